This is an optimization exercise on Yosys and OpenROAD, whose aim is small area, a short achievable clock period and few clock cycles per item, not a production implementation. RTL that was checked went through simulation tests only; none was proved equivalent to the original. Order is by start time. A run may have started before the one above it ended, and the first run may already hold edits. Not every run is shown, and edits may drop behaviour that the tests do not exercise. For runs 5 to 8, 10, 13, 14, 16 to 18, 21 to 24, 26, 27, 29, 30, 35 to 37, 43, 45, 46 and 54, only the layout was checked, not whether the RTL still works. The clock input has no modelled driver; a real chip could not lean on it and would need a root buffer or a full tree.

==> design/flow/design.v <==
module olidx_voice_codec (
    input  wire       clk,
    input  wire       rst,         
    input  wire       in_valid,
    output wire       in_ready,
    input  wire [7:0] in_data,
    input  wire       in_unpack,   
    output wire       out_valid,
    input  wire       out_ready,
    output wire [7:0] out_data,
    output wire       out_last,
    output wire [6:0] out_chk
);
    localparam [7:0] ULEN = 8'd155;    
    localparam [7:0] PLEN = 8'd128;    
    localparam S_LOAD = 1'b0;
    localparam S_EMIT = 1'b1;
    reg         state;
    reg         mode;       
    reg  [7:0]  idx;        
    reg  [6:0]  acc;        
    reg  [1239:0] bq;       
    wire in_fire  = in_valid && in_ready;
    wire out_fire = out_valid && out_ready;
    wire       load_mode = (idx == 8'd0) ? in_unpack : mode;
    wire [7:0] in_len    = load_mode ? PLEN : ULEN;
    wire [7:0] out_len   = mode ? ULEN : PLEN;
    assign in_ready  = (state == S_LOAD);
    assign out_valid = (state == S_EMIT);
    assign out_last  = (idx == out_len - 8'd1);
    always @(posedge clk) begin
        if (rst) begin
            state <= S_LOAD;
            mode  <= 1'b0;
            idx   <= 8'd0;
            acc   <= 7'd0;
        end else if (state == S_LOAD) begin
            if (in_fire) begin
                if (idx == 8'd0)
                    mode <= in_unpack;
                if (idx == in_len - 8'd1) begin
                    state <= S_EMIT;
                    idx   <= 8'd0;
                end else begin
                    idx <= idx + 8'd1;
                end
            end
        end else begin
            if (out_fire) begin
                if (out_last) begin
                    state <= S_LOAD;
                    idx   <= 8'd0;
                    acc   <= 7'd0;
                end else begin
                    idx <= idx + 8'd1;
                    acc <= acc + out_data[6:0];
                end
            end
        end
    end
    integer i;
    always @(posedge clk) begin
        if (in_fire) begin
            for (i = 0; i < 155; i = i + 1)
                if (idx == i[7:0])
                    bq[8*i +: 8] <= in_data;
        end
    end
    wire [1023:0] pk;
    genvar s, r;
    generate
        for (s = 0; s < 6; s = s + 1) begin : g_pack_slot
            localparam integer U = 21 * s;
            localparam integer P = 17 * s;
            for (r = 0; r < 11; r = r + 1) begin : g_whole
                assign pk[8*(P+r) +: 8] = bq[8*(U+r) +: 8];    
            end
            assign pk[8*(P+11) +: 8] = {4'b0, bq[8*(U+12) +: 2], bq[8*(U+11) +: 2]};  
            assign pk[8*(P+12) +: 8] = {1'b0, bq[8*(U+20) +: 4], bq[8*(U+13) +: 3]};  
            assign pk[8*(P+13) +: 8] = {3'b0, bq[8*(U+15) +: 3], bq[8*(U+14) +: 2]};  
            assign pk[8*(P+14) +: 8] = bq[8*(U+16) +: 8];                             
            assign pk[8*(P+15) +: 8] = {2'b0, bq[8*(U+18) +: 5], bq[8*(U+17) +: 1]};  
            assign pk[8*(P+16) +: 8] = bq[8*(U+19) +: 8];                             
        end
    endgenerate
    generate
        for (r = 0; r < 8; r = r + 1) begin : g_pack_peg
            assign pk[8*(102+r) +: 8] = bq[8*(126+r) +: 8];   
        end
        for (r = 0; r < 4; r = r + 1) begin : g_pack_lfo
            assign pk[8*(112+r) +: 8] = bq[8*(137+r) +: 8];   
        end
        for (r = 0; r < 10; r = r + 1) begin : g_pack_name
            assign pk[8*(118+r) +: 8] = bq[8*(145+r) +: 8];   
        end
    endgenerate
    assign pk[8*110 +: 8] = {3'b0, bq[8*134 +: 5]};                                  
    assign pk[8*111 +: 8] = {4'b0, bq[8*136 +: 1], bq[8*135 +: 3]};                  
    assign pk[8*116 +: 8] = {1'b0, bq[8*143 +: 3], bq[8*142 +: 3], bq[8*141 +: 1]};  
    assign pk[8*117 +: 8] = bq[8*144 +: 8];                                          
    wire [1239:0] up;
    generate
        for (s = 0; s < 6; s = s + 1) begin : g_unpk_slot
            localparam integer U = 21 * s;
            localparam integer P = 17 * s;
            for (r = 0; r < 11; r = r + 1) begin : g_whole
                assign up[8*(U+r) +: 8] = bq[8*(P+r) +: 8];
            end
            assign up[8*(U+11) +: 8] = {6'b0, bq[8*(P+11)     +: 2]};  
            assign up[8*(U+12) +: 8] = {6'b0, bq[8*(P+11) + 2 +: 2]};  
            assign up[8*(U+13) +: 8] = {5'b0, bq[8*(P+12)     +: 3]};  
            assign up[8*(U+14) +: 8] = {6'b0, bq[8*(P+13)     +: 2]};  
            assign up[8*(U+15) +: 8] = {5'b0, bq[8*(P+13) + 2 +: 3]};  
            assign up[8*(U+16) +: 8] = bq[8*(P+14) +: 8];              
            assign up[8*(U+17) +: 8] = {7'b0, bq[8*(P+15)     +: 1]};  
            assign up[8*(U+18) +: 8] = {3'b0, bq[8*(P+15) + 1 +: 5]};  
            assign up[8*(U+19) +: 8] = bq[8*(P+16) +: 8];              
            assign up[8*(U+20) +: 8] = {4'b0, bq[8*(P+12) + 3 +: 4]};  
        end
    endgenerate
    generate
        for (r = 0; r < 8; r = r + 1) begin : g_unpk_peg
            assign up[8*(126+r) +: 8] = bq[8*(102+r) +: 8];
        end
        for (r = 0; r < 4; r = r + 1) begin : g_unpk_lfo
            assign up[8*(137+r) +: 8] = bq[8*(112+r) +: 8];
        end
        for (r = 0; r < 10; r = r + 1) begin : g_unpk_name
            assign up[8*(145+r) +: 8] = bq[8*(118+r) +: 8];
        end
    endgenerate
    assign up[8*134 +: 8] = {3'b0, bq[8*110     +: 5]};  
    assign up[8*135 +: 8] = {5'b0, bq[8*111     +: 3]};  
    assign up[8*136 +: 8] = {7'b0, bq[8*111 + 3 +: 1]};  
    assign up[8*141 +: 8] = {7'b0, bq[8*116     +: 1]};  
    assign up[8*142 +: 8] = {5'b0, bq[8*116 + 1 +: 3]};  
    assign up[8*143 +: 8] = {5'b0, bq[8*116 + 4 +: 3]};  
    assign up[8*144 +: 8] = bq[8*117 +: 8];              
    assign out_data = mode ? up[8*idx +: 8] : pk[8*idx[6:0] +: 8];
    assign out_chk  = 7'd0 - (acc + out_data[6:0]);
endmodule
==> design/flow/run.sh <==
#!/bin/bash
# synth_recipe.tcl (not shown) runs the flow's synth.tcl, then flattens the netlist and writes it again
# the make line also repeats each setting of config.mk as NAME=value (left out here)
make -C /OpenROAD-flow-scripts/flow DESIGN_CONFIG=/design/flow/config.mk WORK_HOME=/design/flow/orfs CLKGATE_MAP_FILE= SYNTH_SCRIPT=/design/flow/synth_recipe.tcl finish
==> design/flow/config.mk <==
export PLATFORM = sky130hd
export DESIGN_NAME = olidx_voice_codec
export DESIGN_NICKNAME = olidx_voice_codec
export VERILOG_FILES = /design/flow/design.v
export SDC_FILE = /design/flow/constraint.sdc
export NUM_CORES = 4
export LEC_CHECK = 0
export CAP_MARGIN = 20
export CORE_MARGIN = 2
export CORE_UTILIZATION = 40
export PLACE_DENSITY = 0.6
export SLEW_MARGIN = 20
==> design/flow/constraint.sdc <==
create_clock -name core_clock -period 9.0 [get_ports {clk}]
set_input_delay 1.8000 -clock core_clock [delete_from_list [all_inputs] [get_ports {clk}]]
set_output_delay 1.8000 -clock core_clock [all_outputs]
set_load 0.01 [all_outputs]
==> results by group, run 1 <==
Status
  – Status: timing/DRC/antenna clean

STA
  – RSZ-0062 raised after global routing: no
  – Fin crit share: between 90% and 100%
  – Final TNS setup: 0 ns
  – Slew Viols, Final: 0
  – Fmax: 115 MHz
  – Min Clock Period, post-route: 8.70 ns
  – Final hold vios: 0
  – Worst clock skew: about 0.035 ns
  – Slew HR: 10.0%
  – Worst-margin pin slew: 1.35 ns
  – Setup Viol. Count Final: 0

Synthesis
  – Post-synth top area cell: edfxtp_1
  – Compound-Gate Fraction of Synth Area: 5.70%
  – Largest family of logic cells by synthesized area: multiplexers
  – Ranking of synthesized cells by area: edfxtp_1 (67%), mux4_2 (15%), mux2i_1 (2.2%)
  – Syn Area/Cell: between 15 and 20 sq um
  – Dominant synthesized flop cell: edfxtp_1
  – Synth top cells by count: edfxtp_1 (1,177), mux4_2 (343), nor2_1 (243), nand2_1 (134), mux2i_1 (113)
  – Mux contribution to synthesized area: 18.8%
  – XOR/XNOR Fraction of Synth Area: 0.284%
  – Mapped cell area: ~52,000 sq um
  – Sequential-to-total area share from yosys stat: 68.0%
  – Syn. warnings: 1
  – Post-synth net total: 2,968
  – Simple logic cell fraction of the synthesized area: 4.42%
  – Number of synthesized flops with an enable pin: 1,177
  – Top-count cell post-synth: edfxtp_1
  – Cells after Synth: 2,943
  – Post-synth top area share: 67.4%
  – Post-synthesis adder-cell area fraction: 0.300%
  – Yosys reg bits: 1,194
  – Unique masters post-synth: 86
  – FFs w/ async S/R, synth: 0%

Critical path
  – Worst path top cell family by delay: compound AO/OA/AOI/OAI gates
  – Critical path's slowest cell: o311ai_0
  – Max incr delay on CP: roughly 0.81 ns
  – Worst setup path class: flop to output port
  – FF-to-FF setup slack: about 3.4 ns
  – Critical-path maximum fanout: 52
  – Worst path required time: 7.20 ns
  – R2R cell count: 16
  – Crit start category: flop
  – Worst setup EP type: output port
  – Buf/Inv on CP: 3
  – CP cell instances: buf_12, nor2b_4, buf_4, o2bb2ai_1, a221oi_1, o311ai_0, a21oi_1, o21ai_1, ha_1, a31oi_1, o21ai_0, nor3_1, nor2_1, a221o_1, nor2_1, xnor2_1, clkdlybuf4s50_1
  – CP arrival: 6.90 ns
  – Cell mode on critical path: nor2_1
  – RR Endpoint: acc[6]
  – RR Startpoint: idx[1]

CTS
  – Root buf cell: clkbuf_16
  – Clk latency of the worst-skew pair: 0.77 ns
  – Total CTS buffers: 130
  – Clk buf depth: 3
  – CTS tree: done
  – # clock sinks: around 1,200
  – H-tree levels: 4
  – Clock transition at path regs: around 0.060 ns

Worst hold path
  – HP Class: flop to flop
  – Worst Hold Path Cells: 2
  – Worst hold path startpoint: acc[0]
  – Hold Path Sink: acc[0]

Floorplan
  – Die area: 134,000 sq um
  – Core area: 130,000 sq um
  – # IOs: 31
  – Row Count: about 130
  – Initial core utilization: around two fifths
  – DIE HEIGHT: 366 um
  – Die X: roughly 370 um

Routing
  – DRC: 0
  – Final wirelength: 170,000 um
  – Post-detailed-route count of antenna-violating nets: 0
  – DR iter-0 viols: 4,370
  – Routed vias/inst: 6.37
  – First-pass iteration count of the detailed router: 5
  – Vias: 30,900
  – WL per Instance: 35.0 um

Global route
  – Met2 Usage GRT: ~38%
  – Total track usage: 25.0%
  – Grt ovf: 0
  – Largest net degree at the start of global routing: around 90
  – Vias in the first global route: 30,600
  – First-pass GRT wire length: 239,000 um
  – Gr busiest metal: met2
  – Met1 Track Usage GR: 34.5%
  – Met3 Usage GRT: 6.02%
  – Initial antenna violation count: 5

Flow run
  – Max-capacitance violation count: 0

Cells and area
  – Layout area overhead: 12.8%
  – Share of cells above drive strength 1: 23.9%
  – Fin nets: 3,034

Place
  – GPL Wtd Cong: 0.981
  – HPWL after detailed placement: 112,000 um
  – I/O Buffers: 30
worst register-to-register path, stage by stage, from the launching register on:
cell and delay (ns):
dfxtp_4 0.59, buf_12 0.36, nor2b_4 0.53, buf_4 0.33, o2bb2ai_1 0.31, a221oi_1 0.26, o311ai_0 0.81, a21oi_1 0.16
o21ai_1 0.47, ha_1 0.37, a31oi_1 0.17, o21ai_0 0.16, nor3_1 0.30, nand3_1 0.14, o221ai_1 0.22, nor2_1 0.12
a32o_1 0.23
sequential cells by signal (all words and copies together), names as in the netlist:
signal and flops:
state 1, idx 8, mode 1, acc 7
bq 1177
metrics by stage:
stage | cell area, sq um | setup WS [ns] | instances | hold slack, ns | util, %
floorplan | 52500 | 2.35 | 2943 | 0.461 | -
global placement | 54800 | 0.833 | 4611 | 0.484 | 42.2
detailed placement | 54800 | 0.822 | 4611 | 0.499 | 42.2
CTS | 59000 | 0.00407 | 4849 | 0.514 | 45.5
global route | 59200 | 0.113 | 4856 | 0.564 | 45.6
finish | 59200 | 0.303 | 4857 | 0.511 | 45.6
how the worst max path moves through the flow:
| stage | from | end | cells past startpoint |
|---|---|---|---|
| 2_1_floorplan | idx[1] | out_chk[6] | 21 |
| 3_3_place_gp | idx[1] | out_chk[6] | 19 |
| 3_5_place_dp | idx[1] | out_chk[6] | 19 |
| 4_1_cts | idx[0] | out_chk[6] | 17 |
| 5_1_grt | idx[0] | out_chk[6] | 19 |
| 6_report | idx[1] | out_chk[6] | 17 |
layout by cell type, fill, tap and decap left out, types with 9 or more instances in the layout:
master	Yosys	routed
mux4_2	343	343
a31oi_1	20	20
buf_12	3	21
clkbuf_16	0	135
a21oi_1	96	94
edfxtp_1	1177	1177
o221ai_1	9	9
bufinv_16	0	14
o2bb2ai_1	12	12
clkinv_2	0	18
a221o_1	14	14
nand2_1	134	134
buf_4	46	99
o21ai_0	91	91
inv_1	18	18
a22o_1	17	17
dfxtp_1	17	11
a22oi_1	30	29
clkbuf_1	69	22
mux2i_1	113	113
nand3_1	41	41
mux2_2	56	56
nor2_1	243	240
a221oi_1	36	36
o211ai_1	9	9
clkinv_1	3	36
a211oi_1	15	14
nor2b_1	18	14
xnor2_1	13	13
ha_1	11	11
and2_1	9	10
nand2b_1	10	10
clkdlybuf4s50_1	0	22
mux4_1	14	14
nor3_1	23	23
layout make-up:
| cell class | count | area [sq um] |
|---|---|---|
| fill | 11100 | 70600 |
| multi-input combinational | 1514 | 15500 |
| clock inverter | 80 | 797 |
| inverter | 23 | 91.3 |
| clock buffer | 157 | 3450 |
| tap | 1742 | 2180 |
| timing repair buffer | 146 | 1450 |
| antenna | 1 | 2.50 |
| sequential | 1194 | 35700 |
timing repair:
| item | 4_1_cts | 5_1_grt |
|---|---|---|
| gates resized for setup | 0 | 5 |
| hold buffers | 0 | 0 |
| setup endpoints to repair | 1 | 1 |
| pin swaps | 0 | 0 |
| setup buffers | 1 | 6 |
per-layer routing:
layer | vias to the layer above | part of all wire [%] | wire (um)
li1 | 12300 | - | -
met1 | 16300 | 39 | 66600
met2 | 2042 | 45 | 77300
met3 | 361 | 11 | 18100
met4 | 6 | 4.7 | 7910
met5 | - | 0.028 | 48
logic make-up after synthesis:
family,after synthesis
flip-flops,1194
multiplexers,526
AND/OR/NAND/NOR,523
AO/OA/AOI/OAI,436
buffers and inverters,235
XOR/XNOR,17
adder cells (fa/ha/maj),12
Testbench counts, summed over its fixed seeds: cycles 54,336, records 192.
Power of run 1 is not shown: the default activity estimate is doubtful for this run.
==> inputs of run 2 (changes only) <==
==> design/flow/design.v (replaced) <==
module olidx_voice_codec (
    input  wire       clk,
    input  wire       rst,         
    input  wire       in_valid,
    output wire       in_ready,
    input  wire [7:0] in_data,
    input  wire       in_unpack,   
    output wire       out_valid,
    input  wire       out_ready,
    output wire [7:0] out_data,
    output wire       out_last,
    output wire [6:0] out_chk
);
    function automatic dec_cons(input m, input v, input [4:0] s);
        begin
            if (!v && !m)     dec_cons = (s <= 5'd20);
            else if (!v)      dec_cons = !(s == 5'd11 || s == 5'd14 || s == 5'd17 || s == 5'd20);
            else if (!m)      dec_cons = 1'b1;
            else              dec_cons = !(s == 5'd9 || s == 5'd15 || s == 5'd16);
        end
    endfunction
    function automatic dec_prod(input m, input v, input [4:0] s);
        begin
            if (!v && !m)     dec_prod = !(s == 5'd11 || (s >= 5'd13 && s <= 5'd19));
            else if (!v)      dec_prod = 1'b1;
            else if (!m)      dec_prod = !(s == 5'd9 || s == 5'd15 || s == 5'd16);
            else              dec_prod = 1'b1;
        end
    endfunction
    reg        mode;        
    reg  [2:0] sec;         
    reg  [4:0] k;           
    reg  [2:0] hb;          
    reg  [4:0] hc;          
    reg  [7:0] hd;          
    reg  [5:0] he;          
    reg  [7:0] hf;          
    reg  [7:0] o_data;
    reg        o_v, o_last;
    reg  [6:0] ck;
    reg  [7:0] s_data;
    reg        s_v, s_last, s_first;
    reg        rdy;
    wire voice = (sec == 3'd6);
    wire first = (sec == 3'd0) && (k == 5'd0);
    wire lastb = voice && (k == 5'd28);
    wire cons  = dec_cons(mode, voice, k);
    wire prod  = dec_prod(mode, voice, k);
    wire need  = cons || (mode && (voice ? (k == 5'd9 || k == 5'd15 || k == 5'd16)
                                          : (k == 5'd11 || k == 5'd14 || k == 5'd17)));
    wire go    = cons ? (rdy && in_valid) : ((!need || in_valid) && !s_v);
    wire push  = go && prod;
    wire pop   = o_v && out_ready;
    wire send  = voice ? (k == 5'd28) : (mode ? (k == 5'd20) : (k == 5'd24));
    reg [7:0] b;
    always @* begin
        b = in_data;
        if (!mode && !voice) begin
            case (k)
                5'd12: b = {4'b0, in_data[1:0], hb[1:0]};
                5'd20: b = {1'b0, in_data[3:0], hb};
                5'd21: b = {3'b0, hc};
                5'd22: b = hd;
                5'd23: b = {2'b0, he};
                5'd24: b = hf;
                default: b = in_data;
            endcase
        end else if (!mode) begin
            case (k)
                5'd8:  b = {3'b0, in_data[4:0]};
                5'd10: b = {4'b0, in_data[0], hb};
                5'd17: b = {1'b0, in_data[2:0], he[3:0]};
                default: b = in_data;
            endcase
        end else if (!voice) begin
            case (k)
                5'd11: b = {6'b0, in_data[1:0]};
                5'd12: b = {6'b0, in_data[3:2]};
                5'd13: b = {5'b0, in_data[2:0]};
                5'd14: b = {6'b0, in_data[1:0]};
                5'd15: b = {5'b0, in_data[4:2]};
                5'd17: b = {7'b0, in_data[0]};
                5'd18: b = {3'b0, in_data[5:1]};
                5'd20: b = {4'b0, hd[6:3]};
                default: b = in_data;
            endcase
        end else begin
            case (k)
                5'd8:  b = {3'b0, in_data[4:0]};
                5'd9:  b = {5'b0, in_data[2:0]};
                5'd10: b = {7'b0, in_data[3]};
                5'd15: b = {7'b0, in_data[0]};
                5'd16: b = {5'b0, in_data[3:1]};
                5'd17: b = {5'b0, in_data[6:4]};
                default: b = in_data;
            endcase
        end
    end
    wire       mode_n = (go && first) ? in_unpack : mode;
    wire [2:0] sec_n  = rst ? 3'd0 : (go && send) ? (voice ? 3'd0 : sec + 3'd1) : sec;
    wire [4:0] k_n    = rst ? 5'd0 : go ? (send ? 5'd0 : k + 5'd1) : k;
    wire       ld_o   = !o_v || pop;
    wire       s_v_n  = !rst && !ld_o && (s_v || push);
    always @(posedge clk) begin
        mode <= mode_n;
        sec  <= sec_n;
        k    <= k_n;
        rdy  <= rst || (dec_cons(mode_n, sec_n == 3'd6, k_n) &&
                        (!dec_prod(mode_n, sec_n == 3'd6, k_n) || !s_v_n));
        s_v  <= s_v_n;
    end
    always @(posedge clk) begin
        if (go) begin
            if (k == 5'd9 || k == 5'd11 || k == 5'd13) hb <= in_data[2:0];
            if (k == 5'd14) hc[1:0] <= in_data[1:0];
            if (k == 5'd15) hc[4:2] <= in_data[2:0];
            if (k == 5'd13 || (k == 5'd16 && !mode)) hd <= in_data;
            if (k == 5'd15 || k == 5'd17) he[0] <= in_data[0];
            if (k == 5'd16 || k == 5'd18) he[5:1] <= in_data[4:0];
            if (k == 5'd19) hf <= in_data;
        end
    end
    always @(posedge clk) begin
        if (rst) begin
            o_v <= 1'b0;
        end else if (ld_o) begin
            if (s_v) begin
                o_data <= s_data;
                o_last <= s_last;
                ck     <= (s_first ? 7'd0 : ck) - s_data[6:0];
                o_v    <= 1'b1;
            end else begin
                o_data <= b;
                o_last <= lastb;
                if (push)
                    ck <= (first ? 7'd0 : ck) - b[6:0];
                o_v    <= push;
            end
        end
        if (!ld_o && push) begin
            s_data  <= b;
            s_last  <= lastb;
            s_first <= first;
        end
    end
    assign in_ready  = rdy;
    assign out_valid = o_v;
    assign out_data  = o_data;
    assign out_last  = o_last;
    assign out_chk   = ck;
endmodule
==> run 2 against run 1 <==
Effect of this change:
- worst setup slack better by 3.6 ns
- final area shrank 91%
- via count shrank 87%
- sequential share of layout area fell by 25 points
- still clean on timing, DRC and antenna
- first-iteration DRC count shrank 91%
- wire length decreased by 92%
- utilization grew 1.7 points
- register-to-register slack better by 0.73 ns
==> results by group, run 2 <==
Status
  – Status: timing/DRC/antenna clean

Routing
  – Vias: 4,138
  – DR iter-0 viols: 403
  – DRC: 0
  – Routed vias/inst: 6.18
  – First-pass iteration count of the detailed router: 5
  – WL per Instance: ~20 um
  – Final wirelength: 13,100 um
  – Post-detailed-route count of antenna-violating nets: 0

Critical path
  – Worst path required time: between 9 and 10 ns
  – R2R cell count: 16
  – Worst path top cell family by delay: compound AO/OA/AOI/OAI gates
  – Worst setup path class: input port to flop
  – Buf/Inv on CP: 2
  – Crit start category: input port
  – Critical path's slowest cell: clkdlybuf4s50_1
  – Max incr delay on CP: roughly 0.66 ns
  – Critical-path maximum fanout: 13
  – CP arrival: 5.14 ns
  – CP cell instances: clkdlybuf4s50_1, a22oi_1, nand4_1, nor4b_1, a211oi_1, o21ai_0, o22ai_1, ha_1, fa_1, inv_1, a21o_1, a21oi_1, o21bai_1, a21oi_1, xnor2_1, xnor2_1, o21ai_0
  – Worst setup EP type: flop
  – RR Startpoint: k[4]
  – RR Endpoint: ck[6]
  – FF-to-FF setup slack: between 4 and 5 ns

STA
  – Slew HR: 44.8%
  – Final hold vios: 0
  – Slew Viols, Final: 0
  – Hold_ws: 0.519 ns
  – Fmax: ~200 MHz
  – Min Clock Period, post-route: 5.08 ns
  – Worst clock skew: 0.0106 ns
  – Final TNS setup: 0 ns
  – RSZ-0062 raised after global routing: no
  – Setup Viol. Count Final: 0
  – Worst-margin pin slew: 0.828 ns
  – Fin crit share: between 50% and 60%

Synthesis
  – Dominant synthesized flop cell: edfxtp_1
  – Yosys reg bits: 68
  – Post-synth net total: 537
  – Ranking of synthesized cells by area: edfxtp_1 (36%), dfxtp_1 (5.1%), ha_1 (4.5%)
  – Syn. warnings: 1
  – Synth top cells by count: edfxtp_1 (56), nand2_1 (40), a21oi_1 (38), nor2_1 (36), inv_1 (30)
  – Post-synth top area share: 35.6%
  – Syn Area/Cell: 9.36 sq um
  – Top-count cell post-synth: edfxtp_1
  – FFs w/ async S/R, synth: 0%
  – Cells after Synth: 505
  – Post-synth top area cell: edfxtp_1
  – Number of synthesized flops with an enable pin: 56
  – Mapped cell area: 4730 sq um
  – Sequential-to-total area share from yosys stat: 40.7%
  – Unique masters post-synth: 73

CTS
  – CTS tree: done
  – CTS Hold Bufs: 0
  – Total CTS buffers: 9
  – # clock sinks: 68
  – Clk latency of the worst-skew pair: 0.34 ns
  – Resize count post-CTS: 0
  – Post-CTS Setup Bufs: 0
  – Root buf cell: clkbuf_16
  – Clock transition at path regs: 0.05 ns
  – Clk buf depth: 2
  – H-tree levels: 3

Floorplan
  – Core area: 11,500 sq um
  – Row Count: 39
  – # IOs: 31
  – Initial core utilization: 41.2%
  – Die area: 12,700 sq um
  – DIE HEIGHT: 113 um
  – Die X: 113 um

Global route
  – Largest net degree at the start of global routing: between 40 and 50
  – Vias in the first global route: 3,922
  – Grt ovf: 0
  – First-pass GRT wire length: 21,000 um
  – Total track usage: 21.1%
  – Initial antenna violation count: 0

Cells and area
  – Commonest cells after routing, fill and taps aside: edfxtp_1 (56), nand2_1 (40), a21oi_1 (38)
  – Most common cell after layout, fill and taps aside: edfxtp_1
  – Antenna fix cells: 0
  – Share of cells above drive strength 1: 7.78%
  – Fin nets: 554
  – Non-filler instance count after layout: 670
  – Final Instance Area: 5420 sq um
  – Layout area overhead: 14.7%
  – Final-layout fill cell count: 1,086

Place
  – I/O Buffers: 30
  – GPL Wtd Cong: 0.902
  – DP Area: 5120 sq um
  – HPWL after detailed placement: 9270 um
  – Cells after DPL: ~650

Worst hold path
  – Hold Path Sink: o_v
  – Worst hold path startpoint: o_v
  – Worst Hold Path Cells: 2
  – HP Class: flop to flop

Flow run
  – Max-capacitance violation count: 0
run 2: cell types whose count changed after synthesis, sizes merged, moves of 20 or more:
cell    delta
nor2     -208
mux2      -48
clkbuf    -49
buf      -131
nand2     -94
mux2i    -107
a22oi     -20
a221oi    -26
o21ai     -68
nand3     -25
mux4     -357
edfxtp  -1121
a21oi     -58
run 2: logic make-up after synthesis:
family                   count (synthesis)  share of synthesized area, %
AND/OR/NAND/NOR                        176                          19.7
AO/OA/AOI/OAI                          151                          22.8
flip-flops                              68                          40.7
buffers and inverters                   62                          5.53
adder cells (fa/ha/maj)                 19                          5.35
XOR/XNOR                                15                          2.78
multiplexers                            14                          3.18
run 2: cell type report:
cell class              instances  area [sq um]  share of cell area [%]
multi-input cells             375          2550                    47.1
flip-flops and latches         68          1920                    35.4
repair buffers                 38           360                    6.65
clock buffers                  15           289                    5.33
well taps                     143           179                    3.30
inverters                      30           113                    2.08
clock inverters                 1          5.00                  0.0923
run 2: how the worst max path moves through the flow:
stage / start / endpoint / slack (ns) / cells after the start
6_report: in_data[1] / ck[6] / 3.92 / 17
5_1_grt: in_data[1] / ck[6] / 3.62 / 17
4_1_cts: in_data[1] / ck[6] / 3.94 / 17
3_5_place_dp: in_data[1] / ck[6] / 3.59 / 17
3_3_place_gp: in_data[1] / ck[6] / 3.73 / 17
2_1_floorplan: in_data[4] / ck[6] / 4.73 / 16
run 2: layer usage:
layer	part of all wire [%]	GRT usage, %	vias up
met2	46	33.1	161
met5	0	0	-
met3	6.5	4.39	22
li1	-	-	1933
met4	2.2	7.89	0
met1	45	29.0	2022
run 2: stage by stage:
stage	worst slack, ns	utilization, %
5_1_grt	3.62	47.3
3_5_place_dp	3.59	44.6
3_3_place_gp	3.73	44.6
6_report	3.92	47.3
4_1_cts	3.94	47.2
2_1_floorplan	4.73	-
Testbench counts for the RTL of run 2, summed over its fixed seeds: cycles 32,240, records 192.
Power of run 2 is not shown: the default activity estimate is doubtful for this run.
==> inputs of run 3 (changes only) <==
--- a/design/flow/config.mk
+++ b/design/flow/config.mk
@@ -8,5 +8,7 @@
 export CAP_MARGIN = 20
 export CORE_MARGIN = 2
 export CORE_UTILIZATION = 40
+export CTS_BUF_LIST = sky130_fd_sc_hd__clkbuf_2 sky130_fd_sc_hd__clkbuf_4
+export CTS_CLUSTER_SIZE = 30
 export PLACE_DENSITY = 0.6
 export SLEW_MARGIN = 20
==> run 3 against run 2 <==
Effect of this change:
- still clean on timing, DRC and antenna
- synthesized cell count unchanged
- non-clock buffer count is 1 lower
- global-route usage is essentially flat
- register-to-register slack about the same
- clock-buffer cell count fell by 3
- worst hold slack better by 0.0093 ns
- via count fell by 0.70%
- critical path type unchanged
- highest routed layer unchanged
==> results by group, run 3 <==
Status
  – Status: timing/DRC/antenna clean

Routing
  – DR iter-0 viols: 410
  – Final wirelength: 13,000 um
  – WL per Instance: ~19 um
  – Routed vias/inst: slightly above 6
  – DRC: 0
  – Post-detailed-route count of antenna-violating nets: 0
  – First-pass iteration count of the detailed router: 5
  – Vias: 4,109

Cells and area
  – Commonest cells after routing, fill and taps aside: edfxtp_1 (56), nand2_1 (40), a21oi_1 (38)
  – Share of cells above drive strength 1: 7.79%
  – Multi-input logic area: 2550 sq um
  – Reg area: 1920 sq um
  – Fin nets: 553
  – Layout area overhead: 11.2%
  – Most common cell after layout, fill and taps aside: edfxtp_1
  – Final-layout fill cell count: 1,099

STA
  – Min Clock Period, post-route: approximately 5.0 ns
  – Setup Viol. Count Final: 0
  – Slew HR: ~34%
  – RSZ-0062 raised after global routing: no
  – Worst clock skew: about 0.020 ns
  – Final hold vios: 0
  – Slew Viols, Final: 0
  – Fin crit share: a little under three fifths
  – Fmax: between 200 and 250 MHz
  – Worst-margin pin slew: 0.991 ns
  – Final TNS setup: 0 ns

CTS
  – H-tree levels: 3
  – Total CTS buffers: 9
  – Clk buf depth: 2
  – Clock transition at path regs: 0.11 ns
  – Post-CTS Setup Bufs: 0
  – # clock sinks: 68
  – CTS tree: done
  – Root buf cell: clkbuf_4
  – Clk latency of the worst-skew pair: 0.46 ns
  – CTS Hold Bufs: 0
  – Resize count post-CTS: 0

Synthesis
  – Post-synth net total: 537
  – Syn Area/Cell: 9.36 sq um
  – Post-synth top area cell: edfxtp_1
  – Top-count cell post-synth: edfxtp_1
  – Post-synth top area share: between 30 and 40%
  – Synth top cells by count: edfxtp_1 (56), nand2_1 (40), a21oi_1 (38), nor2_1 (36), inv_1 (30)
  – Yosys reg bits: between 60 and 70
  – Syn. warnings: 1
  – Mapped cell area: 4730 sq um
  – Sequential-to-total area share from yosys stat: 40.7%
  – Number of synthesized flops with an enable pin: 56
  – Cells after Synth: 505
  – FFs w/ async S/R, synth: 0%
  – Unique masters post-synth: 73
  – Dominant synthesized flop cell: edfxtp_1
  – Ranking of synthesized cells by area: edfxtp_1 (36%), dfxtp_1 (5.1%), ha_1 (4.5%)

Critical path
  – Critical path's slowest cell: clkdlybuf4s50_1
  – CP cell instances: clkdlybuf4s50_1, a22oi_1, nand4_1, nor4b_1, a211oi_1, o21ai_0, o22ai_1, ha_1, fa_1, inv_1, a21o_1, a21oi_1, o21bai_1, a21oi_1, xnor2_1, xnor2_1, o21ai_0
  – FF-to-FF setup slack: 4.09 ns
  – Critical-path maximum fanout: 13
  – CP arrival: 5.15 ns
  – RR Endpoint: ck[6]
  – R2R cell count: 16
  – Crit start category: input port
  – Max incr delay on CP: 0.68 ns
  – Worst setup EP type: flop
  – Worst setup path class: input port to flop
  – Worst path required time: 9.19 ns
  – RR Startpoint: k[4]

Global route
  – Grt ovf: 0
  – Total track usage: 21.1%
  – Initial antenna violation count: 1
  – First-pass GRT wire length: between 20,000 and 25,000 um
  – Vias in the first global route: 3,889
  – Largest net degree at the start of global routing: 42

Place
  – GPL Wtd Cong: 0.902
  – HPWL after detailed placement: 9270 um
  – I/O Buffers: 30

Floorplan
  – # IOs: 31
  – Row Count: 39
  – Core area: 11,500 sq um
  – Die area: about 13,000 sq um
  – Initial core utilization: just over 40%
  – Die X: between 100 and 150 um
  – DIE HEIGHT: 113 um

Flow run
  – Max-capacitance violation count: 0

Worst hold path
  – HP Class: flop to flop
  – Worst hold path startpoint: o_v
  – Worst Hold Path Cells: 2
  – Hold Path Sink: o_v
[run 3: logic make-up (layout without fill, tap and decap cells)]
group | after synthesis | in the layout | share of synthesized area (%)
adder cells (fa/ha/maj) | 19 | 19 | 5.35
flip-flops | 68 | 68 | 40.7
buffers and inverters | 62 | 83 | 5.53
other | 0 | 1 | 0
AND/OR/NAND/NOR | 176 | 176 | 19.7
XOR/XNOR | 15 | 15 | 2.78
multiplexers | 14 | 14 | 3.18
AO/OA/AOI/OAI | 151 | 151 | 22.8
[run 3: layout make-up]
cell class / instances / area share [%]
tap: 143 / 3.40
antenna: 1 / 0.0476
clock buffer: 12 / 1.71
clock inverter: 4 / 0.809
inverter: 30 / 2.14
sequential: 68 / 36.6
multi-input combinational: 375 / 48.6
timing repair buffer: 37 / 6.71
[run 3: critical path: cells and delay by family]
kind / cells / cell delay, ns
buffers and inverters: 2 / 0.76
adders and majority gates: 2 / 0.67
AOI/OAI and AO/OA: 9 / 1.22
xor gates and xnor gates: 2 / 0.29
and+or+nand+nor: 2 / 0.42
[run 3: per-layer routing]
metal | track usage [%] | vias up | routed length, um
met1 | 28.8 | 2008 | 5920
met4 | 9.59 | 0 | 355
met2 | 33.3 | 145 | 6000
met3 | 3.27 | 23 | 762
li1 | - | 1933 | -
met5 | 0 | - | 0
[run 3: worst max path at each step]
stage                     from    end  cells past startpoint  slack, ns
detailed placement  in_data[1]  ck[6]                     17       3.59
floorplan           in_data[4]  ck[6]                     16       4.73
global placement    in_data[1]  ck[6]                     17       3.73
global route        in_data[1]  ck[6]                     17       3.77
CTS                 in_data[1]  ck[6]                     17       4.09
finish              in_data[1]  ck[6]                     17       4.03
[run 3: stage by stage]
stage                     setup WS (ns)  cells  cell area (sq um)  hold slack [ns]  utilization, %
after CTS                          4.09    669               5250            0.539            45.8
after floorplan                    4.73    505               4730            0.501               -
after global routing               3.77    670               5260            0.549            45.8
after detailed placement           3.59    653               5120            0.520            44.6
final                              4.03    670               5260            0.529            45.8
after global placement             3.73    653               5120            0.497            44.6
Power of run 3 is not shown: the default activity estimate is doubtful for this run.
==> inputs of run 4 (changes only) <==
==> design/flow/config.mk (replaced) <==
export PLATFORM = sky130hd
export DESIGN_NAME = olidx_voice_codec
export DESIGN_NICKNAME = olidx_voice_codec
export VERILOG_FILES = /design/flow/design.v
export SDC_FILE = /design/flow/constraint.sdc
export NUM_CORES = 4
export LEC_CHECK = 0
export ABC_CLOCK_PERIOD_IN_PS = 2500
export CAP_MARGIN = 20
export CORE_MARGIN = 2
export CORE_UTILIZATION = 40
export PLACE_DENSITY = 0.6
export SETUP_SLACK_MARGIN = 5
export SLEW_MARGIN = 20
==> run 4 against run 3 <==
Effect of this change:
- utilization up 4.3 points
- critical endpoint unchanged
- critical path type unchanged
- register-to-register slack better by 0.77 ns
- die area unchanged
- sequential share of layout area down 3.0 points
==> results by group, run 4 <==
Synthesis
  – Syn. warnings: 1
  – Post-synth top area cell: edfxtp_1
  – Sequential-to-total area share from yosys stat: 40.7%
  – Cells after Synth: between 500 and 600
  – Unique masters post-synth: 73
  – Synth top cells by count: edfxtp_1 (56), nand2_1 (40), a21oi_1 (38), nor2_1 (36), inv_1 (30)
  – Syn Area/Cell: approximately 9.4 sq um
  – Dominant synthesized flop cell: edfxtp_1
  – Ranking of synthesized cells by area: edfxtp_1 (36%), dfxtp_1 (5.1%), ha_1 (4.5%)
  – Mapped cell area: ~4700 sq um
  – Post-synth top area share: 35.6%
  – Yosys reg bits: 68
  – FFs w/ async S/R, synth: 0%
  – Number of synthesized flops with an enable pin: 56
  – Top-count cell post-synth: edfxtp_1
  – Post-synth net total: 537

STA
  – RSZ-0062 raised after global routing: yes
  – Worst-margin pin slew: 0.984 ns
  – Setup Viol. Count Final: 0
  – Slew Viols, Final: 0
  – Slew HR: between 30 and 40%
  – Min Clock Period, post-route: approximately 4.2 ns
  – Final hold vios: 0
  – Fmax: roughly 240 MHz
  – Worst clock skew: between 0.01 and 0.015 ns
  – Fin crit share: 46.8%
  – Final TNS setup: 0 ns

Floorplan
  – Die area: 12,700 sq um
  – Initial core utilization: 41.2%
  – Die X: 113 um
  – DIE HEIGHT: 113 um
  – Row Count: 39
  – # IOs: 31
  – Core area: approximately 11,000 sq um

Global route
  – Grt ovf: 0
  – Vias in the first global route: 4,116
  – Initial antenna violation count: 0
  – Total track usage: 21.6%
  – First-pass GRT wire length: roughly 22,000 um
  – Largest net degree at the start of global routing: 42

Critical path
  – Worst setup EP type: flop
  – Worst path required time: approximately 9.1 ns
  – CP arrival: 4.29 ns
  – Worst setup path class: input port to flop
  – Critical-path maximum fanout: 2
  – Crit start category: input port

CTS
  – # clock sinks: 68
  – CTS Hold Bufs: 0
  – Clk buf depth: 2
  – Clock transition at path regs: 0.06 ns
  – H-tree levels: 3
  – Clk latency of the worst-skew pair: 0.35 ns
  – Total CTS buffers: 9
  – Root buf cell: clkbuf_16
  – CTS tree: done

Status
  – Status: timing/DRC/antenna clean

Cells and area
  – Fin nets: 567
  – Final-layout fill cell count: 1,073
  – Most common cell after layout, fill and taps aside: edfxtp_1
  – Share of cells above drive strength 1: 17.0%
  – Antenna fix cells: 0
  – Reg area: 1930 sq um
  – Multi-input logic area: about 2800 sq um
  – Commonest cells after routing, fill and taps aside: edfxtp_1 (56), nand2_1 (40), a21oi_1 (34), nor2_1 (34), inv_1 (27)
  – Layout area overhead: 21.6%

Worst hold path
  – HP Class: flop to flop

Routing
  – Routed vias/inst: 6.19
  – WL per Instance: 19.8 um
  – Vias: 4,226
  – DR iter-0 viols: ~540
  – Final wirelength: 13,600 um
  – DRC: 0
  – Post-detailed-route count of antenna-violating nets: 0
  – First-pass iteration count of the detailed router: 6

Place
  – I/O Buffers: 30
  – GPL Wtd Cong: 0.948
  – HPWL after detailed placement: roughly 9000 um

Flow run
  – Max-capacitance violation count: 0
## run 4: cell counts after synthesis
No cell type changed its count.
## run 4: final cells by class
cell class	instances	area share, %
inverters	30	2.02
well taps	143	3.11
multi-input cells	377	48.0
repair buffers	49	7.99
flip-flops and latches	68	33.6
clock buffers	16	5.27
## run 4: metal layers
metal,track usage [%],share of wire [%]
met1,29.2,43
met2,34.3,48
met3,5.03,7.4
met4,7.48,2.0
met5,0,0
## run 4: final timing paths
check	endpoint	slack [ns]	from	cells past startpoint
setup reg to reg	ck[6]	4.86	k[1]	18
setup / recovery	ck[6]	4.79	in_data[4]	17
hold / removal	o_v	0.52	o_v	2
hold reg to reg	o_v	0.52	o_v	2
## run 4: cell families after synthesis
family                   synth area share [%]
AO/OA/AOI/OAI                            22.8
XOR/XNOR                                 2.78
adder cells (fa/ha/maj)                  5.35
buffers and inverters                    5.53
flip-flops                               40.7
multiplexers                             3.18
AND/OR/NAND/NOR                          19.7
## run 4: per-stage QoR
stage	hold WS (ns)	util (%)	area [sq um]	cells	setup WS [ns]
after floorplan	0.501	-	4740	505	4.81
after global placement	0.497	44.5	5100	650	3.76
after detailed placement	0.520	44.6	5110	650	3.64
after CTS	0.531	48.7	5590	675	4.75
after global routing	0.570	50.1	5750	683	4.61
final	0.522	50.1	5750	683	4.79
## run 4: critical path, stage by stage
cell      delay, ns
buf_8          0.10
a22oi_2        0.19
nand4_1        0.13
nor4b_2        0.29
a211oi_1       0.09
o21ai_1        0.12
o22ai_2        0.11
ha_2           0.23
fa_2           0.35
inv_2          0.05
a21o_1         0.11
a21oi_2        0.07
o21bai_1       0.16
a21oi_2        0.08
xnor2_1        0.19
xnor2_1        0.14
o21ai_1        0.07
## run 4: repair_timing
action	CTS	global route
setup endpoints to repair	32	6
pin swaps	16	16
gates resized for setup	64	20
cloned	1	1
setup buffers	8	7
Power of run 4 is not shown: the default activity estimate is doubtful for this run.
==> inputs of run 5 (changes only) <==
--- a/design/flow/design.v
+++ b/design/flow/design.v
@@ -36,10 +36,10 @@
     reg  [5:0] he;          
     reg  [7:0] hf;          
     reg  [7:0] o_data;
-    reg        o_v, o_last;
+    reg        o_v, o_last, o_new;
     reg  [6:0] ck;
     reg  [7:0] s_data;
-    reg        s_v, s_last, s_first;
+    reg        s_v, s_last;
     reg        rdy;
     wire voice = (sec == 3'd6);
     wire first = (sec == 3'd0) && (k == 5'd0);
@@ -51,6 +51,9 @@
     wire go    = cons ? (rdy && in_valid) : ((!need || in_valid) && !s_v);
     wire push  = go && prod;
     wire pop   = o_v && out_ready;
+    wire ld_o  = !o_v || pop;
+    wire to_o  = push && !lastb && ld_o;
+    wire to_s  = push && (lastb || !ld_o);
     wire send  = voice ? (k == 5'd28) : (mode ? (k == 5'd20) : (k == 5'd24));
     reg [7:0] b;
     always @* begin
@@ -69,7 +72,7 @@
             case (k)
                 5'd8:  b = {3'b0, in_data[4:0]};
                 5'd10: b = {4'b0, in_data[0], hb};
-                5'd17: b = {1'b0, in_data[2:0], he[3:0]};
+                5'd17: b = {1'b0, in_data[2:0], hd[2:0], hc[2]};
                 default: b = in_data;
             endcase
         end else if (!voice) begin
@@ -96,52 +99,51 @@
             endcase
         end
     end
-    wire       mode_n = (go && first) ? in_unpack : mode;
-    wire [2:0] sec_n  = rst ? 3'd0 : (go && send) ? (voice ? 3'd0 : sec + 3'd1) : sec;
-    wire [4:0] k_n    = rst ? 5'd0 : go ? (send ? 5'd0 : k + 5'd1) : k;
-    wire       ld_o   = !o_v || pop;
-    wire       s_v_n  = !rst && !ld_o && (s_v || push);
+    wire [2:0] sec_n = rst ? 3'd0 : (go && send) ? (voice ? 3'd0 : sec + 3'd1) : sec;
+    wire [4:0] k_n   = rst ? 5'd0 : go ? (send ? 5'd0 : k + 5'd1) : k;
+    wire       s_v_n = !rst && (s_v ? !ld_o : to_s);
     always @(posedge clk) begin
-        mode <= mode_n;
+        if (go && first)
+            mode <= in_unpack;
         sec  <= sec_n;
         k    <= k_n;
-        rdy  <= rst || (dec_cons(mode_n, sec_n == 3'd6, k_n) &&
-                        (!dec_prod(mode_n, sec_n == 3'd6, k_n) || !s_v_n));
+        rdy  <= rst || (dec_cons(mode, sec_n == 3'd6, k_n) &&
+                        (!dec_prod(mode, sec_n == 3'd6, k_n) || !s_v_n));
         s_v  <= s_v_n;
     end
     always @(posedge clk) begin
-        if (go) begin
-            if (k == 5'd9 || k == 5'd11 || k == 5'd13) hb <= in_data[2:0];
-            if (k == 5'd14) hc[1:0] <= in_data[1:0];
-            if (k == 5'd15) hc[4:2] <= in_data[2:0];
-            if (k == 5'd13 || (k == 5'd16 && !mode)) hd <= in_data;
-            if (k == 5'd15 || k == 5'd17) he[0] <= in_data[0];
-            if (k == 5'd16 || k == 5'd18) he[5:1] <= in_data[4:0];
-            if (k == 5'd19) hf <= in_data;
-        end
+        if (k == 5'd9 || k == 5'd11 || k == 5'd13) hb <= in_data[2:0];
+        if (k == 5'd14) hc[1:0] <= in_data[1:0];
+        if (k == 5'd15) hc[4:2] <= in_data[2:0];
+        if ((k == 5'd13 && mode) || (k == 5'd16 && !mode)) hd <= in_data;
+        if (k == 5'd17) he[0] <= in_data[0];
+        if (k == 5'd18) he[5:1] <= in_data[4:0];
+        if (k == 5'd19) hf <= in_data;
     end
     always @(posedge clk) begin
+        if (ld_o) begin
+            o_data <= s_v ? s_data : b;
+            o_last <= s_v && s_last;
+        end
+        if (!s_v) begin
+            s_data <= b;
+            s_last <= lastb;
+        end
         if (rst) begin
-            o_v <= 1'b0;
-        end else if (ld_o) begin
-            if (s_v) begin
-                o_data <= s_data;
-                o_last <= s_last;
-                ck     <= (s_first ? 7'd0 : ck) - s_data[6:0];
-                o_v    <= 1'b1;
-            end else begin
-                o_data <= b;
-                o_last <= lastb;
-                if (push)
-                    ck <= (first ? 7'd0 : ck) - b[6:0];
-                o_v    <= push;
-            end
+            o_v   <= 1'b0;
+            o_new <= 1'b0;
+        end else begin
+            o_v   <= ld_o ? (s_v || to_o) : 1'b1;
+            o_new <= to_o;
         end
-        if (!ld_o && push) begin
-            s_data  <= b;
-            s_last  <= lastb;
-            s_first <= first;
-        end
+        if (rst)
+            ck <= 7'd0;
+        else if (ld_o && s_v)
+            ck <= (o_last ? 7'd0 : ck) - s_data[6:0];
+        else if (o_new)
+            ck <= ck - o_data[6:0];
+        else if (pop && o_last)
+            ck <= 7'd0;
     end
     assign in_ready  = rdy;
     assign out_valid = o_v;
==> run 5 against run 4 <==
Effect of this change:
- via count down 8.4%
- first-iteration DRC count down 36%
- non-clock buffer count down 14
- utilization down 3.9 points
==> results by group, run 5 <==
STA
  – Min Clock Period, post-route: between 3 and 4 ns
  – Worst-margin pin slew: 0.898 ns
  – Slew Viols, Final: 0
  – RSZ-0062 raised after global routing: yes
  – Worst clock skew: 0.0108 ns
  – Final hold vios: 0
  – Fin crit share: approximately 44%
  – Slew HR: 40.0%
  – Setup Viol. Count Final: 0
  – Fmax: approximately 250 MHz
  – Final TNS setup: 0 ns

Synthesis
  – Post-synth top area share: 28.1%
  – Top-count cell post-synth: a21oi_1
  – XOR/XNOR Fraction of Synth Area: 3.20%
  – Post-synth top area cell: edfxtp_1
  – Dominant synthesized flop cell: edfxtp_1
  – Unique masters post-synth: 71
  – Largest family of logic cells by synthesized area: compound AO/OA/AOI/OAI gates
  – Mapped cell area: approximately 4400 sq um
  – FFs w/ async S/R, synth: 0%
  – Post-synthesis adder-cell area fraction: 6.00%
  – Sequential-to-total area share from yosys stat: 40.5%
  – Number of synthesized flops with an enable pin: 41
  – Compound-Gate Fraction of Synth Area: 24.0%
  – Syn. warnings: 1
  – Simple logic cell fraction of the synthesized area: a little under a fifth
  – Synth top cells by count: a21oi_1 (44), edfxtp_1 (41), nor2_1 (40), nand2_1 (34), inv_1 (29)
  – Yosys reg bits: 68
  – Cells after Synth: between 400 and 500
  – Ranking of synthesized cells by area: edfxtp_1 (28%), dfxtp_1 (12%), a21oi_1 (5.0%)
  – Syn Area/Cell: 9.06 sq um
  – Post-synth net total: 515
  – Mux contribution to synthesized area: 2.43%

Global route
  – Grt ovf: 0
  – Met2 Usage GRT: 32.0%
  – Met3 Usage GRT: 4.88%
  – Vias in the first global route: 3,665
  – Gr busiest metal: met2
  – Met1 Track Usage GR: 27.8%
  – Total track usage: 20.6%
  – Largest net degree at the start of global routing: 25
  – First-pass GRT wire length: 18,800 um
  – Initial antenna violation count: 0

Critical path
  – RR Endpoint: rdy
  – Worst path required time: 9.23 ns
  – Max incr delay on CP: 0.62 ns
  – Worst setup path class: flop to flop
  – CP arrival: 4.16 ns
  – Critical-path maximum fanout: 15
  – Cell mode on critical path: mux2i_1
  – Worst setup EP type: flop
  – Crit start category: flop
  – RR Startpoint: k[0]
  – Critical path's slowest cell: dfxtp_1
  – CP cell instances: inv_1, ha_1, and4bb_1, or4_4, o211ai_2, mux2_2, a32oi_1, o21bai_1, mux2i_1, mux2i_1, o211ai_1
  – FF-to-FF setup slack: 5.07 ns
  – R2R cell count: 11

Status
  – Status: timing/DRC/antenna clean

CTS
  – Total CTS buffers: 9
  – Clock transition at path regs: 0.07 ns
  – # clock sinks: 68
  – H-tree levels: 3
  – Clk buf depth: 2
  – CTS Hold Bufs: 0
  – CTS tree: done
  – Clk latency of the worst-skew pair: 0.36 ns
  – Root buf cell: clkbuf_8

Floorplan
  – # IOs: 31
  – Core area: 10,700 sq um
  – Initial core utilization: 40.7%
  – Die X: approximately 110 um
  – DIE HEIGHT: 109 um
  – Die area: between 10,000 and 15,000 sq um
  – Row Count: 38

Routing
  – Post-detailed-route count of antenna-violating nets: 0
  – Top Metal Used: met4
  – DR iter-0 viols: 342
  – Routed vias/inst: 6.03
  – Routed wl met3: 893 um
  – Final wirelength: 11,300 um
  – Vias: 3,871
  – First-pass iteration count of the detailed router: 6
  – DRC: 0
  – WL per Instance: 17.6 um
  – M1 WL: 4940 um
  – Met2 routed WL: 5310 um

Worst hold path
  – Worst Hold Path Cells: 2
  – HP Class: flop to flop
  – Worst hold path startpoint: s_data[7]
  – Hold Path Sink: s_data[7]

Place
  – DP Area: ~4700 sq um
  – I/O Buffers: 30
  – HPWL after detailed placement: slightly below 8000 um
  – GPL Wtd Cong: ~0.92

Cells and area
  – Most common cell after layout, fill and taps aside: a21oi_1
  – Layout area overhead: 13.6%
  – Fin nets: 529
  – Final Instance Area: ~5000 sq um
  – Antenna fix cells: 0
  – Commonest cells after routing, fill and taps aside: a21oi_1 (44), edfxtp_1 (41), nor2_1 (40)
  – Share of cells above drive strength 1: 6.57%
  – Final-layout fill cell count: 1,080

Flow run
  – Max-capacitance violation count: 0
==> run 5: cell count changes after synthesis, sizes merged, moves of 5 or more <==
cell    before  now
nand2       40   34
clkbuf      20   26
nor4         0    5
dfxtp       12   27
a21oi       38   44
edfxtp      56   41
o21ai       26   31
mux2         8    2
nand2b      12    7
buf         12    6
and2        10    3
==> run 5: per-stage QoR <==
stage          util, %  hold WS (ns)  worst slack [ns]  instances
2_1_floorplan        -         0.430              5.55        483
3_3_place_gp      44.2         0.448              4.77        623
3_5_place_dp      44.2         0.453              4.63        623
4_1_cts           45.8         0.467              5.01        639
5_1_grt           46.3         0.490              4.84        642
6_report          46.3         0.462              5.07        642
==> run 5: cells by family after synthesis <==
group / after synthesis
xor+xnor: 16
buf+inv: 62
simple gates: 151
mux: 10
compound gates: 156
fa+ha+maj: 20
flops: 68
==> run 5: worst max path at each step <==
stage                  start   to  slack, ns  cells past startpoint
floorplan           in_valid  rdy       5.55                      8
global placement    in_valid  rdy       4.77                      9
detailed placement  in_valid  rdy       4.63                      9
CTS                     k[0]  rdy       5.01                     12
global route            k[0]  rdy       4.84                     11
finish                  k[0]  rdy       5.07                     11
==> run 5: final cells by class <==
cell class	count	area [sq um]	area share, %
inverter	30	113	2.27
multi-input combinational	353	2400	48.4
clock inverter	5	27.5	0.554
timing repair buffer	35	338	6.80
sequential	68	1770	35.6
clock buffer	11	141	2.84
tap	140	175	3.52
==> run 5: worst max-delay path: cells and delay by family, from the launching register on <==
| family | cells | cell delay [ns] |
|---|---|---|
| AND/OR/NAND/NOR | 2 | 0.86 |
| AO/OA/AOI/OAI | 4 | 0.81 |
| multiplexers | 3 | 0.89 |
| buffers and inverters | 1 | 0.23 |
| flip-flops | 1 | 0.62 |
| adder cells (fa/ha/maj) | 1 | 0.38 |
==> run 5: timing repair <==
action,in CTS,in global routing
setup buffers,0,3
pin swaps,0,0
setup endpoints to repair,1,11
resized for setup,1,4
Power of run 5 is not shown: the default activity estimate is doubtful for this run.
==> inputs of run 6 (changes only) <==
--- a/design/flow/config.mk
+++ b/design/flow/config.mk
@@ -9,6 +9,7 @@
 export CAP_MARGIN = 20
 export CORE_MARGIN = 2
 export CORE_UTILIZATION = 40
+export CTS_BUF_LIST = sky130_fd_sc_hd__clkbuf_4 sky130_fd_sc_hd__clkbuf_8
 export PLACE_DENSITY = 0.6
 export SETUP_SLACK_MARGIN = 5
 export SLEW_MARGIN = 20
==> run 6 against run 5 <==
Effect of this change:
- via count about the same
- clock skew is 0.00079 ns lower
- worst hold slack barely moved
- clock-buffer cell count is the same
- non-clock buffer count unchanged
- global-route usage unchanged
- still clean
- critical path depth unchanged
- final cell count unchanged
- area after synthesis did not move
==> results by group, run 6 <==
Status
  – Status: timing/DRC/antenna clean

Synthesis
  – Top-count cell post-synth: a21oi_1
  – Number of synthesized flops with an enable pin: 41
  – Cells after Synth: 483
  – Syn Area/Cell: 9.06 sq um
  – Syn. warnings: 1
  – Post-synth top area cell: edfxtp_1
  – Unique masters post-synth: 71
  – Mapped cell area: around 4400 sq um
  – Post-synth net total: ~500
  – Post-synth top area share: 28.1%
  – Ranking of synthesized cells by area: edfxtp_1 (28%), dfxtp_1 (12%), a21oi_1 (5.0%)
  – FFs w/ async S/R, synth: 0%
  – Synth top cells by count: a21oi_1 (44), edfxtp_1 (41), nor2_1 (40), nand2_1 (34), inv_1 (29)
  – Yosys reg bits: 68
  – Dominant synthesized flop cell: edfxtp_1
  – Sequential-to-total area share from yosys stat: 40.5%

Routing
  – WL per Instance: 17.7 um
  – Final wirelength: 11,300 um
  – Routed vias/inst: 6.03
  – DR iter-0 viols: 335
  – Vias: 3,869
  – DRC: 0
  – First-pass iteration count of the detailed router: 6
  – Post-detailed-route count of antenna-violating nets: 0

Floorplan
  – # IOs: 31
  – Core area: 10,700 sq um
  – DIE HEIGHT: 109 um
  – Initial core utilization: roughly 41%
  – Die area: ~12,000 sq um
  – Die X: 109 um
  – Row Count: 38

CTS
  – H-tree levels: 3
  – CTS tree: done
  – Total CTS buffers: 9
  – Clock transition at path regs: 0.07 ns
  – # clock sinks: 68
  – Clk buf depth: 2
  – CTS Hold Bufs: 0
  – Root buf cell: clkbuf_8
  – Clk latency of the worst-skew pair: 0.36 ns

STA
  – Setup Viol. Count Final: 0
  – Final TNS setup: 0 ns
  – Slew Viols, Final: 0
  – Worst-margin pin slew: roughly 0.9 ns
  – Fin worst setup slack: 5.08 ns
  – Slew HR: 39.7%
  – Final hold vios: 0
  – Worst clock skew: 0.00997 ns
  – Min Clock Period, post-route: around 3.9 ns
  – Hold_ws: 0.462 ns
  – RSZ-0062 raised after global routing: yes
  – Fin crit share: between 40% and 50%
  – Fmax: 255 MHz

Place
  – Pre-CTS setup slack: 4.63 ns
  – DP Area: 4750 sq um
  – HPWL after detailed placement: between 7000 and 8000 um
  – GPL Wtd Cong: 0.918
  – I/O Buffers: 30

Critical path
  – Max incr delay on CP: 0.62 ns
  – Worst setup path class: flop to flop
  – Cell mode on critical path: mux2i_1
  – Critical-path maximum fanout: 15
  – RR Startpoint: k[0]
  – CP cell instances: inv_1, ha_1, and4bb_1, or4_4, o211ai_2, mux2_2, a32oi_1, o21bai_1, mux2i_1, mux2i_1, o211ai_1
  – Worst path required time: ~9 ns
  – RR Endpoint: rdy
  – R2R cell count: 11
  – FF-to-FF setup slack: roughly 5.1 ns
  – Crit start category: flop
  – Worst setup EP type: flop
  – Crit path depth: 11
  – Critical path's slowest cell: dfxtp_1
  – CP arrival: around 4.2 ns
  – Buf/Inv on CP: 1
  – Worst path top cell family by delay: multiplexers

Worst hold path
  – Worst hold path startpoint: s_data[7]
  – Worst Hold Path Cells: 2
  – Hold Path Sink: s_data[7]
  – HP Class: flop to flop

Cells and area
  – Layout area overhead: 13.7%
  – Share of cells above drive strength 1: 6.77%
  – Commonest cells after routing, fill and taps aside: a21oi_1 (44), edfxtp_1 (41), nor2_1 (40)
  – Most common cell after layout, fill and taps aside: a21oi_1
  – Antenna fix cells: 0
  – Final Instance Area: 4970 sq um
  – Fin nets: about 530

Flow run
  – Max-capacitance violation count: 0

Global route
  – Vias in the first global route: 3,665
  – Largest net degree at the start of global routing: 25
  – First-pass GRT wire length: 18,800 um
  – Initial antenna violation count: 0
  – Total track usage: a little over 20%
  – Grt ovf: 0
[run 6: cell counts after synthesis]
Identical to the previous run, type by type.
[run 6: worst min-delay path, delay by kind of cell, from the launching register on]
family	cells	cell delay [ns]
flip-flops	1	0.30
AO/OA/AOI/OAI	1	0.07
buffers and inverters	1	0.04
[run 6: cells by family after synthesis]
group	after synthesis	share of synthesized area (%)
simple gates	151	18.4
xor+xnor	16	3.20
fa+ha+maj	20	6.00
compound gates	156	24.0
buf+inv	62	5.43
flops	68	40.5
mux	10	2.43
[run 6: worst max path at each step]
stage | from | to | slack [ns]
5_1_grt | k[0] | rdy | 4.84
2_1_floorplan | in_valid | rdy | 5.55
6_report | k[0] | rdy | 5.08
3_3_place_gp | in_valid | rdy | 4.77
4_1_cts | k[0] | rdy | 5.01
3_5_place_dp | in_valid | rdy | 4.63
[run 6: final cells by class]
class	instances	area, sq um
fillers	1080	5770
multi-input cells	353	2400
flip-flops and latches	68	1770
repair buffers	35	338
well taps	140	175
clock buffers	11	145
inverters	30	113
clock inverters	5	27.5
[run 6: routing by layer]
metal	up-vias	routed length (um)	track usage [%]
met5	-	0	0
met4	0	204	8.06
met3	17	899	4.88
met2	189	5300	32.0
met1	1822	4930	27.8
li1	1841	-	-
[run 6: repair_timing]
action / in CTS / in global routing
pin swaps: 0 / 0
resized for setup: 1 / 4
endpoints found under the setup margin: 1 / 11
setup buffers: 0 / 3
[run 6: per-stage QoR]
stage,instances,utilization [%]
floorplan,483,-
global placement,623,44.2
detailed placement,623,44.2
CTS,639,45.9
global route,642,46.3
finish,642,46.3
Power of run 6 is not shown: the default activity estimate is doubtful for this run.
==> inputs of run 7 (changes only) <==
==> design/flow/flow/run.sh (new file) <==
#!/bin/bash
# Standard ORFS layout (standard.sh) with a tighter timing-repair
# target, no footprint restriction on resizing and plain buffers on the ports.
# The full make output goes to standard.log in this folder.
bash standard.sh SETUP_SLACK_MARGIN=6.5 MATCH_CELL_FOOTPRINT=0 'BUFFER_PORTS_ARGS=-buffer_cell sky130_fd_sc_hd__buf_2'  finish > standard.log 2>&1
==> design/flow/standard.sh (new file) <==
#!/bin/bash
# synth_recipe.tcl (not shown) runs the flow's synth.tcl, then flattens the netlist and writes it again
# the make line also repeats each setting of config.mk as NAME=value (left out here)
make -C /OpenROAD-flow-scripts/flow DESIGN_CONFIG=/design/flow/config.mk WORK_HOME=/design/flow/orfs CLKGATE_MAP_FILE= SYNTH_SCRIPT=/design/flow/synth_recipe.tcl "${@:-finish}"
--- a/design/flow/config.mk
+++ b/design/flow/config.mk
@@ -9,7 +9,6 @@
 export CAP_MARGIN = 20
 export CORE_MARGIN = 2
 export CORE_UTILIZATION = 40
-export CTS_BUF_LIST = sky130_fd_sc_hd__clkbuf_4 sky130_fd_sc_hd__clkbuf_8
 export PLACE_DENSITY = 0.6
 export SETUP_SLACK_MARGIN = 5
 export SLEW_MARGIN = 20
removed: design/flow/run.sh
==> run 7 against run 6 <==
Effect of this change:
- non-clock buffer count is 64 higher
- wire length up 13%
- maximum frequency up 21%
==> results by group, run 7 <==
Critical path
  – CP cell instances: buf_12, nand2_8, mux2i_4, mux2i_4, buf_6, or4_1, a221oi_2, mux2i_1, mux2i_1, o211ai_1
  – Worst setup EP type: flop
  – Worst setup path class: input port to flop
  – Critical path's slowest cell: or4_1
  – FF-to-FF setup slack: 5.86 ns
  – RR Startpoint: sec[2]
  – Crit start category: input port
  – Critical-path maximum fanout: 3
  – Crit path from: in_valid
  – Max incr delay on CP: ~0.42 ns
  – CP arrival: between 3 and 4 ns
  – Worst path top cell family by delay: multiplexers
  – RR Endpoint: rdy
  – Crit path depth: 10
  – Buf/Inv on CP: 2
  – Worst path required time: 9.28 ns
  – R2R cell count: 8

Synthesis
  – Post-synth top area share: 28.1%
  – Cells after Synth: 483
  – Synth top cells by count: a21oi_1 (44), edfxtp_1 (41), nor2_1 (40), nand2_1 (34), inv_1 (29)
  – Top-count cell post-synth: a21oi_1
  – Largest family of logic cells by synthesized area: compound AO/OA/AOI/OAI gates
  – Mapped cell area: 4380 sq um
  – Post-synth net total: approximately 520
  – Ranking of synthesized cells by area: edfxtp_1 (28%), dfxtp_1 (12%), a21oi_1 (5.0%)
  – XOR/XNOR Fraction of Synth Area: 3.20%
  – Sequential-to-total area share from yosys stat: roughly 40%
  – Unique masters post-synth: 71
  – Yosys reg bits: 68
  – Mux contribution to synthesized area: 2.43%
  – Syn Area/Cell: ~9.1 sq um
  – Post-synthesis adder-cell area fraction: 6.00%
  – Syn. warnings: 1
  – Post-synth top area cell: edfxtp_1
  – Compound-Gate Fraction of Synth Area: 24.0%
  – Number of synthesized flops with an enable pin: 41
  – FFs w/ async S/R, synth: 0%
  – Dominant synthesized flop cell: edfxtp_1
  – Simple logic cell fraction of the synthesized area: 18.4%

CTS
  – H-tree levels: 3
  – Root buf cell: clkbuf_8
  – Clock transition at path regs: 0.07 ns
  – Clk buf depth: 2
  – # clock sinks: 68
  – CTS tree: done
  – Clk latency of the worst-skew pair: around 0.36 ns
  – Total CTS buffers: 9

Floorplan
  – Initial core utilization: 40.7%
  – # IOs: 31
  – Die X: 109 um
  – Row Count: 38
  – Die area: 11,800 sq um
  – Core area: 10,700 sq um
  – DIE HEIGHT: 109 um

Cells and area
  – Commonest cells after routing, fill and taps aside: buf_4 (54), edfxtp_1 (41), a21oi_1 (35)
  – Share of cells above drive strength 1: between 30% and 40%
  – Layout area overhead: 35.8%
  – Fin nets: 594
  – Final Instance Area: 5950 sq um
  – Most common cell after layout, fill and taps aside: buf_4
  – Antenna fix cells: 0
  – Non-filler instance count after layout: 707
  – Final-layout fill cell count: 960

Routing
  – Post-detailed-route count of antenna-violating nets: 0
  – WL per Instance: 18.1 um
  – First-pass iteration count of the detailed router: 5
  – DRC: 0
  – Vias: 4,179
  – DR iter-0 viols: 325
  – Routed vias/inst: a little under 6
  – Final wirelength: about 13,000 um

Global route
  – Largest net degree at the start of global routing: 25
  – Total track usage: 22.2%
  – Grt ovf: 0
  – Vias in the first global route: around 4,000
  – First-pass GRT wire length: around 20,000 um
  – Initial antenna violation count: 0

STA
  – Min Clock Period, post-route: 3.23 ns
  – Worst-margin pin slew: 1.01 ns
  – Final TNS setup: 0 ns
  – Slew Viols, Final: 0
  – Fmax: 309 MHz
  – Final hold vios: 0
  – Slew HR: 32.4%
  – RSZ-0062 raised after global routing: yes
  – Setup Viol. Count Final: 0
  – Fin crit share: 35.9%
  – Worst clock skew: 0.00866 ns

Flow run
  – Max-capacitance violation count: 0

Place
  – GPL Wtd Cong: ~0.83
  – I/O Buffers: 30
  – HPWL after detailed placement: 8040 um
  – DP Area: roughly 4800 sq um
  – Cells after DPL: slightly above 600

Worst hold path
  – HP Class: flop to flop
  – Worst Hold Path Cells: 2
  – Worst hold path startpoint: s_data[7]
  – Hold Path Sink: s_data[7]

Status
  – Status: timing/DRC/antenna clean
==> run 7: changes by cell type in the layout (fill, tap and decap cells not counted), sizes merged <==
cell,before,now
buf,5,98
clkdlybuf4s50,30,0
clkinvlp,1,0
inv,31,30
mux2i,8,9
clkbuf,11,15
clkinv,3,2
==> run 7: cell type report <==
| cell class | count | area [sq um] | share of cell area [%] |
|---|---|---|---|
| timing repair buffer | 99 | 865 | 14.5 |
| sequential | 68 | 1810 | 30.4 |
| inverter | 30 | 125 | 2.10 |
| clock buffer | 14 | 173 | 2.90 |
| tap | 140 | 175 | 2.95 |
| multi-input combinational | 354 | 2790 | 47.0 |
| clock inverter | 2 | 10.0 | 0.168 |
==> run 7: worst min-delay path, cell delays in order (launching register included) <==
cell and delay (ns):
dfxtp_1 0.30, inv_1 0.04, a21oi_1 0.08
==> run 7: worst max-delay path by stage <==
stage	slack, ns	to
3_3_place_gp	5.29	rdy
6_report	5.77	rdy
2_1_floorplan	5.73	rdy
3_5_place_dp	5.30	rdy
5_1_grt	5.71	rdy
4_1_cts	5.80	rdy
==> run 7: what timing repair did <==
item,in CTS,in global routing
setup buffers,59,8
gates resized for setup,92,25
pin swaps,26,15
cloned,1,0
hold buffers,0,0
setup endpoints to repair,49,54
==> run 7: routing by layer <==
| metal | track usage [%] | vias to the layer above | part of all wire (%) |
|---|---|---|---|
| li1 | - | 1978 | - |
| met3 | 4.04 | 35 | 5.5 |
| met5 | 0 | - | 0 |
| met2 | 35.8 | 165 | 48 |
| met4 | 10.6 | 0 | 3.0 |
| met1 | 28.7 | 2001 | 43 |
==> run 7: through the flow <==
stage | setup slack, ns | hold WS [ns] | util [%]
after floorplan | 5.73 | 0.430 | -
after global routing | 5.71 | 0.502 | 55.3
final | 5.77 | 0.477 | 55.3
after CTS | 5.80 | 0.477 | 53.8
after detailed placement | 5.30 | 0.467 | 44.7
after global placement | 5.29 | 0.446 | 44.7
Power of run 7 is not shown: the default activity estimate is doubtful for this run.
==> inputs of run 8 (changes only) <==
==> design/flow/flow/run.sh (replaced) <==
#!/bin/bash
# Standard ORFS layout (standard.sh) with a tighter timing-repair
# target, no footprint restriction on resizing and plain buffers on the ports.
# The full make output goes to standard.log in this folder.
bash standard.sh SETUP_SLACK_MARGIN=5.5 MATCH_CELL_FOOTPRINT=0 'BUFFER_PORTS_ARGS=-buffer_cell sky130_fd_sc_hd__buf_2'  finish > standard.log 2>&1
==> run 8 against run 7 <==
Effect of this change:
- clock skew increased by 0.0013 ns
- wire length down 9.1%
- maximum frequency shrank 4.4%
- sequential cell count is the same
- global-route usage down 1.1 points
- critical path depth down 1
- via count decreased by 7.2%
- clock-buffer cell count grew 1
- worst setup slack worse by 0.15 ns
- synthesized cell count stayed put
- area after synthesis did not move
- largest cell class unchanged
==> results by group, run 8 <==
Status
  – Status: timing/DRC/antenna clean

Global route
  – Vias in the first global route: around 3,800
  – Total track usage: 21.1%
  – Grt ovf: 0
  – Largest net degree at the start of global routing: 25
  – Initial antenna violation count: 0
  – First-pass GRT wire length: 19,200 um

Synthesis
  – Synth top cells by count: a21oi_1 (44), edfxtp_1 (41), nor2_1 (40), nand2_1 (34), inv_1 (29)
  – Top-count cell post-synth: a21oi_1
  – Unique masters post-synth: 71
  – Syn. warnings: 1
  – Mapped cell area: 4380 sq um
  – Yosys reg bits: ~70
  – Number of synthesized flops with an enable pin: 41
  – Dominant synthesized flop cell: edfxtp_1
  – Syn Area/Cell: 9.06 sq um
  – Post-synth top area share: around 28%
  – Ranking of synthesized cells by area: edfxtp_1 (28%), dfxtp_1 (12%), a21oi_1 (5.0%)
  – Post-synth net total: roughly 500
  – FFs w/ async S/R, synth: 0%
  – Sequential-to-total area share from yosys stat: 40.5%
  – Post-synth top area cell: edfxtp_1
  – Cells after Synth: 483

Place
  – I/O Buffers: 30
  – HPWL after detailed placement: just over 8000 um
  – GPL Wtd Cong: 0.876
  – DP Area: 4600 sq um

Critical path
  – Worst path required time: 9.25 ns
  – RR Startpoint: k[0]
  – Worst setup EP type: flop
  – R2R cell count: 10
  – RR Endpoint: rdy
  – Worst setup path class: input port to flop
  – CP arrival: 3.63 ns
  – Critical-path maximum fanout: 6
  – FF-to-FF setup slack: 5.63 ns
  – Crit start category: input port

Floorplan
  – # IOs: 31
  – Initial core utilization: 40.7%
  – Row Count: 38
  – Core area: 10,700 sq um
  – Die X: 109 um
  – DIE HEIGHT: approximately 110 um
  – Die area: 11,800 sq um

Routing
  – DR iter-0 viols: 313
  – WL per Instance: 18.0 um
  – Routed vias/inst: 6.02
  – Final wirelength: ~12,000 um
  – Vias: 3,880
  – Post-detailed-route count of antenna-violating nets: 0
  – DRC: 0
  – First-pass iteration count of the detailed router: 9

Worst hold path
  – Worst hold path startpoint: s_data[7]
  – Hold Path Sink: s_data[7]
  – Worst Hold Path Cells: 2
  – HP Class: flop to flop

Cells and area
  – Final Instance Area: 4900 sq um
  – Share of cells above drive strength 1: between 10% and 20%
  – Layout area overhead: 12.0%
  – Most common cell after layout, fill and taps aside: a21oi_1
  – Commonest cells after routing, fill and taps aside: a21oi_1 (43), edfxtp_1 (41), nor2_1 (40)
  – Post-layout util: 45.6%
  – Antenna fix cells: 0
  – Fin nets: 532

STA
  – Setup Viol. Count Final: 0
  – Fin crit share: 37.6%
  – RSZ-0062 raised after global routing: yes
  – Worst-margin pin slew: about 0.84 ns
  – Fmax: 296 MHz
  – Slew HR: 44.0%
  – Worst clock skew: 0.00997 ns
  – Final hold vios: 0
  – Slew Viols, Final: 0
  – Min Clock Period, post-route: roughly 3.4 ns
  – Final TNS setup: 0 ns

CTS
  – Clk latency of the worst-skew pair: 0.37 ns
  – CTS tree: done
  – Clk buf depth: 2
  – H-tree levels: 3
  – Total CTS buffers: 9
  – Root buf cell: clkbuf_8
  – CTS Hold Bufs: 0
  – Clock transition at path regs: 0.07 ns
  – # clock sinks: 68

Flow run
  – Max-capacitance violation count: 0
[run 8: cell counts after synthesis]
No cell type changed its count.
[run 8: cell type report]
type | instances | area [sq um]
fill | 1080 | 5840
clock buffer | 15 | 146
timing repair buffer | 37 | 203
sequential | 68 | 1780
multi-input combinational | 354 | 2480
inverter | 30 | 113
tap | 140 | 175
[run 8: kinds of logic (layout without fill, tap and decap cells)]
group,after synthesis,in the layout,share of synthesized area [%]
AO/OA/AOI/OAI,156,156,24.0
XOR/XNOR,16,16,3.20
adder cells (fa/ha/maj),20,20,6.00
buffers and inverters,62,82,5.43
flip-flops,68,68,40.5
multiplexers,10,11,2.43
AND/OR/NAND/NOR,151,151,18.4
[run 8: critical path, stage by stage]
cell      delay [ns]
buf_2           0.10
nand2_1         0.10
mux2i_4         0.25
mux2i_4         0.16
or4_4           0.55
a221oi_2        0.28
mux2i_1         0.12
mux2i_1         0.16
o211ai_1        0.09
[run 8: layer usage]
metal / vias to the layer above / part of all wire, % / GRT usage (%)
met4: 0 / 2.0 / 6.96
met3: 19 / 6.5 / 4.58
li1: 1844 / - / -
met2: 136 / 46 / 33.2
met5: - / 0 / 0
met1: 1881 / 45 / 28.8
[run 8: worst max-delay path by stage]
stage | start | end | slack (ns) | cells after the start
after CTS | in_valid | rdy | 5.49 | 9
after detailed placement | k[0] | rdy | 4.88 | 11
after global routing | mode | rdy | 5.43 | 9
after floorplan | in_valid | rdy | 5.55 | 8
final | in_valid | rdy | 5.62 | 9
after global placement | k[0] | rdy | 4.96 | 12
[run 8: timing repair]
item                                    in CTS  in global routing
gates cloned                                 1                  0
setup buffers                                3                  2
endpoints found under the setup margin      19                  8
gates resized for setup                     13                 10
endpoints found under the hold margin        0                  0
pin swaps                                    0                  1
[run 8: stage by stage]
stage               worst slack [ns]  std cells  hold slack (ns)
floorplan                       5.55        483            0.430
finish                          5.62        644            0.463
CTS                             5.49        642            0.469
detailed placement              4.88        623            0.459
global route                    5.43        644            0.502
global placement                4.96        623            0.445
Power of run 8 is not shown: the default activity estimate is doubtful for this run.
==> inputs of run 9 (changes only) <==
--- a/design/flow/design.v
+++ b/design/flow/design.v
@@ -48,13 +48,46 @@
     wire prod  = dec_prod(mode, voice, k);
     wire need  = cons || (mode && (voice ? (k == 5'd9 || k == 5'd15 || k == 5'd16)
                                           : (k == 5'd11 || k == 5'd14 || k == 5'd17)));
-    wire go    = cons ? (rdy && in_valid) : ((!need || in_valid) && !s_v);
-    wire push  = go && prod;
+    wire send  = voice ? (k == 5'd28) : (mode ? (k == 5'd20) : (k == 5'd24));
+    wire go1   = cons ? rdy : !s_v;               
+    wire go0   = !cons && !need && !s_v;          
+    wire go    = in_valid ? go1 : go0;
+    wire push1 = go1 && prod;
+    wire push0 = go0 && prod;
     wire pop   = o_v && out_ready;
-    wire ld_o  = !o_v || pop;
-    wire to_o  = push && !lastb && ld_o;
-    wire to_s  = push && (lastb || !ld_o);
-    wire send  = voice ? (k == 5'd28) : (mode ? (k == 5'd20) : (k == 5'd24));
+    wire ld_o  = !o_v || out_ready;
+    wire [2:0] sec_a = send ? (voice ? 3'd0 : sec + 3'd1) : sec;
+    wire [4:0] k_a   = send ? 5'd0 : k + 5'd1;
+    wire       v_a   = (sec_a == 3'd6);
+    wire       cons_a = dec_cons(mode, v_a, k_a);
+    wire       prod_a = dec_prod(mode, v_a, k_a);
+    wire sv11 = !s_v && push1 && lastb;
+    wire sv01 = !s_v && push0 && lastb;
+    wire sv10 = s_v ? o_v : (push1 && (lastb || o_v));
+    wire sv00 = s_v ? o_v : (push0 && (lastb || o_v));
+    wire c1 = go1 ? cons_a : cons, p1 = go1 ? prod_a : prod;
+    wire c0 = go0 ? cons_a : cons, p0 = go0 ? prod_a : prod;
+    wire r11 = c1 && (!p1 || !sv11);
+    wire r10 = c1 && (!p1 || !sv10);
+    wire r01 = c0 && (!p0 || !sv01);
+    wire r00 = c0 && (!p0 || !sv00);
+    wire ov1 = s_v || (push1 && !lastb);
+    wire ov0 = s_v || (push0 && !lastb);
+    wire on1 = push1 && !lastb && !s_v;
+    wire on0 = push0 && !lastb && !s_v;
+    reg s_v_n, rdy_n, o_v_n, o_new_n;
+    always @* begin
+        case ({in_valid, out_ready})
+            2'b11: begin s_v_n = sv11; rdy_n = r11; o_v_n = ov1;         o_new_n = on1; end
+            2'b10: begin s_v_n = sv10; rdy_n = r10; o_v_n = o_v || ov1;  o_new_n = on1 && !o_v; end
+            2'b01: begin s_v_n = sv01; rdy_n = r01; o_v_n = ov0;         o_new_n = on0; end
+            default: begin s_v_n = sv00; rdy_n = r00; o_v_n = o_v || ov0; o_new_n = on0 && !o_v; end
+        endcase
+    end
+    wire [6:0] ck_sub = (o_last ? 7'd0 : ck) - s_data[6:0];
+    wire [6:0] ck_new = ck - o_data[6:0];
+    wire [6:0] ck1 = s_v ? ck_sub : o_new ? ck_new : (o_v && o_last) ? 7'd0 : ck;
+    wire [6:0] ck0 = (s_v && !o_v) ? ck_sub : o_new ? ck_new : ck;
     reg [7:0] b;
     always @* begin
         b = in_data;
@@ -99,17 +132,28 @@
             endcase
         end
     end
-    wire [2:0] sec_n = rst ? 3'd0 : (go && send) ? (voice ? 3'd0 : sec + 3'd1) : sec;
-    wire [4:0] k_n   = rst ? 5'd0 : go ? (send ? 5'd0 : k + 5'd1) : k;
-    wire       s_v_n = !rst && (s_v ? !ld_o : to_s);
     always @(posedge clk) begin
         if (go && first)
             mode <= in_unpack;
-        sec  <= sec_n;
-        k    <= k_n;
-        rdy  <= rst || (dec_cons(mode, sec_n == 3'd6, k_n) &&
-                        (!dec_prod(mode, sec_n == 3'd6, k_n) || !s_v_n));
-        s_v  <= s_v_n;
+        if (rst) begin
+            sec   <= 3'd0;
+            k     <= 5'd0;
+            rdy   <= 1'b1;
+            s_v   <= 1'b0;
+            o_v   <= 1'b0;
+            o_new <= 1'b0;
+            ck    <= 7'd0;
+        end else begin
+            if (go) begin
+                sec <= sec_a;
+                k   <= k_a;
+            end
+            rdy   <= rdy_n;
+            s_v   <= s_v_n;
+            o_v   <= o_v_n;
+            o_new <= o_new_n;
+            ck    <= out_ready ? ck1 : ck0;
+        end
     end
     always @(posedge clk) begin
         if (k == 5'd9 || k == 5'd11 || k == 5'd13) hb <= in_data[2:0];
@@ -129,21 +173,6 @@
             s_data <= b;
             s_last <= lastb;
         end
-        if (rst) begin
-            o_v   <= 1'b0;
-            o_new <= 1'b0;
-        end else begin
-            o_v   <= ld_o ? (s_v || to_o) : 1'b1;
-            o_new <= to_o;
-        end
-        if (rst)
-            ck <= 7'd0;
-        else if (ld_o && s_v)
-            ck <= (o_last ? 7'd0 : ck) - s_data[6:0];
-        else if (o_new)
-            ck <= ck - o_data[6:0];
-        else if (pop && o_last)
-            ck <= 7'd0;
     end
     assign in_ready  = rdy;
     assign out_valid = o_v;
==> design/flow/flow/run.sh (replaced) <==
#!/bin/bash
# Standard ORFS layout (standard.sh) with a tighter timing-repair
# target, no footprint restriction on resizing and plain buffers on the ports.
# The full make output goes to standard.log in this folder.
bash standard.sh SETUP_SLACK_MARGIN=6.5 MATCH_CELL_FOOTPRINT=0 'BUFFER_PORTS_ARGS=-buffer_cell sky130_fd_sc_hd__buf_2'  finish > standard.log 2>&1
==> run 9 against run 8 <==
Effect of this change:
- wire length increased by 24%
- worst setup slack improved by 0.57 ns
- clock-buffer cell count fell by 6
- highest routed layer unchanged
- sequential cell count unchanged
- still clean
- final area is 33% higher
- non-clock buffer count rose by 80
==> results by group, run 9 <==
STA
  – Fin crit share: 31.2%
  – Final TNS setup: 0 ns
  – Worst clock skew: 0.00726 ns
  – Final hold vios: 0
  – Setup Viol. Count Final: 0
  – RSZ-0062 raised after global routing: yes
  – Min Clock Period, post-route: 2.81 ns
  – Worst-margin pin slew: around 0.78 ns
  – Slew HR: a little under half
  – Fmax: 356 MHz
  – Slew Viols, Final: 0

Floorplan
  – Core area: 11,500 sq um
  – Initial core utilization: about 41%
  – # IOs: 31
  – Die X: 112 um
  – DIE HEIGHT: 112 um
  – Die area: 12,600 sq um
  – Row Count: 39

Synthesis
  – Unique masters post-synth: 75
  – Sequential-to-total area share from yosys stat: a little under two fifths
  – Top-count cell post-synth: edfxtp_1
  – Yosys reg bits: a little under 70
  – Mapped cell area: 4710 sq um
  – Largest family of logic cells by synthesized area: compound AO/OA/AOI/OAI gates
  – Mux contribution to synthesized area: 1.83%
  – Post-synthesis adder-cell area fraction: between 5 and 6%
  – Number of synthesized flops with an enable pin: 41
  – Synth top cells by count: edfxtp_1 (41), nor2_1 (38), a21oi_1 (35), inv_1 (32), nand2_1 (29)
  – Post-synth top area share: 26.2%
  – Syn Area/Cell: 9.17 sq um
  – XOR/XNOR Fraction of Synth Area: roughly 2.2%
  – FFs w/ async S/R, synth: 0%
  – Cells after Synth: 513
  – Ranking of synthesized cells by area: edfxtp_1 (26%), dfxtp_1 (11%), ha_1 (4.5%)
  – Post-synth top area cell: edfxtp_1
  – Syn. warnings: 1
  – Compound-Gate Fraction of Synth Area: 26.0%
  – Post-synth net total: 545
  – Dominant synthesized flop cell: edfxtp_1
  – Simple logic cell fraction of the synthesized area: 20.1%

CTS
  – CTS tree: done
  – CTS Hold Bufs: 0
  – Clk buf depth: 2
  – Total CTS buffers: 9
  – Clk latency of the worst-skew pair: approximately 0.34 ns
  – Root buf cell: clkbuf_16
  – # clock sinks: just under 70
  – Clock transition at path regs: 0.05 ns
  – H-tree levels: 3

Cells and area
  – Final-layout fill cell count: 956
  – Commonest cells after routing, fill and taps aside: buf_4 (64), edfxtp_1 (41), nor2_1 (33)
  – Final Instance Area: 6540 sq um
  – Fin nets: 631
  – Share of cells above drive strength 1: approximately 38%
  – Layout area overhead: 38.9%
  – Antenna fix cells: 0
  – Most common cell after layout, fill and taps aside: buf_4

Critical path
  – Worst path top cell family by delay: compound AO/OA/AOI/OAI gates
  – Buf/Inv on CP: 3
  – Worst setup path class: input port to flop
  – CP arrival: 2.90 ns
  – CP cell instances: buf_12, buf_4, buf_6, a22o_1, nand3_2, nand3_2, a21oi_2, nor3_2, a22o_1
  – Critical path's slowest cell: a22o_1
  – Critical-path maximum fanout: 5
  – Crit start category: input port
  – Worst setup EP type: flop
  – Max incr delay on CP: 0.23 ns
  – Worst path required time: ~9 ns

Global route
  – First-pass GRT wire length: 23,100 um
  – Largest net degree at the start of global routing: 36
  – Total track usage: 22.7%
  – Grt ovf: 0
  – Vias in the first global route: 4,479
  – Initial antenna violation count: 0

Routing
  – DRC: 0
  – Final wirelength: 14,400 um
  – Routed vias/inst: 6.14
  – Vias: 4,585
  – DR iter-0 viols: roughly 630
  – First-pass iteration count of the detailed router: 5
  – WL per Instance: 19.2 um
  – Post-detailed-route count of antenna-violating nets: 0

Status
  – Status: timing/DRC/antenna clean

Place
  – GPL Wtd Cong: 0.883
  – DP Area: 4950 sq um
  – I/O Buffers: 30
  – HPWL after detailed placement: ~8600 um

Worst hold path
  – HP Class: flop to flop

Flow run
  – Max-capacitance violation count: 0
run 9: changes by cell type in the layout (fill, tap and decap cells not counted), moves of 8 or more:
cell / change
clkbuf_16: +11
buf_4: +57
clkbuf_8: -9
dfxtp_1: -8
buf_2: -17
o21ai_0: -9
buf_6: +28
a21oi_1: -15
run 9: kinds of logic (layout without fill, tap and decap cells):
kind of cell | count (synthesis) | after routing
mux | 8 | 8
flops | 68 | 68
fa+ha+maj | 19 | 19
buf+inv | 74 | 165
compound gates | 165 | 165
xor+xnor | 12 | 12
simple gates | 167 | 167
run 9: path summary, 6_finish.rpt:
path	cells after the start	from	slack, ns	endpoint
setup / recovery	9	in_data[0]	6.19	o_data[3]
hold / removal	2	s_data[5]	0.48	s_data[5]
setup reg to reg	11	k[0]	6.41	k[3]
hold reg to reg	2	s_data[5]	0.48	s_data[5]
run 9: cell type report:
cell class              count  area (sq um)  area share [%]
inverters                  32           130            1.99
multi-input cells         371          3020            46.2
clock buffers               9           225            3.45
flip-flops and latches     68          1800            27.6
clock inverters             7          90.1            1.38
well taps                 143           179            2.74
repair buffers            117          1090            16.7
run 9: metrics by stage:
step	hold slack (ns)	worst slack [ns]	utilization, %	cells
floorplan	0.447	6.05	-	513
finish	0.483	6.19	57.0	747
global placement	0.475	5.27	43.2	648
global route	0.518	6.11	57.0	747
CTS	0.482	6.24	53.8	726
detailed placement	0.476	5.20	43.2	648
run 9: worst reg2reg max path, delay by kind of cell, from the launching register on:
family                     cells  cell delay (ns)
buffers and inverters          3             0.40
DFF                            1             0.37
adders and majority gates      1             0.16
AOI/OAI and AO/OA              5             1.04
and+or+nand+nor                2             0.47
run 9: per-layer routing:
layer  up-vias  share of wire, %  GRT usage [%]
met1      2245                42           29.3
met3        33               5.9           4.48
met2       188                49           38.4
met4         0               2.6           7.48
li1       2119                 -              -
met5         -                 0              0
run 9: timing repair:
action / in CTS / in global routing
setup endpoints to repair: 63 / 53
pin swaps: 34 / 28
gates cloned: 1 / 1
gates resized for setup: 104 / 40
setup buffers: 61 / 20
Testbench counts for the RTL of run 9, summed over its fixed seeds: cycles 32,432, records 192.
Power of run 9 is not shown: the default activity estimate is doubtful for this run.
==> inputs of run 10 (changes only) <==
==> design/flow/design.v (replaced) <==
module olidx_voice_codec (
    input  wire       clk,
    input  wire       rst,         
    input  wire       in_valid,
    output wire       in_ready,
    input  wire [7:0] in_data,
    input  wire       in_unpack,   
    output wire       out_valid,
    input  wire       out_ready,
    output wire [7:0] out_data,
    output wire       out_last,
    output wire [6:0] out_chk
);
    function automatic dec_cons(input m, input v, input [4:0] s);
        begin
            if (!m)           dec_cons = !(v && s == 5'd29);
            else if (!v)      dec_cons = !(s == 5'd11 || s == 5'd14 || s == 5'd17 || s == 5'd20);
            else              dec_cons = !(s == 5'd9 || s == 5'd15 || s == 5'd16);
        end
    endfunction
    function automatic dec_prod(input m, input v, input s0, input [4:0] s);
        begin
            if (!m && !v)     dec_prod = !((s0 && s <= 5'd3) || (s >= 5'd16 && s <= 5'd19));
            else              dec_prod = 1'b1;
        end
    endfunction
    reg        mode;        
    reg        nmode;       
    reg        f;           
    reg  [2:0] sec;         
    reg  [4:0] k;           
    reg  [7:0] r0, r1, r2, r3;    
    reg  [2:0] hb;                
    reg  [3:0] ht;                
    reg  [7:0] o_data;
    reg        o_v, o_last, o_new;
    reg  [6:0] ck;
    reg  [7:0] s_data;
    reg        s_v, s_last;
    reg        rdy;
    wire voice = (sec == 3'd6);
    wire first = (sec == 3'd0) && (k == 5'd0);
    wire m     = first ? nmode : mode;       
    wire lastb = voice && (k == (m ? 5'd28 : 5'd29));
    wire cons  = dec_cons(m, voice, k);
    wire prod  = dec_prod(m, voice, sec == 3'd0, k);
    wire need  = cons || (m && (voice ? (k == 5'd9 || k == 5'd15 || k == 5'd16)
                                       : (k == 5'd11 || k == 5'd14 || k == 5'd17)));
    wire send  = voice ? (k == (m ? 5'd28 : 5'd29)) : (k == 5'd20);
    wire inlast = voice && (k == 5'd28);      
    wire go1   = cons ? rdy : !s_v;               
    wire go0   = !cons && !need && !s_v;          
    wire go    = in_valid ? go1 : go0;
    wire push1 = go1 && prod;
    wire push0 = go0 && prod;
    wire ld_o  = !o_v || out_ready;
    wire [2:0] sec_a  = send ? (voice ? 3'd0 : sec + 3'd1) : sec;
    wire [4:0] k_a    = send ? 5'd0 : k + 5'd1;
    wire       v_a    = (sec_a == 3'd6);
    wire       f_a    = (sec_a == 3'd0) && (k_a == 5'd0);
    wire       cons_a = f_a || dec_cons(m, v_a, k_a);
    wire       prod_a = f_a || dec_prod(m, v_a, sec_a == 3'd0, k_a);
    wire       cons_c = first || cons;
    wire       prod_c = first || prod;
    wire       f1     = f ? 1'b0 : (go1 && inlast);
    wire       f0     = f;
    wire       fa1    = f_a && f1;       
    wire       fc1    = first && f1;
    wire       fc0    = first && f0;
    wire sv11 = !s_v && push1 && lastb;
    wire sv01 = !s_v && push0 && lastb;
    wire sv10 = s_v ? o_v : (push1 && (lastb || o_v));
    wire sv00 = s_v ? o_v : (push0 && (lastb || o_v));
    wire c1 = go1 ? (cons_a && !fa1) : (cons_c && !fc1), p1 = go1 ? prod_a : prod_c;
    wire c0 = go0 ? cons_a : (cons_c && !fc0),           p0 = go0 ? prod_a : prod_c;
    wire r11 = c1 && (!p1 || !sv11);
    wire r10 = c1 && (!p1 || !sv10);
    wire r01 = c0 && (!p0 || !sv01);
    wire r00 = c0 && (!p0 || !sv00);
    wire ov1 = s_v || (push1 && !lastb);
    wire ov0 = s_v || (push0 && !lastb);
    wire on1 = push1 && !lastb && !s_v;
    wire on0 = push0 && !lastb && !s_v;
    reg s_v_n, rdy_n, o_v_n, o_new_n;
    always @* begin
        case ({in_valid, out_ready})
            2'b11: begin s_v_n = sv11; rdy_n = r11; o_v_n = ov1;         o_new_n = on1; end
            2'b10: begin s_v_n = sv10; rdy_n = r10; o_v_n = o_v || ov1;  o_new_n = on1 && !o_v; end
            2'b01: begin s_v_n = sv01; rdy_n = r01; o_v_n = ov0;         o_new_n = on0; end
            default: begin s_v_n = sv00; rdy_n = r00; o_v_n = o_v || ov0; o_new_n = on0 && !o_v; end
        endcase
    end
    wire [6:0] ck_sub = (o_last ? 7'd0 : ck) - s_data[6:0];
    wire [6:0] ck_new = ck - o_data[6:0];
    wire [6:0] ck1 = s_v ? ck_sub : o_new ? ck_new : (o_v && o_last) ? 7'd0 : ck;
    wire [6:0] ck0 = (s_v && !o_v) ? ck_sub : o_new ? ck_new : ck;
    reg  [1:0] wi;          
    reg        we;          
    reg  [7:0] wd;          
    always @* begin
        wi = k[1:0];
        we = 1'b1;
        wd = in_data;
        if (!voice) begin
            case (k)
                5'd11: we = 1'b0;
                5'd12: begin wi = 2'd3; wd = {4'b0, in_data[1:0], ht[1:0]}; end
                5'd13: we = 1'b0;
                5'd14: we = 1'b0;
                5'd15: begin wi = 2'd0; wd = {3'b0, in_data[2:0], ht[1:0]}; end
                5'd16: wi = 2'd1;
                5'd17: we = 1'b0;
                5'd18: begin wi = 2'd2; wd = {2'b0, in_data[4:0], ht[0]}; end
                5'd19: wi = 2'd3;
                5'd20: we = 1'b0;
                default: ;
            endcase
        end else begin
            case (k)
                5'd8:  wd = {3'b0, in_data[4:0]};
                5'd9:  we = 1'b0;
                5'd10: begin wi = 2'd1; wd = {4'b0, in_data[0], ht[2:0]}; end
                5'd11, 5'd12, 5'd13, 5'd14: wi = k[1:0] - 2'd1;
                5'd15: we = 1'b0;
                5'd16: we = 1'b0;
                5'd17: begin wi = 2'd2; wd = {1'b0, in_data[2:0], ht[3:0]}; end
                5'd29: we = 1'b0;
                default: if (k >= 5'd18) wi = k[1:0] + 2'd1;
            endcase
        end
    end
    wire wr = go && we && (first || !m);
    always @(posedge clk) begin
        if (wr && wi == 2'd0) r0 <= wd;
        if (wr && wi == 2'd1) r1 <= wd;
        if (wr && wi == 2'd2) r2 <= wd;
        if (wr && wi == 2'd3) r3 <= wd;
        if (m && !voice && k == 5'd13) r0 <= in_data;    
        if (!voice && k == 5'd13) hb <= in_data[2:0];
        if (voice ? (k == 5'd9 || k == 5'd15) : (k == 5'd11 || k == 5'd14 || k == 5'd17))
            ht[2:0] <= in_data[2:0];
        if (voice && k == 5'd16)
            ht[3:1] <= in_data[2:0];
    end
    reg [7:0] rk;
    always @* begin
        case (k[1:0])
            2'd0: rk = r0;
            2'd1: rk = r1;
            2'd2: rk = r2;
            default: rk = r3;
        endcase
    end
    reg [7:0] b;
    always @* begin
        b = in_data;
        if (first) begin
            b = in_data;
        end else if (!mode) begin
            b = (!voice && k == 5'd20) ? {1'b0, in_data[3:0], hb} : rk;
        end else if (!voice) begin
            case (k)
                5'd11: b = {6'b0, in_data[1:0]};
                5'd12: b = {6'b0, in_data[3:2]};
                5'd13: b = {5'b0, in_data[2:0]};
                5'd14: b = {6'b0, in_data[1:0]};
                5'd15: b = {5'b0, in_data[4:2]};
                5'd17: b = {7'b0, in_data[0]};
                5'd18: b = {3'b0, in_data[5:1]};
                5'd20: b = {4'b0, r0[6:3]};
                default: b = in_data;
            endcase
        end else begin
            case (k)
                5'd8:  b = {3'b0, in_data[4:0]};
                5'd9:  b = {5'b0, in_data[2:0]};
                5'd10: b = {7'b0, in_data[3]};
                5'd15: b = {7'b0, in_data[0]};
                5'd16: b = {5'b0, in_data[3:1]};
                5'd17: b = {5'b0, in_data[6:4]};
                default: b = in_data;
            endcase
        end
    end
    always @(posedge clk) begin
        if (go && first)
            mode <= nmode;
        if (f && in_valid)
            nmode <= in_unpack;
        if (rst) begin
            f     <= 1'b1;
            sec   <= 3'd0;
            k     <= 5'd0;
            rdy   <= 1'b0;
            s_v   <= 1'b0;
            o_v   <= 1'b0;
            o_new <= 1'b0;
            ck    <= 7'd0;
        end else begin
            f     <= in_valid ? f1 : f0;
            if (go) begin
                sec <= sec_a;
                k   <= k_a;
            end
            rdy   <= rdy_n;
            s_v   <= s_v_n;
            o_v   <= o_v_n;
            o_new <= o_new_n;
            ck    <= out_ready ? ck1 : ck0;
        end
    end
    always @(posedge clk) begin
        if (ld_o) begin
            o_data <= s_v ? s_data : b;
            o_last <= s_v && s_last;
        end
        if (!s_v) begin
            s_data <= b;
            s_last <= lastb;
        end
    end
    assign in_ready  = rdy;
    assign out_valid = o_v;
    assign out_data  = o_data;
    assign out_last  = o_last;
    assign out_chk   = ck;
endmodule
==> design/flow/flow/run.sh (replaced) <==
#!/bin/bash
# Standard ORFS layout (standard.sh) with a tighter timing-repair
# target, no footprint restriction on resizing and plain buffers on the ports.
# The full make output goes to standard.log in this folder.
bash standard.sh SETUP_SLACK_MARGIN=6.0 MATCH_CELL_FOOTPRINT=0 'BUFFER_PORTS_ARGS=-buffer_cell sky130_fd_sc_hd__buf_2'  finish > standard.log 2>&1
==> run 10 against run 9 <==
Effect of this change:
- area after synthesis up 11%
- via count rose by 5.2%
- maximum frequency shrank 8.2%
- sequential cell count rose by 11
- wire length up 8.4%
- critical path depth rose by 1
- utilization down 6.6 points
- synthesized cell count is 11% higher
- first-iteration DRC count down 12%
- still clean
- register-to-register slack worse by 0.47 ns
==> results by group, run 10 <==
STA
  – Final TNS setup: 0 ns
  – Min Clock Period, post-route: 3.06 ns
  – Final hold vios: 0
  – RSZ-0062 raised after global routing: yes
  – Fmax: 326 MHz
  – Slew HR: 48.4%
  – Worst clock skew: 0.00380 ns
  – Worst-margin pin slew: roughly 0.77 ns
  – Hold_ws: 0.479 ns
  – Fin crit share: 34.0%
  – Fin worst setup slack: 5.94 ns
  – Setup Viol. Count Final: 0
  – Slew Viols, Final: 0

Flow run
  – Max-capacitance violation count: 0

CTS
  – Clk buf depth: 2
  – CTS Hold Bufs: 0
  – Root buf cell: clkbuf_16
  – CTS tree: done
  – H-tree levels: 3
  – # clock sinks: between 70 and 80
  – Clk latency of the worst-skew pair: roughly 0.35 ns
  – Clock transition at path regs: 0.06 ns
  – Total CTS buffers: 9

Cells and area
  – Layout area overhead: 22.5%
  – Commonest cells after routing, fill and taps aside: edfxtp_1 (51), nor2_1 (50), nand2_1 (44)
  – Fin nets: 637
  – Final-layout fill cell count: 1,143
  – Share of cells above drive strength 1: between 20% and 30%
  – Antenna fix cells: 0
  – Post-layout util: 50.4%
  – Final Instance Area: 6390 sq um
  – Non-filler instance count after layout: about 800
  – Most common cell after layout, fill and taps aside: edfxtp_1

Floorplan
  – Die X: 118 um
  – DIE HEIGHT: 118 um
  – Core area: 12,700 sq um
  – Die area: around 14,000 sq um
  – Initial core utilization: 41.1%
  – Row Count: 41
  – # IOs: 31

Critical path
  – Worst setup path class: flop to flop
  – Worst path required time: 9.06 ns
  – RR Startpoint: k[0]
  – Max incr delay on CP: slightly above 0.4 ns
  – CP arrival: between 3 and 4 ns
  – Worst setup EP type: flop
  – FF-to-FF setup slack: 5.94 ns
  – Crit start category: flop
  – Critical-path maximum fanout: 8
  – RR Endpoint: r1[5]
  – CP cell instances: clkinvlp_4, ha_4, nor4b_4, buf_4, a21bo_4, a211o_1, nor3b_4, o31a_1, a211oi_2, and3_4
  – Critical path's slowest cell: dfxtp_4
  – R2R cell count: 10

Place
  – GPL Wtd Cong: ~0.94
  – HPWL after detailed placement: 10,500 um
  – Cells after DPL: 736
  – I/O Buffers: 30
  – DP Area: 5530 sq um
  – Pre-CTS setup slack: just over 5 ns

Routing
  – DR iter-0 viols: 557
  – Routed wl met3: 1250 um
  – Met2 routed WL: roughly 7400 um
  – First-pass iteration count of the detailed router: 8
  – DRC: 0
  – Post-detailed-route count of antenna-violating nets: 0
  – Routed vias/inst: 6.18
  – Vias: 4,823
  – Top Metal Used: met4
  – WL per Instance: 19.9 um
  – Final wirelength: 15,600 um
  – M1 WL: between 6000 and 7000 um

Global route
  – Vias in the first global route: around 4,700
  – Initial antenna violation count: 0
  – Largest net degree at the start of global routing: 25
  – First-pass GRT wire length: 25,000 um
  – Grt ovf: 0
  – Total track usage: roughly 23%

Worst hold path
  – HP Class: flop to flop
  – Worst Hold Path Cells: 2
  – Hold Path Sink: s_data[7]
  – Worst hold path startpoint: s_data[7]

Synthesis
  – Dominant synthesized flop cell: edfxtp_1
  – Yosys reg bits: 79
  – Post-synth net total: 599
  – Number of synthesized flops with an enable pin: 51
  – Post-synth top area cell: edfxtp_1
  – Syn Area/Cell: 9.20 sq um
  – Post-synth top area share: 29.4%
  – Ranking of synthesized cells by area: edfxtp_1 (29%), dfxtp_1 (11%), ha_1 (4.1%)
  – Synth top cells by count: nor2_1 (52), edfxtp_1 (51), nand2_1 (46), a21oi_1 (40), clkbuf_1 (29)
  – Cells after Synth: 567
  – Sequential-to-total area share from yosys stat: 40.1%
  – Top-count cell post-synth: nor2_1
  – Syn. warnings: 1
  – FFs w/ async S/R, synth: 0%
  – Mapped cell area: between 5000 and 6000 sq um
  – Unique masters post-synth: between 70 and 80

Status
  – Status: timing/DRC/antenna clean
## run 10: cell count changes in the layout (fill, tap and decap cells not counted), moves of 6 or more
cell      delta
a21oi_1     +11
a21oi_2      -6
a222oi_1     +6
a22oi_1     +11
buf_2       +11
buf_4       -38
buf_6       -24
dfxtp_1      +9
edfxtp_1    +10
mux2_2       +6
nand2_1     +17
nor2_1      +17
o21ai_0      +7
## run 10: what timing repair did
action	4_1_cts	5_1_grt
pin swaps	19	17
resized for setup	40	28
setup buffers	22	7
setup endpoints to repair	90	48
gates cloned	1	0
## run 10: final cells by class
type / instances / area, sq um / area share [%]
flip-flops and latches: 79 / 2110 / 33.0
multi-input cells: 425 / 3160 / 49.5
inverters: 28 / 114 / 1.78
well taps: 172 / 215 / 3.37
clock buffers: 9 / 225 / 3.53
repair buffers: 62 / 495 / 7.76
clock inverters: 6 / 68.8 / 1.08
## run 10: worst max path at each step
stage | start | to | cells after the start
after CTS | in_valid | rdy | 9
after global routing | k[0] | r1[5] | 10
after detailed placement | k[1] | r2[5] | 9
after global placement | k[0] | r2[5] | 8
after floorplan | in_valid | r2[0] | 4
final | k[0] | r1[5] | 10
## run 10: critical path, delay by kind of cell, from the launching register on
family / cells / cell delay, ns
DFF: 1 / 0.41
and+or+nand+nor: 3 / 0.63
AOI/OAI and AO/OA: 4 / 1.16
buffers and inverters: 2 / 0.34
adders and majority gates: 1 / 0.22
## run 10: kinds of logic (layout without fill, tap and decap cells)
logic type,Yosys count,after routing,share of synthesized area [%]
xor gates and xnor gates,15,15,2.52
buffers and inverters,63,105,4.80
adders and majority gates,19,19,4.85
and+or+nand+nor,195,195,19.5
AOI/OAI and AO/OA,183,183,25.4
muxes,13,13,2.74
DFF,79,79,40.1
## run 10: layer usage
metal / vias to the layer above / track usage [%]
met4: 0 / 7.91
li1: 2248 / -
met1: 2296 / 29.4
met2: 245 / 37.1
met3: 34 / 4.68
met5: - / 0
Power of run 10 is not shown: the default activity estimate is doubtful for this run.
==> inputs of run 11 (changes only) <==
==> design/flow/design.v: back to that of run 9 <==
==> design/flow/flow/run.sh (replaced) <==
#!/bin/bash
# Standard ORFS layout (standard.sh) with a tighter timing-repair
# target, no footprint restriction on resizing and plain buffers on the ports.
# The full make output goes to standard.log in this folder.
bash standard.sh SETUP_SLACK_MARGIN=5.5 MATCH_CELL_FOOTPRINT=0 'BUFFER_PORTS_ARGS=-buffer_cell sky130_fd_sc_hd__buf_2'  finish > standard.log 2>&1
==> run 11 against run 10 <==
Effect of this change:
- still clean on timing, DRC and antenna
- worst hold slack improved by 0.0083 ns
- synthesized cell count decreased by 9.5%
- first-iteration DRC count down 6.3%
- critical path depth shrank 2
- sequential cell count shrank 11
- die area shrank 9.4%
- global-route usage shrank 2.5 points
- clock-buffer cell count is the same
- maximum frequency fell by 6.1%
- register-to-register slack got worse by 0.20 ns
- final area fell by 19%
- sequential share of layout area rose by 1.1 points
- largest cell class unchanged
- highest routed layer unchanged
==> results by group, run 11 <==
STA
  – Worst-margin pin slew: 0.937 ns
  – Slew HR: a little under two fifths
  – Min Clock Period, post-route: 3.26 ns
  – Fmax: 306 MHz
  – Final hold vios: 0
  – RSZ-0062 raised after global routing: no
  – Worst clock skew: 0.00415 ns
  – Fin worst setup slack: 5.74 ns
  – Fin crit share: a little over a third
  – Final TNS setup: 0 ns
  – Slew Viols, Final: 0
  – Setup Viol. Count Final: 0

CTS
  – Clk latency of the worst-skew pair: between 0.3 and 0.4 ns
  – # clock sinks: between 60 and 70
  – CTS tree: done
  – Clk buf depth: 2
  – H-tree levels: 3
  – Total CTS buffers: 9
  – Root buf cell: clkbuf_16
  – Clock transition at path regs: roughly 0.060 ns
  – CTS Hold Bufs: 0

Routing
  – Vias: between 4,000 and 5,000
  – Final wirelength: between 10,000 and 15,000 um
  – DRC: 0
  – Post-detailed-route count of antenna-violating nets: 0
  – Routed vias/inst: between 6 and 7
  – WL per Instance: about 19 um
  – First-pass iteration count of the detailed router: 5
  – DR iter-0 viols: 522

Synthesis
  – Cells after Synth: 513
  – Unique masters post-synth: 75
  – Syn Area/Cell: 9.17 sq um
  – Mux contribution to synthesized area: 1.83%
  – Ranking of synthesized cells by area: edfxtp_1 (26%), dfxtp_1 (11%), ha_1 (4.5%)
  – Post-synth top area cell: edfxtp_1
  – Syn. warnings: 1
  – Number of synthesized flops with an enable pin: 41
  – FFs w/ async S/R, synth: 0%
  – Compound-Gate Fraction of Synth Area: 26.0%
  – Largest family of logic cells by synthesized area: compound AO/OA/AOI/OAI gates
  – Simple logic cell fraction of the synthesized area: roughly a fifth
  – Yosys reg bits: 68
  – Post-synth net total: 545
  – Post-synthesis adder-cell area fraction: 5.37%
  – Post-synth top area share: 26.2%
  – XOR/XNOR Fraction of Synth Area: 2.23%
  – Mapped cell area: 4710 sq um
  – Sequential-to-total area share from yosys stat: 37.6%
  – Dominant synthesized flop cell: edfxtp_1
  – Synth top cells by count: edfxtp_1 (41), nor2_1 (38), a21oi_1 (35), inv_1 (32), nand2_1 (29)
  – Top-count cell post-synth: edfxtp_1

Critical path
  – CP Capture Point: o_data[1]
  – Worst path required time: 9.17 ns
  – FF-to-FF setup slack: 5.74 ns
  – Crit start category: flop
  – R2R cell count: 8
  – RR Endpoint: o_data[1]
  – Worst setup EP type: flop
  – CP arrival: 3.43 ns
  – Worst setup path class: flop to flop
  – Critical-path maximum fanout: 18
  – RR Startpoint: k[0]
  – Crit path from: k[0]

Place
  – Pre-CTS setup slack: 5.48 ns
  – I/O Buffers: 30
  – HPWL after detailed placement: slightly below 9000 um
  – GPL Wtd Cong: ~0.85
  – Cells after DPL: between 600 and 700

Floorplan
  – Core area: about 11,000 sq um
  – Die area: 12,600 sq um
  – Row Count: 39
  – Initial core utilization: 41.0%
  – Die X: 112 um
  – DIE HEIGHT: between 100 and 150 um
  – # IOs: 31

Cells and area
  – Commonest cells after routing, fill and taps aside: edfxtp_1 (41), nor2_1 (38), a21oi_1 (35)
  – Non-filler instance count after layout: 666
  – Fin nets: 550
  – Share of cells above drive strength 1: 13.4%
  – Antenna fix cells: 0
  – Layout area overhead: 10.6%
  – Most common cell after layout, fill and taps aside: edfxtp_1

Worst hold path
  – HP Class: flop to flop

Global route
  – Total track usage: 20.0%
  – Vias in the first global route: about 3,900
  – First-pass GRT wire length: ~20,000 um
  – Initial antenna violation count: 0
  – Grt ovf: 0
  – Largest net degree at the start of global routing: 41

Status
  – Status: timing/DRC/antenna clean

Flow run
  – Max-capacitance violation count: 0
==> run 11: cell types whose count changed in the layout (fill, tap and decap cells not counted), moves of 7 or more <==
cell      change
a22oi_1       -8
buf_4        -21
edfxtp_1     -10
inv_1         +7
nand2_1      -15
nand3_1       +7
nor2_1       -12
==> run 11: layout make-up <==
cell class	count	area, sq um
Clock buffer	9	225
Inverter	32	120
Timing Repair Buffer	36	208
Sequential cell	68	1770
Clock inverter	7	75.1
Multi-Input combinational cell	371	2620
Fill cell	1087	6260
Tap cell	143	179
==> run 11: timing repair <==
item	4_1_cts	5_1_grt
resized for setup	0	2
endpoints found under the hold margin	0	0
setup buffers	0	1
endpoints found under the setup margin	0	10
==> run 11: worst min path at each step <==
stage,start,end,slack (ns),depth (start not counted)
after detailed placement,s_data[7],s_data[7],0.48,1
after floorplan,s_data[5],s_data[5],0.45,2
after global placement,s_data[7],s_data[7],0.48,1
final,s_data[7],s_data[7],0.49,1
after global routing,s_data[7],s_data[7],0.52,1
after CTS,s_data[7],s_data[7],0.49,1
==> run 11: kinds of logic after synthesis <==
family	after synthesis
buffers and inverters	74
AND/OR/NAND/NOR	167
flip-flops	68
XOR/XNOR	12
AO/OA/AOI/OAI	165
multiplexers	8
adder cells (fa/ha/maj)	19
==> run 11: worst max-delay path: stages (launching register included) <==
cell and delay (ns):
dfxtp_1 0.52, inv_1 0.20, ha_1 0.44, and4b_1 0.46, nor4b_4 0.45, nand2_1 0.10, a311oi_1 0.49, o21ai_0 0.26
o21ai_0 0.17
==> run 11: metrics by stage <==
stage	area, sq um	hold slack (ns)	utilization, %
2_1_floorplan	4710	0.453	-
6_report	5200	0.487	45.4
3_5_place_dp	4870	0.484	42.5
3_3_place_gp	4870	0.478	42.5
4_1_cts	5170	0.493	45.1
5_1_grt	5200	0.517	45.4
==> run 11: layer usage <==
layer | global-route usage [%] | up-vias | wire, um | part of all wire [%]
met5 | 0 | - | 0 | 0
met4 | 7.56 | 0 | 307 | 2.5
met3 | 4.43 | 23 | 683 | 5.5
met2 | 31.1 | 148 | 5850 | 47
met1 | 27.4 | 1989 | 5680 | 45
li1 | - | 1953 | - | -
Testbench counts for the RTL of run 11, summed over its fixed seeds: cycles 32,432, records 192.
Power of run 11 is not shown: the default activity estimate is doubtful for this run.
==> inputs of run 12 (changes only) <==
==> design/flow/flow/run.sh (replaced) <==
#!/bin/bash
# Standard ORFS layout (standard.sh) with a tighter timing-repair
# target, no footprint restriction on resizing and plain buffers on the ports.
# The full make output goes to standard.log in this folder.
bash standard.sh SETUP_SLACK_MARGIN=6.0 MATCH_CELL_FOOTPRINT=0 'BUFFER_PORTS_ARGS=-buffer_cell sky130_fd_sc_hd__buf_2'  finish > standard.log 2>&1
==> run 12 against run 11 <==
Effect of this change:
- highest routed layer unchanged
- maximum frequency up 12%
- critical endpoint is now o_data[2]
- area after synthesis stayed put
- utilization up 0.96 points
- still clean
- worst hold slack got worse by 0.0037 ns
- register-to-register slack improved by 0.42 ns
==> results by group, run 12 <==
Synthesis
  – Sequential-to-total area share from yosys stat: 37.6%
  – Ranking of synthesized cells by area: edfxtp_1 (26%), dfxtp_1 (11%), ha_1 (4.5%)
  – Syn. warnings: 1
  – Mapped cell area: 4710 sq um
  – Post-synth top area share: 26.2%
  – Number of synthesized flops with an enable pin: 41
  – Post-synth top area cell: edfxtp_1
  – Top-count cell post-synth: edfxtp_1
  – FFs w/ async S/R, synth: 0%
  – Post-synth net total: 545
  – Cells after Synth: about 510
  – Syn Area/Cell: 9.17 sq um
  – Yosys reg bits: 68
  – Synth top cells by count: edfxtp_1 (41), nor2_1 (38), a21oi_1 (35), inv_1 (32), nand2_1 (29)
  – Dominant synthesized flop cell: edfxtp_1
  – Unique masters post-synth: 75

Floorplan
  – Die area: ~13,000 sq um
  – DIE HEIGHT: 112 um
  – Initial core utilization: 41.0%
  – Row Count: 39
  – Die X: 112 um
  – # IOs: 31
  – Core area: 11,500 sq um

Routing
  – DRC: 0
  – Post-detailed-route count of antenna-violating nets: 0
  – WL per Instance: about 19 um
  – DR iter-0 viols: 402
  – First-pass iteration count of the detailed router: 6
  – Vias: 4,173
  – Final wirelength: 13,000 um
  – Routed vias/inst: 6.21

Critical path
  – Worst setup path class: input port to flop
  – Cell mode on critical path: a221oi_1
  – Critical-path maximum fanout: 8
  – Critical path's slowest cell: a221oi_1
  – Worst path top cell family by delay: compound AO/OA/AOI/OAI gates
  – Worst path required time: 9.07 ns
  – Max incr delay on CP: 0.42 ns
  – CP arrival: 2.99 ns
  – Crit start category: input port
  – Buf/Inv on CP: 1
  – CP cell instances: buf_2, a221oi_1, nand2_1, a21oi_1, a221oi_1, o211ai_1, o21ai_1
  – Worst setup EP type: flop

Cells and area
  – Commonest cells after routing, fill and taps aside: edfxtp_1 (41), nor2_1 (36), a21oi_1 (35)
  – Most common cell after layout, fill and taps aside: edfxtp_1
  – Share of cells above drive strength 1: 16.8%
  – Layout area overhead: 12.9%
  – Fin nets: 556
  – Final-layout fill cell count: 1,111
  – Antenna fix cells: 0

CTS
  – CTS tree: done
  – Clk latency of the worst-skew pair: roughly 0.35 ns
  – Total CTS buffers: 9
  – Root buf cell: clkbuf_16
  – CTS Hold Bufs: 0
  – Clock transition at path regs: approximately 0.06 ns
  – Clk buf depth: 2
  – # clock sinks: 68
  – H-tree levels: 3

STA
  – Min Clock Period, post-route: just under 3 ns
  – Fin crit share: 32.4%
  – Setup Viol. Count Final: 0
  – Final TNS setup: 0 ns
  – Final hold vios: 0
  – Worst-margin pin slew: 0.941 ns
  – RSZ-0062 raised after global routing: yes
  – Fmax: 343 MHz
  – Worst clock skew: 0.00689 ns
  – Slew Viols, Final: 0
  – Slew HR: 37.3%

Global route
  – First-pass GRT wire length: 21,200 um
  – Initial antenna violation count: 0
  – Largest net degree at the start of global routing: 41
  – Grt ovf: 0
  – Total track usage: approximately a fifth
  – Vias in the first global route: 3,998

Place
  – I/O Buffers: 30
  – GPL Wtd Cong: 0.864
  – HPWL after detailed placement: around 8800 um

Worst hold path
  – HP Class: flop to flop

Status
  – Status: timing/DRC/antenna clean

Flow run
  – Max-capacitance violation count: 0
==> run 12: cell counts after synthesis <==
Identical to the previous run, type by type.
==> run 12: stage by stage <==
| stage | instances | util [%] | hold WS (ns) | area [sq um] | worst slack (ns) |
|---|---|---|---|---|---|
| detailed placement | 648 | 42.4 | 0.476 | 4870 | 5.47 |
| floorplan | 513 | - | 0.453 | 4710 | 5.97 |
| global placement | 648 | 42.4 | 0.476 | 4870 | 5.58 |
| global route | 672 | 46.3 | 0.509 | 5310 | 5.97 |
| CTS | 666 | 45.3 | 0.488 | 5200 | 6.00 |
| finish | 672 | 46.3 | 0.483 | 5310 | 6.09 |
==> run 12: final cells by class <==
| class | count | area (sq um) | area share [%] |
|---|---|---|---|
| inverter | 32 | 128 | 2.40 |
| multi-input combinational | 372 | 2690 | 50.6 |
| clock inverter | 5 | 53.8 | 1.01 |
| tap | 143 | 179 | 3.37 |
| sequential | 68 | 1780 | 33.5 |
| timing repair buffer | 41 | 251 | 4.73 |
| clock buffer | 11 | 233 | 4.38 |
==> run 12: layer usage <==
metal  GRT usage, %  up-vias  share of wire, %
met5              0        -                 0
met3           3.73       33               5.3
li1               -     1968                 -
met2           33.5      154                47
met1           28.0     2018                44
met4           10.2        0               3.4
==> run 12: path summary, 6_finish.rpt <==
path,from,end,slack [ns],cells past startpoint
setup reg to reg,k[0],k[3],6.16,10
hold / removal,s_data[7],s_data[7],0.48,1
hold reg to reg,s_data[7],s_data[7],0.48,1
setup / recovery,in_data[4],o_data[2],6.09,7
==> run 12: kinds of logic (layout without fill, tap and decap cells) <==
logic type	Yosys count	in the layout	share of synthesized area, %
compound gates	165	165	26.0
fa+ha+maj	19	19	5.37
xor+xnor	12	12	2.23
buf+inv	74	89	6.83
simple gates	167	168	20.1
flops	68	68	37.6
mux	8	8	1.83
==> run 12: what timing repair did <==
item / in CTS / in global routing
pin swaps: 4 / 8
setup endpoints to repair: 26 / 23
resized for setup: 10 / 19
gates cloned: 1 / 0
setup buffers: 1 / 6
Power of run 12 is not shown: the default activity estimate is doubtful for this run.
==> inputs of run 13 (changes only) <==
==> design/flow/design.v (replaced) <==
module olidx_voice_codec (
    input  wire       clk,
    input  wire       rst,         
    input  wire       in_valid,
    output wire       in_ready,
    input  wire [7:0] in_data,
    input  wire       in_unpack,   
    output wire       out_valid,
    input  wire       out_ready,
    output wire [7:0] out_data,
    output wire       out_last,
    output wire [6:0] out_chk
);
    function automatic dec_cons(input m, input v, input [4:0] s);
        begin
            if (!v && !m)     dec_cons = (s <= 5'd20);
            else if (!v)      dec_cons = !(s == 5'd11 || s == 5'd14 || s == 5'd17 || s == 5'd20);
            else if (!m)      dec_cons = 1'b1;
            else              dec_cons = !(s == 5'd9 || s == 5'd15 || s == 5'd16);
        end
    endfunction
    function automatic dec_prod(input m, input v, input [4:0] s);
        begin
            if (!v && !m)     dec_prod = !(s == 5'd11 || (s >= 5'd13 && s <= 5'd19));
            else if (!v)      dec_prod = 1'b1;
            else if (!m)      dec_prod = !(s == 5'd9 || s == 5'd15 || s == 5'd16);
            else              dec_prod = 1'b1;
        end
    endfunction
    reg        mode;        
    reg  [2:0] sec;         
    reg  [4:0] k;           
    reg  [2:0] hb;          
    reg  [4:0] hc;          
    reg  [7:0] hd;          
    reg  [5:0] he;          
    reg  [7:0] hf;          
    reg  [7:0] ir;
    reg        ir_u, ir_v;
    reg  [7:0] o_data;
    reg        o_v, o_last, o_new;
    reg  [6:0] ck;
    reg  [7:0] s_data;
    reg        s_v, s_last;
    reg        rdy;
    wire voice = (sec == 3'd6);
    wire first = (sec == 3'd0) && (k == 5'd0);
    wire lastb = voice && (k == 5'd28);
    wire cons  = dec_cons(mode, voice, k);
    wire prod  = dec_prod(mode, voice, k);
    wire need  = cons || (mode && (voice ? (k == 5'd9 || k == 5'd15 || k == 5'd16)
                                          : (k == 5'd11 || k == 5'd14 || k == 5'd17)));
    wire send  = voice ? (k == 5'd28) : (mode ? (k == 5'd20) : (k == 5'd24));
    wire go    = (!need || ir_v) && (!prod || !s_v);
    wire push  = go && prod;
    wire take  = go && cons;
    wire ld_o  = !o_v || out_ready;
    wire [2:0] sec_a  = send ? (voice ? 3'd0 : sec + 3'd1) : sec;
    wire [4:0] k_a    = send ? 5'd0 : k + 5'd1;
    wire [2:0] sec_n  = go ? sec_a : sec;
    wire [4:0] k_n    = go ? k_a : k;
    wire       cons_n = dec_cons(mode, sec_n == 3'd6, k_n);
    wire       prod_n = dec_prod(mode, sec_n == 3'd6, k_n);
    wire sv1  = !s_v && push && lastb;                        
    wire sv0  = s_v ? o_v : (push && (lastb || o_v));         
    wire irv1 = rdy || (ir_v && !take);                        
    wire irv0 = !rdy && ir_v && !take;                         
    wire ov1  = s_v || (push && !lastb);
    wire on1  = push && !lastb;
    wire rd1  = cons_n && (!prod_n || !sv1);
    wire rd0  = cons_n && (!prod_n || !sv0);
    reg s_v_n, rdy_n, o_v_n, o_new_n, ir_v_n;
    always @* begin
        ir_v_n = in_valid ? irv1 : irv0;
        if (out_ready) begin
            s_v_n = sv1; o_v_n = ov1;        o_new_n = on1;
            rdy_n = !ir_v_n || rd1;
        end else begin
            s_v_n = sv0; o_v_n = o_v || ov1; o_new_n = on1 && !o_v;
            rdy_n = !ir_v_n || rd0;
        end
    end
    wire [6:0] ck_sub = (o_last ? 7'd0 : ck) - s_data[6:0];
    wire [6:0] ck_new = ck - o_data[6:0];
    wire [6:0] ck1 = s_v ? ck_sub : o_new ? ck_new : (o_v && o_last) ? 7'd0 : ck;
    wire [6:0] ck0 = (s_v && !o_v) ? ck_sub : o_new ? ck_new : ck;
    reg [7:0] b;
    always @* begin
        b = ir;
        if (!mode && !voice) begin
            case (k)
                5'd12: b = {4'b0, ir[1:0], hb[1:0]};
                5'd20: b = {1'b0, ir[3:0], hb};
                5'd21: b = {3'b0, hc};
                5'd22: b = hd;
                5'd23: b = {2'b0, he};
                5'd24: b = hf;
                default: b = ir;
            endcase
        end else if (!mode) begin
            case (k)
                5'd8:  b = {3'b0, ir[4:0]};
                5'd10: b = {4'b0, ir[0], hb};
                5'd17: b = {1'b0, ir[2:0], hd[2:0], hc[2]};
                default: b = ir;
            endcase
        end else if (!voice) begin
            case (k)
                5'd11: b = {6'b0, ir[1:0]};
                5'd12: b = {6'b0, ir[3:2]};
                5'd13: b = {5'b0, ir[2:0]};
                5'd14: b = {6'b0, ir[1:0]};
                5'd15: b = {5'b0, ir[4:2]};
                5'd17: b = {7'b0, ir[0]};
                5'd18: b = {3'b0, ir[5:1]};
                5'd20: b = {4'b0, hd[6:3]};
                default: b = ir;
            endcase
        end else begin
            case (k)
                5'd8:  b = {3'b0, ir[4:0]};
                5'd9:  b = {5'b0, ir[2:0]};
                5'd10: b = {7'b0, ir[3]};
                5'd15: b = {7'b0, ir[0]};
                5'd16: b = {5'b0, ir[3:1]};
                5'd17: b = {5'b0, ir[6:4]};
                default: b = ir;
            endcase
        end
    end
    always @(posedge clk) begin
        if (rdy) begin
            ir   <= in_data;
            ir_u <= in_unpack;
        end
        if (go && first)
            mode <= ir_u;
        if (rst) begin
            sec   <= 3'd0;
            k     <= 5'd0;
            rdy   <= 1'b1;
            ir_v  <= 1'b0;
            s_v   <= 1'b0;
            o_v   <= 1'b0;
            o_new <= 1'b0;
            ck    <= 7'd0;
        end else begin
            sec   <= sec_n;
            k     <= k_n;
            rdy   <= rdy_n;
            ir_v  <= ir_v_n;
            s_v   <= s_v_n;
            o_v   <= o_v_n;
            o_new <= o_new_n;
            ck    <= out_ready ? ck1 : ck0;
        end
    end
    always @(posedge clk) begin
        if (k == 5'd9 || k == 5'd11 || k == 5'd13) hb <= ir[2:0];
        if (k == 5'd14) hc[1:0] <= ir[1:0];
        if (k == 5'd15) hc[4:2] <= ir[2:0];
        if ((k == 5'd13 && mode) || (k == 5'd16 && !mode)) hd <= ir;
        if (k == 5'd17) he[0] <= ir[0];
        if (k == 5'd18) he[5:1] <= ir[4:0];
        if (k == 5'd19) hf <= ir;
    end
    always @(posedge clk) begin
        if (ld_o) begin
            o_data <= s_v ? s_data : b;
            o_last <= s_v && s_last;
        end
        if (!s_v) begin
            s_data <= b;
            s_last <= lastb;
        end
    end
    assign in_ready  = rdy;
    assign out_valid = o_v;
    assign out_data  = o_data;
    assign out_last  = o_last;
    assign out_chk   = ck;
endmodule
==> design/flow/flow/run.sh (replaced) <==
#!/bin/bash
# Standard ORFS layout (standard.sh) with a tighter timing-repair
# target, no footprint restriction on resizing and plain buffers on the ports.
# The full make output goes to standard.log in this folder.
bash standard.sh SETUP_SLACK_MARGIN=6.3 MATCH_CELL_FOOTPRINT=0 'BUFFER_PORTS_ARGS=-buffer_cell sky130_fd_sc_hd__buf_2'  finish > standard.log 2>&1
==> run 13 against run 12 <==
Effect of this change:
- still clean
- global-route usage grew 0.42 points
- clock skew shrank 0.0023 ns
- area after synthesis shrank 0.64%
- wire length increased by 6.1%
- clock-buffer cell count stayed put
- critical path type is now flop to flop
- highest routed layer unchanged
==> results by group, run 13 <==
Routing
  – Routed vias/inst: 6.20
  – DR iter-0 viols: 416
  – Post-detailed-route count of antenna-violating nets: 0
  – WL per Instance: 19.9 um
  – First-pass iteration count of the detailed router: 7
  – Vias: 4,305
  – DRC: 0
  – Final wirelength: 13,800 um

STA
  – Fin crit share: 38.3%
  – Worst-margin pin slew: 0.956 ns
  – Fmax: 290 MHz
  – Min Clock Period, post-route: 3.45 ns
  – Setup Viol. Count Final: 0
  – Slew HR: 35.9%
  – Final TNS setup: 0 ns
  – Final hold vios: 0
  – Worst clock skew: 0.00460 ns
  – Slew Viols, Final: 0
  – RSZ-0062 raised after global routing: yes

Global route
  – Total track usage: 21.5%
  – Vias in the first global route: 3,885
  – First-pass GRT wire length: about 21,000 um
  – Largest net degree at the start of global routing: 24
  – Grt ovf: 0
  – Initial antenna violation count: 0

Cells and area
  – Most common cell after layout, fill and taps aside: edfxtp_1
  – Commonest cells after routing, fill and taps aside: edfxtp_1 (50), buf_4 (44), nand2_1 (41)
  – Reg area: 2080 sq um
  – Share of cells above drive strength 1: 30.9%
  – Final-layout fill cell count: 985
  – Fin nets: 578
  – Antenna fix cells: 0
  – Layout area overhead: 29.2%
  – Multi-input logic area: between 2000 and 3000 sq um

Worst hold path
  – HP Class: flop to flop

Floorplan
  – Die X: 112 um
  – Die area: 12,600 sq um
  – # IOs: 31
  – Row Count: 39
  – DIE HEIGHT: 112 um
  – Initial core utilization: slightly above 40%
  – Core area: 11,400 sq um

Synthesis
  – Synth top cells by count: edfxtp_1 (50), nand2_1 (43), nor2_1 (34), a21oi_1 (31), dfxtp_1 (28)
  – Post-synthesis adder-cell area fraction: 5.62%
  – Compound-Gate Fraction of Synth Area: between 20% and 30%
  – Ranking of synthesized cells by area: edfxtp_1 (32%), dfxtp_1 (12%), ha_1 (4.5%)
  – Unique masters post-synth: 83
  – Number of synthesized flops with an enable pin: 50
  – Simple logic cell fraction of the synthesized area: 17.7%
  – Mapped cell area: around 4700 sq um
  – FFs w/ async S/R, synth: 0%
  – Post-synth top area cell: edfxtp_1
  – Dominant synthesized flop cell: edfxtp_1
  – Sequential-to-total area share from yosys stat: 44.1%
  – Yosys reg bits: between 70 and 80
  – Syn. warnings: 1
  – XOR/XNOR Fraction of Synth Area: 2.25%
  – Syn Area/Cell: 9.66 sq um
  – Post-synth net total: 516
  – Top-count cell post-synth: edfxtp_1
  – Cells after Synth: between 400 and 500
  – Post-synth top area share: 32.1%
  – Largest family of logic cells by synthesized area: compound AO/OA/AOI/OAI gates
  – Mux contribution to synthesized area: 1.34%

Critical path
  – Worst path required time: 9.25 ns
  – Critical-path maximum fanout: 6
  – Worst setup path class: flop to flop
  – Worst setup EP type: flop
  – CP arrival: 3.70 ns
  – Crit start category: flop

CTS
  – Total CTS buffers: 9
  – Clock transition at path regs: 0.06 ns
  – H-tree levels: 3
  – Clk buf depth: 2
  – # clock sinks: 78
  – CTS tree: done
  – Clk latency of the worst-skew pair: 0.34 ns
  – CTS Hold Bufs: 0
  – Root buf cell: clkbuf_16

Place
  – I/O Buffers: 30
  – GPL Wtd Cong: 0.899
  – HPWL after detailed placement: 8990 um

Flow run
  – Max-capacitance violation count: 0

Status
  – Status: timing/DRC/antenna clean
## run 13: final cells by class
type                    instances  area share [%]
clock buffers                  11            3.85
clock inverters                 5            1.39
inverters                      28            2.03
multi-input cells             350            46.4
flip-flops and latches         78            34.5
well taps                     143            2.96
repair buffers                 79            8.89
## run 13: final timing paths
path / startpoint / end / slack (ns) / depth (start not counted)
hold reg to reg: ir_u / mode / 0.42 / 0
setup / recovery: k[1] / rdy / 5.55 / 13
setup reg to reg: k[1] / rdy / 5.55 / 13
hold / removal: ir_u / mode / 0.42 / 0
## run 13: kinds of logic after synthesis
logic type                 Yosys count
AOI/OAI and AO/OA                  157
xor gates and xnor gates            12
adders and majority gates           20
buffers and inverters               57
DFF                                 78
muxes                                6
and+or+nand+nor                    154
## run 13: routing by layer
| metal | part of all wire (%) | vias to the layer above | global-route usage (%) |
|---|---|---|---|
| li1 | - | 1980 | - |
| met1 | 43 | 2053 | 29.5 |
| met2 | 47 | 236 | 33.5 |
| met3 | 7.7 | 36 | 5.67 |
| met4 | 2.5 | 0 | 6.99 |
| met5 | 0 | - | 0 |
## run 13: critical path, stage by stage, from the launching register on
cell	delay, ns
dfxtp_4	0.38
ha_4	0.17
and3_4	0.18
ha_4	0.16
and4bb_4	0.38
nand2_2	0.08
a311oi_4	0.40
or4b_4	0.27
buf_4	0.13
a2bb2oi_4	0.19
nand2_2	0.08
or4_4	0.52
and4b_1	0.18
o311ai_1	0.24
## run 13: timing repair
| item | CTS | global route |
|---|---|---|
| setup buffers | 15 | 32 |
| gates resized for setup | 34 | 48 |
| cloned | 1 | 0 |
| endpoints found under the setup margin | 43 | 36 |
| pin swaps | 9 | 23 |
## run 13: through the flow
stage | area [sq um] | hold slack (ns) | setup WS, ns | util (%) | instances
floorplan | 4820 | 0.400 | 5.62 | - | 484
global placement | 5030 | 0.406 | 5.01 | 44.0 | 630
detailed placement | 5030 | 0.408 | 4.85 | 44.0 | 630
CTS | 5590 | 0.423 | 5.58 | 49.0 | 662
global route | 6040 | 0.442 | 5.44 | 52.9 | 694
finish | 6040 | 0.419 | 5.55 | 52.9 | 694
Power of run 13 is not shown: the default activity estimate is doubtful for this run.
==> inputs of run 14 (changes only) <==
--- a/design/flow/design.v
+++ b/design/flow/design.v
@@ -59,8 +59,10 @@
     wire [4:0] k_a    = send ? 5'd0 : k + 5'd1;
     wire [2:0] sec_n  = go ? sec_a : sec;
     wire [4:0] k_n    = go ? k_a : k;
-    wire       cons_n = dec_cons(mode, sec_n == 3'd6, k_n);
-    wire       prod_n = dec_prod(mode, sec_n == 3'd6, k_n);
+    wire       cons_a = dec_cons(mode, sec_a == 3'd6, k_a);
+    wire       prod_a = dec_prod(mode, sec_a == 3'd6, k_a);
+    wire       cons_n = go ? cons_a : cons;
+    wire       prod_n = go ? prod_a : prod;
     wire sv1  = !s_v && push && lastb;                        
     wire sv0  = s_v ? o_v : (push && (lastb || o_v));         
     wire irv1 = rdy || (ir_v && !take);                        
==> run 14 against run 13 <==
Effect of this change:
- register-to-register slack better by 0.80 ns
- sequential cell count unchanged
- final area down 4.1%
- first-iteration DRC count up 0.96%
- non-clock buffer count down 13
- final cell count up 1.0%
- critical endpoint is now out_data[4]
- largest cell class unchanged
- highest routed layer unchanged
==> results by group, run 14 <==
Cells and area
  – Layout area overhead: 20.1%
  – Antenna fix cells: 0
  – Fin nets: between 500 and 600
  – Share of cells above drive strength 1: around 25%
  – Most common cell after layout, fill and taps aside: edfxtp_1
  – Post-layout util: 48.6%
  – Commonest cells after routing, fill and taps aside: edfxtp_1 (50), nand2_1 (43), buf_4 (34)

STA
  – Slew Viols, Final: 0
  – Fmax: around 370 MHz
  – Hold_ws: 0.438 ns
  – Min Clock Period, post-route: 2.73 ns
  – Final TNS setup: 0 ns
  – RSZ-0062 raised after global routing: yes
  – Setup Viol. Count Final: 0
  – Worst-margin pin slew: around 0.66 ns
  – Slew HR: 56.0%
  – Fin worst setup slack: around 6.3 ns
  – Final hold vios: 0
  – Worst clock skew: 0.00682 ns
  – Fin crit share: 30.3%

CTS
  – Clk buf depth: 2
  – H-tree levels: 3
  – CTS Hold Bufs: 0
  – Total CTS buffers: 9
  – Root buf cell: clkbuf_16
  – CTS tree: done
  – Clock transition at path regs: roughly 0.06 ns
  – Clk latency of the worst-skew pair: 0.34 ns
  – # clock sinks: 78

Routing
  – WL per Instance: ~18 um
  – DR iter-0 viols: 420
  – Routed vias/inst: 6.05
  – Vias: ~4,200
  – DRC: 0
  – Final wirelength: 12,800 um
  – First-pass iteration count of the detailed router: 6
  – Post-detailed-route count of antenna-violating nets: 0

Global route
  – Vias in the first global route: 3,944
  – Grt ovf: 0
  – First-pass GRT wire length: around 20,000 um
  – Total track usage: 20.0%
  – Largest net degree at the start of global routing: 34
  – Initial antenna violation count: 0

Critical path
  – Worst path required time: a little over 7 ns
  – Critical-path maximum fanout: 2
  – Buf/Inv on CP: 1
  – Max incr delay on CP: 0.42 ns
  – Crit start category: flop
  – Worst setup EP type: output port
  – Worst path top cell family by delay: flip-flops
  – Worst setup path class: flop to output port
  – Critical path's slowest cell: edfxtp_1
  – CP arrival: 0.93 ns
  – CP cell instances: buf_2

Synthesis
  – Post-synth top area cell: edfxtp_1
  – Cells after Synth: 509
  – XOR/XNOR Fraction of Synth Area: 1.82%
  – Post-synth net total: 541
  – Synth top cells by count: edfxtp_1 (50), nand2_1 (43), inv_1 (35), nor2_1 (34), a21oi_1 (31)
  – Post-synth top area share: 31.1%
  – Mux contribution to synthesized area: 0.649%
  – Unique masters post-synth: 78
  – Post-synthesis adder-cell area fraction: 5.24%
  – Syn. warnings: 1
  – Yosys reg bits: 78
  – Ranking of synthesized cells by area: edfxtp_1 (31%), dfxtp_1 (12%), ha_1 (4.4%)
  – Compound-Gate Fraction of Synth Area: a little under a quarter
  – FFs w/ async S/R, synth: 0%
  – Mapped cell area: 4820 sq um
  – Number of synthesized flops with an enable pin: 50
  – Top-count cell post-synth: edfxtp_1
  – Syn Area/Cell: 9.48 sq um
  – Sequential-to-total area share from yosys stat: 42.7%
  – Simple logic cell fraction of the synthesized area: 20.7%
  – Largest family of logic cells by synthesized area: compound AO/OA/AOI/OAI gates
  – Dominant synthesized flop cell: edfxtp_1

Place
  – GPL Wtd Cong: 0.913
  – Pre-CTS setup slack: 5.68 ns
  – HPWL after detailed placement: 8590 um
  – I/O Buffers: 30

Floorplan
  – DIE HEIGHT: between 100 and 150 um
  – Die X: between 100 and 150 um
  – Row Count: 40
  – Core area: ~12,000 sq um
  – # IOs: 31
  – Initial core utilization: ~40%
  – Die area: 13,000 sq um

Worst hold path
  – HP Class: flop to flop

Flow run
  – Max-capacitance violation count: 0

Status
  – Status: timing/DRC/antenna clean
==> run 14: cell types whose count changed after synthesis, sizes merged, moves of 5 or more <==
cell	before	now
nor3	9	15
inv	26	35
nand4	1	6
and4b	1	6
nand3	3	8
a21o	10	3
==> run 14: kinds of logic after synthesis <==
group,after synthesis
AO/OA/AOI/OAI,148
XOR/XNOR,10
adder cells (fa/ha/maj),19
buffers and inverters,73
flip-flops,78
multiplexers,3
AND/OR/NAND/NOR,178
==> run 14: per-layer routing <==
layer | part of all wire (%) | vias up | wire, um | track usage, %
met5 | 0 | - | 0 | 0
met4 | 2.8 | 0 | 353 | 10.7
met3 | 6.4 | 31 | 816 | 3.51
met2 | 46 | 190 | 5830 | 30.9
met1 | 45 | 2019 | 5790 | 26.9
li1 | - | 2004 | - | -
==> run 14: path summary, 6_finish.rpt <==
kind	start	cells after the start	endpoint	slack [ns]
setup reg to reg	k[0]	9	o_data[5]	6.35
hold / removal	ir_u	0	mode	0.44
setup / recovery	o_data[4]	1	out_data[4]	6.27
hold reg to reg	ir_u	0	mode	0.44
==> run 14: final cells by class <==
class / count / area, sq um
tap: 147 / 184
multi-input combinational: 358 / 2650
sequential: 78 / 2080
clock buffer: 10 / 229
timing repair buffer: 66 / 434
clock inverter: 6 / 68.8
fill: 1092 / 6120
inverter: 36 / 139
==> run 14: worst reg2reg max path: cells and delay by family (launching register included) <==
kind | cells | cell delay, ns
muxes | 1 | 0.25
DFF | 1 | 0.42
adders and majority gates | 1 | 0.23
and+or+nand+nor | 3 | 0.87
AOI/OAI and AO/OA | 3 | 0.44
buffers and inverters | 1 | 0.18
==> run 14: repair_timing <==
action                                  CTS  global route
endpoints found under the hold margin     0             0
pin swaps                                 3            12
gates resized for setup                  25            24
setup buffers                            11            21
endpoints found under the setup margin   55            32
==> run 14: through the flow <==
step	instance area [sq um]	std cells
3_3_place_gp	5070	653
2_1_floorplan	4910	509
5_1_grt	5790	701
4_1_cts	5540	680
6_report	5790	701
3_5_place_dp	5070	653
Power of run 14 is not shown: the default activity estimate is doubtful for this run.
==> inputs of run 15 (changes only) <==
==> design/flow/design.v: back to that of run 9 <==
==> design/flow/flow/run.sh (replaced) <==
#!/bin/bash
# Standard ORFS layout (standard.sh) with a tighter timing-repair
# target, no footprint restriction on resizing and plain buffers on the ports.
# The full make output goes to standard.log in this folder.
bash standard.sh SETUP_SLACK_MARGIN=6.0 MATCH_CELL_FOOTPRINT=0 'BUFFER_PORTS_ARGS=-buffer_cell sky130_fd_sc_hd__buf_2'  finish > standard.log 2>&1
--- a/design/flow/config.mk
+++ b/design/flow/config.mk
@@ -9,6 +9,9 @@
 export CAP_MARGIN = 20
 export CORE_MARGIN = 2
 export CORE_UTILIZATION = 40
+export CTS_BUF_LIST = sky130_fd_sc_hd__clkbuf_8
+export CTS_CLUSTER_DIAMETER = 60
+export CTS_CLUSTER_SIZE = 30
 export PLACE_DENSITY = 0.6
 export SETUP_SLACK_MARGIN = 5
 export SLEW_MARGIN = 20
==> run 15 against run 14 <==
Effect of this change:
- still clean
- register-to-register slack worse by 0.26 ns
- utilization fell by 3.2 points
- clock skew increased by 0.0022 ns
- worst hold slack better by 0.048 ns
- maximum frequency down 7.9%
- area after synthesis shrank 2.4%
==> results by group, run 15 <==
Synthesis
  – Cells after Synth: 513
  – Ranking of synthesized cells by area: edfxtp_1 (26%), dfxtp_1 (11%), ha_1 (4.5%)
  – Top-count cell post-synth: edfxtp_1
  – Number of synthesized flops with an enable pin: 41
  – Synth top cells by count: edfxtp_1 (41), nor2_1 (38), a21oi_1 (35), inv_1 (32), nand2_1 (29)
  – Post-synth net total: between 500 and 600
  – Mapped cell area: ~4700 sq um
  – Yosys reg bits: 68
  – Sequential-to-total area share from yosys stat: 37.6%
  – Syn Area/Cell: 9.17 sq um
  – Post-synth top area cell: edfxtp_1
  – Dominant synthesized flop cell: edfxtp_1
  – Syn. warnings: 1
  – Post-synth top area share: 26.2%
  – FFs w/ async S/R, synth: 0%
  – Unique masters post-synth: between 70 and 80

Floorplan
  – Row Count: 39
  – Core area: 11,500 sq um
  – Die X: 112 um
  – DIE HEIGHT: 112 um
  – Initial core utilization: 41.0%
  – Die area: 12,600 sq um
  – # IOs: 31

Place
  – Cells after DPL: 648
  – HPWL after detailed placement: 8750 um
  – GPL Wtd Cong: about 0.86
  – I/O Buffers: 30

STA
  – Final TNS setup: 0 ns
  – Slew HR: 37.2%
  – Min Clock Period, post-route: 2.96 ns
  – RSZ-0062 raised after global routing: yes
  – Hold_ws: 0.486 ns
  – Slew Viols, Final: 0
  – Final hold vios: 0
  – Worst-margin pin slew: about 0.94 ns
  – Fin crit share: 32.9%
  – Worst clock skew: 0.00906 ns
  – Fmax: 338 MHz
  – Setup Viol. Count Final: 0

Routing
  – Routed vias/inst: 6.19
  – DRC: 0
  – Post-detailed-route count of antenna-violating nets: 0
  – WL per Instance: 19.3 um
  – Final wirelength: roughly 13,000 um
  – DR iter-0 viols: 440
  – First-pass iteration count of the detailed router: 5
  – Vias: 4,154

Critical path
  – FF-to-FF setup slack: 6.09 ns
  – Worst setup EP type: flop
  – Worst path required time: just over 9 ns
  – Critical-path maximum fanout: 14
  – Max incr delay on CP: 0.33 ns
  – CP arrival: 3.03 ns
  – Worst setup path class: input port to flop
  – Crit start category: input port
  – CP cell instances: buf_2, a222oi_1, a31oi_1, a211oi_1, a311o_1, o21ai_0
  – Critical path's slowest cell: a211oi_1

Global route
  – Grt ovf: 0
  – Vias in the first global route: 3,931
  – Largest net degree at the start of global routing: 41
  – Initial antenna violation count: 0
  – Total track usage: 20.8%
  – First-pass GRT wire length: between 20,000 and 25,000 um

CTS
  – # clock sinks: 68
  – Total CTS buffers: 9
  – H-tree levels: 3
  – CTS Hold Bufs: 0
  – Clk buf depth: 2
  – Clock transition at path regs: 0.08 ns
  – Root buf cell: clkbuf_8
  – Clk latency of the worst-skew pair: 0.36 ns
  – CTS tree: done

Cells and area
  – Most common cell after layout, fill and taps aside: edfxtp_1
  – Final-layout fill cell count: 1,122
  – Non-filler instance count after layout: between 600 and 700
  – Antenna fix cells: 0
  – Share of cells above drive strength 1: roughly 16%
  – Fin nets: between 500 and 600
  – Commonest cells after routing, fill and taps aside: edfxtp_1 (41), nor2_1 (36), a21oi_1 (35)
  – Layout area overhead: 10.6%

Worst hold path
  – HP Class: flop to flop

Flow run
  – Max-capacitance violation count: 0

Status
  – Status: timing/DRC/antenna clean
==> run 15: cell families (layout without fill, tap and decap cells) <==
group	after synthesis	in the layout	share of synthesized area, %
buffers and inverters	74	88	6.83
AO/OA/AOI/OAI	165	165	26.0
multiplexers	8	8	1.83
adder cells (fa/ha/maj)	19	19	5.37
AND/OR/NAND/NOR	167	168	20.1
flip-flops	68	68	37.6
XOR/XNOR	12	12	2.23
==> run 15: path summary, 6_finish.rpt <==
check / startpoint / endpoint / depth (start not counted)
worst max-delay path: in_data[1] / o_data[4] / 6
worst min-delay path: s_data[7] / s_data[7] / 1
worst max register to register: k[0] / o_data[1] / 8
worst min register to register: s_data[7] / s_data[7] / 1
==> run 15: area by class of cell <==
| cell class | instances | area, sq um | area share, % |
|---|---|---|---|
| Clock inverter | 7 | 61.3 | 1.18 |
| Sequential cell | 68 | 1780 | 34.2 |
| Tap cell | 143 | 179 | 3.44 |
| Timing Repair Buffer | 40 | 240 | 4.62 |
| Multi-Input combinational cell | 372 | 2690 | 51.8 |
| Clock buffer | 9 | 124 | 2.38 |
| Inverter | 32 | 124 | 2.38 |
==> run 15: routing by layer <==
layer  part of all wire, %  GRT usage (%)  vias up
met5                     0              0        -
met4                   2.4           7.97        0
met3                   6.3           3.62       25
met2                    48           33.1      156
met1                    44           28.3     2013
li1                      -              -     1960
==> run 15: timing repair <==
action,in CTS,in global routing
setup buffers,1,5
pin swaps,3,6
hold endpoints to repair,0,0
setup endpoints to repair,25,21
resized for setup,10,17
cloned,1,0
==> run 15: through the flow <==
stage	utilization, %	setup WS, ns	cell area [sq um]
floorplan	-	5.97	4710
global placement	42.4	5.58	4870
detailed placement	42.4	5.47	4870
CTS	44.5	6.01	5100
global route	45.4	5.98	5200
finish	45.4	6.04	5200
==> run 15: critical path: cells and delay by family <==
| family | cells | cell delay, ns |
|---|---|---|
| buffers and inverters | 1 | 0.20 |
| AO/OA/AOI/OAI | 5 | 1.03 |
Testbench counts for the RTL of run 15, summed over its fixed seeds: cycles 32,432, records 192.
Power of run 15 is not shown: the default activity estimate is doubtful for this run.
==> inputs of run 16 (changes only) <==
==> design/flow/design.v: back to that of run 14 <==
==> design/flow/flow/run.sh (replaced) <==
#!/bin/bash
# Standard ORFS layout (standard.sh) with a tighter timing-repair
# target, no footprint restriction on resizing and plain buffers on the ports.
# The full make output goes to standard.log in this folder.
bash standard.sh SETUP_SLACK_MARGIN=6.3 MATCH_CELL_FOOTPRINT=0 'BUFFER_PORTS_ARGS=-buffer_cell sky130_fd_sc_hd__buf_2'  finish > standard.log 2>&1
--- a/design/flow/config.mk
+++ b/design/flow/config.mk
@@ -10,8 +10,6 @@
 export CORE_MARGIN = 2
 export CORE_UTILIZATION = 40
 export CTS_BUF_LIST = sky130_fd_sc_hd__clkbuf_8
-export CTS_CLUSTER_DIAMETER = 60
-export CTS_CLUSTER_SIZE = 30
 export PLACE_DENSITY = 0.6
 export SETUP_SLACK_MARGIN = 5
 export SLEW_MARGIN = 20
==> run 16 against run 15 <==
Effect of this change:
- synthesized cell count shrank 0.78%
- final cell count increased by 4.8%
- sequential share of layout area up 2.3 points
- via count grew 1.7%
- critical path depth decreased by 5
- clock-buffer cell count unchanged
- wire length decreased by 0.32%
- sequential cell count up 10
- first-iteration DRC count rose by 5.2%
- final area increased by 9.7%
- critical path type is now flop to output port
==> results by group, run 16 <==
Status
  – Status: timing/DRC/antenna clean

CTS
  – Root buf cell: clkbuf_8
  – Clk buf depth: 2
  – H-tree levels: 3
  – Total CTS buffers: 9
  – Clk latency of the worst-skew pair: 0.37 ns
  – # clock sinks: 78
  – CTS tree: done
  – Clock transition at path regs: 0.08 ns

Synthesis
  – Ranking of synthesized cells by area: edfxtp_1 (31%), dfxtp_1 (12%), ha_1 (4.4%)
  – Syn Area/Cell: between 9 and 10 sq um
  – Dominant synthesized flop cell: edfxtp_1
  – Unique masters post-synth: 78
  – FFs w/ async S/R, synth: 0%
  – Post-synth top area cell: edfxtp_1
  – Yosys reg bits: 78
  – Top-count cell post-synth: edfxtp_1
  – Sequential-to-total area share from yosys stat: 42.7%
  – Cells after Synth: 509
  – Synth top cells by count: edfxtp_1 (50), nand2_1 (43), inv_1 (35), nor2_1 (34), a21oi_1 (31)
  – Post-synth net total: between 500 and 600
  – Syn. warnings: 1
  – Mapped cell area: roughly 4800 sq um
  – Post-synth top area share: 31.1%
  – Number of synthesized flops with an enable pin: 50

Floorplan
  – # IOs: 31
  – Die area: 13,000 sq um
  – Initial core utilization: 40.5%
  – DIE HEIGHT: around 110 um
  – Core area: between 10,000 and 15,000 sq um
  – Die X: 114 um
  – Row Count: 40

Cells and area
  – Multi-input logic area: between 2000 and 3000 sq um
  – Antenna fix cells: 0
  – Non-filler instance count after layout: 703
  – Reg area: 2090 sq um
  – Final-layout fill cell count: ~1,100
  – Most common cell after layout, fill and taps aside: edfxtp_1
  – Commonest cells after routing, fill and taps aside: edfxtp_1 (50), nand2_1 (43), buf_4 (36)
  – Fin nets: 583
  – Share of cells above drive strength 1: approximately 25%
  – Layout area overhead: 18.4%

STA
  – Final hold vios: 0
  – Worst-margin pin slew: about 0.66 ns
  – Slew Viols, Final: 0
  – Slew HR: 55.9%
  – Min Clock Period, post-route: 2.77 ns
  – Worst clock skew: 0.00878 ns
  – Final TNS setup: 0 ns
  – Fmax: 361 MHz
  – Setup Viol. Count Final: 0
  – Fin crit share: 30.8%
  – RSZ-0062 raised after global routing: yes

Routing
  – DR iter-0 viols: 463
  – Routed vias/inst: about 6
  – DRC: 0
  – Final wirelength: 12,900 um
  – Post-detailed-route count of antenna-violating nets: 0
  – WL per Instance: 18.3 um
  – Vias: 4,226
  – First-pass iteration count of the detailed router: 5

Critical path
  – Worst setup path class: flop to output port
  – RR Startpoint: k[0]
  – Crit start category: flop
  – Worst path required time: 7.20 ns
  – Worst path top cell family by delay: flip-flops
  – Critical-path maximum fanout: 2
  – Worst setup EP type: output port
  – Crit path from: o_data[4]
  – CP arrival: 0.97 ns
  – Critical path's slowest cell: edfxtp_1
  – CP cell instances: buf_2
  – Buf/Inv on CP: 1
  – Max incr delay on CP: 0.43 ns

Global route
  – Vias in the first global route: 3,945
  – Total track usage: between 20% and 30%
  – Largest net degree at the start of global routing: 34
  – Initial antenna violation count: 0
  – Grt ovf: 0
  – First-pass GRT wire length: 20,400 um

Place
  – I/O Buffers: 30
  – Cells after DPL: 653
  – GPL Wtd Cong: 0.913
  – HPWL after detailed placement: 8590 um

Flow run
  – Max-capacitance violation count: 0

Worst hold path
  – Worst hold path startpoint: ir_u
  – HP Class: flop to flop
==> run 16: cell families (layout without fill, tap and decap cells) <==
| kind of cell | count (synthesis) | after routing | share of synthesized area [%] |
|---|---|---|---|
| simple gates | 178 | 178 | 20.7 |
| compound gates | 148 | 148 | 22.5 |
| flops | 78 | 78 | 42.7 |
| buf+inv | 73 | 120 | 6.33 |
| fa+ha+maj | 19 | 19 | 5.24 |
| xor+xnor | 10 | 10 | 1.82 |
| mux | 3 | 3 | 0.649 |
==> run 16: what timing repair did <==
action | in CTS | in global routing
setup endpoints to repair | 60 | 31
hold buffers | 0 | 0
pin swaps | 3 | 13
cloned | 0 | 0
resized for setup | 31 | 20
setup buffers | 13 | 21
==> run 16: routing by layer <==
| layer | share of wire, % | global-route usage [%] | vias to the layer above | routed length, um |
|---|---|---|---|---|
| li1 | - | - | 1998 | - |
| met1 | 46 | 26.9 | 2010 | 5920 |
| met2 | 46 | 31.1 | 188 | 5930 |
| met3 | 5.5 | 3.35 | 30 | 705 |
| met4 | 2.5 | 10.7 | 0 | 323 |
| met5 | 0 | 0 | - | 0 |
==> run 16: area by class of cell <==
type | instances | share of cell area [%]
Timing Repair Buffer | 68 | 7.87
Tap cell | 147 | 3.22
Clock inverter | 7 | 1.27
Inverter | 36 | 2.43
Multi-Input combinational cell | 358 | 46.5
Sequential cell | 78 | 36.6
Clock buffer | 9 | 2.17
==> run 16: worst paths after layout <==
kind                 endpoint  slack (ns)  cells past startpoint
setup / recovery  out_data[4]        6.23                      1
hold / removal           mode        0.44                      0
setup reg to reg    o_data[5]        6.34                      9
hold reg to reg          mode        0.44                      0
==> run 16: stage by stage <==
step / hold WS [ns] / instance area (sq um) / util, % / setup slack [ns]
2_1_floorplan: 0.400 / 4910 / - / 6.19
3_3_place_gp: 0.409 / 5070 / 42.6 / 5.76
3_5_place_dp: 0.421 / 5070 / 42.6 / 5.68
4_1_cts: 0.441 / 5470 / 45.9 / 6.23
5_1_grt: 0.456 / 5710 / 47.9 / 6.18
6_report: 0.444 / 5710 / 47.9 / 6.23
Power of run 16 is not shown: the default activity estimate is doubtful for this run.
==> inputs of run 17 (changes only) <==
--- a/design/flow/design.v
+++ b/design/flow/design.v
@@ -167,7 +167,10 @@
         if (k == 5'd19) hf <= ir;
     end
     always @(posedge clk) begin
-        if (ld_o) begin
+        if (rst) begin
+            o_data <= 8'd0;
+            o_last <= 1'b0;
+        end else if (ld_o) begin
             o_data <= s_v ? s_data : b;
             o_last <= s_v && s_last;
         end
==> run 17 against run 16 <==
Effect of this change:
- still clean on timing, DRC and antenna
- clock-buffer cell count stayed put
- final cell count is 1.0% higher
- clock skew is 0.0046 ns higher
- non-clock buffer count is 19 lower
- maximum frequency is 3.7% higher
- wire length is 3.9% higher
- critical path type unchanged
- critical endpoint is now out_valid
==> results by group, run 17 <==
STA
  – Worst clock skew: 0.0134 ns
  – Min Clock Period, post-route: 2.67 ns
  – Final hold vios: 0
  – Setup Viol. Count Final: 0
  – RSZ-0062 raised after global routing: yes
  – Slew Viols, Final: 0
  – Fmax: 374 MHz
  – Worst-margin pin slew: between 0.8 and 0.9 ns
  – Final TNS setup: 0 ns
  – Fin crit share: 29.7%
  – Slew HR: 44.1%

Routing
  – Routed vias/inst: 6.02
  – M1 WL: 6050 um
  – Vias: 4,275
  – Met2 routed WL: 6230 um
  – DR iter-0 viols: 344
  – Final wirelength: approximately 13,000 um
  – WL per Instance: around 19 um
  – Top Metal Used: met4
  – Routed wl met3: roughly 950 um
  – DRC: 0
  – First-pass iteration count of the detailed router: 5
  – Post-detailed-route count of antenna-violating nets: 0

Cells and area
  – Commonest cells after routing, fill and taps aside: nor2_1 (45), nand2_1 (43), edfxtp_1 (41)
  – Final Instance Area: 5630 sq um
  – Multi-input logic area: around 2800 sq um
  – Layout area overhead: 14.7%
  – Reg area: roughly 2000 sq um
  – Most common cell after layout, fill and taps aside: nor2_1
  – Fin nets: a little under 600
  – Share of cells above drive strength 1: 23.3%
  – Antenna fix cells: 0
  – Final-layout fill cell count: 1,167

Critical path
  – Worst path required time: between 7 and 8 ns
  – Critical-path maximum fanout: 4
  – Worst setup EP type: output port
  – Buf/Inv on CP: 1
  – CP arrival: 0.87 ns
  – RR Endpoint: o_data[7]
  – RR Startpoint: k[1]
  – Worst setup path class: flop to output port
  – CP cell instances: buf_2
  – Crit start category: flop
  – R2R cell count: 9
  – Crit path from: o_v
  – Max incr delay on CP: 0.37 ns
  – Worst path top cell family by delay: flip-flops
  – Critical path's slowest cell: dfxtp_2
  – FF-to-FF setup slack: 6.37 ns

Global route
  – Vias in the first global route: 3,929
  – Largest net degree at the start of global routing: 34
  – Initial antenna violation count: 0
  – Met1 Track Usage GR: 28.8%
  – Gr busiest metal: met2
  – Met2 Usage GRT: about a third
  – Met3 Usage GRT: 4.38%
  – Grt ovf: 0
  – First-pass GRT wire length: around 21,000 um
  – Total track usage: 20.7%

Synthesis
  – Post-synth top area cell: edfxtp_1
  – Yosys reg bits: 78
  – Sequential-to-total area share from yosys stat: 40.2%
  – FFs w/ async S/R, synth: 0%
  – Ranking of synthesized cells by area: edfxtp_1 (25%), dfxtp_1 (15%), ha_1 (4.3%)
  – Top-count cell post-synth: nor2_1
  – Cells after Synth: 538
  – Syn. warnings: 1
  – Post-synth top area share: 25.1%
  – Number of synthesized flops with an enable pin: 41
  – Syn Area/Cell: 9.12 sq um
  – Mapped cell area: 4910 sq um
  – Dominant synthesized flop cell: edfxtp_1
  – Synth top cells by count: nor2_1 (49), nand2_1 (43), edfxtp_1 (41), dfxtp_1 (37), a21oi_1 (36)
  – Post-synth net total: 570
  – Unique masters post-synth: 86

Floorplan
  – # IOs: 31
  – Die X: between 100 and 150 um
  – Initial core utilization: 40.8%
  – DIE HEIGHT: 115 um
  – Core area: 12,000 sq um
  – Row Count: 40
  – Die area: 13,200 sq um

Worst hold path
  – Hold Path Sink: mode
  – Worst Hold Path Cells: 0
  – HP Class: flop to flop
  – Worst hold path startpoint: ir_u

Place
  – GPL Wtd Cong: 0.954
  – DP Area: 5080 sq um
  – I/O Buffers: 30
  – HPWL after detailed placement: 9160 um

CTS
  – Total CTS buffers: 9
  – H-tree levels: 3
  – Clock transition at path regs: 0.09 ns
  – # clock sinks: 78
  – CTS tree: done
  – Clk latency of the worst-skew pair: 0.37 ns
  – Root buf cell: clkbuf_8
  – Clk buf depth: 2
  – CTS Hold Bufs: 0

Flow run
  – Max-capacitance violation count: 0

Status
  – Status: timing/DRC/antenna clean
## run 17: changes by cell type after synthesis, moves of 4 or more
cell | before | now
edfxtp_1 | 50 | 41
a2111oi_0 | 0 | 4
o21a_1 | 3 | 7
a21o_1 | 2 | 6
buf_2 | 7 | 11
dfxtp_1 | 28 | 37
inv_1 | 35 | 27
a221oi_1 | 16 | 9
or3_1 | 6 | 2
nor2_1 | 34 | 49
a21oi_1 | 31 | 36
nand3_1 | 8 | 14
clkbuf_1 | 24 | 20
## run 17: area by class of cell
type / instances / area share [%]
clock inverter: 7 / 2.11
timing repair buffer: 49 / 5.49
clock buffer: 9 / 2.20
inverter: 28 / 1.87
sequential: 78 / 35.9
tap: 147 / 3.27
multi-input combinational: 392 / 49.1
## run 17: worst max path at each step
stage / cells after the start / endpoint / slack [ns]
finish: 1 / out_valid / 6.33
global placement: 8 / ck[6] / 5.87
global route: 9 / o_data[7] / 6.27
CTS: 1 / out_chk[1] / 6.28
detailed placement: 8 / ck[6] / 5.82
floorplan: 8 / ck[6] / 6.18
## run 17: stage by stage
stage,hold WS [ns],util (%),cells,setup slack [ns]
6_report,0.426,46.8,710,6.33
5_1_grt,0.427,46.8,710,6.27
4_1_cts,0.425,45.3,700,6.28
3_5_place_dp,0.406,42.3,678,5.82
3_3_place_gp,0.410,42.3,678,5.87
2_1_floorplan,0.400,-,538,6.18
## run 17: cell families after synthesis
logic type | after synthesis | share of synthesized area [%]
multiplexers | 4 | 0.867
adder cells (fa/ha/maj) | 20 | 5.36
XOR/XNOR | 10 | 1.94
flip-flops | 78 | 40.2
buffers and inverters | 68 | 6.22
AO/OA/AOI/OAI | 160 | 23.5
AND/OR/NAND/NOR | 198 | 21.9
## run 17: what timing repair did
| action | 4_1_cts | 5_1_grt |
|---|---|---|
| gates resized for setup | 34 | 31 |
| endpoints found under the hold margin | 0 | 0 |
| pin swaps | 2 | 3 |
| setup buffers | 6 | 10 |
| setup endpoints to repair | 41 | 31 |
Power of run 17 is not shown: the default activity estimate is doubtful for this run.
==> inputs of run 18 (changes only) <==
--- a/design/flow/design.v
+++ b/design/flow/design.v
@@ -38,7 +38,8 @@
     reg  [7:0] ir;
     reg        ir_u, ir_v;
     reg  [7:0] o_data;
-    reg        o_v, o_last, o_new;
+    reg        o_v, o_last;
+    reg        p_v, p_first, p_in_s;   
     reg  [6:0] ck;
     reg  [7:0] s_data;
     reg        s_v, s_last;
@@ -68,24 +69,23 @@
     wire irv1 = rdy || (ir_v && !take);                        
     wire irv0 = !rdy && ir_v && !take;                         
     wire ov1  = s_v || (push && !lastb);
-    wire on1  = push && !lastb;
     wire rd1  = cons_n && (!prod_n || !sv1);
     wire rd0  = cons_n && (!prod_n || !sv0);
-    reg s_v_n, rdy_n, o_v_n, o_new_n, ir_v_n;
+    reg s_v_n, rdy_n, o_v_n, ir_v_n;
     always @* begin
         ir_v_n = in_valid ? irv1 : irv0;
         if (out_ready) begin
-            s_v_n = sv1; o_v_n = ov1;        o_new_n = on1;
+            s_v_n = sv1; o_v_n = ov1;
             rdy_n = !ir_v_n || rd1;
         end else begin
-            s_v_n = sv0; o_v_n = o_v || ov1; o_new_n = on1 && !o_v;
+            s_v_n = sv0; o_v_n = o_v || ov1;
             rdy_n = !ir_v_n || rd0;
         end
     end
-    wire [6:0] ck_sub = (o_last ? 7'd0 : ck) - s_data[6:0];
-    wire [6:0] ck_new = ck - o_data[6:0];
-    wire [6:0] ck1 = s_v ? ck_sub : o_new ? ck_new : (o_v && o_last) ? 7'd0 : ck;
-    wire [6:0] ck0 = (s_v && !o_v) ? ck_sub : o_new ? ck_new : ck;
+    wire       ck_en = p_v && !(o_v && o_last);
+    wire [6:0] ck_n  = (p_first ? 7'd0 : ck) - (p_in_s ? s_data[6:0] : o_data[6:0]);
+    wire       in_s1 = lastb;
+    wire       in_s0 = lastb || o_v;
     reg [7:0] b;
     always @* begin
         b = ir;
@@ -144,7 +144,7 @@
             ir_v  <= 1'b0;
             s_v   <= 1'b0;
             o_v   <= 1'b0;
-            o_new <= 1'b0;
+            p_v   <= 1'b0;
             ck    <= 7'd0;
         end else begin
             sec   <= sec_n;
@@ -153,8 +153,18 @@
             ir_v  <= ir_v_n;
             s_v   <= s_v_n;
             o_v   <= o_v_n;
-            o_new <= o_new_n;
-            ck    <= out_ready ? ck1 : ck0;
+            if (ck_en)
+                ck <= ck_n;
+            if (push) begin
+                p_v     <= 1'b1;
+                p_first <= first;
+                p_in_s  <= out_ready ? in_s1 : in_s0;
+            end else begin
+                if (ck_en)
+                    p_v <= 1'b0;
+                if (ld_o)
+                    p_in_s <= 1'b0;
+            end
         end
     end
     always @(posedge clk) begin
==> run 18 against run 17 <==
Effect of this change:
- sequential share of layout area fell by 0.72 points
- clock skew about the same
- final area is 4.3% higher
- critical endpoint is now k[3]
- clock-buffer cell count stayed put
- worst hold slack gained 0.036 ns
- still clean
- register-to-register slack worse by 0.08 ns
- via count rose by 4.1%
- largest cell class unchanged
==> results by group, run 18 <==
Status
  – Status: timing/DRC/antenna clean

STA
  – Final hold vios: 0
  – Fin worst setup slack: 6.29 ns
  – Worst-margin pin slew: ~0.87 ns
  – Setup Viol. Count Final: 0
  – Min Clock Period, post-route: about 2.7 ns
  – Fin crit share: 30.2%
  – RSZ-0062 raised after global routing: yes
  – Worst clock skew: 0.0134 ns
  – Final TNS setup: 0 ns
  – Slew HR: 42.1%
  – Slew Viols, Final: 0
  – Fmax: between 300 and 400 MHz

Routing
  – WL per Instance: 19.3 um
  – Post-detailed-route count of antenna-violating nets: 0
  – Vias: 4,452
  – Final wirelength: 14,000 um
  – DR iter-0 viols: 510
  – First-pass iteration count of the detailed router: 5
  – DRC: 0
  – Routed vias/inst: 6.16

Critical path
  – Critical path's slowest cell: or4b_1
  – Worst setup path class: flop to flop
  – FF-to-FF setup slack: 6.29 ns
  – Worst path required time: 9.30 ns
  – CP arrival: 3.02 ns
  – Buf/Inv on CP: 2
  – Crit start category: flop
  – Max incr delay on CP: between 0.4 and 0.5 ns
  – Worst path top cell family by delay: compound AO/OA/AOI/OAI gates
  – CP cell instances: clkinvlp_4, ha_4, buf_4, nor4bb_2, a211oi_2, a311o_1, a21boi_4, and2b_1, or4b_1, a21oi_1
  – Critical-path maximum fanout: 7
  – Worst setup EP type: flop

Global route
  – Grt ovf: 0
  – Largest net degree at the start of global routing: 48
  – Vias in the first global route: 4,117
  – Total track usage: 21.2%
  – Initial antenna violation count: 0
  – First-pass GRT wire length: around 22,000 um

CTS
  – CTS tree: done
  – Clk latency of the worst-skew pair: ~0.38 ns
  – Clock transition at path regs: 0.09 ns
  – H-tree levels: 3
  – Clk buf depth: 2
  – Root buf cell: clkbuf_8
  – Total CTS buffers: 9
  – # clock sinks: 80

Synthesis
  – Post-synth top area share: 26.5%
  – Number of synthesized flops with an enable pin: 43
  – Top-count cell post-synth: nand2_1
  – Syn. warnings: 1
  – Mapped cell area: ~5000 sq um
  – Unique masters post-synth: 80
  – Syn Area/Cell: 9.28 sq um
  – Yosys reg bits: 80
  – Synth top cells by count: nand2_1 (52), edfxtp_1 (43), nor2_1 (41), dfxtp_1 (37), clkbuf_1 (35)
  – Sequential-to-total area share from yosys stat: 41.7%
  – Ranking of synthesized cells by area: edfxtp_1 (27%), dfxtp_1 (15%), nand2_1 (4.0%)
  – Post-synth top area cell: edfxtp_1
  – Post-synth net total: 550
  – FFs w/ async S/R, synth: 0%
  – Dominant synthesized flop cell: edfxtp_1
  – Cells after Synth: around 530

Place
  – DP Area: around 5000 sq um
  – Pre-CTS setup slack: between 5 and 6 ns
  – I/O Buffers: 30
  – HPWL after detailed placement: 8770 um
  – GPL Wtd Cong: 0.892

Cells and area
  – Final-layout fill cell count: 1,105
  – Multi-input logic area: roughly 2800 sq um
  – Share of cells above drive strength 1: 27.1%
  – Most common cell after layout, fill and taps aside: nand2_1
  – Post-layout util: 49.0%
  – Commonest cells after routing, fill and taps aside: nand2_1 (52), buf_4 (46), edfxtp_1 (43)
  – Reg area: between 2000 and 2500 sq um
  – Antenna fix cells: 0
  – Fin nets: ~600
  – Layout area overhead: 20.4%
  – Final Instance Area: slightly below 6000 sq um

Floorplan
  – Row Count: 40
  – Die X: 114 um
  – # IOs: 31
  – Core area: 12,000 sq um
  – Initial core utilization: about 41%
  – DIE HEIGHT: 114 um
  – Die area: 13,100 sq um

Flow run
  – Max-capacitance violation count: 0

Worst hold path
  – HP Class: flop to flop
## run 18: cell types whose count changed after synthesis, moves of 6 or more
cell and delta:
clkbuf_1 +15, inv_1 -12, a21oi_1 -9, nand2_1 +9, buf_2 -8, mux2i_1 +8, nor2_1 -8, and2_1 +6
ha_1 -6, nand4_1 +6, o21ai_1 -6
## run 18: worst paths after layout
| check | depth (start not counted) | end | from |
|---|---|---|---|
| setup / recovery | 10 | k[3] | k[1] |
| hold / removal | 0 | mode | ir_u |
| setup reg to reg | 10 | k[3] | k[1] |
| hold reg to reg | 0 | mode | ir_u |
## run 18: stage by stage
stage                     instances  hold WS (ns)
after global placement          661         0.408
after floorplan                 525         0.400
after detailed placement        661         0.406
final                           723         0.462
after CTS                       692         0.459
after global routing            723         0.460
## run 18: what timing repair did
item | CTS | global route
endpoints found under the setup margin | 42 | 35
endpoints found under the hold margin | 0 | 0
pin swaps | 6 | 19
setup buffers | 15 | 31
hold buffers | 0 | 0
gates resized for setup | 31 | 37
## run 18: kinds of logic after synthesis
| group | count (synthesis) | share of synthesized area (%) |
|---|---|---|
| buf+inv | 62 | 5.34 |
| simple gates | 203 | 22.7 |
| xor+xnor | 4 | 0.719 |
| compound gates | 151 | 23.5 |
| fa+ha+maj | 13 | 3.44 |
| flops | 80 | 41.7 |
| mux | 12 | 2.52 |
## run 18: worst register-to-register path, cell delays in order (launching register included)
cell and delay (ns):
dfxtp_4 0.42, clkinvlp_4 0.18, ha_4 0.22, buf_4 0.16, nor4bb_2 0.19, a211oi_2 0.22
a311o_1 0.24, a21boi_4 0.25, and2b_1 0.17, or4b_1 0.43, a21oi_1 0.15
## run 18: final cells by class
cell class	count	share of cell area, %
clock buffers	9	2.11
clock inverters	7	1.60
inverters	16	1.22
multi-input cells	383	47.3
flip-flops and latches	80	35.2
well taps	147	3.14
repair buffers	81	9.41
## run 18: per-layer routing
metal	GRT usage (%)	up-vias	routed length [um]	share of wire, %
met5	0	-	0	0
met4	5.61	0	274	2.0
met3	6.14	30	1010	7.2
met2	33.2	230	6470	46
met1	28.9	2110	6230	45
li1	-	2082	-	-
Power of run 18 is not shown: the default activity estimate is doubtful for this run.
==> inputs of run 19 (changes only) <==
--- a/design/flow/design.v
+++ b/design/flow/design.v
@@ -177,10 +177,7 @@
         if (k == 5'd19) hf <= ir;
     end
     always @(posedge clk) begin
-        if (rst) begin
-            o_data <= 8'd0;
-            o_last <= 1'b0;
-        end else if (ld_o) begin
+        if (ld_o) begin
             o_data <= s_v ? s_data : b;
             o_last <= s_v && s_last;
         end
==> run 19 against run 18 <==
Effect of this change:
- sequential cell count is the same
- final area is 7.3% lower
- wire length down 14%
- worst setup slack lost 0.013 ns
- critical path type is now flop to output port
- register-to-register slack improved by 0.09 ns
- first-iteration DRC count fell by 27%
- via count fell by 14%
==> results by group, run 19 <==
Synthesis
  – Unique masters post-synth: 74
  – Dominant synthesized flop cell: edfxtp_1
  – Post-synth top area cell: edfxtp_1
  – Yosys reg bits: 80
  – Sequential-to-total area share from yosys stat: a little under half
  – Syn Area/Cell: 9.85 sq um
  – FFs w/ async S/R, synth: 0%
  – Post-synth net total: 496
  – Synth top cells by count: edfxtp_1 (52), nand2_1 (43), a21oi_1 (38), nor2_1 (34), dfxtp_1 (28)
  – Ranking of synthesized cells by area: edfxtp_1 (34%), dfxtp_1 (12%), a21oi_1 (4.1%)
  – Post-synth top area share: 33.7%
  – Top-count cell post-synth: edfxtp_1
  – Syn. warnings: 1
  – Number of synthesized flops with an enable pin: 52
  – Cells after Synth: 471
  – Mapped cell area: 4640 sq um

Routing
  – WL per Instance: 18.5 um
  – Routed vias/inst: 5.90
  – Final wirelength: 12,100 um
  – DR iter-0 viols: between 300 and 400
  – Post-detailed-route count of antenna-violating nets: 0
  – DRC: 0
  – Vias: about 3,800
  – First-pass iteration count of the detailed router: 6

Critical path
  – Max incr delay on CP: about 0.40 ns
  – Worst path required time: 7.20 ns
  – Buf/Inv on CP: 1
  – RR Startpoint: k[0]
  – Worst setup path class: flop to output port
  – Worst setup EP type: output port
  – R2R cell count: 10
  – RR Endpoint: o_data[7]
  – Crit path from: o_data[5]
  – FF-to-FF setup slack: 6.38 ns
  – CP arrival: 0.93 ns
  – CP cell instances: buf_2
  – Critical path's slowest cell: edfxtp_1
  – Worst path top cell family by delay: flip-flops
  – Critical-path maximum fanout: 2
  – Crit start category: flop

Cells and area
  – Most common cell after layout, fill and taps aside: edfxtp_1
  – Layout area overhead: 17.3%
  – Fin nets: 529
  – Share of cells above drive strength 1: 25.0%
  – Antenna fix cells: 0
  – Commonest cells after routing, fill and taps aside: edfxtp_1 (52), nand2_1 (43), a21oi_1 (35)

Floorplan
  – Die area: 12,500 sq um
  – Die X: 112 um
  – # IOs: 31
  – Row Count: 39
  – Core area: 11,400 sq um
  – DIE HEIGHT: 112 um
  – Initial core utilization: 40.8%

Global route
  – Total track usage: about a fifth
  – Vias in the first global route: 3,597
  – Largest net degree at the start of global routing: 31
  – Initial antenna violation count: 0
  – First-pass GRT wire length: about 19,000 um
  – Grt ovf: 0

Worst hold path
  – Hold Path Sink: mode
  – Worst hold path startpoint: ir_u
  – Worst Hold Path Cells: 0
  – HP Class: flop to flop

CTS
  – Total CTS buffers: 9
  – Clock transition at path regs: roughly 0.090 ns
  – CTS tree: done
  – # clock sinks: 80
  – Root buf cell: clkbuf_8
  – Clk latency of the worst-skew pair: 0.37 ns
  – H-tree levels: 3
  – Clk buf depth: 2

STA
  – Final TNS setup: 0 ns
  – Fmax: 367 MHz
  – Worst-margin pin slew: 0.629 ns
  – Min Clock Period, post-route: 2.73 ns
  – Final hold vios: 0
  – Worst clock skew: 0.0141 ns
  – Setup Viol. Count Final: 0
  – Slew Viols, Final: 0
  – Fin crit share: between 30% and 40%
  – RSZ-0062 raised after global routing: yes
  – Hold_ws: 0.428 ns
  – Slew HR: around 58%

Place
  – GPL Wtd Cong: between 0.9 and 1
  – HPWL after detailed placement: 8270 um
  – I/O Buffers: 30

Status
  – Status: timing/DRC/antenna clean

Flow run
  – Max-capacitance violation count: 0
==> run 19: worst max-delay path by stage <==
stage | end | slack [ns] | cells after the start
floorplan | o_data[7] | 6.31 | 11
finish | out_data[5] | 6.27 | 1
global placement | sec[2] | 5.96 | 8
global route | out_data[3] | 6.24 | 1
detailed placement | p_in_s | 5.84 | 7
CTS | p_in_s | 6.24 | 8
==> run 19: area by class of cell <==
| class | instances | area (sq um) |
|---|---|---|
| well taps | 143 | 179 |
| fillers | 1044 | 5930 |
| clock inverters | 7 | 88.8 |
| multi-input cells | 335 | 2450 |
| inverters | 19 | 76.3 |
| repair buffers | 59 | 374 |
| flip-flops and latches | 80 | 2150 |
| clock buffers | 9 | 124 |
==> run 19: through the flow <==
step	instances	instance area [sq um]	setup slack (ns)	util, %
6_report	652	5440	6.27	47.8
3_3_place_gp	611	4830	5.96	42.5
4_1_cts	642	5240	6.24	46.0
3_5_place_dp	611	4830	5.84	42.5
2_1_floorplan	471	4690	6.31	-
5_1_grt	652	5440	6.24	47.8
==> run 19: kinds of logic after synthesis <==
kind of cell    count (synthesis)  synth area share, %
simple gates                  163                 19.7
compound gates                146                 22.6
flops                          80                 45.8
buf+inv                        56                 5.45
fa+ha+maj                      12                 3.40
mux                             9                 2.00
xor+xnor                        5                 1.11
==> run 19: per-layer routing <==
metal / global-route usage, % / share of wire [%] / vias up
met1: 26.6 / 45 / 1816
met3: 4.25 / 6.2 / 23
met2: 29.5 / 46 / 153
li1: - / - / 1852
met4: 9.30 / 3.0 / 0
met5: 0 / 0 / -
==> run 19: timing repair <==
item / 4_1_cts / 5_1_grt
setup endpoints to repair: 46 / 41
hold endpoints to repair: 0 / 0
setup buffers: 15 / 10
pin swaps: 0 / 8
hold buffers: 0 / 0
gates cloned: 0 / 0
resized for setup: 24 / 32
Testbench counts for the RTL of run 19, summed over its fixed seeds: cycles 32,440, records 192.
Power of run 19 is not shown: the default activity estimate is doubtful for this run.
==> inputs of run 20 (changes only) <==
==> design/flow/flow/run.sh (replaced) <==
#!/bin/bash
# Standard ORFS layout (standard.sh) with a tighter timing-repair
# target, no footprint restriction on resizing and plain buffers on the ports.
# The full make output goes to standard.log in this folder.
bash standard.sh SETUP_SLACK_MARGIN=6.4 MATCH_CELL_FOOTPRINT=0 'BUFFER_PORTS_ARGS=-buffer_cell sky130_fd_sc_hd__buf_2'  finish > standard.log 2>&1
==> run 20 against run 19 <==
Effect of this change:
- area after synthesis is the same
- die area is the same
- first-iteration DRC count shrank 10%
- final area grew 5.4%
- critical path depth is the same
- synthesized cell count is the same
- critical endpoint is now out_data[0]
- largest cell class unchanged
==> results by group, run 20 <==
CTS
  – Clk latency of the worst-skew pair: approximately 0.38 ns
  – Total CTS buffers: 9
  – CTS Hold Bufs: 0
  – # clock sinks: 80
  – H-tree levels: 3
  – CTS tree: done
  – Clock transition at path regs: 0.08 ns
  – Clk buf depth: 2
  – Root buf cell: clkbuf_8

Cells and area
  – Final-layout fill cell count: 1,043
  – Fin nets: 546
  – Final Instance Area: 5740 sq um
  – Layout area overhead: 23.7%
  – Commonest cells after routing, fill and taps aside: edfxtp_1 (52), buf_4 (44), nand2_1 (43)
  – Most common cell after layout, fill and taps aside: edfxtp_1
  – Antenna fix cells: 0
  – Share of cells above drive strength 1: 29.3%

Critical path
  – Crit start category: flop
  – Worst path top cell family by delay: flip-flops
  – CP cell instances: buf_2
  – Critical-path maximum fanout: 2
  – RR Startpoint: k[0]
  – Worst path required time: 7.20 ns
  – RR Endpoint: o_data[7]
  – Worst setup path class: flop to output port
  – CP arrival: 0.94 ns
  – FF-to-FF setup slack: 6.42 ns
  – Critical path's slowest cell: edfxtp_1
  – Worst setup EP type: output port
  – Buf/Inv on CP: 1
  – R2R cell count: 9
  – Max incr delay on CP: 0.41 ns

Synthesis
  – Yosys reg bits: 80
  – Sequential-to-total area share from yosys stat: 45.8%
  – Post-synth top area share: between 30% and 40%
  – Post-synth top area cell: edfxtp_1
  – Post-synth net total: 496
  – Syn. warnings: 1
  – Top-count cell post-synth: edfxtp_1
  – Dominant synthesized flop cell: edfxtp_1
  – Syn Area/Cell: 9.85 sq um
  – Synth top cells by count: edfxtp_1 (52), nand2_1 (43), a21oi_1 (38), nor2_1 (34), dfxtp_1 (28)
  – FFs w/ async S/R, synth: 0%
  – Unique masters post-synth: 74
  – Mapped cell area: 4640 sq um
  – Ranking of synthesized cells by area: edfxtp_1 (34%), dfxtp_1 (12%), a21oi_1 (4.1%)
  – Cells after Synth: 471
  – Number of synthesized flops with an enable pin: 52

STA
  – Final TNS setup: 0 ns
  – Hold_ws: 0.450 ns
  – Fmax: 365 MHz
  – Slew Viols, Final: 0
  – RSZ-0062 raised after global routing: yes
  – Min Clock Period, post-route: between 2 and 3 ns
  – Setup Viol. Count Final: 0
  – Final hold vios: 0
  – Fin crit share: 30.4%
  – Worst-margin pin slew: 0.694 ns
  – Slew HR: 53.7%
  – Worst clock skew: 0.0129 ns

Worst hold path
  – Worst hold path startpoint: ir_u
  – Worst Hold Path Cells: 0
  – Hold Path Sink: mode
  – HP Class: flop to flop

Floorplan
  – Row Count: 39
  – Core area: 11,400 sq um
  – Initial core utilization: 40.8%
  – # IOs: 31
  – Die X: 112 um
  – Die area: 12,500 sq um
  – DIE HEIGHT: 112 um

Routing
  – DRC: 0
  – DR iter-0 viols: 335
  – Final wirelength: 12,700 um
  – Vias: 4,010
  – Routed vias/inst: 5.99
  – WL per Instance: 19.0 um
  – Post-detailed-route count of antenna-violating nets: 0
  – First-pass iteration count of the detailed router: 6

Global route
  – Largest net degree at the start of global routing: 31
  – Initial antenna violation count: 0
  – Vias in the first global route: 3,724
  – Total track usage: 20.4%
  – First-pass GRT wire length: 20,100 um
  – Grt ovf: 0

Place
  – I/O Buffers: 30
  – GPL Wtd Cong: 0.923
  – DP Area: about 4800 sq um
  – HPWL after detailed placement: 8240 um

Status
  – Status: timing/DRC/antenna clean

Flow run
  – Max-capacitance violation count: 0
## run 20: per-stage QoR
| stage | std cells | util (%) | worst slack, ns |
|---|---|---|---|
| after floorplan | 471 | - | 6.37 |
| after global placement | 610 | 42.6 | 6.01 |
| after detailed placement | 610 | 42.6 | 5.90 |
| after CTS | 655 | 48.4 | 6.24 |
| after global routing | 669 | 50.4 | 6.23 |
| final | 669 | 50.4 | 6.26 |
## run 20: area by class of cell
cell class	count	area (sq um)	share of cell area, %
Multi-Input combinational cell	335	2520	43.9
Sequential cell	80	2150	37.6
Timing Repair Buffer	76	568	9.90
Tap cell	143	179	3.12
Clock buffer	9	124	2.16
Clock inverter	7	115	2.01
Inverter	19	78.8	1.37
## run 20: worst max path at each step
stage	slack (ns)	start	cells after the start	to
2_1_floorplan	6.37	k[3]	12	o_data[7]
3_5_place_dp	5.90	k[2]	7	p_in_s
4_1_cts	6.24	o_data[0]	1	out_data[0]
5_1_grt	6.23	o_data[0]	1	out_data[0]
3_3_place_gp	6.01	k[2]	8	sec[2]
6_report	6.26	o_data[0]	1	out_data[0]
## run 20: layer usage
| layer | wire [um] | vias to the layer above | global-route usage, % |
|---|---|---|---|
| met3 | 905 | 37 | 4.41 |
| met2 | 5830 | 178 | 31.9 |
| met5 | 0 | - | 0 |
| met4 | 476 | 0 | 9.22 |
| met1 | 5530 | 1913 | 27.3 |
| li1 | - | 1882 | - |
## run 20: kinds of logic (layout without fill, tap and decap cells)
kind of cell / count (synthesis) / count (layout) / synth area share [%]
flops: 80 / 80 / 45.8
simple gates: 163 / 163 / 19.7
buf+inv: 56 / 111 / 5.45
compound gates: 146 / 146 / 22.6
mux: 9 / 9 / 2.00
fa+ha+maj: 12 / 12 / 3.40
xor+xnor: 5 / 5 / 1.11
## run 20: timing repair
| item | 4_1_cts | 5_1_grt |
|---|---|---|
| endpoints found under the setup margin | 53 | 41 |
| pin swaps | 5 | 9 |
| setup buffers | 29 | 14 |
| gates resized for setup | 52 | 28 |
Power of run 20 is not shown: the default activity estimate is doubtful for this run.
==> inputs of run 21 (changes only) <==
--- a/design/flow/design.v
+++ b/design/flow/design.v
@@ -41,8 +41,7 @@
     reg        o_v, o_last;
     reg        p_v, p_first, p_in_s;   
     reg  [6:0] ck;
-    reg  [7:0] s_data;
-    reg        s_v, s_last;
+    reg        s_v;         
     reg        rdy;
     wire voice = (sec == 3'd6);
     wire first = (sec == 3'd0) && (k == 5'd0);
@@ -52,7 +51,10 @@
     wire need  = cons || (mode && (voice ? (k == 5'd9 || k == 5'd15 || k == 5'd16)
                                           : (k == 5'd11 || k == 5'd14 || k == 5'd17)));
     wire send  = voice ? (k == 5'd28) : (mode ? (k == 5'd20) : (k == 5'd24));
-    wire go    = (!need || ir_v) && (!prod || !s_v);
+    wire hfw   = !mode && !voice && (k == 5'd19);
+    wire hfl   = !mode && !voice && (k >= 5'd20);
+    wire room  = hfl ? (!o_v || out_ready) : !s_v;
+    wire go    = (!need || ir_v) && (!(prod || hfw) || room);
     wire push  = go && prod;
     wire take  = go && cons;
     wire ld_o  = !o_v || out_ready;
@@ -61,16 +63,18 @@
     wire [2:0] sec_n  = go ? sec_a : sec;
     wire [4:0] k_n    = go ? k_a : k;
     wire       cons_a = dec_cons(mode, sec_a == 3'd6, k_a);
-    wire       prod_a = dec_prod(mode, sec_a == 3'd6, k_a);
+    wire       prod_a = dec_prod(mode, sec_a == 3'd6, k_a) || (!mode && sec_a != 3'd6 && k_a == 5'd19);
+    wire       hfl_a  = !mode && sec_a != 3'd6 && k_a >= 5'd20;
     wire       cons_n = go ? cons_a : cons;
-    wire       prod_n = go ? prod_a : prod;
+    wire       prod_n = go ? prod_a : (prod || hfw);
+    wire       hfl_n  = go ? hfl_a : hfl;
     wire sv1  = !s_v && push && lastb;                        
     wire sv0  = s_v ? o_v : (push && (lastb || o_v));         
     wire irv1 = rdy || (ir_v && !take);                        
     wire irv0 = !rdy && ir_v && !take;                         
     wire ov1  = s_v || (push && !lastb);
-    wire rd1  = cons_n && (!prod_n || !sv1);
-    wire rd0  = cons_n && (!prod_n || !sv0);
+    wire rd1  = cons_n && (!prod_n || (hfl_n ? !ov1 : !sv1));
+    wire rd0  = cons_n && (!prod_n || (hfl_n ? !(o_v || ov1) : !sv0));
     reg s_v_n, rdy_n, o_v_n, ir_v_n;
     always @* begin
         ir_v_n = in_valid ? irv1 : irv0;
@@ -83,7 +87,7 @@
         end
     end
     wire       ck_en = p_v && !(o_v && o_last);
-    wire [6:0] ck_n  = (p_first ? 7'd0 : ck) - (p_in_s ? s_data[6:0] : o_data[6:0]);
+    wire [6:0] ck_n  = (p_first ? 7'd0 : ck) - (p_in_s ? hf[6:0] : o_data[6:0]);
     wire       in_s1 = lastb;
     wire       in_s0 = lastb || o_v;
     reg [7:0] b;
@@ -174,16 +178,13 @@
         if ((k == 5'd13 && mode) || (k == 5'd16 && !mode)) hd <= ir;
         if (k == 5'd17) he[0] <= ir[0];
         if (k == 5'd18) he[5:1] <= ir[4:0];
-        if (k == 5'd19) hf <= ir;
+        if (!s_v && !hfl)
+            hf <= hfw ? ir : b;
     end
     always @(posedge clk) begin
         if (ld_o) begin
-            o_data <= s_v ? s_data : b;
-            o_last <= s_v && s_last;
-        end
-        if (!s_v) begin
-            s_data <= b;
-            s_last <= lastb;
+            o_data <= s_v ? hf : b;
+            o_last <= s_v && first;
         end
     end
     assign in_ready  = rdy;
==> design/flow/flow/run.sh (replaced) <==
#!/bin/bash
# Standard ORFS layout (standard.sh) with a tighter timing-repair
# target, no footprint restriction on resizing and plain buffers on the ports.
# The full make output goes to standard.log in this folder.
bash standard.sh SETUP_SLACK_MARGIN=6.3 MATCH_CELL_FOOTPRINT=0 'BUFFER_PORTS_ARGS=-buffer_cell sky130_fd_sc_hd__buf_2'  finish > standard.log 2>&1
==> run 21 against run 20 <==
Effect of this change:
- clock-buffer cell count grew 1
- largest cell class unchanged
- still clean on timing, DRC and antenna
- via count is 0.67% lower
- worst setup slack worse by 0.084 ns
- register-to-register slack worse by 0.05 ns
- critical endpoint is now rdy
==> results by group, run 21 <==
Place
  – GPL Wtd Cong: 0.928
  – HPWL after detailed placement: 8230 um
  – I/O Buffers: 30

Routing
  – Final wirelength: 12,600 um
  – Routed vias/inst: 6.10
  – DRC: 0
  – Met2 routed WL: around 5700 um
  – WL per Instance: 19.3 um
  – M1 WL: 5550 um
  – Routed wl met3: 1030 um
  – Top Metal Used: met4
  – First-pass iteration count of the detailed router: 6
  – DR iter-0 viols: 592
  – Post-detailed-route count of antenna-violating nets: 0
  – Vias: 3,983

STA
  – Worst-margin pin slew: 0.689 ns
  – RSZ-0062 raised after global routing: yes
  – Setup Viol. Count Final: 0
  – Fin crit share: 31.4%
  – Worst clock skew: 0.00923 ns
  – Min Clock Period, post-route: 2.82 ns
  – Fmax: 354 MHz
  – Slew HR: 53.9%
  – Final hold vios: 0
  – Slew Viols, Final: 0
  – Final TNS setup: 0 ns

Synthesis
  – Syn. warnings: 1
  – Post-synth top area share: 33.4%
  – Sequential-to-total area share from yosys stat: between 40% and 50%
  – Top-count cell post-synth: edfxtp_1
  – Ranking of synthesized cells by area: edfxtp_1 (33%), dfxtp_1 (8.7%), a21oi_1 (4.8%)
  – FFs w/ async S/R, synth: 0%
  – Post-synth top area cell: edfxtp_1
  – Cells after Synth: 452
  – Syn Area/Cell: 10.1 sq um
  – Dominant synthesized flop cell: edfxtp_1
  – Unique masters post-synth: 88
  – Number of synthesized flops with an enable pin: 51
  – Yosys reg bits: 71
  – Post-synth net total: 477
  – Mapped cell area: 4580 sq um
  – Synth top cells by count: edfxtp_1 (51), a21oi_1 (44), nand2_1 (31), nor2_1 (28), dfxtp_1 (20)

Critical path
  – Critical path's slowest cell: a22oi_1
  – Cell mode on critical path: buf_6
  – Worst path top cell family by delay: compound AO/OA/AOI/OAI gates
  – FF-to-FF setup slack: 6.37 ns
  – CP arrival: 3.08 ns
  – Critical-path maximum fanout: 7
  – Crit start category: input port
  – Buf/Inv on CP: 2
  – Max incr delay on CP: 0.24 ns
  – CP cell instances: buf_6, nor2b_4, mux2i_4, o21bai_4, nand2_4, buf_6, a41oi_1, a22oi_1, o21ai_1
  – Worst setup path class: input port to flop
  – Worst setup EP type: flop
  – Worst path required time: ~9.3 ns

CTS
  – Clk latency of the worst-skew pair: 0.37 ns
  – Total CTS buffers: 9
  – # clock sinks: between 70 and 80
  – Clk buf depth: 2
  – Clock transition at path regs: roughly 0.080 ns
  – H-tree levels: 3
  – Root buf cell: clkbuf_8
  – CTS tree: done

Floorplan
  – # IOs: 31
  – Initial core utilization: 40.5%
  – Die X: 111 um
  – Row Count: 39
  – Core area: ~11,000 sq um
  – DIE HEIGHT: 111 um
  – Die area: ~12,000 sq um

Cells and area
  – Share of cells above drive strength 1: around a third
  – Layout area overhead: 20.2%
  – Final-layout fill cell count: 1,051
  – Most common cell after layout, fill and taps aside: edfxtp_1
  – Fin nets: 530
  – Antenna fix cells: 0
  – Commonest cells after routing, fill and taps aside: edfxtp_1 (51), a21oi_1 (43), buf_4 (42)

Status
  – Status: timing/DRC/antenna clean

Global route
  – Met3 Usage GRT: 5.14%
  – Total track usage: 20.0%
  – Gr busiest metal: met2
  – Largest net degree at the start of global routing: 36
  – Vias in the first global route: 3,611
  – Met2 Usage GRT: 30.6%
  – First-pass GRT wire length: 19,400 um
  – Initial antenna violation count: 0
  – Grt ovf: 0
  – Met1 Track Usage GR: roughly 27%

Flow run
  – Max-capacitance violation count: 0

Worst hold path
  – HP Class: flop to flop
## run 21: cell count changes after synthesis, moves of 5 or more
cell,previous run,this run
o21ai_1,0,7
a21oi_1,38,44
nand3_1,8,15
o21ai_0,25,13
mux2_2,2,10
nor2_1,34,28
o31ai_1,7,2
clkbuf_1,22,13
nand2_1,43,31
dfxtp_1,28,20
or3_1,6,1
## run 21: cell type report
cell class	instances	area, sq um	share of cell area (%)
multi-input combinational	333	2580	46.9
sequential	71	1960	35.5
timing repair buffer	76	538	9.77
tap	143	179	3.25
clock buffer	10	138	2.50
clock inverter	6	60.1	1.09
inverter	14	55.1	0.999
## run 21: worst paths after layout
| path | endpoint | startpoint | cells after the start |
|---|---|---|---|
| min | mode | ir_u | 0 |
| max | rdy | out_ready | 9 |
| max reg2reg | k[3] | k[0] | 10 |
| min reg2reg | mode | ir_u | 0 |
## run 21: worst reg2reg max path, stage by stage, from the launching register on
cell	delay, ns
dfxtp_4	0.40
inv_4	0.12
ha_4	0.26
and4bb_4	0.33
nor4_2	0.08
or3_4	0.40
o21bai_4	0.21
nand2_4	0.11
buf_4	0.15
or3_4	0.38
a21oi_2	0.11
## run 21: repair_timing
action | in CTS | in global routing
hold buffers | 0 | 0
setup buffers | 10 | 33
gates resized for setup | 21 | 39
pin swaps | 1 | 9
endpoints found under the setup margin | 44 | 37
## run 21: cells by family after synthesis
| logic type | after synthesis | synth area share, % |
|---|---|---|
| compound gates | 146 | 23.7 |
| xor+xnor | 9 | 2.02 |
| fa+ha+maj | 12 | 3.44 |
| buf+inv | 48 | 5.54 |
| flops | 71 | 42.1 |
| mux | 19 | 4.53 |
| simple gates | 147 | 18.7 |
## run 21: through the flow
step / cell area [sq um] / hold slack (ns) / setup WS [ns] / std cells / utilization, %
detailed placement: 4760 / 0.410 / 5.76 / 594 / 42.0
finish: 5510 / 0.427 / 6.18 / 653 / 48.7
CTS: 5110 / 0.430 / 6.21 / 620 / 45.1
floorplan: 4610 / 0.400 / 6.12 / 452 / -
global route: 5510 / 0.446 / 6.13 / 653 / 48.7
global placement: 4760 / 0.408 / 5.78 / 594 / 42.0
Power of run 21 is not shown: the default activity estimate is doubtful for this run.
==> inputs of run 22 (changes only) <==
--- a/design/flow/config.mk
+++ b/design/flow/config.mk
@@ -8,8 +8,8 @@
 export ABC_CLOCK_PERIOD_IN_PS = 2500
 export CAP_MARGIN = 20
 export CORE_MARGIN = 2
-export CORE_UTILIZATION = 40
+export CORE_UTILIZATION = 55
 export CTS_BUF_LIST = sky130_fd_sc_hd__clkbuf_8
-export PLACE_DENSITY = 0.6
+export PLACE_DENSITY = 0.7
 export SETUP_SLACK_MARGIN = 5
 export SLEW_MARGIN = 20
==> run 22 against run 21 <==
Effect of this change:
- still clean on timing, DRC and antenna
- non-clock buffer count decreased by 8
- final area decreased by 2.3%
- first-iteration DRC count decreased by 19%
- die area decreased by 26%
- maximum frequency increased by 1.5%
- worst setup slack improved by 0.043 ns
- global-route usage increased by 8.0 points
- worst hold slack improved by 0.0033 ns
- final cell count decreased by 6.9%
- utilization increased by 17 points
- sequential share of layout area increased by 0.83 points
- synthesized cell count unchanged
- critical path type unchanged
- largest cell class unchanged
- highest routed layer unchanged
==> results by group, run 22 <==
Status
  – Status: timing/DRC/antenna clean

Critical path
  – RR Endpoint: rdy
  – CP cell instances: buf_6, nor2b_4, mux2i_4, o21bai_4, nand2_4, nand4b_1, a311oi_1, o21ai_1
  – Worst path top cell family by delay: compound AO/OA/AOI/OAI gates
  – CP arrival: 3.01 ns
  – Worst path required time: 9.23 ns
  – Buf/Inv on CP: 1
  – Max incr delay on CP: 0.33 ns
  – Critical-path maximum fanout: 6
  – Critical path's slowest cell: a311oi_1
  – R2R cell count: 10
  – Worst setup EP type: flop
  – FF-to-FF setup slack: 6.34 ns
  – RR Startpoint: k[1]
  – Worst setup path class: input port to flop
  – Crit start category: input port

Place
  – I/O Buffers: 30
  – Cells after DPL: 555
  – GPL Wtd Cong: between 1 and 1.5
  – HPWL after detailed placement: 8100 um

Routing
  – Final wirelength: 12,900 um
  – DR iter-0 viols: 480
  – DRC: 0
  – Vias: roughly 4,000
  – Post-detailed-route count of antenna-violating nets: 0
  – Routed vias/inst: 6.76
  – WL per Instance: 21.1 um
  – First-pass iteration count of the detailed router: 19

Global route
  – First-pass GRT wire length: 19,200 um
  – Vias in the first global route: 3,614
  – Gr busiest metal: met2
  – Met1 Track Usage GR: 38.8%
  – Met3 Usage GRT: 5.93%
  – Total track usage: 28.0%
  – Met2 Usage GRT: around 43%
  – Largest net degree at the start of global routing: 36
  – Grt ovf: 0
  – Initial antenna violation count: 0

Synthesis
  – Syn Area/Cell: 10.1 sq um
  – Post-synth top area cell: edfxtp_1
  – Simple logic cell fraction of the synthesized area: 18.7%
  – FFs w/ async S/R, synth: 0%
  – Post-synth net total: between 400 and 500
  – Post-synthesis adder-cell area fraction: around 3.4%
  – Synth top cells by count: edfxtp_1 (51), a21oi_1 (44), nand2_1 (31), nor2_1 (28), dfxtp_1 (20)
  – Mux contribution to synthesized area: under 10%
  – Number of synthesized flops with an enable pin: between 50 and 60
  – Largest family of logic cells by synthesized area: compound AO/OA/AOI/OAI gates
  – Cells after Synth: about 450
  – Unique masters post-synth: just under 90
  – XOR/XNOR Fraction of Synth Area: between 2 and 2.5%
  – Compound-Gate Fraction of Synth Area: 23.7%
  – Top-count cell post-synth: edfxtp_1
  – Sequential-to-total area share from yosys stat: 42.1%
  – Dominant synthesized flop cell: edfxtp_1
  – Ranking of synthesized cells by area: edfxtp_1 (33%), dfxtp_1 (8.7%), a21oi_1 (4.8%)
  – Syn. warnings: 1
  – Mapped cell area: 4580 sq um
  – Post-synth top area share: 33.4%
  – Yosys reg bits: 71

Floorplan
  – Initial core utilization: roughly 56%
  – Die X: 95.3 um
  – Core area: 8130 sq um
  – Row Count: 33
  – # IOs: 31
  – Die area: 9080 sq um
  – DIE HEIGHT: around 95 um

Cells and area
  – Layout area overhead: 17.4%
  – Antenna fix cells: 0
  – Fin nets: 523
  – Most common cell after layout, fill and taps aside: edfxtp_1
  – Commonest cells after routing, fill and taps aside: edfxtp_1 (51), a21oi_1 (43), buf_4 (36)
  – Non-filler instance count after layout: 608
  – Share of cells above drive strength 1: 30.6%

Worst hold path
  – Worst hold path startpoint: ir_u
  – HP Class: flop to flop
  – Hold Path Sink: mode
  – Worst Hold Path Cells: 0

STA
  – Setup Viol. Count Final: 0
  – Final hold vios: 0
  – Slew HR: 48.5%
  – Final TNS setup: 0 ns
  – Slew Viols, Final: 0
  – Fmax: 360 MHz
  – Worst clock skew: 0.0172 ns
  – Min Clock Period, post-route: 2.78 ns
  – Fin crit share: a little under a third
  – Worst-margin pin slew: 0.770 ns
  – RSZ-0062 raised after global routing: yes

CTS
  – CTS Hold Bufs: 0
  – Clk buf depth: 2
  – Clock transition at path regs: 0.07 ns
  – Root buf cell: clkbuf_8
  – H-tree levels: 3
  – CTS tree: done
  – Total CTS buffers: 9
  – # clock sinks: 71
  – Clk latency of the worst-skew pair: 0.36 ns

Flow run
  – Max-capacitance violation count: 0
[run 22: cell counts after synthesis]
Identical to the previous run, type by type.
[run 22: what timing repair did]
| action | in CTS | in global routing |
|---|---|---|
| cloned | 0 | 1 |
| setup endpoints to repair | 42 | 36 |
| pin swaps | 3 | 7 |
| resized for setup | 29 | 22 |
| setup buffers | 14 | 22 |
[run 22: layer usage]
layer  wire length (um)  vias to the layer above
met1               5240                     1951
met3               1240                       47
li1                   -                     1856
met5                  0                        -
met2               5920                      257
met4                447                        0
[run 22: how the worst max path moves through the flow]
| stage | startpoint | to | cells after the start | slack [ns] |
|---|---|---|---|---|
| after global placement | out_ready | rdy | 8 | 5.79 |
| after floorplan | out_ready | rdy | 7 | 6.12 |
| final | out_ready | rdy | 8 | 6.22 |
| after detailed placement | out_ready | rdy | 8 | 5.76 |
| after CTS | k[0] | o_data[6] | 10 | 6.26 |
| after global routing | out_ready | rdy | 8 | 6.17 |
[run 22: cell type report]
type                    instances  area [sq um]
clock buffers                   9           124
clock inverters                 7          88.8
fillers                       626          2750
inverters                      14          56.3
multi-input cells             334          2580
flip-flops and latches         71          1950
well taps                     105           131
repair buffers                 68           449
[run 22: stage by stage]
step	utilization [%]	hold slack, ns	setup WS (ns)	area (sq um)
2_1_floorplan	-	0.400	6.12	4610
3_3_place_gp	57.8	0.405	5.79	4700
3_5_place_dp	57.8	0.412	5.76	4700
4_1_cts	63.2	0.435	6.26	5140
5_1_grt	66.1	0.455	6.17	5380
6_report	66.1	0.430	6.22	5380
[run 22: cell families (layout without fill, tap and decap cells)]
kind of cell,after synthesis,after routing
AND/OR/NAND/NOR,147,148
buffers and inverters,48,98
XOR/XNOR,9,9
flip-flops,71,71
AO/OA/AOI/OAI,146,146
adder cells (fa/ha/maj),12,12
multiplexers,19,19
[run 22: worst reg2reg max path, delay by kind of cell (launching register included)]
family	cells	cell delay, ns
and+or+nand+nor	5	1.01
AOI/OAI and AO/OA	3	0.64
adders and majority gates	2	0.45
DFF	1	0.43
Power of run 22 is not shown: the default activity estimate is doubtful for this run.
==> inputs of run 23 (changes only) <==
--- a/design/flow/design.v
+++ b/design/flow/design.v
@@ -19,11 +19,10 @@
             else              dec_cons = !(s == 5'd9 || s == 5'd15 || s == 5'd16);
         end
     endfunction
-    function automatic dec_prod(input m, input v, input [4:0] s);
+    function automatic dec_prod(input m, input v, input s0, input [4:0] s);
         begin
-            if (!v && !m)     dec_prod = !(s == 5'd11 || (s >= 5'd13 && s <= 5'd19));
-            else if (!v)      dec_prod = 1'b1;
-            else if (!m)      dec_prod = !(s == 5'd9 || s == 5'd15 || s == 5'd16);
+            if (!v && !m)     dec_prod = !((s0 && s <= 5'd1) || (s >= 5'd14 && s <= 5'd19));
+            else if (!m)      dec_prod = (s != 5'd16);
             else              dec_prod = 1'b1;
         end
     endfunction
@@ -41,40 +40,40 @@
     reg        o_v, o_last;
     reg        p_v, p_first, p_in_s;   
     reg  [6:0] ck;
-    reg        s_v;         
+    reg  [7:0] s_data;
+    reg        s_v, s_last;
     reg        rdy;
     wire voice = (sec == 3'd6);
     wire first = (sec == 3'd0) && (k == 5'd0);
+    wire m     = first ? ir_u : mode;         
+    wire pk    = !m && !voice;                
+    wire pv    = !m && voice;                 
     wire lastb = voice && (k == 5'd28);
-    wire cons  = dec_cons(mode, voice, k);
-    wire prod  = dec_prod(mode, voice, k);
-    wire need  = cons || (mode && (voice ? (k == 5'd9 || k == 5'd15 || k == 5'd16)
-                                          : (k == 5'd11 || k == 5'd14 || k == 5'd17)));
-    wire send  = voice ? (k == 5'd28) : (mode ? (k == 5'd20) : (k == 5'd24));
-    wire hfw   = !mode && !voice && (k == 5'd19);
-    wire hfl   = !mode && !voice && (k >= 5'd20);
-    wire room  = hfl ? (!o_v || out_ready) : !s_v;
-    wire go    = (!need || ir_v) && (!(prod || hfw) || room);
+    wire cons  = dec_cons(m, voice, k);
+    wire prod  = dec_prod(m, voice, sec == 3'd0, k);
+    wire need  = cons || (m && (voice ? (k == 5'd9 || k == 5'd15 || k == 5'd16)
+                                       : (k == 5'd11 || k == 5'd14 || k == 5'd17)));
+    wire send  = voice ? (k == 5'd28) : (m ? (k == 5'd20) : (k == 5'd22));
+    wire go    = (!need || ir_v) && (!prod || !s_v);
     wire push  = go && prod;
     wire take  = go && cons;
     wire ld_o  = !o_v || out_ready;
     wire [2:0] sec_a  = send ? (voice ? 3'd0 : sec + 3'd1) : sec;
     wire [4:0] k_a    = send ? 5'd0 : k + 5'd1;
+    wire       f_a    = (sec_a == 3'd0) && (k_a == 5'd0);
     wire [2:0] sec_n  = go ? sec_a : sec;
     wire [4:0] k_n    = go ? k_a : k;
-    wire       cons_a = dec_cons(mode, sec_a == 3'd6, k_a);
-    wire       prod_a = dec_prod(mode, sec_a == 3'd6, k_a) || (!mode && sec_a != 3'd6 && k_a == 5'd19);
-    wire       hfl_a  = !mode && sec_a != 3'd6 && k_a >= 5'd20;
+    wire       cons_a = f_a || dec_cons(m, sec_a == 3'd6, k_a);
+    wire       prod_a = f_a || dec_prod(m, sec_a == 3'd6, sec_a == 3'd0, k_a);
     wire       cons_n = go ? cons_a : cons;
-    wire       prod_n = go ? prod_a : (prod || hfw);
-    wire       hfl_n  = go ? hfl_a : hfl;
+    wire       prod_n = go ? prod_a : (prod || first);
     wire sv1  = !s_v && push && lastb;                        
     wire sv0  = s_v ? o_v : (push && (lastb || o_v));         
     wire irv1 = rdy || (ir_v && !take);                        
     wire irv0 = !rdy && ir_v && !take;                         
     wire ov1  = s_v || (push && !lastb);
-    wire rd1  = cons_n && (!prod_n || (hfl_n ? !ov1 : !sv1));
-    wire rd0  = cons_n && (!prod_n || (hfl_n ? !(o_v || ov1) : !sv0));
+    wire rd1  = cons_n && (!prod_n || !sv1);
+    wire rd0  = cons_n && (!prod_n || !sv0);
     reg s_v_n, rdy_n, o_v_n, ir_v_n;
     always @* begin
         ir_v_n = in_valid ? irv1 : irv0;
@@ -87,28 +86,29 @@
         end
     end
     wire       ck_en = p_v && !(o_v && o_last);
-    wire [6:0] ck_n  = (p_first ? 7'd0 : ck) - (p_in_s ? hf[6:0] : o_data[6:0]);
+    wire [6:0] ck_n  = (p_first ? 7'd0 : ck) - (p_in_s ? s_data[6:0] : o_data[6:0]);
     wire       in_s1 = lastb;
     wire       in_s0 = lastb || o_v;
+    wire       ring_f = (pv && k >= 5'd12) ? !k[0] : k[0];
+    wire [7:0] ring   = ring_f ? hf : hd;
     reg [7:0] b;
     always @* begin
         b = ir;
-        if (!mode && !voice) begin
-            case (k)
-                5'd12: b = {4'b0, ir[1:0], hb[1:0]};
-                5'd20: b = {1'b0, ir[3:0], hb};
-                5'd21: b = {3'b0, hc};
-                5'd22: b = hd;
-                5'd23: b = {2'b0, he};
-                5'd24: b = hf;
-                default: b = ir;
-            endcase
-        end else if (!mode) begin
-            case (k)
-                5'd8:  b = {3'b0, ir[4:0]};
-                5'd10: b = {4'b0, ir[0], hb};
-                5'd17: b = {1'b0, ir[2:0], hd[2:0], hc[2]};
-                default: b = ir;
+        if (pk) begin
+            case (k)
+                5'd0:  b = {2'b0, he};                     
+                5'd13: b = {4'b0, hc[3:0]};                
+                5'd20: b = {1'b0, ir[3:0], hb};            
+                5'd21: b = {3'b0, hc};                     
+                default: b = ring;                         
+            endcase
+        end else if (pv) begin
+            case (k)
+                5'd0:  b = {2'b0, he};                     
+                5'd10: b = {3'b0, hd[4:0]};                
+                5'd11: b = {4'b0, hc[0], hb};              
+                5'd17: b = {1'b0, ir[2:0], he[3:0]};       
+                default: b = (k <= 5'd15) ? ring : ir;
             endcase
         end else if (!voice) begin
             case (k)
@@ -161,7 +161,7 @@
                 ck <= ck_n;
             if (push) begin
                 p_v     <= 1'b1;
-                p_first <= first;
+                p_first <= (sec == 3'd0) && (k == 5'd0 || (pk && k == 5'd2));
                 p_in_s  <= out_ready ? in_s1 : in_s0;
             end else begin
                 if (ck_en)
@@ -171,20 +171,30 @@
             end
         end
     end
+    wire hd_w = pk ? ((!k[0] && k <= 5'd10) || k == 5'd16)
+              : pv ? ((!k[0] && k <= 5'd8) || k == 5'd12 || k == 5'd14)
+              : (!voice && k == 5'd13);
+    wire hf_w = pk ? ((k[0] && k <= 5'd9) || k == 5'd19)
+              : pv && ((k[0] && k <= 5'd7) || k == 5'd11 || k == 5'd13);
     always @(posedge clk) begin
-        if (k == 5'd9 || k == 5'd11 || k == 5'd13) hb <= ir[2:0];
-        if (k == 5'd14) hc[1:0] <= ir[1:0];
-        if (k == 5'd15) hc[4:2] <= ir[2:0];
-        if ((k == 5'd13 && mode) || (k == 5'd16 && !mode)) hd <= ir;
-        if (k == 5'd17) he[0] <= ir[0];
-        if (k == 5'd18) he[5:1] <= ir[4:0];
-        if (!s_v && !hfl)
-            hf <= hfw ? ir : b;
+        if (go) begin
+            if (hd_w) hd <= ir;
+            if (hf_w) hf <= ir;
+            if (pk ? (k == 5'd13) : (pv && k == 5'd9)) hb <= ir[2:0];
+            if (pk ? (k == 5'd11 || k == 5'd14) : (pv && k == 5'd10)) hc[1:0] <= ir[1:0];
+            if (pk && (k == 5'd12 || k == 5'd15)) hc[4:2] <= ir[2:0];
+            if (pk ? (k == 5'd17) : (pv && k == 5'd15)) he[0] <= ir[0];
+            if (pk ? (k == 5'd18) : (pv && k == 5'd16)) he[5:1] <= ir[4:0];
+        end
     end
     always @(posedge clk) begin
         if (ld_o) begin
-            o_data <= s_v ? hf : b;
-            o_last <= s_v && first;
+            o_data <= s_v ? s_data : b;
+            o_last <= s_v && s_last;
+        end
+        if (!s_v) begin
+            s_data <= b;
+            s_last <= lastb;
         end
     end
     assign in_ready  = rdy;
--- a/design/flow/config.mk
+++ b/design/flow/config.mk
@@ -8,8 +8,8 @@
 export ABC_CLOCK_PERIOD_IN_PS = 2500
 export CAP_MARGIN = 20
 export CORE_MARGIN = 2
-export CORE_UTILIZATION = 55
+export CORE_UTILIZATION = 40
 export CTS_BUF_LIST = sky130_fd_sc_hd__clkbuf_8
-export PLACE_DENSITY = 0.7
+export PLACE_DENSITY = 0.6
 export SETUP_SLACK_MARGIN = 5
 export SLEW_MARGIN = 20
==> run 23 against run 22 <==
Effect of this change:
- worst hold slack improved by 0.034 ns
- final cell count rose by 26%
- utilization is 16 points lower
- sequential cell count is 9 higher
- sequential share of layout area is 1.6 points lower
- worst setup slack improved by 0.027 ns
- critical path depth down 7
- non-clock buffer count is 6 higher
- critical endpoint is now out_data[0]
- largest cell class unchanged
==> results by group, run 23 <==
STA
  – Fin crit share: 30.6%
  – Worst-margin pin slew: 0.831 ns
  – Fin worst setup slack: between 6 and 7 ns
  – Setup Viol. Count Final: 0
  – Slew HR: 43.9%
  – Min Clock Period, post-route: between 2 and 3 ns
  – Fmax: between 300 and 400 MHz
  – RSZ-0062 raised after global routing: yes
  – Slew Viols, Final: 0
  – Worst clock skew: roughly 0.012 ns
  – Final hold vios: 0
  – Final TNS setup: 0 ns

Place
  – I/O Buffers: 30
  – HPWL after detailed placement: 10,000 um
  – Pre-CTS setup slack: 4.94 ns
  – GPL Wtd Cong: ~0.98

Worst hold path
  – Hold Path Sink: s_data[7]
  – Worst Hold Path Cells: 1
  – Worst hold path startpoint: s_data[7]
  – HP Class: flop to flop

Synthesis
  – Syn. warnings: 1
  – Post-synth top area share: between 30 and 40%
  – Cells after Synth: 541
  – Dominant synthesized flop cell: edfxtp_1
  – Sequential-to-total area share from yosys stat: 41.8%
  – Top-count cell post-synth: edfxtp_1
  – Post-synth top area cell: edfxtp_1
  – Syn Area/Cell: roughly 9.4 sq um
  – Yosys reg bits: 80
  – Post-synth net total: 566
  – Unique masters post-synth: 84
  – Ranking of synthesized cells by area: edfxtp_1 (31%), dfxtp_1 (11%), a21oi_1 (3.5%)
  – Synth top cells by count: edfxtp_1 (52), nand2_1 (47), a21oi_1 (36), nor2_1 (36), dfxtp_1 (28)
  – Mapped cell area: 5080 sq um
  – FFs w/ async S/R, synth: 0%
  – Number of synthesized flops with an enable pin: 52

CTS
  – CTS Hold Bufs: 0
  – CTS tree: done
  – Root buf cell: clkbuf_8
  – Clock transition at path regs: approximately 0.09 ns
  – Clk latency of the worst-skew pair: 0.38 ns
  – H-tree levels: 3
  – # clock sinks: 80
  – Total CTS buffers: 9
  – Clk buf depth: 2

Critical path
  – Buf/Inv on CP: 1
  – Crit start category: flop
  – Critical-path maximum fanout: 2
  – RR Endpoint: sec[0]
  – CP arrival: 0.95 ns
  – Crit path depth: 1
  – FF-to-FF setup slack: 6.35 ns
  – Worst setup EP type: output port
  – CP cell instances: buf_2
  – Max incr delay on CP: 0.41 ns
  – RR Startpoint: k[1]
  – Critical path's slowest cell: edfxtp_1
  – Worst path required time: 7.20 ns
  – R2R cell count: 10
  – Worst setup path class: flop to output port
  – Worst path top cell family by delay: flip-flops

Floorplan
  – Row Count: 41
  – Die X: 117 um
  – DIE HEIGHT: 117 um
  – Die area: 13,600 sq um
  – # IOs: 31
  – Core area: ~13,000 sq um
  – Initial core utilization: about two fifths

Cells and area
  – Layout area overhead: 22.8%
  – Fin nets: slightly above 600
  – Share of cells above drive strength 1: 27.9%
  – Reg area: around 2200 sq um
  – Final-layout fill cell count: approximately 1,200
  – Most common cell after layout, fill and taps aside: edfxtp_1
  – Multi-input logic area: approximately 3100 sq um
  – Commonest cells after routing, fill and taps aside: edfxtp_1 (52), nand2_1 (46), buf_4 (39)

Flow run
  – Max-capacitance violation count: 0

Routing
  – First-pass iteration count of the detailed router: 7
  – Routed vias/inst: 6.10
  – DRC: 0
  – Vias: 4,678
  – Final wirelength: between 15,000 and 20,000 um
  – DR iter-0 viols: 607
  – WL per Instance: 19.8 um
  – Post-detailed-route count of antenna-violating nets: 0

Status
  – Status: timing/DRC/antenna clean

Global route
  – Vias in the first global route: roughly 4,300
  – Grt ovf: 0
  – First-pass GRT wire length: around 23,000 um
  – Total track usage: roughly 22%
  – Largest net degree at the start of global routing: 36
  – Initial antenna violation count: 1
## run 23: cells by family after synthesis
kind of cell    after synthesis  share of synthesized area (%)
buf+inv                      54                           4.41
xor+xnor                      6                           1.18
mux                          20                           4.02
simple gates                206                           22.0
compound gates              163                           23.5
flops                        80                           41.8
fa+ha+maj                    12                           3.11
## run 23: how the worst max path moves through the flow
stage	end	from	slack, ns
final	out_data[0]	o_data[0]	6.25
after global routing	sec[0]	k[1]	6.21
after CTS	out_last	o_last	6.21
after detailed placement	hf[4]	k[0]	4.94
after global placement	hf[3]	k[0]	5.10
after floorplan	hf[0]	k[3]	6.31
## run 23: layout make-up
class / count / area share, %
Antenna cell: 1 / 0.0402
Clock buffer: 9 / 1.99
Clock inverter: 7 / 1.22
Inverter: 17 / 1.10
Multi-Input combinational cell: 407 / 49.2
Sequential cell: 80 / 34.7
Tap cell: 172 / 3.45
Timing Repair Buffer: 74 / 8.25
## run 23: repair_timing
item,in CTS,in global routing
setup buffers,22,19
gates resized for setup,52,25
hold endpoints to repair,0,0
pin swaps,10,16
setup endpoints to repair,81,60
## run 23: per-layer routing
metal | track usage, % | share of wire [%] | wire, um
met1 | 29.9 | 42 | 6410
met2 | 35.3 | 46 | 7070
met3 | 5.81 | 8.7 | 1330
met4 | 7.61 | 2.7 | 404
met5 | 0 | 0 | 0
## run 23: per-stage QoR
stage | hold slack, ns | utilization (%) | instances | cell area (sq um)
2_1_floorplan | 0.422 | - | 541 | 5210
3_3_place_gp | 0.439 | 43.1 | 709 | 5400
3_5_place_dp | 0.444 | 43.1 | 709 | 5400
4_1_cts | 0.465 | 47.6 | 747 | 5960
5_1_grt | 0.483 | 49.8 | 767 | 6230
6_report | 0.464 | 49.8 | 767 | 6230
Power of run 23 is not shown: the default activity estimate is doubtful for this run.
==> inputs of run 24 (changes only) <==
==> design/flow/design.v: back to that of run 18 <==
==> design/flow/flow/run.sh (replaced) <==
#!/bin/bash
# Standard ORFS layout (standard.sh) with a tighter timing-repair
# target, no footprint restriction on resizing and plain buffers on the ports.
# The full make output goes to standard.log in this folder.
bash standard.sh SETUP_SLACK_MARGIN=6.2 MATCH_CELL_FOOTPRINT=0 'BUFFER_PORTS_ARGS=-buffer_cell sky130_fd_sc_hd__buf_2'  finish > standard.log 2>&1
==> run 24 against run 23 <==
Effect of this change:
- worst setup slack better by 0.019 ns
- register-to-register slack worse by 0.08 ns
- synthesized cell count is 3.0% lower
- critical path depth is 9 higher
- wire length is 11% lower
- clock-buffer cell count is 1 higher
- worst hold slack worse by 0.038 ns
- global-route usage is 1.4 points lower
- utilization is 1.6 points lower
- via count is 6.8% lower
- critical path type is now flop to flop
- critical endpoint is now o_data[3]
- largest cell class unchanged
- highest routed layer unchanged
==> results by group, run 24 <==
Routing
  – Post-detailed-route count of antenna-violating nets: 0
  – M1 WL: 5900 um
  – DR iter-0 viols: 575
  – Met2 routed WL: 6250 um
  – Routed vias/inst: 6.07
  – First-pass iteration count of the detailed router: 5
  – DRC: 0
  – Vias: approximately 4,400
  – Routed wl met3: 972 um
  – WL per Instance: 18.9 um
  – Top Metal Used: met4
  – Final wirelength: 13,600 um

Global route
  – First-pass GRT wire length: 21,100 um
  – Met1 Track Usage GR: 27.9%
  – Grt ovf: 0
  – Initial antenna violation count: 0
  – Met2 Usage GRT: 32.7%
  – Vias in the first global route: 3,917
  – Largest net degree at the start of global routing: between 40 and 50
  – Gr busiest metal: met2
  – Total track usage: 21.0%
  – Met3 Usage GRT: 4.82%

Floorplan
  – DIE HEIGHT: 114 um
  – Core area: 12,000 sq um
  – Die X: approximately 110 um
  – Row Count: 40
  – Die area: 13,100 sq um
  – Initial core utilization: roughly two fifths
  – # IOs: 31

Synthesis
  – Post-synth top area cell: edfxtp_1
  – Sequential-to-total area share from yosys stat: between 40% and 50%
  – Post-synth net total: 550
  – Ranking of synthesized cells by area: edfxtp_1 (27%), dfxtp_1 (15%), nand2_1 (4.0%)
  – Top-count cell post-synth: nand2_1
  – Synth top cells by count: nand2_1 (52), edfxtp_1 (43), nor2_1 (41), dfxtp_1 (37), clkbuf_1 (35)
  – Yosys reg bits: 80
  – Unique masters post-synth: 80
  – Post-synth top area share: 26.5%
  – FFs w/ async S/R, synth: 0%
  – Syn. warnings: 1
  – Cells after Synth: 525
  – Mapped cell area: 4870 sq um
  – Syn Area/Cell: between 9 and 10 sq um
  – Number of synthesized flops with an enable pin: 43
  – Dominant synthesized flop cell: edfxtp_1

Cells and area
  – Final Instance Area: 5770 sq um
  – Antenna fix cells: 0
  – Share of cells above drive strength 1: 22.9%
  – Most common cell after layout, fill and taps aside: nand2_1
  – Post-layout util: 48.2%
  – Final-layout fill cell count: 1,121
  – Commonest cells after routing, fill and taps aside: nand2_1 (52), edfxtp_1 (43), buf_4 (43)
  – Layout area overhead: 18.4%
  – Fin nets: just under 600

STA
  – Setup Viol. Count Final: 0
  – Final TNS setup: 0 ns
  – Slew HR: 41.4%
  – Final hold vios: 0
  – Fmax: around 370 MHz
  – Worst clock skew: between 0.015 and 0.02 ns
  – Slew Viols, Final: 0
  – Min Clock Period, post-route: about 2.7 ns
  – Hold_ws: 0.426 ns
  – Fin crit share: 30.4%
  – Worst-margin pin slew: 0.878 ns
  – RSZ-0062 raised after global routing: yes

CTS
  – Clock transition at path regs: 0.08 ns
  – Clk buf depth: 2
  – H-tree levels: 3
  – CTS Hold Bufs: 0
  – CTS tree: done
  – Clk latency of the worst-skew pair: 0.38 ns
  – Total CTS buffers: 9
  – Root buf cell: clkbuf_8
  – # clock sinks: 80

Critical path
  – Worst setup path class: flop to flop
  – Max incr delay on CP: 0.43 ns
  – CP arrival: 3.05 ns
  – Critical path's slowest cell: dfxtp_4
  – Worst path top cell family by delay: compound AO/OA/AOI/OAI gates
  – Critical-path maximum fanout: 8
  – CP cell instances: clkinvlp_4, ha_4, and3b_1, o21bai_4, a2111oi_4, buf_4, nor3_1, o221a_1, o31ai_1, o21a_1
  – Worst setup EP type: flop
  – Buf/Inv on CP: 2
  – Crit start category: flop
  – Worst path required time: just over 9 ns

Place
  – I/O Buffers: 30
  – DP Area: 5050 sq um
  – HPWL after detailed placement: a little under 9000 um
  – GPL Wtd Cong: slightly below 0.9

Worst hold path
  – HP Class: flop to flop

Flow run
  – Max-capacitance violation count: 0

Status
  – Status: timing/DRC/antenna clean
run 24: cell types whose count changed after synthesis, sizes merged, moves of 6 or more:
cell    before  now
a211oi      11    5
a21oi       38   28
clkbuf      27   36
dfxtp       28   37
edfxtp      52   43
mux2i       17   10
nand3       19   11
nand4        4   10
nor3        25   11
or3          8    2
run 24: final timing paths:
| kind | startpoint | to | slack (ns) | cells after the start |
|---|---|---|---|---|
| max reg2reg | k[1] | o_data[3] | 6.27 | 10 |
| min reg2reg | ir_u | mode | 0.43 | 0 |
| max | k[1] | o_data[3] | 6.27 | 10 |
| min | ir_u | mode | 0.43 | 0 |
run 24: area by class of cell:
class                           instances  area [sq um]  share of cell area, %
Clock inverter                          6          78.8                   1.37
Tap cell                              147           184                   3.19
Inverter                               16          67.6                   1.17
Clock buffer                           10           138                   2.39
Timing Repair Buffer                   76           494                   8.57
Multi-Input combinational cell        383          2760                   47.9
Sequential cell                        80          2040                   35.4
run 24: per-stage QoR:
step                worst slack [ns]  cells
floorplan                       6.16    525
global placement                5.38    661
detailed placement              5.29    661
CTS                             6.18    687
global route                    6.14    718
finish                          6.27    718
run 24: cell families (layout without fill, tap and decap cells):
logic type                 Yosys count  count (layout)  synth area share (%)
AOI/OAI and AO/OA                  151             151                  23.5
xor gates and xnor gates             4               4                 0.719
adders and majority gates           13              13                  3.44
buffers and inverters               62             108                  5.34
DFF                                 80              80                  41.7
muxes                               12              12                  2.52
and+or+nand+nor                    203             203                  22.7
run 24: worst register-to-register path, delay by kind of cell (launching register included):
| family | cells | cell delay [ns] |
|---|---|---|
| and+or+nand+nor | 2 | 0.28 |
| adders and majority gates | 1 | 0.24 |
| AOI/OAI and AO/OA | 5 | 1.32 |
| buffers and inverters | 2 | 0.41 |
| DFF | 1 | 0.43 |
run 24: timing repair:
| item | in CTS | in global routing |
|---|---|---|
| endpoints found under the setup margin | 32 | 21 |
| setup buffers | 10 | 31 |
| resized for setup | 20 | 23 |
| pin swaps | 5 | 15 |
| cloned | 0 | 0 |
Power of run 24 is not shown: the default activity estimate is doubtful for this run.
==> inputs of run 25 (changes only) <==
--- a/design/flow/design.v
+++ b/design/flow/design.v
@@ -177,10 +177,7 @@
         if (k == 5'd19) hf <= ir;
     end
     always @(posedge clk) begin
-        if (rst) begin
-            o_data <= 8'd0;
-            o_last <= 1'b0;
-        end else if (ld_o) begin
+        if (ld_o) begin
             o_data <= s_v ? s_data : b;
             o_last <= s_v && s_last;
         end
==> run 25 against run 24 <==
Effect of this change:
- synthesized cell count down 10%
- final area down 10%
- global-route usage down 1.3 points
- register-to-register slack worse by 0.06 ns
- worst setup slack worse by 0.063 ns
- clock-buffer cell count down 1
- critical path depth down 1
- still clean
- first-iteration DRC count down 48%
- maximum frequency down 2.3%
- utilization down 2.6 points
- sequential cell count unchanged
- worst hold slack better by 0.027 ns
==> results by group, run 25 <==
Status
  – Status: timing/DRC/antenna clean

Cells and area
  – Final Instance Area: 5180 sq um
  – Antenna fix cells: 0
  – Layout area overhead: 11.8%
  – Commonest cells after routing, fill and taps aside: edfxtp_1 (52), nand2_1 (43), a21oi_1 (38)
  – Non-filler instance count after layout: 637
  – Share of cells above drive strength 1: about a fifth
  – Fin nets: 514
  – Most common cell after layout, fill and taps aside: edfxtp_1

Synthesis
  – Post-synth net total: 496
  – Synth top cells by count: edfxtp_1 (52), nand2_1 (43), a21oi_1 (38), nor2_1 (34), dfxtp_1 (28)
  – Mapped cell area: approximately 4600 sq um
  – Syn. warnings: 1
  – Syn Area/Cell: 9.85 sq um
  – Dominant synthesized flop cell: edfxtp_1
  – FFs w/ async S/R, synth: 0%
  – Post-synth top area cell: edfxtp_1
  – Sequential-to-total area share from yosys stat: 45.8%
  – Ranking of synthesized cells by area: edfxtp_1 (34%), dfxtp_1 (12%), a21oi_1 (4.1%)
  – Post-synth top area share: 33.7%
  – Cells after Synth: roughly 470
  – Yosys reg bits: 80
  – Top-count cell post-synth: edfxtp_1
  – Number of synthesized flops with an enable pin: 52
  – Unique masters post-synth: 74

Routing
  – DR iter-0 viols: 297
  – WL per Instance: 18.9 um
  – Vias: between 3,000 and 4,000
  – DRC: 0
  – Routed vias/inst: roughly 6
  – Final wirelength: ~12,000 um
  – First-pass iteration count of the detailed router: 5
  – Post-detailed-route count of antenna-violating nets: 0

Critical path
  – Worst setup path class: flop to flop
  – Crit start category: flop
  – RR Startpoint: k[1]
  – RR Endpoint: o_data[3]
  – Crit path from: k[1]
  – Critical-path maximum fanout: 9
  – R2R cell count: 9
  – CP Capture Point: o_data[3]
  – Worst path required time: between 9 and 10 ns
  – Worst setup EP type: flop
  – FF-to-FF setup slack: 6.20 ns
  – CP arrival: ~2.9 ns

STA
  – Worst clock skew: around 0.017 ns
  – Fin worst setup slack: 6.20 ns
  – Setup Viol. Count Final: 0
  – RSZ-0062 raised after global routing: yes
  – Slew HR: 56.9%
  – Final hold vios: 0
  – Slew Viols, Final: 0
  – Final TNS setup: 0 ns
  – Worst-margin pin slew: 0.643 ns
  – Fin crit share: 31.1%
  – Min Clock Period, post-route: 2.80 ns
  – Fmax: 358 MHz

Place
  – I/O Buffers: 30
  – DP Area: 4830 sq um
  – Cells after DPL: ~600
  – GPL Wtd Cong: 0.932
  – HPWL after detailed placement: between 8000 and 9000 um
  – Pre-CTS setup slack: roughly 5.9 ns

Floorplan
  – Initial core utilization: 40.8%
  – # IOs: 31
  – Die X: roughly 110 um
  – Core area: 11,400 sq um
  – DIE HEIGHT: approximately 110 um
  – Die area: around 12,000 sq um
  – Row Count: 39

Worst hold path
  – Worst hold path startpoint: ir_u
  – HP Class: flop to flop

Global route
  – Initial antenna violation count: 0
  – Total track usage: 19.6%
  – Vias in the first global route: 3,536
  – First-pass GRT wire length: 19,300 um
  – Grt ovf: 0
  – Largest net degree at the start of global routing: 31

CTS
  – H-tree levels: 3
  – Clock transition at path regs: 0.09 ns
  – Total CTS buffers: 9
  – Clk buf depth: 2
  – Root buf cell: clkbuf_8
  – # clock sinks: 80
  – CTS tree: done
  – Clk latency of the worst-skew pair: 0.38 ns

Flow run
  – Max-capacitance violation count: 0
run 25: kinds of logic (layout without fill, tap and decap cells):
group,after synthesis,after routing,synth area share (%)
xor gates and xnor gates,5,5,1.11
DFF,80,80,45.8
adders and majority gates,12,12,3.40
AOI/OAI and AO/OA,146,146,22.6
muxes,9,9,2.00
buffers and inverters,56,79,5.45
and+or+nand+nor,163,163,19.7
run 25: timing repair:
action,in CTS,in global routing
resized for setup,16,9
hold buffers,0,0
pin swaps,0,2
setup buffers,7,3
endpoints found under the setup margin,30,18
hold endpoints to repair,0,0
run 25: metal layers:
metal / up-vias / global-route usage (%) / wire (um)
met5: - / 0 / 0
met4: 0 / 6.42 / 238
met3: 21 / 4.84 / 685
met2: 124 / 31.5 / 5620
met1: 1862 / 26.2 / 5490
li1: 1814 / - / -
run 25: worst min path at each step:
stage	endpoint	slack, ns	cells past startpoint
CTS	mode	0.45	0
global route	mode	0.48	0
finish	mode	0.45	0
floorplan	mode	0.40	0
global placement	mode	0.43	0
detailed placement	mode	0.43	0
run 25: final cells by class:
type	instances	area, sq um
well taps	143	179
fillers	1097	6180
inverters	19	71.3
multi-input cells	335	2350
flip-flops and latches	80	2140
repair buffers	44	255
clock buffers	9	124
clock inverters	7	66.3
run 25: per-stage QoR:
step / hold WS, ns / util [%]
3_3_place_gp: 0.435 / 42.5
6_report: 0.453 / 45.6
2_1_floorplan: 0.400 / -
4_1_cts: 0.455 / 45.0
5_1_grt: 0.483 / 45.6
3_5_place_dp: 0.434 / 42.5
run 25: critical path, cell delays in order (launching register included):
cell	delay, ns
dfxtp_4	0.38
inv_1	0.10
ha_2	0.29
nor2_1	0.07
a211oi_1	0.58
o31ai_1	0.27
a21o_1	0.21
a22o_1	0.22
o2111a_1	0.15
a211o_1	0.29
Testbench counts for the RTL of run 25, summed over its fixed seeds: cycles 32,440, records 192.
Power of run 25 is not shown: the default activity estimate is doubtful for this run.
==> inputs of run 26 (changes only) <==
--- a/design/flow/design.v
+++ b/design/flow/design.v
@@ -30,6 +30,7 @@
     reg        mode;        
     reg  [2:0] sec;         
     reg  [4:0] k;           
+    reg        r_cons, r_prod, r_need, r_send;
     reg  [2:0] hb;          
     reg  [4:0] hc;          
     reg  [7:0] hd;          
@@ -47,11 +48,10 @@
     wire voice = (sec == 3'd6);
     wire first = (sec == 3'd0) && (k == 5'd0);
     wire lastb = voice && (k == 5'd28);
-    wire cons  = dec_cons(mode, voice, k);
-    wire prod  = dec_prod(mode, voice, k);
-    wire need  = cons || (mode && (voice ? (k == 5'd9 || k == 5'd15 || k == 5'd16)
-                                          : (k == 5'd11 || k == 5'd14 || k == 5'd17)));
-    wire send  = voice ? (k == 5'd28) : (mode ? (k == 5'd20) : (k == 5'd24));
+    wire cons  = r_cons;
+    wire prod  = r_prod;
+    wire need  = r_need;
+    wire send  = r_send;
     wire go    = (!need || ir_v) && (!prod || !s_v);
     wire push  = go && prod;
     wire take  = go && cons;
@@ -60,8 +60,12 @@
     wire [4:0] k_a    = send ? 5'd0 : k + 5'd1;
     wire [2:0] sec_n  = go ? sec_a : sec;
     wire [4:0] k_n    = go ? k_a : k;
-    wire       cons_a = dec_cons(mode, sec_a == 3'd6, k_a);
-    wire       prod_a = dec_prod(mode, sec_a == 3'd6, k_a);
+    wire       v_a    = (sec_a == 3'd6);
+    wire       cons_a = dec_cons(mode, v_a, k_a);
+    wire       prod_a = dec_prod(mode, v_a, k_a);
+    wire       need_a = cons_a || (mode && (v_a ? (k_a == 5'd9 || k_a == 5'd15 || k_a == 5'd16)
+                                                : (k_a == 5'd11 || k_a == 5'd14 || k_a == 5'd17)));
+    wire       send_a = v_a ? (k_a == 5'd28) : (mode ? (k_a == 5'd20) : (k_a == 5'd24));
     wire       cons_n = go ? cons_a : cons;
     wire       prod_n = go ? prod_a : prod;
     wire sv1  = !s_v && push && lastb;                        
@@ -140,6 +144,10 @@
         if (rst) begin
             sec   <= 3'd0;
             k     <= 5'd0;
+            r_cons <= 1'b1;              
+            r_prod <= 1'b1;
+            r_need <= 1'b1;
+            r_send <= 1'b0;
             rdy   <= 1'b1;
             ir_v  <= 1'b0;
             s_v   <= 1'b0;
@@ -149,6 +157,12 @@
         end else begin
             sec   <= sec_n;
             k     <= k_n;
+            if (go) begin
+                r_cons <= cons_a;
+                r_prod <= prod_a;
+                r_need <= need_a;
+                r_send <= send_a;
+            end
             rdy   <= rdy_n;
             ir_v  <= ir_v_n;
             s_v   <= s_v_n;
@@ -177,7 +191,10 @@
         if (k == 5'd19) hf <= ir;
     end
     always @(posedge clk) begin
-        if (ld_o) begin
+        if (rst) begin
+            o_data <= 8'd0;
+            o_last <= 1'b0;
+        end else if (ld_o) begin
             o_data <= s_v ? s_data : b;
             o_last <= s_v && s_last;
         end
==> design/flow/flow/run.sh (replaced) <==
#!/bin/bash
# Standard ORFS layout (standard.sh) with a tighter timing-repair
# target, no footprint restriction on resizing and plain buffers on the ports.
# The full make output goes to standard.log in this folder.
bash standard.sh SETUP_SLACK_MARGIN=6.3 MATCH_CELL_FOOTPRINT=0 'BUFFER_PORTS_ARGS=-buffer_cell sky130_fd_sc_hd__buf_2'  finish > standard.log 2>&1
==> run 26 against run 25 <==
Effect of this change:
- wire length is 7.1% higher
- critical path type is now flop to output port
- critical path depth is 7 lower
- synthesized cell count is 8.1% higher
- highest routed layer unchanged
- global-route usage is 0.98 points higher
==> results by group, run 26 <==
CTS
  – Clk latency of the worst-skew pair: 0.36 ns
  – CTS Hold Bufs: 0
  – Clock transition at path regs: 0.08 ns
  – H-tree levels: 3
  – CTS tree: done
  – # clock sinks: 84
  – Root buf cell: clkbuf_8
  – Clk buf depth: 2
  – Total CTS buffers: 9

Synthesis
  – Yosys reg bits: 84
  – Post-synth net total: 534
  – Dominant synthesized flop cell: edfxtp_1
  – Mapped cell area: 4810 sq um
  – Post-synth top area share: about 27%
  – Number of synthesized flops with an enable pin: 43
  – Syn Area/Cell: 9.45 sq um
  – Synth top cells by count: nand2_1 (51), edfxtp_1 (43), dfxtp_1 (41), a21oi_1 (34), nand3_1 (28)
  – Cells after Synth: 509
  – FFs w/ async S/R, synth: 0%
  – Syn. warnings: 1
  – Unique masters post-synth: 78
  – Top-count cell post-synth: nand2_1
  – Ranking of synthesized cells by area: edfxtp_1 (27%), dfxtp_1 (17%), nand2_1 (4.0%)
  – Post-synth top area cell: edfxtp_1
  – Sequential-to-total area share from yosys stat: a little over two fifths

Cells and area
  – Commonest cells after routing, fill and taps aside: nand2_1 (51), edfxtp_1 (43), a21oi_1 (34)
  – Layout area overhead: 12.6%
  – Post-layout util: 45.7%
  – Non-filler instance count after layout: 679
  – Antenna fix cells: 0
  – Share of cells above drive strength 1: 19.2%
  – Fin nets: around 550
  – Most common cell after layout, fill and taps aside: nand2_1

Routing
  – WL per Instance: 19.0 um
  – First-pass iteration count of the detailed router: 7
  – Post-detailed-route count of antenna-violating nets: 0
  – DRC: 0
  – Vias: between 4,000 and 5,000
  – Final wirelength: 12,900 um
  – DR iter-0 viols: 432
  – Routed vias/inst: 6.08

Place
  – Cells after DPL: 654
  – HPWL after detailed placement: 9040 um
  – GPL Wtd Cong: 0.886
  – I/O Buffers: 30

STA
  – Setup Viol. Count Final: 0
  – Final TNS setup: 0 ns
  – Slew HR: between 50% and 60%
  – Worst clock skew: 0.00851 ns
  – Hold_ws: 0.441 ns
  – Fmax: 366 MHz
  – Min Clock Period, post-route: between 2 and 3 ns
  – Slew Viols, Final: 0
  – RSZ-0062 raised after global routing: yes
  – Worst-margin pin slew: 0.725 ns
  – Fin crit share: 30.4%
  – Final hold vios: 0

Critical path
  – RR Startpoint: k[0]
  – Max incr delay on CP: 0.33 ns
  – Worst setup path class: flop to output port
  – Critical path's slowest cell: dfxtp_2
  – CP arrival: a little over 0.9 ns
  – Crit start category: flop
  – Worst setup EP type: output port
  – Crit path from: rdy
  – Worst path required time: 7.20 ns
  – CP cell instances: buf_8, buf_6
  – R2R cell count: 7
  – Critical-path maximum fanout: 2

Global route
  – Largest net degree at the start of global routing: 35
  – Grt ovf: 0
  – Total track usage: roughly 20%
  – Vias in the first global route: 3,944
  – Initial antenna violation count: 0
  – First-pass GRT wire length: 20,800 um

Floorplan
  – DIE HEIGHT: ~110 um
  – Initial core utilization: about 41%
  – Core area: 11,900 sq um
  – Die X: ~110 um
  – # IOs: 31
  – Die area: 12,900 sq um
  – Row Count: 40

Status
  – Status: timing/DRC/antenna clean

Worst hold path
  – HP Class: flop to flop
  – Worst Hold Path Cells: 0
  – Worst hold path startpoint: ir_u

Flow run
  – Max-capacitance violation count: 0
-- run 26: cell type report --
class	count	area, sq um
clock inverter	6	78.8
timing repair buffer	43	270
tap	147	184
inverter	16	60.1
multi-input combinational	373	2540
fill	1136	6440
clock buffer	10	138
sequential	84	2140
-- run 26: worst paths after layout --
kind	to	slack [ns]
hold reg to reg	mode	0.44
setup reg to reg	r_need	6.38
hold / removal	mode	0.44
setup / recovery	in_ready	6.27
-- run 26: cell families after synthesis --
| family | after synthesis | synth area share [%] |
|---|---|---|
| XOR/XNOR | 5 | 1.22 |
| flip-flops | 84 | 43.9 |
| adder cells (fa/ha/maj) | 12 | 3.28 |
| AO/OA/AOI/OAI | 151 | 22.7 |
| multiplexers | 8 | 1.74 |
| buffers and inverters | 52 | 4.79 |
| AND/OR/NAND/NOR | 197 | 22.3 |
-- run 26: metrics by stage --
stage	instance area (sq um)	setup WS, ns
2_1_floorplan	4810	6.36
3_3_place_gp	5000	5.97
3_5_place_dp	5000	5.94
4_1_cts	5310	6.25
5_1_grt	5420	6.24
6_report	5420	6.27
-- run 26: layer usage --
metal / up-vias / global-route usage [%] / share of wire (%)
li1: 1978 / - / -
met1: 1970 / 28.5 / 46
met2: 163 / 32.9 / 46
met3: 18 / 4.04 / 5.7
met4: 0 / 6.34 / 1.9
met5: - / 0 / 0
-- run 26: worst max-delay path: cells and delay by family (launching register included) --
family / cells / cell delay [ns]
flops: 1 / 0.33
buf+inv: 2 / 0.23
-- run 26: what timing repair did --
action,4_1_cts,5_1_grt
endpoints found under the hold margin,0,0
setup buffers,3,6
pin swaps,0,1
endpoints found under the setup margin,22,33
cloned,0,0
gates resized for setup,19,23
Power of run 26 is not shown: the default activity estimate is doubtful for this run.
==> inputs of run 27 (changes only) <==
--- a/design/flow/design.v
+++ b/design/flow/design.v
@@ -191,10 +191,7 @@
         if (k == 5'd19) hf <= ir;
     end
     always @(posedge clk) begin
-        if (rst) begin
-            o_data <= 8'd0;
-            o_last <= 1'b0;
-        end else if (ld_o) begin
+        if (ld_o) begin
             o_data <= s_v ? s_data : b;
             o_last <= s_v && s_last;
         end
==> run 27 against run 26 <==
Effect of this change:
- still clean on timing, DRC and antenna
- wire length shrank 2.4%
- sequential cell count is the same
- area after synthesis shrank 0.91%
- synthesized cell count shrank 6.9%
- register-to-register slack gained 0.08 ns
- first-iteration DRC count shrank 0.69%
- final area shrank 1.8%
- global-route usage shrank 0.34 points
- critical path depth shrank 1
- die area shrank 0.88%
- sequential share of layout area grew 2.3 points
- critical path type unchanged
==> results by group, run 27 <==
STA
  – Min Clock Period, post-route: ~2.7 ns
  – Slew Viols, Final: 0
  – Fin crit share: a little under a third
  – Setup Viol. Count Final: 0
  – Final TNS setup: 0 ns
  – Worst clock skew: 0.0118 ns
  – Final hold vios: 0
  – Slew HR: 49.3%
  – Worst-margin pin slew: around 0.76 ns
  – RSZ-0062 raised after global routing: yes
  – Fmax: 364 MHz

CTS
  – H-tree levels: 3
  – Clock transition at path regs: 0.09 ns
  – CTS tree: done
  – Root buf cell: clkbuf_8
  – Clk latency of the worst-skew pair: 0.38 ns
  – # clock sinks: 84
  – Clk buf depth: 2
  – Total CTS buffers: 9

Critical path
  – Buf/Inv on CP: 1
  – CP Capture Point: out_data[0]
  – Crit path depth: 1
  – CP cell instances: buf_2
  – Worst setup path class: flop to output port
  – R2R cell count: 8
  – Crit start category: flop
  – FF-to-FF setup slack: 6.46 ns
  – RR Startpoint: k[0]
  – Max incr delay on CP: ~0.4 ns
  – Worst setup EP type: output port
  – Critical path's slowest cell: edfxtp_1
  – Crit path from: o_data[0]
  – RR Endpoint: o_data[3]
  – Worst path required time: 7.20 ns
  – CP arrival: 0.94 ns
  – Critical-path maximum fanout: 2
  – Worst path top cell family by delay: flip-flops

Cells and area
  – Layout area overhead: 11.6%
  – Most common cell after layout, fill and taps aside: edfxtp_1
  – Final-layout fill cell count: ~1,100
  – Commonest cells after routing, fill and taps aside: edfxtp_1 (52), nand2_1 (44), a21oi_1 (34)
  – Share of cells above drive strength 1: 20.2%
  – Antenna fix cells: 0
  – Fin nets: a little over 500

Place
  – HPWL after detailed placement: 8670 um
  – I/O Buffers: 30
  – GPL Wtd Cong: 0.956

Floorplan
  – Initial core utilization: 41.4%
  – DIE HEIGHT: 113 um
  – # IOs: 31
  – Core area: 11,500 sq um
  – Die X: 113 um
  – Row Count: 39
  – Die area: 12,800 sq um

Synthesis
  – Largest family of logic cells by synthesized area: compound AO/OA/AOI/OAI gates
  – Mapped cell area: 4770 sq um
  – Sequential-to-total area share from yosys stat: 46.2%
  – Syn. warnings: 1
  – Ranking of synthesized cells by area: edfxtp_1 (33%), dfxtp_1 (13%), a21oi_1 (3.6%)
  – Post-synth top area cell: edfxtp_1
  – Unique masters post-synth: 83
  – Simple logic cell fraction of the synthesized area: 19.7%
  – Syn Area/Cell: 10.1 sq um
  – Synth top cells by count: edfxtp_1 (52), nand2_1 (44), a21oi_1 (34), dfxtp_1 (32), nor2_1 (26)
  – FFs w/ async S/R, synth: 0%
  – Post-synth net total: 499
  – Number of synthesized flops with an enable pin: 52
  – Yosys reg bits: 84
  – Dominant synthesized flop cell: edfxtp_1
  – Compound-Gate Fraction of Synth Area: 22.7%
  – Post-synth top area share: 32.8%
  – Mux contribution to synthesized area: around 2.5%
  – Cells after Synth: 474
  – XOR/XNOR Fraction of Synth Area: 0.709%
  – Top-count cell post-synth: edfxtp_1
  – Post-synthesis adder-cell area fraction: 3.31%

Routing
  – First-pass iteration count of the detailed router: 23
  – DR iter-0 viols: 429
  – WL per Instance: 19.7 um
  – Final wirelength: 12,600 um
  – DRC: 0
  – Routed vias/inst: between 6 and 7
  – Vias: 3,929
  – Post-detailed-route count of antenna-violating nets: 0

Status
  – Status: timing/DRC/antenna clean

Global route
  – Grt ovf: 0
  – First-pass GRT wire length: 20,200 um
  – Largest net degree at the start of global routing: 30
  – Vias in the first global route: ~3,700
  – Total track usage: approximately a fifth
  – Initial antenna violation count: 0

Worst hold path
  – HP Class: flop to flop

Flow run
  – Max-capacitance violation count: 0
run 27: cell count changes after synthesis, sizes merged, moves of 7 or more:
cell,previous run,this run
edfxtp,43,52
nand3,28,8
o21ai,21,13
nand2,51,44
dfxtp,41,32
run 27: how the worst min path moves through the flow:
stage,to,cells past startpoint,startpoint
after global routing,mode,0,ir_u
after CTS,mode,0,ir_u
after detailed placement,mode,0,ir_u
after floorplan,mode,0,ir_u
final,mode,0,ir_u
after global placement,mode,0,ir_u
run 27: repair_timing:
action | 4_1_cts | 5_1_grt
setup buffers | 5 | 4
gates resized for setup | 17 | 22
setup endpoints to repair | 32 | 30
hold buffers | 0 | 0
run 27: layer usage:
metal / global-route usage (%) / routed length [um] / vias up
met1: 27.3 / 5710 / 1865
met5: 0 / 0 / -
met3: 4.34 / 688 / 37
met4: 8.86 / 400 / 0
li1: - / - / 1857
met2: 31.6 / 5780 / 170
run 27: final cells by class:
class | count | area (sq um) | area share (%)
Sequential cell | 84 | 2230 | 41.9
Clock buffer | 9 | 124 | 2.33
Timing Repair Buffer | 41 | 246 | 4.64
Clock inverter | 7 | 92.6 | 1.74
Multi-Input combinational cell | 341 | 2390 | 45.0
Inverter | 14 | 52.6 | 0.988
Tap cell | 143 | 179 | 3.36
run 27: cell families after synthesis:
logic type / count (synthesis)
AOI/OAI and AO/OA: 147
xor gates and xnor gates: 3
adders and majority gates: 12
buffers and inverters: 49
DFF: 84
muxes: 11
and+or+nand+nor: 168
run 27: per-stage QoR:
stage	instance area [sq um]	hold WS, ns	util (%)	instances	setup WS, ns
final	5320	0.425	46.2	639	6.26
after global routing	5320	0.439	46.2	639	6.22
after CTS	5220	0.427	45.3	635	6.24
after detailed placement	4930	0.405	42.8	614	5.95
after global placement	4930	0.402	42.8	614	6.05
after floorplan	4770	0.400	-	474	6.35
Power of run 27 is not shown: the default activity estimate is doubtful for this run.
==> inputs of run 28 (changes only) <==
--- a/design/flow/design.v
+++ b/design/flow/design.v
@@ -135,7 +135,7 @@
         end
     end
     always @(posedge clk) begin
-        if (rdy) begin
+        if (!ir_v || take) begin
             ir   <= in_data;
             ir_u <= in_unpack;
         end
@@ -191,7 +191,10 @@
         if (k == 5'd19) hf <= ir;
     end
     always @(posedge clk) begin
-        if (ld_o) begin
+        if (rst) begin
+            o_data <= 8'd0;
+            o_last <= 1'b0;
+        end else if (ld_o) begin
             o_data <= s_v ? s_data : b;
             o_last <= s_v && s_last;
         end
==> run 28 against run 27 <==
Effect of this change:
- critical path depth is the same
- still clean on timing, DRC and antenna
- worst setup slack gained 0.069 ns
- worst hold slack gained 0.0013 ns
- non-clock buffer count grew 1
- final cell count grew 5.3%
- final area grew 1.9%
- clock skew grew 0.0035 ns
- first-iteration DRC count grew 14%
- largest cell class unchanged
- sequential share of layout area shrank 2.2 points
- utilization shrank 0.67 points
- area after synthesis grew 1.3%
- clock-buffer cell count is the same
==> results by group, run 28 <==
Status
  – Status: timing/DRC/antenna clean

Critical path
  – Critical path's slowest cell: dfxtp_4
  – RR Startpoint: k[0]
  – Worst setup path class: flop to output port
  – Worst path top cell family by delay: flip-flops
  – Crit path from: o_v
  – Crit start category: flop
  – Worst path required time: 7.20 ns
  – Worst setup EP type: output port
  – Max incr delay on CP: 0.36 ns
  – Critical-path maximum fanout: 5
  – CP arrival: 0.88 ns
  – CP cell instances: buf_2
  – Buf/Inv on CP: 1

Synthesis
  – Mapped cell area: 4830 sq um
  – XOR/XNOR Fraction of Synth Area: 0.726%
  – Synth top cells by count: nor2_1 (51), nand2_1 (47), edfxtp_1 (43), dfxtp_1 (41), a21oi_1 (34)
  – Mux contribution to synthesized area: approximately 2.0%
  – Post-synth net total: 534
  – Largest family of logic cells by synthesized area: compound AO/OA/AOI/OAI gates
  – Simple logic cell fraction of the synthesized area: 22.5%
  – Syn. warnings: 1
  – Top-count cell post-synth: nor2_1
  – Compound-Gate Fraction of Synth Area: 22.9%
  – Unique masters post-synth: 83
  – Sequential-to-total area share from yosys stat: 43.8%
  – Post-synthesis adder-cell area fraction: 3.27%
  – FFs w/ async S/R, synth: 0%
  – Ranking of synthesized cells by area: edfxtp_1 (27%), dfxtp_1 (17%), nor2_1 (4.0%)
  – Post-synth top area cell: edfxtp_1
  – Syn Area/Cell: 9.48 sq um
  – Yosys reg bits: 84
  – Number of synthesized flops with an enable pin: 43
  – Cells after Synth: 509
  – Dominant synthesized flop cell: edfxtp_1
  – Post-synth top area share: 26.7%

STA
  – Slew HR: 37.6%
  – Fmax: 374 MHz
  – Slew Viols, Final: 0
  – Fin crit share: 29.7%
  – Worst clock skew: 0.0153 ns
  – Min Clock Period, post-route: between 2 and 3 ns
  – Final hold vios: 0
  – Final TNS setup: 0 ns
  – Worst-margin pin slew: 0.931 ns
  – RSZ-0062 raised after global routing: no
  – Setup Viol. Count Final: 0

Routing
  – DR iter-0 viols: 488
  – Final wirelength: ~13,000 um
  – DRC: 0
  – First-pass iteration count of the detailed router: 7
  – Post-detailed-route count of antenna-violating nets: 0
  – Routed vias/inst: 6.19
  – Vias: between 4,000 and 5,000
  – WL per Instance: 19.4 um

Floorplan
  – Die area: 13,000 sq um
  – Initial core utilization: 40.5%
  – Row Count: 40
  – Core area: 11,900 sq um
  – Die X: roughly 110 um
  – # IOs: 31
  – DIE HEIGHT: between 100 and 150 um

Cells and area
  – Most common cell after layout, fill and taps aside: nor2_1
  – Share of cells above drive strength 1: 23.2%
  – Final Instance Area: 5420 sq um
  – Post-layout util: 45.5%
  – Layout area overhead: 12.3%
  – Commonest cells after routing, fill and taps aside: nor2_1 (51), nand2_1 (47), edfxtp_1 (43)
  – Fin nets: 546
  – Final-layout fill cell count: 1,155
  – Antenna fix cells: 0

Place
  – DP Area: 4980 sq um
  – I/O Buffers: 30
  – HPWL after detailed placement: 8950 um
  – GPL Wtd Cong: 0.910

Global route
  – Initial antenna violation count: 0
  – First-pass GRT wire length: 20,200 um
  – Largest net degree at the start of global routing: 39
  – Grt ovf: 0
  – Vias in the first global route: 3,794
  – Total track usage: roughly 20%

Worst hold path
  – Worst hold path startpoint: ir_u
  – HP Class: flop to flop

CTS
  – Clk buf depth: 2
  – Total CTS buffers: 9
  – Root buf cell: clkbuf_8
  – # clock sinks: 84
  – Clock transition at path regs: 0.08 ns
  – Clk latency of the worst-skew pair: 0.39 ns
  – CTS Hold Bufs: 0
  – H-tree levels: 3
  – CTS tree: done

Flow run
  – Max-capacitance violation count: 0
==> run 28: cell types whose count changed after synthesis, sizes merged, moves of 6 or more <==
cell and delta:
a32oi +7, dfxtp +9, edfxtp -9, nor2 +24
o211ai -6, o21ai +6
==> run 28: timing repair <==
item / 4_1_cts / 5_1_grt
gates resized for setup: 19 / 27
endpoints found under the setup margin: 24 / 26
gates cloned: 0 / 0
setup buffers: 0 / 12
endpoints found under the hold margin: 0 / 0
pin swaps: 0 / 2
==> run 28: final timing paths <==
path / to / slack (ns) / cells after the start
min: mode / 0.43 / 0
max: out_valid / 6.32 / 1
max reg2reg: rdy / 6.43 / 10
min reg2reg: mode / 0.43 / 0
==> run 28: final cells by class <==
| type | instances | area, sq um | share of cell area, % |
|---|---|---|---|
| clock buffer | 9 | 124 | 2.29 |
| clock inverter | 7 | 76.3 | 1.41 |
| multi-input combinational | 372 | 2580 | 47.7 |
| timing repair buffer | 42 | 253 | 4.66 |
| inverter | 12 | 45.0 | 0.831 |
| sequential | 84 | 2150 | 39.8 |
| tap | 147 | 184 | 3.39 |
==> run 28: layer usage <==
layer,wire (um),track usage (%),part of all wire [%]
met1,5650,26.2,43
met2,6020,31.4,46
met3,944,4.20,7.2
met4,474,10.3,3.6
met5,0,0,0
==> run 28: kinds of logic (layout without fill, tap and decap cells) <==
| logic type | after synthesis | count (layout) |
|---|---|---|
| xor gates and xnor gates | 4 | 4 |
| DFF | 84 | 84 |
| muxes | 9 | 9 |
| buffers and inverters | 53 | 70 |
| AOI/OAI and AO/OA | 144 | 144 |
| adders and majority gates | 12 | 12 |
| and+or+nand+nor | 203 | 203 |
==> run 28: metrics by stage <==
stage | setup slack (ns) | instances | hold slack (ns)
finish | 6.32 | 673 | 0.426
global route | 6.28 | 673 | 0.444
CTS | 6.28 | 661 | 0.428
detailed placement | 5.87 | 645 | 0.407
global placement | 5.97 | 645 | 0.417
floorplan | 6.32 | 509 | 0.400
Testbench counts for the RTL of run 28, summed over its fixed seeds: cycles 32,440, records 192.
Power of run 28 is not shown: the default activity estimate is doubtful for this run.
==> inputs of run 29 (changes only) <==
--- a/design/flow/design.v
+++ b/design/flow/design.v
@@ -37,13 +37,13 @@
     reg  [5:0] he;          
     reg  [7:0] hf;          
     reg  [7:0] ir;
-    reg        ir_u, ir_v;
+    reg        ir_v;
     reg  [7:0] o_data;
     reg        o_v, o_last;
     reg        p_v, p_first, p_in_s;   
     reg  [6:0] ck;
     reg  [7:0] s_data;
-    reg        s_v, s_last;
+    reg        s_v;
     reg        rdy;
     wire voice = (sec == 3'd6);
     wire first = (sec == 3'd0) && (k == 5'd0);
@@ -135,12 +135,10 @@
         end
     end
     always @(posedge clk) begin
-        if (!ir_v || take) begin
-            ir   <= in_data;
-            ir_u <= in_unpack;
-        end
-        if (go && first)
-            mode <= ir_u;
+        if (!ir_v || take)
+            ir <= in_data;
+        if (rdy && in_valid && ((first && !ir_v) || (take && lastb)))
+            mode <= in_unpack;
         if (rst) begin
             sec   <= 3'd0;
             k     <= 5'd0;
@@ -196,12 +194,10 @@
             o_last <= 1'b0;
         end else if (ld_o) begin
             o_data <= s_v ? s_data : b;
-            o_last <= s_v && s_last;
-        end
-        if (!s_v) begin
+            o_last <= s_v && first;
+        end
+        if (!s_v)
             s_data <= b;
-            s_last <= lastb;
-        end
     end
     assign in_ready  = rdy;
     assign out_valid = o_v;
==> run 29 against run 28 <==
Effect of this change:
- worst setup slack better by 0.017 ns
- non-clock buffer count up 4
- wire length increased by 6.4%
- die area up 2.6%
- maximum frequency is 0.63% higher
- final area rose by 3.0%
- worst hold slack improved by 0.032 ns
- critical path depth stayed put
- via count is 3.6% higher
- critical endpoint is now out_data[1]
==> results by group, run 29 <==
Status
  – Status: timing/DRC/antenna clean

Global route
  – Vias in the first global route: ~4,000
  – Grt ovf: 0
  – First-pass GRT wire length: between 20,000 and 25,000 um
  – Initial antenna violation count: 0
  – Total track usage: 21.3%
  – Largest net degree at the start of global routing: 40

CTS
  – Clk buf depth: 2
  – # clock sinks: 82
  – Clock transition at path regs: ~0.10 ns
  – CTS tree: done
  – Root buf cell: clkbuf_8
  – Total CTS buffers: 9
  – Clk latency of the worst-skew pair: 0.39 ns
  – H-tree levels: 3

STA
  – Final TNS setup: 0 ns
  – Worst-margin pin slew: around 0.95 ns
  – Slew Viols, Final: 0
  – Worst clock skew: 0.0178 ns
  – Min Clock Period, post-route: 2.66 ns
  – Fmax: around 380 MHz
  – RSZ-0062 raised after global routing: yes
  – Slew HR: 36.9%
  – Final hold vios: 0
  – Setup Viol. Count Final: 0
  – Fin crit share: 29.5%

Cells and area
  – Antenna fix cells: 0
  – Layout area overhead: 12.7%
  – Share of cells above drive strength 1: between 20% and 30%
  – Fin nets: 570
  – Non-filler instance count after layout: roughly 720
  – Commonest cells after routing, fill and taps aside: nand2_1 (46), edfxtp_1 (41), nor2_1 (36), a21oi_1 (36), buf_2 (26)
  – Most common cell after layout, fill and taps aside: nand2_1

Synthesis
  – Yosys reg bits: 82
  – Synth top cells by count: nand2_1 (46), dfxtp_1 (41), edfxtp_1 (41), nor2_1 (37), a21oi_1 (36)
  – Syn. warnings: 1
  – Post-synth top area cell: edfxtp_1
  – Post-synth net total: ~560
  – Post-synth top area share: 24.8%
  – FFs w/ async S/R, synth: 0%
  – Top-count cell post-synth: nand2_1
  – Number of synthesized flops with an enable pin: 41
  – Ranking of synthesized cells by area: edfxtp_1 (25%), dfxtp_1 (17%), a21oi_1 (3.6%)
  – Dominant synthesized flop cell: edfxtp_1
  – Syn Area/Cell: 9.35 sq um
  – Cells after Synth: 530
  – Sequential-to-total area share from yosys stat: 41.4%
  – Unique masters post-synth: 85
  – Mapped cell area: 4960 sq um

Floorplan
  – Initial core utilization: 41.1%
  – Die X: 115 um
  – Row Count: 40
  – Core area: 12,100 sq um
  – DIE HEIGHT: 115 um
  – Die area: around 13,000 sq um
  – # IOs: 31

Place
  – Cells after DPL: 687
  – HPWL after detailed placement: 9750 um
  – GPL Wtd Cong: approximately 0.89
  – I/O Buffers: 30

Routing
  – Post-detailed-route count of antenna-violating nets: 0
  – Vias: 4,314
  – First-pass iteration count of the detailed router: 5
  – WL per Instance: 19.4 um
  – Final wirelength: 13,900 um
  – Routed vias/inst: approximately 6.0
  – DRC: 0
  – DR iter-0 viols: 412

Critical path
  – CP cell instances: buf_2
  – Crit path from: o_data[1]
  – Buf/Inv on CP: 1
  – Worst path required time: 7.20 ns
  – Max incr delay on CP: 0.35 ns
  – Critical-path maximum fanout: 2
  – Worst setup path class: flop to output port
  – Crit start category: flop
  – Critical path's slowest cell: dfxtp_2
  – RR Startpoint: k[0]
  – CP arrival: 0.86 ns
  – Worst setup EP type: output port
  – Worst path top cell family by delay: flip-flops

Worst hold path
  – Worst hold path startpoint: ck[3]
  – HP Class: flop to flop

Flow run
  – Max-capacitance violation count: 0
## run 29: cell types whose count changed after synthesis, moves of 4 or more
cell / before / now
nor2_1: 51 / 37
inv_1: 11 / 21
a22oi_1: 9 / 15
nor3b_1: 3 / 9
o211ai_1: 1 / 7
o21a_1: 6 / 1
a32oi_1: 8 / 4
nand3_1: 9 / 13
o21ai_0: 15 / 19
## run 29: kinds of logic after synthesis
logic type	synth area share, %
AO/OA/AOI/OAI	24.7
XOR/XNOR	1.01
adder cells (fa/ha/maj)	3.18
buffers and inverters	5.93
flip-flops	41.4
multiplexers	1.99
AND/OR/NAND/NOR	21.8
## run 29: per-layer routing
layer	part of all wire (%)	wire [um]	global-route usage, %	up-vias
met5	0	0	0	-
met4	2.2	312	7.55	0
met3	6.4	897	5.64	24
met2	48	6620	34.4	173
met1	44	6100	27.5	2077
li1	-	-	-	2040
## run 29: area by class of cell
| class | instances | area (sq um) |
|---|---|---|
| clock buffer | 9 | 124 |
| clock inverter | 7 | 92.6 |
| fill | 1154 | 6480 |
| inverter | 22 | 86.3 |
| multi-input combinational | 384 | 2690 |
| sequential | 82 | 2090 |
| tap | 168 | 210 |
| timing repair buffer | 46 | 295 |
## run 29: metrics by stage
stage / utilization [%] / hold slack [ns] / area [sq um] / setup slack [ns]
3_5_place_dp: 42.4 / 0.440 / 5110 / 5.82
3_3_place_gp: 42.4 / 0.435 / 5110 / 5.87
6_report: 46.3 / 0.459 / 5590 / 6.34
4_1_cts: 44.6 / 0.464 / 5380 / 6.19
5_1_grt: 46.3 / 0.482 / 5590 / 6.25
2_1_floorplan: - / 0.422 / 4960 / 6.30
## run 29: worst paths after layout
check                                    to  slack, ns  cells past startpoint
worst max-delay path            out_data[1]       6.34                      1
worst min-delay path                  ck[3]       0.46                      2
worst max register to register    o_data[1]       6.39                      8
worst min register to register        ck[3]       0.46                      2
## run 29: timing repair
action | 4_1_cts | 5_1_grt
endpoints found under the setup margin | 32 | 37
hold buffers | 0 | 0
gates resized for setup | 16 | 31
setup buffers | 3 | 12
pin swaps | 0 | 3
Power of run 29 is not shown: the default activity estimate is doubtful for this run.
==> inputs of run 30 (changes only) <==
--- a/design/flow/design.v
+++ b/design/flow/design.v
@@ -19,11 +19,10 @@
             else              dec_cons = !(s == 5'd9 || s == 5'd15 || s == 5'd16);
         end
     endfunction
-    function automatic dec_prod(input m, input v, input [4:0] s);
+    function automatic dec_prod(input m, input v, input s0, input [4:0] s);
         begin
-            if (!v && !m)     dec_prod = !(s == 5'd11 || (s >= 5'd13 && s <= 5'd19));
-            else if (!v)      dec_prod = 1'b1;
-            else if (!m)      dec_prod = !(s == 5'd9 || s == 5'd15 || s == 5'd16);
+            if (!v && !m)     dec_prod = !((s0 && s <= 5'd1) || (s >= 5'd14 && s <= 5'd19));
+            else if (!m)      dec_prod = (s != 5'd16);
             else              dec_prod = 1'b1;
         end
     endfunction
@@ -37,19 +36,22 @@
     reg  [5:0] he;          
     reg  [7:0] hf;          
     reg  [7:0] ir;
-    reg        ir_v;
+    reg        ir_u, ir_v;
     reg  [7:0] o_data;
     reg        o_v, o_last;
     reg        p_v, p_first, p_in_s;   
     reg  [6:0] ck;
     reg  [7:0] s_data;
-    reg        s_v;
+    reg        s_v, s_last;
     reg        rdy;
     wire voice = (sec == 3'd6);
     wire first = (sec == 3'd0) && (k == 5'd0);
+    wire m     = first ? ir_u : mode;         
+    wire pk    = !m && !voice;                
+    wire pv    = !m && voice;                 
     wire lastb = voice && (k == 5'd28);
     wire cons  = r_cons;
-    wire prod  = r_prod;
+    wire prod  = first ? ir_u : r_prod;
     wire need  = r_need;
     wire send  = r_send;
     wire go    = (!need || ir_v) && (!prod || !s_v);
@@ -58,16 +60,19 @@
     wire ld_o  = !o_v || out_ready;
     wire [2:0] sec_a  = send ? (voice ? 3'd0 : sec + 3'd1) : sec;
     wire [4:0] k_a    = send ? 5'd0 : k + 5'd1;
+    wire       f_a    = (sec_a == 3'd0) && (k_a == 5'd0);
     wire [2:0] sec_n  = go ? sec_a : sec;
     wire [4:0] k_n    = go ? k_a : k;
     wire       v_a    = (sec_a == 3'd6);
-    wire       cons_a = dec_cons(mode, v_a, k_a);
-    wire       prod_a = dec_prod(mode, v_a, k_a);
-    wire       need_a = cons_a || (mode && (v_a ? (k_a == 5'd9 || k_a == 5'd15 || k_a == 5'd16)
-                                                : (k_a == 5'd11 || k_a == 5'd14 || k_a == 5'd17)));
-    wire       send_a = v_a ? (k_a == 5'd28) : (mode ? (k_a == 5'd20) : (k_a == 5'd24));
+    wire       dcons_a = dec_cons(m, v_a, k_a);
+    wire       dprod_a = dec_prod(m, v_a, sec_a == 3'd0, k_a);
+    wire       need_a = dcons_a || (m && (v_a ? (k_a == 5'd9 || k_a == 5'd15 || k_a == 5'd16)
+                                             : (k_a == 5'd11 || k_a == 5'd14 || k_a == 5'd17)));
+    wire       send_a = v_a ? (k_a == 5'd28) : (m ? (k_a == 5'd20) : (k_a == 5'd22));
+    wire       cons_a = f_a || dcons_a;
+    wire       prod_a = f_a || dprod_a;
     wire       cons_n = go ? cons_a : cons;
-    wire       prod_n = go ? prod_a : prod;
+    wire       prod_n = go ? prod_a : (prod || first);
     wire sv1  = !s_v && push && lastb;                        
     wire sv0  = s_v ? o_v : (push && (lastb || o_v));         
     wire irv1 = rdy || (ir_v && !take);                        
@@ -90,25 +95,26 @@
     wire [6:0] ck_n  = (p_first ? 7'd0 : ck) - (p_in_s ? s_data[6:0] : o_data[6:0]);
     wire       in_s1 = lastb;
     wire       in_s0 = lastb || o_v;
+    wire       ring_f = (pv && k >= 5'd12) ? !k[0] : k[0];
+    wire [7:0] ring   = ring_f ? hf : hd;
     reg [7:0] b;
     always @* begin
         b = ir;
-        if (!mode && !voice) begin
-            case (k)
-                5'd12: b = {4'b0, ir[1:0], hb[1:0]};
-                5'd20: b = {1'b0, ir[3:0], hb};
-                5'd21: b = {3'b0, hc};
-                5'd22: b = hd;
-                5'd23: b = {2'b0, he};
-                5'd24: b = hf;
-                default: b = ir;
-            endcase
-        end else if (!mode) begin
-            case (k)
-                5'd8:  b = {3'b0, ir[4:0]};
-                5'd10: b = {4'b0, ir[0], hb};
-                5'd17: b = {1'b0, ir[2:0], hd[2:0], hc[2]};
-                default: b = ir;
+        if (pk) begin
+            case (k)
+                5'd0:  b = {2'b0, he};                     
+                5'd13: b = {4'b0, hc[3:0]};                
+                5'd20: b = {1'b0, ir[3:0], hb};            
+                5'd21: b = {3'b0, hc};                     
+                default: b = ring;                         
+            endcase
+        end else if (pv) begin
+            case (k)
+                5'd0:  b = {2'b0, he};                     
+                5'd10: b = {3'b0, hd[4:0]};                
+                5'd11: b = {4'b0, hc[0], hb};              
+                5'd17: b = {1'b0, ir[2:0], he[3:0]};       
+                default: b = (k <= 5'd15) ? ring : ir;
             endcase
         end else if (!voice) begin
             case (k)
@@ -135,10 +141,12 @@
         end
     end
     always @(posedge clk) begin
-        if (!ir_v || take)
-            ir <= in_data;
-        if (rdy && in_valid && ((first && !ir_v) || (take && lastb)))
-            mode <= in_unpack;
+        if (!ir_v || take) begin
+            ir   <= in_data;
+            ir_u <= in_unpack;
+        end
+        if (go && first)
+            mode <= ir_u;
         if (rst) begin
             sec   <= 3'd0;
             k     <= 5'd0;
@@ -157,7 +165,7 @@
             k     <= k_n;
             if (go) begin
                 r_cons <= cons_a;
-                r_prod <= prod_a;
+                r_prod <= dprod_a;
                 r_need <= need_a;
                 r_send <= send_a;
             end
@@ -169,7 +177,7 @@
                 ck <= ck_n;
             if (push) begin
                 p_v     <= 1'b1;
-                p_first <= first;
+                p_first <= (sec == 3'd0) && (k == 5'd0 || (pk && k == 5'd2));
                 p_in_s  <= out_ready ? in_s1 : in_s0;
             end else begin
                 if (ck_en)
@@ -179,14 +187,21 @@
             end
         end
     end
+    wire hd_w = pk ? ((!k[0] && k <= 5'd10) || k == 5'd16)
+              : pv ? ((!k[0] && k <= 5'd8) || k == 5'd12 || k == 5'd14)
+              : (!voice && k == 5'd13);
+    wire hf_w = pk ? ((k[0] && k <= 5'd9) || k == 5'd19)
+              : pv && ((k[0] && k <= 5'd7) || k == 5'd11 || k == 5'd13);
     always @(posedge clk) begin
-        if (k == 5'd9 || k == 5'd11 || k == 5'd13) hb <= ir[2:0];
-        if (k == 5'd14) hc[1:0] <= ir[1:0];
-        if (k == 5'd15) hc[4:2] <= ir[2:0];
-        if ((k == 5'd13 && mode) || (k == 5'd16 && !mode)) hd <= ir;
-        if (k == 5'd17) he[0] <= ir[0];
-        if (k == 5'd18) he[5:1] <= ir[4:0];
-        if (k == 5'd19) hf <= ir;
+        if (go) begin
+            if (hd_w) hd <= ir;
+            if (hf_w) hf <= ir;
+            if (pk ? (k == 5'd13) : (pv && k == 5'd9)) hb <= ir[2:0];
+            if (pk ? (k == 5'd11 || k == 5'd14) : (pv && k == 5'd10)) hc[1:0] <= ir[1:0];
+            if (pk && (k == 5'd12 || k == 5'd15)) hc[4:2] <= ir[2:0];
+            if (pk ? (k == 5'd17) : (pv && k == 5'd15)) he[0] <= ir[0];
+            if (pk ? (k == 5'd18) : (pv && k == 5'd16)) he[5:1] <= ir[4:0];
+        end
     end
     always @(posedge clk) begin
         if (rst) begin
@@ -194,10 +209,12 @@
             o_last <= 1'b0;
         end else if (ld_o) begin
             o_data <= s_v ? s_data : b;
-            o_last <= s_v && first;
-        end
-        if (!s_v)
+            o_last <= s_v && s_last;
+        end
+        if (!s_v) begin
             s_data <= b;
+            s_last <= lastb;
+        end
     end
     assign in_ready  = rdy;
     assign out_valid = o_v;
==> run 30 against run 29 <==
Effect of this change:
- clock skew fell by 0.0065 ns
- worst hold slack improved by 0.00093 ns
- final cell count rose by 10%
- maximum frequency decreased by 0.30%
- first-iteration DRC count increased by 30%
- critical path depth unchanged
- highest routed layer unchanged
==> results by group, run 30 <==
Status
  – Status: timing/DRC/antenna clean

Routing
  – DR iter-0 viols: 537
  – Post-detailed-route count of antenna-violating nets: 0
  – First-pass iteration count of the detailed router: 7
  – Routed vias/inst: approximately 5.9
  – Vias: 4,694
  – DRC: 0
  – WL per Instance: ~19 um
  – Final wirelength: about 15,000 um

Synthesis
  – Unique masters post-synth: 80
  – Sequential-to-total area share from yosys stat: 41.2%
  – Ranking of synthesized cells by area: edfxtp_1 (25%), dfxtp_1 (16%), nor2_1 (4.2%)
  – Yosys reg bits: 84
  – Number of synthesized flops with an enable pin: 43
  – Cells after Synth: approximately 570
  – FFs w/ async S/R, synth: 0%
  – Post-synth top area share: approximately a quarter
  – Post-synth top area cell: edfxtp_1
  – Dominant synthesized flop cell: edfxtp_1
  – Post-synth net total: around 590
  – Top-count cell post-synth: nor2_1
  – Mapped cell area: 5130 sq um
  – Syn Area/Cell: 9.01 sq um
  – Syn. warnings: 1
  – Synth top cells by count: nor2_1 (58), nand2_1 (53), edfxtp_1 (43), dfxtp_1 (41), a21oi_1 (40)

Global route
  – First-pass GRT wire length: 22,800 um
  – Largest net degree at the start of global routing: 33
  – Initial antenna violation count: 0
  – Grt ovf: 0
  – Vias in the first global route: 4,234
  – Total track usage: 21.9%

CTS
  – # clock sinks: 84
  – Clk buf depth: 2
  – Clk latency of the worst-skew pair: 0.39 ns
  – H-tree levels: 3
  – Total CTS buffers: 9
  – Clock transition at path regs: about 0.09 ns
  – Root buf cell: clkbuf_8
  – CTS tree: done

Cells and area
  – Commonest cells after routing, fill and taps aside: nor2_1 (56), nand2_1 (50), edfxtp_1 (43)
  – Final-layout fill cell count: 1,168
  – Most common cell after layout, fill and taps aside: nor2_1
  – Antenna fix cells: 0
  – Share of cells above drive strength 1: between 20% and 30%
  – Fin nets: 641
  – Layout area overhead: 20.6%
  – Non-filler instance count after layout: 793

Critical path
  – CP arrival: 0.87 ns
  – Critical-path maximum fanout: 3
  – Worst path required time: 7.20 ns
  – Worst setup EP type: output port
  – Worst setup path class: flop to output port
  – Buf/Inv on CP: 1
  – Crit start category: flop
  – Worst path top cell family by delay: flip-flops
  – Critical path's slowest cell: dfxtp_2
  – Max incr delay on CP: 0.35 ns
  – CP cell instances: buf_2

STA
  – Worst clock skew: 0.0113 ns
  – Setup Viol. Count Final: 0
  – Fin crit share: 29.6%
  – Slew HR: between 50 and 60%
  – Min Clock Period, post-route: 2.67 ns
  – Final hold vios: 0
  – Fmax: 375 MHz
  – Worst-margin pin slew: between 0.6 and 0.7 ns
  – Final TNS setup: 0 ns
  – RSZ-0062 raised after global routing: yes
  – Slew Viols, Final: 0

Floorplan
  – # IOs: 31
  – Initial core utilization: 40.8%
  – Die X: 117 um
  – Core area: 12,600 sq um
  – Die area: 13,700 sq um
  – DIE HEIGHT: 117 um
  – Row Count: 41

Place
  – Cells after DPL: ~740
  – GPL Wtd Cong: ~0.9
  – I/O Buffers: 30
  – HPWL after detailed placement: roughly 10,000 um

Flow run
  – Max-capacitance violation count: 0

Worst hold path
  – HP Class: flop to flop
==> run 30: cell families after synthesis <==
family	Yosys count	synth area share (%)
simple gates	217	22.1
compound gates	170	23.5
flops	84	41.2
buf+inv	61	5.05
mux	19	3.85
fa+ha+maj	12	3.07
xor+xnor	6	1.29
==> run 30: worst paths after layout <==
| path | startpoint | end | slack, ns | cells after the start |
|---|---|---|---|---|
| setup / recovery | o_data[2] | out_data[2] | 6.33 | 1 |
| hold / removal | o_data[7] | o_data[7] | 0.46 | 2 |
| hold reg to reg | o_data[7] | o_data[7] | 0.46 | 2 |
| setup reg to reg | k[0] | o_data[5] | 6.39 | 10 |
==> run 30: final cells by class <==
cell class / instances / area (sq um) / area share [%]
inverter: 24 / 93.8 / 1.52
clock inverter: 6 / 62.6 / 1.01
multi-input combinational: 425 / 3020 / 48.8
tap: 172 / 215 / 3.48
timing repair buffer: 72 / 518 / 8.37
clock buffer: 10 / 138 / 2.22
sequential: 84 / 2140 / 34.6
==> run 30: stage by stage <==
step	hold WS, ns	util [%]	setup slack, ns	cell area, sq um
2_1_floorplan	0.436	-	6.30	5170
3_3_place_gp	0.444	42.9	5.06	5390
3_5_place_dp	0.452	42.9	4.88	5390
4_1_cts	0.465	46.4	6.30	5830
5_1_grt	0.472	49.2	6.26	6190
6_report	0.460	49.2	6.33	6190
==> run 30: repair_timing <==
item,in CTS,in global routing
pin swaps,2,10
resized for setup,38,33
setup endpoints to repair,90,63
gates cloned,0,1
setup buffers,11,27
hold buffers,0,0
==> run 30: layer usage <==
layer | up-vias | share of wire, % | GRT usage (%)
li1 | 2225 | - | -
met1 | 2277 | 44 | 29.8
met2 | 155 | 47 | 34.2
met3 | 37 | 5.9 | 4.89
met4 | 0 | 2.8 | 8.08
met5 | - | 0 | 0
Power of run 30 is not shown: the default activity estimate is doubtful for this run.
==> inputs of run 31 (changes only) <==
==> design/flow/design.v: back to that of run 28 <==
==> design/flow/flow/run.sh (replaced) <==
#!/bin/bash
# Standard ORFS layout (standard.sh) with a tighter timing-repair
# target, no footprint restriction on resizing and plain buffers on the ports.
# The full make output goes to standard.log in this folder.
bash standard.sh SETUP_SLACK_MARGIN=6.2 MATCH_CELL_FOOTPRINT=0 'BUFFER_PORTS_ARGS=-buffer_cell sky130_fd_sc_hd__buf_2'  finish > standard.log 2>&1
==> run 31 against run 30 <==
Effect of this change:
- critical path type unchanged
- sequential cell count stayed put
- global-route usage is 1.3 points lower
- non-clock buffer count is 37 lower
- final cell count is 16% lower
- worst setup slack worse by 0.068 ns
- clock-buffer cell count is 1 lower
- still clean on timing, DRC and antenna
- sequential share of layout area is 5.4 points higher
==> results by group, run 31 <==
Routing
  – Vias: 4,089
  – DRC: 0
  – Final wirelength: 13,100 um
  – WL per Instance: around 20 um
  – First-pass iteration count of the detailed router: 6
  – DR iter-0 viols: approximately 420
  – Post-detailed-route count of antenna-violating nets: 0
  – Routed vias/inst: slightly above 6

Synthesis
  – Simple logic cell fraction of the synthesized area: 22.5%
  – Post-synth top area share: 26.7%
  – Syn Area/Cell: 9.48 sq um
  – XOR/XNOR Fraction of Synth Area: 0.726%
  – Cells after Synth: just over 500
  – Mux contribution to synthesized area: 1.97%
  – Ranking of synthesized cells by area: edfxtp_1 (27%), dfxtp_1 (17%), nor2_1 (4.0%)
  – Post-synthesis adder-cell area fraction: 3.27%
  – Unique masters post-synth: 83
  – FFs w/ async S/R, synth: 0%
  – Top-count cell post-synth: nor2_1
  – Compound-Gate Fraction of Synth Area: between 20% and 30%
  – Mapped cell area: around 4800 sq um
  – Syn. warnings: 1
  – Largest family of logic cells by synthesized area: compound AO/OA/AOI/OAI gates
  – Number of synthesized flops with an enable pin: 43
  – Post-synth net total: 534
  – Sequential-to-total area share from yosys stat: 43.8%
  – Yosys reg bits: 84
  – Dominant synthesized flop cell: edfxtp_1
  – Synth top cells by count: nor2_1 (51), nand2_1 (47), edfxtp_1 (43), dfxtp_1 (41), a21oi_1 (34)
  – Post-synth top area cell: edfxtp_1

STA
  – Worst-margin pin slew: 0.922 ns
  – Worst clock skew: 0.0167 ns
  – Min Clock Period, post-route: 2.73 ns
  – Slew HR: 38.2%
  – Final TNS setup: 0 ns
  – Slew Viols, Final: 0
  – Final hold vios: 0
  – Fin crit share: 30.4%
  – Fin worst setup slack: 6.27 ns
  – Fmax: about 370 MHz
  – RSZ-0062 raised after global routing: yes
  – Setup Viol. Count Final: 0

Cells and area
  – Antenna fix cells: 0
  – Share of cells above drive strength 1: between 15 and 20%
  – Layout area overhead: 10.3%
  – Fin nets: roughly 540
  – Commonest cells after routing, fill and taps aside: nor2_1 (51), nand2_1 (47), edfxtp_1 (43)
  – Most common cell after layout, fill and taps aside: nor2_1

Floorplan
  – # IOs: 31
  – Die area: 13,000 sq um
  – DIE HEIGHT: 114 um
  – Initial core utilization: 40.5%
  – Row Count: 40
  – Die X: 114 um
  – Core area: 11,900 sq um

CTS
  – Total CTS buffers: 9
  – Clock transition at path regs: roughly 0.090 ns
  – CTS tree: done
  – # clock sinks: 84
  – Clk latency of the worst-skew pair: around 0.39 ns
  – Clk buf depth: 2
  – Root buf cell: clkbuf_8
  – H-tree levels: 3

Place
  – HPWL after detailed placement: 8950 um
  – GPL Wtd Cong: slightly above 0.9
  – Pre-CTS setup slack: 5.86 ns
  – I/O Buffers: 30

Critical path
  – CP arrival: between 0.9 and 1 ns
  – Max incr delay on CP: 0.40 ns
  – Worst path required time: 7.20 ns
  – Critical path's slowest cell: dfxtp_1
  – Worst setup path class: flop to output port
  – Critical-path maximum fanout: 5
  – Buf/Inv on CP: 1
  – Worst setup EP type: output port
  – Worst path top cell family by delay: flip-flops
  – Crit start category: flop
  – CP cell instances: buf_2

Worst hold path
  – HP Class: flop to flop

Global route
  – Initial antenna violation count: 0
  – Vias in the first global route: between 3,000 and 4,000
  – Total track usage: 20.6%
  – Largest net degree at the start of global routing: 39
  – Grt ovf: 0
  – First-pass GRT wire length: ~21,000 um

Flow run
  – Max-capacitance violation count: 0

Status
  – Status: timing/DRC/antenna clean
-- run 31: per-stage QoR --
stage                     hold WS, ns  instance area (sq um)  utilization [%]  instances
after global routing            0.446                   5320             44.7        666
after detailed placement        0.417                   4970             41.8        645
after CTS                       0.436                   5240             44.0        661
after floorplan                 0.400                   4830                -        509
final                           0.432                   5320             44.7        666
after global placement          0.422                   4970             41.8        645
-- run 31: area by class of cell --
class | instances | area (sq um)
clock buffers | 9 | 124
clock inverters | 7 | 115
fillers | 1158 | 6590
inverters | 12 | 45.0
multi-input cells | 372 | 2540
flip-flops and latches | 84 | 2130
well taps | 147 | 184
repair buffers | 35 | 188
-- run 31: path summary, 6_finish.rpt --
| path | start | to | slack (ns) | depth (start not counted) |
|---|---|---|---|---|
| max | o_v | out_valid | 6.27 | 1 |
| min | ir_u | mode | 0.43 | 0 |
| max reg2reg | k[0] | rdy | 6.32 | 10 |
| min reg2reg | ir_u | mode | 0.43 | 0 |
-- run 31: cells by family (layout without fill, tap and decap cells) --
group                      after synthesis  after routing
DFF                                     84             84
muxes                                    9              9
xor gates and xnor gates                 4              4
adders and majority gates               12             12
buffers and inverters                   53             63
and+or+nand+nor                        203            203
AOI/OAI and AO/OA                      144            144
-- run 31: per-layer routing --
metal / vias to the layer above / GRT usage, % / routed length [um]
li1: 1937 / - / -
met4: 0 / 8.37 / 352
met2: 159 / 32.1 / 6150
met1: 1967 / 27.4 / 5680
met5: - / 0 / 0
met3: 26 / 5.53 / 935
-- run 31: what timing repair did --
item                       CTS  global route
setup buffers                0             5
pin swaps                    0             2
setup endpoints to repair   14             8
hold buffers                 0             0
gates resized for setup     10            10
Testbench counts for the RTL of run 31, summed over its fixed seeds: cycles 32,440, records 192.
Power of run 31 is not shown: the default activity estimate is doubtful for this run.
==> inputs of run 32 (changes only) <==
==> design/flow/flow/run.sh (replaced) <==
#!/bin/bash
# Standard ORFS layout (standard.sh) with a tighter timing-repair
# target, no footprint restriction on resizing and plain buffers on the ports.
# The full make output goes to standard.log in this folder.
bash standard.sh SETUP_SLACK_MARGIN=6.4 MATCH_CELL_FOOTPRINT=0 'BUFFER_PORTS_ARGS=-buffer_cell sky130_fd_sc_hd__buf_2'  finish > standard.log 2>&1
==> run 32 against run 31 <==
Effect of this change:
- register-to-register slack better by 0.16 ns
- utilization grew 2.5 points
- sequential share of layout area fell by 1.6 points
- critical path depth did not move
- global-route usage rose by 0.13 points
- first-iteration DRC count increased by 28%
- clock skew decreased by 0.0030 ns
- worst setup slack better by 0.097 ns
- still clean on timing, DRC and antenna
- sequential cell count is the same
- via count increased by 2.5%
==> results by group, run 32 <==
Cells and area
  – Commonest cells after routing, fill and taps aside: nor2_1 (50), nand2_1 (47), edfxtp_1 (43)
  – Fin nets: 560
  – Most common cell after layout, fill and taps aside: nor2_1
  – Antenna fix cells: 0
  – Share of cells above drive strength 1: 25.7%
  – Layout area overhead: 16.4%
  – Final-layout fill cell count: 1,080

Floorplan
  – Die X: roughly 110 um
  – # IOs: 31
  – DIE HEIGHT: 114 um
  – Initial core utilization: 40.5%
  – Die area: 13,000 sq um
  – Core area: 11,900 sq um
  – Row Count: 40

Routing
  – Vias: between 4,000 and 5,000
  – First-pass iteration count of the detailed router: 5
  – WL per Instance: 19.4 um
  – Routed vias/inst: 6.10
  – Final wirelength: 13,300 um
  – DR iter-0 viols: 533
  – Post-detailed-route count of antenna-violating nets: 0
  – DRC: 0

Place
  – I/O Buffers: 30
  – HPWL after detailed placement: 8890 um
  – Pre-CTS setup slack: 5.86 ns
  – GPL Wtd Cong: 0.919

Synthesis
  – Largest family of logic cells by synthesized area: compound AO/OA/AOI/OAI gates
  – Post-synthesis adder-cell area fraction: under 10%
  – Synth top cells by count: nor2_1 (51), nand2_1 (47), edfxtp_1 (43), dfxtp_1 (41), a21oi_1 (34)
  – Post-synth net total: 534
  – Sequential-to-total area share from yosys stat: 43.8%
  – Number of synthesized flops with an enable pin: 43
  – Post-synth top area cell: edfxtp_1
  – Ranking of synthesized cells by area: edfxtp_1 (27%), dfxtp_1 (17%), nor2_1 (4.0%)
  – Mapped cell area: slightly below 5000 sq um
  – Post-synth top area share: 26.7%
  – Compound-Gate Fraction of Synth Area: a little under a quarter
  – Simple logic cell fraction of the synthesized area: 22.5%
  – Syn. warnings: 1
  – Top-count cell post-synth: nor2_1
  – Dominant synthesized flop cell: edfxtp_1
  – Unique masters post-synth: 83
  – Mux contribution to synthesized area: 1.97%
  – FFs w/ async S/R, synth: 0%
  – Cells after Synth: 509
  – XOR/XNOR Fraction of Synth Area: 0.726%
  – Syn Area/Cell: ~9.5 sq um
  – Yosys reg bits: 84

Global route
  – Total track usage: 20.8%
  – First-pass GRT wire length: ~21,000 um
  – Grt ovf: 0
  – Initial antenna violation count: 0
  – Largest net degree at the start of global routing: 39
  – Vias in the first global route: 3,978

CTS
  – CTS tree: done
  – # clock sinks: 84
  – Total CTS buffers: 9
  – H-tree levels: 3
  – Clk buf depth: 2
  – Clk latency of the worst-skew pair: 0.37 ns
  – Root buf cell: clkbuf_8
  – Clock transition at path regs: 0.08 ns

STA
  – RSZ-0062 raised after global routing: yes
  – Fin worst setup slack: 6.36 ns
  – Slew HR: 35.8%
  – Setup Viol. Count Final: 0
  – Final hold vios: 0
  – Worst-margin pin slew: about 0.96 ns
  – Fmax: 379 MHz
  – Fin crit share: 29.3%
  – Slew Viols, Final: 0
  – Min Clock Period, post-route: 2.64 ns
  – Final TNS setup: 0 ns
  – Worst clock skew: 0.0137 ns

Critical path
  – Worst path top cell family by delay: flip-flops
  – Critical path's slowest cell: dfxtp_2
  – CP arrival: 0.84 ns
  – FF-to-FF setup slack: between 6 and 7 ns
  – Worst path required time: 7.20 ns
  – Crit start category: flop
  – Max incr delay on CP: 0.36 ns
  – CP cell instances: buf_6
  – Critical-path maximum fanout: 2
  – Worst setup path class: flop to output port
  – Buf/Inv on CP: 1
  – Worst setup EP type: output port

Worst hold path
  – HP Class: flop to flop

Flow run
  – Max-capacitance violation count: 0

Status
  – Status: timing/DRC/antenna clean
-- run 32: layout make-up --
type | count | area, sq um | share of cell area, %
clock buffers | 12 | 165 | 2.94
clock inverters | 4 | 22.5 | 0.401
inverters | 12 | 45.0 | 0.802
multi-input cells | 372 | 2580 | 46.0
flip-flops and latches | 84 | 2150 | 38.3
well taps | 147 | 184 | 3.27
repair buffers | 56 | 462 | 8.22
-- run 32: path summary, 6_finish.rpt --
kind         startpoint    endpoint  cells past startpoint
max               ck[3]  out_chk[3]                      1
min                ir_u        mode                      0
min reg2reg        ir_u        mode                      0
max reg2reg        k[0]   o_data[1]                      9
-- run 32: kinds of logic after synthesis --
group           count (synthesis)
xor+xnor                        4
flops                          84
buf+inv                        53
simple gates                  203
mux                             9
fa+ha+maj                      12
compound gates                144
-- run 32: layer usage --
metal | GRT usage [%] | vias up | wire, um
li1 | - | 1975 | -
met1 | 27.1 | 2002 | 5810
met2 | 32.7 | 187 | 6270
met3 | 5.37 | 28 | 852
met4 | 9.11 | 0 | 376
met5 | 0 | - | 0
-- run 32: per-stage QoR --
step	utilization (%)	instance area, sq um	hold WS (ns)	instances
after floorplan	-	4840	0.400	509
after global placement	41.8	4980	0.416	645
after detailed placement	41.8	4980	0.407	645
after CTS	46.2	5500	0.425	679
after global routing	47.2	5620	0.439	687
final	47.2	5620	0.424	687
-- run 32: timing repair --
item,in CTS,in global routing
endpoints found under the setup margin,38,32
hold buffers,0,0
gates resized for setup,54,11
pin swaps,2,3
setup buffers,18,8
Power of run 32 is not shown: the default activity estimate is doubtful for this run.
==> inputs of run 33 (changes only) <==
==> design/flow/flow/run.sh (replaced) <==
#!/bin/bash
# Standard ORFS layout (standard.sh) with a tighter timing-repair
# target, no footprint restriction on resizing and plain buffers on the ports.
# The full make output goes to standard.log in this folder.
bash standard.sh SETUP_SLACK_MARGIN=6.3 MATCH_CELL_FOOTPRINT=0 'BUFFER_PORTS_ARGS=-buffer_cell sky130_fd_sc_hd__buf_2'  finish > standard.log 2>&1
--- a/design/flow/config.mk
+++ b/design/flow/config.mk
@@ -8,8 +8,8 @@
 export ABC_CLOCK_PERIOD_IN_PS = 2500
 export CAP_MARGIN = 20
 export CORE_MARGIN = 2
-export CORE_UTILIZATION = 40
+export CORE_UTILIZATION = 45
 export CTS_BUF_LIST = sky130_fd_sc_hd__clkbuf_8
-export PLACE_DENSITY = 0.6
+export PLACE_DENSITY = 0.65
 export SETUP_SLACK_MARGIN = 5
 export SLEW_MARGIN = 20
==> run 33 against run 32 <==
Effect of this change:
- wire length is 4.0% lower
- final area is 4.4% lower
- still clean on timing, DRC and antenna
- worst setup slack worse by 0.018 ns
- clock-buffer cell count is 3 lower
- clock skew is 0.0026 ns lower
==> results by group, run 33 <==
CTS
  – Root buf cell: clkbuf_8
  – H-tree levels: 3
  – Clk latency of the worst-skew pair: 0.36 ns
  – Clock transition at path regs: 0.09 ns
  – Clk buf depth: 2
  – # clock sinks: 84
  – CTS tree: done
  – CTS Hold Bufs: 0
  – Total CTS buffers: 9

Critical path
  – Crit path depth: 1
  – RR Startpoint: k[0]
  – Max incr delay on CP: 0.36 ns
  – Critical path's slowest cell: dfxtp_2
  – RR Endpoint: o_data[1]
  – CP arrival: 0.86 ns
  – Worst setup path class: flop to output port
  – Crit start category: flop
  – FF-to-FF setup slack: 6.39 ns
  – Worst path top cell family by delay: flip-flops
  – Buf/Inv on CP: 1
  – R2R cell count: 9
  – Crit path from: o_data[4]
  – CP cell instances: buf_2
  – Worst setup EP type: output port
  – Critical-path maximum fanout: 3
  – Worst path required time: 7.20 ns
  – CP Capture Point: out_data[4]

Place
  – GPL Wtd Cong: 0.946
  – I/O Buffers: 30
  – HPWL after detailed placement: 8760 um

STA
  – Slew Viols, Final: 0
  – Final TNS setup: 0 ns
  – RSZ-0062 raised after global routing: yes
  – Worst-margin pin slew: 0.972 ns
  – Slew HR: between 30% and 40%
  – Final hold vios: 0
  – Min Clock Period, post-route: 2.66 ns
  – Worst clock skew: 0.0112 ns
  – Fin crit share: 29.5%
  – Setup Viol. Count Final: 0
  – Fmax: 377 MHz

Synthesis
  – FFs w/ async S/R, synth: 0%
  – Number of synthesized flops with an enable pin: 43
  – Post-synth net total: 534
  – Post-synth top area share: 26.7%
  – Mapped cell area: 4830 sq um
  – Yosys reg bits: between 80 and 90
  – Sequential-to-total area share from yosys stat: 43.8%
  – Cells after Synth: 509
  – Dominant synthesized flop cell: edfxtp_1
  – Syn Area/Cell: 9.48 sq um
  – Unique masters post-synth: between 80 and 90
  – Synth top cells by count: nor2_1 (51), nand2_1 (47), edfxtp_1 (43), dfxtp_1 (41), a21oi_1 (34)
  – Post-synth top area cell: edfxtp_1
  – Ranking of synthesized cells by area: edfxtp_1 (27%), dfxtp_1 (17%), nor2_1 (4.0%)
  – Syn. warnings: 1
  – Top-count cell post-synth: nor2_1

Routing
  – DR iter-0 viols: 475
  – Vias: 4,129
  – Final wirelength: 12,800 um
  – WL per Instance: 19.2 um
  – Routed vias/inst: 6.22
  – First-pass iteration count of the detailed router: 5
  – DRC: 0
  – Post-detailed-route count of antenna-violating nets: 0

Cells and area
  – Layout area overhead: 11.2%
  – Antenna fix cells: 0
  – Fin nets: roughly 550
  – Commonest cells after routing, fill and taps aside: nor2_1 (51), nand2_1 (47), edfxtp_1 (43)
  – Share of cells above drive strength 1: 23.3%
  – Final-layout fill cell count: between 900 and 1,000
  – Most common cell after layout, fill and taps aside: nor2_1

Floorplan
  – DIE HEIGHT: approximately 110 um
  – Die area: 11,600 sq um
  – # IOs: 31
  – Die X: 108 um
  – Core area: 10,400 sq um
  – Row Count: 37
  – Initial core utilization: 46.5%

Global route
  – Vias in the first global route: 3,800
  – First-pass GRT wire length: 20,300 um
  – Total track usage: a little under a quarter
  – Largest net degree at the start of global routing: 39
  – Grt ovf: 0
  – Initial antenna violation count: 0

Status
  – Status: timing/DRC/antenna clean

Worst hold path
  – HP Class: flop to flop
  – Hold Path Sink: mode
  – Worst hold path startpoint: ir_u
  – Worst Hold Path Cells: 0

Flow run
  – Max-capacitance violation count: 0
## run 33: cell count changes in the layout (fill, tap and decap cells not counted), moves of 2 or more
cell / before / now
buf_2: 12 / 30
buf_4: 25 / 13
buf_6: 19 / 1
clkbuf_8: 12 / 9
clkinv_2: 2 / 0
clkinvlp_4: 0 / 2
dfxtp_1: 18 / 20
dfxtp_2: 18 / 15
## run 33: what timing repair did
| item | 4_1_cts | 5_1_grt |
|---|---|---|
| resized for setup | 14 | 30 |
| setup buffers | 0 | 14 |
| endpoints found under the setup margin | 19 | 29 |
| pin swaps | 0 | 4 |
## run 33: layout make-up
| class | count | area [sq um] | share of cell area (%) |
|---|---|---|---|
| repair buffers | 44 | 259 | 4.82 |
| inverters | 12 | 45.0 | 0.839 |
| multi-input cells | 372 | 2570 | 47.8 |
| flip-flops and latches | 84 | 2150 | 40.1 |
| well taps | 136 | 170 | 3.17 |
| clock buffers | 9 | 124 | 2.31 |
| clock inverters | 7 | 52.6 | 0.979 |
## run 33: stage by stage
stage                     setup slack, ns  instance area, sq um  hold WS (ns)  cells  util (%)
after CTS                            6.28                  5180         0.435    650      49.9
after global placement               5.98                  4960         0.418    634      47.9
after floorplan                      6.32                  4830         0.400    509         -
final                                6.34                  5370         0.427    664      51.8
after global routing                 6.28                  5370         0.448    664      51.8
after detailed placement             5.90                  4960         0.413    634      47.9
## run 33: per-layer routing
| layer | track usage, % | part of all wire, % | vias to the layer above |
|---|---|---|---|
| li1 | - | - | 1945 |
| met1 | 31.2 | 44 | 1959 |
| met2 | 34.8 | 46 | 204 |
| met3 | 5.02 | 8.0 | 21 |
| met4 | 9.43 | 2.2 | 0 |
| met5 | 0 | 0 | - |
## run 33: logic make-up (layout without fill, tap and decap cells)
logic type,count (synthesis),in the layout,share of synthesized area (%)
AO/OA/AOI/OAI,144,144,22.9
buffers and inverters,53,72,4.90
AND/OR/NAND/NOR,203,203,22.5
XOR/XNOR,4,4,0.726
flip-flops,84,84,43.8
adder cells (fa/ha/maj),12,12,3.27
multiplexers,9,9,1.97
Power of run 33 is not shown: the default activity estimate is doubtful for this run.
==> inputs of run 34 (changes only) <==
==> design/flow/config.mk (replaced) <==
export PLATFORM = sky130hd
export DESIGN_NAME = olidx_voice_codec
export DESIGN_NICKNAME = olidx_voice_codec
export VERILOG_FILES = /design/flow/design.v
export SDC_FILE = /design/flow/constraint.sdc
export NUM_CORES = 4
export LEC_CHECK = 0
export ABC_AREA = 1
export CAP_MARGIN = 20
export CORE_MARGIN = 2
export CORE_UTILIZATION = 40
export CTS_BUF_LIST = sky130_fd_sc_hd__clkbuf_8
export PLACE_DENSITY = 0.6
export SETUP_SLACK_MARGIN = 5
export SLEW_MARGIN = 20
==> run 34 against run 33 <==
Effect of this change:
- clock skew fell by 0.0023 ns
- non-clock buffer count fell by 8
- global-route usage fell by 2.7 points
- critical endpoint is now out_data[3]
- highest routed layer unchanged
==> results by group, run 34 <==
Routing
  – Post-detailed-route count of antenna-violating nets: 0
  – Routed vias/inst: 5.33
  – Final wirelength: 12,200 um
  – WL per Instance: 14.9 um
  – Vias: 4,361
  – First-pass iteration count of the detailed router: 16
  – DR iter-0 viols: 426
  – DRC: 0

Global route
  – Total track usage: 20.1%
  – Vias in the first global route: roughly 4,200
  – Grt ovf: 0
  – Largest net degree at the start of global routing: 24
  – First-pass GRT wire length: 20,400 um
  – Initial antenna violation count: 0

Cells and area
  – Antenna fix cells: 0
  – Commonest cells after routing, fill and taps aside: nand2_1 (178), inv_1 (82), o21ai_0 (59)
  – Layout area overhead: 10.4%
  – Post-layout util: between 40% and 50%
  – Final Instance Area: 5250 sq um
  – Share of cells above drive strength 1: between 10% and 20%
  – Most common cell after layout, fill and taps aside: nand2_1
  – Fin nets: 695

STA
  – Slew Viols, Final: 0
  – Final hold vios: 0
  – RSZ-0062 raised after global routing: yes
  – Final TNS setup: 0 ns
  – Slew HR: between 40% and 50%
  – Fin worst setup slack: about 6.3 ns
  – Fmax: 375 MHz
  – Min Clock Period, post-route: approximately 2.7 ns
  – Worst clock skew: a little under 0.009 ns
  – Worst-margin pin slew: 0.835 ns
  – Setup Viol. Count Final: 0
  – Fin crit share: 29.7%

CTS
  – H-tree levels: 3
  – Clk latency of the worst-skew pair: 0.37 ns
  – # clock sinks: 84
  – Clock transition at path regs: 0.09 ns
  – Clk buf depth: 2
  – Total CTS buffers: 9
  – CTS tree: done
  – CTS Hold Bufs: 0
  – Root buf cell: clkbuf_8

Critical path
  – Critical-path maximum fanout: 3
  – Crit start category: flop
  – Max incr delay on CP: 0.36 ns
  – Worst setup path class: flop to output port
  – Buf/Inv on CP: 1
  – Worst setup EP type: output port
  – Worst path required time: 7.20 ns
  – CP arrival: 0.87 ns
  – CP cell instances: buf_2
  – Critical path's slowest cell: dfxtp_1
  – Worst path top cell family by delay: flip-flops

Synthesis
  – Sequential-to-total area share from yosys stat: 44.4%
  – Syn. warnings: 1
  – Ranking of synthesized cells by area: edfxtp_1 (27%), dfxtp_1 (17%), nand2_1 (14%)
  – Synth top cells by count: nand2_1 (178), inv_1 (81), o21ai_0 (59), nor2_1 (54), a21oi_1 (47)
  – Syn Area/Cell: between 7 and 8 sq um
  – Cells after Synth: 639
  – Yosys reg bits: 84
  – Post-synth net total: 664
  – Mapped cell area: 4760 sq um
  – Top-count cell post-synth: nand2_1
  – Unique masters post-synth: 42
  – Post-synth top area share: 27.1%
  – Number of synthesized flops with an enable pin: 43
  – Post-synth top area cell: edfxtp_1
  – Dominant synthesized flop cell: edfxtp_1
  – FFs w/ async S/R, synth: 0%

Place
  – Pre-CTS setup slack: 5.92 ns
  – GPL Wtd Cong: between 0.9 and 1
  – DP Area: 5000 sq um
  – I/O Buffers: 30
  – HPWL after detailed placement: 8910 um

Floorplan
  – Initial core utilization: 41.3%
  – Row Count: 39
  – DIE HEIGHT: 113 um
  – Core area: 11,500 sq um
  – Die area: ~13,000 sq um
  – Die X: 113 um
  – # IOs: 31

Flow run
  – Max-capacitance violation count: 0

Worst hold path
  – HP Class: flop to flop

Status
  – Status: timing/DRC/antenna clean
-- run 34: kinds of logic after synthesis --
group | count (synthesis) | share of synthesized area (%)
buffers and inverters | 102 | 8.73
multiplexers | 2 | 0.447
flip-flops | 84 | 44.4
XOR/XNOR | 5 | 0.921
AND/OR/NAND/NOR | 307 | 28.0
adder cells (fa/ha/maj) | 12 | 3.31
AO/OA/AOI/OAI | 127 | 14.2
-- run 34: area by class of cell --
type,count,area [sq um]
sequential,84,2130
multi-input combinational,453,2230
clock buffer,9,124
fill,1177,6260
clock inverter,7,61.3
tap,143,179
timing repair buffer,36,201
inverter,86,327
-- run 34: metal layers --
metal	wire (um)	global-route usage, %	vias to the layer above	share of wire (%)
li1	-	-	2166	-
met5	0	0	-	0
met1	5530	27.3	2019	45
met4	235	7.56	0	1.9
met3	865	4.28	23	7.1
met2	5530	31.8	153	45
-- run 34: path summary, 6_finish.rpt --
kind	to	start	slack [ns]	depth (start not counted)
worst max-delay path	out_data[3]	o_data[3]	6.33	1
worst min-delay path	mode	ir_u	0.43	0
worst max register to register	ck[6]	p_in_s	6.57	11
worst min register to register	mode	ir_u	0.43	0
-- run 34: timing repair --
action	in CTS	in global routing
setup buffers	0	5
resized for setup	6	10
endpoints found under the setup margin	6	18
-- run 34: through the flow --
stage	cells	hold WS [ns]
final	818	0.425
after global routing	818	0.429
after CTS	813	0.427
after detailed placement	797	0.407
after global placement	797	0.405
after floorplan	639	0.400
Power of run 34 is not shown: the default activity estimate is doubtful for this run.
==> inputs of run 35 (changes only) <==
--- a/design/flow/design.v
+++ b/design/flow/design.v
@@ -35,7 +35,6 @@
     reg  [4:0] hc;          
     reg  [7:0] hd;          
     reg  [5:0] he;          
-    reg  [7:0] hf;          
     reg  [7:0] ir;
     reg        ir_u, ir_v;
     reg  [7:0] o_data;
@@ -44,6 +43,7 @@
     reg  [6:0] ck;
     reg  [7:0] s_data;
     reg        s_v, s_last;
+    reg        s_hold;      
     reg        rdy;
     wire voice = (sec == 3'd6);
     wire first = (sec == 3'd0) && (k == 5'd0);
@@ -52,10 +52,18 @@
     wire prod  = r_prod;
     wire need  = r_need;
     wire send  = r_send;
-    wire go    = (!need || ir_v) && (!prod || !s_v);
+    wire pk    = !mode && !voice;
+    wire park  = pk && (k == 5'd19);
+    wire hl    = pk && (k >= 5'd20);
+    wire k24   = pk && (k == 5'd24);
+    wire prodx = prod || park;
+    wire go1   = (!need || ir_v) && (!prodx || (hl || !s_v));
+    wire go0   = (!need || ir_v) && (!prodx || (hl ? !o_v : !s_v));
+    wire go    = out_ready ? go1 : go0;
     wire push  = go && prod;
     wire take  = go && cons;
     wire ld_o  = !o_v || out_ready;
+    wire drain = s_v && (!s_hold || k24);
     wire [2:0] sec_a  = send ? (voice ? 3'd0 : sec + 3'd1) : sec;
     wire [4:0] k_a    = send ? 5'd0 : k + 5'd1;
     wire [2:0] sec_n  = go ? sec_a : sec;
@@ -66,23 +74,34 @@
     wire       need_a = cons_a || (mode && (v_a ? (k_a == 5'd9 || k_a == 5'd15 || k_a == 5'd16)
                                                 : (k_a == 5'd11 || k_a == 5'd14 || k_a == 5'd17)));
     wire       send_a = v_a ? (k_a == 5'd28) : (mode ? (k_a == 5'd20) : (k_a == 5'd24));
-    wire       cons_n = go ? cons_a : cons;
-    wire       prod_n = go ? prod_a : prod;
-    wire sv1  = !s_v && push && lastb;                        
-    wire sv0  = s_v ? o_v : (push && (lastb || o_v));         
-    wire irv1 = rdy || (ir_v && !take);                        
-    wire irv0 = !rdy && ir_v && !take;                         
-    wire ov1  = s_v || (push && !lastb);
-    wire rd1  = cons_n && (!prod_n || !sv1);
-    wire rd0  = cons_n && (!prod_n || !sv0);
+    wire       pk_a   = !mode && !v_a;
+    wire       prodx_a = prod_a || (pk_a && k_a == 5'd19);
+    wire       hl_a   = pk_a && k_a >= 5'd20;
+    wire       cons_n1 = go1 ? cons_a : cons;
+    wire       prodx_n1 = go1 ? prodx_a : prodx;
+    wire       hl_n1  = go1 ? hl_a : hl;
+    wire       cons_n0 = go0 ? cons_a : cons;
+    wire       prodx_n0 = go0 ? prodx_a : prodx;
+    wire       hl_n0  = go0 ? hl_a : hl;
+    wire push1 = go1 && prod, push0 = go0 && prod;
+    wire take1 = go1 && cons, take0 = go0 && cons;
+    wire sv1  = s_hold ? !(k24 && go1) : ((park && go1) || (!s_v && push1 && lastb));
+    wire sv0  = s_hold ? !(k24 && go0) : ((park && go0) || (s_v ? o_v : (push0 && (lastb || o_v))));
+    wire ov1  = (s_v && !s_hold) || (push1 && !lastb);
+    wire ov0  = o_v || (s_v && !s_hold) || (push0 && !lastb);
+    wire irv11 = rdy || (ir_v && !take1), irv10 = rdy || (ir_v && !take0);
+    wire irv01 = !rdy && ir_v && !take1,  irv00 = !rdy && ir_v && !take0;
+    wire rd1  = cons_n1 && (!prodx_n1 || (hl_n1 ? !ov1 : !sv1));
+    wire rd0  = cons_n0 && (!prodx_n0 || (hl_n0 ? !ov0 : !sv0));
     reg s_v_n, rdy_n, o_v_n, ir_v_n;
     always @* begin
-        ir_v_n = in_valid ? irv1 : irv0;
         if (out_ready) begin
+            ir_v_n = in_valid ? irv11 : irv01;
             s_v_n = sv1; o_v_n = ov1;
             rdy_n = !ir_v_n || rd1;
         end else begin
-            s_v_n = sv0; o_v_n = o_v || ov1;
+            ir_v_n = in_valid ? irv10 : irv00;
+            s_v_n = sv0; o_v_n = ov0;
             rdy_n = !ir_v_n || rd0;
         end
     end
@@ -100,7 +119,6 @@
                 5'd21: b = {3'b0, hc};
                 5'd22: b = hd;
                 5'd23: b = {2'b0, he};
-                5'd24: b = hf;
                 default: b = ir;
             endcase
         end else if (!mode) begin
@@ -142,6 +160,7 @@
         if (go && first)
             mode <= ir_u;
         if (rst) begin
+            s_hold <= 1'b0;
             sec   <= 3'd0;
             k     <= 5'd0;
             r_cons <= 1'b1;              
@@ -166,6 +185,10 @@
             rdy   <= rdy_n;
             ir_v  <= ir_v_n;
             s_v   <= s_v_n;
+            if (park && go)
+                s_hold <= 1'b1;
+            else if (k24 && go)
+                s_hold <= 1'b0;
             o_v   <= o_v_n;
             if (ck_en)
                 ck <= ck_n;
@@ -188,15 +211,14 @@
         if ((k == 5'd13 && mode) || (k == 5'd16 && !mode)) hd <= ir;
         if (k == 5'd17) he[0] <= ir[0];
         if (k == 5'd18) he[5:1] <= ir[4:0];
-        if (k == 5'd19) hf <= ir;
     end
     always @(posedge clk) begin
         if (rst) begin
             o_data <= 8'd0;
             o_last <= 1'b0;
         end else if (ld_o) begin
-            o_data <= s_v ? s_data : b;
-            o_last <= s_v && s_last;
+            o_data <= drain ? s_data : b;
+            o_last <= drain && s_last;
         end
         if (!s_v) begin
             s_data <= b;
==> run 35 against run 34 <==
Effect of this change:
- maximum frequency is essentially flat
- global-route usage increased by 0.82 points
- final area increased by 4.0%
- register-to-register slack lost 0.13 ns
- via count up 4.6%
- utilization increased by 0.070 points
- clock-buffer cell count is the same
- first-iteration DRC count is 14% lower
- highest routed layer unchanged
- worst setup slack is essentially flat
==> results by group, run 35 <==
STA
  – Worst-margin pin slew: roughly 0.63 ns
  – RSZ-0062 raised after global routing: yes
  – Setup Viol. Count Final: 0
  – Worst clock skew: between 0.009 and 0.01 ns
  – Fin crit share: 29.7%
  – Min Clock Period, post-route: 2.67 ns
  – Fmax: around 370 MHz
  – Slew HR: 57.7%
  – Slew Viols, Final: 0
  – Final TNS setup: 0 ns
  – Final hold vios: 0

Critical path
  – Worst setup path class: flop to output port
  – R2R cell count: 16
  – FF-to-FF setup slack: between 6 and 7 ns
  – Worst path top cell family by delay: flip-flops
  – Critical-path maximum fanout: 4
  – RR Startpoint: k[0]
  – Worst path required time: approximately 7.2 ns
  – Max incr delay on CP: 0.36 ns
  – Crit start category: flop
  – CP arrival: about 0.87 ns
  – CP cell instances: buf_2
  – RR Endpoint: rdy
  – Critical path's slowest cell: dfxtp_1
  – Worst setup EP type: output port
  – Buf/Inv on CP: 1

Place
  – I/O Buffers: 30
  – DP Area: 5170 sq um
  – GPL Wtd Cong: 0.903
  – HPWL after detailed placement: about 9900 um

Worst hold path
  – Worst hold path startpoint: o_data[4]
  – Hold Path Sink: o_data[4]
  – HP Class: flop to flop
  – Worst Hold Path Cells: 2

Routing
  – Routed vias/inst: 5.37
  – WL per Instance: 15.6 um
  – Post-detailed-route count of antenna-violating nets: 0
  – DR iter-0 viols: 368
  – First-pass iteration count of the detailed router: 5
  – DRC: 0
  – Vias: 4,562
  – Final wirelength: 13,200 um

Global route
  – Largest net degree at the start of global routing: 20
  – First-pass GRT wire length: 21,400 um
  – Grt ovf: 0
  – Initial antenna violation count: 0
  – Total track usage: 21.0%
  – Vias in the first global route: 4,235

Floorplan
  – Initial core utilization: 40.7%
  – # IOs: 31
  – Die X: around 110 um
  – Core area: 12,000 sq um
  – Die area: roughly 13,000 sq um
  – DIE HEIGHT: 114 um
  – Row Count: 40

Synthesis
  – Top-count cell post-synth: nand2_1
  – Post-synth net total: 681
  – Synth top cells by count: nand2_1 (165), inv_1 (81), nor2_1 (53), a21oi_1 (45), nand3_1 (45)
  – Syn Area/Cell: 7.43 sq um
  – Mapped cell area: between 4000 and 5000 sq um
  – Post-synth top area share: between 20% and 30%
  – Cells after Synth: around 660
  – Yosys reg bits: between 70 and 80
  – Syn. warnings: 1
  – Post-synth top area cell: edfxtp_1
  – FFs w/ async S/R, synth: 0%
  – Ranking of synthesized cells by area: edfxtp_1 (27%), dfxtp_1 (14%), nand2_1 (13%)
  – Number of synthesized flops with an enable pin: between 40 and 50
  – Sequential-to-total area share from yosys stat: 40.5%
  – Unique masters post-synth: 48
  – Dominant synthesized flop cell: edfxtp_1

Cells and area
  – Layout area overhead: 12.2%
  – Multi-input logic area: about 2500 sq um
  – Fin nets: 722
  – Reg area: 1990 sq um
  – Antenna fix cells: 0
  – Share of cells above drive strength 1: 17.5%
  – Most common cell after layout, fill and taps aside: nand2_1
  – Post-layout util: 45.7%
  – Commonest cells after routing, fill and taps aside: nand2_1 (164), inv_1 (82), nor2_1 (51)
  – Final-layout fill cell count: 1,188
  – Final Instance Area: 5460 sq um

CTS
  – Clk buf depth: 2
  – CTS tree: done
  – Clk latency of the worst-skew pair: 0.36 ns
  – H-tree levels: 3
  – Clock transition at path regs: 0.09 ns
  – # clock sinks: 77
  – Total CTS buffers: 9
  – Root buf cell: clkbuf_8

Status
  – Status: timing/DRC/antenna clean

Flow run
  – Max-capacitance violation count: 0
[run 35: worst max path at each step]
stage	start	end	slack, ns	cells after the start
4_1_cts	rst	p_in_s	6.29	4
2_1_floorplan	out_ready	ir[0]	6.32	5
5_1_grt	k[0]	rdy	6.23	16
3_3_place_gp	rst	p_in_s	5.66	4
6_report	rdy	in_ready	6.33	1
3_5_place_dp	rst	p_in_s	5.61	4
[run 35: cells by family (layout without fill, tap and decap cells)]
kind of cell    Yosys count  in the layout  synth area share [%]
simple gates            318            318                  30.6
compound gates          135            135                  15.8
buf+inv                 108            154                  8.78
flops                    77             77                  40.5
fa+ha+maj                12             12                  3.24
xor+xnor                  6              6                  1.08
[run 35: metrics by stage]
| step | worst slack (ns) | hold slack [ns] | std cells |
|---|---|---|---|
| floorplan | 6.32 | 0.400 | 656 |
| global placement | 5.66 | 0.450 | 824 |
| detailed placement | 5.61 | 0.455 | 824 |
| CTS | 6.29 | 0.470 | 841 |
| global route | 6.23 | 0.489 | 849 |
| finish | 6.33 | 0.462 | 849 |
[run 35: routing by layer]
metal / up-vias / global-route usage, % / part of all wire, %
met5: - / 0 / 0
met2: 132 / 32.0 / 44
met4: 0 / 7.07 / 1.4
met1: 2132 / 29.9 / 49
li1: 2280 / - / -
met3: 18 / 3.97 / 5.1
[run 35: cell type report]
cell class	count	area share [%]
Clock buffer	9	2.27
Multi-Input combinational cell	471	45.7
Inverter	98	6.92
Timing Repair Buffer	40	4.12
Clock inverter	7	1.24
Tap cell	147	3.37
Sequential cell	77	36.4
[run 35: timing repair]
action / CTS / global route
hold endpoints to repair: 0 / 0
endpoints found under the setup margin: 13 / 33
setup buffers: 1 / 8
cloned: 0 / 0
hold buffers: 0 / 0
resized for setup: 7 / 10
pin swaps: 0 / 1
Power of run 35 is not shown: the default activity estimate is doubtful for this run.
==> inputs of run 36 (changes only) <==
==> design/flow/design.v: back to that of run 27 <==
==> run 36 against run 35 <==
Effect of this change:
- still clean
- maximum frequency fell by 2.0%
- synthesized cell count down 10%
- critical path depth stayed put
- sequential cell count rose by 7
- wire length down 9.8%
- final cell count down 8.6%
- worst hold slack lost 0.026 ns
- critical path type unchanged
- critical endpoint is now out_data[3]
- highest routed layer unchanged
==> results by group, run 36 <==
Flow run
  – Max-capacitance violation count: 0

Synthesis
  – Post-synth top area cell: edfxtp_1
  – Top-count cell post-synth: nand2_1
  – Sequential-to-total area share from yosys stat: 46.8%
  – Mapped cell area: 4710 sq um
  – Unique masters post-synth: 40
  – Ranking of synthesized cells by area: edfxtp_1 (33%), dfxtp_1 (14%), nand2_1 (11%)
  – Post-synth top area share: 33.2%
  – Syn Area/Cell: 8.01 sq um
  – Post-synth net total: about 610
  – Cells after Synth: 588
  – FFs w/ async S/R, synth: 0%
  – Number of synthesized flops with an enable pin: 52
  – Dominant synthesized flop cell: edfxtp_1
  – Synth top cells by count: nand2_1 (142), nor2_1 (68), inv_1 (60), edfxtp_1 (52), a21oi_1 (46)
  – Yosys reg bits: 84
  – Syn. warnings: 1

Place
  – HPWL after detailed placement: 8900 um
  – GPL Wtd Cong: about 0.92
  – I/O Buffers: 30

Cells and area
  – Fin nets: 653
  – Reg area: 2210 sq um
  – Most common cell after layout, fill and taps aside: nand2_1
  – Antenna fix cells: 0
  – Final-layout fill cell count: ~1,100
  – Share of cells above drive strength 1: 16.4%
  – Commonest cells after routing, fill and taps aside: nand2_1 (142), nor2_1 (68), inv_1 (62)
  – Multi-input logic area: 2170 sq um
  – Layout area overhead: 10.7%

STA
  – Min Clock Period, post-route: ~2.7 ns
  – Setup Viol. Count Final: 0
  – Slew HR: a little over two fifths
  – RSZ-0062 raised after global routing: yes
  – Fin crit share: 30.3%
  – Fmax: 367 MHz
  – Worst clock skew: 0.00961 ns
  – Final TNS setup: 0 ns
  – Worst-margin pin slew: between 0.8 and 0.9 ns
  – Final hold vios: 0
  – Slew Viols, Final: 0

Critical path
  – FF-to-FF setup slack: approximately 6.5 ns
  – CP cell instances: buf_2
  – RR Endpoint: rdy
  – Critical path's slowest cell: edfxtp_1
  – Buf/Inv on CP: 1
  – Worst path top cell family by delay: flip-flops
  – RR Startpoint: k[1]
  – Critical-path maximum fanout: 2
  – Worst path required time: 7.20 ns
  – CP arrival: just over 0.9 ns
  – Worst setup EP type: output port
  – R2R cell count: 15
  – Crit path depth: 1
  – Worst setup path class: flop to output port
  – Crit start category: flop
  – Max incr delay on CP: roughly 0.4 ns

Routing
  – Routed wl met3: 705 um
  – Final wirelength: between 10,000 and 15,000 um
  – DR iter-0 viols: just over 300
  – DRC: 0
  – Met2 routed WL: 5520 um
  – Routed vias/inst: 5.35
  – First-pass iteration count of the detailed router: 4
  – Post-detailed-route count of antenna-violating nets: 0
  – Top Metal Used: met4
  – Vias: 4,148
  – M1 WL: 5380 um
  – WL per Instance: 15.4 um

Floorplan
  – Die area: roughly 13,000 sq um
  – Die X: 112 um
  – # IOs: 31
  – DIE HEIGHT: 112 um
  – Initial core utilization: 41.0%
  – Row Count: 39
  – Core area: 11,500 sq um

Status
  – Status: timing/DRC/antenna clean

CTS
  – Total CTS buffers: 9
  – Root buf cell: clkbuf_8
  – CTS Hold Bufs: 0
  – Clk latency of the worst-skew pair: 0.36 ns
  – CTS tree: done
  – Clock transition at path regs: 0.08 ns
  – Clk buf depth: 2
  – H-tree levels: 3
  – # clock sinks: 84

Worst hold path
  – Hold Path Sink: mode
  – Worst Hold Path Cells: 0
  – Worst hold path startpoint: ir_u
  – HP Class: flop to flop

Global route
  – Initial antenna violation count: 0
  – Total track usage: 19.0%
  – Vias in the first global route: a little under 4,000
  – First-pass GRT wire length: 19,100 um
  – Largest net degree at the start of global routing: 20
  – Grt ovf: 0
-- run 36: per-stage QoR --
step	cell area [sq um]	cells	setup slack (ns)	hold slack (ns)	utilization [%]
after global routing	5210	776	6.23	0.455	45.5
final	5210	776	6.28	0.436	45.5
after CTS	5150	769	6.23	0.442	44.9
after floorplan	4710	588	6.31	0.400	-
after global placement	4960	751	6.08	0.416	43.3
after detailed placement	4960	751	6.02	0.424	43.3
-- run 36: logic make-up after synthesis --
group | Yosys count | synth area share [%]
buffers and inverters | 79 | 7.20
XOR/XNOR | 5 | 0.930
flip-flops | 84 | 46.8
AND/OR/NAND/NOR | 292 | 27.8
AO/OA/AOI/OAI | 110 | 12.7
adder cells (fa/ha/maj) | 12 | 3.35
multiplexers | 6 | 1.30
-- run 36: layout make-up --
class	instances	area share, %
Timing Repair Buffer	40	4.32
Sequential cell	84	42.4
Multi-Input combinational cell	425	41.6
Inverter	68	4.90
Tap cell	143	3.43
Clock buffer	11	2.90
Clock inverter	5	0.408
-- run 36: routing by layer --
metal | GRT usage (%) | up-vias
met3 | 4.10 | 30
met4 | 7.07 | 0
met1 | 25.3 | 1958
li1 | - | 2042
met2 | 30.4 | 118
met5 | 0 | -
-- run 36: how the worst max path moves through the flow --
stage,startpoint,to,slack (ns)
6_report,o_data[3],out_data[3],6.28
5_1_grt,o_data[3],out_data[3],6.23
4_1_cts,o_last,out_last,6.23
3_5_place_dp,out_ready,rdy,6.02
3_3_place_gp,out_ready,rdy,6.08
2_1_floorplan,out_ready,rdy,6.31
-- run 36: timing repair --
item / CTS / global route
endpoints found under the setup margin: 10 / 21
resized for setup: 3 / 5
setup buffers: 2 / 7
endpoints found under the hold margin: 0 / 0
Power of run 36 is not shown: the default activity estimate is doubtful for this run.
==> inputs of run 37 (changes only) <==
--- a/design/flow/design.v
+++ b/design/flow/design.v
@@ -21,7 +21,7 @@
     endfunction
     function automatic dec_prod(input m, input v, input [4:0] s);
         begin
-            if (!v && !m)     dec_prod = !(s == 5'd11 || (s >= 5'd13 && s <= 5'd19));
+            if (!v && !m)     dec_prod = !(s == 5'd11 || s == 5'd12 || (s >= 5'd14 && s <= 5'd19));
             else if (!v)      dec_prod = 1'b1;
             else if (!m)      dec_prod = !(s == 5'd9 || s == 5'd15 || s == 5'd16);
             else              dec_prod = 1'b1;
@@ -90,12 +90,13 @@
     wire [6:0] ck_n  = (p_first ? 7'd0 : ck) - (p_in_s ? s_data[6:0] : o_data[6:0]);
     wire       in_s1 = lastb;
     wire       in_s0 = lastb || o_v;
+    wire [1:0] shift = voice ? (k == 5'd15 ? 2'd1 : 2'd3) : (k == 5'd17 ? 2'd1 : 2'd2);
     reg [7:0] b;
     always @* begin
         b = ir;
         if (!mode && !voice) begin
             case (k)
-                5'd12: b = {4'b0, ir[1:0], hb[1:0]};
+                5'd13: b = {4'b0, hc[3:2], hb[1:0]};
                 5'd20: b = {1'b0, ir[3:0], hb};
                 5'd21: b = {3'b0, hc};
                 5'd22: b = hd;
@@ -112,32 +113,28 @@
             endcase
         end else if (!voice) begin
             case (k)
-                5'd11: b = {6'b0, ir[1:0]};
-                5'd12: b = {6'b0, ir[3:2]};
-                5'd13: b = {5'b0, ir[2:0]};
-                5'd14: b = {6'b0, ir[1:0]};
-                5'd15: b = {5'b0, ir[4:2]};
+                5'd11, 5'd12, 5'd14: b = {6'b0, ir[1:0]};
+                5'd13, 5'd15: b = {5'b0, ir[2:0]};
                 5'd17: b = {7'b0, ir[0]};
-                5'd18: b = {3'b0, ir[5:1]};
+                5'd18: b = {3'b0, ir[4:0]};
                 5'd20: b = {4'b0, hd[6:3]};
                 default: b = ir;
             endcase
         end else begin
             case (k)
                 5'd8:  b = {3'b0, ir[4:0]};
-                5'd9:  b = {5'b0, ir[2:0]};
-                5'd10: b = {7'b0, ir[3]};
-                5'd15: b = {7'b0, ir[0]};
-                5'd16: b = {5'b0, ir[3:1]};
-                5'd17: b = {5'b0, ir[6:4]};
+                5'd9, 5'd16, 5'd17: b = {5'b0, ir[2:0]};
+                5'd10, 5'd15: b = {7'b0, ir[0]};
                 default: b = ir;
             endcase
         end
     end
     always @(posedge clk) begin
-        if (rdy) begin
+        if (!ir_v || take) begin
             ir   <= in_data;
             ir_u <= in_unpack;
+        end else if (go && need && !cons) begin
+            ir <= ir >> shift;
         end
         if (go && first)
             mode <= ir_u;
@@ -182,16 +179,19 @@
         end
     end
     always @(posedge clk) begin
-        if (k == 5'd9 || k == 5'd11 || k == 5'd13) hb <= ir[2:0];
+        if (go && (k == 5'd9 || k == 5'd11 || k == 5'd13)) hb <= ir[2:0];
         if (k == 5'd14) hc[1:0] <= ir[1:0];
-        if (k == 5'd15) hc[4:2] <= ir[2:0];
+        if (k == 5'd12 || k == 5'd15) hc[4:2] <= ir[2:0];
         if ((k == 5'd13 && mode) || (k == 5'd16 && !mode)) hd <= ir;
         if (k == 5'd17) he[0] <= ir[0];
         if (k == 5'd18) he[5:1] <= ir[4:0];
         if (k == 5'd19) hf <= ir;
     end
     always @(posedge clk) begin
-        if (ld_o) begin
+        if (rst) begin
+            o_data <= 8'd0;
+            o_last <= 1'b0;
+        end else if (ld_o) begin
             o_data <= s_v ? s_data : b;
             o_last <= s_v && s_last;
         end
==> run 37 against run 36 <==
Effect of this change:
- critical path type unchanged
- final cell count up 4.9%
- sequential share of layout area decreased by 2.6 points
- first-iteration DRC count decreased by 5.9%
- worst hold slack improved by 0.044 ns
- still clean
- global-route usage increased by 1.9 points
- worst setup slack better by 0.058 ns
- clock-buffer cell count down 2
- synthesized cell count up 7.5%
- wire length increased by 7.6%
- sequential cell count did not move
==> results by group, run 37 <==
Floorplan
  – Row Count: 39
  – Core area: 11,600 sq um
  – DIE HEIGHT: between 100 and 150 um
  – Die X: approximately 110 um
  – # IOs: 31
  – Die area: between 10,000 and 15,000 sq um
  – Initial core utilization: between 40% and 50%

Global route
  – Met2 Usage GRT: ~35%
  – Total track usage: 20.9%
  – Met3 Usage GRT: 3.24%
  – Initial antenna violation count: 0
  – Grt ovf: 0
  – First-pass GRT wire length: approximately 21,000 um
  – Met1 Track Usage GR: 28.0%
  – Vias in the first global route: 4,209
  – Largest net degree at the start of global routing: 25
  – Gr busiest metal: met2

Synthesis
  – Post-synth top area share: 27.0%
  – Ranking of synthesized cells by area: edfxtp_1 (27%), dfxtp_1 (17%), nand2_1 (12%)
  – Number of synthesized flops with an enable pin: 43
  – Unique masters post-synth: 46
  – Top-count cell post-synth: nand2_1
  – Yosys reg bits: 84
  – Syn. warnings: 1
  – Cells after Synth: 632
  – FFs w/ async S/R, synth: 0%
  – Synth top cells by count: nand2_1 (159), inv_1 (86), a21oi_1 (53), o21ai_0 (51), nor2_1 (49)
  – Sequential-to-total area share from yosys stat: 44.1%
  – Dominant synthesized flop cell: edfxtp_1
  – Mapped cell area: 4790 sq um
  – Post-synth net total: 657
  – Syn Area/Cell: 7.57 sq um
  – Post-synth top area cell: edfxtp_1

Critical path
  – CP arrival: 0.86 ns
  – R2R cell count: 9
  – Crit start category: flop
  – Buf/Inv on CP: 1
  – Worst path top cell family by delay: flip-flops
  – Worst path required time: 7.20 ns
  – Crit path depth: 1
  – RR Startpoint: p_in_s
  – FF-to-FF setup slack: 6.50 ns
  – Critical path's slowest cell: dfxtp_1
  – Worst setup EP type: output port
  – CP cell instances: buf_2
  – Worst setup path class: flop to output port
  – Max incr delay on CP: 0.36 ns
  – RR Endpoint: ck[6]
  – Critical-path maximum fanout: 3

Routing
  – DRC: 0
  – WL per Instance: 15.8 um
  – First-pass iteration count of the detailed router: 5
  – Vias: 4,275
  – Final wirelength: 12,800 um
  – Routed vias/inst: 5.25
  – Post-detailed-route count of antenna-violating nets: 0
  – DR iter-0 viols: between 200 and 300

STA
  – Slew Viols, Final: 0
  – Setup Viol. Count Final: 0
  – Final hold vios: 0
  – Worst-margin pin slew: 0.832 ns
  – RSZ-0062 raised after global routing: yes
  – Fin crit share: 29.6%
  – Slew HR: 44.4%
  – Min Clock Period, post-route: about 2.7 ns
  – Fmax: 375 MHz
  – Worst clock skew: 0.0134 ns
  – Final TNS setup: 0 ns

Status
  – Status: timing/DRC/antenna clean

CTS
  – Total CTS buffers: 9
  – Root buf cell: clkbuf_8
  – CTS tree: done
  – Clk latency of the worst-skew pair: around 0.37 ns
  – # clock sinks: 84
  – Clk buf depth: 2
  – Clock transition at path regs: 0.09 ns
  – H-tree levels: 3

Cells and area
  – Commonest cells after routing, fill and taps aside: nand2_1 (159), inv_1 (86), a21oi_1 (53)
  – Fin nets: 691
  – Reg area: 2120 sq um
  – Antenna fix cells: 0
  – Most common cell after layout, fill and taps aside: nand2_1
  – Final-layout fill cell count: 1,161
  – Multi-input logic area: 2250 sq um
  – Share of cells above drive strength 1: 13.9%
  – Layout area overhead: 11.5%
  – Post-layout util: 46.1%

Worst hold path
  – Hold Path Sink: p_v
  – Worst hold path startpoint: p_v
  – HP Class: flop to flop
  – Worst Hold Path Cells: 2

Place
  – GPL Wtd Cong: 0.899
  – I/O Buffers: 30
  – HPWL after detailed placement: around 9600 um

Flow run
  – Max-capacitance violation count: 0
[run 37: cells by family after synthesis]
| group | count (synthesis) | synth area share, % |
|---|---|---|
| AOI/OAI and AO/OA | 129 | 14.8 |
| xor gates and xnor gates | 6 | 1.10 |
| adders and majority gates | 12 | 3.29 |
| buffers and inverters | 110 | 8.89 |
| DFF | 84 | 44.1 |
| muxes | 7 | 1.49 |
| and+or+nand+nor | 284 | 26.3 |
[run 37: what timing repair did]
action,CTS,global route
gates resized for setup,3,9
setup buffers,0,5
hold buffers,0,0
setup endpoints to repair,3,13
[run 37: worst max-delay path by stage]
stage	from	to	slack (ns)
6_report	o_data[1]	out_data[1]	6.34
5_1_grt	k[0]	rdy	6.29
4_1_cts	o_data[5]	out_data[5]	6.30
3_5_place_dp	rst	rdy	5.95
3_3_place_gp	rst	p_in_s	5.96
2_1_floorplan	out_ready	p_in_s	6.33
[run 37: area by class of cell]
class,count,area share (%)
multi-input cells,438,42.2
flip-flops and latches,84,39.8
inverters,97,6.96
repair buffers,36,3.66
well taps,143,3.35
clock buffers,9,2.32
clock inverters,7,1.71
[run 37: layer usage]
metal / up-vias / share of wire [%] / wire length (um)
met4: 0 / 1.8 / 225
li1: 2147 / - / -
met3: 16 / 5.0 / 643
met1: 1989 / 45 / 5830
met2: 123 / 48 / 6150
met5: - / 0 / 0
[run 37: worst reg2reg max path, cell delays in order (launching register included)]
cell and delay (ns):
edfxtp_1 0.49, mux2_2 0.38, ha_1 0.21, fa_1 0.41
o21ai_0 0.34, a21o_1 0.17, a21oi_1 0.07, xor2_1 0.14
o21ai_0 0.15, inv_1 0.05
[run 37: per-stage QoR]
stage	setup slack (ns)	instances	hold slack, ns	cell area, sq um
5_1_grt	6.29	814	0.502	5340
6_report	6.34	814	0.480	5340
3_5_place_dp	5.95	793	0.470	5060
4_1_cts	6.30	809	0.483	5280
2_1_floorplan	6.33	632	0.400	4790
3_3_place_gp	5.96	793	0.455	5060
Power of run 37 is not shown: the default activity estimate is doubtful for this run.
==> inputs of run 38 (changes only) <==
==> design/flow/design.v: back to that of run 28 <==
--- a/design/flow/config.mk
+++ b/design/flow/config.mk
@@ -8,8 +8,8 @@
 export ABC_AREA = 1
 export CAP_MARGIN = 20
 export CORE_MARGIN = 2
-export CORE_UTILIZATION = 40
+export CORE_UTILIZATION = 45
 export CTS_BUF_LIST = sky130_fd_sc_hd__clkbuf_8
-export PLACE_DENSITY = 0.6
+export PLACE_DENSITY = 0.65
 export SETUP_SLACK_MARGIN = 5
 export SLEW_MARGIN = 20
==> run 38 against run 37 <==
Effect of this change:
- worst setup slack worse by 0.0018 ns
- register-to-register slack improved by 0.05 ns
- critical path type unchanged
- largest cell class unchanged
- via count rose by 1.5%
- die area decreased by 11%
- sequential share of layout area is 0.91 points higher
- highest routed layer unchanged
==> results by group, run 38 <==
CTS
  – Root buf cell: clkbuf_8
  – Total CTS buffers: 9
  – H-tree levels: 3
  – Clk buf depth: 2
  – Clock transition at path regs: 0.08 ns
  – CTS tree: done
  – # clock sinks: 84
  – Clk latency of the worst-skew pair: about 0.37 ns

Global route
  – Total track usage: 22.7%
  – Vias in the first global route: 4,022
  – First-pass GRT wire length: 20,300 um
  – Initial antenna violation count: 0
  – Largest net degree at the start of global routing: 24
  – Grt ovf: 0

Critical path
  – Buf/Inv on CP: 1
  – Critical path's slowest cell: dfxtp_1
  – Critical-path maximum fanout: 3
  – CP cell instances: buf_2
  – Worst path top cell family by delay: flip-flops
  – CP arrival: 0.87 ns
  – Worst setup EP type: output port
  – Worst setup path class: flop to output port
  – Crit start category: flop
  – Worst path required time: 7.20 ns
  – Max incr delay on CP: 0.36 ns

Cells and area
  – Fin nets: 693
  – Most common cell after layout, fill and taps aside: nand2_1
  – Post-layout util: 50.8%
  – Final Instance Area: 5220 sq um
  – Share of cells above drive strength 1: 12.5%
  – Layout area overhead: 9.73%
  – Antenna fix cells: 0
  – Non-filler instance count after layout: ~800
  – Commonest cells after routing, fill and taps aside: nand2_1 (178), inv_1 (83), o21ai_0 (59)

Synthesis
  – FFs w/ async S/R, synth: 0%
  – Sequential-to-total area share from yosys stat: 44.4%
  – Ranking of synthesized cells by area: edfxtp_1 (27%), dfxtp_1 (17%), nand2_1 (14%)
  – Number of synthesized flops with an enable pin: 43
  – Unique masters post-synth: 42
  – Syn. warnings: 1
  – Cells after Synth: about 640
  – Post-synth net total: 664
  – Top-count cell post-synth: nand2_1
  – Post-synth top area cell: edfxtp_1
  – Post-synth top area share: 27.1%
  – Syn Area/Cell: 7.44 sq um
  – Synth top cells by count: nand2_1 (178), inv_1 (81), o21ai_0 (59), nor2_1 (54), a21oi_1 (47)
  – Yosys reg bits: 84
  – Mapped cell area: around 4800 sq um
  – Dominant synthesized flop cell: edfxtp_1

Routing
  – Vias: 4,340
  – First-pass iteration count of the detailed router: 4
  – DR iter-0 viols: just over 300
  – DRC: 0
  – WL per Instance: 15.1 um
  – Routed vias/inst: roughly 5.4
  – Final wirelength: 12,200 um
  – Post-detailed-route count of antenna-violating nets: 0

Status
  – Status: timing/DRC/antenna clean

Place
  – GPL Wtd Cong: 0.937
  – Cells after DPL: 790
  – I/O Buffers: 30
  – HPWL after detailed placement: 9170 um
  – DP Area: 4990 sq um

Flow run
  – Max-capacitance violation count: 0

STA
  – Slew Viols, Final: 0
  – Worst-margin pin slew: 0.845 ns
  – Setup Viol. Count Final: 0
  – Min Clock Period, post-route: 2.67 ns
  – Slew HR: a little over two fifths
  – Fmax: 375 MHz
  – Worst clock skew: 0.0111 ns
  – RSZ-0062 raised after global routing: no
  – Fin crit share: 29.6%
  – Final hold vios: 0
  – Final TNS setup: 0 ns

Floorplan
  – Core area: between 10,000 and 15,000 sq um
  – Row Count: 37
  – # IOs: 31
  – DIE HEIGHT: 107 um
  – Die X: 107 um
  – Initial core utilization: 46.3%
  – Die area: ~11,000 sq um

Worst hold path
  – HP Class: flop to flop
==> run 38: final timing paths <==
path / start / end / slack [ns] / cells past startpoint
setup / recovery: ck[6] / out_chk[6] / 6.33 / 1
hold reg to reg: ir_u / mode / 0.43 / 0
setup reg to reg: sec[0] / o_data[6] / 6.55 / 11
hold / removal: ir_u / mode / 0.43 / 0
==> run 38: cells by family after synthesis <==
kind of cell / count (synthesis) / synth area share [%]
and+or+nand+nor: 307 / 28.0
AOI/OAI and AO/OA: 127 / 14.2
buffers and inverters: 102 / 8.73
DFF: 84 / 44.4
adders and majority gates: 12 / 3.31
xor gates and xnor gates: 5 / 0.921
muxes: 2 / 0.447
==> run 38: worst register-to-register path: stages (launching register included) <==
cell and delay [ns]:
dfxtp_1 0.36, inv_1 0.09, nand3_1 0.37, inv_1 0.28, nor2_1 0.65, inv_1 0.13, o21ai_0 0.11, inv_1 0.06
nand2_1 0.06, nand2_1 0.08, nand2_1 0.08, a21oi_1 0.06
==> run 38: repair_timing <==
action	4_1_cts	5_1_grt
gates resized for setup	2	10
endpoints found under the setup margin	2	11
cloned	0	0
hold buffers	0	0
setup buffers	0	3
==> run 38: final cells by class <==
cell class	count	area, sq um
fill	1030	5060
multi-input combinational	453	2230
sequential	84	2120
inverter	86	327
timing repair buffer	34	180
tap	136	170
clock buffer	10	138
clock inverter	6	51.3
==> run 38: metal layers <==
| layer | GRT usage, % | wire, um | vias to the layer above |
|---|---|---|---|
| met3 | 3.89 | 620 | 17 |
| met5 | 0 | 0 | - |
| li1 | - | - | 2159 |
| met2 | 35.8 | 5600 | 109 |
| met4 | 8.16 | 235 | 0 |
| met1 | 31.4 | 5790 | 2055 |
==> run 38: stage by stage <==
stage	hold WS (ns)	worst slack, ns
CTS	0.434	6.30
global route	0.438	6.30
detailed placement	0.415	5.90
finish	0.432	6.33
global placement	0.410	6.03
floorplan	0.400	6.35
Testbench counts for the RTL of run 38, summed over its fixed seeds: cycles 32,440, records 192.
Power of run 38 is not shown: the default activity estimate is doubtful for this run.
==> inputs of run 39 (changes only) <==
--- a/design/flow/config.mk
+++ b/design/flow/config.mk
@@ -9,7 +9,9 @@
 export CAP_MARGIN = 20
 export CORE_MARGIN = 2
 export CORE_UTILIZATION = 45
-export CTS_BUF_LIST = sky130_fd_sc_hd__clkbuf_8
+export CTS_BUF_LIST = sky130_fd_sc_hd__clkbuf_16
+export CTS_CLUSTER_DIAMETER = 500
+export CTS_CLUSTER_SIZE = 100
 export PLACE_DENSITY = 0.65
 export SETUP_SLACK_MARGIN = 5
 export SLEW_MARGIN = 20
==> run 39 against run 38 <==
Effect of this change:
- maximum frequency increased by 0.20%
- via count is 0.30% lower
- critical path depth did not move
- area after synthesis stayed put
- final area increased by 1.6%
- worst hold slack worse by 0.0045 ns
- first-iteration DRC count down 2.3%
- critical path type unchanged
- largest cell class unchanged
==> results by group, run 39 <==
Critical path
  – CP arrival: 0.86 ns
  – Worst setup EP type: output port
  – Max incr delay on CP: 0.37 ns
  – Worst setup path class: flop to output port
  – Crit start category: flop
  – Critical path's slowest cell: dfxtp_1
  – Worst path required time: 7.20 ns
  – Worst path top cell family by delay: flip-flops
  – CP cell instances: buf_2
  – Buf/Inv on CP: 1
  – Critical-path maximum fanout: 3

Floorplan
  – Die X: 107 um
  – Initial core utilization: 46.3%
  – Row Count: 37
  – Die area: 11,400 sq um
  – Core area: approximately 10,000 sq um
  – # IOs: 31
  – DIE HEIGHT: approximately 110 um

Routing
  – Final wirelength: between 10,000 and 15,000 um
  – Post-detailed-route count of antenna-violating nets: 0
  – First-pass iteration count of the detailed router: 5
  – DR iter-0 viols: 295
  – DRC: 0
  – Routed vias/inst: 5.35
  – WL per Instance: 15.2 um
  – Vias: 4,327

Global route
  – Vias in the first global route: 4,018
  – Grt ovf: 0
  – Total track usage: between 20% and 30%
  – First-pass GRT wire length: roughly 20,000 um
  – Initial antenna violation count: 0
  – Largest net degree at the start of global routing: 24

CTS
  – Root buf cell: clkbuf_16
  – # clock sinks: 84
  – CTS Hold Bufs: 0
  – Clock transition at path regs: roughly 0.06 ns
  – Clk buf depth: 2
  – Clk latency of the worst-skew pair: 0.34 ns
  – CTS tree: done
  – H-tree levels: 3
  – Total CTS buffers: 9

Synthesis
  – Simple logic cell fraction of the synthesized area: ~28%
  – Mux contribution to synthesized area: less than 1%
  – Syn Area/Cell: 7.44 sq um
  – Post-synthesis adder-cell area fraction: 3.31%
  – Post-synth top area share: 27.1%
  – Synth top cells by count: nand2_1 (178), inv_1 (81), o21ai_0 (59), nor2_1 (54), a21oi_1 (47)
  – Yosys reg bits: 84
  – Sequential-to-total area share from yosys stat: 44.4%
  – Dominant synthesized flop cell: edfxtp_1
  – Largest family of logic cells by synthesized area: simple AND/OR/NAND/NOR gates
  – XOR/XNOR Fraction of Synth Area: 0.921%
  – Post-synth net total: between 600 and 700
  – Unique masters post-synth: between 40 and 50
  – Number of synthesized flops with an enable pin: 43
  – Mapped cell area: 4760 sq um
  – Top-count cell post-synth: nand2_1
  – Post-synth top area cell: edfxtp_1
  – FFs w/ async S/R, synth: 0%
  – Cells after Synth: 639
  – Syn. warnings: 1
  – Ranking of synthesized cells by area: edfxtp_1 (27%), dfxtp_1 (17%), nand2_1 (14%)
  – Compound-Gate Fraction of Synth Area: 14.2%

STA
  – Slew HR: 44.9%
  – Worst clock skew: 0.00893 ns
  – Final hold vios: 0
  – Fmax: approximately 380 MHz
  – Setup Viol. Count Final: 0
  – Worst-margin pin slew: slightly above 0.8 ns
  – Final TNS setup: 0 ns
  – Fin crit share: 29.6%
  – Min Clock Period, post-route: 2.66 ns
  – Slew Viols, Final: 0
  – RSZ-0062 raised after global routing: no

Cells and area
  – Final-layout fill cell count: 1,016
  – Layout area overhead: 11.5%
  – Commonest cells after routing, fill and taps aside: nand2_1 (178), inv_1 (83), o21ai_0 (59)
  – Fin nets: 693
  – Antenna fix cells: 0
  – Most common cell after layout, fill and taps aside: nand2_1
  – Share of cells above drive strength 1: 11.4%

Place
  – HPWL after detailed placement: between 9000 and 10,000 um
  – I/O Buffers: 30
  – GPL Wtd Cong: 0.937

Status
  – Status: timing/DRC/antenna clean

Worst hold path
  – HP Class: flop to flop

Flow run
  – Max-capacitance violation count: 0
-- run 39: cell counts after synthesis --
No cell type changed its count.
-- run 39: layout make-up --
type                    count  area (sq um)  share of cell area (%)
clock buffers               9           225                    4.25
inverters                  86           327                    6.16
repair buffers             34           180                    3.40
well taps                 136           170                    3.21
flip-flops and latches     84          2120                    39.9
multi-input cells         453          2230                    42.0
clock inverters             7          55.1                    1.04
-- run 39: per-layer routing --
metal | GRT usage (%) | vias up | share of wire [%]
met5 | 0 | - | 0
met4 | 7.70 | 0 | 1.6
met1 | 31.3 | 2042 | 48
li1 | - | 2162 | -
met3 | 3.89 | 13 | 5.0
met2 | 36.0 | 110 | 46
-- run 39: per-stage QoR --
step	setup WS [ns]	hold slack, ns	instances	utilization, %	area, sq um
floorplan	6.35	0.400	639	-	4760
finish	6.34	0.428	809	51.6	5300
detailed placement	5.90	0.415	790	48.6	4990
CTS	6.32	0.429	806	51.3	5280
global placement	6.03	0.410	790	48.6	4990
global route	6.31	0.432	809	51.6	5300
-- run 39: worst paths after layout --
check	from	end	slack, ns	cells after the start
max	o_data[4]	out_data[4]	6.34	1
min	ir_u	mode	0.43	0
max reg2reg	sec[0]	o_data[6]	6.55	11
min reg2reg	ir_u	mode	0.43	0
-- run 39: logic make-up after synthesis --
family                   Yosys count
buffers and inverters            102
AO/OA/AOI/OAI                    127
multiplexers                       2
adder cells (fa/ha/maj)           12
AND/OR/NAND/NOR                  307
flip-flops                        84
XOR/XNOR                           5
-- run 39: worst register-to-register path, stage by stage, from the launching register on --
cell	delay [ns]
dfxtp_1	0.35
inv_1	0.09
nand3_1	0.39
inv_1	0.29
nor2_1	0.63
inv_1	0.13
o21ai_0	0.11
inv_1	0.06
nand2_1	0.06
nand2_1	0.08
nand2_1	0.08
a21oi_1	0.06
-- run 39: repair_timing --
action                                  CTS  global route
endpoints found under the hold margin     0             0
endpoints found under the setup margin    1             6
gates cloned                              0             0
setup buffers                             0             3
gates resized for setup                   1             4
Power of run 39 is not shown: the default activity estimate is doubtful for this run.
==> inputs of run 40 (changes only) <==
==> design/flow/run.sh (new file) <==
#!/bin/bash
# synth_recipe.tcl (not shown) runs the flow's synth.tcl, then flattens the netlist and writes it again
# the make line also repeats each setting of config.mk as NAME=value (left out here)
make -C /OpenROAD-flow-scripts/flow DESIGN_CONFIG=/design/flow/config.mk WORK_HOME=/design/flow/orfs CLKGATE_MAP_FILE= SYNTH_SCRIPT=/design/flow/synth_recipe.tcl finish
--- a/design/flow/config.mk
+++ b/design/flow/config.mk
@@ -9,9 +9,7 @@
 export CAP_MARGIN = 20
 export CORE_MARGIN = 2
 export CORE_UTILIZATION = 45
-export CTS_BUF_LIST = sky130_fd_sc_hd__clkbuf_16
-export CTS_CLUSTER_DIAMETER = 500
-export CTS_CLUSTER_SIZE = 100
+export CTS_BUF_LIST = sky130_fd_sc_hd__clkbuf_8
 export PLACE_DENSITY = 0.65
 export SETUP_SLACK_MARGIN = 5
 export SLEW_MARGIN = 20
removed: design/flow/flow/run.sh
removed: design/flow/standard.sh
==> run 40 against run 39 <==
Effect of this change:
- via count decreased by 1.6%
- die area unchanged
- final cell count decreased by 0.37%
- worst hold slack improved by 0.022 ns
- global-route usage increased by 0.20 points
- critical path type is now input port to flop
==> results by group, run 40 <==
Critical path
  – Worst setup path class: input port to flop
  – Critical path's slowest cell: clkdlybuf4s50_1
  – RR Startpoint: p_in_s
  – CP arrival: about 3.5 ns
  – RR Endpoint: ck[6]
  – Worst path required time: 9.27 ns
  – CP Capture Point: rdy
  – R2R cell count: 10
  – Critical-path maximum fanout: 23
  – CP cell instances: clkdlybuf4s50_1, inv_1, o21ai_0, a21oi_1, nand2_1
  – FF-to-FF setup slack: 6.31 ns
  – Crit path from: rst
  – Crit start category: input port
  – Worst setup EP type: flop
  – Max incr delay on CP: 0.64 ns

STA
  – Final TNS setup: 0 ns
  – RSZ-0062 raised after global routing: no
  – Hold_ws: 0.449 ns
  – Setup Viol. Count Final: 0
  – Slew HR: between 30% and 40%
  – Worst clock skew: 0.00752 ns
  – Worst-margin pin slew: 0.909 ns
  – Fin crit share: 36.2%
  – Fmax: 307 MHz
  – Final hold vios: 0
  – Slew Viols, Final: 0
  – Fin worst setup slack: 5.74 ns
  – Min Clock Period, post-route: ~3.3 ns

Cells and area
  – Multi-input logic area: approximately 2200 sq um
  – Most common cell after layout, fill and taps aside: nand2_1
  – Final Instance Area: ~5400 sq um
  – Antenna fix cells: 0
  – Commonest cells after routing, fill and taps aside: nand2_1 (178), inv_1 (82), o21ai_0 (59)
  – Final-layout fill cell count: 1,020
  – Share of cells above drive strength 1: 6.27%
  – Fin nets: 690
  – Layout area overhead: 12.7%
  – Reg area: 2110 sq um

Floorplan
  – Row Count: 37
  – Die area: 11,400 sq um
  – Core area: 10,300 sq um
  – DIE HEIGHT: 107 um
  – Initial core utilization: 46.3%
  – Die X: 107 um
  – # IOs: 31

CTS
  – Clock transition at path regs: about 0.090 ns
  – Clk buf depth: 2
  – H-tree levels: 3
  – Resize count post-CTS: 0
  – Root buf cell: clkbuf_8
  – # clock sinks: between 80 and 90
  – Post-CTS Setup Bufs: 0
  – Total CTS buffers: 9
  – CTS Hold Bufs: 0
  – CTS tree: done
  – Clk latency of the worst-skew pair: 0.37 ns

Place
  – HPWL after detailed placement: 9070 um
  – DP Area: roughly 5100 sq um
  – I/O Buffers: 30
  – GPL Wtd Cong: 0.884
  – Pre-CTS setup slack: 5.36 ns

Synthesis
  – Mapped cell area: about 4800 sq um
  – Cells after Synth: between 600 and 700
  – Sequential-to-total area share from yosys stat: between 40% and 50%
  – Ranking of synthesized cells by area: edfxtp_1 (27%), dfxtp_1 (17%), nand2_1 (14%)
  – Unique masters post-synth: 42
  – Syn Area/Cell: around 7.4 sq um
  – Syn. warnings: 1
  – Number of synthesized flops with an enable pin: 43
  – Post-synth top area share: 27.1%
  – Post-synth top area cell: edfxtp_1
  – FFs w/ async S/R, synth: 0%
  – Yosys reg bits: between 80 and 90
  – Post-synth net total: 664
  – Top-count cell post-synth: nand2_1
  – Dominant synthesized flop cell: edfxtp_1
  – Synth top cells by count: nand2_1 (178), inv_1 (81), o21ai_0 (59), nor2_1 (54), a21oi_1 (47)

Routing
  – WL per Instance: about 15 um
  – Vias: ~4,300
  – DR iter-0 viols: ~230
  – First-pass iteration count of the detailed router: 7
  – Post-detailed-route count of antenna-violating nets: 0
  – Final wirelength: 12,100 um
  – Routed vias/inst: 5.28
  – DRC: 0

Global route
  – Initial antenna violation count: 0
  – Total track usage: between 20 and 25%
  – First-pass GRT wire length: 20,300 um
  – Vias in the first global route: about 4,000
  – Grt ovf: 0
  – Largest net degree at the start of global routing: 24

Worst hold path
  – HP Class: flop to flop

Status
  – Status: timing/DRC/antenna clean

Flow run
  – Max-capacitance violation count: 0
==> run 40: cell counts after synthesis <==
No cell type changed its count.
==> run 40: critical path: cells and delay by family <==
family,cells,cell delay [ns]
AO/OA/AOI/OAI,2,0.38
buffers and inverters,2,1.27
AND/OR/NAND/NOR,1,0.07
==> run 40: stage by stage <==
stage | cells | utilization, %
after floorplan | 639 | -
after global placement | 790 | 50.0
after detailed placement | 790 | 50.0
after CTS | 806 | 52.1
after global routing | 806 | 52.1
final | 806 | 52.1
==> run 40: final cells by class <==
type	count	share of cell area (%)
Clock buffer	9	2.31
Inverter	86	6.02
Timing Repair Buffer	31	5.74
Tap cell	136	3.18
Clock inverter	7	1.73
Multi-Input combinational cell	453	41.6
Sequential cell	84	39.4
==> run 40: worst min path at each step <==
stage | start | to | slack (ns) | depth (start not counted)
after floorplan | ir_u | mode | 0.40 | 0
after global placement | ir_u | mode | 0.43 | 0
after global routing | ir_u | mode | 0.47 | 0
after CTS | ir_u | mode | 0.46 | 0
final | ir_u | mode | 0.45 | 0
after detailed placement | ir_u | mode | 0.44 | 0
==> run 40: cell families (layout without fill, tap and decap cells) <==
group / after synthesis / in the layout / share of synthesized area (%)
and+or+nand+nor: 307 / 307 / 28.0
AOI/OAI and AO/OA: 127 / 127 / 14.2
buffers and inverters: 102 / 133 / 8.73
DFF: 84 / 84 / 44.4
adders and majority gates: 12 / 12 / 3.31
xor gates and xnor gates: 5 / 5 / 0.921
muxes: 2 / 2 / 0.447
==> run 40: per-layer routing <==
| layer | track usage, % | vias to the layer above | share of wire, % |
|---|---|---|---|
| li1 | - | 2155 | - |
| met3 | 4.86 | 20 | 5.2 |
| met2 | 36.0 | 118 | 45 |
| met4 | 7.05 | 0 | 1.8 |
| met5 | 0 | - | 0 |
| met1 | 31.5 | 1966 | 48 |
Power of run 40 is not shown: the default activity estimate is doubtful for this run.
==> inputs of run 41 (changes only) <==
--- a/design/flow/design.v
+++ b/design/flow/design.v
@@ -40,7 +40,7 @@
     reg        ir_u, ir_v;
     reg  [7:0] o_data;
     reg        o_v, o_last;
-    reg        p_v, p_first, p_in_s;   
+    reg        p_v, p_in_s;   
     reg  [6:0] ck;
     reg  [7:0] s_data;
     reg        s_v, s_last;
@@ -87,7 +87,7 @@
         end
     end
     wire       ck_en = p_v && !(o_v && o_last);
-    wire [6:0] ck_n  = (p_first ? 7'd0 : ck) - (p_in_s ? s_data[6:0] : o_data[6:0]);
+    wire [6:0] ck_n  = ck - (p_in_s ? s_data[6:0] : o_data[6:0]);
     wire       in_s1 = lastb;
     wire       in_s0 = lastb || o_v;
     reg [7:0] b;
@@ -167,11 +167,12 @@
             ir_v  <= ir_v_n;
             s_v   <= s_v_n;
             o_v   <= o_v_n;
-            if (ck_en)
+            if (o_v && o_last && out_ready)
+                ck <= 7'd0;
+            else if (ck_en)
                 ck <= ck_n;
             if (push) begin
                 p_v     <= 1'b1;
-                p_first <= first;
                 p_in_s  <= out_ready ? in_s1 : in_s0;
             end else begin
                 if (ck_en)
==> design/flow/flow/run.sh (new file) <==
#!/bin/bash
# Standard ORFS layout (standard.sh) with a tighter timing-repair
# target, no footprint restriction on resizing and plain buffers on the ports.
# The full make output goes to standard.log in this folder.
bash standard.sh SETUP_SLACK_MARGIN=6.3 MATCH_CELL_FOOTPRINT=0 'BUFFER_PORTS_ARGS=-buffer_cell sky130_fd_sc_hd__buf_2'  finish > standard.log 2>&1
==> design/flow/standard.sh (new file) <==
#!/bin/bash
# synth_recipe.tcl (not shown) runs the flow's synth.tcl, then flattens the netlist and writes it again
# the make line also repeats each setting of config.mk as NAME=value (left out here)
make -C /OpenROAD-flow-scripts/flow DESIGN_CONFIG=/design/flow/config.mk WORK_HOME=/design/flow/orfs CLKGATE_MAP_FILE= SYNTH_SCRIPT=/design/flow/synth_recipe.tcl "${@:-finish}"
removed: design/flow/run.sh
==> run 41 against run 40 <==
Effect of this change:
- still clean
- utilization decreased by 0.091 points
- critical path depth is 4 lower
- clock-buffer cell count rose by 1
- area after synthesis shrank 3.6%
- non-clock buffer count is 4 higher
- highest routed layer unchanged
==> results by group, run 41 <==
CTS
  – H-tree levels: 3
  – Root buf cell: clkbuf_8
  – Total CTS buffers: 9
  – Clk latency of the worst-skew pair: around 0.38 ns
  – Clk buf depth: 2
  – CTS tree: done
  – Clock transition at path regs: 0.09 ns
  – # clock sinks: 83
  – CTS Hold Bufs: 0

Routing
  – Routed vias/inst: 5.27
  – DR iter-0 viols: 288
  – WL per Instance: 14.9 um
  – First-pass iteration count of the detailed router: 5
  – Final wirelength: 11,800 um
  – Vias: 4,169
  – DRC: 0
  – Post-detailed-route count of antenna-violating nets: 0

Global route
  – Vias in the first global route: 3,966
  – First-pass GRT wire length: 19,700 um
  – Largest net degree at the start of global routing: 22
  – Initial antenna violation count: 0
  – Total track usage: 22.7%
  – Grt ovf: 0

Synthesis
  – Sequential-to-total area share from yosys stat: 45.4%
  – Syn Area/Cell: 7.41 sq um
  – Syn. warnings: 1
  – Unique masters post-synth: 37
  – FFs w/ async S/R, synth: 0%
  – Dominant synthesized flop cell: edfxtp_1
  – Synth top cells by count: nand2_1 (178), inv_1 (73), nor2_1 (62), o21ai_0 (47), edfxtp_1 (42)
  – Number of synthesized flops with an enable pin: 42
  – Mapped cell area: 4590 sq um
  – Ranking of synthesized cells by area: edfxtp_1 (28%), dfxtp_1 (18%), nand2_1 (15%)
  – Post-synth net total: 644
  – Yosys reg bits: 83
  – Cells after Synth: 619
  – Post-synth top area cell: edfxtp_1
  – Top-count cell post-synth: nand2_1
  – Post-synth top area share: 27.5%

Worst hold path
  – HP Class: flop to flop

STA
  – Slew Viols, Final: 0
  – Min Clock Period, post-route: 2.68 ns
  – Worst-margin pin slew: 0.738 ns
  – Final hold vios: 0
  – Slew HR: 50.6%
  – RSZ-0062 raised after global routing: yes
  – Fin crit share: 29.7%
  – Worst clock skew: 0.0150 ns
  – Fmax: 374 MHz
  – Setup Viol. Count Final: 0
  – Final TNS setup: 0 ns

Place
  – HPWL after detailed placement: 8720 um
  – I/O Buffers: 30
  – DP Area: 4860 sq um
  – GPL Wtd Cong: between 0.9 and 1

Floorplan
  – DIE HEIGHT: roughly 100 um
  – Initial core utilization: between 40% and 50%
  – Die X: 105 um
  – # IOs: 31
  – Die area: 11,000 sq um
  – Row Count: 36
  – Core area: ~9800 sq um

Cells and area
  – Share of cells above drive strength 1: 14.0%
  – Final Instance Area: ~5100 sq um
  – Fin nets: 678
  – Antenna fix cells: 0
  – Commonest cells after routing, fill and taps aside: nand2_1 (177), inv_1 (74), nor2_1 (61)
  – Final-layout fill cell count: slightly above 1,000
  – Most common cell after layout, fill and taps aside: nand2_1
  – Layout area overhead: 11.5%

Flow run
  – Max-capacitance violation count: 0

Critical path
  – Crit start category: flop
  – FF-to-FF setup slack: 6.56 ns
  – Critical-path maximum fanout: 4
  – Critical path's slowest cell: dfxtp_2
  – Worst path required time: around 7.2 ns
  – Worst setup path class: flop to output port
  – Worst setup EP type: output port
  – Worst path top cell family by delay: flip-flops
  – Max incr delay on CP: 0.36 ns
  – Buf/Inv on CP: 1
  – CP arrival: 0.88 ns
  – CP cell instances: buf_2

Status
  – Status: timing/DRC/antenna clean
[run 41: final cells by class]
| class | instances | area (sq um) | area share (%) |
|---|---|---|---|
| clock inverters | 6 | 57.6 | 1.13 |
| well taps | 133 | 166 | 3.26 |
| flip-flops and latches | 83 | 2100 | 41.2 |
| clock buffers | 10 | 138 | 2.69 |
| multi-input cells | 441 | 2140 | 41.9 |
| inverters | 83 | 315 | 6.17 |
| repair buffers | 35 | 188 | 3.67 |
[run 41: per-layer routing]
| layer | part of all wire [%] | global-route usage [%] | vias to the layer above |
|---|---|---|---|
| met1 | 46 | 30.5 | 1938 |
| met2 | 46 | 36.4 | 107 |
| met5 | 0 | 0 | - |
| li1 | - | - | 2106 |
| met3 | 6.1 | 4.43 | 18 |
| met4 | 1.6 | 8.38 | 0 |
[run 41: logic make-up (layout without fill, tap and decap cells)]
kind of cell	Yosys count	count (layout)	share of synthesized area (%)
buffers and inverters	95	134	8.05
AND/OR/NAND/NOR	312	312	28.6
adder cells (fa/ha/maj)	12	12	3.44
flip-flops	83	83	45.4
multiplexers	3	3	0.655
XOR/XNOR	6	6	1.15
AO/OA/AOI/OAI	108	108	12.7
[run 41: path summary, 6_finish.rpt]
| kind | from | endpoint | cells after the start |
|---|---|---|---|
| max reg2reg | k[2] | rdy | 14 |
| min reg2reg | ir_u | mode | 0 |
| min | ir_u | mode | 0 |
| max | o_v | out_valid | 1 |
[run 41: stage by stage]
step / setup slack (ns) / utilization (%) / std cells / hold WS (ns)
finish: 6.32 / 52.1 / 791 / 0.444
global route: 6.22 / 52.1 / 791 / 0.459
CTS: 6.30 / 51.7 / 788 / 0.447
detailed placement: 5.85 / 49.5 / 772 / 0.425
global placement: 5.87 / 49.5 / 772 / 0.439
floorplan: 6.33 / - / 619 / 0.400
[run 41: worst register-to-register path, delay by kind of cell (launching register included)]
family / cells / cell delay (ns)
and+or+nand+nor: 12 / 1.35
DFF: 1 / 0.58
adders and majority gates: 1 / 0.28
buffers and inverters: 1 / 0.12
[run 41: what timing repair did]
item,in CTS,in global routing
endpoints found under the setup margin,13,20
setup buffers,0,3
cloned,0,0
gates resized for setup,12,9
Testbench counts for the RTL of run 41, summed over its fixed seeds: cycles 32,440, records 192.
Power of run 41 is not shown: the default activity estimate is doubtful for this run.
==> inputs of run 42 (changes only) <==
==> design/flow/flow/run.sh (replaced) <==
#!/bin/bash
# Standard ORFS layout (standard.sh) with a tighter timing-repair
# target, no footprint restriction on resizing and plain buffers on the ports.
# The full make output goes to standard.log in this folder.
bash standard.sh SETUP_SLACK_MARGIN=6.2 MATCH_CELL_FOOTPRINT=0 'BUFFER_PORTS_ARGS=-buffer_cell sky130_fd_sc_hd__buf_2'  finish > standard.log 2>&1
==> run 42 against run 41 <==
Effect of this change:
- still clean on timing, DRC and antenna
- sequential cell count is the same
- worst hold slack lost 0.0012 ns
- die area is the same
- worst setup slack lost 0.041 ns
- critical endpoint unchanged
- largest cell class unchanged
- highest routed layer unchanged
==> results by group, run 42 <==
Routing
  – Routed vias/inst: 5.27
  – Vias: 4,154
  – First-pass iteration count of the detailed router: 5
  – Post-detailed-route count of antenna-violating nets: 0
  – Final wirelength: 11,800 um
  – DR iter-0 viols: 338
  – WL per Instance: 14.9 um
  – DRC: 0

Floorplan
  – Die area: 11,000 sq um
  – DIE HEIGHT: 105 um
  – Initial core utilization: 46.7%
  – # IOs: 31
  – Die X: roughly 100 um
  – Core area: 9820 sq um
  – Row Count: 36

Synthesis
  – Mapped cell area: 4590 sq um
  – Syn Area/Cell: 7.41 sq um
  – Unique masters post-synth: 37
  – Cells after Synth: 619
  – Post-synth net total: 644
  – Post-synth top area share: 27.5%
  – Synth top cells by count: nand2_1 (178), inv_1 (73), nor2_1 (62), o21ai_0 (47), edfxtp_1 (42)
  – Sequential-to-total area share from yosys stat: between 40% and 50%
  – Yosys reg bits: just over 80
  – Top-count cell post-synth: nand2_1
  – Syn. warnings: 1
  – Number of synthesized flops with an enable pin: 42
  – Post-synth top area cell: edfxtp_1
  – Dominant synthesized flop cell: edfxtp_1
  – Ranking of synthesized cells by area: edfxtp_1 (28%), dfxtp_1 (18%), nand2_1 (15%)
  – FFs w/ async S/R, synth: 0%

Cells and area
  – Share of cells above drive strength 1: 10.8%
  – Post-layout util: between 50% and 60%
  – Most common cell after layout, fill and taps aside: nand2_1
  – Fin nets: 675
  – Commonest cells after routing, fill and taps aside: nand2_1 (177), inv_1 (74), nor2_1 (62)
  – Non-filler instance count after layout: 788
  – Antenna fix cells: 0
  – Layout area overhead: 10.5%

CTS
  – Total CTS buffers: 9
  – Clk buf depth: 2
  – H-tree levels: 3
  – Root buf cell: clkbuf_8
  – Resize count post-CTS: 0
  – Post-CTS Setup Bufs: 0
  – Clk latency of the worst-skew pair: approximately 0.38 ns
  – CTS Hold Bufs: 0
  – CTS tree: done
  – # clock sinks: 83
  – Clock transition at path regs: 0.09 ns

Global route
  – Total track usage: approximately 23%
  – Vias in the first global route: slightly below 4,000
  – Initial antenna violation count: 0
  – First-pass GRT wire length: 19,700 um
  – Largest net degree at the start of global routing: 22
  – Grt ovf: 0

Critical path
  – Max incr delay on CP: 0.39 ns
  – CP cell instances: buf_2
  – CP arrival: 0.92 ns
  – Crit path depth: 1
  – Worst path required time: 7.20 ns
  – Buf/Inv on CP: 1
  – Worst setup path class: flop to output port
  – R2R cell count: 15
  – Worst path top cell family by delay: flip-flops
  – Critical path's slowest cell: dfxtp_1
  – Crit start category: flop
  – Critical-path maximum fanout: 4
  – Worst setup EP type: output port

STA
  – Min Clock Period, post-route: about 2.7 ns
  – Fmax: ~370 MHz
  – Slew HR: approximately 48%
  – Worst-margin pin slew: 0.774 ns
  – Final TNS setup: 0 ns
  – Final hold vios: 0
  – Slew Viols, Final: 0
  – Setup Viol. Count Final: 0
  – Fin crit share: 30.2%
  – RSZ-0062 raised after global routing: yes
  – Worst clock skew: around 0.014 ns

Flow run
  – Max-capacitance violation count: 0

Place
  – GPL Wtd Cong: 0.977
  – I/O Buffers: 30
  – HPWL after detailed placement: around 8700 um
  – Cells after DPL: 772

Worst hold path
  – HP Class: flop to flop
  – Worst Hold Path Cells: 0

Status
  – Status: timing/DRC/antenna clean
-- run 42: cell counts after synthesis --
No cell type changed its count.
-- run 42: cell families after synthesis --
kind of cell	Yosys count	share of synthesized area, %
buf+inv	95	8.05
xor+xnor	6	1.15
simple gates	312	28.6
compound gates	108	12.7
flops	83	45.4
fa+ha+maj	12	3.44
mux	3	0.655
-- run 42: area by class of cell --
type / instances / area (sq um)
clock buffers: 10 / 138
flip-flops and latches: 83 / 2080
multi-input cells: 441 / 2140
well taps: 133 / 166
fillers: 1024 / 4750
inverters: 83 / 315
clock inverters: 6 / 57.6
repair buffers: 32 / 165
-- run 42: worst paths after layout --
kind | from | endpoint | slack (ns)
max reg2reg | k[0] | rdy | 6.52
min reg2reg | ir_u | mode | 0.44
min | ir_u | mode | 0.44
max | o_v | out_valid | 6.28
-- run 42: stage by stage --
| stage | instance area [sq um] | worst slack (ns) | hold slack, ns |
|---|---|---|---|
| 2_1_floorplan | 4590 | 6.33 | 0.400 |
| 4_1_cts | 5050 | 6.25 | 0.447 |
| 6_report | 5060 | 6.28 | 0.442 |
| 5_1_grt | 5060 | 6.18 | 0.459 |
| 3_5_place_dp | 4860 | 5.85 | 0.425 |
| 3_3_place_gp | 4860 | 5.87 | 0.439 |
-- run 42: layer usage --
metal  vias to the layer above  part of all wire (%)  global-route usage, %
li1                       2100                     -                      -
met1                      1937                    47                   30.4
met2                       103                    47                   36.4
met3                        14                   5.1                   4.43
met4                         0                   1.4                   8.38
met5                         -                     0                      0
Power of run 42 is not shown: the default activity estimate is doubtful for this run.
==> inputs of run 43 (changes only) <==
--- a/design/flow/design.v
+++ b/design/flow/design.v
@@ -40,7 +40,6 @@
     reg        ir_u, ir_v;
     reg  [7:0] o_data;
     reg        o_v, o_last;
-    reg        p_v, p_in_s;   
     reg  [6:0] ck;
     reg  [7:0] s_data;
     reg        s_v, s_last;
@@ -52,7 +51,8 @@
     wire prod  = r_prod;
     wire need  = r_need;
     wire send  = r_send;
-    wire go    = (!need || ir_v) && (!prod || !s_v);
+    wire blk   = first && o_v && o_last;
+    wire go    = (!need || ir_v) && (!prod || !s_v) && !blk;
     wire push  = go && prod;
     wire take  = go && cons;
     wire ld_o  = !o_v || out_ready;
@@ -68,13 +68,17 @@
     wire       send_a = v_a ? (k_a == 5'd28) : (mode ? (k_a == 5'd20) : (k_a == 5'd24));
     wire       cons_n = go ? cons_a : cons;
     wire       prod_n = go ? prod_a : prod;
-    wire sv1  = !s_v && push && lastb;                        
-    wire sv0  = s_v ? o_v : (push && (lastb || o_v));         
+    wire       f_a    = (sec_a == 3'd0) && (k_a == 5'd0);
+    wire       first_n = go ? f_a : first;
+    wire sv1  = 1'b0;                                          
+    wire sv0  = s_v || (push && o_v);                          
     wire irv1 = rdy || (ir_v && !take);                        
     wire irv0 = !rdy && ir_v && !take;                         
-    wire ov1  = s_v || (push && !lastb);
-    wire rd1  = cons_n && (!prod_n || !sv1);
-    wire rd0  = cons_n && (!prod_n || !sv0);
+    wire ov1  = s_v || push;
+    wire ol1  = s_v ? s_last : (push && lastb);
+    wire ol0  = o_v ? o_last : (push && lastb);
+    wire rd1  = cons_n && (!prod_n || !sv1) && !(first_n && ol1);
+    wire rd0  = cons_n && (!prod_n || !sv0) && !(first_n && ol0);
     reg s_v_n, rdy_n, o_v_n, ir_v_n;
     always @* begin
         ir_v_n = in_valid ? irv1 : irv0;
@@ -86,10 +90,7 @@
             rdy_n = !ir_v_n || rd0;
         end
     end
-    wire       ck_en = p_v && !(o_v && o_last);
-    wire [6:0] ck_n  = ck - (p_in_s ? s_data[6:0] : o_data[6:0]);
-    wire       in_s1 = lastb;
-    wire       in_s0 = lastb || o_v;
+    wire [6:0] ck_n  = (first ? 7'd0 : ck) - b[6:0];
     reg [7:0] b;
     always @* begin
         b = ir;
@@ -152,7 +153,6 @@
             ir_v  <= 1'b0;
             s_v   <= 1'b0;
             o_v   <= 1'b0;
-            p_v   <= 1'b0;
             ck    <= 7'd0;
         end else begin
             sec   <= sec_n;
@@ -167,19 +167,8 @@
             ir_v  <= ir_v_n;
             s_v   <= s_v_n;
             o_v   <= o_v_n;
-            if (o_v && o_last && out_ready)
-                ck <= 7'd0;
-            else if (ck_en)
+            if (push)
                 ck <= ck_n;
-            if (push) begin
-                p_v     <= 1'b1;
-                p_in_s  <= out_ready ? in_s1 : in_s0;
-            end else begin
-                if (ck_en)
-                    p_v <= 1'b0;
-                if (ld_o)
-                    p_in_s <= 1'b0;
-            end
         end
     end
     always @(posedge clk) begin
@@ -197,7 +186,7 @@
             o_last <= 1'b0;
         end else if (ld_o) begin
             o_data <= s_v ? s_data : b;
-            o_last <= s_v && s_last;
+            o_last <= s_v ? s_last : lastb;
         end
         if (!s_v) begin
             s_data <= b;
==> design/flow/flow/run.sh (replaced) <==
#!/bin/bash
# Standard ORFS layout (standard.sh) with a tighter timing-repair
# target, no footprint restriction on resizing and plain buffers on the ports.
# The full make output goes to standard.log in this folder.
bash standard.sh SETUP_SLACK_MARGIN=6.3 MATCH_CELL_FOOTPRINT=0 'BUFFER_PORTS_ARGS=-buffer_cell sky130_fd_sc_hd__buf_2'  finish > standard.log 2>&1
==> run 43 against run 42 <==
Effect of this change:
- critical path depth up 18
- die area decreased by 0.42%
- sequential cell count decreased by 2
- first-iteration DRC count is 24% lower
- clock-buffer cell count is 1 lower
- non-clock buffer count increased by 29
- still clean on timing, DRC and antenna
- area after synthesis down 0.44%
- maximum frequency fell by 8.7%
- utilization increased by 6.1 points
==> results by group, run 43 <==
Status
  – Status: timing/DRC/antenna clean

Place
  – DP Area: 4900 sq um
  – HPWL after detailed placement: between 9000 and 10,000 um
  – I/O Buffers: 30
  – GPL Wtd Cong: 0.937
  – Cells after DPL: 732
  – Pre-CTS setup slack: around 5.7 ns

Critical path
  – Worst path required time: between 9 and 10 ns
  – Worst setup EP type: flop
  – Max incr delay on CP: 0.42 ns
  – Critical path's slowest cell: dfxtp_4
  – CP cell instances: ha_4, nand2_4, nor2_4, ha_4, inv_6, a21oi_1, nor3_1, o211ai_1, nand2_1, o2111ai_2, nand2_1, inv_1, ha_2, inv_2, fa_2, buf_4, or2_2, a21oi_2, a211oi_1
  – Crit path from: k[0]
  – Crit start category: flop
  – Worst setup path class: flop to flop
  – Critical-path maximum fanout: 5
  – CP arrival: 3.24 ns
  – RR Startpoint: k[0]

Global route
  – Grt ovf: 0
  – Largest net degree at the start of global routing: 26
  – Vias in the first global route: 4,141
  – First-pass GRT wire length: 20,800 um
  – Total track usage: 24.3%
  – Initial antenna violation count: 0

Cells and area
  – Final Instance Area: 5670 sq um
  – Share of cells above drive strength 1: 28.7%
  – Commonest cells after routing, fill and taps aside: nand2_1 (102), inv_1 (75), edfxtp_1 (40)
  – Final-layout fill cell count: 891
  – Layout area overhead: 24.1%
  – Post-layout util: 57.7%
  – Multi-input logic area: 2480 sq um
  – Most common cell after layout, fill and taps aside: nand2_1
  – Fin nets: 664
  – Reg area: between 2000 and 2500 sq um
  – Non-filler instance count after layout: about 780
  – Antenna fix cells: 0

Synthesis
  – Number of synthesized flops with an enable pin: 40
  – Unique masters post-synth: 47
  – Simple logic cell fraction of the synthesized area: 26.4%
  – Sequential-to-total area share from yosys stat: 44.3%
  – Synth top cells by count: nand2_1 (116), inv_1 (87), o21ai_0 (46), nor2_1 (44), dfxtp_1 (41)
  – Mapped cell area: ~4600 sq um
  – Ranking of synthesized cells by area: edfxtp_1 (26%), dfxtp_1 (18%), nand2_1 (9.5%)
  – Dominant synthesized flop cell: dfxtp_1
  – Top-count cell post-synth: nand2_1
  – Syn. warnings: 1
  – FFs w/ async S/R, synth: 0%
  – Post-synth top area share: 26.3%
  – Cells after Synth: 579
  – Compound-Gate Fraction of Synth Area: 16.4%
  – Largest family of logic cells by synthesized area: simple AND/OR/NAND/NOR gates
  – Syn Area/Cell: 7.89 sq um
  – Post-synth top area cell: edfxtp_1
  – Mux contribution to synthesized area: 0%
  – Yosys reg bits: just over 80
  – Post-synth net total: 603
  – XOR/XNOR Fraction of Synth Area: 0.384%
  – Post-synthesis adder-cell area fraction: 3.18%

STA
  – Fmax: 336 MHz
  – Final TNS setup: 0 ns
  – Setup Viol. Count Final: 0
  – Min Clock Period, post-route: 2.98 ns
  – Fin crit share: between 30% and 40%
  – Slew HR: 34.0%
  – Final hold vios: 0
  – Slew Viols, Final: 0
  – Hold_ws: 0.436 ns
  – Worst-margin pin slew: ~0.98 ns
  – Worst clock skew: 0.00909 ns
  – Fin worst setup slack: roughly 6 ns
  – RSZ-0062 raised after global routing: yes

CTS
  – CTS tree: done
  – # clock sinks: 81
  – Clk buf depth: 2
  – Root buf cell: clkbuf_8
  – Clk latency of the worst-skew pair: 0.38 ns
  – CTS Hold Bufs: 0
  – Clock transition at path regs: roughly 0.08 ns
  – Total CTS buffers: 9
  – H-tree levels: 3

Floorplan
  – Initial core utilization: around 46%
  – Die area: 11,000 sq um
  – DIE HEIGHT: roughly 100 um
  – # IOs: 31
  – Row Count: 36
  – Die X: 105 um
  – Core area: 9820 sq um

Routing
  – WL per Instance: ~17 um
  – DR iter-0 viols: ~260
  – Vias: 4,278
  – Routed vias/inst: 5.50
  – Post-detailed-route count of antenna-violating nets: 0
  – DRC: 0
  – Final wirelength: ~13,000 um
  – First-pass iteration count of the detailed router: 5

Worst hold path
  – Worst hold path startpoint: ir_u
  – HP Class: flop to flop

Flow run
  – Max-capacitance violation count: 0
run 43: changes by cell type in the layout (fill, tap and decap cells not counted), sizes merged, moves of 4 or more:
cell / previous run / this run
nand4: 14 / 6
nor2: 66 / 54
a221oi: 0 / 5
inv: 82 / 96
o211ai: 1 / 6
o21bai: 0 / 4
nand2: 186 / 130
nor3: 4 / 11
buf: 32 / 61
a21oi: 39 / 32
o2111ai: 0 / 7
run 43: area by class of cell:
| type | count | share of cell area [%] |
|---|---|---|
| clock inverters | 7 | 1.13 |
| multi-input cells | 390 | 43.7 |
| well taps | 133 | 2.94 |
| clock buffers | 9 | 2.19 |
| flip-flops and latches | 81 | 36.0 |
| inverters | 97 | 6.89 |
| repair buffers | 61 | 7.11 |
run 43: worst max-delay path, delay by kind of cell (launching register included):
family,cells,cell delay (ns)
fa+ha+maj,4,0.87
simple gates,6,0.72
compound gates,5,0.55
flops,1,0.42
buf+inv,4,0.29
run 43: cell families after synthesis:
| group | count (synthesis) |
|---|---|
| buf+inv | 108 |
| xor+xnor | 2 |
| simple gates | 251 |
| fa+ha+maj | 11 |
| flops | 81 |
| compound gates | 126 |
run 43: final timing paths:
check                              to  slack (ns)  cells past startpoint
worst min-delay path             mode        0.44                      0
worst max register to register  ck[2]        6.02                     19
worst max-delay path            ck[2]        6.02                     19
worst min register to register   mode        0.44                      0
run 43: what timing repair did:
item,4_1_cts,5_1_grt
pin swaps,18,30
setup buffers,19,11
setup endpoints to repair,21,33
resized for setup,42,51
run 43: per-layer routing:
| layer | GRT usage [%] | wire length (um) | up-vias |
|---|---|---|---|
| met1 | 32.3 | 5680 | 2005 |
| met5 | 0 | 0 | - |
| met2 | 37.6 | 6070 | 175 |
| met3 | 6.67 | 917 | 26 |
| met4 | 9.43 | 346 | 0 |
| li1 | - | - | 2072 |
Power of run 43 is not shown: the default activity estimate is doubtful for this run.
==> inputs of run 44 (changes only) <==
==> design/flow/design.v: back to that of run 41 <==
--- a/design/flow/config.mk
+++ b/design/flow/config.mk
@@ -8,8 +8,8 @@
 export ABC_AREA = 1
 export CAP_MARGIN = 20
 export CORE_MARGIN = 2
-export CORE_UTILIZATION = 45
+export CORE_UTILIZATION = 50
 export CTS_BUF_LIST = sky130_fd_sc_hd__clkbuf_8
-export PLACE_DENSITY = 0.65
+export PLACE_DENSITY = 0.7
 export SETUP_SLACK_MARGIN = 5
 export SLEW_MARGIN = 20
==> run 44 against run 43 <==
Effect of this change:
- still clean
- wire length is 8.9% lower
- final cell count fell by 1.8%
- synthesized cell count up 6.9%
==> results by group, run 44 <==
Status
  – Status: timing/DRC/antenna clean

STA
  – Worst clock skew: 0.00845 ns
  – Slew Viols, Final: 0
  – Worst-margin pin slew: 0.696 ns
  – Min Clock Period, post-route: approximately 2.7 ns
  – Hold_ws: between 0.4 and 0.5 ns
  – Fmax: 376 MHz
  – Final hold vios: 0
  – Final TNS setup: 0 ns
  – Fin crit share: 29.5%
  – Setup Viol. Count Final: 0
  – RSZ-0062 raised after global routing: yes
  – Fin worst setup slack: 6.34 ns
  – Slew HR: 53.4%

Synthesis
  – Ranking of synthesized cells by area: edfxtp_1 (28%), dfxtp_1 (18%), nand2_1 (15%)
  – Unique masters post-synth: 37
  – Syn. warnings: 1
  – Number of synthesized flops with an enable pin: 42
  – FFs w/ async S/R, synth: 0%
  – Mapped cell area: 4590 sq um
  – Sequential-to-total area share from yosys stat: 45.4%
  – Post-synth top area cell: edfxtp_1
  – Post-synth top area share: 27.5%
  – Dominant synthesized flop cell: edfxtp_1
  – Yosys reg bits: slightly above 80
  – Syn Area/Cell: 7.41 sq um
  – Cells after Synth: 619
  – Post-synth net total: between 600 and 700
  – Top-count cell post-synth: nand2_1
  – Synth top cells by count: nand2_1 (178), inv_1 (73), nor2_1 (62), o21ai_0 (47), edfxtp_1 (42)

Global route
  – Vias in the first global route: ~4,000
  – First-pass GRT wire length: 19,200 um
  – Total track usage: between 20% and 30%
  – Initial antenna violation count: 0
  – Largest net degree at the start of global routing: 22
  – Grt ovf: 0

Place
  – Cells after DPL: 747
  – I/O Buffers: 30
  – DP Area: about 4800 sq um
  – HPWL after detailed placement: between 8000 and 9000 um
  – Pre-CTS setup slack: ~5.8 ns
  – GPL Wtd Cong: 1.01

Critical path
  – RR Endpoint: rdy
  – Max incr delay on CP: 0.36 ns
  – Worst setup EP type: output port
  – R2R cell count: 14
  – CP arrival: 0.86 ns
  – RR Startpoint: k[2]
  – Worst path required time: 7.20 ns
  – Worst path top cell family by delay: flip-flops
  – CP cell instances: buf_2
  – Buf/Inv on CP: 1
  – FF-to-FF setup slack: approximately 6.5 ns
  – Worst setup path class: flop to output port
  – Critical path's slowest cell: dfxtp_2
  – Crit start category: flop
  – Critical-path maximum fanout: 4

CTS
  – Total CTS buffers: 9
  – CTS tree: done
  – Clock transition at path regs: 0.09 ns
  – H-tree levels: 3
  – Clk buf depth: 2
  – Clk latency of the worst-skew pair: 0.37 ns
  – # clock sinks: 83
  – Root buf cell: clkbuf_8

Floorplan
  – Die area: 9950 sq um
  – Row Count: 34
  – # IOs: 31
  – Initial core utilization: 52.1%
  – Die X: 99.8 um
  – Core area: 8810 sq um
  – DIE HEIGHT: about 100 um

Worst hold path
  – Worst Hold Path Cells: 2
  – Worst hold path startpoint: s_data[2]
  – Hold Path Sink: s_data[2]
  – HP Class: flop to flop

Cells and area
  – Most common cell after layout, fill and taps aside: nand2_1
  – Fin nets: 676
  – Final-layout fill cell count: a little under 900
  – Share of cells above drive strength 1: approximately 14%
  – Non-filler instance count after layout: 764
  – Layout area overhead: 10.1%
  – Final Instance Area: 5050 sq um
  – Antenna fix cells: 0
  – Post-layout util: 57.3%
  – Commonest cells after routing, fill and taps aside: nand2_1 (177), inv_1 (72), nor2_1 (62)

Routing
  – WL per Instance: 15.5 um
  – Vias: ~4,300
  – DR iter-0 viols: 305
  – Routed vias/inst: about 5.6
  – Post-detailed-route count of antenna-violating nets: 0
  – Final wirelength: 11,800 um
  – DRC: 0
  – First-pass iteration count of the detailed router: 5

Flow run
  – Max-capacitance violation count: 0
-- run 44: cell count changes in the layout (fill, tap and decap cells not counted), moves of 10 or more --
cell,before,now
a21oi_1,28,39
dfxtp_2,4,16
nor2_1,39,62
nand2_4,12,2
buf_4,28,3
nand2_1,102,177
o21ai_0,37,47
-- run 44: worst register-to-register path, cell delays in order, from the launching register on --
cell and delay [ns]:
dfxtp_1 0.59, nand2_1 0.19, nor2_1 0.13, ha_1 0.28, nor2_1 0.19, inv_1 0.11, nor2_1 0.24, nand3_1 0.11
nand2_1 0.06, nand3b_1 0.14, nand3_1 0.08, nand2_1 0.11, nand2_1 0.07, nand2_1 0.06, nand2_1 0.04
-- run 44: how the worst max path moves through the flow --
stage	from	to	slack, ns	cells after the start
after floorplan	out_ready	rdy	6.33	9
after global placement	out_ready	rdy	5.90	10
after detailed placement	out_ready	rdy	5.84	10
after CTS	o_v	out_valid	6.29	1
after global routing	out_ready	rdy	6.26	10
final	ck[1]	out_chk[1]	6.34	1
-- run 44: logic make-up after synthesis --
kind of cell | Yosys count | synth area share, %
muxes | 3 | 0.655
buffers and inverters | 95 | 8.05
adders and majority gates | 12 | 3.44
AOI/OAI and AO/OA | 108 | 12.7
and+or+nand+nor | 312 | 28.6
xor gates and xnor gates | 6 | 1.15
DFF | 83 | 45.4
-- run 44: area by class of cell --
class | instances | area, sq um | share of cell area, %
clock buffers | 9 | 124 | 2.45
flip-flops and latches | 83 | 2110 | 41.7
repair buffers | 33 | 173 | 3.42
multi-input cells | 441 | 2150 | 42.5
well taps | 108 | 135 | 2.68
inverters | 83 | 315 | 6.24
clock inverters | 7 | 51.3 | 1.02
-- run 44: metal layers --
| metal | part of all wire, % | GRT usage [%] |
|---|---|---|
| met5 | 0 | 0 |
| met2 | 46 | 39.4 |
| met1 | 44 | 33.2 |
| met4 | 2.5 | 9.17 |
| met3 | 7.1 | 5.90 |
-- run 44: timing repair --
item,CTS,global route
resized for setup,6,16
setup buffers,0,1
pin swaps,0,0
endpoints found under the setup margin,8,17
hold buffers,0,0
Testbench counts for the RTL of run 44, summed over its fixed seeds: cycles 32,440, records 192.
Power of run 44 is not shown: the default activity estimate is doubtful for this run.
==> inputs of run 45 (changes only) <==
==> design/flow/design.v: back to that of run 30 <==
==> run 45 against run 44 <==
Effect of this change:
- still clean on timing, DRC and antenna
- final cell count is 10% higher
- sequential share of layout area is 4.9 points lower
- final area is 15% higher
- synthesized cell count is 8.4% higher
- utilization is 0.19 points lower
- maximum frequency hardly changed
- sequential cell count is 1 higher
- worst setup slack better by 0.0022 ns
- critical path depth stayed put
- clock-buffer cell count is 1 higher
- area after synthesis is 12% higher
- critical endpoint is now out_valid
- largest cell class unchanged
- highest routed layer unchanged
==> results by group, run 45 <==
Status
  – Status: timing/DRC/antenna clean

Place
  – I/O Buffers: 30
  – GPL Wtd Cong: between 1 and 1.5
  – HPWL after detailed placement: 10,800 um
  – DP Area: 5360 sq um
  – Pre-CTS setup slack: 5.54 ns

Routing
  – Vias: 4,837
  – DR iter-0 viols: 564
  – WL per Instance: ~18 um
  – First-pass iteration count of the detailed router: 5
  – DRC: 0
  – Final wirelength: 14,900 um
  – Post-detailed-route count of antenna-violating nets: 0
  – Routed vias/inst: about 5.7

Cells and area
  – Fin nets: 727
  – Antenna fix cells: 0
  – Layout area overhead: 12.8%
  – Commonest cells after routing, fill and taps aside: nand2_1 (129), inv_1 (94), o21ai_0 (64)
  – Final Instance Area: 5790 sq um
  – Multi-input logic area: 2640 sq um
  – Reg area: 2130 sq um
  – Most common cell after layout, fill and taps aside: nand2_1
  – Final-layout fill cell count: 933
  – Share of cells above drive strength 1: 18.7%

CTS
  – Total CTS buffers: 9
  – # clock sinks: 84
  – Clock transition at path regs: 0.08 ns
  – Clk latency of the worst-skew pair: between 0.3 and 0.4 ns
  – Clk buf depth: 2
  – H-tree levels: 3
  – CTS tree: done
  – Root buf cell: clkbuf_8

STA
  – Fmax: 376 MHz
  – Slew HR: around 60%
  – Final TNS setup: 0 ns
  – Fin worst setup slack: 6.34 ns
  – RSZ-0062 raised after global routing: no
  – Worst clock skew: 0.0121 ns
  – Setup Viol. Count Final: 0
  – Min Clock Period, post-route: 2.66 ns
  – Slew Viols, Final: 0
  – Final hold vios: 0
  – Fin crit share: 29.5%
  – Worst-margin pin slew: 0.615 ns

Critical path
  – R2R cell count: 11
  – Worst path required time: between 7 and 8 ns
  – CP cell instances: buf_2
  – RR Startpoint: k[1]
  – Worst setup EP type: output port
  – Max incr delay on CP: 0.36 ns
  – FF-to-FF setup slack: between 6 and 7 ns
  – Crit start category: flop
  – Worst path top cell family by delay: flip-flops
  – Worst setup path class: flop to output port
  – CP arrival: between 0.8 and 0.9 ns
  – RR Endpoint: hf[7]
  – Critical-path maximum fanout: 3
  – Critical path's slowest cell: dfxtp_1
  – Buf/Inv on CP: 1

Synthesis
  – Mapped cell area: 5140 sq um
  – Cells after Synth: 671
  – Unique masters post-synth: 55
  – Syn. warnings: 1
  – Ranking of synthesized cells by area: edfxtp_1 (25%), dfxtp_1 (16%), nand2_1 (9.6%)
  – Sequential-to-total area share from yosys stat: 41.1%
  – Dominant synthesized flop cell: edfxtp_1
  – Number of synthesized flops with an enable pin: 43
  – Syn Area/Cell: about 7.7 sq um
  – Post-synth top area share: 25.1%
  – Post-synth net total: 696
  – Post-synth top area cell: edfxtp_1
  – Synth top cells by count: nand2_1 (131), inv_1 (94), o21ai_0 (65), nor2_1 (60), a21oi_1 (51)
  – FFs w/ async S/R, synth: 0%
  – Yosys reg bits: 84
  – Top-count cell post-synth: nand2_1

Worst hold path
  – Worst Hold Path Cells: 2
  – HP Class: flop to flop
  – Hold Path Sink: ir_v
  – Worst hold path startpoint: rdy

Flow run
  – Max-capacitance violation count: 0

Global route
  – Grt ovf: 0
  – Gr busiest metal: met2
  – Met3 Usage GRT: 5.69%
  – Met2 Usage GRT: 40.7%
  – Total track usage: 26.6%
  – Initial antenna violation count: 0
  – Vias in the first global route: approximately 4,300
  – First-pass GRT wire length: between 20,000 and 25,000 um
  – Largest net degree at the start of global routing: 27
  – Met1 Track Usage GR: between 30% and 40%

Floorplan
  – Initial core utilization: 50.7%
  – Core area: 10,100 sq um
  – # IOs: 31
  – Die area: 11,100 sq um
  – Row Count: 37
  – DIE HEIGHT: about 110 um
  – Die X: between 100 and 150 um
run 45: cell types whose count changed in the layout (fill, tap and decap cells not counted), moves of 6 or more:
cell	delta
a21oi_1	+11
dfxtp_1	+7
dfxtp_2	-8
inv_1	+22
nand2_1	-48
nand3_1	-10
nand4_1	-7
nor2_1	-6
o21ai_0	+17
o21ai_1	+9
o22ai_1	+9
run 45: timing repair:
action,in CTS,in global routing
gates cloned,0,3
hold buffers,0,0
endpoints found under the hold margin,0,0
pin swaps,2,1
setup buffers,3,2
resized for setup,17,20
endpoints found under the setup margin,65,53
run 45: how the worst max path moves through the flow:
stage,from,endpoint,slack (ns),cells after the start
5_1_grt,p_in_s,ck[6],6.28,11
2_1_floorplan,out_ready,p_in_s,6.31,5
6_report,o_v,out_valid,6.34,1
3_5_place_dp,k[0],hf[7],5.54,11
3_3_place_gp,k[0],hf[5],5.70,11
4_1_cts,o_data[1],out_data[1],6.31,1
run 45: cell families after synthesis:
| kind of cell | share of synthesized area, % |
|---|---|
| simple gates | 24.6 |
| compound gates | 19.9 |
| buf+inv | 9.89 |
| flops | 41.1 |
| fa+ha+maj | 3.07 |
| xor+xnor | 1.02 |
| mux | 0.414 |
run 45: metrics by stage:
| step | std cells | hold slack (ns) | util [%] |
|---|---|---|---|
| after floorplan | 671 | 0.415 | - |
| after global placement | 819 | 0.456 | 52.8 |
| after detailed placement | 819 | 0.458 | 52.8 |
| after CTS | 838 | 0.484 | 56.0 |
| after global routing | 843 | 0.518 | 57.2 |
| final | 843 | 0.480 | 57.2 |
run 45: final cells by class:
cell class	count	area share (%)
well taps	136	2.94
inverters	107	7.13
clock inverters	6	1.40
flip-flops and latches	84	36.8
repair inverters	2	0.173
repair buffers	35	3.67
multi-input cells	463	45.6
clock buffers	10	2.38
run 45: routing by layer:
| layer | routed length (um) | up-vias |
|---|---|---|
| li1 | - | 2327 |
| met1 | 6480 | 2240 |
| met5 | 0 | - |
| met3 | 1240 | 30 |
| met2 | 6870 | 240 |
| met4 | 333 | 0 |
Power of run 45 is not shown: the default activity estimate is doubtful for this run.
==> inputs of run 46 (changes only) <==
==> design/flow/design.v (replaced) <==
module olidx_voice_codec (
    input  wire       clk,
    input  wire       rst,         
    input  wire       in_valid,
    output wire       in_ready,
    input  wire [7:0] in_data,
    input  wire       in_unpack,   
    output wire       out_valid,
    input  wire       out_ready,
    output wire [7:0] out_data,
    output wire       out_last,
    output wire [6:0] out_chk
);
    function automatic dec_cons(input m, input v, input [4:0] s);
        begin
            if (!v && !m)     dec_cons = (s <= 5'd20);
            else if (!v)      dec_cons = !(s == 5'd11 || s == 5'd14 || s == 5'd17 || s == 5'd20);
            else if (!m)      dec_cons = 1'b1;
            else              dec_cons = !(s == 5'd9 || s == 5'd15 || s == 5'd16);
        end
    endfunction
    function automatic dec_prod(input m, input v, input [4:0] s);
        begin
            if (!v && !m)     dec_prod = !(s == 5'd11 || (s >= 5'd13 && s <= 5'd19));
            else if (!v)      dec_prod = 1'b1;
            else if (!m)      dec_prod = !(s == 5'd9 || s == 5'd15 || s == 5'd16);
            else              dec_prod = 1'b1;
        end
    endfunction
    reg        mode;        
    reg  [2:0] sec;         
    reg  [4:0] k;           
    reg        r_cons, r_prod, r_need, r_send;
    reg  [2:0] hb;          
    reg  [4:0] hc;          
    reg  [7:0] hd;          
    reg  [5:0] he;          
    reg  [7:0] hf;          
    reg  [7:0] ir;
    reg        ir_u, ir_v;
    reg  [7:0] o_data;
    reg        o_v, o_last;
    reg        p_v;         
    reg  [6:0] ck;
    reg  [7:0] s_data;
    reg        s_v, s_last;
    reg        rdy;
    wire voice = (sec == 3'd6);
    wire first = (sec == 3'd0) && (k == 5'd0);
    wire lastb = voice && (k == 5'd28);
    wire cons  = r_cons;
    wire prod  = r_prod;
    wire need  = r_need;
    wire send  = r_send;
    wire go    = (!need || ir_v) && (!prod || !s_v);
    wire push  = go && prod;
    wire take  = go && cons;
    wire ld_o  = !o_v || out_ready;
    wire [2:0] sec_a  = send ? (voice ? 3'd0 : sec + 3'd1) : sec;
    wire [4:0] k_a    = send ? 5'd0 : k + 5'd1;
    wire [2:0] sec_n  = go ? sec_a : sec;
    wire [4:0] k_n    = go ? k_a : k;
    wire       v_a    = (sec_a == 3'd6);
    wire       cons_a = dec_cons(mode, v_a, k_a);
    wire       prod_a = dec_prod(mode, v_a, k_a);
    wire       need_a = cons_a || (mode && (v_a ? (k_a == 5'd9 || k_a == 5'd15 || k_a == 5'd16)
                                                : (k_a == 5'd11 || k_a == 5'd14 || k_a == 5'd17)));
    wire       send_a = v_a ? (k_a == 5'd28) : (mode ? (k_a == 5'd20) : (k_a == 5'd24));
    wire       cons_n = go ? cons_a : cons;
    wire       prod_n = go ? prod_a : prod;
    wire sv1  = !s_v && push && lastb;                        
    wire sv0  = s_v ? o_v : (push && (lastb || o_v));         
    wire irv1 = rdy || (ir_v && !take);                        
    wire irv0 = !rdy && ir_v && !take;                         
    wire ov1  = s_v || (push && !lastb);
    wire rd1  = cons_n && (!prod_n || !sv1);
    wire rd0  = cons_n && (!prod_n || !sv0);
    reg s_v_n, rdy_n, o_v_n, ir_v_n;
    always @* begin
        ir_v_n = in_valid ? irv1 : irv0;
        if (out_ready) begin
            s_v_n = sv1; o_v_n = ov1;
            rdy_n = !ir_v_n || rd1;
        end else begin
            s_v_n = sv0; o_v_n = o_v || ov1;
            rdy_n = !ir_v_n || rd0;
        end
    end
    wire       ck_en = p_v && !(o_v && o_last);
    wire [6:0] ck_n  = ck - (s_v ? s_data[6:0] : o_data[6:0]);
    reg [7:0] b;
    always @* begin
        b = ir;
        if (!mode && !voice) begin
            case (k)
                5'd12: b = {4'b0, ir[1:0], hb[1:0]};
                5'd20: b = {1'b0, ir[3:0], hb};
                5'd21: b = {3'b0, hc};
                5'd22: b = hd;
                5'd23: b = {2'b0, he};
                5'd24: b = hf;
                default: b = ir;
            endcase
        end else if (!mode) begin
            case (k)
                5'd8:  b = {3'b0, ir[4:0]};
                5'd10: b = {4'b0, ir[0], hb};
                5'd17: b = {1'b0, ir[2:0], hd[2:0], hc[2]};
                default: b = ir;
            endcase
        end else if (!voice) begin
            case (k)
                5'd11: b = {6'b0, ir[1:0]};
                5'd12: b = {6'b0, ir[3:2]};
                5'd13: b = {5'b0, ir[2:0]};
                5'd14: b = {6'b0, ir[1:0]};
                5'd15: b = {5'b0, ir[4:2]};
                5'd17: b = {7'b0, ir[0]};
                5'd18: b = {3'b0, ir[5:1]};
                5'd20: b = {4'b0, hd[6:3]};
                default: b = ir;
            endcase
        end else begin
            case (k)
                5'd8:  b = {3'b0, ir[4:0]};
                5'd9:  b = {5'b0, ir[2:0]};
                5'd10: b = {7'b0, ir[3]};
                5'd15: b = {7'b0, ir[0]};
                5'd16: b = {5'b0, ir[3:1]};
                5'd17: b = {5'b0, ir[6:4]};
                default: b = ir;
            endcase
        end
    end
    always @(posedge clk) begin
        if (!ir_v || take) begin
            ir   <= in_data;
            ir_u <= in_unpack;
        end
        if (go && first)
            mode <= ir_u;
        if (rst) begin
            sec   <= 3'd0;
            k     <= 5'd0;
            r_cons <= 1'b1;              
            r_prod <= 1'b1;
            r_need <= 1'b1;
            r_send <= 1'b0;
            rdy   <= 1'b1;
            ir_v  <= 1'b0;
            s_v   <= 1'b0;
            o_v   <= 1'b0;
            p_v   <= 1'b0;
            ck    <= 7'd0;
        end else begin
            sec   <= sec_n;
            k     <= k_n;
            if (go) begin
                r_cons <= cons_a;
                r_prod <= prod_a;
                r_need <= need_a;
                r_send <= send_a;
            end
            rdy   <= rdy_n;
            ir_v  <= ir_v_n;
            s_v   <= s_v_n;
            o_v   <= o_v_n;
            if (o_v && o_last && out_ready)
                ck <= 7'd0;
            else if (ck_en)
                ck <= ck_n;
            if (push)
                p_v <= 1'b1;
            else if (ck_en)
                p_v <= 1'b0;
        end
    end
    always @(posedge clk) begin
        if (k == 5'd9 || k == 5'd11 || k == 5'd13) hb <= ir[2:0];
        if (k == 5'd14) hc[1:0] <= ir[1:0];
        if (k == 5'd15) hc[4:2] <= ir[2:0];
        if ((k == 5'd13 && mode) || (k == 5'd16 && !mode)) hd <= ir;
        if (k == 5'd17) he[0] <= ir[0];
        if (k == 5'd18) he[5:1] <= ir[4:0];
        if (k == 5'd19) hf <= ir;
    end
    always @(posedge clk) begin
        if (rst) begin
            o_data <= 8'd0;
            o_last <= 1'b0;
        end else if (ld_o) begin
            o_data <= s_v ? s_data : b;
            o_last <= s_v && s_last;
        end
        if (!s_v) begin
            s_data <= b;
            s_last <= lastb;
        end
    end
    assign in_ready  = rdy;
    assign out_valid = o_v;
    assign out_data  = o_data;
    assign out_last  = o_last;
    assign out_chk   = ck;
endmodule
==> run 46 against run 45 <==
Effect of this change:
- non-clock buffer count is 1 higher
- final area decreased by 12%
- final cell count decreased by 9.0%
- worst hold slack worse by 0.025 ns
- die area is 11% lower
==> results by group, run 46 <==
Status
  – Status: timing/DRC/antenna clean

Cells and area
  – Most common cell after layout, fill and taps aside: nand2_1
  – Commonest cells after routing, fill and taps aside: nand2_1 (162), inv_1 (86), nand3_1 (60)
  – Fin nets: 679
  – Final Instance Area: 5090 sq um
  – Layout area overhead: 11.4%
  – Antenna fix cells: 0
  – Non-filler instance count after layout: 767
  – Share of cells above drive strength 1: between 10 and 15%

Critical path
  – Crit start category: flop
  – CP arrival: 0.86 ns
  – FF-to-FF setup slack: 6.48 ns
  – Worst path required time: 7.20 ns
  – Worst path top cell family by delay: flip-flops
  – Max incr delay on CP: 0.36 ns
  – Critical path's slowest cell: dfxtp_1
  – Worst setup path class: flop to output port
  – Critical-path maximum fanout: 3
  – Buf/Inv on CP: 1
  – CP cell instances: buf_2
  – Worst setup EP type: output port

Place
  – GPL Wtd Cong: 1.02
  – HPWL after detailed placement: roughly 8500 um
  – DP Area: 4790 sq um
  – I/O Buffers: 30
  – Cells after DPL: 745

STA
  – Fin crit share: between 20% and 30%
  – Setup Viol. Count Final: 0
  – Final hold vios: 0
  – Min Clock Period, post-route: roughly 2.7 ns
  – Slew Viols, Final: 0
  – Worst-margin pin slew: 0.635 ns
  – Final TNS setup: 0 ns
  – Worst clock skew: slightly below 0.01 ns
  – Fmax: ~380 MHz
  – Slew HR: 57.5%
  – RSZ-0062 raised after global routing: yes

CTS
  – Clock transition at path regs: 0.09 ns
  – # clock sinks: 82
  – CTS tree: done
  – Root buf cell: clkbuf_8
  – CTS Hold Bufs: 0
  – Total CTS buffers: 9
  – H-tree levels: 3
  – Clk latency of the worst-skew pair: 0.36 ns
  – Clk buf depth: 2

Synthesis
  – Syn. warnings: 1
  – FFs w/ async S/R, synth: 0%
  – Ranking of synthesized cells by area: edfxtp_1 (27%), dfxtp_1 (18%), nand2_1 (13%)
  – Mapped cell area: around 4600 sq um
  – Sequential-to-total area share from yosys stat: 44.9%
  – Cells after Synth: 620
  – Post-synth net total: 645
  – Number of synthesized flops with an enable pin: 41
  – Yosys reg bits: 82
  – Dominant synthesized flop cell: edfxtp_1
  – Unique masters post-synth: 32
  – Post-synth top area share: 27.0%
  – Top-count cell post-synth: nand2_1
  – Synth top cells by count: nand2_1 (164), inv_1 (87), nand3_1 (60), o21ai_0 (50), nor2_1 (49)
  – Syn Area/Cell: ~7.4 sq um
  – Post-synth top area cell: edfxtp_1

Global route
  – Initial antenna violation count: 0
  – Total track usage: between 20% and 30%
  – First-pass GRT wire length: 19,600 um
  – Grt ovf: 0
  – Largest net degree at the start of global routing: 20
  – Vias in the first global route: around 4,200

Routing
  – DRC: 0
  – First-pass iteration count of the detailed router: 6
  – WL per Instance: 15.1 um
  – Final wirelength: 11,600 um
  – DR iter-0 viols: 348
  – Routed vias/inst: 5.59
  – Post-detailed-route count of antenna-violating nets: 0
  – Vias: 4,284

Floorplan
  – Die X: 99.6 um
  – Row Count: 34
  – Die area: 9910 sq um
  – DIE HEIGHT: 99.6 um
  – # IOs: 31
  – Core area: just under 9000 sq um
  – Initial core utilization: 51.9%

Worst hold path
  – HP Class: flop to flop

Flow run
  – Max-capacitance violation count: 0
-- run 46: cell count changes in the layout (fill, tap and decap cells not counted), moves of 5 or more --
cell	change
o21ai_1	-9
nor2_1	-8
nand2_4	-6
inv_1	-8
a21oi_1	-13
o21ai_0	-15
nand3_1	+31
a21oi_2	-5
nand2_1	+33
inv_2	-8
-- run 46: logic make-up after synthesis --
family,synth area share (%)
AND/OR/NAND/NOR,28.5
AO/OA/AOI/OAI,13.4
buffers and inverters,8.99
flip-flops,44.9
adder cells (fa/ha/maj),3.45
XOR/XNOR,0.767
-- run 46: worst paths after layout --
| check | cells past startpoint | to | start |
|---|---|---|---|
| max | 1 | out_valid | o_v |
| min | 0 | mode | ir_u |
| max reg2reg | 16 | rdy | k[0] |
| min reg2reg | 0 | mode | ir_u |
-- run 46: per-layer routing --
metal	vias to the layer above	share of wire [%]	track usage [%]
met1	1987	44	32.9
met5	-	0	0
met3	24	7.2	5.41
met2	154	46	40.5
li1	2119	-	-
met4	0	2.1	7.59
-- run 46: layout make-up --
class,instances,area [sq um]
Clock buffer,9,124
Clock inverter,7,82.6
Fill cell,823,3720
Inverter,92,353
Multi-Input combinational cell,432,2120
Sequential cell,82,2070
Tap cell,108,135
Timing Repair Buffer,36,195
Timing Repair inverter,1,5.00
-- run 46: repair_timing --
item / in CTS / in global routing
setup buffers: 0 / 5
setup endpoints to repair: 10 / 24
endpoints found under the hold margin: 0 / 0
cloned: 1 / 0
gates resized for setup: 6 / 15
-- run 46: through the flow --
step | hold slack (ns) | setup slack (ns) | util (%)
after CTS | 0.446 | 6.31 | 57.0
after floorplan | 0.400 | 6.40 | -
final | 0.455 | 6.34 | 57.8
after global placement | 0.419 | 5.88 | 54.4
after detailed placement | 0.425 | 5.77 | 54.4
after global routing | 0.456 | 6.28 | 57.8
Power of run 46 is not shown: the default activity estimate is doubtful for this run.
==> inputs of run 47 (changes only) <==
--- a/design/flow/design.v
+++ b/design/flow/design.v
@@ -40,7 +40,7 @@
     reg        ir_u, ir_v;
     reg  [7:0] o_data;
     reg        o_v, o_last;
-    reg        p_v;         
+    reg        p_v, p_in_s;   
     reg  [6:0] ck;
     reg  [7:0] s_data;
     reg        s_v, s_last;
@@ -87,7 +87,9 @@
         end
     end
     wire       ck_en = p_v && !(o_v && o_last);
-    wire [6:0] ck_n  = ck - (s_v ? s_data[6:0] : o_data[6:0]);
+    wire [6:0] ck_n  = ck - (p_in_s ? s_data[6:0] : o_data[6:0]);
+    wire       in_s1 = lastb;
+    wire       in_s0 = lastb || o_v;
     reg [7:0] b;
     always @* begin
         b = ir;
@@ -169,10 +171,15 @@
                 ck <= 7'd0;
             else if (ck_en)
                 ck <= ck_n;
-            if (push)
-                p_v <= 1'b1;
-            else if (ck_en)
-                p_v <= 1'b0;
+            if (push) begin
+                p_v     <= 1'b1;
+                p_in_s  <= out_ready ? in_s1 : in_s0;
+            end else begin
+                if (ck_en)
+                    p_v <= 1'b0;
+                if (ld_o)
+                    p_in_s <= 1'b0;
+            end
         end
     end
     always @(posedge clk) begin
==> design/flow/flow/run.sh (replaced) <==
#!/bin/bash
# Standard ORFS layout (standard.sh) with a tighter timing-repair
# target, no footprint restriction on resizing and plain buffers on the ports.
# The full make output goes to standard.log in this folder.
bash standard.sh SETUP_SLACK_MARGIN=6.4 MATCH_CELL_FOOTPRINT=0 'BUFFER_PORTS_ARGS=-buffer_cell sky130_fd_sc_hd__buf_2'  finish > standard.log 2>&1
==> run 47 against run 46 <==
Effect of this change:
- still clean on timing, DRC and antenna
- clock-buffer cell count unchanged
- die area increased by 0.39%
- final area increased by 5.9%
- wire length increased by 8.1%
- first-iteration DRC count decreased by 0.57%
- final cell count increased by 1.7%
- sequential cell count increased by 1
- critical path type unchanged
- critical endpoint is now out_data[4]
- largest cell class unchanged
- highest routed layer unchanged
==> results by group, run 47 <==
Synthesis
  – Post-synth top area share: approximately 28%
  – Post-synth top area cell: edfxtp_1
  – Sequential-to-total area share from yosys stat: 45.4%
  – Unique masters post-synth: 37
  – FFs w/ async S/R, synth: 0%
  – Syn. warnings: 1
  – Cells after Synth: 619
  – Yosys reg bits: 83
  – Ranking of synthesized cells by area: edfxtp_1 (28%), dfxtp_1 (18%), nand2_1 (15%)
  – Number of synthesized flops with an enable pin: 42
  – Mapped cell area: between 4000 and 5000 sq um
  – Top-count cell post-synth: nand2_1
  – Post-synth net total: 644
  – Dominant synthesized flop cell: edfxtp_1
  – Synth top cells by count: nand2_1 (178), inv_1 (73), nor2_1 (62), o21ai_0 (47), edfxtp_1 (42)
  – Syn Area/Cell: 7.41 sq um

Routing
  – Vias: ~4,300
  – Final wirelength: 12,500 um
  – Post-detailed-route count of antenna-violating nets: 0
  – First-pass iteration count of the detailed router: 5
  – DRC: 0
  – WL per Instance: approximately 16 um
  – Routed vias/inst: 5.55
  – DR iter-0 viols: around 350

CTS
  – # clock sinks: 83
  – CTS tree: done
  – Clock transition at path regs: 0.08 ns
  – Clk buf depth: 2
  – Total CTS buffers: 9
  – Root buf cell: clkbuf_8
  – CTS Hold Bufs: 0
  – Clk latency of the worst-skew pair: 0.36 ns
  – H-tree levels: 3

STA
  – Min Clock Period, post-route: around 2.6 ns
  – Slew HR: 45.2%
  – Worst-margin pin slew: 0.814 ns
  – Fmax: approximately 380 MHz
  – Fin crit share: between 20 and 30%
  – Setup Viol. Count Final: 0
  – RSZ-0062 raised after global routing: yes
  – Hold_ws: 0.472 ns
  – Slew Viols, Final: 0
  – Final TNS setup: 0 ns
  – Worst clock skew: 0.0132 ns
  – Final hold vios: 0

Global route
  – Initial antenna violation count: 0
  – Met1 Track Usage GR: a little over a third
  – Gr busiest metal: met2
  – Met2 Usage GRT: 41.1%
  – Vias in the first global route: 4,083
  – First-pass GRT wire length: 20,300 um
  – Grt ovf: 0
  – Met3 Usage GRT: between 5 and 6%
  – Total track usage: 26.1%
  – Largest net degree at the start of global routing: 22

Cells and area
  – Layout area overhead: 17.5%
  – Commonest cells after routing, fill and taps aside: nand2_1 (177), inv_1 (70), nor2_1 (60)
  – Antenna fix cells: 0
  – Fin nets: between 600 and 700
  – Share of cells above drive strength 1: 17.0%
  – Final Instance Area: approximately 5400 sq um
  – Post-layout util: 61.2%
  – Most common cell after layout, fill and taps aside: nand2_1

Critical path
  – RR Startpoint: p_in_s
  – RR Endpoint: ck[6]
  – Worst setup EP type: output port
  – Crit start category: flop
  – CP cell instances: buf_6
  – FF-to-FF setup slack: 6.58 ns
  – Worst setup path class: flop to output port
  – Critical path's slowest cell: dfxtp_2
  – Max incr delay on CP: between 0.3 and 0.4 ns
  – R2R cell count: 9
  – Buf/Inv on CP: 1
  – Worst path top cell family by delay: flip-flops
  – CP arrival: roughly 0.83 ns
  – Critical-path maximum fanout: 3
  – Worst path required time: 7.20 ns

Place
  – GPL Wtd Cong: 0.995
  – DP Area: 4830 sq um
  – I/O Buffers: 30
  – HPWL after detailed placement: slightly below 9000 um

Floorplan
  – DIE HEIGHT: 99.8 um
  – Row Count: 34
  – Initial core utilization: 52.1%
  – Die area: ~10000 sq um
  – Die X: 99.8 um
  – # IOs: 31
  – Core area: a little under 9000 sq um

Flow run
  – Max-capacitance violation count: 0

Worst hold path
  – HP Class: flop to flop
  – Worst hold path startpoint: ir_u
  – Hold Path Sink: mode
  – Worst Hold Path Cells: 0

Status
  – Status: timing/DRC/antenna clean
[run 47: changes by cell type in the layout (fill, tap and decap cells not counted), sizes merged, moves of 3 or more]
cell	previous run	this run
nand3	60	39
nand2	169	186
buf	36	49
inv	93	80
nor2	57	66
nand4	9	14
o22ai	8	3
a21boi	4	0
a211oi	1	4
bufinv	1	4
mux2i	0	3
o2111ai	3	0
o211ai	4	1
[run 47: stage by stage]
| step | setup WS, ns | cells |
|---|---|---|
| 2_1_floorplan | 6.42 | 619 |
| 3_3_place_gp | 6.03 | 747 |
| 3_5_place_dp | 5.98 | 747 |
| 4_1_cts | 6.36 | 777 |
| 5_1_grt | 6.34 | 780 |
| 6_report | 6.37 | 780 |
[run 47: what timing repair did]
action,in CTS,in global routing
endpoints found under the setup margin,24,32
resized for setup,37,7
setup buffers,15,2
gates cloned,0,1
[run 47: cells by family after synthesis]
logic type / Yosys count / synth area share, %
XOR/XNOR: 6 / 1.15
flip-flops: 83 / 45.4
multiplexers: 3 / 0.655
adder cells (fa/ha/maj): 12 / 3.44
buffers and inverters: 95 / 8.05
AO/OA/AOI/OAI: 108 / 12.7
AND/OR/NAND/NOR: 312 / 28.6
[run 47: cell type report]
cell class | instances | area (sq um)
multi-input combinational | 441 | 2160
inverter | 83 | 315
tap | 108 | 135
clock inverter | 6 | 138
timing repair buffer | 49 | 405
fill | 788 | 3420
sequential | 83 | 2110
clock buffer | 9 | 124
timing repair inverter | 1 | 5.00
[run 47: worst max-delay path by stage]
stage               startpoint           to  slack, ns  cells past startpoint
floorplan            out_ready          rdy       6.42                      9
global placement           rst        ck[2]       6.03                      4
detailed placement         rst        ck[5]       5.98                      6
CTS                  o_data[4]  out_data[4]       6.36                      1
global route              k[1]          rdy       6.34                     15
finish               o_data[4]  out_data[4]       6.37                      1
[run 47: per-layer routing]
metal  vias up  wire length, um
li1       2125                -
met1      2025             5620
met2       150             5790
met3        28              823
met4         0              297
met5         -                0
Testbench counts for the RTL of run 47, summed over its fixed seeds: cycles 32,440, records 192.
Power of run 47 is not shown: the default activity estimate is doubtful for this run.
==> inputs of run 48 (changes only) <==
==> design/flow/flow/run.sh (replaced) <==
#!/bin/bash
# Standard ORFS layout (standard.sh) with a tighter timing-repair
# target, no footprint restriction on resizing and plain buffers on the ports.
# The full make output goes to standard.log in this folder.
bash standard.sh SETUP_SLACK_MARGIN=6.3 MATCH_CELL_FOOTPRINT=0 'BUFFER_PORTS_ARGS=-buffer_cell sky130_fd_sc_hd__buf_2'  finish > standard.log 2>&1
--- a/design/flow/config.mk
+++ b/design/flow/config.mk
@@ -8,8 +8,8 @@
 export ABC_AREA = 1
 export CAP_MARGIN = 20
 export CORE_MARGIN = 2
-export CORE_UTILIZATION = 50
+export CORE_UTILIZATION = 55
 export CTS_BUF_LIST = sky130_fd_sc_hd__clkbuf_8
-export PLACE_DENSITY = 0.7
+export PLACE_DENSITY = 0.75
 export SETUP_SLACK_MARGIN = 5
 export SLEW_MARGIN = 20
==> run 48 against run 47 <==
Effect of this change:
- still clean
- utilization increased by 0.90 points
- maximum frequency decreased by 1.4%
- worst setup slack got worse by 0.038 ns
- non-clock buffer count decreased by 18
- register-to-register slack got worse by 0.11 ns
- wire length decreased by 5.6%
- sequential share of layout area increased by 2.4 points
- largest cell class unchanged
==> results by group, run 48 <==
Worst hold path
  – Worst hold path startpoint: ir_u
  – Hold Path Sink: mode
  – HP Class: flop to flop
  – Worst Hold Path Cells: 0

Synthesis
  – Syn. warnings: 1
  – Post-synth net total: 644
  – Number of synthesized flops with an enable pin: 42
  – Cells after Synth: 619
  – Top-count cell post-synth: nand2_1
  – Post-synth top area share: between 20 and 30%
  – Sequential-to-total area share from yosys stat: ~45%
  – Yosys reg bits: 83
  – Ranking of synthesized cells by area: edfxtp_1 (28%), dfxtp_1 (18%), nand2_1 (15%)
  – Dominant synthesized flop cell: edfxtp_1
  – FFs w/ async S/R, synth: 0%
  – Unique masters post-synth: 37
  – Post-synth top area cell: edfxtp_1
  – Mapped cell area: 4590 sq um
  – Syn Area/Cell: 7.41 sq um
  – Synth top cells by count: nand2_1 (178), inv_1 (73), nor2_1 (62), o21ai_0 (47), edfxtp_1 (42)

STA
  – Worst clock skew: roughly 0.014 ns
  – Fmax: 375 MHz
  – Final hold vios: 0
  – Min Clock Period, post-route: 2.67 ns
  – Setup Viol. Count Final: 0
  – Final TNS setup: 0 ns
  – Slew HR: approximately a third
  – RSZ-0062 raised after global routing: yes
  – Fin crit share: 29.6%
  – Worst-margin pin slew: 0.980 ns
  – Slew Viols, Final: 0

Cells and area
  – Post-layout util: 62.1%
  – Final-layout fill cell count: 742
  – Layout area overhead: 10.1%
  – Most common cell after layout, fill and taps aside: nand2_1
  – Antenna fix cells: 0
  – Commonest cells after routing, fill and taps aside: nand2_1 (177), inv_1 (74), nor2_1 (62)
  – Reg area: 2100 sq um
  – Share of cells above drive strength 1: 12.6%
  – Fin nets: 674
  – Multi-input logic area: 2140 sq um

CTS
  – Post-CTS Setup Bufs: 0
  – Root buf cell: clkbuf_8
  – CTS Hold Bufs: 0
  – Clk buf depth: 2
  – Clk latency of the worst-skew pair: between 0.3 and 0.4 ns
  – Total CTS buffers: 9
  – H-tree levels: 3
  – CTS tree: done
  – Clock transition at path regs: approximately 0.090 ns
  – # clock sinks: slightly above 80

Floorplan
  – DIE HEIGHT: 95.3 um
  – # IOs: 31
  – Die area: about 9100 sq um
  – Core area: 8130 sq um
  – Initial core utilization: 56.4%
  – Row Count: 33
  – Die X: 95.3 um

Global route
  – Vias in the first global route: 3,816
  – Largest net degree at the start of global routing: 22
  – Total track usage: 27.5%
  – Grt ovf: 0
  – First-pass GRT wire length: 18,900 um
  – Initial antenna violation count: 0

Routing
  – Routed wl met3: 775 um
  – Final wirelength: 11,800 um
  – First-pass iteration count of the detailed router: 7
  – DRC: 0
  – DR iter-0 viols: between 300 and 400
  – Met2 routed WL: 5510 um
  – WL per Instance: 15.6 um
  – Top Metal Used: met4
  – Vias: 4,231
  – M1 WL: 5360 um
  – Post-detailed-route count of antenna-violating nets: 0
  – Routed vias/inst: about 5.6

Critical path
  – Worst setup path class: flop to output port
  – Max incr delay on CP: ~0.37 ns
  – Crit start category: flop
  – CP cell instances: buf_2
  – Worst path top cell family by delay: flip-flops
  – Buf/Inv on CP: 1
  – Critical-path maximum fanout: 3
  – Worst path required time: 7.20 ns
  – CP arrival: 0.87 ns
  – Critical path's slowest cell: dfxtp_1
  – R2R cell count: 17
  – RR Endpoint: o_data[2]
  – RR Startpoint: k[0]
  – FF-to-FF setup slack: 6.47 ns
  – Worst setup EP type: output port

Place
  – GPL Wtd Cong: 0.968
  – I/O Buffers: 30
  – HPWL after detailed placement: 8580 um

Status
  – Status: timing/DRC/antenna clean

Flow run
  – Max-capacitance violation count: 0
[run 48: cell counts after synthesis]
Identical to the previous run, type by type.
[run 48: kinds of logic after synthesis]
| kind of cell | Yosys count | share of synthesized area [%] |
|---|---|---|
| xor+xnor | 6 | 1.15 |
| compound gates | 108 | 12.7 |
| flops | 83 | 45.4 |
| mux | 3 | 0.655 |
| simple gates | 312 | 28.6 |
| fa+ha+maj | 12 | 3.44 |
| buf+inv | 95 | 8.05 |
[run 48: worst max-delay path by stage]
stage,startpoint,cells past startpoint,slack [ns],end
detailed placement,out_ready,10,5.85,rdy
global route,rst,6,6.22,ck[5]
finish,ck[4],1,6.33,out_chk[4]
global placement,out_ready,10,5.89,rdy
CTS,o_v,1,6.30,out_valid
floorplan,out_ready,9,6.33,rdy
[run 48: routing by layer]
metal / global-route usage [%] / up-vias
met5: 0 / -
met4: 6.16 / 0
met3: 5.85 / 18
met2: 43.7 / 144
met1: 38.7 / 1977
li1: - / 2092
[run 48: timing repair]
action | 4_1_cts | 5_1_grt
pin swaps | 0 | 0
setup endpoints to repair | 3 | 17
resized for setup | 3 | 12
cloned | 0 | 0
[run 48: area by class of cell]
| class | instances | area share, % |
|---|---|---|
| Clock buffer | 9 | 2.45 |
| Sequential cell | 83 | 41.5 |
| Clock inverter | 6 | 1.63 |
| Inverter | 83 | 6.24 |
| Tap cell | 105 | 2.60 |
| Multi-Input combinational cell | 441 | 42.4 |
| Timing Repair Buffer | 31 | 3.12 |
[run 48: metrics by stage]
| stage | worst slack [ns] | instance area, sq um | std cells | hold WS (ns) |
|---|---|---|---|---|
| global placement | 5.89 | 4820 | 743 | 0.438 |
| global route | 6.22 | 5050 | 758 | 0.469 |
| CTS | 6.30 | 5040 | 758 | 0.453 |
| floorplan | 6.33 | 4590 | 619 | 0.400 |
| finish | 6.33 | 5050 | 758 | 0.471 |
| detailed placement | 5.85 | 4820 | 743 | 0.437 |
Power of run 48 is not shown: the default activity estimate is doubtful for this run.
==> inputs of run 49 (changes only) <==
==> design/flow/run.sh (new file) <==
#!/bin/bash
# synth_recipe.tcl (not shown) runs the flow's synth.tcl, then flattens the netlist and writes it again
# the make line also repeats each setting of config.mk as NAME=value (left out here)
make -C /OpenROAD-flow-scripts/flow DESIGN_CONFIG=/design/flow/config.mk WORK_HOME=/design/flow/orfs CLKGATE_MAP_FILE= SYNTH_SCRIPT=/design/flow/synth_recipe.tcl finish
--- a/design/flow/config.mk
+++ b/design/flow/config.mk
@@ -8,8 +8,8 @@
 export ABC_AREA = 1
 export CAP_MARGIN = 20
 export CORE_MARGIN = 2
-export CORE_UTILIZATION = 55
+export CORE_UTILIZATION = 50
 export CTS_BUF_LIST = sky130_fd_sc_hd__clkbuf_8
-export PLACE_DENSITY = 0.75
+export PLACE_DENSITY = 0.7
 export SETUP_SLACK_MARGIN = 5
 export SLEW_MARGIN = 20
removed: design/flow/flow/run.sh
removed: design/flow/standard.sh
==> run 49 against run 48 <==
Effect of this change:
- area after synthesis unchanged
- non-clock buffer count increased by 1
- wire length increased by 1.2%
- first-iteration DRC count decreased by 11%
- maximum frequency decreased by 16%
- critical endpoint is now ck[0]
==> results by group, run 49 <==
Floorplan
  – # IOs: 31
  – Initial core utilization: 52.1%
  – Row Count: 34
  – DIE HEIGHT: 99.8 um
  – Die area: 9950 sq um
  – Die X: 99.8 um
  – Core area: slightly below 9000 sq um

Synthesis
  – Syn. warnings: 1
  – FFs w/ async S/R, synth: 0%
  – Dominant synthesized flop cell: edfxtp_1
  – Sequential-to-total area share from yosys stat: 45.4%
  – Synth top cells by count: nand2_1 (178), inv_1 (73), nor2_1 (62), o21ai_0 (47), edfxtp_1 (42)
  – Post-synth net total: 644
  – Post-synth top area cell: edfxtp_1
  – Ranking of synthesized cells by area: edfxtp_1 (28%), dfxtp_1 (18%), nand2_1 (15%)
  – Yosys reg bits: 83
  – Mapped cell area: between 4000 and 5000 sq um
  – Syn Area/Cell: 7.41 sq um
  – Top-count cell post-synth: nand2_1
  – Unique masters post-synth: 37
  – Cells after Synth: about 620
  – Number of synthesized flops with an enable pin: 42
  – Post-synth top area share: between 20% and 30%

Critical path
  – RR Endpoint: rdy
  – Worst path top cell family by delay: buffers and inverters
  – Buf/Inv on CP: 2
  – Critical-path maximum fanout: 21
  – Crit start category: input port
  – Worst setup path class: input port to flop
  – Crit path depth: 4
  – CP cell instances: clkdlybuf4s50_1, inv_1, o21ai_1, a211oi_1
  – Max incr delay on CP: about 0.52 ns
  – Critical path's slowest cell: clkdlybuf4s50_1
  – Worst setup EP type: flop
  – RR Startpoint: k[0]
  – Worst path required time: 9.27 ns
  – R2R cell count: 15
  – FF-to-FF setup slack: 6.47 ns
  – CP arrival: about 3.4 ns

Cells and area
  – Most common cell after layout, fill and taps aside: nand2_1
  – Final-layout fill cell count: 831
  – Fin nets: 675
  – Antenna fix cells: 0
  – Layout area overhead: 12.4%
  – Share of cells above drive strength 1: 5.95%
  – Commonest cells after routing, fill and taps aside: nand2_1 (178), inv_1 (74), nor2_1 (62)

Place
  – I/O Buffers: 30
  – GPL Wtd Cong: 0.992
  – HPWL after detailed placement: about 8800 um

STA
  – Fin crit share: between 30% and 40%
  – Min Clock Period, post-route: 3.16 ns
  – Final hold vios: 0
  – Slew HR: 38.2%
  – Slew Viols, Final: 0
  – Worst-margin pin slew: a little over 0.9 ns
  – Worst clock skew: about 0.012 ns
  – Setup Viol. Count Final: 0
  – Final TNS setup: 0 ns
  – Fmax: 317 MHz
  – RSZ-0062 raised after global routing: no

Global route
  – Largest net degree at the start of global routing: 22
  – First-pass GRT wire length: ~20,000 um
  – Vias in the first global route: 3,941
  – Total track usage: 25.4%
  – Initial antenna violation count: 0
  – Grt ovf: 0

Routing
  – Routed vias/inst: roughly 5.5
  – First-pass iteration count of the detailed router: 5
  – Top Metal Used: met4
  – WL per Instance: 15.7 um
  – Final wirelength: between 10,000 and 15,000 um
  – Met2 routed WL: 5370 um
  – Vias: 4,171
  – DR iter-0 viols: 269
  – Routed wl met3: a little under 800 um
  – Post-detailed-route count of antenna-violating nets: 0
  – M1 WL: between 5000 and 6000 um
  – DRC: 0

CTS
  – CTS Hold Bufs: 0
  – Resize count post-CTS: 0
  – Clk buf depth: 2
  – # clock sinks: just over 80
  – Clock transition at path regs: 0.09 ns
  – CTS tree: done
  – Post-CTS Setup Bufs: 0
  – Root buf cell: clkbuf_8
  – H-tree levels: 3
  – Clk latency of the worst-skew pair: around 0.36 ns
  – Total CTS buffers: 9

Worst hold path
  – HP Class: flop to flop
  – Hold Path Sink: mode
  – Worst hold path startpoint: ir_u
  – Worst Hold Path Cells: 0

Flow run
  – Max-capacitance violation count: 0

Status
  – Status: timing/DRC/antenna clean
-- run 49: through the flow --
stage	hold WS, ns	utilization, %	cells	cell area [sq um]	worst slack [ns]
detailed placement	0.442	56.5	747	4980	5.48
floorplan	0.400	-	619	4590	6.33
finish	0.466	58.6	763	5160	5.84
global placement	0.444	56.5	747	4980	5.56
CTS	0.462	58.6	763	5160	5.85
global route	0.477	58.6	763	5160	5.62
-- run 49: worst reg2reg max path, delay by kind of cell, from the launching register on --
family        cells  cell delay (ns)
fa+ha+maj         2             0.52
buf+inv           2             0.20
flops             1             0.45
simple gates     11             1.27
-- run 49: cells by family after synthesis --
logic type	share of synthesized area (%)
buf+inv	8.05
compound gates	12.7
simple gates	28.6
flops	45.4
fa+ha+maj	3.44
mux	0.655
xor+xnor	1.15
-- run 49: area by class of cell --
class                           instances  area, sq um  share of cell area [%]
Clock inverter                          6         40.0                   0.777
Inverter                               83          312                    6.04
Clock buffer                           10          138                    2.67
Timing Repair Buffer                   32          315                    6.12
Sequential cell                        83         2080                    40.4
Multi-Input combinational cell        441         2130                    41.4
Tap cell                              108          135                    2.62
-- run 49: worst max-delay path by stage --
stage	startpoint	end	slack [ns]
after floorplan	out_ready	rdy	6.33
after global placement	rst	ck[2]	5.56
after detailed placement	rst	ck[2]	5.48
after CTS	rst	ck[1]	5.85
after global routing	rst	ck[1]	5.62
final	rst	ck[0]	5.84
-- run 49: routing by layer --
layer  up-vias  track usage [%]
met3        20             4.64
met4         0             7.80
met1      1909             36.3
li1       2097                -
met5         -                0
met2       145             39.5
Power of run 49 is not shown: the default activity estimate is doubtful for this run.
==> inputs of run 50 (changes only) <==
==> design/flow/flow/run.sh (new file) <==
#!/bin/bash
# Standard ORFS layout (standard.sh) with a tighter timing-repair
# target, no footprint restriction on resizing and plain buffers on the ports.
# After clock tree synthesis, the clock tree is rebuilt as a single balanced
# level of four clkbuf_16 buffers (one per quadrant of the registers), driven
# by the clock port; routing and the rest of the flow then continue as usual.
# Each tool's full output goes to a log file in this folder.
set -e
ARGS=(SETUP_SLACK_MARGIN=6.3 MATCH_CELL_FOOTPRINT=0 'BUFFER_PORTS_ARGS=-buffer_cell sky130_fd_sc_hd__buf_2')
RES=$PWD/orfs/results/${FLOW_PLATFORM:-sky130hd}/olidx_voice_codec/base
bash standard.sh "${ARGS[@]}" cts > standard_cts.log 2>&1
CT_IN=$RES/4_cts.odb CT_OUT=$RES/4_cts_tree.odb CT_NB=4 \
  openroad -no_init -exit flow/clock_tree.tcl > clock_tree.log 2>&1
mv -f $RES/4_cts_tree.odb $RES/4_cts.odb
bash standard.sh "${ARGS[@]}" finish > standard.log 2>&1
==> design/flow/flow/clock_tree.tcl (new file) <==
# Rebuild the clock tree of a placed design as one level of buffers: the
# clock port drives CT_NB clkbuf_16 buffers, each driving the clock pins of
# one group of registers (quadrants for 4), placed at the group's centre.
set in_db  $::env(CT_IN)
set out_db $::env(CT_OUT)
set nb     $::env(CT_NB)
read_db $in_db
set block [ord::get_db_block]
set db [ord::get_db]
set master [$db findMaster sky130_fd_sc_hd__clkbuf_16]

# the clock port net
set clk_net [$block findNet clk]
# remove existing clock buffers (driven, directly or not, from clk)
set sinks {}
set todo [list $clk_net]
set bufs {}
while {[llength $todo]} {
  set n [lindex $todo 0]; set todo [lrange $todo 1 end]
  foreach it [$n getITerms] {
    if {![$it isInputSignal]} { continue }
    set inst [$it getInst]
    set mname [[$inst getMaster] getName]
    if {[string match "*clkbuf*" $mname]} {
      lappend bufs $inst
      foreach o [$inst getITerms] { if {[$o isOutputSignal] && [$o getNet] ne "NULL"} { lappend todo [$o getNet] } }
    } else {
      lappend sinks $it
    }
  }
}
puts "clock buffers found: [llength $bufs], sinks: [llength $sinks]"
# disconnect sinks, delete buffers and their nets
foreach it $sinks { $it disconnect }
foreach inst $bufs {
  foreach o [$inst getITerms] {
    set n [$o getNet]
    if {$n ne "NULL" && [$o isOutputSignal]} { $o disconnect; if {[llength [$n getITerms]] == 0 && [llength [$n getBTerms]] == 0} { odb::dbNet_destroy $n } }
  }
  odb::dbInst_destroy $inst
}
# group sinks by x (then y) position
set pts {}
foreach it $sinks {
  set inst [$it getInst]
  set bb [$inst getBBox]
  lappend pts [list [expr {([$bb xMin]+[$bb xMax])/2}] [expr {([$bb yMin]+[$bb yMax])/2}] $it]
}
# nb = 2: left / right halves; nb = 4: quadrants (halves split top / bottom)
set pts [lsort -integer -index 0 $pts]
set n [llength $pts]
set groups {}
if {$nb == 4} {
  foreach half [list [lrange $pts 0 [expr {$n/2 - 1}]] [lrange $pts [expr {$n/2}] end]] {
    set half [lsort -integer -index 1 $half]
    set m [llength $half]
    lappend groups [lrange $half 0 [expr {$m/2 - 1}]] [lrange $half [expr {$m/2}] end]
  }
} else {
  for {set g 0} {$g < $nb} {incr g} {
    lappend groups [lrange $pts [expr {$g * $n / $nb}] [expr {($g + 1) * $n / $nb - 1}]]
  }
}
for {set g 0} {$g < $nb} {incr g} {
  set grp [lindex $groups $g]
  set sx 0; set sy 0
  foreach p $grp { incr sx [lindex $p 0]; incr sy [lindex $p 1] }
  set cx [expr {$sx / [llength $grp]}]
  set cy [expr {$sy / [llength $grp]}]
  set inst [odb::dbInst_create $block $master "clkbuf_1_${g}_clk"]
  set net [odb::dbNet_create $block "clknet_1_${g}_clk"]
  $net setSigType CLOCK
  [$inst findITerm A] connect $clk_net
  [$inst findITerm X] connect $net
  foreach p $grp { [lindex $p 2] connect $net }
  $inst setLocation $cx $cy
  $inst setPlacementStatus PLACED
  puts "buffer $g: [llength $grp] sinks at $cx $cy"
}
detailed_placement
check_placement
write_db $out_db
==> design/flow/standard.sh (new file) <==
#!/bin/bash
# synth_recipe.tcl (not shown) runs the flow's synth.tcl, then flattens the netlist and writes it again
# the make line also repeats each setting of config.mk as NAME=value (left out here)
make -C /OpenROAD-flow-scripts/flow DESIGN_CONFIG=/design/flow/config.mk WORK_HOME=/design/flow/orfs CLKGATE_MAP_FILE= SYNTH_SCRIPT=/design/flow/synth_recipe.tcl "${@:-finish}"
removed: design/flow/run.sh
==> run 50 against run 49 <==
Effect of this change:
- register-to-register slack better by 0.08 ns
- area after synthesis unchanged
- worst hold slack better by 0.0074 ns
- clock skew down 0.0025 ns
- wire length down 0.94%
- sequential cell count unchanged
- first-iteration DRC count down 1.5%
- synthesized cell count unchanged
- maximum frequency up 23%
- global-route usage down 0.89 points
- via count up 2.1%
- worst setup slack better by 0.58 ns
- critical path type unchanged
==> results by group, run 50 <==
Synthesis
  – Unique masters post-synth: 37
  – Post-synth top area share: ~28%
  – Mapped cell area: 4590 sq um
  – Cells after Synth: 619
  – Yosys reg bits: slightly above 80
  – Syn. warnings: 1
  – Syn Area/Cell: 7.41 sq um
  – Dominant synthesized flop cell: edfxtp_1
  – Top-count cell post-synth: nand2_1
  – Synth top cells by count: nand2_1 (178), inv_1 (73), nor2_1 (62), o21ai_0 (47), edfxtp_1 (42)
  – Post-synthesis adder-cell area fraction: 3.44%
  – Post-synth net total: 644
  – FFs w/ async S/R, synth: 0%
  – Post-synth top area cell: edfxtp_1
  – Sequential-to-total area share from yosys stat: approximately 45%
  – Mux contribution to synthesized area: 0.655%
  – Compound-Gate Fraction of Synth Area: 12.7%
  – Simple logic cell fraction of the synthesized area: approximately 29%
  – Largest family of logic cells by synthesized area: simple AND/OR/NAND/NOR gates
  – Ranking of synthesized cells by area: edfxtp_1 (28%), dfxtp_1 (18%), nand2_1 (15%)
  – Number of synthesized flops with an enable pin: 42
  – XOR/XNOR Fraction of Synth Area: 1.15%

STA
  – RSZ-0062 raised after global routing: no
  – Hold_ws: roughly 0.47 ns
  – Final TNS setup: 0 ns
  – Final hold vios: 0
  – Worst-margin pin slew: 0.710 ns
  – Worst clock skew: slightly above 0.009 ns
  – Fmax: 389 MHz
  – Fin worst setup slack: between 6 and 7 ns
  – Setup Viol. Count Final: 0
  – Fin crit share: 28.6%
  – Slew Viols, Final: 0
  – Slew HR: 52.5%
  – Min Clock Period, post-route: 2.57 ns

Critical path
  – Critical-path maximum fanout: 4
  – Worst path required time: 9.07 ns
  – Critical path's slowest cell: o21a_1
  – CP arrival: 2.64 ns
  – CP cell instances: buf_2, inv_2, nand2_4, inv_2, nor2_1, a21oi_2, o21a_1, nand3_1, nand2_1, nand2_1
  – Max incr delay on CP: 0.15 ns
  – Crit start category: input port
  – Buf/Inv on CP: 3
  – Worst setup EP type: flop
  – Worst path top cell family by delay: simple AND/OR/NAND/NOR gates
  – Worst setup path class: input port to flop

Routing
  – Vias: roughly 4,300
  – WL per Instance: about 16 um
  – Final wirelength: 11,900 um
  – Post-detailed-route count of antenna-violating nets: 0
  – DRC: 0
  – First-pass iteration count of the detailed router: 5
  – DR iter-0 viols: 265
  – Routed vias/inst: 5.59

Floorplan
  – Die X: between 90 and 100 um
  – DIE HEIGHT: roughly 100 um
  – Initial core utilization: 52.1%
  – Core area: 8810 sq um
  – Row Count: 34
  – # IOs: 31
  – Die area: between 9000 and 10,000 sq um

Place
  – I/O Buffers: 30
  – GPL Wtd Cong: 1.01
  – Pre-CTS setup slack: 5.84 ns
  – HPWL after detailed placement: 8610 um

Cells and area
  – Layout area overhead: 9.74%
  – Antenna fix cells: 0
  – Reg area: between 2000 and 2500 sq um
  – Most common cell after layout, fill and taps aside: nand2_1
  – Multi-input logic area: 2150 sq um
  – Final-layout fill cell count: roughly 860
  – Share of cells above drive strength 1: 12.2%
  – Commonest cells after routing, fill and taps aside: nand2_1 (177), inv_1 (70), nor2_1 (62)
  – Fin nets: 675

Worst hold path
  – HP Class: flop to flop

Global route
  – Largest net degree at the start of global routing: 24
  – Grt ovf: 0
  – Total track usage: 24.5%
  – First-pass GRT wire length: 19,100 um
  – Vias in the first global route: 3,888
  – Initial antenna violation count: 0

CTS
  – # clock sinks: 83
  – Clk latency of the worst-skew pair: 0.17 ns
  – Clock transition at path regs: about 0.10 ns

Flow run
  – Max-capacitance violation count: 0

Status
  – Status: timing/DRC/antenna clean
run 50: cell count changes in the layout (fill, tap and decap cells not counted), sizes merged:
cell | previous run | this run
inv | 83 | 81
buf | 2 | 35
clkinvlp | 1 | 5
clkbuf | 10 | 4
clkdlybuf4s50 | 30 | 0
run 50: logic make-up (layout without fill, tap and decap cells):
kind of cell    after synthesis  in the layout
compound gates              108            108
fa+ha+maj                    12             12
mux                           3              3
buf+inv                      95            130
flops                        83             83
xor+xnor                      6              6
simple gates                312            312
run 50: area by class of cell:
class	count	area share (%)
Buffer	4	1.99
Clock inverter	7	1.02
Inverter	83	6.27
Multi-Input combinational cell	441	42.7
Sequential cell	83	41.5
Tap cell	108	2.69
Timing Repair Buffer	35	3.73
Timing Repair inverter	1	0.0995
run 50: worst reg2reg max path, stage by stage (launching register included):
cell      delay (ns)
dfxtp_1         0.45
ha_1            0.23
inv_1           0.07
nor2_1          0.11
ha_1            0.28
nor2_1          0.19
inv_1           0.11
nor2_1          0.24
nand3_1         0.11
nand2_1         0.06
nand3b_1        0.14
nand3_1         0.08
nand2_1         0.11
nand2_1         0.07
nand2_1         0.06
nand2_1         0.04
run 50: what timing repair did:
item / 4_1_cts / 5_1_grt
setup buffers: 0 / 3
pin swaps: 0 / 1
gates cloned: 0 / 1
hold buffers: 0 / 0
endpoints found under the setup margin: 8 / 9
resized for setup: 6 / 6
run 50: final timing paths:
kind,startpoint,to,slack (ns),cells past startpoint
max reg2reg,k[0],rdy,6.55,15
min,s_data[2],s_data[2],0.47,2
min reg2reg,s_data[2],s_data[2],0.47,2
max,out_ready,rdy,6.43,10
run 50: metrics by stage:
stage / cell area [sq um] / utilization, % / cells
2_1_floorplan: 4590 / - / 619
3_3_place_gp: 4830 / 54.8 / 747
3_5_place_dp: 4830 / 54.8 / 747
4_1_cts: 5010 / 56.9 / 763
5_1_grt: 5030 / 57.1 / 762
6_report: 5030 / 57.1 / 762
run 50: layer usage:
layer | wire length [um] | track usage, %
met1 | 5320 | 33.6
met2 | 5490 | 38.9
met3 | 814 | 5.41
met4 | 229 | 7.80
met5 | 0 | 0
Power of run 50 is not shown: the default activity estimate is doubtful for this run.
==> inputs of run 51 (changes only) <==
--- a/design/flow/flow/run.sh
+++ b/design/flow/flow/run.sh
@@ -6,7 +6,7 @@
 # by the clock port; routing and the rest of the flow then continue as usual.
 # Each tool's full output goes to a log file in this folder.
 set -e
-ARGS=(SETUP_SLACK_MARGIN=6.3 MATCH_CELL_FOOTPRINT=0 'BUFFER_PORTS_ARGS=-buffer_cell sky130_fd_sc_hd__buf_2')
+ARGS=(SETUP_SLACK_MARGIN=6.45 MATCH_CELL_FOOTPRINT=0 'BUFFER_PORTS_ARGS=-buffer_cell sky130_fd_sc_hd__buf_2')
 RES=$PWD/orfs/results/${FLOW_PLATFORM:-sky130hd}/olidx_voice_codec/base
 bash standard.sh "${ARGS[@]}" cts > standard_cts.log 2>&1
 CT_IN=$RES/4_cts.odb CT_OUT=$RES/4_cts_tree.odb CT_NB=4 \
==> run 51 against run 50 <==
Effect of this change:
- register-to-register slack gained 0.03 ns
- utilization up 3.6 points
- largest cell class unchanged
- worst hold slack worse by 0.039 ns
- clock skew grew 0.0051 ns
- still clean on timing, DRC and antenna
==> results by group, run 51 <==
Global route
  – Gr busiest metal: met2
  – Met2 Usage GRT: 40.9%
  – Grt ovf: 0
  – Met1 Track Usage GR: 36.0%
  – First-pass GRT wire length: ~20,000 um
  – Vias in the first global route: 4,150
  – Largest net degree at the start of global routing: 24
  – Total track usage: 25.8%
  – Met3 Usage GRT: 4.57%
  – Initial antenna violation count: 0

Critical path
  – CP arrival: 2.59 ns
  – RR Startpoint: p_in_s
  – Max incr delay on CP: 0.16 ns
  – Buf/Inv on CP: 3
  – Critical path's slowest cell: o21a_1
  – Critical-path maximum fanout: 4
  – FF-to-FF setup slack: roughly 6.6 ns
  – Worst setup EP type: flop
  – Worst setup path class: input port to flop
  – Crit start category: input port
  – R2R cell count: 10
  – Worst path required time: 9.05 ns
  – Worst path top cell family by delay: compound AO/OA/AOI/OAI gates
  – RR Endpoint: ck[6]
  – CP cell instances: buf_6, inv_6, nand2_8, inv_6, nor2_4, a21oi_2, o21a_1, nand3_1, nand2_1, nand2_1

Flow run
  – Max-capacitance violation count: 0

Cells and area
  – Final Instance Area: 5350 sq um
  – Layout area overhead: 16.7%
  – Commonest cells after routing, fill and taps aside: nand2_1 (177), inv_1 (71), nor2_1 (58)
  – Share of cells above drive strength 1: 17.3%
  – Antenna fix cells: 0
  – Non-filler instance count after layout: 778
  – Multi-input logic area: roughly 2200 sq um
  – Most common cell after layout, fill and taps aside: nand2_1
  – Fin nets: between 600 and 700
  – Final-layout fill cell count: 758
  – Reg area: 2110 sq um

Synthesis
  – Post-synthesis adder-cell area fraction: 3.44%
  – Simple logic cell fraction of the synthesized area: 28.6%
  – Synth top cells by count: nand2_1 (178), inv_1 (73), nor2_1 (62), o21ai_0 (47), edfxtp_1 (42)
  – Dominant synthesized flop cell: edfxtp_1
  – Post-synth net total: approximately 640
  – Post-synth top area share: ~28%
  – Post-synth top area cell: edfxtp_1
  – XOR/XNOR Fraction of Synth Area: 1.15%
  – Cells after Synth: a little over 600
  – Yosys reg bits: 83
  – Largest family of logic cells by synthesized area: simple AND/OR/NAND/NOR gates
  – Syn Area/Cell: 7.41 sq um
  – Mux contribution to synthesized area: 0.655%
  – Mapped cell area: 4590 sq um
  – Ranking of synthesized cells by area: edfxtp_1 (28%), dfxtp_1 (18%), nand2_1 (15%)
  – Top-count cell post-synth: nand2_1
  – Sequential-to-total area share from yosys stat: about 45%
  – Syn. warnings: 1
  – Number of synthesized flops with an enable pin: 42
  – FFs w/ async S/R, synth: 0%
  – Compound-Gate Fraction of Synth Area: roughly 13%
  – Unique masters post-synth: 37

Routing
  – M1 WL: ~5700 um
  – Met2 routed WL: 5700 um
  – First-pass iteration count of the detailed router: 5
  – Vias: 4,339
  – DRC: 0
  – Post-detailed-route count of antenna-violating nets: 0
  – Top Metal Used: met4
  – Final wirelength: 12,400 um
  – Routed vias/inst: 5.58
  – WL per Instance: 16.0 um
  – Routed wl met3: 687 um
  – DR iter-0 viols: 296

STA
  – Slew HR: 53.8%
  – Fmax: 395 MHz
  – Min Clock Period, post-route: 2.53 ns
  – Setup Viol. Count Final: 0
  – Fin worst setup slack: about 6.5 ns
  – Slew Viols, Final: 0
  – Worst clock skew: 0.0144 ns
  – Final hold vios: 0
  – Worst-margin pin slew: 0.685 ns
  – Fin crit share: 28.1%
  – Final TNS setup: 0 ns
  – RSZ-0062 raised after global routing: yes

Place
  – DP Area: 4840 sq um
  – Cells after DPL: 747
  – I/O Buffers: 30
  – GPL Wtd Cong: 1.05
  – Pre-CTS setup slack: between 5 and 6 ns
  – HPWL after detailed placement: between 8000 and 9000 um

Status
  – Status: timing/DRC/antenna clean

Worst hold path
  – Hold Path Sink: mode
  – HP Class: flop to flop
  – Worst hold path startpoint: ir_u
  – Worst Hold Path Cells: 0

Floorplan
  – Die area: 9950 sq um
  – DIE HEIGHT: ~100 um
  – # IOs: 31
  – Die X: 99.8 um
  – Row Count: 34
  – Core area: 8810 sq um
  – Initial core utilization: 52.1%

CTS
  – Clk latency of the worst-skew pair: 0.16 ns
  – Clock transition at path regs: about 0.090 ns
  – # clock sinks: 83
  – CTS Hold Bufs: 0
## run 51: cell count changes in the layout (fill, tap and decap cells not counted), sizes merged
cell,before,now
inv,81,82
bufinv,0,1
buf,35,52
clkinvlp,5,2
## run 51: metrics by stage
stage               hold slack [ns]  utilization [%]
finish                        0.434             60.8
global route                  0.446             60.8
CTS                           0.430             60.0
detailed placement            0.417             54.9
global placement              0.405             54.9
floorplan                     0.400                -
## run 51: cell type report
| class | count | area share (%) |
|---|---|---|
| repair buffers | 52 | 8.07 |
| plain buffers | 4 | 1.87 |
| multi-input cells | 441 | 40.8 |
| inverters | 83 | 6.08 |
| clock inverters | 6 | 1.17 |
| well taps | 108 | 2.53 |
| flip-flops and latches | 83 | 39.4 |
| repair inverters | 1 | 0.140 |
## run 51: worst reg2reg max path: stages, from the launching register on
cell and delay (ns):
edfxtp_1 0.56, nor2_1 0.15, a21oi_1 0.06, ha_1 0.23, fa_1 0.40, o21ai_0 0.33
a21o_1 0.17, a21oi_1 0.06, xor2_1 0.14, nand2_1 0.09, a21oi_1 0.15
## run 51: cells by family (layout without fill, tap and decap cells)
group                    Yosys count  after routing
buffers and inverters             95            146
adder cells (fa/ha/maj)           12             12
multiplexers                       3              3
XOR/XNOR                           6              6
AND/OR/NAND/NOR                  312            312
flip-flops                        83             83
AO/OA/AOI/OAI                    108            108
## run 51: worst max path at each step
| stage | start | end | slack [ns] | cells after the start |
|---|---|---|---|---|
| floorplan | out_ready | rdy | 6.46 | 9 |
| global placement | rst | ck[2] | 5.98 | 4 |
| detailed placement | rst | ck[2] | 5.91 | 4 |
| CTS | o_data[6] | out_data[6] | 6.37 | 1 |
| global route | out_ready | rdy | 6.41 | 10 |
| finish | out_ready | rdy | 6.47 | 10 |
## run 51: repair_timing
| item | in CTS | in global routing |
|---|---|---|
| endpoints found under the setup margin | 26 | 30 |
| pin swaps | 0 | 2 |
| setup buffers | 15 | 5 |
| cloned | 0 | 1 |
| gates resized for setup | 37 | 18 |
Power of run 51 is not shown: the default activity estimate is doubtful for this run.
==> inputs of run 52 (changes only) <==
--- a/design/flow/flow/run.sh
+++ b/design/flow/flow/run.sh
@@ -6,7 +6,7 @@
 # by the clock port; routing and the rest of the flow then continue as usual.
 # Each tool's full output goes to a log file in this folder.
 set -e
-ARGS=(SETUP_SLACK_MARGIN=6.45 MATCH_CELL_FOOTPRINT=0 'BUFFER_PORTS_ARGS=-buffer_cell sky130_fd_sc_hd__buf_2')
+ARGS=(SETUP_SLACK_MARGIN=6.2 MATCH_CELL_FOOTPRINT=0 'BUFFER_PORTS_ARGS=-buffer_cell sky130_fd_sc_hd__buf_2')
 RES=$PWD/orfs/results/${FLOW_PLATFORM:-sky130hd}/olidx_voice_codec/base
 bash standard.sh "${ARGS[@]}" cts > standard_cts.log 2>&1
 CT_IN=$RES/4_cts.odb CT_OUT=$RES/4_cts_tree.odb CT_NB=4 \
==> run 52 against run 51 <==
Effect of this change:
- still clean on timing, DRC and antenna
- critical path depth stayed put
- global-route usage shrank 1.3 points
- sequential share of layout area rose by 2.2 points
- critical path type unchanged
==> results by group, run 52 <==
Global route
  – Total track usage: 24.5%
  – First-pass GRT wire length: 19,100 um
  – Grt ovf: 0
  – Largest net degree at the start of global routing: 24
  – Vias in the first global route: 3,888
  – Initial antenna violation count: 0

Place
  – Pre-CTS setup slack: 5.84 ns
  – DP Area: 4830 sq um
  – HPWL after detailed placement: about 8600 um
  – I/O Buffers: 30
  – Cells after DPL: 747
  – GPL Wtd Cong: 1.01

Critical path
  – Worst setup EP type: flop
  – Crit start category: input port
  – Worst setup path class: input port to flop
  – Worst path required time: 9.07 ns
  – Critical-path maximum fanout: 4
  – Max incr delay on CP: 0.16 ns
  – CP cell instances: buf_2, inv_1, nand2_4, inv_2, nor2_1, a21oi_1, o21a_1, nand3_1, nand2_1, nand2_1
  – CP arrival: 2.70 ns
  – FF-to-FF setup slack: between 6 and 7 ns
  – RR Endpoint: rdy
  – Worst path top cell family by delay: simple AND/OR/NAND/NOR gates
  – RR Startpoint: k[2]
  – Critical path's slowest cell: o21a_1
  – R2R cell count: 14
  – Cell mode on critical path: nand2_1
  – Buf/Inv on CP: 3

Synthesis
  – Syn Area/Cell: approximately 7.4 sq um
  – Synth top cells by count: nand2_1 (178), inv_1 (73), nor2_1 (62), o21ai_0 (47), edfxtp_1 (42)
  – FFs w/ async S/R, synth: 0%
  – Post-synth net total: 644
  – Number of synthesized flops with an enable pin: 42
  – Syn. warnings: 1
  – Post-synth top area share: roughly 28%
  – Mapped cell area: 4590 sq um
  – Top-count cell post-synth: nand2_1
  – Sequential-to-total area share from yosys stat: 45.4%
  – Post-synth top area cell: edfxtp_1
  – Ranking of synthesized cells by area: edfxtp_1 (28%), dfxtp_1 (18%), nand2_1 (15%)
  – Cells after Synth: 619
  – Unique masters post-synth: 37
  – Dominant synthesized flop cell: edfxtp_1
  – Yosys reg bits: 83

STA
  – Fin worst setup slack: around 6.4 ns
  – Final hold vios: 0
  – Slew HR: between 50% and 60%
  – Worst-margin pin slew: ~0.72 ns
  – Slew Viols, Final: 0
  – Fin crit share: 29.2%
  – Final TNS setup: 0 ns
  – Min Clock Period, post-route: between 2 and 3 ns
  – Setup Viol. Count Final: 0
  – Hold_ws: approximately 0.48 ns
  – RSZ-0062 raised after global routing: no
  – Fmax: around 380 MHz
  – Worst clock skew: around 0.0095 ns

Floorplan
  – DIE HEIGHT: 99.8 um
  – Die X: 99.8 um
  – Core area: 8810 sq um
  – Row Count: 34
  – Initial core utilization: 52.1%
  – Die area: about 10000 sq um
  – # IOs: 31

CTS
  – CTS Hold Bufs: 0
  – # clock sinks: 83
  – Clock transition at path regs: about 0.10 ns
  – Clk latency of the worst-skew pair: 0.17 ns

Cells and area
  – Antenna fix cells: 0
  – Final Instance Area: between 5000 and 6000 sq um
  – Most common cell after layout, fill and taps aside: nand2_1
  – Non-filler instance count after layout: 760
  – Fin nets: approximately 670
  – Share of cells above drive strength 1: 10.9%
  – Post-layout util: 56.9%
  – Layout area overhead: 9.20%
  – Commonest cells after routing, fill and taps aside: nand2_1 (177), inv_1 (71), nor2_1 (62)

Worst hold path
  – Worst hold path startpoint: s_data[2]
  – Hold Path Sink: s_data[2]
  – Worst Hold Path Cells: 2
  – HP Class: flop to flop

Routing
  – WL per Instance: around 16 um
  – Routed vias/inst: between 5 and 6
  – Vias: ~4,200
  – Final wirelength: 11,800 um
  – DR iter-0 viols: 280
  – DRC: 0
  – Post-detailed-route count of antenna-violating nets: 0
  – First-pass iteration count of the detailed router: 5

Flow run
  – Max-capacitance violation count: 0

Status
  – Status: timing/DRC/antenna clean
run 52: cell count changes in the layout (fill, tap and decap cells not counted), moves of 2 or more:
cell and change:
dfxtp_2 -21, buf_4 -18, inv_6 -2, clkinvlp_4 +2, dfxtp_1 +21, nor2_4 -2, buf_2 +18, buf_6 -19
nor2_1 +4, nor2_2 -2
run 52: cells by family (layout without fill, tap and decap cells):
| group | count (synthesis) | in the layout | share of synthesized area, % |
|---|---|---|---|
| buffers and inverters | 95 | 128 | 8.05 |
| xor gates and xnor gates | 6 | 6 | 1.15 |
| and+or+nand+nor | 312 | 312 | 28.6 |
| adders and majority gates | 12 | 12 | 3.44 |
| AOI/OAI and AO/OA | 108 | 108 | 12.7 |
| muxes | 3 | 3 | 0.655 |
| DFF | 83 | 83 | 45.4 |
run 52: layout make-up:
class	count	area, sq um
well taps	108	135
repair buffers	33	173
repair inverters	1	5.00
plain buffers	4	100
clock inverters	7	51.3
flip-flops and latches	83	2080
inverters	83	315
fillers	861	3800
multi-input cells	441	2150
run 52: worst max-delay path by stage:
stage	to	start	slack [ns]	depth (start not counted)
after floorplan	rdy	out_ready	6.33	9
after global placement	rdy	out_ready	5.90	10
after detailed placement	rdy	out_ready	5.84	10
after CTS	rdy	out_ready	6.23	10
after global routing	rdy	out_ready	6.22	10
final	rdy	out_ready	6.37	10
run 52: timing repair:
action / in CTS / in global routing
setup endpoints to repair: 0 / 13
gates resized for setup: 0 / 5
setup buffers: 0 / 1
run 52: worst min-delay path, stage by stage, from the launching register on:
cell     delay [ns]
dfxtp_1        0.32
nand2_1        0.07
nand2_1        0.05
run 52: per-layer routing:
layer / share of wire [%] / global-route usage, % / vias to the layer above / wire length, um
met2: 46 / 38.9 / 155 / 5380
met3: 7.1 / 5.41 / 19 / 835
met1: 45 / 33.6 / 1937 / 5350
li1: - / - / 2090 / -
met4: 2.0 / 7.80 / 0 / 239
met5: 0 / 0 / - / 0
Power of run 52 is not shown: the default activity estimate is doubtful for this run.
==> inputs of run 53 (changes only) <==
--- a/design/flow/flow/run.sh
+++ b/design/flow/flow/run.sh
@@ -6,7 +6,7 @@
 # by the clock port; routing and the rest of the flow then continue as usual.
 # Each tool's full output goes to a log file in this folder.
 set -e
-ARGS=(SETUP_SLACK_MARGIN=6.2 MATCH_CELL_FOOTPRINT=0 'BUFFER_PORTS_ARGS=-buffer_cell sky130_fd_sc_hd__buf_2')
+ARGS=(SETUP_SLACK_MARGIN=6.35 MATCH_CELL_FOOTPRINT=0 'BUFFER_PORTS_ARGS=-buffer_cell sky130_fd_sc_hd__buf_2')
 RES=$PWD/orfs/results/${FLOW_PLATFORM:-sky130hd}/olidx_voice_codec/base
 bash standard.sh "${ARGS[@]}" cts > standard_cts.log 2>&1
 CT_IN=$RES/4_cts.odb CT_OUT=$RES/4_cts_tree.odb CT_NB=4 \
==> run 53 against run 52 <==
Effect of this change:
- critical endpoint is now k[1]
- highest routed layer unchanged
- first-iteration DRC count is 2.9% lower
- still clean on timing, DRC and antenna
- die area stayed put
- global-route usage is 0.29 points higher
- sequential cell count stayed put
- utilization is 1.9 points higher
- critical path type unchanged
==> results by group, run 53 <==
Cells and area
  – Final Instance Area: between 5000 and 6000 sq um
  – Fin nets: 687
  – Share of cells above drive strength 1: 15.3%
  – Layout area overhead: 12.8%
  – Most common cell after layout, fill and taps aside: nand2_1
  – Post-layout util: 58.8%
  – Antenna fix cells: 0
  – Commonest cells after routing, fill and taps aside: nand2_1 (177), inv_1 (71), nor2_1 (62)

Routing
  – Vias: 4,203
  – Routed vias/inst: 5.43
  – DR iter-0 viols: 272
  – First-pass iteration count of the detailed router: 4
  – Final wirelength: 11,900 um
  – WL per Instance: 15.4 um
  – DRC: 0
  – Post-detailed-route count of antenna-violating nets: 0

STA
  – Fmax: 385 MHz
  – Slew Viols, Final: 0
  – Setup Viol. Count Final: 0
  – Final TNS setup: 0 ns
  – Final hold vios: 0
  – Slew HR: roughly 54%
  – Worst-margin pin slew: 0.693 ns
  – Worst clock skew: 0.0161 ns
  – RSZ-0062 raised after global routing: yes
  – Fin crit share: 28.9%
  – Min Clock Period, post-route: 2.60 ns

Synthesis
  – Number of synthesized flops with an enable pin: 42
  – Top-count cell post-synth: nand2_1
  – Synth top cells by count: nand2_1 (178), inv_1 (73), nor2_1 (62), o21ai_0 (47), edfxtp_1 (42)
  – Ranking of synthesized cells by area: edfxtp_1 (28%), dfxtp_1 (18%), nand2_1 (15%)
  – Dominant synthesized flop cell: edfxtp_1
  – Cells after Synth: 619
  – Yosys reg bits: 83
  – Unique masters post-synth: 37
  – Post-synth top area share: ~28%
  – Mapped cell area: ~4600 sq um
  – Syn. warnings: 1
  – FFs w/ async S/R, synth: 0%
  – Post-synth top area cell: edfxtp_1
  – Post-synth net total: 644
  – Syn Area/Cell: 7.41 sq um
  – Sequential-to-total area share from yosys stat: 45.4%

Floorplan
  – Core area: 8810 sq um
  – Row Count: 34
  – Die X: 99.8 um
  – DIE HEIGHT: around 100 um
  – Die area: roughly 10000 sq um
  – Initial core utilization: 52.1%
  – # IOs: 31

Critical path
  – RR Endpoint: rdy
  – Crit path from: rst
  – Crit path depth: 4
  – Critical-path maximum fanout: 10
  – Worst setup EP type: flop
  – Crit start category: input port
  – Critical path's slowest cell: clkinvlp_2
  – RR Startpoint: k[2]
  – CP Capture Point: k[1]
  – CP cell instances: buf_2, clkinvlp_2, o21ai_0, a21oi_1
  – Worst path top cell family by delay: buffers and inverters
  – Max incr delay on CP: 0.40 ns
  – CP arrival: 2.64 ns
  – Worst setup path class: input port to flop
  – R2R cell count: 14
  – Worst path required time: 9.04 ns
  – FF-to-FF setup slack: 6.49 ns
  – Buf/Inv on CP: 2

CTS
  – Clk latency of the worst-skew pair: between 0.15 and 0.2 ns
  – CTS Hold Bufs: 0
  – Clock transition at path regs: 0.09 ns
  – # clock sinks: 83

Status
  – Status: timing/DRC/antenna clean

Flow run
  – Max-capacitance violation count: 0

Place
  – DP Area: between 4000 and 5000 sq um
  – HPWL after detailed placement: 8560 um
  – GPL Wtd Cong: 1.03
  – I/O Buffers: 30

Global route
  – Vias in the first global route: 3,905
  – Total track usage: 24.8%
  – Initial antenna violation count: 0
  – First-pass GRT wire length: between 15,000 and 20,000 um
  – Largest net degree at the start of global routing: 24
  – Grt ovf: 0

Worst hold path
  – HP Class: flop to flop
run 53: cell counts after synthesis:
No cell type changed its count.
run 53: cell type report:
| class | instances | area (sq um) |
|---|---|---|
| timing repair buffer | 47 | 278 |
| clock inverter | 7 | 91.3 |
| tap | 108 | 135 |
| sequential | 83 | 2100 |
| multi-input combinational | 441 | 2150 |
| fill | 816 | 3630 |
| inverter | 83 | 315 |
| buffer | 4 | 100 |
| timing repair inverter | 1 | 5.00 |
run 53: worst min path at each step:
stage / from / endpoint / slack (ns) / depth (start not counted)
after CTS: ir_u / mode / 0.46 / 0
final: ir_u / mode / 0.46 / 0
after floorplan: ir_u / mode / 0.40 / 0
after global routing: ir_u / mode / 0.47 / 0
after detailed placement: ir_u / mode / 0.44 / 0
after global placement: ir_u / mode / 0.44 / 0
run 53: timing repair:
| item | in CTS | in global routing |
|---|---|---|
| gates cloned | 0 | 1 |
| pin swaps | 0 | 1 |
| resized for setup | 19 | 2 |
| setup endpoints to repair | 23 | 13 |
| setup buffers | 12 | 3 |
| hold endpoints to repair | 0 | 0 |
run 53: kinds of logic after synthesis:
kind of cell / Yosys count / share of synthesized area (%)
AO/OA/AOI/OAI: 108 / 12.7
multiplexers: 3 / 0.655
buffers and inverters: 95 / 8.05
XOR/XNOR: 6 / 1.15
adder cells (fa/ha/maj): 12 / 3.44
flip-flops: 83 / 45.4
AND/OR/NAND/NOR: 312 / 28.6
run 53: through the flow:
stage          setup WS [ns]  hold slack [ns]  cells
2_1_floorplan           6.40            0.400    619
3_3_place_gp            6.00            0.440    747
3_5_place_dp            5.92            0.439    747
4_1_cts                 6.33            0.459    775
5_1_grt                 6.27            0.475    774
6_report                6.40            0.464    774
run 53: routing by layer:
layer	track usage (%)	part of all wire (%)	vias to the layer above
li1	-	-	2115
met1	34.6	46	1934
met2	39.5	46	136
met3	5.20	7.0	18
met4	6.74	1.8	0
met5	0	0	-
Power of run 53 is not shown: the default activity estimate is doubtful for this run.
==> inputs of run 54 (changes only) <==
--- a/design/flow/design.v
+++ b/design/flow/design.v
@@ -40,7 +40,7 @@
     reg        ir_u, ir_v;
     reg  [7:0] o_data;
     reg        o_v, o_last;
-    reg        p_v, p_in_s;   
+    reg        p_v;         
     reg  [6:0] ck;
     reg  [7:0] s_data;
     reg        s_v, s_last;
@@ -87,9 +87,7 @@
         end
     end
     wire       ck_en = p_v && !(o_v && o_last);
-    wire [6:0] ck_n  = ck - (p_in_s ? s_data[6:0] : o_data[6:0]);
-    wire       in_s1 = lastb;
-    wire       in_s0 = lastb || o_v;
+    wire [6:0] ck_n  = ck - (s_v ? s_data[6:0] : o_data[6:0]);
     reg [7:0] b;
     always @* begin
         b = ir;
@@ -171,15 +169,10 @@
                 ck <= 7'd0;
             else if (ck_en)
                 ck <= ck_n;
-            if (push) begin
-                p_v     <= 1'b1;
-                p_in_s  <= out_ready ? in_s1 : in_s0;
-            end else begin
-                if (ck_en)
-                    p_v <= 1'b0;
-                if (ld_o)
-                    p_in_s <= 1'b0;
-            end
+            if (push)
+                p_v <= 1'b1;
+            else if (ck_en)
+                p_v <= 1'b0;
         end
     end
     always @(posedge clk) begin
--- a/design/flow/flow/run.sh
+++ b/design/flow/flow/run.sh
@@ -6,7 +6,7 @@
 # by the clock port; routing and the rest of the flow then continue as usual.
 # Each tool's full output goes to a log file in this folder.
 set -e
-ARGS=(SETUP_SLACK_MARGIN=6.35 MATCH_CELL_FOOTPRINT=0 'BUFFER_PORTS_ARGS=-buffer_cell sky130_fd_sc_hd__buf_2')
+ARGS=(SETUP_SLACK_MARGIN=6.3 MATCH_CELL_FOOTPRINT=0 'BUFFER_PORTS_ARGS=-buffer_cell sky130_fd_sc_hd__buf_2')
 RES=$PWD/orfs/results/${FLOW_PLATFORM:-sky130hd}/olidx_voice_codec/base
 bash standard.sh "${ARGS[@]}" cts > standard_cts.log 2>&1
 CT_IN=$RES/4_cts.odb CT_OUT=$RES/4_cts_tree.odb CT_NB=4 \
==> run 54 against run 53 <==
Effect of this change:
- wire length down 4.7%
- global-route usage down 0.54 points
- clock skew up 0.017 ns
- highest routed layer unchanged
==> results by group, run 54 <==
STA
  – Min Clock Period, post-route: ~2.6 ns
  – Worst-margin pin slew: 0.643 ns
  – RSZ-0062 raised after global routing: yes
  – Worst clock skew: about 0.033 ns
  – Slew HR: 56.9%
  – Fin crit share: 29.2%
  – Fmax: 381 MHz
  – Final hold vios: 0
  – Setup Viol. Count Final: 0
  – Final TNS setup: 0 ns
  – Slew Viols, Final: 0

Cells and area
  – Fin nets: 676
  – Reg area: 2060 sq um
  – Most common cell after layout, fill and taps aside: nand2_1
  – Antenna fix cells: 0
  – Share of cells above drive strength 1: 12.1%
  – Commonest cells after routing, fill and taps aside: nand2_1 (162), inv_1 (86), nand3_1 (60)
  – Layout area overhead: 10.9%
  – Final-layout fill cell count: 837
  – Multi-input logic area: ~2100 sq um

Critical path
  – CP cell instances: buf_2, inv_1, nand2_2, inv_1, o22ai_1, inv_1, nand3_1, nand2_1, nand2_1
  – Worst setup EP type: flop
  – Worst setup path class: input port to flop
  – Max incr delay on CP: 0.22 ns
  – Worst path required time: 9.06 ns
  – Worst path top cell family by delay: buffers and inverters
  – CP arrival: 2.69 ns
  – Cell mode on critical path: inv_1
  – Buf/Inv on CP: 4
  – Critical path's slowest cell: nand2_2
  – Crit start category: input port
  – Critical-path maximum fanout: 19

Place
  – HPWL after detailed placement: approximately 8500 um
  – I/O Buffers: 30
  – GPL Wtd Cong: 1.02

Global route
  – Largest net degree at the start of global routing: 24
  – Initial antenna violation count: 0
  – First-pass GRT wire length: slightly below 20,000 um
  – Total track usage: about a quarter
  – Grt ovf: 0
  – Vias in the first global route: 4,121

Routing
  – Routed vias/inst: 5.55
  – WL per Instance: 14.9 um
  – Vias: 4,233
  – Final wirelength: 11,400 um
  – DR iter-0 viols: 368
  – Post-detailed-route count of antenna-violating nets: 0
  – First-pass iteration count of the detailed router: 5
  – DRC: 0

Synthesis
  – Syn Area/Cell: 7.37 sq um
  – Number of synthesized flops with an enable pin: 41
  – Largest family of logic cells by synthesized area: simple AND/OR/NAND/NOR gates
  – Mapped cell area: 4570 sq um
  – XOR/XNOR Fraction of Synth Area: 0.767%
  – Post-synth top area cell: edfxtp_1
  – Compound-Gate Fraction of Synth Area: 13.4%
  – Yosys reg bits: 82
  – Sequential-to-total area share from yosys stat: about 45%
  – Top-count cell post-synth: nand2_1
  – Simple logic cell fraction of the synthesized area: between 20 and 30%
  – Ranking of synthesized cells by area: edfxtp_1 (27%), dfxtp_1 (18%), nand2_1 (13%)
  – Dominant synthesized flop cell: edfxtp_1
  – Post-synthesis adder-cell area fraction: 3.45%
  – Post-synth net total: 645
  – Mux contribution to synthesized area: 0%
  – Cells after Synth: 620
  – Unique masters post-synth: 32
  – FFs w/ async S/R, synth: 0%
  – Synth top cells by count: nand2_1 (164), inv_1 (87), nand3_1 (60), o21ai_0 (50), nor2_1 (49)
  – Post-synth top area share: 27.0%
  – Syn. warnings: 1

Floorplan
  – Die X: 99.6 um
  – DIE HEIGHT: 99.6 um
  – Row Count: 34
  – Core area: 8810 sq um
  – # IOs: 31
  – Initial core utilization: around 52%
  – Die area: 9910 sq um

CTS
  – # clock sinks: between 80 and 90
  – Clk latency of the worst-skew pair: 0.18 ns
  – Clock transition at path regs: 0.11 ns
  – CTS Hold Bufs: 0

Flow run
  – Max-capacitance violation count: 0

Status
  – Status: timing/DRC/antenna clean

Worst hold path
  – HP Class: flop to flop
==> run 54: changes by cell type after synthesis, sizes merged, moves of 3 or more <==
cell     delta
a21boi      +4
nand4       -5
mux2i       -3
nand2      -17
nand3      +21
o22ai       +5
o2111ai     +3
o211ai      +3
inv        +10
nor2        -9
a211oi      -3
==> run 54: through the flow <==
| step | instance area [sq um] | hold slack [ns] | utilization [%] | worst slack, ns | std cells |
|---|---|---|---|---|---|
| finish | 5060 | 0.447 | 57.5 | 6.37 | 763 |
| global route | 5060 | 0.445 | 57.5 | 6.23 | 763 |
| CTS | 5020 | 0.446 | 57.0 | 6.31 | 762 |
| floorplan | 4570 | 0.400 | - | 6.40 | 620 |
| global placement | 4790 | 0.419 | 54.4 | 5.88 | 745 |
| detailed placement | 4790 | 0.425 | 54.4 | 5.77 | 745 |
==> run 54: final cells by class <==
type                            instances  area share [%]
Buffer                                  4            1.98
Clock inverter                          7            1.63
Inverter                               92            6.97
Multi-Input combinational cell        432            42.0
Sequential cell                        82            40.7
Tap cell                              108            2.67
Timing Repair Buffer                   37            4.00
Timing Repair inverter                  1          0.0988
==> run 54: worst paths after layout <==
check | cells after the start | to | slack, ns | from
max | 9 | rdy | 6.37 | out_ready
min reg2reg | 0 | mode | 0.45 | ir_u
max reg2reg | 16 | rdy | 6.49 | k[0]
min | 0 | mode | 0.45 | ir_u
==> run 54: logic make-up (layout without fill, tap and decap cells) <==
group	Yosys count	count (layout)
compound gates	112	112
xor+xnor	4	4
buf+inv	106	141
simple gates	304	304
flops	82	82
fa+ha+maj	12	12
==> run 54: metal layers <==
| metal | track usage (%) | part of all wire (%) | up-vias |
|---|---|---|---|
| met1 | 32.2 | 46 | 1994 |
| met4 | 6.43 | 1.4 | 0 |
| li1 | - | - | 2114 |
| met5 | 0 | 0 | - |
| met3 | 5.20 | 5.4 | 11 |
| met2 | 40.6 | 47 | 114 |
==> run 54: timing repair <==
item,4_1_cts,5_1_grt
setup buffers,0,6
cloned,1,0
gates resized for setup,6,9
setup endpoints to repair,10,22
Power of run 54 is not shown: the default activity estimate is doubtful for this run.
==> inputs of run 55 (changes only) <==
--- a/design/flow/design.v
+++ b/design/flow/design.v
@@ -40,7 +40,7 @@
     reg        ir_u, ir_v;
     reg  [7:0] o_data;
     reg        o_v, o_last;
-    reg        p_v;         
+    reg        p_v, p_in_s;   
     reg  [6:0] ck;
     reg  [7:0] s_data;
     reg        s_v, s_last;
@@ -87,7 +87,9 @@
         end
     end
     wire       ck_en = p_v && !(o_v && o_last);
-    wire [6:0] ck_n  = ck - (s_v ? s_data[6:0] : o_data[6:0]);
+    wire [6:0] ck_n  = ck - (p_in_s ? s_data[6:0] : o_data[6:0]);
+    wire       in_s1 = lastb;
+    wire       in_s0 = lastb || o_v;
     reg [7:0] b;
     always @* begin
         b = ir;
@@ -169,10 +171,15 @@
                 ck <= 7'd0;
             else if (ck_en)
                 ck <= ck_n;
-            if (push)
-                p_v <= 1'b1;
-            else if (ck_en)
-                p_v <= 1'b0;
+            if (push) begin
+                p_v     <= 1'b1;
+                p_in_s  <= out_ready ? in_s1 : in_s0;
+            end else begin
+                if (ck_en)
+                    p_v <= 1'b0;
+                if (ld_o)
+                    p_in_s <= 1'b0;
+            end
         end
     end
     always @(posedge clk) begin
--- a/design/flow/config.mk
+++ b/design/flow/config.mk
@@ -8,8 +8,8 @@
 export ABC_AREA = 1
 export CAP_MARGIN = 20
 export CORE_MARGIN = 2
-export CORE_UTILIZATION = 50
+export CORE_UTILIZATION = 45
 export CTS_BUF_LIST = sky130_fd_sc_hd__clkbuf_8
-export PLACE_DENSITY = 0.7
+export PLACE_DENSITY = 0.65
 export SETUP_SLACK_MARGIN = 5
 export SLEW_MARGIN = 20
==> run 55 against run 54 <==
Effect of this change:
- clock skew decreased by 0.024 ns
- worst hold slack improved by 0.0069 ns
- final area up 0.25%
- area after synthesis increased by 0.41%
- global-route usage is 2.1 points lower
- still clean on timing, DRC and antenna
- critical endpoint is now sec[2]
- critical path depth is 5 lower
==> results by group, run 55 <==
Critical path
  – Worst setup path class: input port to flop
  – Worst setup EP type: flop
  – Critical-path maximum fanout: 10
  – R2R cell count: 14
  – Worst path required time: approximately 9.0 ns
  – CP arrival: 2.64 ns
  – Crit start category: input port

Routing
  – Final wirelength: 11,800 um
  – DRC: 0
  – WL per Instance: 15.0 um
  – DR iter-0 viols: between 200 and 300
  – First-pass iteration count of the detailed router: 5
  – Routed vias/inst: between 5 and 6
  – Post-detailed-route count of antenna-violating nets: 0
  – Vias: 4,168

Global route
  – Largest net degree at the start of global routing: 24
  – Initial antenna violation count: 0
  – Vias in the first global route: 3,967
  – First-pass GRT wire length: approximately 20,000 um
  – Grt ovf: 0
  – Total track usage: between 20% and 30%

Cells and area
  – Layout area overhead: 10.7%
  – Commonest cells after routing, fill and taps aside: nand2_1 (177), inv_1 (72), nor2_1 (61)
  – Most common cell after layout, fill and taps aside: nand2_1
  – Fin nets: 676
  – Final-layout fill cell count: 1,010
  – Share of cells above drive strength 1: between 10 and 15%
  – Antenna fix cells: 0

Worst hold path
  – HP Class: flop to flop
  – Worst Hold Path Cells: 0

Status
  – Status: timing/DRC/antenna clean

STA
  – Min Clock Period, post-route: 2.60 ns
  – Setup Viol. Count Final: 0
  – RSZ-0062 raised after global routing: no
  – Slew HR: roughly 45%
  – Worst-margin pin slew: 0.821 ns
  – Final hold vios: 0
  – Fmax: 384 MHz
  – Hold_ws: 0.454 ns
  – Fin crit share: 28.9%
  – Worst clock skew: 0.00917 ns
  – Slew Viols, Final: 0
  – Final TNS setup: 0 ns

CTS
  – Clock transition at path regs: about 0.1 ns
  – Clk latency of the worst-skew pair: roughly 0.16 ns
  – # clock sinks: 83

Floorplan
  – Core area: about 9800 sq um
  – Die X: 105 um
  – DIE HEIGHT: 105 um
  – Initial core utilization: 46.7%
  – Die area: 11,000 sq um
  – Row Count: 36
  – # IOs: 31

Synthesis
  – Number of synthesized flops with an enable pin: 42
  – Mapped cell area: 4590 sq um
  – Syn. warnings: 1
  – Post-synth net total: roughly 640
  – Dominant synthesized flop cell: edfxtp_1
  – FFs w/ async S/R, synth: 0%
  – Post-synth top area cell: edfxtp_1
  – Syn Area/Cell: around 7.4 sq um
  – Top-count cell post-synth: nand2_1
  – Ranking of synthesized cells by area: edfxtp_1 (28%), dfxtp_1 (18%), nand2_1 (15%)
  – Post-synth top area share: 27.5%
  – Yosys reg bits: 83
  – Sequential-to-total area share from yosys stat: 45.4%
  – Synth top cells by count: nand2_1 (178), inv_1 (73), nor2_1 (62), o21ai_0 (47), edfxtp_1 (42)
  – Unique masters post-synth: 37
  – Cells after Synth: around 620

Place
  – HPWL after detailed placement: 8720 um
  – GPL Wtd Cong: 0.977
  – I/O Buffers: 30

Flow run
  – Max-capacitance violation count: 0
## run 55: metrics by stage
| step | util, % | std cells | area (sq um) | setup WS (ns) |
|---|---|---|---|---|
| after floorplan | - | 619 | 4590 | 6.33 |
| after global placement | 49.5 | 772 | 4860 | 5.87 |
| after detailed placement | 49.5 | 772 | 4860 | 5.85 |
| after CTS | 51.7 | 788 | 5070 | 6.30 |
| after global routing | 51.7 | 786 | 5080 | 6.30 |
| final | 51.7 | 786 | 5080 | 6.40 |
## run 55: repair_timing
| item | in CTS | in global routing |
|---|---|---|
| hold endpoints to repair | 0 | 0 |
| setup buffers | 0 | 3 |
| endpoints found under the setup margin | 13 | 15 |
| hold buffers | 0 | 0 |
| gates cloned | 0 | 1 |
| pin swaps | 0 | 1 |
| resized for setup | 12 | 7 |
## run 55: final timing paths
check	startpoint	end	slack (ns)
worst max register to register	k[0]	o_data[0]	6.56
worst min register to register	ir_u	mode	0.45
worst max-delay path	rst	sec[2]	6.40
worst min-delay path	ir_u	mode	0.45
## run 55: layout make-up
class	count	area, sq um	area share [%]
flip-flops and latches	83	2100	41.3
well taps	133	166	3.28
repair buffers	35	188	3.70
multi-input cells	441	2150	42.3
repair inverters	1	5.00	0.0986
inverters	83	315	6.21
plain buffers	4	100	1.97
clock inverters	6	57.6	1.13
## run 55: cell families after synthesis
family / count (synthesis) / share of synthesized area (%)
adder cells (fa/ha/maj): 12 / 3.44
AND/OR/NAND/NOR: 312 / 28.6
multiplexers: 3 / 0.655
buffers and inverters: 95 / 8.05
AO/OA/AOI/OAI: 108 / 12.7
flip-flops: 83 / 45.4
XOR/XNOR: 6 / 1.15
## run 55: worst max-delay path: stages
cell	delay (ns)
buf_2	0.19
clkinvlp_2	0.39
o21ai_0	0.19
a21oi_1	0.06
## run 55: per-layer routing
metal	vias up	track usage (%)	part of all wire, %
met1	1943	30.2	47
met5	-	0	0
li1	2097	-	-
met4	0	5.81	1.6
met2	111	36.5	47
met3	17	3.87	5.1
Testbench counts for the RTL of run 55, summed over its fixed seeds: cycles 32,440, records 192.
Power of run 55 is not shown: the default activity estimate is doubtful for this run.
==> inputs of run 56 (changes only) <==
--- a/design/flow/config.mk
+++ b/design/flow/config.mk
@@ -8,8 +8,8 @@
 export ABC_AREA = 1
 export CAP_MARGIN = 20
 export CORE_MARGIN = 2
-export CORE_UTILIZATION = 45
+export CORE_UTILIZATION = 55
 export CTS_BUF_LIST = sky130_fd_sc_hd__clkbuf_8
-export PLACE_DENSITY = 0.65
+export PLACE_DENSITY = 0.75
 export SETUP_SLACK_MARGIN = 5
 export SLEW_MARGIN = 20
==> run 56 against run 55 <==
Effect of this change:
- still clean
- final area fell by 0.67%
- clock skew rose by 0.0044 ns
- synthesized cell count did not move
- final cell count fell by 3.8%
- first-iteration DRC count rose by 38%
- utilization rose by 10 points
- sequential cell count did not move
- die area fell by 18%
- global-route usage rose by 5.0 points
- register-to-register slack got worse by 0.08 ns
- critical path depth rose by 6
==> results by group, run 56 <==
Status
  – Status: timing/DRC/antenna clean

Critical path
  – Worst path required time: a little over 9 ns
  – Crit start category: input port
  – R2R cell count: 3
  – Worst setup EP type: flop
  – Max incr delay on CP: 0.16 ns
  – Worst setup path class: input port to flop
  – Critical path's slowest cell: o21a_1
  – CP cell instances: buf_2, inv_2, nand2_4, inv_4, nor2_1, a21oi_1, o21a_1, nand3_1, nand2_1, nand2_1
  – Critical-path maximum fanout: 4
  – CP arrival: 2.63 ns
  – Cell mode on critical path: nand2_1

Floorplan
  – Die area: 9080 sq um
  – # IOs: 31
  – Core area: slightly above 8000 sq um
  – Row Count: 33
  – DIE HEIGHT: 95.3 um
  – Initial core utilization: between 50% and 60%
  – Die X: 95.3 um

Cells and area
  – Commonest cells after routing, fill and taps aside: nand2_1 (177), inv_1 (72), nor2_1 (62)
  – Layout area overhead: 9.99%
  – Fin nets: roughly 670
  – Share of cells above drive strength 1: a little over a tenth
  – Antenna fix cells: 0
  – Most common cell after layout, fill and taps aside: nand2_1

Routing
  – DRC: 0
  – WL per Instance: ~16 um
  – DR iter-0 viols: ~400
  – Post-detailed-route count of antenna-violating nets: 0
  – Vias: 4,229
  – Final wirelength: about 12,000 um
  – First-pass iteration count of the detailed router: 5
  – Routed vias/inst: ~5.6

Synthesis
  – Mapped cell area: 4590 sq um
  – Compound-Gate Fraction of Synth Area: 12.7%
  – Mux contribution to synthesized area: 0.655%
  – Yosys reg bits: 83
  – Unique masters post-synth: 37
  – Number of synthesized flops with an enable pin: 42
  – Largest family of logic cells by synthesized area: simple AND/OR/NAND/NOR gates
  – Simple logic cell fraction of the synthesized area: 28.6%
  – Syn. warnings: 1
  – Dominant synthesized flop cell: edfxtp_1
  – Syn Area/Cell: 7.41 sq um
  – Cells after Synth: 619
  – Sequential-to-total area share from yosys stat: 45.4%
  – Synth top cells by count: nand2_1 (178), inv_1 (73), nor2_1 (62), o21ai_0 (47), edfxtp_1 (42)
  – Post-synth net total: between 600 and 700
  – FFs w/ async S/R, synth: 0%
  – Post-synth top area cell: edfxtp_1
  – XOR/XNOR Fraction of Synth Area: 1.15%
  – Ranking of synthesized cells by area: edfxtp_1 (28%), dfxtp_1 (18%), nand2_1 (15%)
  – Post-synth top area share: between 20% and 30%
  – Post-synthesis adder-cell area fraction: 3.44%
  – Top-count cell post-synth: nand2_1

Worst hold path
  – Worst Hold Path Cells: 0
  – HP Class: flop to flop

Place
  – HPWL after detailed placement: 8580 um
  – I/O Buffers: 30
  – GPL Wtd Cong: 0.968

STA
  – Worst-margin pin slew: 0.992 ns
  – Setup Viol. Count Final: 0
  – Hold_ws: 0.468 ns
  – Final hold vios: 0
  – RSZ-0062 raised after global routing: no
  – Final TNS setup: 0 ns
  – Fin crit share: 28.7%
  – Worst clock skew: about 0.014 ns
  – Fmax: 388 MHz
  – Min Clock Period, post-route: 2.58 ns
  – Slew Viols, Final: 0
  – Slew HR: 33.5%

CTS
  – CTS Hold Bufs: 0
  – Clk latency of the worst-skew pair: around 0.16 ns
  – Clock transition at path regs: roughly 0.1 ns
  – # clock sinks: between 80 and 90

Global route
  – Vias in the first global route: 3,803
  – Total track usage: 27.1%
  – Initial antenna violation count: 0
  – First-pass GRT wire length: 18,800 um
  – Largest net degree at the start of global routing: 24
  – Grt ovf: 0

Flow run
  – Max-capacitance violation count: 0
-- run 56: cell counts after synthesis --
No cell type changed its count.
-- run 56: area by class of cell --
| type | count | area (sq um) |
|---|---|---|
| fill | 743 | 3090 |
| multi-input combinational | 441 | 2150 |
| sequential | 83 | 2080 |
| inverter | 83 | 318 |
| timing repair buffer | 33 | 173 |
| tap | 105 | 131 |
| buffer | 4 | 100 |
| clock inverter | 6 | 82.6 |
| timing repair inverter | 1 | 5.00 |
-- run 56: metrics by stage --
step                setup slack, ns  utilization [%]  instances  area (sq um)
floorplan                      6.33                -        619          4590
global placement               5.89             59.3        743          4820
detailed placement             5.85             59.3        743          4820
CTS                            6.30             61.9        758          5040
global route                   6.30             62.0        756          5040
finish                         6.42             62.0        756          5040
-- run 56: worst paths after layout --
path | start | end | slack [ns]
worst min register to register | ir_u | mode | 0.47
worst max register to register | mode | hd[5] | 6.48
worst min-delay path | ir_u | mode | 0.47
worst max-delay path | out_ready | rdy | 6.42
-- run 56: per-layer routing --
metal | track usage, % | wire length [um] | share of wire (%)
met3 | 4.27 | 854 | 7.2
met5 | 0 | 0 | 0
met4 | 6.88 | 161 | 1.4
met2 | 43.8 | 5520 | 47
met1 | 38.2 | 5320 | 45
-- run 56: worst max-delay path, delay by kind of cell --
family / cells / cell delay [ns]
buf+inv: 3 / 0.24
compound gates: 2 / 0.28
simple gates: 5 / 0.30
-- run 56: cell families after synthesis --
kind of cell,count (synthesis)
buffers and inverters,95
DFF,83
AOI/OAI and AO/OA,108
adders and majority gates,12
xor gates and xnor gates,6
and+or+nand+nor,312
muxes,3
-- run 56: repair_timing --
| item | 4_1_cts | 5_1_grt |
|---|---|---|
| pin swaps | 0 | 1 |
| setup buffers | 0 | 2 |
| resized for setup | 3 | 5 |
| gates cloned | 0 | 1 |
| setup endpoints to repair | 3 | 9 |
Power of run 56 is not shown: the default activity estimate is doubtful for this run.
==> inputs of run 57 (changes only) <==
--- a/design/flow/flow/run.sh
+++ b/design/flow/flow/run.sh
@@ -8,7 +8,7 @@
 set -e
 ARGS=(SETUP_SLACK_MARGIN=6.3 MATCH_CELL_FOOTPRINT=0 'BUFFER_PORTS_ARGS=-buffer_cell sky130_fd_sc_hd__buf_2')
 RES=$PWD/orfs/results/${FLOW_PLATFORM:-sky130hd}/olidx_voice_codec/base
-bash standard.sh "${ARGS[@]}" cts > standard_cts.log 2>&1
+bash standard.sh "${ARGS[@]}" SKIP_CTS_REPAIR_TIMING=1 cts > standard_cts.log 2>&1
 CT_IN=$RES/4_cts.odb CT_OUT=$RES/4_cts_tree.odb CT_NB=4 \
   openroad -no_init -exit flow/clock_tree.tcl > clock_tree.log 2>&1
 mv -f $RES/4_cts_tree.odb $RES/4_cts.odb
--- a/design/flow/config.mk
+++ b/design/flow/config.mk
@@ -8,8 +8,8 @@
 export ABC_AREA = 1
 export CAP_MARGIN = 20
 export CORE_MARGIN = 2
-export CORE_UTILIZATION = 55
+export CORE_UTILIZATION = 50
 export CTS_BUF_LIST = sky130_fd_sc_hd__clkbuf_8
-export PLACE_DENSITY = 0.75
+export PLACE_DENSITY = 0.7
 export SETUP_SLACK_MARGIN = 5
 export SLEW_MARGIN = 20
==> run 57 against run 56 <==
Effect of this change:
- sequential share of layout area grew 0.13 points
- synthesized cell count is the same
- global-route usage shrank 2.6 points
- critical path type unchanged
==> results by group, run 57 <==
Synthesis
  – Ranking of synthesized cells by area: edfxtp_1 (28%), dfxtp_1 (18%), nand2_1 (15%)
  – Cells after Synth: 619
  – Synth top cells by count: nand2_1 (178), inv_1 (73), nor2_1 (62), o21ai_0 (47), edfxtp_1 (42)
  – Post-synth top area cell: edfxtp_1
  – FFs w/ async S/R, synth: 0%
  – Top-count cell post-synth: nand2_1
  – Unique masters post-synth: 37
  – Post-synth top area share: 27.5%
  – Dominant synthesized flop cell: edfxtp_1
  – Number of synthesized flops with an enable pin: 42
  – Sequential-to-total area share from yosys stat: 45.4%
  – Syn Area/Cell: 7.41 sq um
  – Syn. warnings: 1
  – Yosys reg bits: between 80 and 90
  – Post-synth net total: roughly 640
  – Mapped cell area: about 4600 sq um

Routing
  – DR iter-0 viols: approximately 270
  – WL per Instance: 15.6 um
  – Post-detailed-route count of antenna-violating nets: 0
  – Top Metal Used: met4
  – M1 WL: 5320 um
  – DRC: 0
  – Routed wl met3: 814 um
  – Routed vias/inst: 5.59
  – Met2 routed WL: between 5000 and 6000 um
  – First-pass iteration count of the detailed router: 5
  – Vias: about 4,300
  – Final wirelength: 11,900 um

Floorplan
  – Initial core utilization: 52.1%
  – Die X: 99.8 um
  – # IOs: 31
  – Die area: 9950 sq um
  – Core area: 8810 sq um
  – Row Count: 34
  – DIE HEIGHT: between 90 and 100 um

Cells and area
  – Final-layout fill cell count: 856
  – Most common cell after layout, fill and taps aside: nand2_1
  – Share of cells above drive strength 1: a little under an eighth
  – Final Instance Area: 5030 sq um
  – Commonest cells after routing, fill and taps aside: nand2_1 (177), inv_1 (70), nor2_1 (62)
  – Antenna fix cells: 0
  – Reg area: about 2100 sq um
  – Layout area overhead: 9.63%
  – Fin nets: 675
  – Multi-input logic area: ~2100 sq um

Critical path
  – CP arrival: between 2 and 3 ns
  – Crit path from: out_ready
  – R2R cell count: 15
  – Worst setup EP type: flop
  – Critical-path maximum fanout: 4
  – RR Startpoint: k[0]
  – Worst path required time: between 9 and 10 ns
  – Worst setup path class: input port to flop
  – Crit start category: input port

Status
  – Status: timing/DRC/antenna clean

STA
  – RSZ-0062 raised after global routing: no
  – Hold_ws: 0.474 ns
  – Min Clock Period, post-route: approximately 2.6 ns
  – Final hold vios: 0
  – Setup Viol. Count Final: 0
  – Fin crit share: 28.6%
  – Fin worst setup slack: about 6.4 ns
  – Fmax: 389 MHz
  – Worst clock skew: about 0.0093 ns
  – Worst-margin pin slew: around 0.7 ns
  – Slew HR: 52.5%
  – Slew Viols, Final: 0
  – Final TNS setup: 0 ns

CTS
  – Clock transition at path regs: 0.10 ns
  – Clk latency of the worst-skew pair: approximately 0.17 ns
  – # clock sinks: 83

Worst hold path
  – Worst Hold Path Cells: 2
  – HP Class: flop to flop
  – Worst hold path startpoint: s_data[2]

Global route
  – Vias in the first global route: around 4,000
  – Grt ovf: 0
  – Initial antenna violation count: 0
  – Largest net degree at the start of global routing: 24
  – First-pass GRT wire length: 19,100 um
  – Total track usage: 24.5%

Place
  – DP Area: 4830 sq um
  – Pre-CTS setup slack: 5.84 ns
  – I/O Buffers: 30
  – GPL Wtd Cong: a little over 1
  – HPWL after detailed placement: 8610 um

Flow run
  – Max-capacitance violation count: 0
[run 57: changes by cell type in the layout (fill, tap and decap cells not counted), moves of 2 or more]
cell / before / now
buf_4: 3 / 5
bufinv_16: 2 / 0
clkinvlp_4: 1 / 4
inv_1: 72 / 70
[run 57: path summary, 6_finish.rpt]
path,end,slack (ns)
max,rdy,6.43
min,s_data[2],0.47
max reg2reg,rdy,6.55
min reg2reg,s_data[2],0.47
[run 57: cells by family after synthesis]
| kind of cell | count (synthesis) | synth area share (%) |
|---|---|---|
| AOI/OAI and AO/OA | 108 | 12.7 |
| xor gates and xnor gates | 6 | 1.15 |
| adders and majority gates | 12 | 3.44 |
| buffers and inverters | 95 | 8.05 |
| DFF | 83 | 45.4 |
| muxes | 3 | 0.655 |
| and+or+nand+nor | 312 | 28.6 |
[run 57: stage by stage]
step,instances,utilization (%)
2_1_floorplan,619,-
4_1_cts,763,56.8
3_5_place_dp,747,54.8
3_3_place_gp,747,54.8
5_1_grt,762,57.1
6_report,762,57.1
[run 57: final cells by class]
type	instances	share of cell area, %
buffer	4	1.99
clock inverter	7	1.02
inverter	83	6.27
multi-input combinational	441	42.8
sequential	83	41.4
tap	108	2.69
timing repair buffer	35	3.73
timing repair inverter	1	0.0996
[run 57: critical path, cell delays in order]
cell and delay (ns):
buf_2 0.10, inv_2 0.08, nand2_4 0.06, inv_2 0.08, nor2_1 0.06, a21oi_2 0.11, o21a_1 0.15, nand3_1 0.09
nand2_1 0.07, nand2_1 0.04
[run 57: routing by layer]
metal	vias to the layer above	GRT usage [%]
li1	2095	-
met1	1978	33.6
met2	168	38.9
met3	19	5.41
met4	0	7.80
met5	-	0
Power of run 57 is not shown: the default activity estimate is doubtful for this run.
==> inputs of run 58 (changes only) <==
--- a/design/flow/flow/run.sh
+++ b/design/flow/flow/run.sh
@@ -6,9 +6,9 @@
 # by the clock port; routing and the rest of the flow then continue as usual.
 # Each tool's full output goes to a log file in this folder.
 set -e
-ARGS=(SETUP_SLACK_MARGIN=6.3 MATCH_CELL_FOOTPRINT=0 'BUFFER_PORTS_ARGS=-buffer_cell sky130_fd_sc_hd__buf_2')
+ARGS=(SETUP_SLACK_MARGIN=6.3 SETUP_MOVE_SEQUENCE=unbuffer,sizeup,swap MATCH_CELL_FOOTPRINT=0 'BUFFER_PORTS_ARGS=-buffer_cell sky130_fd_sc_hd__buf_2')
 RES=$PWD/orfs/results/${FLOW_PLATFORM:-sky130hd}/olidx_voice_codec/base
-bash standard.sh "${ARGS[@]}" SKIP_CTS_REPAIR_TIMING=1 cts > standard_cts.log 2>&1
+bash standard.sh "${ARGS[@]}" cts > standard_cts.log 2>&1
 CT_IN=$RES/4_cts.odb CT_OUT=$RES/4_cts_tree.odb CT_NB=4 \
   openroad -no_init -exit flow/clock_tree.tcl > clock_tree.log 2>&1
 mv -f $RES/4_cts_tree.odb $RES/4_cts.odb
==> run 58 against run 57 <==
Effect of this change:
- still clean on timing, DRC and antenna
- first-iteration DRC count shrank 3.4%
- critical path depth shrank 9
- highest routed layer unchanged
- maximum frequency shrank 1.8%
- register-to-register slack is essentially flat
- final area grew 0.47%
==> results by group, run 58 <==
Critical path
  – Worst setup EP type: output port
  – Worst path required time: 7.20 ns
  – RR Startpoint: k[0]
  – FF-to-FF setup slack: 6.54 ns
  – Critical-path maximum fanout: 4
  – R2R cell count: 15
  – Critical path's slowest cell: dfxtp_1
  – CP cell instances: buf_2
  – Max incr delay on CP: 0.48 ns
  – Worst path top cell family by delay: flip-flops
  – Buf/Inv on CP: 1
  – CP arrival: approximately 0.8 ns
  – Worst setup path class: flop to output port
  – RR Endpoint: rdy
  – Crit start category: flop

Global route
  – Grt ovf: 0
  – Total track usage: 24.5%
  – Initial antenna violation count: 0
  – First-pass GRT wire length: 19,100 um
  – Largest net degree at the start of global routing: 24
  – Vias in the first global route: 3,888

STA
  – Setup Viol. Count Final: 0
  – Final TNS setup: 0 ns
  – Worst clock skew: 0.00856 ns
  – Fmax: 381 MHz
  – Worst-margin pin slew: about 0.73 ns
  – Slew Viols, Final: 0
  – Final hold vios: 0
  – Fin crit share: 29.1%
  – Slew HR: 51.2%
  – Min Clock Period, post-route: 2.62 ns
  – RSZ-0062 raised after global routing: no

Cells and area
  – Multi-input logic area: 2170 sq um
  – Final-layout fill cell count: 853
  – Layout area overhead: 10.1%
  – Commonest cells after routing, fill and taps aside: nand2_1 (177), inv_1 (70), nor2_1 (61)
  – Share of cells above drive strength 1: between 10% and 20%
  – Most common cell after layout, fill and taps aside: nand2_1
  – Fin nets: 671
  – Antenna fix cells: 0
  – Reg area: 2090 sq um

Routing
  – DR iter-0 viols: 256
  – Final wirelength: 11,700 um
  – DRC: 0
  – Post-detailed-route count of antenna-violating nets: 0
  – Vias: 4,193
  – Routed vias/inst: 5.53
  – WL per Instance: 15.4 um
  – First-pass iteration count of the detailed router: 5

Worst hold path
  – Worst Hold Path Cells: 2
  – Hold Path Sink: s_data[2]
  – HP Class: flop to flop
  – Worst hold path startpoint: s_data[2]

Synthesis
  – Synth top cells by count: nand2_1 (178), inv_1 (73), nor2_1 (62), o21ai_0 (47), edfxtp_1 (42)
  – Cells after Synth: 619
  – Top-count cell post-synth: nand2_1
  – Ranking of synthesized cells by area: edfxtp_1 (28%), dfxtp_1 (18%), nand2_1 (15%)
  – Post-synth top area share: 27.5%
  – Post-synth top area cell: edfxtp_1
  – Sequential-to-total area share from yosys stat: 45.4%
  – Unique masters post-synth: 37
  – Dominant synthesized flop cell: edfxtp_1
  – Syn Area/Cell: 7.41 sq um
  – Mapped cell area: 4590 sq um
  – FFs w/ async S/R, synth: 0%
  – Yosys reg bits: 83
  – Number of synthesized flops with an enable pin: 42
  – Post-synth net total: 644
  – Syn. warnings: 1

Floorplan
  – Die area: roughly 10000 sq um
  – Core area: 8810 sq um
  – Row Count: 34
  – Initial core utilization: 52.1%
  – # IOs: 31
  – DIE HEIGHT: 99.8 um
  – Die X: 99.8 um

Flow run
  – Max-capacitance violation count: 0

CTS
  – Clock transition at path regs: 0.10 ns
  – Clk latency of the worst-skew pair: 0.16 ns
  – # clock sinks: 83

Place
  – GPL Wtd Cong: 1.01
  – I/O Buffers: 30
  – HPWL after detailed placement: 8610 um

Status
  – Status: timing/DRC/antenna clean
==> run 58: changes by cell type in the layout (fill, tap and decap cells not counted), sizes merged <==
cell      change
buf           -3
clkinvlp      -1
==> run 58: worst max path at each step <==
| stage | cells after the start | endpoint | slack [ns] | from |
|---|---|---|---|---|
| after floorplan | 9 | rdy | 6.33 | out_ready |
| after global placement | 10 | rdy | 5.90 | out_ready |
| after detailed placement | 10 | rdy | 5.84 | out_ready |
| after CTS | 1 | out_valid | 6.29 | o_v |
| after global routing | 15 | rdy | 6.31 | k[0] |
| final | 1 | out_valid | 6.38 | o_v |
==> run 58: logic make-up (layout without fill, tap and decap cells) <==
family	count (synthesis)	after routing	synth area share, %
compound gates	108	108	12.7
fa+ha+maj	12	12	3.44
buf+inv	95	126	8.05
simple gates	312	312	28.6
mux	3	3	0.655
xor+xnor	6	6	1.15
flops	83	83	45.4
==> run 58: area by class of cell <==
class | count | area share (%)
multi-input cells | 441 | 43.0
flip-flops and latches | 83 | 41.3
inverters | 83 | 6.44
repair buffers | 32 | 3.52
well taps | 108 | 2.68
plain buffers | 4 | 1.98
clock inverters | 7 | 1.02
==> run 58: metal layers <==
layer	part of all wire [%]	vias to the layer above	GRT usage [%]
met1	45	1956	33.6
met4	2.0	0	7.80
met3	6.6	19	5.41
met5	0	-	0
li1	-	2089	-
met2	46	129	38.9
==> run 58: repair_timing <==
item / 4_1_cts / 5_1_grt
hold endpoints to repair: 0 / 0
setup buffers: 0 / 0
pin swaps: 0 / 2
gates resized for setup: 6 / 18
hold buffers: 0 / 0
endpoints found under the setup margin: 8 / 9
==> run 58: through the flow <==
step / hold WS (ns) / setup WS (ns) / util [%] / std cells / area [sq um]
5_1_grt: 0.505 / 6.31 / 57.4 / 758 / 5050
3_3_place_gp: 0.440 / 5.90 / 54.8 / 747 / 4830
2_1_floorplan: 0.400 / 6.33 / - / 619 / 4590
4_1_cts: 0.475 / 6.29 / 56.9 / 763 / 5010
6_report: 0.476 / 6.38 / 57.4 / 758 / 5050
3_5_place_dp: 0.463 / 5.84 / 54.8 / 747 / 4830
Power of run 58 is not shown: the default activity estimate is doubtful for this run.
==> inputs of run 59 (changes only) <==
--- a/design/flow/flow/run.sh
+++ b/design/flow/flow/run.sh
@@ -6,7 +6,7 @@
 # by the clock port; routing and the rest of the flow then continue as usual.
 # Each tool's full output goes to a log file in this folder.
 set -e
-ARGS=(SETUP_SLACK_MARGIN=6.3 SETUP_MOVE_SEQUENCE=unbuffer,sizeup,swap MATCH_CELL_FOOTPRINT=0 'BUFFER_PORTS_ARGS=-buffer_cell sky130_fd_sc_hd__buf_2')
+ARGS=(SETUP_SLACK_MARGIN=6.3 SKIP_GATE_CLONING=1 MATCH_CELL_FOOTPRINT=0 'BUFFER_PORTS_ARGS=-buffer_cell sky130_fd_sc_hd__buf_2')
 RES=$PWD/orfs/results/${FLOW_PLATFORM:-sky130hd}/olidx_voice_codec/base
 bash standard.sh "${ARGS[@]}" cts > standard_cts.log 2>&1
 CT_IN=$RES/4_cts.odb CT_OUT=$RES/4_cts_tree.odb CT_NB=4 \
==> run 59 against run 58 <==
Effect of this change:
- still clean on timing, DRC and antenna
- utilization down 0.36 points
- maximum frequency increased by 1.1%
- critical path depth up 5
- final cell count up 0.26%
- final area fell by 0.62%
- clock skew is 0.0017 ns higher
- synthesized cell count is the same
- area after synthesis is the same
- worst setup slack better by 0.029 ns
- global-route usage unchanged
- via count hardly changed
- wire length increased by 0.88%
- highest routed layer unchanged
==> results by group, run 59 <==
Status
  – Status: timing/DRC/antenna clean

Synthesis
  – Cells after Synth: 619
  – Mapped cell area: 4590 sq um
  – Syn. warnings: 1
  – Post-synth top area share: 27.5%
  – Post-synth top area cell: edfxtp_1
  – Syn Area/Cell: 7.41 sq um
  – Dominant synthesized flop cell: edfxtp_1
  – Top-count cell post-synth: nand2_1
  – Post-synth net total: 644
  – Number of synthesized flops with an enable pin: 42
  – FFs w/ async S/R, synth: 0%
  – Sequential-to-total area share from yosys stat: 45.4%
  – Ranking of synthesized cells by area: edfxtp_1 (28%), dfxtp_1 (18%), nand2_1 (15%)
  – Unique masters post-synth: 37
  – Yosys reg bits: 83
  – Synth top cells by count: nand2_1 (178), inv_1 (73), nor2_1 (62), o21ai_0 (47), edfxtp_1 (42)

Critical path
  – Worst path required time: 9.06 ns
  – Worst setup EP type: flop
  – CP arrival: 2.65 ns
  – Crit start category: input port
  – Worst setup path class: input port to flop
  – Critical-path maximum fanout: 12

Routing
  – First-pass iteration count of the detailed router: 5
  – Vias: 4,194
  – DR iter-0 viols: 271
  – WL per Instance: 15.5 um
  – Post-detailed-route count of antenna-violating nets: 0
  – Final wirelength: 11,800 um
  – Routed vias/inst: ~5.5
  – DRC: 0

Global route
  – First-pass GRT wire length: 19,100 um
  – Grt ovf: 0
  – Vias in the first global route: 3,888
  – Total track usage: 24.5%
  – Largest net degree at the start of global routing: 24
  – Initial antenna violation count: 0

STA
  – Fin crit share: 28.8%
  – Worst-margin pin slew: 0.712 ns
  – Setup Viol. Count Final: 0
  – RSZ-0062 raised after global routing: no
  – Fmax: 386 MHz
  – Hold_ws: 0.476 ns
  – Final hold vios: 0
  – Slew HR: 52.4%
  – Final TNS setup: 0 ns
  – Min Clock Period, post-route: 2.59 ns
  – Slew Viols, Final: 0
  – Worst clock skew: 0.0103 ns

CTS
  – Clock transition at path regs: 0.09 ns
  – Clk latency of the worst-skew pair: 0.17 ns
  – # clock sinks: 83
  – CTS Hold Bufs: 0

Floorplan
  – Die area: 9950 sq um
  – Die X: 99.8 um
  – Core area: 8810 sq um
  – Initial core utilization: 52.1%
  – Row Count: 34
  – # IOs: 31
  – DIE HEIGHT: 99.8 um

Cells and area
  – Final-layout fill cell count: 860
  – Most common cell after layout, fill and taps aside: nand2_1
  – Fin nets: 673
  – Layout area overhead: 9.47%
  – Commonest cells after routing, fill and taps aside: nand2_1 (177), inv_1 (70), nor2_1 (62)
  – Share of cells above drive strength 1: 12.0%
  – Multi-input logic area: 2150 sq um
  – Reg area: 2090 sq um
  – Antenna fix cells: 0

Place
  – I/O Buffers: 30
  – HPWL after detailed placement: 8610 um
  – GPL Wtd Cong: 1.01

Flow run
  – Max-capacitance violation count: 0

Worst hold path
  – HP Class: flop to flop
run 59: cell counts after synthesis:
No cell type changed its count.
run 59: cells by family after synthesis:
logic type,synth area share [%]
flops,45.4
xor+xnor,1.15
mux,0.655
compound gates,12.7
fa+ha+maj,3.44
buf+inv,8.05
simple gates,28.6
run 59: path summary, 6_finish.rpt:
check / slack [ns] / end / from / cells after the start
worst max-delay path: 6.41 / ck[4] / rst / 6
worst min register to register: 0.48 / s_data[2] / s_data[2] / 2
worst min-delay path: 0.48 / s_data[2] / s_data[2] / 2
worst max register to register: 6.55 / rdy / k[0] / 15
run 59: repair_timing:
item / in CTS / in global routing
setup endpoints to repair: 8 / 9
gates resized for setup: 6 / 6
setup buffers: 0 / 2
pin swaps: 0 / 1
run 59: final cells by class:
type                       instances  share of cell area, %
multi-input combinational        441                   42.8
sequential                        83                   41.6
inverter                          83                   6.28
timing repair buffer              34                   3.59
tap                              108                   2.69
buffer                             4                   1.99
clock inverter                     7                   1.02
run 59: per-layer routing:
layer  global-route usage [%]  wire (um)  vias to the layer above
met4                     7.80        246                        0
met3                     5.41        790                       20
li1                         -          -                     2091
met2                     38.9       5410                      131
met5                        0          0                        -
met1                     33.6       5350                     1952
run 59: critical path: stages:
cell        delay (ns)
buf_2             0.17
clkinvlp_4        0.25
o21ai_2           0.21
nor2_1            0.08
o21ai_0           0.08
inv_1             0.05
run 59: metrics by stage:
step | cell area, sq um | cells | utilization [%] | setup slack [ns]
finish | 5020 | 760 | 57.0 | 6.41
global route | 5020 | 760 | 57.0 | 6.29
CTS | 5010 | 763 | 56.9 | 6.29
detailed placement | 4830 | 747 | 54.8 | 5.84
global placement | 4830 | 747 | 54.8 | 5.90
floorplan | 4590 | 619 | - | 6.33
Power of run 59 is not shown: the default activity estimate is doubtful for this run.

-- separate check: timing with driven ports --
In the flow no input, the clock included, has a driving cell. The finished layouts below were timed again as built, in two steps. Step 1, drivers: a clkbuf_16 drives clk and a buf_2 each remaining input, both assumed. Step 2, shift: input delay + t, output delay - t, t = (earliest + latest rising clock arrival at the registers) / 2. This alone moves slack from input paths to output paths. Slacks: ideal ports / drivers / drivers and shift; pairs: ideal ports / drivers.
| run | shift t [ns] | setup WS [ns] | worst register clock-pin slew, ns | pins driven straight from the clock port |
|---|---|---|---|---|
| run 1 | 0.825 | 0.303 / 0.236 / 1.061 | 0.07 / 0.07 | 1 |
| run 2 | 0.374 | 3.916 / 3.930 / 3.555 | 0.06 / 0.06 | 1 |
| run 3 | 0.484 | 4.035 / 4.042 / 3.558 | 0.12 / 0.12 | 1 |
| run 4 | 0.385 | 4.791 / 4.794 / 4.410 | 0.06 / 0.06 | 1 |
| run 5 | 0.385 | 5.073 / 5.073 / 4.759 | 0.07 / 0.07 | 1 |
| run 6 | 0.388 | 5.084 / 5.084 / 4.759 | 0.07 / 0.07 | 1 |
| run 7 | 0.394 | 5.768 / 5.718 / 5.324 | 0.08 / 0.08 | 1 |
| run 8 | 0.392 | 5.618 / 5.629 / 5.238 | 0.07 / 0.07 | 1 |
| run 9 | 0.377 | 6.188 / 6.182 / 5.805 | 0.06 / 0.06 | 1 |
| run 10 | 0.391 | 5.936 / 5.936 / 5.567 | 0.06 / 0.06 | 1 |
| run 11 | 0.384 | 5.736 / 5.736 / 5.418 | 0.06 / 0.06 | 1 |
| run 12 | 0.378 | 6.087 / 6.063 / 5.722 | 0.06 / 0.06 | 1 |
| run 13 | 0.381 | 5.551 / 5.551 / 5.551 | 0.06 / 0.06 | 1 |
| run 14 | 0.378 | 6.272 / 6.233 / 5.997 | 0.06 / 0.06 | 1 |
| run 15 | 0.393 | 6.038 / 6.052 / 5.661 | 0.08 / 0.08 | 1 |
| run 16 | 0.404 | 6.230 / 6.195 / 5.979 | 0.09 / 0.09 | 1 |
| run 17 | 0.395 | 6.329 / 6.294 / 5.953 | 0.09 / 0.09 | 1 |
| run 18 | 0.406 | 6.286 / 6.255 / 6.039 | 0.09 / 0.09 | 1 |
| run 19 | 0.400 | 6.273 / 6.240 / 6.210 | 0.09 / 0.09 | 1 |
| run 20 | 0.406 | 6.263 / 6.229 / 6.156 | 0.09 / 0.09 | 1 |
| run 21 | 0.401 | 6.178 / 6.178 / 5.778 | 0.08 / 0.08 | 1 |
| run 22 | 0.388 | 6.221 / 6.217 / 5.829 | 0.09 / 0.09 | 1 |
| run 23 | 0.413 | 6.248 / 6.212 / 6.057 | 0.09 / 0.09 | 1 |
| run 24 | 0.406 | 6.267 / 6.244 / 5.933 | 0.09 / 0.09 | 1 |
| run 25 | 0.402 | 6.204 / 6.204 / 6.164 | 0.09 / 0.09 | 1 |
| run 26 | 0.391 | 6.268 / 6.240 / 6.084 | 0.09 / 0.09 | 1 |
| run 27 | 0.411 | 6.255 / 6.218 / 6.117 | 0.09 / 0.09 | 1 |
| run 28 | 0.417 | 6.324 / 6.288 / 5.968 | 0.10 / 0.10 | 1 |
| run 29 | 0.410 | 6.341 / 6.308 / 5.986 | 0.10 / 0.10 | 1 |
| run 30 | 0.419 | 6.333 / 6.295 / 6.002 | 0.09 / 0.09 | 1 |
| run 31 | 0.411 | 6.265 / 6.233 / 5.937 | 0.10 / 0.10 | 1 |
| run 32 | 0.403 | 6.363 / 6.328 / 6.048 | 0.08 / 0.08 | 1 |
| run 33 | 0.388 | 6.345 / 6.315 / 6.042 | 0.09 / 0.09 | 1 |
| run 34 | 0.394 | 6.331 / 6.299 / 6.082 | 0.09 / 0.09 | 1 |
| run 35 | 0.394 | 6.331 / 6.298 / 6.056 | 0.09 / 0.09 | 1 |
| run 36 | 0.387 | 6.277 / 6.244 / 6.007 | 0.08 / 0.08 | 1 |
| run 37 | 0.394 | 6.336 / 6.304 / 6.035 | 0.09 / 0.09 | 1 |
| run 38 | 0.393 | 6.334 / 6.300 / 6.079 | 0.09 / 0.09 | 1 |
| run 39 | 0.377 | 6.339 / 6.301 / 6.079 | 0.06 / 0.06 | 1 |
| run 40 | 0.405 | 5.745 / 5.756 / 5.351 | 0.09 / 0.09 | 1 |
| run 41 | 0.405 | 6.325 / 6.293 / 6.009 | 0.09 / 0.09 | 1 |
| run 42 | 0.400 | 6.284 / 6.251 / 6.008 | 0.09 / 0.09 | 1 |
| run 43 | 0.404 | 6.024 / 6.024 / 6.019 | 0.08 / 0.08 | 1 |
| run 44 | 0.397 | 6.341 / 6.307 / 6.030 | 0.09 / 0.09 | 1 |
| run 45 | 0.393 | 6.343 / 6.306 / 6.007 | 0.09 / 0.09 | 1 |
| run 46 | 0.393 | 6.337 / 6.303 / 6.064 | 0.10 / 0.10 | 1 |
| run 47 | 0.391 | 6.370 / 6.336 / 6.144 | 0.10 / 0.10 | 1 |
| run 48 | 0.385 | 6.332 / 6.298 / 5.971 | 0.09 / 0.09 | 1 |
| run 49 | 0.381 | 5.842 / 5.849 / 5.468 | 0.09 / 0.09 | 1 |
| run 50 | 0.247 | 6.426 / 6.367 / 6.244 | 0.10 / 0.10 | 4 |
| run 51 | 0.243 | 6.467 / 6.491 / 6.277 | 0.10 / 0.10 | 4 |
| run 52 | 0.249 | 6.369 / 6.365 / 6.186 | 0.10 / 0.10 | 4 |
| run 53 | 0.248 | 6.400 / 6.464 / 6.216 | 0.11 / 0.11 | 4 |
| run 54 | 0.244 | 6.374 / 6.411 / 6.191 | 0.12 / 0.12 | 4 |
| run 55 | 0.240 | 6.395 / 6.429 / 6.217 | 0.10 / 0.10 | 4 |
| run 56 | 0.242 | 6.421 / 6.383 / 6.243 | 0.10 / 0.10 | 4 |
| run 57 | 0.247 | 6.426 / 6.367 / 6.244 | 0.10 / 0.10 | 4 |
| run 58 | 0.248 | 6.379 / 6.291 / 6.200 | 0.10 / 0.10 | 4 |
| run 59 | 0.248 | 6.407 / 6.366 / 6.224 | 0.10 / 0.10 | 4 |
After both steps every run listed still meets setup and hold. The setup slack of run 3, which loses most, moves by +0.007 ns with the drivers and by -0.477 ns with both steps.
